Source: an optimization exercise on an open RTL-to-GDS flow (aim: small area, a short achievable clock period and few clock cycles). Production flows keep margins and buffers that such runs may drop.
In this exercise RTL edits were held to simulation tests only and were not proved equivalent to the original.
The runs stand in the order in which they began. Some may have run side by side, so a run need not build on the results above it, and the first need not be the original design.
Not every run is shown, and edits may drop behaviour that the tests do not exercise.
No activity file was given, so power comes from the tool's default toggle rates.

==> design.v <==
module bfsk_gstep (
    input  wire [7:0]  b_neg,
    input  wire [7:0]  b_one,
    input  wire [7:0]  b_two,
    input  wire [23:0] q1,
    input  wire [23:0] q2,
    input  wire [11:0] x,
    output wire [25:0] t
);
    wire g0 = b_neg[1] ^ (((b_one[0] & q1[2]) | (b_two[0] & q1[1])) ^ b_neg[0]);
    wire g1 = b_neg[1] & (((b_one[0] & q1[2]) | (b_two[0] & q1[1])) ^ b_neg[0]);
    wire g2 = (((b_one[0] & q1[3]) | (b_two[0] & q1[2])) ^ b_neg[0]) ^ (((b_one[1] & q1[1]) | (b_two[1] & q1[0])) ^ b_neg[1]);
    wire g3 = (((b_one[0] & q1[3]) | (b_two[0] & q1[2])) ^ b_neg[0]) & (((b_one[1] & q1[1]) | (b_two[1] & q1[0])) ^ b_neg[1]);
    wire g4 = b_neg[2] ^ (((b_one[0] & q1[4]) | (b_two[0] & q1[3])) ^ b_neg[0]) ^ (((b_one[1] & q1[2]) | (b_two[1] & q1[1])) ^ b_neg[1]);
    wire g5 = (b_neg[2] & (((b_one[0] & q1[4]) | (b_two[0] & q1[3])) ^ b_neg[0])) | (b_neg[2] & (((b_one[1] & q1[2]) | (b_two[1] & q1[1])) ^ b_neg[1])) | ((((b_one[0] & q1[4]) | (b_two[0] & q1[3])) ^ b_neg[0]) & (((b_one[1] & q1[2]) | (b_two[1] & q1[1])) ^ b_neg[1]));
    wire g6 = ((b_one[2] & q1[0]) ^ b_neg[2]) ^ g3;
    wire g7 = ((b_one[2] & q1[0]) ^ b_neg[2]) & g3;
    wire g8 = (((b_one[0] & q1[5]) | (b_two[0] & q1[4])) ^ b_neg[0]) ^ (((b_one[1] & q1[3]) | (b_two[1] & q1[2])) ^ b_neg[1]) ^ (((b_one[2] & q1[1]) | (b_two[2] & q1[0])) ^ b_neg[2]);
    wire g9 = ((((b_one[0] & q1[5]) | (b_two[0] & q1[4])) ^ b_neg[0]) & (((b_one[1] & q1[3]) | (b_two[1] & q1[2])) ^ b_neg[1])) | ((((b_one[0] & q1[5]) | (b_two[0] & q1[4])) ^ b_neg[0]) & (((b_one[2] & q1[1]) | (b_two[2] & q1[0])) ^ b_neg[2])) | ((((b_one[1] & q1[3]) | (b_two[1] & q1[2])) ^ b_neg[1]) & (((b_one[2] & q1[1]) | (b_two[2] & q1[0])) ^ b_neg[2]));
    wire g10 = g5 ^ g8;
    wire g11 = g5 & g8;
    wire g12 = b_neg[3] ^ (((b_one[0] & q1[6]) | (b_two[0] & q1[5])) ^ b_neg[0]) ^ (((b_one[1] & q1[4]) | (b_two[1] & q1[3])) ^ b_neg[1]);
    wire g13 = (b_neg[3] & (((b_one[0] & q1[6]) | (b_two[0] & q1[5])) ^ b_neg[0])) | (b_neg[3] & (((b_one[1] & q1[4]) | (b_two[1] & q1[3])) ^ b_neg[1])) | ((((b_one[0] & q1[6]) | (b_two[0] & q1[5])) ^ b_neg[0]) & (((b_one[1] & q1[4]) | (b_two[1] & q1[3])) ^ b_neg[1]));
    wire g14 = (((b_one[2] & q1[2]) | (b_two[2] & q1[1])) ^ b_neg[2]) ^ ((b_one[3] & q1[0]) ^ b_neg[3]) ^ g9;
    wire g15 = ((((b_one[2] & q1[2]) | (b_two[2] & q1[1])) ^ b_neg[2]) & ((b_one[3] & q1[0]) ^ b_neg[3])) | ((((b_one[2] & q1[2]) | (b_two[2] & q1[1])) ^ b_neg[2]) & g9) | (((b_one[3] & q1[0]) ^ b_neg[3]) & g9);
    wire g16 = g12 ^ g11;
    wire g17 = g12 & g11;
    wire g18 = (((b_one[0] & q1[7]) | (b_two[0] & q1[6])) ^ b_neg[0]) ^ (((b_one[1] & q1[5]) | (b_two[1] & q1[4])) ^ b_neg[1]) ^ (((b_one[2] & q1[3]) | (b_two[2] & q1[2])) ^ b_neg[2]);
    wire g19 = ((((b_one[0] & q1[7]) | (b_two[0] & q1[6])) ^ b_neg[0]) & (((b_one[1] & q1[5]) | (b_two[1] & q1[4])) ^ b_neg[1])) | ((((b_one[0] & q1[7]) | (b_two[0] & q1[6])) ^ b_neg[0]) & (((b_one[2] & q1[3]) | (b_two[2] & q1[2])) ^ b_neg[2])) | ((((b_one[1] & q1[5]) | (b_two[1] & q1[4])) ^ b_neg[1]) & (((b_one[2] & q1[3]) | (b_two[2] & q1[2])) ^ b_neg[2]));
    wire g20 = (((b_one[3] & q1[1]) | (b_two[3] & q1[0])) ^ b_neg[3]) ^ g13 ^ g18;
    wire g21 = ((((b_one[3] & q1[1]) | (b_two[3] & q1[0])) ^ b_neg[3]) & g13) | ((((b_one[3] & q1[1]) | (b_two[3] & q1[0])) ^ b_neg[3]) & g18) | (g13 & g18);
    wire g22 = g15 ^ g20;
    wire g23 = g15 & g20;
    wire g24 = b_neg[4] ^ (((b_one[0] & q1[8]) | (b_two[0] & q1[7])) ^ b_neg[0]) ^ (((b_one[1] & q1[6]) | (b_two[1] & q1[5])) ^ b_neg[1]);
    wire g25 = (b_neg[4] & (((b_one[0] & q1[8]) | (b_two[0] & q1[7])) ^ b_neg[0])) | (b_neg[4] & (((b_one[1] & q1[6]) | (b_two[1] & q1[5])) ^ b_neg[1])) | ((((b_one[0] & q1[8]) | (b_two[0] & q1[7])) ^ b_neg[0]) & (((b_one[1] & q1[6]) | (b_two[1] & q1[5])) ^ b_neg[1]));
    wire g26 = (((b_one[2] & q1[4]) | (b_two[2] & q1[3])) ^ b_neg[2]) ^ (((b_one[3] & q1[2]) | (b_two[3] & q1[1])) ^ b_neg[3]) ^ ((b_one[4] & q1[0]) ^ b_neg[4]);
    wire g27 = ((((b_one[2] & q1[4]) | (b_two[2] & q1[3])) ^ b_neg[2]) & (((b_one[3] & q1[2]) | (b_two[3] & q1[1])) ^ b_neg[3])) | ((((b_one[2] & q1[4]) | (b_two[2] & q1[3])) ^ b_neg[2]) & ((b_one[4] & q1[0]) ^ b_neg[4])) | ((((b_one[3] & q1[2]) | (b_two[3] & q1[1])) ^ b_neg[3]) & ((b_one[4] & q1[0]) ^ b_neg[4]));
    wire g28 = g19 ^ g24 ^ g26;
    wire g29 = (g19 & g24) | (g19 & g26) | (g24 & g26);
    wire g30 = g21 ^ g28;
    wire g31 = g21 & g28;
    wire g32 = (((b_one[0] & q1[9]) | (b_two[0] & q1[8])) ^ b_neg[0]) ^ (((b_one[1] & q1[7]) | (b_two[1] & q1[6])) ^ b_neg[1]) ^ (((b_one[2] & q1[5]) | (b_two[2] & q1[4])) ^ b_neg[2]);
    wire g33 = ((((b_one[0] & q1[9]) | (b_two[0] & q1[8])) ^ b_neg[0]) & (((b_one[1] & q1[7]) | (b_two[1] & q1[6])) ^ b_neg[1])) | ((((b_one[0] & q1[9]) | (b_two[0] & q1[8])) ^ b_neg[0]) & (((b_one[2] & q1[5]) | (b_two[2] & q1[4])) ^ b_neg[2])) | ((((b_one[1] & q1[7]) | (b_two[1] & q1[6])) ^ b_neg[1]) & (((b_one[2] & q1[5]) | (b_two[2] & q1[4])) ^ b_neg[2]));
    wire g34 = (((b_one[3] & q1[3]) | (b_two[3] & q1[2])) ^ b_neg[3]) ^ (((b_one[4] & q1[1]) | (b_two[4] & q1[0])) ^ b_neg[4]) ^ g25;
    wire g35 = ((((b_one[3] & q1[3]) | (b_two[3] & q1[2])) ^ b_neg[3]) & (((b_one[4] & q1[1]) | (b_two[4] & q1[0])) ^ b_neg[4])) | ((((b_one[3] & q1[3]) | (b_two[3] & q1[2])) ^ b_neg[3]) & g25) | ((((b_one[4] & q1[1]) | (b_two[4] & q1[0])) ^ b_neg[4]) & g25);
    wire g36 = g27 ^ g32 ^ g29;
    wire g37 = (g27 & g32) | (g27 & g29) | (g32 & g29);
    wire g38 = g34 ^ g31;
    wire g39 = g34 & g31;
    wire g40 = b_neg[5] ^ (((b_one[0] & q1[10]) | (b_two[0] & q1[9])) ^ b_neg[0]) ^ (((b_one[1] & q1[8]) | (b_two[1] & q1[7])) ^ b_neg[1]);
    wire g41 = (b_neg[5] & (((b_one[0] & q1[10]) | (b_two[0] & q1[9])) ^ b_neg[0])) | (b_neg[5] & (((b_one[1] & q1[8]) | (b_two[1] & q1[7])) ^ b_neg[1])) | ((((b_one[0] & q1[10]) | (b_two[0] & q1[9])) ^ b_neg[0]) & (((b_one[1] & q1[8]) | (b_two[1] & q1[7])) ^ b_neg[1]));
    wire g42 = (((b_one[2] & q1[6]) | (b_two[2] & q1[5])) ^ b_neg[2]) ^ (((b_one[3] & q1[4]) | (b_two[3] & q1[3])) ^ b_neg[3]) ^ (((b_one[4] & q1[2]) | (b_two[4] & q1[1])) ^ b_neg[4]);
    wire g43 = ((((b_one[2] & q1[6]) | (b_two[2] & q1[5])) ^ b_neg[2]) & (((b_one[3] & q1[4]) | (b_two[3] & q1[3])) ^ b_neg[3])) | ((((b_one[2] & q1[6]) | (b_two[2] & q1[5])) ^ b_neg[2]) & (((b_one[4] & q1[2]) | (b_two[4] & q1[1])) ^ b_neg[4])) | ((((b_one[3] & q1[4]) | (b_two[3] & q1[3])) ^ b_neg[3]) & (((b_one[4] & q1[2]) | (b_two[4] & q1[1])) ^ b_neg[4]));
    wire g44 = ((b_one[5] & q1[0]) ^ b_neg[5]) ^ g33 ^ g40;
    wire g45 = (((b_one[5] & q1[0]) ^ b_neg[5]) & g33) | (((b_one[5] & q1[0]) ^ b_neg[5]) & g40) | (g33 & g40);
    wire g46 = g42 ^ g35 ^ g44;
    wire g47 = (g42 & g35) | (g42 & g44) | (g35 & g44);
    wire g48 = g37 ^ g46;
    wire g49 = g37 & g46;
    wire g50 = (((b_one[0] & q1[11]) | (b_two[0] & q1[10])) ^ b_neg[0]) ^ (((b_one[1] & q1[9]) | (b_two[1] & q1[8])) ^ b_neg[1]) ^ (((b_one[2] & q1[7]) | (b_two[2] & q1[6])) ^ b_neg[2]);
    wire g51 = ((((b_one[0] & q1[11]) | (b_two[0] & q1[10])) ^ b_neg[0]) & (((b_one[1] & q1[9]) | (b_two[1] & q1[8])) ^ b_neg[1])) | ((((b_one[0] & q1[11]) | (b_two[0] & q1[10])) ^ b_neg[0]) & (((b_one[2] & q1[7]) | (b_two[2] & q1[6])) ^ b_neg[2])) | ((((b_one[1] & q1[9]) | (b_two[1] & q1[8])) ^ b_neg[1]) & (((b_one[2] & q1[7]) | (b_two[2] & q1[6])) ^ b_neg[2]));
    wire g52 = (((b_one[3] & q1[5]) | (b_two[3] & q1[4])) ^ b_neg[3]) ^ (((b_one[4] & q1[3]) | (b_two[4] & q1[2])) ^ b_neg[4]) ^ (((b_one[5] & q1[1]) | (b_two[5] & q1[0])) ^ b_neg[5]);
    wire g53 = ((((b_one[3] & q1[5]) | (b_two[3] & q1[4])) ^ b_neg[3]) & (((b_one[4] & q1[3]) | (b_two[4] & q1[2])) ^ b_neg[4])) | ((((b_one[3] & q1[5]) | (b_two[3] & q1[4])) ^ b_neg[3]) & (((b_one[5] & q1[1]) | (b_two[5] & q1[0])) ^ b_neg[5])) | ((((b_one[4] & q1[3]) | (b_two[4] & q1[2])) ^ b_neg[4]) & (((b_one[5] & q1[1]) | (b_two[5] & q1[0])) ^ b_neg[5]));
    wire g54 = g41 ^ g43 ^ g50;
    wire g55 = (g41 & g43) | (g41 & g50) | (g43 & g50);
    wire g56 = g52 ^ g45 ^ g54;
    wire g57 = (g52 & g45) | (g52 & g54) | (g45 & g54);
    wire g58 = g47 ^ g56;
    wire g59 = g47 & g56;
    wire g60 = b_neg[6] ^ (((b_one[0] & q1[12]) | (b_two[0] & q1[11])) ^ b_neg[0]) ^ (((b_one[1] & q1[10]) | (b_two[1] & q1[9])) ^ b_neg[1]);
    wire g61 = (b_neg[6] & (((b_one[0] & q1[12]) | (b_two[0] & q1[11])) ^ b_neg[0])) | (b_neg[6] & (((b_one[1] & q1[10]) | (b_two[1] & q1[9])) ^ b_neg[1])) | ((((b_one[0] & q1[12]) | (b_two[0] & q1[11])) ^ b_neg[0]) & (((b_one[1] & q1[10]) | (b_two[1] & q1[9])) ^ b_neg[1]));
    wire g62 = (((b_one[2] & q1[8]) | (b_two[2] & q1[7])) ^ b_neg[2]) ^ (((b_one[3] & q1[6]) | (b_two[3] & q1[5])) ^ b_neg[3]) ^ (((b_one[4] & q1[4]) | (b_two[4] & q1[3])) ^ b_neg[4]);
    wire g63 = ((((b_one[2] & q1[8]) | (b_two[2] & q1[7])) ^ b_neg[2]) & (((b_one[3] & q1[6]) | (b_two[3] & q1[5])) ^ b_neg[3])) | ((((b_one[2] & q1[8]) | (b_two[2] & q1[7])) ^ b_neg[2]) & (((b_one[4] & q1[4]) | (b_two[4] & q1[3])) ^ b_neg[4])) | ((((b_one[3] & q1[6]) | (b_two[3] & q1[5])) ^ b_neg[3]) & (((b_one[4] & q1[4]) | (b_two[4] & q1[3])) ^ b_neg[4]));
    wire g64 = (((b_one[5] & q1[2]) | (b_two[5] & q1[1])) ^ b_neg[5]) ^ ((b_one[6] & q1[0]) ^ b_neg[6]) ^ g51;
    wire g65 = ((((b_one[5] & q1[2]) | (b_two[5] & q1[1])) ^ b_neg[5]) & ((b_one[6] & q1[0]) ^ b_neg[6])) | ((((b_one[5] & q1[2]) | (b_two[5] & q1[1])) ^ b_neg[5]) & g51) | (((b_one[6] & q1[0]) ^ b_neg[6]) & g51);
    wire g66 = g53 ^ g60 ^ g62;
    wire g67 = (g53 & g60) | (g53 & g62) | (g60 & g62);
    wire g68 = g55 ^ g64 ^ g66;
    wire g69 = (g55 & g64) | (g55 & g66) | (g64 & g66);
    wire g70 = g57 ^ g68;
    wire g71 = g57 & g68;
    wire g72 = (((b_one[0] & q1[13]) | (b_two[0] & q1[12])) ^ b_neg[0]) ^ (((b_one[1] & q1[11]) | (b_two[1] & q1[10])) ^ b_neg[1]) ^ (((b_one[2] & q1[9]) | (b_two[2] & q1[8])) ^ b_neg[2]);
    wire g73 = ((((b_one[0] & q1[13]) | (b_two[0] & q1[12])) ^ b_neg[0]) & (((b_one[1] & q1[11]) | (b_two[1] & q1[10])) ^ b_neg[1])) | ((((b_one[0] & q1[13]) | (b_two[0] & q1[12])) ^ b_neg[0]) & (((b_one[2] & q1[9]) | (b_two[2] & q1[8])) ^ b_neg[2])) | ((((b_one[1] & q1[11]) | (b_two[1] & q1[10])) ^ b_neg[1]) & (((b_one[2] & q1[9]) | (b_two[2] & q1[8])) ^ b_neg[2]));
    wire g74 = (((b_one[3] & q1[7]) | (b_two[3] & q1[6])) ^ b_neg[3]) ^ (((b_one[4] & q1[5]) | (b_two[4] & q1[4])) ^ b_neg[4]) ^ (((b_one[5] & q1[3]) | (b_two[5] & q1[2])) ^ b_neg[5]);
    wire g75 = ((((b_one[3] & q1[7]) | (b_two[3] & q1[6])) ^ b_neg[3]) & (((b_one[4] & q1[5]) | (b_two[4] & q1[4])) ^ b_neg[4])) | ((((b_one[3] & q1[7]) | (b_two[3] & q1[6])) ^ b_neg[3]) & (((b_one[5] & q1[3]) | (b_two[5] & q1[2])) ^ b_neg[5])) | ((((b_one[4] & q1[5]) | (b_two[4] & q1[4])) ^ b_neg[4]) & (((b_one[5] & q1[3]) | (b_two[5] & q1[2])) ^ b_neg[5]));
    wire g76 = (((b_one[6] & q1[1]) | (b_two[6] & q1[0])) ^ b_neg[6]) ^ g61 ^ g63;
    wire g77 = ((((b_one[6] & q1[1]) | (b_two[6] & q1[0])) ^ b_neg[6]) & g61) | ((((b_one[6] & q1[1]) | (b_two[6] & q1[0])) ^ b_neg[6]) & g63) | (g61 & g63);
    wire g78 = g72 ^ g74 ^ g65;
    wire g79 = (g72 & g74) | (g72 & g65) | (g74 & g65);
    wire g80 = g67 ^ g76 ^ g78;
    wire g81 = (g67 & g76) | (g67 & g78) | (g76 & g78);
    wire g82 = g69 ^ g71;
    wire g83 = g69 & g71;
    wire g84 = 1'b1 ^ b_neg[7] ^ ~q2[0];
    wire g85 = (1'b1 & b_neg[7]) | (1'b1 & ~q2[0]) | (b_neg[7] & ~q2[0]);
    wire g86 = x[0] ^ (((b_one[0] & q1[14]) | (b_two[0] & q1[13])) ^ b_neg[0]) ^ (((b_one[1] & q1[12]) | (b_two[1] & q1[11])) ^ b_neg[1]);
    wire g87 = (x[0] & (((b_one[0] & q1[14]) | (b_two[0] & q1[13])) ^ b_neg[0])) | (x[0] & (((b_one[1] & q1[12]) | (b_two[1] & q1[11])) ^ b_neg[1])) | ((((b_one[0] & q1[14]) | (b_two[0] & q1[13])) ^ b_neg[0]) & (((b_one[1] & q1[12]) | (b_two[1] & q1[11])) ^ b_neg[1]));
    wire g88 = (((b_one[2] & q1[10]) | (b_two[2] & q1[9])) ^ b_neg[2]) ^ (((b_one[3] & q1[8]) | (b_two[3] & q1[7])) ^ b_neg[3]) ^ (((b_one[4] & q1[6]) | (b_two[4] & q1[5])) ^ b_neg[4]);
    wire g89 = ((((b_one[2] & q1[10]) | (b_two[2] & q1[9])) ^ b_neg[2]) & (((b_one[3] & q1[8]) | (b_two[3] & q1[7])) ^ b_neg[3])) | ((((b_one[2] & q1[10]) | (b_two[2] & q1[9])) ^ b_neg[2]) & (((b_one[4] & q1[6]) | (b_two[4] & q1[5])) ^ b_neg[4])) | ((((b_one[3] & q1[8]) | (b_two[3] & q1[7])) ^ b_neg[3]) & (((b_one[4] & q1[6]) | (b_two[4] & q1[5])) ^ b_neg[4]));
    wire g90 = (((b_one[5] & q1[4]) | (b_two[5] & q1[3])) ^ b_neg[5]) ^ (((b_one[6] & q1[2]) | (b_two[6] & q1[1])) ^ b_neg[6]) ^ ((b_one[7] & q1[0]) ^ b_neg[7]);
    wire g91 = ((((b_one[5] & q1[4]) | (b_two[5] & q1[3])) ^ b_neg[5]) & (((b_one[6] & q1[2]) | (b_two[6] & q1[1])) ^ b_neg[6])) | ((((b_one[5] & q1[4]) | (b_two[5] & q1[3])) ^ b_neg[5]) & ((b_one[7] & q1[0]) ^ b_neg[7])) | ((((b_one[6] & q1[2]) | (b_two[6] & q1[1])) ^ b_neg[6]) & ((b_one[7] & q1[0]) ^ b_neg[7]));
    wire g92 = g84 ^ g73 ^ g75;
    wire g93 = (g84 & g73) | (g84 & g75) | (g73 & g75);
    wire g94 = g86 ^ g88 ^ g90;
    wire g95 = (g86 & g88) | (g86 & g90) | (g88 & g90);
    wire g96 = g77 ^ g92 ^ g94;
    wire g97 = (g77 & g92) | (g77 & g94) | (g92 & g94);
    wire g98 = g79 ^ g96 ^ g81;
    wire g99 = (g79 & g96) | (g79 & g81) | (g96 & g81);
    wire g100 = ~q2[1] ^ x[1] ^ (((b_one[0] & q1[15]) | (b_two[0] & q1[14])) ^ b_neg[0]);
    wire g101 = (~q2[1] & x[1]) | (~q2[1] & (((b_one[0] & q1[15]) | (b_two[0] & q1[14])) ^ b_neg[0])) | (x[1] & (((b_one[0] & q1[15]) | (b_two[0] & q1[14])) ^ b_neg[0]));
    wire g102 = (((b_one[1] & q1[13]) | (b_two[1] & q1[12])) ^ b_neg[1]) ^ (((b_one[2] & q1[11]) | (b_two[2] & q1[10])) ^ b_neg[2]) ^ (((b_one[3] & q1[9]) | (b_two[3] & q1[8])) ^ b_neg[3]);
    wire g103 = ((((b_one[1] & q1[13]) | (b_two[1] & q1[12])) ^ b_neg[1]) & (((b_one[2] & q1[11]) | (b_two[2] & q1[10])) ^ b_neg[2])) | ((((b_one[1] & q1[13]) | (b_two[1] & q1[12])) ^ b_neg[1]) & (((b_one[3] & q1[9]) | (b_two[3] & q1[8])) ^ b_neg[3])) | ((((b_one[2] & q1[11]) | (b_two[2] & q1[10])) ^ b_neg[2]) & (((b_one[3] & q1[9]) | (b_two[3] & q1[8])) ^ b_neg[3]));
    wire g104 = (((b_one[4] & q1[7]) | (b_two[4] & q1[6])) ^ b_neg[4]) ^ (((b_one[5] & q1[5]) | (b_two[5] & q1[4])) ^ b_neg[5]) ^ (((b_one[6] & q1[3]) | (b_two[6] & q1[2])) ^ b_neg[6]);
    wire g105 = ((((b_one[4] & q1[7]) | (b_two[4] & q1[6])) ^ b_neg[4]) & (((b_one[5] & q1[5]) | (b_two[5] & q1[4])) ^ b_neg[5])) | ((((b_one[4] & q1[7]) | (b_two[4] & q1[6])) ^ b_neg[4]) & (((b_one[6] & q1[3]) | (b_two[6] & q1[2])) ^ b_neg[6])) | ((((b_one[5] & q1[5]) | (b_two[5] & q1[4])) ^ b_neg[5]) & (((b_one[6] & q1[3]) | (b_two[6] & q1[2])) ^ b_neg[6]));
    wire g106 = (((b_one[7] & q1[1]) | (b_two[7] & q1[0])) ^ b_neg[7]) ^ g85 ^ g87;
    wire g107 = ((((b_one[7] & q1[1]) | (b_two[7] & q1[0])) ^ b_neg[7]) & g85) | ((((b_one[7] & q1[1]) | (b_two[7] & q1[0])) ^ b_neg[7]) & g87) | (g85 & g87);
    wire g108 = g89 ^ g91 ^ g100;
    wire g109 = (g89 & g91) | (g89 & g100) | (g91 & g100);
    wire g110 = g102 ^ g104 ^ g93;
    wire g111 = (g102 & g104) | (g102 & g93) | (g104 & g93);
    wire g112 = g95 ^ g106 ^ g108;
    wire g113 = (g95 & g106) | (g95 & g108) | (g106 & g108);
    wire g114 = g110 ^ g97 ^ g112;
    wire g115 = (g110 & g97) | (g110 & g112) | (g97 & g112);
    wire g116 = ~q2[2] ^ x[2] ^ (((b_one[0] & q1[16]) | (b_two[0] & q1[15])) ^ b_neg[0]);
    wire g117 = (~q2[2] & x[2]) | (~q2[2] & (((b_one[0] & q1[16]) | (b_two[0] & q1[15])) ^ b_neg[0])) | (x[2] & (((b_one[0] & q1[16]) | (b_two[0] & q1[15])) ^ b_neg[0]));
    wire g118 = (((b_one[1] & q1[14]) | (b_two[1] & q1[13])) ^ b_neg[1]) ^ (((b_one[2] & q1[12]) | (b_two[2] & q1[11])) ^ b_neg[2]) ^ (((b_one[3] & q1[10]) | (b_two[3] & q1[9])) ^ b_neg[3]);
    wire g119 = ((((b_one[1] & q1[14]) | (b_two[1] & q1[13])) ^ b_neg[1]) & (((b_one[2] & q1[12]) | (b_two[2] & q1[11])) ^ b_neg[2])) | ((((b_one[1] & q1[14]) | (b_two[1] & q1[13])) ^ b_neg[1]) & (((b_one[3] & q1[10]) | (b_two[3] & q1[9])) ^ b_neg[3])) | ((((b_one[2] & q1[12]) | (b_two[2] & q1[11])) ^ b_neg[2]) & (((b_one[3] & q1[10]) | (b_two[3] & q1[9])) ^ b_neg[3]));
    wire g120 = (((b_one[4] & q1[8]) | (b_two[4] & q1[7])) ^ b_neg[4]) ^ (((b_one[5] & q1[6]) | (b_two[5] & q1[5])) ^ b_neg[5]) ^ (((b_one[6] & q1[4]) | (b_two[6] & q1[3])) ^ b_neg[6]);
    wire g121 = ((((b_one[4] & q1[8]) | (b_two[4] & q1[7])) ^ b_neg[4]) & (((b_one[5] & q1[6]) | (b_two[5] & q1[5])) ^ b_neg[5])) | ((((b_one[4] & q1[8]) | (b_two[4] & q1[7])) ^ b_neg[4]) & (((b_one[6] & q1[4]) | (b_two[6] & q1[3])) ^ b_neg[6])) | ((((b_one[5] & q1[6]) | (b_two[5] & q1[5])) ^ b_neg[5]) & (((b_one[6] & q1[4]) | (b_two[6] & q1[3])) ^ b_neg[6]));
    wire g122 = (((b_one[7] & q1[2]) | (b_two[7] & q1[1])) ^ b_neg[7]) ^ g101 ^ g103;
    wire g123 = ((((b_one[7] & q1[2]) | (b_two[7] & q1[1])) ^ b_neg[7]) & g101) | ((((b_one[7] & q1[2]) | (b_two[7] & q1[1])) ^ b_neg[7]) & g103) | (g101 & g103);
    wire g124 = g105 ^ g116 ^ g118;
    wire g125 = (g105 & g116) | (g105 & g118) | (g116 & g118);
    wire g126 = g120 ^ g107 ^ g109;
    wire g127 = (g120 & g107) | (g120 & g109) | (g107 & g109);
    wire g128 = g122 ^ g124 ^ g111;
    wire g129 = (g122 & g124) | (g122 & g111) | (g124 & g111);
    wire g130 = g113 ^ g126 ^ g128;
    wire g131 = (g113 & g126) | (g113 & g128) | (g126 & g128);
    wire g132 = ~q2[3] ^ x[3] ^ (((b_one[0] & q1[17]) | (b_two[0] & q1[16])) ^ b_neg[0]);
    wire g133 = (~q2[3] & x[3]) | (~q2[3] & (((b_one[0] & q1[17]) | (b_two[0] & q1[16])) ^ b_neg[0])) | (x[3] & (((b_one[0] & q1[17]) | (b_two[0] & q1[16])) ^ b_neg[0]));
    wire g134 = (((b_one[1] & q1[15]) | (b_two[1] & q1[14])) ^ b_neg[1]) ^ (((b_one[2] & q1[13]) | (b_two[2] & q1[12])) ^ b_neg[2]) ^ (((b_one[3] & q1[11]) | (b_two[3] & q1[10])) ^ b_neg[3]);
    wire g135 = ((((b_one[1] & q1[15]) | (b_two[1] & q1[14])) ^ b_neg[1]) & (((b_one[2] & q1[13]) | (b_two[2] & q1[12])) ^ b_neg[2])) | ((((b_one[1] & q1[15]) | (b_two[1] & q1[14])) ^ b_neg[1]) & (((b_one[3] & q1[11]) | (b_two[3] & q1[10])) ^ b_neg[3])) | ((((b_one[2] & q1[13]) | (b_two[2] & q1[12])) ^ b_neg[2]) & (((b_one[3] & q1[11]) | (b_two[3] & q1[10])) ^ b_neg[3]));
    wire g136 = (((b_one[4] & q1[9]) | (b_two[4] & q1[8])) ^ b_neg[4]) ^ (((b_one[5] & q1[7]) | (b_two[5] & q1[6])) ^ b_neg[5]) ^ (((b_one[6] & q1[5]) | (b_two[6] & q1[4])) ^ b_neg[6]);
    wire g137 = ((((b_one[4] & q1[9]) | (b_two[4] & q1[8])) ^ b_neg[4]) & (((b_one[5] & q1[7]) | (b_two[5] & q1[6])) ^ b_neg[5])) | ((((b_one[4] & q1[9]) | (b_two[4] & q1[8])) ^ b_neg[4]) & (((b_one[6] & q1[5]) | (b_two[6] & q1[4])) ^ b_neg[6])) | ((((b_one[5] & q1[7]) | (b_two[5] & q1[6])) ^ b_neg[5]) & (((b_one[6] & q1[5]) | (b_two[6] & q1[4])) ^ b_neg[6]));
    wire g138 = (((b_one[7] & q1[3]) | (b_two[7] & q1[2])) ^ b_neg[7]) ^ g117 ^ g119;
    wire g139 = ((((b_one[7] & q1[3]) | (b_two[7] & q1[2])) ^ b_neg[7]) & g117) | ((((b_one[7] & q1[3]) | (b_two[7] & q1[2])) ^ b_neg[7]) & g119) | (g117 & g119);
    wire g140 = g121 ^ g132 ^ g134;
    wire g141 = (g121 & g132) | (g121 & g134) | (g132 & g134);
    wire g142 = g136 ^ g123 ^ g125;
    wire g143 = (g136 & g123) | (g136 & g125) | (g123 & g125);
    wire g144 = g138 ^ g140 ^ g127;
    wire g145 = (g138 & g140) | (g138 & g127) | (g140 & g127);
    wire g146 = g142 ^ g129 ^ g144;
    wire g147 = (g142 & g129) | (g142 & g144) | (g129 & g144);
    wire g148 = ~q2[4] ^ x[4] ^ (((b_one[0] & q1[18]) | (b_two[0] & q1[17])) ^ b_neg[0]);
    wire g149 = (~q2[4] & x[4]) | (~q2[4] & (((b_one[0] & q1[18]) | (b_two[0] & q1[17])) ^ b_neg[0])) | (x[4] & (((b_one[0] & q1[18]) | (b_two[0] & q1[17])) ^ b_neg[0]));
    wire g150 = (((b_one[1] & q1[16]) | (b_two[1] & q1[15])) ^ b_neg[1]) ^ (((b_one[2] & q1[14]) | (b_two[2] & q1[13])) ^ b_neg[2]) ^ (((b_one[3] & q1[12]) | (b_two[3] & q1[11])) ^ b_neg[3]);
    wire g151 = ((((b_one[1] & q1[16]) | (b_two[1] & q1[15])) ^ b_neg[1]) & (((b_one[2] & q1[14]) | (b_two[2] & q1[13])) ^ b_neg[2])) | ((((b_one[1] & q1[16]) | (b_two[1] & q1[15])) ^ b_neg[1]) & (((b_one[3] & q1[12]) | (b_two[3] & q1[11])) ^ b_neg[3])) | ((((b_one[2] & q1[14]) | (b_two[2] & q1[13])) ^ b_neg[2]) & (((b_one[3] & q1[12]) | (b_two[3] & q1[11])) ^ b_neg[3]));
    wire g152 = (((b_one[4] & q1[10]) | (b_two[4] & q1[9])) ^ b_neg[4]) ^ (((b_one[5] & q1[8]) | (b_two[5] & q1[7])) ^ b_neg[5]) ^ (((b_one[6] & q1[6]) | (b_two[6] & q1[5])) ^ b_neg[6]);
    wire g153 = ((((b_one[4] & q1[10]) | (b_two[4] & q1[9])) ^ b_neg[4]) & (((b_one[5] & q1[8]) | (b_two[5] & q1[7])) ^ b_neg[5])) | ((((b_one[4] & q1[10]) | (b_two[4] & q1[9])) ^ b_neg[4]) & (((b_one[6] & q1[6]) | (b_two[6] & q1[5])) ^ b_neg[6])) | ((((b_one[5] & q1[8]) | (b_two[5] & q1[7])) ^ b_neg[5]) & (((b_one[6] & q1[6]) | (b_two[6] & q1[5])) ^ b_neg[6]));
    wire g154 = (((b_one[7] & q1[4]) | (b_two[7] & q1[3])) ^ b_neg[7]) ^ g133 ^ g135;
    wire g155 = ((((b_one[7] & q1[4]) | (b_two[7] & q1[3])) ^ b_neg[7]) & g133) | ((((b_one[7] & q1[4]) | (b_two[7] & q1[3])) ^ b_neg[7]) & g135) | (g133 & g135);
    wire g156 = g137 ^ g148 ^ g150;
    wire g157 = (g137 & g148) | (g137 & g150) | (g148 & g150);
    wire g158 = g152 ^ g139 ^ g141;
    wire g159 = (g152 & g139) | (g152 & g141) | (g139 & g141);
    wire g160 = g154 ^ g156 ^ g143;
    wire g161 = (g154 & g156) | (g154 & g143) | (g156 & g143);
    wire g162 = g158 ^ g145 ^ g160;
    wire g163 = (g158 & g145) | (g158 & g160) | (g145 & g160);
    wire g164 = ~q2[5] ^ x[5] ^ (((b_one[0] & q1[19]) | (b_two[0] & q1[18])) ^ b_neg[0]);
    wire g165 = (~q2[5] & x[5]) | (~q2[5] & (((b_one[0] & q1[19]) | (b_two[0] & q1[18])) ^ b_neg[0])) | (x[5] & (((b_one[0] & q1[19]) | (b_two[0] & q1[18])) ^ b_neg[0]));
    wire g166 = (((b_one[1] & q1[17]) | (b_two[1] & q1[16])) ^ b_neg[1]) ^ (((b_one[2] & q1[15]) | (b_two[2] & q1[14])) ^ b_neg[2]) ^ (((b_one[3] & q1[13]) | (b_two[3] & q1[12])) ^ b_neg[3]);
    wire g167 = ((((b_one[1] & q1[17]) | (b_two[1] & q1[16])) ^ b_neg[1]) & (((b_one[2] & q1[15]) | (b_two[2] & q1[14])) ^ b_neg[2])) | ((((b_one[1] & q1[17]) | (b_two[1] & q1[16])) ^ b_neg[1]) & (((b_one[3] & q1[13]) | (b_two[3] & q1[12])) ^ b_neg[3])) | ((((b_one[2] & q1[15]) | (b_two[2] & q1[14])) ^ b_neg[2]) & (((b_one[3] & q1[13]) | (b_two[3] & q1[12])) ^ b_neg[3]));
    wire g168 = (((b_one[4] & q1[11]) | (b_two[4] & q1[10])) ^ b_neg[4]) ^ (((b_one[5] & q1[9]) | (b_two[5] & q1[8])) ^ b_neg[5]) ^ (((b_one[6] & q1[7]) | (b_two[6] & q1[6])) ^ b_neg[6]);
    wire g169 = ((((b_one[4] & q1[11]) | (b_two[4] & q1[10])) ^ b_neg[4]) & (((b_one[5] & q1[9]) | (b_two[5] & q1[8])) ^ b_neg[5])) | ((((b_one[4] & q1[11]) | (b_two[4] & q1[10])) ^ b_neg[4]) & (((b_one[6] & q1[7]) | (b_two[6] & q1[6])) ^ b_neg[6])) | ((((b_one[5] & q1[9]) | (b_two[5] & q1[8])) ^ b_neg[5]) & (((b_one[6] & q1[7]) | (b_two[6] & q1[6])) ^ b_neg[6]));
    wire g170 = (((b_one[7] & q1[5]) | (b_two[7] & q1[4])) ^ b_neg[7]) ^ g149 ^ g151;
    wire g171 = ((((b_one[7] & q1[5]) | (b_two[7] & q1[4])) ^ b_neg[7]) & g149) | ((((b_one[7] & q1[5]) | (b_two[7] & q1[4])) ^ b_neg[7]) & g151) | (g149 & g151);
    wire g172 = g153 ^ g164 ^ g166;
    wire g173 = (g153 & g164) | (g153 & g166) | (g164 & g166);
    wire g174 = g168 ^ g155 ^ g157;
    wire g175 = (g168 & g155) | (g168 & g157) | (g155 & g157);
    wire g176 = g170 ^ g172 ^ g159;
    wire g177 = (g170 & g172) | (g170 & g159) | (g172 & g159);
    wire g178 = g174 ^ g161 ^ g176;
    wire g179 = (g174 & g161) | (g174 & g176) | (g161 & g176);
    wire g180 = ~q2[6] ^ x[6] ^ (((b_one[0] & q1[20]) | (b_two[0] & q1[19])) ^ b_neg[0]);
    wire g181 = (~q2[6] & x[6]) | (~q2[6] & (((b_one[0] & q1[20]) | (b_two[0] & q1[19])) ^ b_neg[0])) | (x[6] & (((b_one[0] & q1[20]) | (b_two[0] & q1[19])) ^ b_neg[0]));
    wire g182 = (((b_one[1] & q1[18]) | (b_two[1] & q1[17])) ^ b_neg[1]) ^ (((b_one[2] & q1[16]) | (b_two[2] & q1[15])) ^ b_neg[2]) ^ (((b_one[3] & q1[14]) | (b_two[3] & q1[13])) ^ b_neg[3]);
    wire g183 = ((((b_one[1] & q1[18]) | (b_two[1] & q1[17])) ^ b_neg[1]) & (((b_one[2] & q1[16]) | (b_two[2] & q1[15])) ^ b_neg[2])) | ((((b_one[1] & q1[18]) | (b_two[1] & q1[17])) ^ b_neg[1]) & (((b_one[3] & q1[14]) | (b_two[3] & q1[13])) ^ b_neg[3])) | ((((b_one[2] & q1[16]) | (b_two[2] & q1[15])) ^ b_neg[2]) & (((b_one[3] & q1[14]) | (b_two[3] & q1[13])) ^ b_neg[3]));
    wire g184 = (((b_one[4] & q1[12]) | (b_two[4] & q1[11])) ^ b_neg[4]) ^ (((b_one[5] & q1[10]) | (b_two[5] & q1[9])) ^ b_neg[5]) ^ (((b_one[6] & q1[8]) | (b_two[6] & q1[7])) ^ b_neg[6]);
    wire g185 = ((((b_one[4] & q1[12]) | (b_two[4] & q1[11])) ^ b_neg[4]) & (((b_one[5] & q1[10]) | (b_two[5] & q1[9])) ^ b_neg[5])) | ((((b_one[4] & q1[12]) | (b_two[4] & q1[11])) ^ b_neg[4]) & (((b_one[6] & q1[8]) | (b_two[6] & q1[7])) ^ b_neg[6])) | ((((b_one[5] & q1[10]) | (b_two[5] & q1[9])) ^ b_neg[5]) & (((b_one[6] & q1[8]) | (b_two[6] & q1[7])) ^ b_neg[6]));
    wire g186 = (((b_one[7] & q1[6]) | (b_two[7] & q1[5])) ^ b_neg[7]) ^ g165 ^ g167;
    wire g187 = ((((b_one[7] & q1[6]) | (b_two[7] & q1[5])) ^ b_neg[7]) & g165) | ((((b_one[7] & q1[6]) | (b_two[7] & q1[5])) ^ b_neg[7]) & g167) | (g165 & g167);
    wire g188 = g169 ^ g180 ^ g182;
    wire g189 = (g169 & g180) | (g169 & g182) | (g180 & g182);
    wire g190 = g184 ^ g171 ^ g173;
    wire g191 = (g184 & g171) | (g184 & g173) | (g171 & g173);
    wire g192 = g186 ^ g188 ^ g175;
    wire g193 = (g186 & g188) | (g186 & g175) | (g188 & g175);
    wire g194 = g190 ^ g177 ^ g192;
    wire g195 = (g190 & g177) | (g190 & g192) | (g177 & g192);
    wire g196 = ~q2[7] ^ x[7] ^ (((b_one[0] & q1[21]) | (b_two[0] & q1[20])) ^ b_neg[0]);
    wire g197 = (~q2[7] & x[7]) | (~q2[7] & (((b_one[0] & q1[21]) | (b_two[0] & q1[20])) ^ b_neg[0])) | (x[7] & (((b_one[0] & q1[21]) | (b_two[0] & q1[20])) ^ b_neg[0]));
    wire g198 = (((b_one[1] & q1[19]) | (b_two[1] & q1[18])) ^ b_neg[1]) ^ (((b_one[2] & q1[17]) | (b_two[2] & q1[16])) ^ b_neg[2]) ^ (((b_one[3] & q1[15]) | (b_two[3] & q1[14])) ^ b_neg[3]);
    wire g199 = ((((b_one[1] & q1[19]) | (b_two[1] & q1[18])) ^ b_neg[1]) & (((b_one[2] & q1[17]) | (b_two[2] & q1[16])) ^ b_neg[2])) | ((((b_one[1] & q1[19]) | (b_two[1] & q1[18])) ^ b_neg[1]) & (((b_one[3] & q1[15]) | (b_two[3] & q1[14])) ^ b_neg[3])) | ((((b_one[2] & q1[17]) | (b_two[2] & q1[16])) ^ b_neg[2]) & (((b_one[3] & q1[15]) | (b_two[3] & q1[14])) ^ b_neg[3]));
    wire g200 = (((b_one[4] & q1[13]) | (b_two[4] & q1[12])) ^ b_neg[4]) ^ (((b_one[5] & q1[11]) | (b_two[5] & q1[10])) ^ b_neg[5]) ^ (((b_one[6] & q1[9]) | (b_two[6] & q1[8])) ^ b_neg[6]);
    wire g201 = ((((b_one[4] & q1[13]) | (b_two[4] & q1[12])) ^ b_neg[4]) & (((b_one[5] & q1[11]) | (b_two[5] & q1[10])) ^ b_neg[5])) | ((((b_one[4] & q1[13]) | (b_two[4] & q1[12])) ^ b_neg[4]) & (((b_one[6] & q1[9]) | (b_two[6] & q1[8])) ^ b_neg[6])) | ((((b_one[5] & q1[11]) | (b_two[5] & q1[10])) ^ b_neg[5]) & (((b_one[6] & q1[9]) | (b_two[6] & q1[8])) ^ b_neg[6]));
    wire g202 = (((b_one[7] & q1[7]) | (b_two[7] & q1[6])) ^ b_neg[7]) ^ g181 ^ g183;
    wire g203 = ((((b_one[7] & q1[7]) | (b_two[7] & q1[6])) ^ b_neg[7]) & g181) | ((((b_one[7] & q1[7]) | (b_two[7] & q1[6])) ^ b_neg[7]) & g183) | (g181 & g183);
    wire g204 = g185 ^ g196 ^ g198;
    wire g205 = (g185 & g196) | (g185 & g198) | (g196 & g198);
    wire g206 = g200 ^ g187 ^ g189;
    wire g207 = (g200 & g187) | (g200 & g189) | (g187 & g189);
    wire g208 = g202 ^ g204 ^ g191;
    wire g209 = (g202 & g204) | (g202 & g191) | (g204 & g191);
    wire g210 = g206 ^ g193 ^ g208;
    wire g211 = (g206 & g193) | (g206 & g208) | (g193 & g208);
    wire g212 = ~q2[8] ^ x[8] ^ (((b_one[0] & q1[22]) | (b_two[0] & q1[21])) ^ b_neg[0]);
    wire g213 = (~q2[8] & x[8]) | (~q2[8] & (((b_one[0] & q1[22]) | (b_two[0] & q1[21])) ^ b_neg[0])) | (x[8] & (((b_one[0] & q1[22]) | (b_two[0] & q1[21])) ^ b_neg[0]));
    wire g214 = (((b_one[1] & q1[20]) | (b_two[1] & q1[19])) ^ b_neg[1]) ^ (((b_one[2] & q1[18]) | (b_two[2] & q1[17])) ^ b_neg[2]) ^ (((b_one[3] & q1[16]) | (b_two[3] & q1[15])) ^ b_neg[3]);
    wire g215 = ((((b_one[1] & q1[20]) | (b_two[1] & q1[19])) ^ b_neg[1]) & (((b_one[2] & q1[18]) | (b_two[2] & q1[17])) ^ b_neg[2])) | ((((b_one[1] & q1[20]) | (b_two[1] & q1[19])) ^ b_neg[1]) & (((b_one[3] & q1[16]) | (b_two[3] & q1[15])) ^ b_neg[3])) | ((((b_one[2] & q1[18]) | (b_two[2] & q1[17])) ^ b_neg[2]) & (((b_one[3] & q1[16]) | (b_two[3] & q1[15])) ^ b_neg[3]));
    wire g216 = (((b_one[4] & q1[14]) | (b_two[4] & q1[13])) ^ b_neg[4]) ^ (((b_one[5] & q1[12]) | (b_two[5] & q1[11])) ^ b_neg[5]) ^ (((b_one[6] & q1[10]) | (b_two[6] & q1[9])) ^ b_neg[6]);
    wire g217 = ((((b_one[4] & q1[14]) | (b_two[4] & q1[13])) ^ b_neg[4]) & (((b_one[5] & q1[12]) | (b_two[5] & q1[11])) ^ b_neg[5])) | ((((b_one[4] & q1[14]) | (b_two[4] & q1[13])) ^ b_neg[4]) & (((b_one[6] & q1[10]) | (b_two[6] & q1[9])) ^ b_neg[6])) | ((((b_one[5] & q1[12]) | (b_two[5] & q1[11])) ^ b_neg[5]) & (((b_one[6] & q1[10]) | (b_two[6] & q1[9])) ^ b_neg[6]));
    wire g218 = (((b_one[7] & q1[8]) | (b_two[7] & q1[7])) ^ b_neg[7]) ^ g197 ^ g199;
    wire g219 = ((((b_one[7] & q1[8]) | (b_two[7] & q1[7])) ^ b_neg[7]) & g197) | ((((b_one[7] & q1[8]) | (b_two[7] & q1[7])) ^ b_neg[7]) & g199) | (g197 & g199);
    wire g220 = g201 ^ g212 ^ g214;
    wire g221 = (g201 & g212) | (g201 & g214) | (g212 & g214);
    wire g222 = g216 ^ g203 ^ g205;
    wire g223 = (g216 & g203) | (g216 & g205) | (g203 & g205);
    wire g224 = g218 ^ g220 ^ g207;
    wire g225 = (g218 & g220) | (g218 & g207) | (g220 & g207);
    wire g226 = g222 ^ g209 ^ g224;
    wire g227 = (g222 & g209) | (g222 & g224) | (g209 & g224);
    wire g228 = ~q2[9] ^ x[9] ^ (((b_one[0] & q1[23]) | (b_two[0] & q1[22])) ^ b_neg[0]);
    wire g229 = (~q2[9] & x[9]) | (~q2[9] & (((b_one[0] & q1[23]) | (b_two[0] & q1[22])) ^ b_neg[0])) | (x[9] & (((b_one[0] & q1[23]) | (b_two[0] & q1[22])) ^ b_neg[0]));
    wire g230 = (((b_one[1] & q1[21]) | (b_two[1] & q1[20])) ^ b_neg[1]) ^ (((b_one[2] & q1[19]) | (b_two[2] & q1[18])) ^ b_neg[2]) ^ (((b_one[3] & q1[17]) | (b_two[3] & q1[16])) ^ b_neg[3]);
    wire g231 = ((((b_one[1] & q1[21]) | (b_two[1] & q1[20])) ^ b_neg[1]) & (((b_one[2] & q1[19]) | (b_two[2] & q1[18])) ^ b_neg[2])) | ((((b_one[1] & q1[21]) | (b_two[1] & q1[20])) ^ b_neg[1]) & (((b_one[3] & q1[17]) | (b_two[3] & q1[16])) ^ b_neg[3])) | ((((b_one[2] & q1[19]) | (b_two[2] & q1[18])) ^ b_neg[2]) & (((b_one[3] & q1[17]) | (b_two[3] & q1[16])) ^ b_neg[3]));
    wire g232 = (((b_one[4] & q1[15]) | (b_two[4] & q1[14])) ^ b_neg[4]) ^ (((b_one[5] & q1[13]) | (b_two[5] & q1[12])) ^ b_neg[5]) ^ (((b_one[6] & q1[11]) | (b_two[6] & q1[10])) ^ b_neg[6]);
    wire g233 = ((((b_one[4] & q1[15]) | (b_two[4] & q1[14])) ^ b_neg[4]) & (((b_one[5] & q1[13]) | (b_two[5] & q1[12])) ^ b_neg[5])) | ((((b_one[4] & q1[15]) | (b_two[4] & q1[14])) ^ b_neg[4]) & (((b_one[6] & q1[11]) | (b_two[6] & q1[10])) ^ b_neg[6])) | ((((b_one[5] & q1[13]) | (b_two[5] & q1[12])) ^ b_neg[5]) & (((b_one[6] & q1[11]) | (b_two[6] & q1[10])) ^ b_neg[6]));
    wire g234 = (((b_one[7] & q1[9]) | (b_two[7] & q1[8])) ^ b_neg[7]) ^ g213 ^ g215;
    wire g235 = ((((b_one[7] & q1[9]) | (b_two[7] & q1[8])) ^ b_neg[7]) & g213) | ((((b_one[7] & q1[9]) | (b_two[7] & q1[8])) ^ b_neg[7]) & g215) | (g213 & g215);
    wire g236 = g217 ^ g228 ^ g230;
    wire g237 = (g217 & g228) | (g217 & g230) | (g228 & g230);
    wire g238 = g232 ^ g219 ^ g221;
    wire g239 = (g232 & g219) | (g232 & g221) | (g219 & g221);
    wire g240 = g234 ^ g236 ^ g223;
    wire g241 = (g234 & g236) | (g234 & g223) | (g236 & g223);
    wire g242 = g238 ^ g225 ^ g240;
    wire g243 = (g238 & g225) | (g238 & g240) | (g225 & g240);
    wire g244 = 1'b1 ^ ~q2[10] ^ x[10];
    wire g245 = (1'b1 & ~q2[10]) | (1'b1 & x[10]) | (~q2[10] & x[10]);
    wire g246 = ~((((b_one[0] & q1[23]) | (b_two[0] & q1[23])) ^ b_neg[0])) ^ (((b_one[1] & q1[22]) | (b_two[1] & q1[21])) ^ b_neg[1]) ^ (((b_one[2] & q1[20]) | (b_two[2] & q1[19])) ^ b_neg[2]);
    wire g247 = (~((((b_one[0] & q1[23]) | (b_two[0] & q1[23])) ^ b_neg[0])) & (((b_one[1] & q1[22]) | (b_two[1] & q1[21])) ^ b_neg[1])) | (~((((b_one[0] & q1[23]) | (b_two[0] & q1[23])) ^ b_neg[0])) & (((b_one[2] & q1[20]) | (b_two[2] & q1[19])) ^ b_neg[2])) | ((((b_one[1] & q1[22]) | (b_two[1] & q1[21])) ^ b_neg[1]) & (((b_one[2] & q1[20]) | (b_two[2] & q1[19])) ^ b_neg[2]));
    wire g248 = (((b_one[3] & q1[18]) | (b_two[3] & q1[17])) ^ b_neg[3]) ^ (((b_one[4] & q1[16]) | (b_two[4] & q1[15])) ^ b_neg[4]) ^ (((b_one[5] & q1[14]) | (b_two[5] & q1[13])) ^ b_neg[5]);
    wire g249 = ((((b_one[3] & q1[18]) | (b_two[3] & q1[17])) ^ b_neg[3]) & (((b_one[4] & q1[16]) | (b_two[4] & q1[15])) ^ b_neg[4])) | ((((b_one[3] & q1[18]) | (b_two[3] & q1[17])) ^ b_neg[3]) & (((b_one[5] & q1[14]) | (b_two[5] & q1[13])) ^ b_neg[5])) | ((((b_one[4] & q1[16]) | (b_two[4] & q1[15])) ^ b_neg[4]) & (((b_one[5] & q1[14]) | (b_two[5] & q1[13])) ^ b_neg[5]));
    wire g250 = (((b_one[6] & q1[12]) | (b_two[6] & q1[11])) ^ b_neg[6]) ^ (((b_one[7] & q1[10]) | (b_two[7] & q1[9])) ^ b_neg[7]) ^ g244;
    wire g251 = ((((b_one[6] & q1[12]) | (b_two[6] & q1[11])) ^ b_neg[6]) & (((b_one[7] & q1[10]) | (b_two[7] & q1[9])) ^ b_neg[7])) | ((((b_one[6] & q1[12]) | (b_two[6] & q1[11])) ^ b_neg[6]) & g244) | ((((b_one[7] & q1[10]) | (b_two[7] & q1[9])) ^ b_neg[7]) & g244);
    wire g252 = g229 ^ g231 ^ g233;
    wire g253 = (g229 & g231) | (g229 & g233) | (g231 & g233);
    wire g254 = g246 ^ g248 ^ g250;
    wire g255 = (g246 & g248) | (g246 & g250) | (g248 & g250);
    wire g256 = g235 ^ g237 ^ g252;
    wire g257 = (g235 & g237) | (g235 & g252) | (g237 & g252);
    wire g258 = g254 ^ g239 ^ g256;
    wire g259 = (g254 & g239) | (g254 & g256) | (g239 & g256);
    wire g260 = g241 ^ g258;
    wire g261 = g241 & g258;
    wire g262 = ~q2[11] ^ ~(x[11]) ^ (((b_one[1] & q1[23]) | (b_two[1] & q1[22])) ^ b_neg[1]);
    wire g263 = (~q2[11] & ~(x[11])) | (~q2[11] & (((b_one[1] & q1[23]) | (b_two[1] & q1[22])) ^ b_neg[1])) | (~(x[11]) & (((b_one[1] & q1[23]) | (b_two[1] & q1[22])) ^ b_neg[1]));
    wire g264 = (((b_one[2] & q1[21]) | (b_two[2] & q1[20])) ^ b_neg[2]) ^ (((b_one[3] & q1[19]) | (b_two[3] & q1[18])) ^ b_neg[3]) ^ (((b_one[4] & q1[17]) | (b_two[4] & q1[16])) ^ b_neg[4]);
    wire g265 = ((((b_one[2] & q1[21]) | (b_two[2] & q1[20])) ^ b_neg[2]) & (((b_one[3] & q1[19]) | (b_two[3] & q1[18])) ^ b_neg[3])) | ((((b_one[2] & q1[21]) | (b_two[2] & q1[20])) ^ b_neg[2]) & (((b_one[4] & q1[17]) | (b_two[4] & q1[16])) ^ b_neg[4])) | ((((b_one[3] & q1[19]) | (b_two[3] & q1[18])) ^ b_neg[3]) & (((b_one[4] & q1[17]) | (b_two[4] & q1[16])) ^ b_neg[4]));
    wire g266 = (((b_one[5] & q1[15]) | (b_two[5] & q1[14])) ^ b_neg[5]) ^ (((b_one[6] & q1[13]) | (b_two[6] & q1[12])) ^ b_neg[6]) ^ (((b_one[7] & q1[11]) | (b_two[7] & q1[10])) ^ b_neg[7]);
    wire g267 = ((((b_one[5] & q1[15]) | (b_two[5] & q1[14])) ^ b_neg[5]) & (((b_one[6] & q1[13]) | (b_two[6] & q1[12])) ^ b_neg[6])) | ((((b_one[5] & q1[15]) | (b_two[5] & q1[14])) ^ b_neg[5]) & (((b_one[7] & q1[11]) | (b_two[7] & q1[10])) ^ b_neg[7])) | ((((b_one[6] & q1[13]) | (b_two[6] & q1[12])) ^ b_neg[6]) & (((b_one[7] & q1[11]) | (b_two[7] & q1[10])) ^ b_neg[7]));
    wire g268 = g245 ^ g247 ^ g249;
    wire g269 = (g245 & g247) | (g245 & g249) | (g247 & g249);
    wire g270 = g262 ^ g264 ^ g266;
    wire g271 = (g262 & g264) | (g262 & g266) | (g264 & g266);
    wire g272 = g251 ^ g253 ^ g268;
    wire g273 = (g251 & g253) | (g251 & g268) | (g253 & g268);
    wire g274 = g270 ^ g255 ^ g257;
    wire g275 = (g270 & g255) | (g270 & g257) | (g255 & g257);
    wire g276 = g272 ^ g259 ^ g274;
    wire g277 = (g272 & g259) | (g272 & g274) | (g259 & g274);
    wire g278 = ~q2[12] ^ ~((((b_one[1] & q1[23]) | (b_two[1] & q1[23])) ^ b_neg[1])) ^ (((b_one[2] & q1[22]) | (b_two[2] & q1[21])) ^ b_neg[2]);
    wire g279 = (~q2[12] & ~((((b_one[1] & q1[23]) | (b_two[1] & q1[23])) ^ b_neg[1]))) | (~q2[12] & (((b_one[2] & q1[22]) | (b_two[2] & q1[21])) ^ b_neg[2])) | (~((((b_one[1] & q1[23]) | (b_two[1] & q1[23])) ^ b_neg[1])) & (((b_one[2] & q1[22]) | (b_two[2] & q1[21])) ^ b_neg[2]));
    wire g280 = (((b_one[3] & q1[20]) | (b_two[3] & q1[19])) ^ b_neg[3]) ^ (((b_one[4] & q1[18]) | (b_two[4] & q1[17])) ^ b_neg[4]) ^ (((b_one[5] & q1[16]) | (b_two[5] & q1[15])) ^ b_neg[5]);
    wire g281 = ((((b_one[3] & q1[20]) | (b_two[3] & q1[19])) ^ b_neg[3]) & (((b_one[4] & q1[18]) | (b_two[4] & q1[17])) ^ b_neg[4])) | ((((b_one[3] & q1[20]) | (b_two[3] & q1[19])) ^ b_neg[3]) & (((b_one[5] & q1[16]) | (b_two[5] & q1[15])) ^ b_neg[5])) | ((((b_one[4] & q1[18]) | (b_two[4] & q1[17])) ^ b_neg[4]) & (((b_one[5] & q1[16]) | (b_two[5] & q1[15])) ^ b_neg[5]));
    wire g282 = (((b_one[6] & q1[14]) | (b_two[6] & q1[13])) ^ b_neg[6]) ^ (((b_one[7] & q1[12]) | (b_two[7] & q1[11])) ^ b_neg[7]) ^ g263;
    wire g283 = ((((b_one[6] & q1[14]) | (b_two[6] & q1[13])) ^ b_neg[6]) & (((b_one[7] & q1[12]) | (b_two[7] & q1[11])) ^ b_neg[7])) | ((((b_one[6] & q1[14]) | (b_two[6] & q1[13])) ^ b_neg[6]) & g263) | ((((b_one[7] & q1[12]) | (b_two[7] & q1[11])) ^ b_neg[7]) & g263);
    wire g284 = g265 ^ g267 ^ g278;
    wire g285 = (g265 & g267) | (g265 & g278) | (g267 & g278);
    wire g286 = g280 ^ g269 ^ g271;
    wire g287 = (g280 & g269) | (g280 & g271) | (g269 & g271);
    wire g288 = g282 ^ g284 ^ g273;
    wire g289 = (g282 & g284) | (g282 & g273) | (g284 & g273);
    wire g290 = g286 ^ g275 ^ g288;
    wire g291 = (g286 & g275) | (g286 & g288) | (g275 & g288);
    wire g292 = 1'b1 ^ ~q2[13] ^ (((b_one[2] & q1[23]) | (b_two[2] & q1[22])) ^ b_neg[2]);
    wire g293 = (1'b1 & ~q2[13]) | (1'b1 & (((b_one[2] & q1[23]) | (b_two[2] & q1[22])) ^ b_neg[2])) | (~q2[13] & (((b_one[2] & q1[23]) | (b_two[2] & q1[22])) ^ b_neg[2]));
    wire g294 = (((b_one[3] & q1[21]) | (b_two[3] & q1[20])) ^ b_neg[3]) ^ (((b_one[4] & q1[19]) | (b_two[4] & q1[18])) ^ b_neg[4]) ^ (((b_one[5] & q1[17]) | (b_two[5] & q1[16])) ^ b_neg[5]);
    wire g295 = ((((b_one[3] & q1[21]) | (b_two[3] & q1[20])) ^ b_neg[3]) & (((b_one[4] & q1[19]) | (b_two[4] & q1[18])) ^ b_neg[4])) | ((((b_one[3] & q1[21]) | (b_two[3] & q1[20])) ^ b_neg[3]) & (((b_one[5] & q1[17]) | (b_two[5] & q1[16])) ^ b_neg[5])) | ((((b_one[4] & q1[19]) | (b_two[4] & q1[18])) ^ b_neg[4]) & (((b_one[5] & q1[17]) | (b_two[5] & q1[16])) ^ b_neg[5]));
    wire g296 = (((b_one[6] & q1[15]) | (b_two[6] & q1[14])) ^ b_neg[6]) ^ (((b_one[7] & q1[13]) | (b_two[7] & q1[12])) ^ b_neg[7]) ^ g279;
    wire g297 = ((((b_one[6] & q1[15]) | (b_two[6] & q1[14])) ^ b_neg[6]) & (((b_one[7] & q1[13]) | (b_two[7] & q1[12])) ^ b_neg[7])) | ((((b_one[6] & q1[15]) | (b_two[6] & q1[14])) ^ b_neg[6]) & g279) | ((((b_one[7] & q1[13]) | (b_two[7] & q1[12])) ^ b_neg[7]) & g279);
    wire g298 = g281 ^ g292 ^ g294;
    wire g299 = (g281 & g292) | (g281 & g294) | (g292 & g294);
    wire g300 = g283 ^ g285 ^ g296;
    wire g301 = (g283 & g285) | (g283 & g296) | (g285 & g296);
    wire g302 = g298 ^ g287 ^ g300;
    wire g303 = (g298 & g287) | (g298 & g300) | (g287 & g300);
    wire g304 = g289 ^ g302;
    wire g305 = g289 & g302;
    wire g306 = ~q2[14] ^ ~((((b_one[2] & q1[23]) | (b_two[2] & q1[23])) ^ b_neg[2])) ^ (((b_one[3] & q1[22]) | (b_two[3] & q1[21])) ^ b_neg[3]);
    wire g307 = (~q2[14] & ~((((b_one[2] & q1[23]) | (b_two[2] & q1[23])) ^ b_neg[2]))) | (~q2[14] & (((b_one[3] & q1[22]) | (b_two[3] & q1[21])) ^ b_neg[3])) | (~((((b_one[2] & q1[23]) | (b_two[2] & q1[23])) ^ b_neg[2])) & (((b_one[3] & q1[22]) | (b_two[3] & q1[21])) ^ b_neg[3]));
    wire g308 = (((b_one[4] & q1[20]) | (b_two[4] & q1[19])) ^ b_neg[4]) ^ (((b_one[5] & q1[18]) | (b_two[5] & q1[17])) ^ b_neg[5]) ^ (((b_one[6] & q1[16]) | (b_two[6] & q1[15])) ^ b_neg[6]);
    wire g309 = ((((b_one[4] & q1[20]) | (b_two[4] & q1[19])) ^ b_neg[4]) & (((b_one[5] & q1[18]) | (b_two[5] & q1[17])) ^ b_neg[5])) | ((((b_one[4] & q1[20]) | (b_two[4] & q1[19])) ^ b_neg[4]) & (((b_one[6] & q1[16]) | (b_two[6] & q1[15])) ^ b_neg[6])) | ((((b_one[5] & q1[18]) | (b_two[5] & q1[17])) ^ b_neg[5]) & (((b_one[6] & q1[16]) | (b_two[6] & q1[15])) ^ b_neg[6]));
    wire g310 = (((b_one[7] & q1[14]) | (b_two[7] & q1[13])) ^ b_neg[7]) ^ g293 ^ g295;
    wire g311 = ((((b_one[7] & q1[14]) | (b_two[7] & q1[13])) ^ b_neg[7]) & g293) | ((((b_one[7] & q1[14]) | (b_two[7] & q1[13])) ^ b_neg[7]) & g295) | (g293 & g295);
    wire g312 = g306 ^ g308 ^ g297;
    wire g313 = (g306 & g308) | (g306 & g297) | (g308 & g297);
    wire g314 = g299 ^ g310 ^ g312;
    wire g315 = (g299 & g310) | (g299 & g312) | (g310 & g312);
    wire g316 = g301 ^ g303 ^ g314;
    wire g317 = (g301 & g303) | (g301 & g314) | (g303 & g314);
    wire g318 = 1'b1 ^ ~q2[15] ^ (((b_one[3] & q1[23]) | (b_two[3] & q1[22])) ^ b_neg[3]);
    wire g319 = (1'b1 & ~q2[15]) | (1'b1 & (((b_one[3] & q1[23]) | (b_two[3] & q1[22])) ^ b_neg[3])) | (~q2[15] & (((b_one[3] & q1[23]) | (b_two[3] & q1[22])) ^ b_neg[3]));
    wire g320 = (((b_one[4] & q1[21]) | (b_two[4] & q1[20])) ^ b_neg[4]) ^ (((b_one[5] & q1[19]) | (b_two[5] & q1[18])) ^ b_neg[5]) ^ (((b_one[6] & q1[17]) | (b_two[6] & q1[16])) ^ b_neg[6]);
    wire g321 = ((((b_one[4] & q1[21]) | (b_two[4] & q1[20])) ^ b_neg[4]) & (((b_one[5] & q1[19]) | (b_two[5] & q1[18])) ^ b_neg[5])) | ((((b_one[4] & q1[21]) | (b_two[4] & q1[20])) ^ b_neg[4]) & (((b_one[6] & q1[17]) | (b_two[6] & q1[16])) ^ b_neg[6])) | ((((b_one[5] & q1[19]) | (b_two[5] & q1[18])) ^ b_neg[5]) & (((b_one[6] & q1[17]) | (b_two[6] & q1[16])) ^ b_neg[6]));
    wire g322 = (((b_one[7] & q1[15]) | (b_two[7] & q1[14])) ^ b_neg[7]) ^ g307 ^ g309;
    wire g323 = ((((b_one[7] & q1[15]) | (b_two[7] & q1[14])) ^ b_neg[7]) & g307) | ((((b_one[7] & q1[15]) | (b_two[7] & q1[14])) ^ b_neg[7]) & g309) | (g307 & g309);
    wire g324 = g318 ^ g320 ^ g311;
    wire g325 = (g318 & g320) | (g318 & g311) | (g320 & g311);
    wire g326 = g322 ^ g313 ^ g324;
    wire g327 = (g322 & g313) | (g322 & g324) | (g313 & g324);
    wire g328 = g315 ^ g326;
    wire g329 = g315 & g326;
    wire g330 = ~q2[16] ^ ~((((b_one[3] & q1[23]) | (b_two[3] & q1[23])) ^ b_neg[3])) ^ (((b_one[4] & q1[22]) | (b_two[4] & q1[21])) ^ b_neg[4]);
    wire g331 = (~q2[16] & ~((((b_one[3] & q1[23]) | (b_two[3] & q1[23])) ^ b_neg[3]))) | (~q2[16] & (((b_one[4] & q1[22]) | (b_two[4] & q1[21])) ^ b_neg[4])) | (~((((b_one[3] & q1[23]) | (b_two[3] & q1[23])) ^ b_neg[3])) & (((b_one[4] & q1[22]) | (b_two[4] & q1[21])) ^ b_neg[4]));
    wire g332 = (((b_one[5] & q1[20]) | (b_two[5] & q1[19])) ^ b_neg[5]) ^ (((b_one[6] & q1[18]) | (b_two[6] & q1[17])) ^ b_neg[6]) ^ (((b_one[7] & q1[16]) | (b_two[7] & q1[15])) ^ b_neg[7]);
    wire g333 = ((((b_one[5] & q1[20]) | (b_two[5] & q1[19])) ^ b_neg[5]) & (((b_one[6] & q1[18]) | (b_two[6] & q1[17])) ^ b_neg[6])) | ((((b_one[5] & q1[20]) | (b_two[5] & q1[19])) ^ b_neg[5]) & (((b_one[7] & q1[16]) | (b_two[7] & q1[15])) ^ b_neg[7])) | ((((b_one[6] & q1[18]) | (b_two[6] & q1[17])) ^ b_neg[6]) & (((b_one[7] & q1[16]) | (b_two[7] & q1[15])) ^ b_neg[7]));
    wire g334 = g319 ^ g321 ^ g330;
    wire g335 = (g319 & g321) | (g319 & g330) | (g321 & g330);
    wire g336 = g332 ^ g323 ^ g334;
    wire g337 = (g332 & g323) | (g332 & g334) | (g323 & g334);
    wire g338 = g325 ^ g336 ^ g327;
    wire g339 = (g325 & g336) | (g325 & g327) | (g336 & g327);
    wire g340 = 1'b1 ^ ~q2[17] ^ (((b_one[4] & q1[23]) | (b_two[4] & q1[22])) ^ b_neg[4]);
    wire g341 = (1'b1 & ~q2[17]) | (1'b1 & (((b_one[4] & q1[23]) | (b_two[4] & q1[22])) ^ b_neg[4])) | (~q2[17] & (((b_one[4] & q1[23]) | (b_two[4] & q1[22])) ^ b_neg[4]));
    wire g342 = (((b_one[5] & q1[21]) | (b_two[5] & q1[20])) ^ b_neg[5]) ^ (((b_one[6] & q1[19]) | (b_two[6] & q1[18])) ^ b_neg[6]) ^ (((b_one[7] & q1[17]) | (b_two[7] & q1[16])) ^ b_neg[7]);
    wire g343 = ((((b_one[5] & q1[21]) | (b_two[5] & q1[20])) ^ b_neg[5]) & (((b_one[6] & q1[19]) | (b_two[6] & q1[18])) ^ b_neg[6])) | ((((b_one[5] & q1[21]) | (b_two[5] & q1[20])) ^ b_neg[5]) & (((b_one[7] & q1[17]) | (b_two[7] & q1[16])) ^ b_neg[7])) | ((((b_one[6] & q1[19]) | (b_two[6] & q1[18])) ^ b_neg[6]) & (((b_one[7] & q1[17]) | (b_two[7] & q1[16])) ^ b_neg[7]));
    wire g344 = g331 ^ g333 ^ g340;
    wire g345 = (g331 & g333) | (g331 & g340) | (g333 & g340);
    wire g346 = g342 ^ g335 ^ g344;
    wire g347 = (g342 & g335) | (g342 & g344) | (g335 & g344);
    wire g348 = g337 ^ g346;
    wire g349 = g337 & g346;
    wire g350 = ~q2[18] ^ ~((((b_one[4] & q1[23]) | (b_two[4] & q1[23])) ^ b_neg[4])) ^ (((b_one[5] & q1[22]) | (b_two[5] & q1[21])) ^ b_neg[5]);
    wire g351 = (~q2[18] & ~((((b_one[4] & q1[23]) | (b_two[4] & q1[23])) ^ b_neg[4]))) | (~q2[18] & (((b_one[5] & q1[22]) | (b_two[5] & q1[21])) ^ b_neg[5])) | (~((((b_one[4] & q1[23]) | (b_two[4] & q1[23])) ^ b_neg[4])) & (((b_one[5] & q1[22]) | (b_two[5] & q1[21])) ^ b_neg[5]));
    wire g352 = (((b_one[6] & q1[20]) | (b_two[6] & q1[19])) ^ b_neg[6]) ^ (((b_one[7] & q1[18]) | (b_two[7] & q1[17])) ^ b_neg[7]) ^ g341;
    wire g353 = ((((b_one[6] & q1[20]) | (b_two[6] & q1[19])) ^ b_neg[6]) & (((b_one[7] & q1[18]) | (b_two[7] & q1[17])) ^ b_neg[7])) | ((((b_one[6] & q1[20]) | (b_two[6] & q1[19])) ^ b_neg[6]) & g341) | ((((b_one[7] & q1[18]) | (b_two[7] & q1[17])) ^ b_neg[7]) & g341);
    wire g354 = g343 ^ g350 ^ g345;
    wire g355 = (g343 & g350) | (g343 & g345) | (g350 & g345);
    wire g356 = g352 ^ g347 ^ g354;
    wire g357 = (g352 & g347) | (g352 & g354) | (g347 & g354);
    wire g358 = 1'b1 ^ ~q2[19] ^ (((b_one[5] & q1[23]) | (b_two[5] & q1[22])) ^ b_neg[5]);
    wire g359 = (1'b1 & ~q2[19]) | (1'b1 & (((b_one[5] & q1[23]) | (b_two[5] & q1[22])) ^ b_neg[5])) | (~q2[19] & (((b_one[5] & q1[23]) | (b_two[5] & q1[22])) ^ b_neg[5]));
    wire g360 = (((b_one[6] & q1[21]) | (b_two[6] & q1[20])) ^ b_neg[6]) ^ (((b_one[7] & q1[19]) | (b_two[7] & q1[18])) ^ b_neg[7]) ^ g351;
    wire g361 = ((((b_one[6] & q1[21]) | (b_two[6] & q1[20])) ^ b_neg[6]) & (((b_one[7] & q1[19]) | (b_two[7] & q1[18])) ^ b_neg[7])) | ((((b_one[6] & q1[21]) | (b_two[6] & q1[20])) ^ b_neg[6]) & g351) | ((((b_one[7] & q1[19]) | (b_two[7] & q1[18])) ^ b_neg[7]) & g351);
    wire g362 = g358 ^ g353 ^ g360;
    wire g363 = (g358 & g353) | (g358 & g360) | (g353 & g360);
    wire g364 = g355 ^ g362;
    wire g365 = g355 & g362;
    wire g366 = ~q2[20] ^ ~((((b_one[5] & q1[23]) | (b_two[5] & q1[23])) ^ b_neg[5])) ^ (((b_one[6] & q1[22]) | (b_two[6] & q1[21])) ^ b_neg[6]);
    wire g367 = (~q2[20] & ~((((b_one[5] & q1[23]) | (b_two[5] & q1[23])) ^ b_neg[5]))) | (~q2[20] & (((b_one[6] & q1[22]) | (b_two[6] & q1[21])) ^ b_neg[6])) | (~((((b_one[5] & q1[23]) | (b_two[5] & q1[23])) ^ b_neg[5])) & (((b_one[6] & q1[22]) | (b_two[6] & q1[21])) ^ b_neg[6]));
    wire g368 = (((b_one[7] & q1[20]) | (b_two[7] & q1[19])) ^ b_neg[7]) ^ g359 ^ g366;
    wire g369 = ((((b_one[7] & q1[20]) | (b_two[7] & q1[19])) ^ b_neg[7]) & g359) | ((((b_one[7] & q1[20]) | (b_two[7] & q1[19])) ^ b_neg[7]) & g366) | (g359 & g366);
    wire g370 = g361 ^ g368 ^ g363;
    wire g371 = (g361 & g368) | (g361 & g363) | (g368 & g363);
    wire g372 = 1'b1 ^ ~q2[21] ^ (((b_one[6] & q1[23]) | (b_two[6] & q1[22])) ^ b_neg[6]);
    wire g373 = (1'b1 & ~q2[21]) | (1'b1 & (((b_one[6] & q1[23]) | (b_two[6] & q1[22])) ^ b_neg[6])) | (~q2[21] & (((b_one[6] & q1[23]) | (b_two[6] & q1[22])) ^ b_neg[6]));
    wire g374 = (((b_one[7] & q1[21]) | (b_two[7] & q1[20])) ^ b_neg[7]) ^ g367 ^ g372;
    wire g375 = ((((b_one[7] & q1[21]) | (b_two[7] & q1[20])) ^ b_neg[7]) & g367) | ((((b_one[7] & q1[21]) | (b_two[7] & q1[20])) ^ b_neg[7]) & g372) | (g367 & g372);
    wire g376 = g369 ^ g374;
    wire g377 = g369 & g374;
    wire g378 = ~q2[22] ^ ~((((b_one[6] & q1[23]) | (b_two[6] & q1[23])) ^ b_neg[6])) ^ (((b_one[7] & q1[22]) | (b_two[7] & q1[21])) ^ b_neg[7]);
    wire g379 = (~q2[22] & ~((((b_one[6] & q1[23]) | (b_two[6] & q1[23])) ^ b_neg[6]))) | (~q2[22] & (((b_one[7] & q1[22]) | (b_two[7] & q1[21])) ^ b_neg[7])) | (~((((b_one[6] & q1[23]) | (b_two[6] & q1[23])) ^ b_neg[6])) & (((b_one[7] & q1[22]) | (b_two[7] & q1[21])) ^ b_neg[7]));
    wire g380 = g373 ^ g378 ^ g375;
    wire g381 = (g373 & g378) | (g373 & g375) | (g378 & g375);
    wire g382 = ~(~q2[23]) ^ (((b_one[7] & q1[23]) | (b_two[7] & q1[22])) ^ b_neg[7]) ^ g379;
    wire g383 = (~(~q2[23]) & (((b_one[7] & q1[23]) | (b_two[7] & q1[22])) ^ b_neg[7])) | (~(~q2[23]) & g379) | ((((b_one[7] & q1[23]) | (b_two[7] & q1[22])) ^ b_neg[7]) & g379);
    wire [39:0] s_v = {1'b1, ~((((b_one[7] & q1[23]) | (b_two[7] & q1[23])) ^ b_neg[7])), g382, g377, g376, g365, g364, g349, g348, g329, g328, g305, g304, g277, g261, g260, g227, g211, g195, g179, g163, g147, g131, g115, g114, g83, g80, g59, g49, g39, g36, g23, g17, g14, g7, g4, g1, ((b_one[1] & q1[0]) ^ b_neg[1]), (((b_one[0] & q1[1]) | (b_two[0] & q1[0])) ^ b_neg[0]), b_neg[0]};
    wire [39:0] c_v = {1'b0, g383, g381, g380, g371, g370, g357, g356, g339, g338, g317, g316, g291, g290, g276, g243, g242, g226, g210, g194, g178, g162, g146, g130, g99, g98, g82, g70, g58, g48, g38, g30, g22, g16, g10, g6, g2, g0, 1'b0, ((b_one[0] & q1[0]) ^ b_neg[0])};
    wire [39:0] sum = s_v + c_v;
    assign t = sum[39:14];
endmodule
module bfsk_power (
    input  wire [3:0]  neg,
    input  wire [3:0]  one,
    input  wire [3:0]  two,
    input  wire [23:0] a0,
    input  wire [25:0] a1,
    input  wire [23:0] a2,
    input  wire [25:0] a3,
    input  wire [28:0] acc,
    output wire [28:0] acc_next,
    output wire sgn
);
    wire p0 = acc[0] ^ neg[0] ^ neg[1];
    wire p1 = (acc[0] & neg[0]) | (acc[0] & neg[1]) | (neg[0] & neg[1]);
    wire p2 = neg[2] ^ neg[3] ^ ((one[0] & a0[0]) ^ neg[0]);
    wire p3 = (neg[2] & neg[3]) | (neg[2] & ((one[0] & a0[0]) ^ neg[0])) | (neg[3] & ((one[0] & a0[0]) ^ neg[0]));
    wire p4 = ((one[1] & a1[0]) ^ neg[1]) ^ ((one[2] & a2[0]) ^ neg[2]) ^ ((one[3] & a3[0]) ^ neg[3]);
    wire p5 = (((one[1] & a1[0]) ^ neg[1]) & ((one[2] & a2[0]) ^ neg[2])) | (((one[1] & a1[0]) ^ neg[1]) & ((one[3] & a3[0]) ^ neg[3])) | (((one[2] & a2[0]) ^ neg[2]) & ((one[3] & a3[0]) ^ neg[3]));
    wire p6 = p0 ^ p2;
    wire p7 = p0 & p2;
    wire p8 = acc[1] ^ (((one[0] & a0[1]) | (two[0] & a0[0])) ^ neg[0]) ^ (((one[1] & a1[1]) | (two[1] & a1[0])) ^ neg[1]);
    wire p9 = (acc[1] & (((one[0] & a0[1]) | (two[0] & a0[0])) ^ neg[0])) | (acc[1] & (((one[1] & a1[1]) | (two[1] & a1[0])) ^ neg[1])) | ((((one[0] & a0[1]) | (two[0] & a0[0])) ^ neg[0]) & (((one[1] & a1[1]) | (two[1] & a1[0])) ^ neg[1]));
    wire p10 = (((one[2] & a2[1]) | (two[2] & a2[0])) ^ neg[2]) ^ (((one[3] & a3[1]) | (two[3] & a3[0])) ^ neg[3]) ^ p1;
    wire p11 = ((((one[2] & a2[1]) | (two[2] & a2[0])) ^ neg[2]) & (((one[3] & a3[1]) | (two[3] & a3[0])) ^ neg[3])) | ((((one[2] & a2[1]) | (two[2] & a2[0])) ^ neg[2]) & p1) | ((((one[3] & a3[1]) | (two[3] & a3[0])) ^ neg[3]) & p1);
    wire p12 = p3 ^ p5 ^ p8;
    wire p13 = (p3 & p5) | (p3 & p8) | (p5 & p8);
    wire p14 = p10 ^ p7;
    wire p15 = p10 & p7;
    wire p16 = acc[2] ^ (((one[0] & a0[2]) | (two[0] & a0[1])) ^ neg[0]) ^ (((one[1] & a1[2]) | (two[1] & a1[1])) ^ neg[1]);
    wire p17 = (acc[2] & (((one[0] & a0[2]) | (two[0] & a0[1])) ^ neg[0])) | (acc[2] & (((one[1] & a1[2]) | (two[1] & a1[1])) ^ neg[1])) | ((((one[0] & a0[2]) | (two[0] & a0[1])) ^ neg[0]) & (((one[1] & a1[2]) | (two[1] & a1[1])) ^ neg[1]));
    wire p18 = (((one[2] & a2[2]) | (two[2] & a2[1])) ^ neg[2]) ^ (((one[3] & a3[2]) | (two[3] & a3[1])) ^ neg[3]) ^ p9;
    wire p19 = ((((one[2] & a2[2]) | (two[2] & a2[1])) ^ neg[2]) & (((one[3] & a3[2]) | (two[3] & a3[1])) ^ neg[3])) | ((((one[2] & a2[2]) | (two[2] & a2[1])) ^ neg[2]) & p9) | ((((one[3] & a3[2]) | (two[3] & a3[1])) ^ neg[3]) & p9);
    wire p20 = p16 ^ p11 ^ p13;
    wire p21 = (p16 & p11) | (p16 & p13) | (p11 & p13);
    wire p22 = p18 ^ p15;
    wire p23 = p18 & p15;
    wire p24 = acc[3] ^ (((one[0] & a0[3]) | (two[0] & a0[2])) ^ neg[0]) ^ (((one[1] & a1[3]) | (two[1] & a1[2])) ^ neg[1]);
    wire p25 = (acc[3] & (((one[0] & a0[3]) | (two[0] & a0[2])) ^ neg[0])) | (acc[3] & (((one[1] & a1[3]) | (two[1] & a1[2])) ^ neg[1])) | ((((one[0] & a0[3]) | (two[0] & a0[2])) ^ neg[0]) & (((one[1] & a1[3]) | (two[1] & a1[2])) ^ neg[1]));
    wire p26 = (((one[2] & a2[3]) | (two[2] & a2[2])) ^ neg[2]) ^ (((one[3] & a3[3]) | (two[3] & a3[2])) ^ neg[3]) ^ p17;
    wire p27 = ((((one[2] & a2[3]) | (two[2] & a2[2])) ^ neg[2]) & (((one[3] & a3[3]) | (two[3] & a3[2])) ^ neg[3])) | ((((one[2] & a2[3]) | (two[2] & a2[2])) ^ neg[2]) & p17) | ((((one[3] & a3[3]) | (two[3] & a3[2])) ^ neg[3]) & p17);
    wire p28 = p24 ^ p19 ^ p26;
    wire p29 = (p24 & p19) | (p24 & p26) | (p19 & p26);
    wire p30 = p23 ^ p21;
    wire p31 = p23 & p21;
    wire p32 = acc[4] ^ (((one[0] & a0[4]) | (two[0] & a0[3])) ^ neg[0]) ^ (((one[1] & a1[4]) | (two[1] & a1[3])) ^ neg[1]);
    wire p33 = (acc[4] & (((one[0] & a0[4]) | (two[0] & a0[3])) ^ neg[0])) | (acc[4] & (((one[1] & a1[4]) | (two[1] & a1[3])) ^ neg[1])) | ((((one[0] & a0[4]) | (two[0] & a0[3])) ^ neg[0]) & (((one[1] & a1[4]) | (two[1] & a1[3])) ^ neg[1]));
    wire p34 = (((one[2] & a2[4]) | (two[2] & a2[3])) ^ neg[2]) ^ (((one[3] & a3[4]) | (two[3] & a3[3])) ^ neg[3]) ^ p25;
    wire p35 = ((((one[2] & a2[4]) | (two[2] & a2[3])) ^ neg[2]) & (((one[3] & a3[4]) | (two[3] & a3[3])) ^ neg[3])) | ((((one[2] & a2[4]) | (two[2] & a2[3])) ^ neg[2]) & p25) | ((((one[3] & a3[4]) | (two[3] & a3[3])) ^ neg[3]) & p25);
    wire p36 = p32 ^ p27 ^ p34;
    wire p37 = (p32 & p27) | (p32 & p34) | (p27 & p34);
    wire p38 = p29 ^ p36;
    wire p39 = p29 & p36;
    wire p40 = acc[5] ^ (((one[0] & a0[5]) | (two[0] & a0[4])) ^ neg[0]) ^ (((one[1] & a1[5]) | (two[1] & a1[4])) ^ neg[1]);
    wire p41 = (acc[5] & (((one[0] & a0[5]) | (two[0] & a0[4])) ^ neg[0])) | (acc[5] & (((one[1] & a1[5]) | (two[1] & a1[4])) ^ neg[1])) | ((((one[0] & a0[5]) | (two[0] & a0[4])) ^ neg[0]) & (((one[1] & a1[5]) | (two[1] & a1[4])) ^ neg[1]));
    wire p42 = (((one[2] & a2[5]) | (two[2] & a2[4])) ^ neg[2]) ^ (((one[3] & a3[5]) | (two[3] & a3[4])) ^ neg[3]) ^ p33;
    wire p43 = ((((one[2] & a2[5]) | (two[2] & a2[4])) ^ neg[2]) & (((one[3] & a3[5]) | (two[3] & a3[4])) ^ neg[3])) | ((((one[2] & a2[5]) | (two[2] & a2[4])) ^ neg[2]) & p33) | ((((one[3] & a3[5]) | (two[3] & a3[4])) ^ neg[3]) & p33);
    wire p44 = p40 ^ p35 ^ p42;
    wire p45 = (p40 & p35) | (p40 & p42) | (p35 & p42);
    wire p46 = p37 ^ p44;
    wire p47 = p37 & p44;
    wire p48 = acc[6] ^ (((one[0] & a0[6]) | (two[0] & a0[5])) ^ neg[0]) ^ (((one[1] & a1[6]) | (two[1] & a1[5])) ^ neg[1]);
    wire p49 = (acc[6] & (((one[0] & a0[6]) | (two[0] & a0[5])) ^ neg[0])) | (acc[6] & (((one[1] & a1[6]) | (two[1] & a1[5])) ^ neg[1])) | ((((one[0] & a0[6]) | (two[0] & a0[5])) ^ neg[0]) & (((one[1] & a1[6]) | (two[1] & a1[5])) ^ neg[1]));
    wire p50 = (((one[2] & a2[6]) | (two[2] & a2[5])) ^ neg[2]) ^ (((one[3] & a3[6]) | (two[3] & a3[5])) ^ neg[3]) ^ p41;
    wire p51 = ((((one[2] & a2[6]) | (two[2] & a2[5])) ^ neg[2]) & (((one[3] & a3[6]) | (two[3] & a3[5])) ^ neg[3])) | ((((one[2] & a2[6]) | (two[2] & a2[5])) ^ neg[2]) & p41) | ((((one[3] & a3[6]) | (two[3] & a3[5])) ^ neg[3]) & p41);
    wire p52 = p48 ^ p43 ^ p50;
    wire p53 = (p48 & p43) | (p48 & p50) | (p43 & p50);
    wire p54 = p45 ^ p52;
    wire p55 = p45 & p52;
    wire p56 = acc[7] ^ (((one[0] & a0[7]) | (two[0] & a0[6])) ^ neg[0]) ^ (((one[1] & a1[7]) | (two[1] & a1[6])) ^ neg[1]);
    wire p57 = (acc[7] & (((one[0] & a0[7]) | (two[0] & a0[6])) ^ neg[0])) | (acc[7] & (((one[1] & a1[7]) | (two[1] & a1[6])) ^ neg[1])) | ((((one[0] & a0[7]) | (two[0] & a0[6])) ^ neg[0]) & (((one[1] & a1[7]) | (two[1] & a1[6])) ^ neg[1]));
    wire p58 = (((one[2] & a2[7]) | (two[2] & a2[6])) ^ neg[2]) ^ (((one[3] & a3[7]) | (two[3] & a3[6])) ^ neg[3]) ^ p49;
    wire p59 = ((((one[2] & a2[7]) | (two[2] & a2[6])) ^ neg[2]) & (((one[3] & a3[7]) | (two[3] & a3[6])) ^ neg[3])) | ((((one[2] & a2[7]) | (two[2] & a2[6])) ^ neg[2]) & p49) | ((((one[3] & a3[7]) | (two[3] & a3[6])) ^ neg[3]) & p49);
    wire p60 = p56 ^ p51 ^ p58;
    wire p61 = (p56 & p51) | (p56 & p58) | (p51 & p58);
    wire p62 = p53 ^ p60;
    wire p63 = p53 & p60;
    wire p64 = acc[8] ^ (((one[0] & a0[8]) | (two[0] & a0[7])) ^ neg[0]) ^ (((one[1] & a1[8]) | (two[1] & a1[7])) ^ neg[1]);
    wire p65 = (acc[8] & (((one[0] & a0[8]) | (two[0] & a0[7])) ^ neg[0])) | (acc[8] & (((one[1] & a1[8]) | (two[1] & a1[7])) ^ neg[1])) | ((((one[0] & a0[8]) | (two[0] & a0[7])) ^ neg[0]) & (((one[1] & a1[8]) | (two[1] & a1[7])) ^ neg[1]));
    wire p66 = (((one[2] & a2[8]) | (two[2] & a2[7])) ^ neg[2]) ^ (((one[3] & a3[8]) | (two[3] & a3[7])) ^ neg[3]) ^ p57;
    wire p67 = ((((one[2] & a2[8]) | (two[2] & a2[7])) ^ neg[2]) & (((one[3] & a3[8]) | (two[3] & a3[7])) ^ neg[3])) | ((((one[2] & a2[8]) | (two[2] & a2[7])) ^ neg[2]) & p57) | ((((one[3] & a3[8]) | (two[3] & a3[7])) ^ neg[3]) & p57);
    wire p68 = p64 ^ p59 ^ p66;
    wire p69 = (p64 & p59) | (p64 & p66) | (p59 & p66);
    wire p70 = p61 ^ p68;
    wire p71 = p61 & p68;
    wire p72 = acc[9] ^ (((one[0] & a0[9]) | (two[0] & a0[8])) ^ neg[0]) ^ (((one[1] & a1[9]) | (two[1] & a1[8])) ^ neg[1]);
    wire p73 = (acc[9] & (((one[0] & a0[9]) | (two[0] & a0[8])) ^ neg[0])) | (acc[9] & (((one[1] & a1[9]) | (two[1] & a1[8])) ^ neg[1])) | ((((one[0] & a0[9]) | (two[0] & a0[8])) ^ neg[0]) & (((one[1] & a1[9]) | (two[1] & a1[8])) ^ neg[1]));
    wire p74 = (((one[2] & a2[9]) | (two[2] & a2[8])) ^ neg[2]) ^ (((one[3] & a3[9]) | (two[3] & a3[8])) ^ neg[3]) ^ p65;
    wire p75 = ((((one[2] & a2[9]) | (two[2] & a2[8])) ^ neg[2]) & (((one[3] & a3[9]) | (two[3] & a3[8])) ^ neg[3])) | ((((one[2] & a2[9]) | (two[2] & a2[8])) ^ neg[2]) & p65) | ((((one[3] & a3[9]) | (two[3] & a3[8])) ^ neg[3]) & p65);
    wire p76 = p72 ^ p67 ^ p74;
    wire p77 = (p72 & p67) | (p72 & p74) | (p67 & p74);
    wire p78 = p69 ^ p76;
    wire p79 = p69 & p76;
    wire p80 = acc[10] ^ (((one[0] & a0[10]) | (two[0] & a0[9])) ^ neg[0]) ^ (((one[1] & a1[10]) | (two[1] & a1[9])) ^ neg[1]);
    wire p81 = (acc[10] & (((one[0] & a0[10]) | (two[0] & a0[9])) ^ neg[0])) | (acc[10] & (((one[1] & a1[10]) | (two[1] & a1[9])) ^ neg[1])) | ((((one[0] & a0[10]) | (two[0] & a0[9])) ^ neg[0]) & (((one[1] & a1[10]) | (two[1] & a1[9])) ^ neg[1]));
    wire p82 = (((one[2] & a2[10]) | (two[2] & a2[9])) ^ neg[2]) ^ (((one[3] & a3[10]) | (two[3] & a3[9])) ^ neg[3]) ^ p73;
    wire p83 = ((((one[2] & a2[10]) | (two[2] & a2[9])) ^ neg[2]) & (((one[3] & a3[10]) | (two[3] & a3[9])) ^ neg[3])) | ((((one[2] & a2[10]) | (two[2] & a2[9])) ^ neg[2]) & p73) | ((((one[3] & a3[10]) | (two[3] & a3[9])) ^ neg[3]) & p73);
    wire p84 = p80 ^ p75 ^ p82;
    wire p85 = (p80 & p75) | (p80 & p82) | (p75 & p82);
    wire p86 = p77 ^ p84;
    wire p87 = p77 & p84;
    wire p88 = acc[11] ^ (((one[0] & a0[11]) | (two[0] & a0[10])) ^ neg[0]) ^ (((one[1] & a1[11]) | (two[1] & a1[10])) ^ neg[1]);
    wire p89 = (acc[11] & (((one[0] & a0[11]) | (two[0] & a0[10])) ^ neg[0])) | (acc[11] & (((one[1] & a1[11]) | (two[1] & a1[10])) ^ neg[1])) | ((((one[0] & a0[11]) | (two[0] & a0[10])) ^ neg[0]) & (((one[1] & a1[11]) | (two[1] & a1[10])) ^ neg[1]));
    wire p90 = (((one[2] & a2[11]) | (two[2] & a2[10])) ^ neg[2]) ^ (((one[3] & a3[11]) | (two[3] & a3[10])) ^ neg[3]) ^ p81;
    wire p91 = ((((one[2] & a2[11]) | (two[2] & a2[10])) ^ neg[2]) & (((one[3] & a3[11]) | (two[3] & a3[10])) ^ neg[3])) | ((((one[2] & a2[11]) | (two[2] & a2[10])) ^ neg[2]) & p81) | ((((one[3] & a3[11]) | (two[3] & a3[10])) ^ neg[3]) & p81);
    wire p92 = p88 ^ p83 ^ p90;
    wire p93 = (p88 & p83) | (p88 & p90) | (p83 & p90);
    wire p94 = p85 ^ p92;
    wire p95 = p85 & p92;
    wire p96 = acc[12] ^ (((one[0] & a0[12]) | (two[0] & a0[11])) ^ neg[0]) ^ (((one[1] & a1[12]) | (two[1] & a1[11])) ^ neg[1]);
    wire p97 = (acc[12] & (((one[0] & a0[12]) | (two[0] & a0[11])) ^ neg[0])) | (acc[12] & (((one[1] & a1[12]) | (two[1] & a1[11])) ^ neg[1])) | ((((one[0] & a0[12]) | (two[0] & a0[11])) ^ neg[0]) & (((one[1] & a1[12]) | (two[1] & a1[11])) ^ neg[1]));
    wire p98 = (((one[2] & a2[12]) | (two[2] & a2[11])) ^ neg[2]) ^ (((one[3] & a3[12]) | (two[3] & a3[11])) ^ neg[3]) ^ p89;
    wire p99 = ((((one[2] & a2[12]) | (two[2] & a2[11])) ^ neg[2]) & (((one[3] & a3[12]) | (two[3] & a3[11])) ^ neg[3])) | ((((one[2] & a2[12]) | (two[2] & a2[11])) ^ neg[2]) & p89) | ((((one[3] & a3[12]) | (two[3] & a3[11])) ^ neg[3]) & p89);
    wire p100 = p96 ^ p91 ^ p98;
    wire p101 = (p96 & p91) | (p96 & p98) | (p91 & p98);
    wire p102 = p93 ^ p100;
    wire p103 = p93 & p100;
    wire p104 = acc[13] ^ (((one[0] & a0[13]) | (two[0] & a0[12])) ^ neg[0]) ^ (((one[1] & a1[13]) | (two[1] & a1[12])) ^ neg[1]);
    wire p105 = (acc[13] & (((one[0] & a0[13]) | (two[0] & a0[12])) ^ neg[0])) | (acc[13] & (((one[1] & a1[13]) | (two[1] & a1[12])) ^ neg[1])) | ((((one[0] & a0[13]) | (two[0] & a0[12])) ^ neg[0]) & (((one[1] & a1[13]) | (two[1] & a1[12])) ^ neg[1]));
    wire p106 = (((one[2] & a2[13]) | (two[2] & a2[12])) ^ neg[2]) ^ (((one[3] & a3[13]) | (two[3] & a3[12])) ^ neg[3]) ^ p97;
    wire p107 = ((((one[2] & a2[13]) | (two[2] & a2[12])) ^ neg[2]) & (((one[3] & a3[13]) | (two[3] & a3[12])) ^ neg[3])) | ((((one[2] & a2[13]) | (two[2] & a2[12])) ^ neg[2]) & p97) | ((((one[3] & a3[13]) | (two[3] & a3[12])) ^ neg[3]) & p97);
    wire p108 = p104 ^ p99 ^ p106;
    wire p109 = (p104 & p99) | (p104 & p106) | (p99 & p106);
    wire p110 = p101 ^ p108;
    wire p111 = p101 & p108;
    wire p112 = acc[14] ^ (((one[0] & a0[14]) | (two[0] & a0[13])) ^ neg[0]) ^ (((one[1] & a1[14]) | (two[1] & a1[13])) ^ neg[1]);
    wire p113 = (acc[14] & (((one[0] & a0[14]) | (two[0] & a0[13])) ^ neg[0])) | (acc[14] & (((one[1] & a1[14]) | (two[1] & a1[13])) ^ neg[1])) | ((((one[0] & a0[14]) | (two[0] & a0[13])) ^ neg[0]) & (((one[1] & a1[14]) | (two[1] & a1[13])) ^ neg[1]));
    wire p114 = (((one[2] & a2[14]) | (two[2] & a2[13])) ^ neg[2]) ^ (((one[3] & a3[14]) | (two[3] & a3[13])) ^ neg[3]) ^ p105;
    wire p115 = ((((one[2] & a2[14]) | (two[2] & a2[13])) ^ neg[2]) & (((one[3] & a3[14]) | (two[3] & a3[13])) ^ neg[3])) | ((((one[2] & a2[14]) | (two[2] & a2[13])) ^ neg[2]) & p105) | ((((one[3] & a3[14]) | (two[3] & a3[13])) ^ neg[3]) & p105);
    wire p116 = p112 ^ p107 ^ p114;
    wire p117 = (p112 & p107) | (p112 & p114) | (p107 & p114);
    wire p118 = p109 ^ p116;
    wire p119 = p109 & p116;
    wire p120 = acc[15] ^ (((one[0] & a0[15]) | (two[0] & a0[14])) ^ neg[0]) ^ (((one[1] & a1[15]) | (two[1] & a1[14])) ^ neg[1]);
    wire p121 = (acc[15] & (((one[0] & a0[15]) | (two[0] & a0[14])) ^ neg[0])) | (acc[15] & (((one[1] & a1[15]) | (two[1] & a1[14])) ^ neg[1])) | ((((one[0] & a0[15]) | (two[0] & a0[14])) ^ neg[0]) & (((one[1] & a1[15]) | (two[1] & a1[14])) ^ neg[1]));
    wire p122 = (((one[2] & a2[15]) | (two[2] & a2[14])) ^ neg[2]) ^ (((one[3] & a3[15]) | (two[3] & a3[14])) ^ neg[3]) ^ p113;
    wire p123 = ((((one[2] & a2[15]) | (two[2] & a2[14])) ^ neg[2]) & (((one[3] & a3[15]) | (two[3] & a3[14])) ^ neg[3])) | ((((one[2] & a2[15]) | (two[2] & a2[14])) ^ neg[2]) & p113) | ((((one[3] & a3[15]) | (two[3] & a3[14])) ^ neg[3]) & p113);
    wire p124 = p120 ^ p115 ^ p122;
    wire p125 = (p120 & p115) | (p120 & p122) | (p115 & p122);
    wire p126 = p117 ^ p124;
    wire p127 = p117 & p124;
    wire p128 = acc[16] ^ (((one[0] & a0[16]) | (two[0] & a0[15])) ^ neg[0]) ^ (((one[1] & a1[16]) | (two[1] & a1[15])) ^ neg[1]);
    wire p129 = (acc[16] & (((one[0] & a0[16]) | (two[0] & a0[15])) ^ neg[0])) | (acc[16] & (((one[1] & a1[16]) | (two[1] & a1[15])) ^ neg[1])) | ((((one[0] & a0[16]) | (two[0] & a0[15])) ^ neg[0]) & (((one[1] & a1[16]) | (two[1] & a1[15])) ^ neg[1]));
    wire p130 = (((one[2] & a2[16]) | (two[2] & a2[15])) ^ neg[2]) ^ (((one[3] & a3[16]) | (two[3] & a3[15])) ^ neg[3]) ^ p121;
    wire p131 = ((((one[2] & a2[16]) | (two[2] & a2[15])) ^ neg[2]) & (((one[3] & a3[16]) | (two[3] & a3[15])) ^ neg[3])) | ((((one[2] & a2[16]) | (two[2] & a2[15])) ^ neg[2]) & p121) | ((((one[3] & a3[16]) | (two[3] & a3[15])) ^ neg[3]) & p121);
    wire p132 = p128 ^ p123 ^ p130;
    wire p133 = (p128 & p123) | (p128 & p130) | (p123 & p130);
    wire p134 = p125 ^ p132;
    wire p135 = p125 & p132;
    wire p136 = acc[17] ^ (((one[0] & a0[17]) | (two[0] & a0[16])) ^ neg[0]) ^ (((one[1] & a1[17]) | (two[1] & a1[16])) ^ neg[1]);
    wire p137 = (acc[17] & (((one[0] & a0[17]) | (two[0] & a0[16])) ^ neg[0])) | (acc[17] & (((one[1] & a1[17]) | (two[1] & a1[16])) ^ neg[1])) | ((((one[0] & a0[17]) | (two[0] & a0[16])) ^ neg[0]) & (((one[1] & a1[17]) | (two[1] & a1[16])) ^ neg[1]));
    wire p138 = (((one[2] & a2[17]) | (two[2] & a2[16])) ^ neg[2]) ^ (((one[3] & a3[17]) | (two[3] & a3[16])) ^ neg[3]) ^ p129;
    wire p139 = ((((one[2] & a2[17]) | (two[2] & a2[16])) ^ neg[2]) & (((one[3] & a3[17]) | (two[3] & a3[16])) ^ neg[3])) | ((((one[2] & a2[17]) | (two[2] & a2[16])) ^ neg[2]) & p129) | ((((one[3] & a3[17]) | (two[3] & a3[16])) ^ neg[3]) & p129);
    wire p140 = p136 ^ p131 ^ p138;
    wire p141 = (p136 & p131) | (p136 & p138) | (p131 & p138);
    wire p142 = p133 ^ p140;
    wire p143 = p133 & p140;
    wire p144 = acc[18] ^ (((one[0] & a0[18]) | (two[0] & a0[17])) ^ neg[0]) ^ (((one[1] & a1[18]) | (two[1] & a1[17])) ^ neg[1]);
    wire p145 = (acc[18] & (((one[0] & a0[18]) | (two[0] & a0[17])) ^ neg[0])) | (acc[18] & (((one[1] & a1[18]) | (two[1] & a1[17])) ^ neg[1])) | ((((one[0] & a0[18]) | (two[0] & a0[17])) ^ neg[0]) & (((one[1] & a1[18]) | (two[1] & a1[17])) ^ neg[1]));
    wire p146 = (((one[2] & a2[18]) | (two[2] & a2[17])) ^ neg[2]) ^ (((one[3] & a3[18]) | (two[3] & a3[17])) ^ neg[3]) ^ p137;
    wire p147 = ((((one[2] & a2[18]) | (two[2] & a2[17])) ^ neg[2]) & (((one[3] & a3[18]) | (two[3] & a3[17])) ^ neg[3])) | ((((one[2] & a2[18]) | (two[2] & a2[17])) ^ neg[2]) & p137) | ((((one[3] & a3[18]) | (two[3] & a3[17])) ^ neg[3]) & p137);
    wire p148 = p144 ^ p139 ^ p146;
    wire p149 = (p144 & p139) | (p144 & p146) | (p139 & p146);
    wire p150 = p141 ^ p148;
    wire p151 = p141 & p148;
    wire p152 = acc[19] ^ (((one[0] & a0[19]) | (two[0] & a0[18])) ^ neg[0]) ^ (((one[1] & a1[19]) | (two[1] & a1[18])) ^ neg[1]);
    wire p153 = (acc[19] & (((one[0] & a0[19]) | (two[0] & a0[18])) ^ neg[0])) | (acc[19] & (((one[1] & a1[19]) | (two[1] & a1[18])) ^ neg[1])) | ((((one[0] & a0[19]) | (two[0] & a0[18])) ^ neg[0]) & (((one[1] & a1[19]) | (two[1] & a1[18])) ^ neg[1]));
    wire p154 = (((one[2] & a2[19]) | (two[2] & a2[18])) ^ neg[2]) ^ (((one[3] & a3[19]) | (two[3] & a3[18])) ^ neg[3]) ^ p145;
    wire p155 = ((((one[2] & a2[19]) | (two[2] & a2[18])) ^ neg[2]) & (((one[3] & a3[19]) | (two[3] & a3[18])) ^ neg[3])) | ((((one[2] & a2[19]) | (two[2] & a2[18])) ^ neg[2]) & p145) | ((((one[3] & a3[19]) | (two[3] & a3[18])) ^ neg[3]) & p145);
    wire p156 = p152 ^ p147 ^ p154;
    wire p157 = (p152 & p147) | (p152 & p154) | (p147 & p154);
    wire p158 = p149 ^ p156;
    wire p159 = p149 & p156;
    wire p160 = acc[20] ^ (((one[0] & a0[20]) | (two[0] & a0[19])) ^ neg[0]) ^ (((one[1] & a1[20]) | (two[1] & a1[19])) ^ neg[1]);
    wire p161 = (acc[20] & (((one[0] & a0[20]) | (two[0] & a0[19])) ^ neg[0])) | (acc[20] & (((one[1] & a1[20]) | (two[1] & a1[19])) ^ neg[1])) | ((((one[0] & a0[20]) | (two[0] & a0[19])) ^ neg[0]) & (((one[1] & a1[20]) | (two[1] & a1[19])) ^ neg[1]));
    wire p162 = (((one[2] & a2[20]) | (two[2] & a2[19])) ^ neg[2]) ^ (((one[3] & a3[20]) | (two[3] & a3[19])) ^ neg[3]) ^ p153;
    wire p163 = ((((one[2] & a2[20]) | (two[2] & a2[19])) ^ neg[2]) & (((one[3] & a3[20]) | (two[3] & a3[19])) ^ neg[3])) | ((((one[2] & a2[20]) | (two[2] & a2[19])) ^ neg[2]) & p153) | ((((one[3] & a3[20]) | (two[3] & a3[19])) ^ neg[3]) & p153);
    wire p164 = p160 ^ p155 ^ p162;
    wire p165 = (p160 & p155) | (p160 & p162) | (p155 & p162);
    wire p166 = p157 ^ p164;
    wire p167 = p157 & p164;
    wire p168 = acc[21] ^ (((one[0] & a0[21]) | (two[0] & a0[20])) ^ neg[0]) ^ (((one[1] & a1[21]) | (two[1] & a1[20])) ^ neg[1]);
    wire p169 = (acc[21] & (((one[0] & a0[21]) | (two[0] & a0[20])) ^ neg[0])) | (acc[21] & (((one[1] & a1[21]) | (two[1] & a1[20])) ^ neg[1])) | ((((one[0] & a0[21]) | (two[0] & a0[20])) ^ neg[0]) & (((one[1] & a1[21]) | (two[1] & a1[20])) ^ neg[1]));
    wire p170 = (((one[2] & a2[21]) | (two[2] & a2[20])) ^ neg[2]) ^ (((one[3] & a3[21]) | (two[3] & a3[20])) ^ neg[3]) ^ p161;
    wire p171 = ((((one[2] & a2[21]) | (two[2] & a2[20])) ^ neg[2]) & (((one[3] & a3[21]) | (two[3] & a3[20])) ^ neg[3])) | ((((one[2] & a2[21]) | (two[2] & a2[20])) ^ neg[2]) & p161) | ((((one[3] & a3[21]) | (two[3] & a3[20])) ^ neg[3]) & p161);
    wire p172 = p168 ^ p163 ^ p170;
    wire p173 = (p168 & p163) | (p168 & p170) | (p163 & p170);
    wire p174 = p165 ^ p172;
    wire p175 = p165 & p172;
    wire p176 = acc[22] ^ (((one[0] & a0[22]) | (two[0] & a0[21])) ^ neg[0]) ^ (((one[1] & a1[22]) | (two[1] & a1[21])) ^ neg[1]);
    wire p177 = (acc[22] & (((one[0] & a0[22]) | (two[0] & a0[21])) ^ neg[0])) | (acc[22] & (((one[1] & a1[22]) | (two[1] & a1[21])) ^ neg[1])) | ((((one[0] & a0[22]) | (two[0] & a0[21])) ^ neg[0]) & (((one[1] & a1[22]) | (two[1] & a1[21])) ^ neg[1]));
    wire p178 = (((one[2] & a2[22]) | (two[2] & a2[21])) ^ neg[2]) ^ (((one[3] & a3[22]) | (two[3] & a3[21])) ^ neg[3]) ^ p169;
    wire p179 = ((((one[2] & a2[22]) | (two[2] & a2[21])) ^ neg[2]) & (((one[3] & a3[22]) | (two[3] & a3[21])) ^ neg[3])) | ((((one[2] & a2[22]) | (two[2] & a2[21])) ^ neg[2]) & p169) | ((((one[3] & a3[22]) | (two[3] & a3[21])) ^ neg[3]) & p169);
    wire p180 = p176 ^ p171 ^ p178;
    wire p181 = (p176 & p171) | (p176 & p178) | (p171 & p178);
    wire p182 = p173 ^ p180;
    wire p183 = p173 & p180;
    wire p184 = acc[23] ^ (((one[0] & a0[23]) | (two[0] & a0[22])) ^ neg[0]) ^ (((one[1] & a1[23]) | (two[1] & a1[22])) ^ neg[1]);
    wire p185 = (acc[23] & (((one[0] & a0[23]) | (two[0] & a0[22])) ^ neg[0])) | (acc[23] & (((one[1] & a1[23]) | (two[1] & a1[22])) ^ neg[1])) | ((((one[0] & a0[23]) | (two[0] & a0[22])) ^ neg[0]) & (((one[1] & a1[23]) | (two[1] & a1[22])) ^ neg[1]));
    wire p186 = (((one[2] & a2[23]) | (two[2] & a2[22])) ^ neg[2]) ^ (((one[3] & a3[23]) | (two[3] & a3[22])) ^ neg[3]) ^ p177;
    wire p187 = ((((one[2] & a2[23]) | (two[2] & a2[22])) ^ neg[2]) & (((one[3] & a3[23]) | (two[3] & a3[22])) ^ neg[3])) | ((((one[2] & a2[23]) | (two[2] & a2[22])) ^ neg[2]) & p177) | ((((one[3] & a3[23]) | (two[3] & a3[22])) ^ neg[3]) & p177);
    wire p188 = p184 ^ p179 ^ p186;
    wire p189 = (p184 & p179) | (p184 & p186) | (p179 & p186);
    wire p190 = p181 ^ p188;
    wire p191 = p181 & p188;
    wire p192 = acc[24] ^ ~((((one[0] & a0[23]) | (two[0] & a0[23])) ^ neg[0])) ^ (((one[1] & a1[24]) | (two[1] & a1[23])) ^ neg[1]);
    wire p193 = (acc[24] & ~((((one[0] & a0[23]) | (two[0] & a0[23])) ^ neg[0]))) | (acc[24] & (((one[1] & a1[24]) | (two[1] & a1[23])) ^ neg[1])) | (~((((one[0] & a0[23]) | (two[0] & a0[23])) ^ neg[0])) & (((one[1] & a1[24]) | (two[1] & a1[23])) ^ neg[1]));
    wire p194 = ~((((one[2] & a2[23]) | (two[2] & a2[23])) ^ neg[2])) ^ (((one[3] & a3[24]) | (two[3] & a3[23])) ^ neg[3]) ^ p185;
    wire p195 = (~((((one[2] & a2[23]) | (two[2] & a2[23])) ^ neg[2])) & (((one[3] & a3[24]) | (two[3] & a3[23])) ^ neg[3])) | (~((((one[2] & a2[23]) | (two[2] & a2[23])) ^ neg[2])) & p185) | ((((one[3] & a3[24]) | (two[3] & a3[23])) ^ neg[3]) & p185);
    wire p196 = p192 ^ p187 ^ p194;
    wire p197 = (p192 & p187) | (p192 & p194) | (p187 & p194);
    wire p198 = p189 ^ p196;
    wire p199 = p189 & p196;
    wire p200 = 1'b1 ^ acc[25] ^ (((one[1] & a1[25]) | (two[1] & a1[24])) ^ neg[1]);
    wire p201 = (1'b1 & acc[25]) | (1'b1 & (((one[1] & a1[25]) | (two[1] & a1[24])) ^ neg[1])) | (acc[25] & (((one[1] & a1[25]) | (two[1] & a1[24])) ^ neg[1]));
    wire p202 = (((one[3] & a3[25]) | (two[3] & a3[24])) ^ neg[3]) ^ p193 ^ p200;
    wire p203 = ((((one[3] & a3[25]) | (two[3] & a3[24])) ^ neg[3]) & p193) | ((((one[3] & a3[25]) | (two[3] & a3[24])) ^ neg[3]) & p200) | (p193 & p200);
    wire p204 = p195 ^ p202 ^ p197;
    wire p205 = (p195 & p202) | (p195 & p197) | (p202 & p197);
    wire p206 = 1'b1 ^ acc[26] ^ ~((((one[1] & a1[25]) | (two[1] & a1[25])) ^ neg[1]));
    wire p207 = (1'b1 & acc[26]) | (1'b1 & ~((((one[1] & a1[25]) | (two[1] & a1[25])) ^ neg[1]))) | (acc[26] & ~((((one[1] & a1[25]) | (two[1] & a1[25])) ^ neg[1])));
    wire p208 = ~((((one[3] & a3[25]) | (two[3] & a3[25])) ^ neg[3])) ^ p201 ^ p206;
    wire p209 = (~((((one[3] & a3[25]) | (two[3] & a3[25])) ^ neg[3])) & p201) | (~((((one[3] & a3[25]) | (two[3] & a3[25])) ^ neg[3])) & p206) | (p201 & p206);
    wire p210 = p203 ^ p208;
    wire p211 = p203 & p208;
    wire p212 = acc[27] ^ p207 ^ p209;
    wire p213 = (acc[27] & p207) | (acc[27] & p209) | (p207 & p209);
    wire [30:0] s_v = {1'b1, 1'b1, ~(acc[28]), p211, p210, p199, p191, p183, p175, p167, p159, p151, p143, p135, p127, p119, p111, p103, p95, p87, p79, p71, p63, p55, p47, p39, p31, p28, p22, p12, p4};
    wire [30:0] c_v = {1'b0, 1'b0, p213, p212, p205, p204, p198, p190, p182, p174, p166, p158, p150, p142, p134, p126, p118, p110, p102, p94, p86, p78, p70, p62, p54, p46, p38, p30, p20, p14, p6};
    wire [30:0] sum = s_v + c_v;
    assign acc_next = sum[30:2];
    assign sgn = sum[30];
endmodule
module bfsk_demod (
    input  wire        clk,
    input  wire        rst,
    input  wire        in_valid,
    output wire        in_ready,
    input  wire [1:0]  in_op,
    input  wire [39:0] in_data,
    output reg         bit_valid,
    output reg         bit_val,
    output reg         bit_lock,
    output reg         byte_valid,
    output wire [7:0]  byte_data
);
    localparam [1:0] OP_SAMPLE = 2'd0;
    localparam [1:0] OP_RESET  = 2'd1;
    localparam [1:0] OP_CFG    = 2'd2;
    reg         rdy;
    reg         v_r;
    reg  [1:0]  op_r;
    reg  [39:0] d_r;
    assign in_ready = rdy;
    wire accept = in_valid && rdy;
    always @(posedge clk) begin
        v_r  <= accept && !rst;
        op_r <= in_op;
        d_r  <= in_data;
    end
    reg        cfg_valid;
    reg  [7:0] sps_m1;                
    reg  [7:0] c0_neg, c0_one, c0_two;
    reg  [7:0] c1_neg, c1_one, c1_two;
    wire do_cfg   = v_r && op_r == OP_CFG && d_r[7:0] != 8'd0;
    wire do_clear = v_r && (op_r == OP_RESET || do_cfg);
    wire do_samp  = v_r && op_r == OP_SAMPLE && cfg_valid;
    function [23:0] booth16(input [15:0] c);
        integer j;
        reg b2, b1, b0;
        begin
            for (j = 0; j < 8; j = j + 1) begin
                b2 = c[2*j+1];
                b1 = c[2*j];
                b0 = (j == 0) ? 1'b0 : c[2*j-1];
                booth16[j]      = b2;                                   
                booth16[8 + j]  = b1 ^ b0;                              
                booth16[16 + j] = (b2 & ~b1 & ~b0) | (~b2 & b1 & b0);   
            end
        end
    endfunction
    wire [23:0] enc0 = booth16(d_r[23:8]);
    wire [23:0] enc1 = booth16(d_r[39:24]);
    always @(posedge clk) begin
        if (rst) begin
            cfg_valid <= 1'b0;
        end else if (do_cfg) begin
            cfg_valid <= 1'b1;
            sps_m1    <= d_r[7:0] - 8'd1;
            {c0_two, c0_one, c0_neg} <= enc0;
            {c1_two, c1_one, c1_neg} <= enc1;
        end
    end
    reg  [7:0]  n;
    reg         fresh;                  
    reg  [23:0] q1_0, q2_0, q1_1, q2_1;
    reg         ld_pend;                
    wire [11:0] x     = d_r[11:0];
    wire [11:0] x_eff = fresh ? 12'd0 : x;
    wire [25:0] t0, t1;
    bfsk_gstep g0 (.b_neg(c0_neg), .b_one(c0_one), .b_two(c0_two),
                   .q1(q1_0), .q2(q2_0), .x(x_eff), .t(t0));
    bfsk_gstep g1 (.b_neg(c1_neg), .b_one(c1_one), .b_two(c1_two),
                   .q1(q1_1), .q2(q2_1), .x(x_eff), .t(t1));
    wire [23:0] xs     = {{12{x[11]}}, x};
    wire [23:0] nq_0   = fresh ? xs : t0[23:0];
    wire [23:0] nq_1   = fresh ? xs : t1[23:0];
    wire        at_end = n == sps_m1;
    wire        close  = do_samp && at_end;
    always @(posedge clk) begin
        if (do_samp) begin
            q1_0 <= nq_0;
            q1_1 <= nq_1;
            q2_0 <= fresh ? 24'd0 : q1_0;
            q2_1 <= fresh ? 24'd0 : q1_1;
        end
    end
    always @(posedge clk) begin
        if (rst) begin
            n       <= 8'd0;
            fresh   <= 1'b1;
            ld_pend <= 1'b0;
        end else begin
            ld_pend <= close;
            if (do_clear) begin
                n     <= 8'd0;
                fresh <= 1'b1;
            end else if (do_samp) begin
                n     <= at_end ? 8'd0 : n + 8'd1;
                fresh <= at_end;
            end
        end
    end
    reg         busy;
    reg  [3:0]  k;
    reg  [23:0] s0, s1, s2, s3;         
    reg  [3:0]  sp;                     
    reg  [23:0] a0, a2;                 
    reg  [25:0] a1, a3;                 
    reg  [28:0] acc;
    reg         bit_r;                  
    reg         bit_pend;
    reg         u_tag, b_tag;           
    wire        last = k == 4'd11;
    wire [3:0]  dn, done_, dtwo;
    wire [3:0]  sg = 4'b0110;           
    wire [3:0]  b2 = {s3[1], s2[1], s1[1], s0[1]};
    wire [3:0]  b1 = {s3[0], s2[0], s1[0], s0[0]};
    assign dn    = b2 ^ sg;
    assign done_ = b1 ^ sp;
    assign dtwo  = (b2 & ~b1 & ~sp) | (~b2 & b1 & sp);
    wire [28:0] acc_nx;
    wire        p_sgn;
    bfsk_power pw (.neg(dn), .one(done_), .two(dtwo),
                   .a0(a0), .a1(a1), .a2(a2), .a3(a3),
                   .acc(acc), .acc_next(acc_nx), .sgn(p_sgn));
    wire finish = busy && last;
    always @(posedge clk) begin
        if (ld_pend) begin
            s0 <= q1_0;  a0 <= q1_0;
            s1 <= q2_0;  a1 <= t0;
            s2 <= q1_1;  a2 <= q1_1;
            s3 <= q2_1;  a3 <= t1;
            sp <= 4'd0;
        end else begin
            s0 <= s0 >> 2;
            s1 <= s1 >> 2;
            s2 <= s2 >> 2;
            s3 <= s3 >> 2;
            sp <= b2;
        end
        acc <= (busy && !last && !rst) ? acc_nx : 29'd0;
        if (finish)
            bit_r <= p_sgn;
    end
    always @(posedge clk) begin
        if (rst) begin
            busy     <= 1'b0;
            k        <= 4'd0;
            bit_pend <= 1'b0;
        end else begin
            bit_pend <= finish;
            if (ld_pend) begin
                busy <= 1'b1;
                k    <= 4'd0;
            end else if (busy) begin
                busy <= !last;
                k    <= k + 4'd1;
            end
        end
    end
    wire inflight   = ld_pend || busy;
    wire sync_clear = (do_clear && !inflight) || (bit_pend && b_tag);
    always @(posedge clk) begin
        if (rst) begin
            u_tag <= 1'b0;
            b_tag <= 1'b0;
        end else begin
            if (finish)
                b_tag <= u_tag || (do_clear && !ld_pend);
            else if (bit_pend)
                b_tag <= 1'b0;
            if (ld_pend)
                u_tag <= do_clear;
            else if (finish)
                u_tag <= 1'b0;
            else if (do_clear && busy)
                u_tag <= 1'b1;
        end
    end
    wire [7:0] n_nx    = do_clear ? 8'd0 : do_samp ? (at_end ? 8'd0 : n + 8'd1) : n;
    wire [7:0] spsm_nx = do_cfg ? d_r[7:0] - 8'd1 : sps_m1;
    wire       acc_smp = accept && in_op == OP_SAMPLE;
    wire       near    = (n_nx + 8'd1 == spsm_nx) || (spsm_nx == 8'd0) ||
                         (n_nx == spsm_nx && !acc_smp) || (accept && in_op == OP_CFG);
    wire       k_nx_lo = ld_pend || (busy && !last && k < 4'd8);
    wire       unit_bz = close || k_nx_lo ||
                         (acc_smp && n_nx == spsm_nx);
    always @(posedge clk) begin
        if (rst)
            rdy <= 1'b1;
        else
            rdy <= !(near && unit_bz);
    end
    reg        locked;
    reg        last_b;
    reg  [6:0] run;                     
    reg  [2:0] bp_cnt;
    reg  [7:0] sh;
    wire       alt      = bit_r != last_b;
    wire [6:0] run_nx   = !alt ? 7'd1 : (run[6] ? run : run + 7'd1);
    wire       lock_now = !locked && bit_r && run_nx[6];
    assign byte_data = sh;
    always @(posedge clk) begin
        if (rst) begin
            locked     <= 1'b0;
            last_b     <= 1'b0;
            run        <= 7'd1;
            bp_cnt     <= 3'd0;
            bit_valid  <= 1'b0;
            byte_valid <= 1'b0;
        end else begin
            bit_valid  <= bit_pend;
            byte_valid <= bit_pend && locked && bp_cnt == 3'd7;
            if (bit_pend) begin
                bit_val  <= bit_r;
                bit_lock <= locked || lock_now;
                if (!locked) begin
                    last_b <= bit_r;
                    run    <= run_nx;
                    if (lock_now) begin
                        locked <= 1'b1;
                        bp_cnt <= 3'd0;
                    end
                end else begin
                    sh     <= {sh[6:0], bit_r};
                    bp_cnt <= bp_cnt + 3'd1;
                end
            end
            if (sync_clear) begin
                locked <= 1'b0;
                last_b <= 1'b0;
                run    <= 7'd1;
                bp_cnt <= 3'd0;
            end
        end
    end
endmodule
==> run.sh <==
#!/bin/bash
# synth_recipe.tcl (not shown) runs the flow's synth.tcl, then flattens the netlist and writes it again
# the make line also repeats each setting of config.mk as NAME=value (left out here)
make -C /OpenROAD-flow-scripts/flow DESIGN_CONFIG=/design/flow/config.mk WORK_HOME=/design/flow/orfs CLKGATE_MAP_FILE= SYNTH_SCRIPT=/design/flow/synth_recipe.tcl finish
==> config.mk <==
export PLATFORM = sky130hd
export DESIGN_NAME = bfsk_demod
export DESIGN_NICKNAME = bfsk_demod
export VERILOG_FILES = /design/flow/design.v
export SDC_FILE = /design/flow/constraint.sdc
export NUM_CORES = 4
export LEC_CHECK = 0
export CAP_MARGIN = 20
export CORE_MARGIN = 2
export CORE_UTILIZATION = 40
export SLEW_MARGIN = 20
==> constraint.sdc <==
create_clock -name core_clock -period 22.0 [get_ports {clk}]
set_input_delay 4.4000 -clock core_clock [delete_from_list [all_inputs] [get_ports {clk}]]
set_output_delay 4.4000 -clock core_clock [all_outputs]
set_load 0.01 [all_outputs]
==> key figures, run 1 <==
Place
  • Dpl ws: 14.79 ns
  • Port buffer count: 57
  • Placed cell count: 5,527
  • Final HPWL DP: 86.2 mm
  • Gp weighted congestion: 0.895

Critical path
  • Critical Path Sink Type: flop
  • Family with the most delay on the worst path: adder cells
  • R2R Path End: q1_0[23]$_DFFE_PP_
  • Worst-path maximum fanout: 16
  • Register-to-Register Path Depth: 22
  • CP dominant cell by count: inv_1
  • Worst path max stage delay: 0.89 ns
  • Startpoint class of the critical path: flop
  • Crit-path slowest cell: edfxtp_1
  • Setup Crit Path Kind: reg -> reg
  • R2R Path Start: c0_neg[5]$_DFFE_PP_
  • R2R Setup Slk: 14.77 ns
  • Critical path buffer and inverter count: 6
  • Crit path DAT: 7.64 ns
  • CP cell instances: inv_1, xnor2_1, fa_1, inv_1, fa_1, inv_1, fa_1, inv_1, fa_1, inv_1, fa_1, inv_1, ha_1, a21oi_1, o21bai_1, a21o_1, a221o_1, or4_1, nor3_1, o311ai_1, and4_1, or3_1
  • WP data required: 22.41 ns

Pwr
  • Leak: 18.2 nW
  • Total Power: 2.62 mW
  • Pwr per Cell Area: 57.1 mW/mm^2
  • Worst VDD drop: 0.0594 mV

Yosys
  • Post-synth EDFFs: 263
  • Compound-Gate Fraction of Synth Area: 17.0%
  • Simple-gate share of the synthesized area: 7.71%
  • Main combinational cell family by area after synthesis: adder cells
  • Yosys cell types: 84
  • Count leader, synth: inv_1
  • Sequential area share after synthesis: 28.5%
  • Share of the synthesized area in the top cell type: 19.6%
  • Syn Inst Count: 4,325
  • Top_reg_cell synth: edfxtp_1
  • Commonest cells post-synth: 528 x inv_1, 417 x a22oi_1, 413 x fa_1
  • Synthesized area: 0.0422 sq mm
  • Ys async rst share: 0%
  • Post-synth top area cell: fa_1
  • Mux cell area share after synthesis: 2.64%
  • Mean Syn Cell Area: 9.76 sq um
  • Synth Register Bits: 469
  • Xor-xnor portion of the synthesized cell area: 10.5%
  • Synth area leaders: fa_1 20%, edfxtp_1 19%, dfxtp_1 9.8%, a22oi_1 7.4%, xnor2_1 5.8%
  • Post-synthesis adder-cell area fraction: 25.7%
  • Synthesized Nets: 4,971
  • Warnings from Yosys: 1

Cells and area
  • Area occupied by registers: 0.0120 sq mm
  • Multi-input logic area: 0.0269 sq mm
  • Share of post-route cells with drive strength above 1: 7.80%
  • N_diodes: 0
  • FILL cells: 10,000
  • Finished Layout Cells: 5,633
  • Syn-to-layout area delta: 8.72%
  • Final net count: 4,840

Clock tree
  • Post-cts resize count: 0
  • CTS tree: built
  • Sink count of the clock tree: 469
  • Htree depth: 2
  • Root Buffer: clkbuf_16
  • Clock insertion delay at the later pin of the skew report: 0.67 ns
  • CTS buffer count: 56
  • Longest Clk Path Bufs: 3
  • CTS clk-pin slew, worst paths: 0.06 ns
  • # Post-CTS Setup Buffers: 0
  • Hold-fix buffers, CTS: 0

Floorplanning
  • Initial core utilization: 40.2%
  • Core Area: 0.105 sq mm
  • Rows: 119
  • Die height: 329 um
  • Die width: 329 um
  • IO Count: 58
  • Die area: 0.108 sq mm

STA
  • Setup TNS: 0 ns
  • Final Max Slew Viols: 0
  • WHS: 0.433 ns
  • Fin. Hold Viols: 0
  • Setup Viol. Count Final: 0
  • Max Clk Rate: 138 MHz
  • Slew HR: 26.9%
  • Slew @ Worst Pin: 1.10 ns
  • Setup ws final: 14.77 ns
  • Tmin final: 7.23 ns
  • Final period utilization: 32.9%
  • Clk_skew: 0.0347 ns
  • RSZ-0062 raised after global routing: false

Global routing
  • Initial antenna violation count: 2
  • Total GRT Usage: 22.7%
  • First-pass GRT wire length: 190 mm
  • Largest net degree at the start of global routing: 118
  • Congestion Overflow GR: 0
  • Number of global-route vias before repair: 31,000

Detailed routing
  • Final ANT Viol Nets: 0
  • DRT Pass-1 Iters: 6
  • DR iter-0 viols: 3,301
  • Final wirelength: 123 mm
  • Vias per inst: 5.62
  • DR vias: 31,600
  • Residual DRC: 0
  • Drt wl/cell: 21.9 um

Hold path
  • WHS Path Cells: 0
  • Worst Hold Path EP: c1_one[0]$_DFFE_PP_
  • Worst hold start: d_r[24]$_DFF_P_
  • Hold Path Class: reg -> reg

Run status
  • Status: no timing/DRC/antenna violations

Run
  • MaxCap Viol Count: 0
[power breakdown]
part / internal (mW) / leakage (nW) / total, mW / switching (mW)
registers: 0.961 / 3.96 / 0.969 / 0.00851
logic: 0.266 / 13.3 / 0.703 / 0.437
clock network: 0.540 / 0.916 / 0.949 / 0.410
total: 1.77 / 18.2 / 2.62 / 0.855
[placed cells by master, fill, tap and decap left out, drive strengths merged, types with 27 or more instances in the layout]
master,count
a21o,27
a21oi,168
a221oi,29
a22oi,417
buf,105
clkbuf,77
clkdlybuf4s50,57
dfxtp,206
edfxtp,263
fa,413
ha,188
inv,535
mux2,91
nand2,191
nor2,232
nor2b,65
nor3,35
o21ai,167
o22ai,98
xnor2,281
xor2,226
[worst max path at each step]
| stage | start | end | slack [ns] | cells after the start |
|---|---|---|---|---|
| after global placement | c0_neg[5]$_DFFE_PP_ | q1_0[23]$_DFFE_PP_ | 14.87 | 22 |
| after global routing | fresh$_SDFFE_PP1P_ | q1_0[23]$_DFFE_PP_ | 14.36 | 22 |
| after floorplan | c0_neg[2]$_DFFE_PP_ | q1_0[23]$_DFFE_PP_ | 15.53 | 23 |
| after CTS | c0_neg[5]$_DFFE_PP_ | q1_0[23]$_DFFE_PP_ | 14.79 | 22 |
| final | c0_neg[5]$_DFFE_PP_ | q1_0[23]$_DFFE_PP_ | 14.77 | 22 |
| after detailed placement | c0_neg[5]$_DFFE_PP_ | q1_0[23]$_DFFE_PP_ | 14.79 | 22 |
[layer usage]
layer	wire length, um	track usage (%)	vias to the layer above	part of all wire, %
li1	-	-	14500	-
met1	54000	32.2	15600	44
met2	55600	35.3	1318	45
met3	9650	3.61	187	7.8
met4	3980	7.52	0	3.2
met5	0	0	-	0
[sequential cells by signal, summed over array words and instances, names as in the netlist, 26 cells and up]
| name | cells |
|---|---|
| a3 | 26 |
| a1 | 26 |
| acc | 29 |
| d_r | 40 |
[stage by stage]
step                cell area (sq um)  utilization [%]
floorplan                       42200                -
global placement                44000             41.9
detailed placement              44000             41.9
CTS                             45900             43.7
global route                    45900             43.7
finish                          45900             43.7
[final cells by class]
| type | count | share of cell area [%] |
|---|---|---|
| Tap cell | 1391 | 3.79 |
| Clock buffer | 77 | 3.48 |
| Multi-Input combinational cell | 2975 | 58.6 |
| Inverter | 530 | 4.34 |
| Timing Repair Buffer | 162 | 2.96 |
| Sequential cell | 469 | 26.2 |
| Clock inverter | 29 | 0.657 |
[logic make-up (layout without fill, tap and decap cells)]
kind of cell	after synthesis	in the layout
compound gates	1061	1061
buf+inv	881	798
simple gates	682	682
fa+ha+maj	625	625
xor+xnor	507	507
flops	469	469
mux	100	100
Testbench counts, summed over its fixed seeds: cycles 88,023.
--- run 2: outline of the changes from run 1 ---
design.v: 865 -> 896 lines; modules unchanged: 0
  bfsk_gstep: edited, 398 -> 418 lines, shown in part
  bfsk_power: edited, 232 -> 236 lines
  bfsk_demod: edited, 235 -> 242 lines
==> module bfsk_gstep as of run 2, first 23 of 418 lines <==
module bfsk_gstep (
    input  wire [7:0]  b_neg,
    input  wire [7:0]  b_one,
    input  wire [7:0]  b_two,
    input  wire [23:0] q1,
    input  wire [23:0] q2,
    input  wire [11:0] x,
    output wire [25:0] t
);
    wire g0 = 1'b1 ^ b_neg[7] ^ ~q2[0];
    wire g1 = (1'b1 & b_neg[7]) | (1'b1 & ~q2[0]) | (b_neg[7] & ~q2[0]);
    wire g2 = x[0] ^ (((b_one[0] & q1[14]) | (b_two[0] & q1[13])) ^ b_neg[0]);
    wire g3 = x[0] & (((b_one[0] & q1[14]) | (b_two[0] & q1[13])) ^ b_neg[0]);
    wire g4 = ~q2[1] ^ x[1] ^ (((b_one[0] & q1[15]) | (b_two[0] & q1[14])) ^ b_neg[0]);
    wire g5 = (~q2[1] & x[1]) | (~q2[1] & (((b_one[0] & q1[15]) | (b_two[0] & q1[14])) ^ b_neg[0])) | (x[1] & (((b_one[0] & q1[15]) | (b_two[0] & q1[14])) ^ b_neg[0]));
    wire g6 = (((b_one[1] & q1[13]) | (b_two[1] & q1[12])) ^ b_neg[1]) ^ (((b_one[2] & q1[11]) | (b_two[2] & q1[10])) ^ b_neg[2]);
    wire g7 = (((b_one[1] & q1[13]) | (b_two[1] & q1[12])) ^ b_neg[1]) & (((b_one[2] & q1[11]) | (b_two[2] & q1[10])) ^ b_neg[2]);
    wire g8 = ~q2[2] ^ x[2] ^ (((b_one[0] & q1[16]) | (b_two[0] & q1[15])) ^ b_neg[0]);
    wire g9 = (~q2[2] & x[2]) | (~q2[2] & (((b_one[0] & q1[16]) | (b_two[0] & q1[15])) ^ b_neg[0])) | (x[2] & (((b_one[0] & q1[16]) | (b_two[0] & q1[15])) ^ b_neg[0]));
    wire g10 = (((b_one[1] & q1[14]) | (b_two[1] & q1[13])) ^ b_neg[1]) ^ (((b_one[2] & q1[12]) | (b_two[2] & q1[11])) ^ b_neg[2]);
    wire g11 = (((b_one[1] & q1[14]) | (b_two[1] & q1[13])) ^ b_neg[1]) & (((b_one[2] & q1[12]) | (b_two[2] & q1[11])) ^ b_neg[2]);
    wire g12 = ~q2[3] ^ x[3] ^ (((b_one[0] & q1[17]) | (b_two[0] & q1[16])) ^ b_neg[0]);
    wire g13 = (~q2[3] & x[3]) | (~q2[3] & (((b_one[0] & q1[17]) | (b_two[0] & q1[16])) ^ b_neg[0])) | (x[3] & (((b_one[0] & q1[17]) | (b_two[0] & q1[16])) ^ b_neg[0]));
==> module bfsk_power as of run 2 <==
module bfsk_power (
    input  wire [3:0]  neg,
    input  wire [3:0]  one,
    input  wire [3:0]  two,
    input  wire [23:0] a0,
    input  wire [25:0] a1,
    input  wire [23:0] a2,
    input  wire [25:0] a3,
    input  wire [28:0] acc,
    output wire [28:0] acc_next,
    output wire sgn
);
    wire p0 = acc[0] ^ neg[0] ^ neg[1];
    wire p1 = (acc[0] & neg[0]) | (acc[0] & neg[1]) | (neg[0] & neg[1]);
    wire p2 = neg[2] ^ neg[3];
    wire p3 = neg[2] & neg[3];
    wire p4 = acc[1] ^ (((one[0] & a0[1]) | (two[0] & a0[0])) ^ neg[0]);
    wire p5 = acc[1] & (((one[0] & a0[1]) | (two[0] & a0[0])) ^ neg[0]);
    wire p6 = p2 ^ ((one[0] & a0[0]) ^ neg[0]) ^ ((one[1] & a1[0]) ^ neg[1]);
    wire p7 = (p2 & ((one[0] & a0[0]) ^ neg[0])) | (p2 & ((one[1] & a1[0]) ^ neg[1])) | (((one[0] & a0[0]) ^ neg[0]) & ((one[1] & a1[0]) ^ neg[1]));
    wire p8 = p3 ^ (((one[1] & a1[1]) | (two[1] & a1[0])) ^ neg[1]) ^ (((one[2] & a2[1]) | (two[2] & a2[0])) ^ neg[2]);
    wire p9 = (p3 & (((one[1] & a1[1]) | (two[1] & a1[0])) ^ neg[1])) | (p3 & (((one[2] & a2[1]) | (two[2] & a2[0])) ^ neg[2])) | ((((one[1] & a1[1]) | (two[1] & a1[0])) ^ neg[1]) & (((one[2] & a2[1]) | (two[2] & a2[0])) ^ neg[2]));
    wire p10 = (((one[3] & a3[1]) | (two[3] & a3[0])) ^ neg[3]) ^ p1;
    wire p11 = (((one[3] & a3[1]) | (two[3] & a3[0])) ^ neg[3]) & p1;
    wire p12 = acc[2] ^ (((one[0] & a0[2]) | (two[0] & a0[1])) ^ neg[0]) ^ (((one[1] & a1[2]) | (two[1] & a1[1])) ^ neg[1]);
    wire p13 = (acc[2] & (((one[0] & a0[2]) | (two[0] & a0[1])) ^ neg[0])) | (acc[2] & (((one[1] & a1[2]) | (two[1] & a1[1])) ^ neg[1])) | ((((one[0] & a0[2]) | (two[0] & a0[1])) ^ neg[0]) & (((one[1] & a1[2]) | (two[1] & a1[1])) ^ neg[1]));
    wire p14 = (((one[2] & a2[2]) | (two[2] & a2[1])) ^ neg[2]) ^ (((one[3] & a3[2]) | (two[3] & a3[1])) ^ neg[3]) ^ p5;
    wire p15 = ((((one[2] & a2[2]) | (two[2] & a2[1])) ^ neg[2]) & (((one[3] & a3[2]) | (two[3] & a3[1])) ^ neg[3])) | ((((one[2] & a2[2]) | (two[2] & a2[1])) ^ neg[2]) & p5) | ((((one[3] & a3[2]) | (two[3] & a3[1])) ^ neg[3]) & p5);
    wire p16 = acc[3] ^ (((one[0] & a0[3]) | (two[0] & a0[2])) ^ neg[0]) ^ (((one[1] & a1[3]) | (two[1] & a1[2])) ^ neg[1]);
    wire p17 = (acc[3] & (((one[0] & a0[3]) | (two[0] & a0[2])) ^ neg[0])) | (acc[3] & (((one[1] & a1[3]) | (two[1] & a1[2])) ^ neg[1])) | ((((one[0] & a0[3]) | (two[0] & a0[2])) ^ neg[0]) & (((one[1] & a1[3]) | (two[1] & a1[2])) ^ neg[1]));
    wire p18 = (((one[2] & a2[3]) | (two[2] & a2[2])) ^ neg[2]) ^ (((one[3] & a3[3]) | (two[3] & a3[2])) ^ neg[3]);
    wire p19 = (((one[2] & a2[3]) | (two[2] & a2[2])) ^ neg[2]) & (((one[3] & a3[3]) | (two[3] & a3[2])) ^ neg[3]);
    wire p20 = acc[4] ^ (((one[0] & a0[4]) | (two[0] & a0[3])) ^ neg[0]) ^ (((one[1] & a1[4]) | (two[1] & a1[3])) ^ neg[1]);
    wire p21 = (acc[4] & (((one[0] & a0[4]) | (two[0] & a0[3])) ^ neg[0])) | (acc[4] & (((one[1] & a1[4]) | (two[1] & a1[3])) ^ neg[1])) | ((((one[0] & a0[4]) | (two[0] & a0[3])) ^ neg[0]) & (((one[1] & a1[4]) | (two[1] & a1[3])) ^ neg[1]));
    wire p22 = (((one[2] & a2[4]) | (two[2] & a2[3])) ^ neg[2]) ^ (((one[3] & a3[4]) | (two[3] & a3[3])) ^ neg[3]);
    wire p23 = (((one[2] & a2[4]) | (two[2] & a2[3])) ^ neg[2]) & (((one[3] & a3[4]) | (two[3] & a3[3])) ^ neg[3]);
    wire p24 = acc[5] ^ (((one[0] & a0[5]) | (two[0] & a0[4])) ^ neg[0]) ^ (((one[1] & a1[5]) | (two[1] & a1[4])) ^ neg[1]);
    wire p25 = (acc[5] & (((one[0] & a0[5]) | (two[0] & a0[4])) ^ neg[0])) | (acc[5] & (((one[1] & a1[5]) | (two[1] & a1[4])) ^ neg[1])) | ((((one[0] & a0[5]) | (two[0] & a0[4])) ^ neg[0]) & (((one[1] & a1[5]) | (two[1] & a1[4])) ^ neg[1]));
    wire p26 = (((one[2] & a2[5]) | (two[2] & a2[4])) ^ neg[2]) ^ (((one[3] & a3[5]) | (two[3] & a3[4])) ^ neg[3]);
    wire p27 = (((one[2] & a2[5]) | (two[2] & a2[4])) ^ neg[2]) & (((one[3] & a3[5]) | (two[3] & a3[4])) ^ neg[3]);
    wire p28 = acc[6] ^ (((one[0] & a0[6]) | (two[0] & a0[5])) ^ neg[0]) ^ (((one[1] & a1[6]) | (two[1] & a1[5])) ^ neg[1]);
    wire p29 = (acc[6] & (((one[0] & a0[6]) | (two[0] & a0[5])) ^ neg[0])) | (acc[6] & (((one[1] & a1[6]) | (two[1] & a1[5])) ^ neg[1])) | ((((one[0] & a0[6]) | (two[0] & a0[5])) ^ neg[0]) & (((one[1] & a1[6]) | (two[1] & a1[5])) ^ neg[1]));
    wire p30 = (((one[2] & a2[6]) | (two[2] & a2[5])) ^ neg[2]) ^ (((one[3] & a3[6]) | (two[3] & a3[5])) ^ neg[3]);
    wire p31 = (((one[2] & a2[6]) | (two[2] & a2[5])) ^ neg[2]) & (((one[3] & a3[6]) | (two[3] & a3[5])) ^ neg[3]);
    wire p32 = acc[7] ^ (((one[0] & a0[7]) | (two[0] & a0[6])) ^ neg[0]) ^ (((one[1] & a1[7]) | (two[1] & a1[6])) ^ neg[1]);
    wire p33 = (acc[7] & (((one[0] & a0[7]) | (two[0] & a0[6])) ^ neg[0])) | (acc[7] & (((one[1] & a1[7]) | (two[1] & a1[6])) ^ neg[1])) | ((((one[0] & a0[7]) | (two[0] & a0[6])) ^ neg[0]) & (((one[1] & a1[7]) | (two[1] & a1[6])) ^ neg[1]));
    wire p34 = (((one[2] & a2[7]) | (two[2] & a2[6])) ^ neg[2]) ^ (((one[3] & a3[7]) | (two[3] & a3[6])) ^ neg[3]);
    wire p35 = (((one[2] & a2[7]) | (two[2] & a2[6])) ^ neg[2]) & (((one[3] & a3[7]) | (two[3] & a3[6])) ^ neg[3]);
    wire p36 = acc[8] ^ (((one[0] & a0[8]) | (two[0] & a0[7])) ^ neg[0]) ^ (((one[1] & a1[8]) | (two[1] & a1[7])) ^ neg[1]);
    wire p37 = (acc[8] & (((one[0] & a0[8]) | (two[0] & a0[7])) ^ neg[0])) | (acc[8] & (((one[1] & a1[8]) | (two[1] & a1[7])) ^ neg[1])) | ((((one[0] & a0[8]) | (two[0] & a0[7])) ^ neg[0]) & (((one[1] & a1[8]) | (two[1] & a1[7])) ^ neg[1]));
    wire p38 = (((one[2] & a2[8]) | (two[2] & a2[7])) ^ neg[2]) ^ (((one[3] & a3[8]) | (two[3] & a3[7])) ^ neg[3]);
    wire p39 = (((one[2] & a2[8]) | (two[2] & a2[7])) ^ neg[2]) & (((one[3] & a3[8]) | (two[3] & a3[7])) ^ neg[3]);
    wire p40 = acc[9] ^ (((one[0] & a0[9]) | (two[0] & a0[8])) ^ neg[0]) ^ (((one[1] & a1[9]) | (two[1] & a1[8])) ^ neg[1]);
    wire p41 = (acc[9] & (((one[0] & a0[9]) | (two[0] & a0[8])) ^ neg[0])) | (acc[9] & (((one[1] & a1[9]) | (two[1] & a1[8])) ^ neg[1])) | ((((one[0] & a0[9]) | (two[0] & a0[8])) ^ neg[0]) & (((one[1] & a1[9]) | (two[1] & a1[8])) ^ neg[1]));
    wire p42 = (((one[2] & a2[9]) | (two[2] & a2[8])) ^ neg[2]) ^ (((one[3] & a3[9]) | (two[3] & a3[8])) ^ neg[3]);
    wire p43 = (((one[2] & a2[9]) | (two[2] & a2[8])) ^ neg[2]) & (((one[3] & a3[9]) | (two[3] & a3[8])) ^ neg[3]);
    wire p44 = acc[10] ^ (((one[0] & a0[10]) | (two[0] & a0[9])) ^ neg[0]) ^ (((one[1] & a1[10]) | (two[1] & a1[9])) ^ neg[1]);
    wire p45 = (acc[10] & (((one[0] & a0[10]) | (two[0] & a0[9])) ^ neg[0])) | (acc[10] & (((one[1] & a1[10]) | (two[1] & a1[9])) ^ neg[1])) | ((((one[0] & a0[10]) | (two[0] & a0[9])) ^ neg[0]) & (((one[1] & a1[10]) | (two[1] & a1[9])) ^ neg[1]));
    wire p46 = (((one[2] & a2[10]) | (two[2] & a2[9])) ^ neg[2]) ^ (((one[3] & a3[10]) | (two[3] & a3[9])) ^ neg[3]);
    wire p47 = (((one[2] & a2[10]) | (two[2] & a2[9])) ^ neg[2]) & (((one[3] & a3[10]) | (two[3] & a3[9])) ^ neg[3]);
    wire p48 = acc[11] ^ (((one[0] & a0[11]) | (two[0] & a0[10])) ^ neg[0]) ^ (((one[1] & a1[11]) | (two[1] & a1[10])) ^ neg[1]);
    wire p49 = (acc[11] & (((one[0] & a0[11]) | (two[0] & a0[10])) ^ neg[0])) | (acc[11] & (((one[1] & a1[11]) | (two[1] & a1[10])) ^ neg[1])) | ((((one[0] & a0[11]) | (two[0] & a0[10])) ^ neg[0]) & (((one[1] & a1[11]) | (two[1] & a1[10])) ^ neg[1]));
    wire p50 = (((one[2] & a2[11]) | (two[2] & a2[10])) ^ neg[2]) ^ (((one[3] & a3[11]) | (two[3] & a3[10])) ^ neg[3]);
    wire p51 = (((one[2] & a2[11]) | (two[2] & a2[10])) ^ neg[2]) & (((one[3] & a3[11]) | (two[3] & a3[10])) ^ neg[3]);
    wire p52 = acc[12] ^ (((one[0] & a0[12]) | (two[0] & a0[11])) ^ neg[0]) ^ (((one[1] & a1[12]) | (two[1] & a1[11])) ^ neg[1]);
    wire p53 = (acc[12] & (((one[0] & a0[12]) | (two[0] & a0[11])) ^ neg[0])) | (acc[12] & (((one[1] & a1[12]) | (two[1] & a1[11])) ^ neg[1])) | ((((one[0] & a0[12]) | (two[0] & a0[11])) ^ neg[0]) & (((one[1] & a1[12]) | (two[1] & a1[11])) ^ neg[1]));
    wire p54 = (((one[2] & a2[12]) | (two[2] & a2[11])) ^ neg[2]) ^ (((one[3] & a3[12]) | (two[3] & a3[11])) ^ neg[3]);
    wire p55 = (((one[2] & a2[12]) | (two[2] & a2[11])) ^ neg[2]) & (((one[3] & a3[12]) | (two[3] & a3[11])) ^ neg[3]);
    wire p56 = acc[13] ^ (((one[0] & a0[13]) | (two[0] & a0[12])) ^ neg[0]) ^ (((one[1] & a1[13]) | (two[1] & a1[12])) ^ neg[1]);
    wire p57 = (acc[13] & (((one[0] & a0[13]) | (two[0] & a0[12])) ^ neg[0])) | (acc[13] & (((one[1] & a1[13]) | (two[1] & a1[12])) ^ neg[1])) | ((((one[0] & a0[13]) | (two[0] & a0[12])) ^ neg[0]) & (((one[1] & a1[13]) | (two[1] & a1[12])) ^ neg[1]));
    wire p58 = (((one[2] & a2[13]) | (two[2] & a2[12])) ^ neg[2]) ^ (((one[3] & a3[13]) | (two[3] & a3[12])) ^ neg[3]);
    wire p59 = (((one[2] & a2[13]) | (two[2] & a2[12])) ^ neg[2]) & (((one[3] & a3[13]) | (two[3] & a3[12])) ^ neg[3]);
    wire p60 = acc[14] ^ (((one[0] & a0[14]) | (two[0] & a0[13])) ^ neg[0]) ^ (((one[1] & a1[14]) | (two[1] & a1[13])) ^ neg[1]);
    wire p61 = (acc[14] & (((one[0] & a0[14]) | (two[0] & a0[13])) ^ neg[0])) | (acc[14] & (((one[1] & a1[14]) | (two[1] & a1[13])) ^ neg[1])) | ((((one[0] & a0[14]) | (two[0] & a0[13])) ^ neg[0]) & (((one[1] & a1[14]) | (two[1] & a1[13])) ^ neg[1]));
    wire p62 = (((one[2] & a2[14]) | (two[2] & a2[13])) ^ neg[2]) ^ (((one[3] & a3[14]) | (two[3] & a3[13])) ^ neg[3]);
    wire p63 = (((one[2] & a2[14]) | (two[2] & a2[13])) ^ neg[2]) & (((one[3] & a3[14]) | (two[3] & a3[13])) ^ neg[3]);
    wire p64 = acc[15] ^ (((one[0] & a0[15]) | (two[0] & a0[14])) ^ neg[0]) ^ (((one[1] & a1[15]) | (two[1] & a1[14])) ^ neg[1]);
    wire p65 = (acc[15] & (((one[0] & a0[15]) | (two[0] & a0[14])) ^ neg[0])) | (acc[15] & (((one[1] & a1[15]) | (two[1] & a1[14])) ^ neg[1])) | ((((one[0] & a0[15]) | (two[0] & a0[14])) ^ neg[0]) & (((one[1] & a1[15]) | (two[1] & a1[14])) ^ neg[1]));
    wire p66 = (((one[2] & a2[15]) | (two[2] & a2[14])) ^ neg[2]) ^ (((one[3] & a3[15]) | (two[3] & a3[14])) ^ neg[3]);
    wire p67 = (((one[2] & a2[15]) | (two[2] & a2[14])) ^ neg[2]) & (((one[3] & a3[15]) | (two[3] & a3[14])) ^ neg[3]);
    wire p68 = acc[16] ^ (((one[0] & a0[16]) | (two[0] & a0[15])) ^ neg[0]) ^ (((one[1] & a1[16]) | (two[1] & a1[15])) ^ neg[1]);
    wire p69 = (acc[16] & (((one[0] & a0[16]) | (two[0] & a0[15])) ^ neg[0])) | (acc[16] & (((one[1] & a1[16]) | (two[1] & a1[15])) ^ neg[1])) | ((((one[0] & a0[16]) | (two[0] & a0[15])) ^ neg[0]) & (((one[1] & a1[16]) | (two[1] & a1[15])) ^ neg[1]));
    wire p70 = (((one[2] & a2[16]) | (two[2] & a2[15])) ^ neg[2]) ^ (((one[3] & a3[16]) | (two[3] & a3[15])) ^ neg[3]);
    wire p71 = (((one[2] & a2[16]) | (two[2] & a2[15])) ^ neg[2]) & (((one[3] & a3[16]) | (two[3] & a3[15])) ^ neg[3]);
    wire p72 = acc[17] ^ (((one[0] & a0[17]) | (two[0] & a0[16])) ^ neg[0]) ^ (((one[1] & a1[17]) | (two[1] & a1[16])) ^ neg[1]);
    wire p73 = (acc[17] & (((one[0] & a0[17]) | (two[0] & a0[16])) ^ neg[0])) | (acc[17] & (((one[1] & a1[17]) | (two[1] & a1[16])) ^ neg[1])) | ((((one[0] & a0[17]) | (two[0] & a0[16])) ^ neg[0]) & (((one[1] & a1[17]) | (two[1] & a1[16])) ^ neg[1]));
    wire p74 = (((one[2] & a2[17]) | (two[2] & a2[16])) ^ neg[2]) ^ (((one[3] & a3[17]) | (two[3] & a3[16])) ^ neg[3]);
    wire p75 = (((one[2] & a2[17]) | (two[2] & a2[16])) ^ neg[2]) & (((one[3] & a3[17]) | (two[3] & a3[16])) ^ neg[3]);
    wire p76 = acc[18] ^ (((one[0] & a0[18]) | (two[0] & a0[17])) ^ neg[0]) ^ (((one[1] & a1[18]) | (two[1] & a1[17])) ^ neg[1]);
    wire p77 = (acc[18] & (((one[0] & a0[18]) | (two[0] & a0[17])) ^ neg[0])) | (acc[18] & (((one[1] & a1[18]) | (two[1] & a1[17])) ^ neg[1])) | ((((one[0] & a0[18]) | (two[0] & a0[17])) ^ neg[0]) & (((one[1] & a1[18]) | (two[1] & a1[17])) ^ neg[1]));
    wire p78 = (((one[2] & a2[18]) | (two[2] & a2[17])) ^ neg[2]) ^ (((one[3] & a3[18]) | (two[3] & a3[17])) ^ neg[3]);
    wire p79 = (((one[2] & a2[18]) | (two[2] & a2[17])) ^ neg[2]) & (((one[3] & a3[18]) | (two[3] & a3[17])) ^ neg[3]);
    wire p80 = acc[19] ^ (((one[0] & a0[19]) | (two[0] & a0[18])) ^ neg[0]) ^ (((one[1] & a1[19]) | (two[1] & a1[18])) ^ neg[1]);
    wire p81 = (acc[19] & (((one[0] & a0[19]) | (two[0] & a0[18])) ^ neg[0])) | (acc[19] & (((one[1] & a1[19]) | (two[1] & a1[18])) ^ neg[1])) | ((((one[0] & a0[19]) | (two[0] & a0[18])) ^ neg[0]) & (((one[1] & a1[19]) | (two[1] & a1[18])) ^ neg[1]));
    wire p82 = (((one[2] & a2[19]) | (two[2] & a2[18])) ^ neg[2]) ^ (((one[3] & a3[19]) | (two[3] & a3[18])) ^ neg[3]);
    wire p83 = (((one[2] & a2[19]) | (two[2] & a2[18])) ^ neg[2]) & (((one[3] & a3[19]) | (two[3] & a3[18])) ^ neg[3]);
    wire p84 = acc[20] ^ (((one[0] & a0[20]) | (two[0] & a0[19])) ^ neg[0]) ^ (((one[1] & a1[20]) | (two[1] & a1[19])) ^ neg[1]);
    wire p85 = (acc[20] & (((one[0] & a0[20]) | (two[0] & a0[19])) ^ neg[0])) | (acc[20] & (((one[1] & a1[20]) | (two[1] & a1[19])) ^ neg[1])) | ((((one[0] & a0[20]) | (two[0] & a0[19])) ^ neg[0]) & (((one[1] & a1[20]) | (two[1] & a1[19])) ^ neg[1]));
    wire p86 = (((one[2] & a2[20]) | (two[2] & a2[19])) ^ neg[2]) ^ (((one[3] & a3[20]) | (two[3] & a3[19])) ^ neg[3]);
    wire p87 = (((one[2] & a2[20]) | (two[2] & a2[19])) ^ neg[2]) & (((one[3] & a3[20]) | (two[3] & a3[19])) ^ neg[3]);
    wire p88 = acc[21] ^ (((one[0] & a0[21]) | (two[0] & a0[20])) ^ neg[0]) ^ (((one[1] & a1[21]) | (two[1] & a1[20])) ^ neg[1]);
    wire p89 = (acc[21] & (((one[0] & a0[21]) | (two[0] & a0[20])) ^ neg[0])) | (acc[21] & (((one[1] & a1[21]) | (two[1] & a1[20])) ^ neg[1])) | ((((one[0] & a0[21]) | (two[0] & a0[20])) ^ neg[0]) & (((one[1] & a1[21]) | (two[1] & a1[20])) ^ neg[1]));
    wire p90 = (((one[2] & a2[21]) | (two[2] & a2[20])) ^ neg[2]) ^ (((one[3] & a3[21]) | (two[3] & a3[20])) ^ neg[3]);
    wire p91 = (((one[2] & a2[21]) | (two[2] & a2[20])) ^ neg[2]) & (((one[3] & a3[21]) | (two[3] & a3[20])) ^ neg[3]);
    wire p92 = acc[22] ^ (((one[0] & a0[22]) | (two[0] & a0[21])) ^ neg[0]) ^ (((one[1] & a1[22]) | (two[1] & a1[21])) ^ neg[1]);
    wire p93 = (acc[22] & (((one[0] & a0[22]) | (two[0] & a0[21])) ^ neg[0])) | (acc[22] & (((one[1] & a1[22]) | (two[1] & a1[21])) ^ neg[1])) | ((((one[0] & a0[22]) | (two[0] & a0[21])) ^ neg[0]) & (((one[1] & a1[22]) | (two[1] & a1[21])) ^ neg[1]));
    wire p94 = (((one[2] & a2[22]) | (two[2] & a2[21])) ^ neg[2]) ^ (((one[3] & a3[22]) | (two[3] & a3[21])) ^ neg[3]);
    wire p95 = (((one[2] & a2[22]) | (two[2] & a2[21])) ^ neg[2]) & (((one[3] & a3[22]) | (two[3] & a3[21])) ^ neg[3]);
    wire p96 = acc[23] ^ (((one[0] & a0[23]) | (two[0] & a0[22])) ^ neg[0]) ^ (((one[1] & a1[23]) | (two[1] & a1[22])) ^ neg[1]);
    wire p97 = (acc[23] & (((one[0] & a0[23]) | (two[0] & a0[22])) ^ neg[0])) | (acc[23] & (((one[1] & a1[23]) | (two[1] & a1[22])) ^ neg[1])) | ((((one[0] & a0[23]) | (two[0] & a0[22])) ^ neg[0]) & (((one[1] & a1[23]) | (two[1] & a1[22])) ^ neg[1]));
    wire p98 = (((one[2] & a2[23]) | (two[2] & a2[22])) ^ neg[2]) ^ (((one[3] & a3[23]) | (two[3] & a3[22])) ^ neg[3]);
    wire p99 = (((one[2] & a2[23]) | (two[2] & a2[22])) ^ neg[2]) & (((one[3] & a3[23]) | (two[3] & a3[22])) ^ neg[3]);
    wire p100 = acc[24] ^ ~((((one[0] & a0[23]) | (two[0] & a0[23])) ^ neg[0])) ^ (((one[1] & a1[24]) | (two[1] & a1[23])) ^ neg[1]);
    wire p101 = (acc[24] & ~((((one[0] & a0[23]) | (two[0] & a0[23])) ^ neg[0]))) | (acc[24] & (((one[1] & a1[24]) | (two[1] & a1[23])) ^ neg[1])) | (~((((one[0] & a0[23]) | (two[0] & a0[23])) ^ neg[0])) & (((one[1] & a1[24]) | (two[1] & a1[23])) ^ neg[1]));
    wire p102 = ~((((one[2] & a2[23]) | (two[2] & a2[23])) ^ neg[2])) ^ (((one[3] & a3[24]) | (two[3] & a3[23])) ^ neg[3]);
    wire p103 = ~((((one[2] & a2[23]) | (two[2] & a2[23])) ^ neg[2])) & (((one[3] & a3[24]) | (two[3] & a3[23])) ^ neg[3]);
    wire p104 = 1'b1 ^ acc[25] ^ (((one[1] & a1[25]) | (two[1] & a1[24])) ^ neg[1]);
    wire p105 = (1'b1 & acc[25]) | (1'b1 & (((one[1] & a1[25]) | (two[1] & a1[24])) ^ neg[1])) | (acc[25] & (((one[1] & a1[25]) | (two[1] & a1[24])) ^ neg[1]));
    wire p106 = 1'b1 ^ acc[26];
    wire p107 = 1'b1 & acc[26];
    wire p108 = ((one[2] & a2[0]) ^ neg[2]) ^ ((one[3] & a3[0]) ^ neg[3]);
    wire p109 = ((one[2] & a2[0]) ^ neg[2]) & ((one[3] & a3[0]) ^ neg[3]);
    wire p110 = p4 ^ p10 ^ p7;
    wire p111 = (p4 & p10) | (p4 & p7) | (p10 & p7);
    wire p112 = p11 ^ p9 ^ p12;
    wire p113 = (p11 & p9) | (p11 & p12) | (p9 & p12);
    wire p114 = p18 ^ p13 ^ p16;
    wire p115 = (p18 & p13) | (p18 & p16) | (p13 & p16);
    wire p116 = p19 ^ p22 ^ p17;
    wire p117 = (p19 & p22) | (p19 & p17) | (p22 & p17);
    wire p118 = p23 ^ p26 ^ p21;
    wire p119 = (p23 & p26) | (p23 & p21) | (p26 & p21);
    wire p120 = p27 ^ p30 ^ p25;
    wire p121 = (p27 & p30) | (p27 & p25) | (p30 & p25);
    wire p122 = p31 ^ p34 ^ p29;
    wire p123 = (p31 & p34) | (p31 & p29) | (p34 & p29);
    wire p124 = p35 ^ p38 ^ p33;
    wire p125 = (p35 & p38) | (p35 & p33) | (p38 & p33);
    wire p126 = p39 ^ p42 ^ p37;
    wire p127 = (p39 & p42) | (p39 & p37) | (p42 & p37);
    wire p128 = p43 ^ p46 ^ p41;
    wire p129 = (p43 & p46) | (p43 & p41) | (p46 & p41);
    wire p130 = p47 ^ p50 ^ p45;
    wire p131 = (p47 & p50) | (p47 & p45) | (p50 & p45);
    wire p132 = p51 ^ p54 ^ p49;
    wire p133 = (p51 & p54) | (p51 & p49) | (p54 & p49);
    wire p134 = p55 ^ p58 ^ p53;
    wire p135 = (p55 & p58) | (p55 & p53) | (p58 & p53);
    wire p136 = p59 ^ p62 ^ p57;
    wire p137 = (p59 & p62) | (p59 & p57) | (p62 & p57);
    wire p138 = p63 ^ p66 ^ p61;
    wire p139 = (p63 & p66) | (p63 & p61) | (p66 & p61);
    wire p140 = p67 ^ p70 ^ p65;
    wire p141 = (p67 & p70) | (p67 & p65) | (p70 & p65);
    wire p142 = p71 ^ p74 ^ p69;
    wire p143 = (p71 & p74) | (p71 & p69) | (p74 & p69);
    wire p144 = p75 ^ p78 ^ p73;
    wire p145 = (p75 & p78) | (p75 & p73) | (p78 & p73);
    wire p146 = p79 ^ p82 ^ p77;
    wire p147 = (p79 & p82) | (p79 & p77) | (p82 & p77);
    wire p148 = p83 ^ p86 ^ p81;
    wire p149 = (p83 & p86) | (p83 & p81) | (p86 & p81);
    wire p150 = p87 ^ p90 ^ p85;
    wire p151 = (p87 & p90) | (p87 & p85) | (p90 & p85);
    wire p152 = p91 ^ p94 ^ p89;
    wire p153 = (p91 & p94) | (p91 & p89) | (p94 & p89);
    wire p154 = p95 ^ p98 ^ p93;
    wire p155 = (p95 & p98) | (p95 & p93) | (p98 & p93);
    wire p156 = p99 ^ p102 ^ p97;
    wire p157 = (p99 & p102) | (p99 & p97) | (p102 & p97);
    wire p158 = (((one[3] & a3[25]) | (two[3] & a3[24])) ^ neg[3]) ^ p103 ^ p101;
    wire p159 = ((((one[3] & a3[25]) | (two[3] & a3[24])) ^ neg[3]) & p103) | ((((one[3] & a3[25]) | (two[3] & a3[24])) ^ neg[3]) & p101) | (p103 & p101);
    wire p160 = p106 ^ ~((((one[1] & a1[25]) | (two[1] & a1[25])) ^ neg[1])) ^ ~((((one[3] & a3[25]) | (two[3] & a3[25])) ^ neg[3]));
    wire p161 = (p106 & ~((((one[1] & a1[25]) | (two[1] & a1[25])) ^ neg[1]))) | (p106 & ~((((one[3] & a3[25]) | (two[3] & a3[25])) ^ neg[3]))) | (~((((one[1] & a1[25]) | (two[1] & a1[25])) ^ neg[1])) & ~((((one[3] & a3[25]) | (two[3] & a3[25])) ^ neg[3])));
    wire p162 = p0 ^ p108;
    wire p163 = p0 & p108;
    wire p164 = p109 ^ p8 ^ p110;
    wire p165 = (p109 & p8) | (p109 & p110) | (p8 & p110);
    wire p166 = p14 ^ p111 ^ p112;
    wire p167 = (p14 & p111) | (p14 & p112) | (p111 & p112);
    wire p168 = p15 ^ p113 ^ p114;
    wire p169 = (p15 & p113) | (p15 & p114) | (p113 & p114);
    wire p170 = p20 ^ p115 ^ p116;
    wire p171 = (p20 & p115) | (p20 & p116) | (p115 & p116);
    wire p172 = p24 ^ p117 ^ p118;
    wire p173 = (p24 & p117) | (p24 & p118) | (p117 & p118);
    wire p174 = p28 ^ p119 ^ p120;
    wire p175 = (p28 & p119) | (p28 & p120) | (p119 & p120);
    wire p176 = p32 ^ p121 ^ p122;
    wire p177 = (p32 & p121) | (p32 & p122) | (p121 & p122);
    wire p178 = p36 ^ p123 ^ p124;
    wire p179 = (p36 & p123) | (p36 & p124) | (p123 & p124);
    wire p180 = p40 ^ p125 ^ p126;
    wire p181 = (p40 & p125) | (p40 & p126) | (p125 & p126);
    wire p182 = p44 ^ p127 ^ p128;
    wire p183 = (p44 & p127) | (p44 & p128) | (p127 & p128);
    wire p184 = p48 ^ p129 ^ p130;
    wire p185 = (p48 & p129) | (p48 & p130) | (p129 & p130);
    wire p186 = p52 ^ p131 ^ p132;
    wire p187 = (p52 & p131) | (p52 & p132) | (p131 & p132);
    wire p188 = p56 ^ p133 ^ p134;
    wire p189 = (p56 & p133) | (p56 & p134) | (p133 & p134);
    wire p190 = p60 ^ p135 ^ p136;
    wire p191 = (p60 & p135) | (p60 & p136) | (p135 & p136);
    wire p192 = p64 ^ p137 ^ p138;
    wire p193 = (p64 & p137) | (p64 & p138) | (p137 & p138);
    wire p194 = p68 ^ p139 ^ p140;
    wire p195 = (p68 & p139) | (p68 & p140) | (p139 & p140);
    wire p196 = p72 ^ p141 ^ p142;
    wire p197 = (p72 & p141) | (p72 & p142) | (p141 & p142);
    wire p198 = p76 ^ p143 ^ p144;
    wire p199 = (p76 & p143) | (p76 & p144) | (p143 & p144);
    wire p200 = p80 ^ p145 ^ p146;
    wire p201 = (p80 & p145) | (p80 & p146) | (p145 & p146);
    wire p202 = p84 ^ p147 ^ p148;
    wire p203 = (p84 & p147) | (p84 & p148) | (p147 & p148);
    wire p204 = p88 ^ p149 ^ p150;
    wire p205 = (p88 & p149) | (p88 & p150) | (p149 & p150);
    wire p206 = p92 ^ p151 ^ p152;
    wire p207 = (p92 & p151) | (p92 & p152) | (p151 & p152);
    wire p208 = p96 ^ p153 ^ p154;
    wire p209 = (p96 & p153) | (p96 & p154) | (p153 & p154);
    wire p210 = p100 ^ p155 ^ p156;
    wire p211 = (p100 & p155) | (p100 & p156) | (p155 & p156);
    wire p212 = p104 ^ p157 ^ p158;
    wire p213 = (p104 & p157) | (p104 & p158) | (p157 & p158);
    wire p214 = p105 ^ p160 ^ p159;
    wire p215 = (p105 & p160) | (p105 & p159) | (p160 & p159);
    wire p216 = acc[27] ^ p107 ^ p161;
    wire p217 = (acc[27] & p107) | (acc[27] & p161) | (p107 & p161);
    wire [30:0] s_v = {1'b1, 1'b1, p217, p215, p213, p211, p209, p207, p205, p203, p201, p199, p197, p195, p193, p191, p189, p187, p185, p183, p181, p179, p177, p175, p173, p171, p169, p167, p165, p163, p162};
    wire [30:0] c_v = {1'b0, 1'b0, ~(acc[28]), p216, p214, p212, p210, p208, p206, p204, p202, p200, p198, p196, p194, p192, p190, p188, p186, p184, p182, p180, p178, p176, p174, p172, p170, p168, p166, p164, p6};
    wire [30:0] sum = s_v + c_v;
    assign acc_next = sum[30:2];
    assign sgn = sum[30];
endmodule
==> module bfsk_demod, changes in run 2 <==
@@ -63,7 +63,7 @@
     reg  [23:0] q1_0, q2_0, q1_1, q2_1;
     reg         ld_pend;                
     wire [11:0] x     = d_r[11:0];
-    wire [11:0] x_eff = fresh ? 12'd0 : x;
+    reg  [11:0] x_eff;                  
     wire [25:0] t0, t1;
     bfsk_gstep g0 (.b_neg(c0_neg), .b_one(c0_one), .b_two(c0_two),
                    .q1(q1_0), .q2(q2_0), .x(x_eff), .t(t0));
@@ -82,40 +82,45 @@
             q2_1 <= fresh ? 24'd0 : q1_1;
         end
     end
-    always @(posedge clk) begin
+    wire fresh_nx = rst || do_clear || (do_samp ? at_end : fresh);
+    always @(posedge clk) begin
+        fresh <= fresh_nx;
+        x_eff <= fresh_nx ? 12'd0 : in_data[11:0];
         if (rst) begin
             n       <= 8'd0;
-            fresh   <= 1'b1;
             ld_pend <= 1'b0;
         end else begin
             ld_pend <= close;
-            if (do_clear) begin
-                n     <= 8'd0;
-                fresh <= 1'b1;
-            end else if (do_samp) begin
-                n     <= at_end ? 8'd0 : n + 8'd1;
-                fresh <= at_end;
-            end
+            if (do_clear)
+                n <= 8'd0;
+            else if (do_samp)
+                n <= at_end ? 8'd0 : n + 8'd1;
         end
     end
     reg         busy;
     reg  [3:0]  k;
-    reg  [23:0] s0, s1, s2, s3;         
-    reg  [3:0]  sp;                     
+    reg  [23:0] s1, s3;                 
+    reg  [1:0]  sp;                     
     reg  [23:0] a0, a2;                 
     reg  [25:0] a1, a3;                 
+    reg  [2:0]  dg0, dg2;                 
     reg  [28:0] acc;
     reg         bit_r;                  
     reg         bit_pend;
     reg         u_tag, b_tag;           
     wire        last = k == 4'd11;
-    wire [3:0]  dn, done_, dtwo;
     wire [3:0]  sg = 4'b0110;           
-    wire [3:0]  b2 = {s3[1], s2[1], s1[1], s0[1]};
-    wire [3:0]  b1 = {s3[0], s2[0], s1[0], s0[0]};
-    assign dn    = b2 ^ sg;
-    assign done_ = b1 ^ sp;
-    assign dtwo  = (b2 & ~b1 & ~sp) | (~b2 & b1 & sp);
+    wire [3:0]  b2 = {s3[1], dg2[2], s1[1], dg0[2]};
+    wire [3:0]  b1 = {s3[0], dg2[1], s1[0], dg0[1]};
+    wire [3:0]  b0 = {sp[1], dg2[0], sp[0], dg0[0]};
+    wire [3:0]  dn    = b2 ^ sg;
+    wire [3:0]  done_ = b1 ^ b0;
+    wire [3:0]  dtwo  = (b2 & ~b1 & ~b0) | (~b2 & b1 & b0);
+    wire [3:0]  kn  = k + 4'd1;
+    wire [24:0] a0x = {a0, 1'b0};
+    wire [24:0] a2x = {a2, 1'b0};
+    wire [2:0]  dg0n = a0x[{kn, 1'b0} +: 3];
+    wire [2:0]  dg2n = a2x[{kn, 1'b0} +: 3];
     wire [28:0] acc_nx;
     wire        p_sgn;
     bfsk_power pw (.neg(dn), .one(done_), .two(dtwo),
@@ -124,19 +129,21 @@
     wire finish = busy && last;
     always @(posedge clk) begin
         if (ld_pend) begin
-            s0 <= q1_0;  a0 <= q1_0;
+            a0 <= q1_0;
             s1 <= q2_0;  a1 <= t0;
-            s2 <= q1_1;  a2 <= q1_1;
+            a2 <= q1_1;
             s3 <= q2_1;  a3 <= t1;
-            sp <= 4'd0;
-        end else begin
-            s0 <= s0 >> 2;
+            dg0 <= {q1_0[1:0], 1'b0};
+            dg2 <= {q1_1[1:0], 1'b0};
+            sp <= 2'd0;
+        end else begin
             s1 <= s1 >> 2;
-            s2 <= s2 >> 2;
             s3 <= s3 >> 2;
-            sp <= b2;
-        end
-        acc <= (busy && !last && !rst) ? acc_nx : 29'd0;
+            sp <= {s3[1], s1[1]};
+            dg0 <= dg0n;
+            dg2 <= dg2n;
+        end
+        acc <= (busy && !last) ? acc_nx : 29'd0;
         if (finish)
             bit_r <= p_sgn;
     end
removed: run.sh
==> flow/run.sh (new file) <==
#!/bin/bash
# The standard ORFS layout, with repair_timing asked to keep 16.5 ns of setup slack at
# the design's 22 ns clock, so that it sizes and buffers the Goertzel loop for speed.
# make's full output goes to flow_make.log in the work folder (ORFS keeps its per-step logs
# under orfs/logs).
set -euo pipefail
bash standard.sh SETUP_SLACK_MARGIN=16.5 finish > flow_make.log 2>&1
==> standard.sh (new file) <==
#!/bin/bash
# synth_recipe.tcl (not shown) runs the flow's synth.tcl, then flattens the netlist and writes it again
# the make line also repeats each setting of config.mk as NAME=value (left out here)
make -C /OpenROAD-flow-scripts/flow DESIGN_CONFIG=/design/flow/config.mk WORK_HOME=/design/flow/orfs CLKGATE_MAP_FILE= SYNTH_SCRIPT=/design/flow/synth_recipe.tcl "${@:-finish}"
==> run 2 against run 1 <==
Effect of this change:
- global-route usage rose by 1.3 points
- clock skew rose by 0.00085 ns
- flip-flop and latch count fell by 32
- final area rose by 7.3%
- final cell count rose by 4.5%
- combinational power rose by 66%
- highest routed layer unchanged
- hold slack improved by 0.013 ns
- still clean
==> key figures, run 2 <==
STA
  • Final period utilization: 27.5% (-5.4 points)
  • Setup TNS: 0 ns (unchanged)
  • WHS: 0.446 ns (+0.0130 ns)
  • Setup Viol. Count Final: 0 (unchanged)
  • Slew @ Worst Pin: 1.17 ns (+0.0776 ns)
  • Final Max Slew Viols: 0 (unchanged)
  • Slew HR: 21.5% (-5.4 points)
  • RSZ-0062 raised after global routing: true
  • Clk_skew: 0.0356 ns (+0.000847 ns)
  • Max Clk Rate: 165 MHz (+19%)
  • Fin. Hold Viols: 0 (unchanged)
  • Tmin final: 6.05 ns (-1.18 ns)

Floorplanning
  • Die height: 328 um (-0.39%)
  • Initial core utilization: 40.4% (+0.19 points)
  • Die width: 328 um (-0.39%)
  • Die area: 0.107 sq mm (-0.78%)
  • IO Count: 58 (unchanged)
  • Core Area: 0.104 sq mm (-1.3%)
  • Rows: 118 (-0.84%)

Place
  • Gp weighted congestion: 0.934 (+4.3%)
  • Placed cell count: 5,532 (+0.090%)
  • Placed cell area: 0.0436 sq mm (-0.81%)
  • Final HPWL DP: 88.8 mm (+3.0%)
  • Port buffer count: 57 (unchanged)

Critical path
  • Critical path buffer and inverter count: 7 (+1)
  • Family with the most delay on the worst path: adder cells
  • CP cell instances: clkbuf_16, a22oi_2, xor2_1, fa_1, inv_1, fa_1, inv_1, fa_2, inv_2, fa_1, fa_1, ha_4, and3_4, a221o_1, a211oi_2, nand4b_1, nand4_1, buf_4, o211ai_1, buf_4, buf_4, xor2_1, a21bo_2
  • Crit-path slowest cell: fa_1
  • Worst-path maximum fanout: 5 (-11)
  • Crit path DAT: 6.46 ns (-1.18 ns)
  • Setup Crit Path Kind: reg -> reg
  • CP dominant cell by count: fa_1
  • WP data required: 22.41 ns (about the same)
  • Critical Path Sink Type: flop
  • Startpoint class of the critical path: flop
  • Worst path max stage delay: 0.55 ns (-0.34 ns)

Clock tree
  • CTS clk-pin slew, worst paths: 0.06 ns (about the same)
  • Clock insertion delay at the later pin of the skew report: 0.66 ns (about the same)
  • Root Buffer: clkbuf_16
  • Htree depth: 2 (unchanged)
  • Longest Clk Path Bufs: 3 (unchanged)
  • CTS buffer count: 52 (-7.1%)
  • Sink count of the clock tree: 437 (-6.8%)
  • Hold-fix buffers, CTS: 0 (unchanged)
  • CTS tree: built

Yosys
  • Top_reg_cell synth: edfxtp_1
  • Share of the synthesized area in the top cell type: 20.0% (+0.39 points)
  • Commonest cells post-synth: 576 x inv_1, 418 x fa_1, 413 x a22oi_1
  • Warnings from Yosys: 1 (unchanged)
  • Sequential area share after synthesis: 27.2% (-1.3 points)
  • Yosys cell types: 73 (-13%)
  • Synthesized area: 0.0419 sq mm (-0.79%)
  • Post-synth EDFFs: 263 (unchanged)
  • Syn Inst Count: 4,357 (+0.74%)
  • Synth Register Bits: 437 (-6.8%)
  • Ys async rst share: 0% (unchanged)
  • Synthesized Nets: 5,020 (+0.99%)
  • Mean Syn Cell Area: 9.61 sq um (-1.5%)
  • Count leader, synth: inv_1
  • Synth area leaders: fa_1 20%, edfxtp_1 19%, dfxtp_1 8.3%, a22oi_1 7.4%, ha_1 6.0%
  • Post-synth top area cell: fa_1

Global routing
  • Largest net degree at the start of global routing: 128 (+8.5%)
  • Congestion Overflow GR: 0 (unchanged)
  • First-pass GRT wire length: 198 mm (+4.6%)
  • Total GRT Usage: 24.0% (+1.3 points)
  • Number of global-route vias before repair: 32,500 (+4.8%)
  • Initial antenna violation count: 0 (-2)

Pwr
  • Worst VDD drop: 0.0616 mV (+3.7%)
  • Pwr per Cell Area: 60.7 mW/mm^2 (+6.2%)
  • Total Power: 2.99 mW (+14%)
  • Leak: 20.3 nW (+12%)

Cells and area
  • Reg with most FFs: d_r
  • Final net count: 5,125 (+5.9%)
  • FILL cells: 9,566 (-4.4%)
  • Finished Layout Cells: 5,886 (+4.5%)
  • Most common cell after layout, fill and taps aside: inv_1
  • Most frequent cells in the layout: 562 x inv_1, 402 x fa_1, 394 x a22oi_1
  • Max reg flops: 40 (unchanged)
  • Top flop regs: d_r: 40 flops, acc: 29 flops
  • Syn-to-layout area delta: 17.6%
  • Cell area after layout: 0.0492 sq mm (+7.3%)
  • Share of post-route cells with drive strength above 1: 16.8% (+9.0 points)
  • N_diodes: 0 (unchanged)

Detailed routing
  • Final ANT Viol Nets: 0 (unchanged)
  • Residual DRC: 0 (unchanged)
  • DR iter-0 viols: 3,637 (+10%)
  • DR vias: 33,400 (+5.5%)
  • Vias per inst: 5.67 (+0.94%)
  • Drt wl/cell: 22.3 um (+1.7%)
  • Final wirelength: 131 mm (+6.3%)
  • DRT Pass-1 Iters: 6 (unchanged)

Hold path
  • Hold Path Class: reg -> reg

Run
  • MaxCap Viol Count: 0 (unchanged)

Run status
  • Status: no timing/DRC/antenna violations
-- run 2: changes by cell type in the layout (fill, tap and decap cells not counted), sizes merged, moves of 13 or more --
cell	change
o22ai	-37
nor2	-31
buf	+246
clkbuf	-13
clkdlybuf4s50	-13
dfxtp	-32
xor2	+21
nand2	+67
mux2	-44
inv	+47
mux4	+14
-- run 2: through the flow --
stage	util (%)	setup slack, ns
after global placement	42.1	15.48
after CTS	46.5	16.12
after global routing	47.5	15.76
after detailed placement	42.1	15.41
after floorplan	-	16.50
final	47.5	15.95
-- run 2: worst register-to-register path, cell delays in order (launching register included) --
cell and delay, ns:
edfxtp_1 0.49, clkbuf_16 0.21, a22oi_2 0.19, xor2_1 0.10
fa_1 0.49, inv_1 0.05, fa_1 0.47, inv_1 0.05
fa_2 0.33, inv_2 0.06, fa_1 0.43, fa_1 0.55
ha_4 0.24, and3_4 0.18, a221o_1 0.36, a211oi_2 0.16
nand4b_1 0.28, nand4_1 0.22, buf_4 0.14, o211ai_1 0.12
buf_4 0.17, buf_4 0.12, xor2_1 0.18, a21bo_2 0.23
-- run 2: cell type report --
| type | count | area (sq um) | share of cell area, % |
|---|---|---|---|
| Timing Repair Buffer | 398 | 3720 | 7.56 |
| Clock inverter | 35 | 369 | 0.750 |
| Tap cell | 1380 | 1730 | 3.51 |
| Inverter | 576 | 2180 | 4.42 |
| Multi-Input combinational cell | 2997 | 28400 | 57.8 |
| Clock buffer | 63 | 1390 | 2.83 |
| Sequential cell | 437 | 11400 | 23.2 |
-- run 2: cells by family (layout without fill, tap and decap cells) --
logic type / Yosys count / count (layout) / synth area share, %
multiplexers: 68 / 68 / 2.19
buffers and inverters: 926 / 1072 / 8.32
XOR/XNOR: 516 / 516 / 10.8
flip-flops: 437 / 437 / 27.2
adder cells (fa/ha/maj): 644 / 644 / 26.6
AND/OR/NAND/NOR: 737 / 740 / 8.29
AO/OA/AOI/OAI: 1029 / 1029 / 16.6
-- run 2: metal layers --
layer | global-route usage, % | up-vias | part of all wire, %
met5 | 0 | - | 0
met4 | 8.39 | 0 | 3.7
met3 | 4.30 | 254 | 8.6
met2 | 37.3 | 1522 | 45
met1 | 33.6 | 16600 | 42
li1 | - | 15000 | -
-- run 2: worst paths after layout --
kind / startpoint / to / slack (ns) / depth (start not counted)
max reg2reg: c1_one[0]$_DFFE_PP_ / q1_1[16]$_DFFE_PP_ / 15.95 / 23
min: sh[1]$_DFFE_PP_ / sh[2]$_DFFE_PP_ / 0.45 / 0
min reg2reg: sh[1]$_DFFE_PP_ / sh[2]$_DFFE_PP_ / 0.45 / 0
max: c1_one[0]$_DFFE_PP_ / q1_1[16]$_DFFE_PP_ / 15.95 / 23
-- run 2: report_power, final --
part	internal, mW	leakage [nW]	switching [mW]
Clock	0.517	0.865	0.385
Sequential	0.904	3.71	0.00750
Combinational	0.536	15.7	0.637
Total	1.96	20.3	1.03
-- run 2: repair_timing --
action / 4_1_cts / 5_1_grt
resized for setup: 219 / 148
setup endpoints to repair: 179 / 123
cloned: 4 / 3
setup buffers: 210 / 39
pin swaps: 85 / 111
Testbench counts for the RTL of run 2, summed over its fixed seeds: cycles 88,023.
==> run 3, diff against run 2 <==
--- a/design.v
+++ b/design.v
@@ -413,7 +413,495 @@
     wire g403 = (~(~q2[23]) & (((b_one[7] & q1[23]) | (b_two[7] & q1[22])) ^ b_neg[7])) | (~(~q2[23]) & g331) | ((((b_one[7] & q1[23]) | (b_two[7] & q1[22])) ^ b_neg[7]) & g331);
     wire [39:0] s_v = {1'b1, g403, g401, g399, g397, g395, g393, g391, g389, g387, g385, g383, g381, g379, g377, g375, g373, g371, g369, g367, g365, g363, g361, g359, g357, g355, g353, g351, g349, g347, g345, g343, g341, g339, g337, g335, g333, g332, (((b_one[0] & q1[1]) | (b_two[0] & q1[0])) ^ b_neg[0]), b_neg[0]};
     wire [39:0] c_v = {1'b0, ~((((b_one[7] & q1[23]) | (b_two[7] & q1[23])) ^ b_neg[7])), g402, g400, g398, g396, g394, g392, g390, g388, g386, g384, g382, g380, g378, g376, g374, g372, g370, g368, g366, g364, g362, g360, g358, g356, g354, g352, g350, g348, g346, g344, g342, g340, g338, g336, g334, ((b_one[1] & q1[0]) ^ b_neg[1]), 1'b0, ((b_one[0] & q1[0]) ^ b_neg[0])};
-    wire [39:0] sum = s_v + c_v;
+    wire [39:0] kp0 = s_v ^ c_v;
+    wire [39:0] kg0 = s_v & c_v;
+    wire [39:0] kg1, kp1;
+    assign kg1[0] = kg0[0];
+    assign kp1[0] = kp0[0];
+    assign kg1[1] = kg0[1] | (kp0[1] & kg0[0]);
+    assign kp1[1] = kp0[1] & kp0[0];
+    assign kg1[2] = kg0[2] | (kp0[2] & kg0[1]);
+    assign kp1[2] = kp0[2] & kp0[1];
+    assign kg1[3] = kg0[3] | (kp0[3] & kg0[2]);
+    assign kp1[3] = kp0[3] & kp0[2];
+    assign kg1[4] = kg0[4] | (kp0[4] & kg0[3]);
+    assign kp1[4] = kp0[4] & kp0[3];
+    assign kg1[5] = kg0[5] | (kp0[5] & kg0[4]);
+    assign kp1[5] = kp0[5] & kp0[4];
+    assign kg1[6] = kg0[6] | (kp0[6] & kg0[5]);
+    assign kp1[6] = kp0[6] & kp0[5];
+    assign kg1[7] = kg0[7] | (kp0[7] & kg0[6]);
+    assign kp1[7] = kp0[7] & kp0[6];
+    assign kg1[8] = kg0[8] | (kp0[8] & kg0[7]);
+    assign kp1[8] = kp0[8] & kp0[7];
+    assign kg1[9] = kg0[9] | (kp0[9] & kg0[8]);
+    assign kp1[9] = kp0[9] & kp0[8];
+    assign kg1[10] = kg0[10] | (kp0[10] & kg0[9]);
+    assign kp1[10] = kp0[10] & kp0[9];
+    assign kg1[11] = kg0[11] | (kp0[11] & kg0[10]);
+    assign kp1[11] = kp0[11] & kp0[10];
+    assign kg1[12] = kg0[12] | (kp0[12] & kg0[11]);
+    assign kp1[12] = kp0[12] & kp0[11];
+    assign kg1[13] = kg0[13] | (kp0[13] & kg0[12]);
+    assign kp1[13] = kp0[13] & kp0[12];
+    assign kg1[14] = kg0[14] | (kp0[14] & kg0[13]);
+    assign kp1[14] = kp0[14] & kp0[13];
+    assign kg1[15] = kg0[15] | (kp0[15] & kg0[14]);
+    assign kp1[15] = kp0[15] & kp0[14];
+    assign kg1[16] = kg0[16] | (kp0[16] & kg0[15]);
+    assign kp1[16] = kp0[16] & kp0[15];
+    assign kg1[17] = kg0[17] | (kp0[17] & kg0[16]);
+    assign kp1[17] = kp0[17] & kp0[16];
+    assign kg1[18] = kg0[18] | (kp0[18] & kg0[17]);
+    assign kp1[18] = kp0[18] & kp0[17];
+    assign kg1[19] = kg0[19] | (kp0[19] & kg0[18]);
+    assign kp1[19] = kp0[19] & kp0[18];
+    assign kg1[20] = kg0[20] | (kp0[20] & kg0[19]);
+    assign kp1[20] = kp0[20] & kp0[19];
+    assign kg1[21] = kg0[21] | (kp0[21] & kg0[20]);
+    assign kp1[21] = kp0[21] & kp0[20];
+    assign kg1[22] = kg0[22] | (kp0[22] & kg0[21]);
+    assign kp1[22] = kp0[22] & kp0[21];
+    assign kg1[23] = kg0[23] | (kp0[23] & kg0[22]);
+    assign kp1[23] = kp0[23] & kp0[22];
+    assign kg1[24] = kg0[24] | (kp0[24] & kg0[23]);
+    assign kp1[24] = kp0[24] & kp0[23];
+    assign kg1[25] = kg0[25] | (kp0[25] & kg0[24]);
+    assign kp1[25] = kp0[25] & kp0[24];
+    assign kg1[26] = kg0[26] | (kp0[26] & kg0[25]);
+    assign kp1[26] = kp0[26] & kp0[25];
+    assign kg1[27] = kg0[27] | (kp0[27] & kg0[26]);
+    assign kp1[27] = kp0[27] & kp0[26];
+    assign kg1[28] = kg0[28] | (kp0[28] & kg0[27]);
+    assign kp1[28] = kp0[28] & kp0[27];
+    assign kg1[29] = kg0[29] | (kp0[29] & kg0[28]);
+    assign kp1[29] = kp0[29] & kp0[28];
+    assign kg1[30] = kg0[30] | (kp0[30] & kg0[29]);
+    assign kp1[30] = kp0[30] & kp0[29];
+    assign kg1[31] = kg0[31] | (kp0[31] & kg0[30]);
+    assign kp1[31] = kp0[31] & kp0[30];
+    assign kg1[32] = kg0[32] | (kp0[32] & kg0[31]);
+    assign kp1[32] = kp0[32] & kp0[31];
+    assign kg1[33] = kg0[33] | (kp0[33] & kg0[32]);
+    assign kp1[33] = kp0[33] & kp0[32];
+    assign kg1[34] = kg0[34] | (kp0[34] & kg0[33]);
+    assign kp1[34] = kp0[34] & kp0[33];
+    assign kg1[35] = kg0[35] | (kp0[35] & kg0[34]);
+    assign kp1[35] = kp0[35] & kp0[34];
+    assign kg1[36] = kg0[36] | (kp0[36] & kg0[35]);
+    assign kp1[36] = kp0[36] & kp0[35];
+    assign kg1[37] = kg0[37] | (kp0[37] & kg0[36]);
+    assign kp1[37] = kp0[37] & kp0[36];
+    assign kg1[38] = kg0[38] | (kp0[38] & kg0[37]);
+    assign kp1[38] = kp0[38] & kp0[37];
+    assign kg1[39] = kg0[39] | (kp0[39] & kg0[38]);
+    assign kp1[39] = kp0[39] & kp0[38];
+    wire [39:0] kg2, kp2;
+    assign kg2[0] = kg1[0];
+    assign kp2[0] = kp1[0];
+    assign kg2[1] = kg1[1];
+    assign kp2[1] = kp1[1];
+    assign kg2[2] = kg1[2] | (kp1[2] & kg1[0]);
+    assign kp2[2] = kp1[2] & kp1[0];
+    assign kg2[3] = kg1[3] | (kp1[3] & kg1[1]);
+    assign kp2[3] = kp1[3] & kp1[1];
+    assign kg2[4] = kg1[4] | (kp1[4] & kg1[2]);
+    assign kp2[4] = kp1[4] & kp1[2];
+    assign kg2[5] = kg1[5] | (kp1[5] & kg1[3]);
+    assign kp2[5] = kp1[5] & kp1[3];
+    assign kg2[6] = kg1[6] | (kp1[6] & kg1[4]);
+    assign kp2[6] = kp1[6] & kp1[4];
+    assign kg2[7] = kg1[7] | (kp1[7] & kg1[5]);
+    assign kp2[7] = kp1[7] & kp1[5];
+    assign kg2[8] = kg1[8] | (kp1[8] & kg1[6]);
+    assign kp2[8] = kp1[8] & kp1[6];
+    assign kg2[9] = kg1[9] | (kp1[9] & kg1[7]);
+    assign kp2[9] = kp1[9] & kp1[7];
+    assign kg2[10] = kg1[10] | (kp1[10] & kg1[8]);
+    assign kp2[10] = kp1[10] & kp1[8];
+    assign kg2[11] = kg1[11] | (kp1[11] & kg1[9]);
+    assign kp2[11] = kp1[11] & kp1[9];
+    assign kg2[12] = kg1[12] | (kp1[12] & kg1[10]);
+    assign kp2[12] = kp1[12] & kp1[10];
+    assign kg2[13] = kg1[13] | (kp1[13] & kg1[11]);
+    assign kp2[13] = kp1[13] & kp1[11];
+    assign kg2[14] = kg1[14] | (kp1[14] & kg1[12]);
+    assign kp2[14] = kp1[14] & kp1[12];
+    assign kg2[15] = kg1[15] | (kp1[15] & kg1[13]);
+    assign kp2[15] = kp1[15] & kp1[13];
+    assign kg2[16] = kg1[16] | (kp1[16] & kg1[14]);
+    assign kp2[16] = kp1[16] & kp1[14];
+    assign kg2[17] = kg1[17] | (kp1[17] & kg1[15]);
+    assign kp2[17] = kp1[17] & kp1[15];
+    assign kg2[18] = kg1[18] | (kp1[18] & kg1[16]);
+    assign kp2[18] = kp1[18] & kp1[16];
+    assign kg2[19] = kg1[19] | (kp1[19] & kg1[17]);
+    assign kp2[19] = kp1[19] & kp1[17];
+    assign kg2[20] = kg1[20] | (kp1[20] & kg1[18]);
+    assign kp2[20] = kp1[20] & kp1[18];
+    assign kg2[21] = kg1[21] | (kp1[21] & kg1[19]);
+    assign kp2[21] = kp1[21] & kp1[19];
+    assign kg2[22] = kg1[22] | (kp1[22] & kg1[20]);
+    assign kp2[22] = kp1[22] & kp1[20];
+    assign kg2[23] = kg1[23] | (kp1[23] & kg1[21]);
+    assign kp2[23] = kp1[23] & kp1[21];
+    assign kg2[24] = kg1[24] | (kp1[24] & kg1[22]);
+    assign kp2[24] = kp1[24] & kp1[22];
+    assign kg2[25] = kg1[25] | (kp1[25] & kg1[23]);
+    assign kp2[25] = kp1[25] & kp1[23];
+    assign kg2[26] = kg1[26] | (kp1[26] & kg1[24]);
+    assign kp2[26] = kp1[26] & kp1[24];
+    assign kg2[27] = kg1[27] | (kp1[27] & kg1[25]);
+    assign kp2[27] = kp1[27] & kp1[25];
+    assign kg2[28] = kg1[28] | (kp1[28] & kg1[26]);
+    assign kp2[28] = kp1[28] & kp1[26];
+    assign kg2[29] = kg1[29] | (kp1[29] & kg1[27]);
+    assign kp2[29] = kp1[29] & kp1[27];
+    assign kg2[30] = kg1[30] | (kp1[30] & kg1[28]);
+    assign kp2[30] = kp1[30] & kp1[28];
+    assign kg2[31] = kg1[31] | (kp1[31] & kg1[29]);
+    assign kp2[31] = kp1[31] & kp1[29];
+    assign kg2[32] = kg1[32] | (kp1[32] & kg1[30]);
+    assign kp2[32] = kp1[32] & kp1[30];
+    assign kg2[33] = kg1[33] | (kp1[33] & kg1[31]);
+    assign kp2[33] = kp1[33] & kp1[31];
+    assign kg2[34] = kg1[34] | (kp1[34] & kg1[32]);
+    assign kp2[34] = kp1[34] & kp1[32];
+    assign kg2[35] = kg1[35] | (kp1[35] & kg1[33]);
+    assign kp2[35] = kp1[35] & kp1[33];
+    assign kg2[36] = kg1[36] | (kp1[36] & kg1[34]);
+    assign kp2[36] = kp1[36] & kp1[34];
+    assign kg2[37] = kg1[37] | (kp1[37] & kg1[35]);
+    assign kp2[37] = kp1[37] & kp1[35];
+    assign kg2[38] = kg1[38] | (kp1[38] & kg1[36]);
+    assign kp2[38] = kp1[38] & kp1[36];
+    assign kg2[39] = kg1[39] | (kp1[39] & kg1[37]);
+    assign kp2[39] = kp1[39] & kp1[37];
+    wire [39:0] kg3, kp3;
+    assign kg3[0] = kg2[0];
+    assign kp3[0] = kp2[0];
+    assign kg3[1] = kg2[1];
+    assign kp3[1] = kp2[1];
+    assign kg3[2] = kg2[2];
+    assign kp3[2] = kp2[2];
+    assign kg3[3] = kg2[3];
+    assign kp3[3] = kp2[3];
+    assign kg3[4] = kg2[4] | (kp2[4] & kg2[0]);
+    assign kp3[4] = kp2[4] & kp2[0];
+    assign kg3[5] = kg2[5] | (kp2[5] & kg2[1]);
+    assign kp3[5] = kp2[5] & kp2[1];
+    assign kg3[6] = kg2[6] | (kp2[6] & kg2[2]);
+    assign kp3[6] = kp2[6] & kp2[2];
+    assign kg3[7] = kg2[7] | (kp2[7] & kg2[3]);
+    assign kp3[7] = kp2[7] & kp2[3];
+    assign kg3[8] = kg2[8] | (kp2[8] & kg2[4]);
+    assign kp3[8] = kp2[8] & kp2[4];
+    assign kg3[9] = kg2[9] | (kp2[9] & kg2[5]);
+    assign kp3[9] = kp2[9] & kp2[5];
+    assign kg3[10] = kg2[10] | (kp2[10] & kg2[6]);
+    assign kp3[10] = kp2[10] & kp2[6];
+    assign kg3[11] = kg2[11] | (kp2[11] & kg2[7]);
+    assign kp3[11] = kp2[11] & kp2[7];
+    assign kg3[12] = kg2[12] | (kp2[12] & kg2[8]);
+    assign kp3[12] = kp2[12] & kp2[8];
+    assign kg3[13] = kg2[13] | (kp2[13] & kg2[9]);
+    assign kp3[13] = kp2[13] & kp2[9];
+    assign kg3[14] = kg2[14] | (kp2[14] & kg2[10]);
+    assign kp3[14] = kp2[14] & kp2[10];
+    assign kg3[15] = kg2[15] | (kp2[15] & kg2[11]);
+    assign kp3[15] = kp2[15] & kp2[11];
+    assign kg3[16] = kg2[16] | (kp2[16] & kg2[12]);
+    assign kp3[16] = kp2[16] & kp2[12];
+    assign kg3[17] = kg2[17] | (kp2[17] & kg2[13]);
+    assign kp3[17] = kp2[17] & kp2[13];
+    assign kg3[18] = kg2[18] | (kp2[18] & kg2[14]);
+    assign kp3[18] = kp2[18] & kp2[14];
+    assign kg3[19] = kg2[19] | (kp2[19] & kg2[15]);
+    assign kp3[19] = kp2[19] & kp2[15];
+    assign kg3[20] = kg2[20] | (kp2[20] & kg2[16]);
+    assign kp3[20] = kp2[20] & kp2[16];
+    assign kg3[21] = kg2[21] | (kp2[21] & kg2[17]);
+    assign kp3[21] = kp2[21] & kp2[17];
+    assign kg3[22] = kg2[22] | (kp2[22] & kg2[18]);
+    assign kp3[22] = kp2[22] & kp2[18];
+    assign kg3[23] = kg2[23] | (kp2[23] & kg2[19]);
+    assign kp3[23] = kp2[23] & kp2[19];
+    assign kg3[24] = kg2[24] | (kp2[24] & kg2[20]);
+    assign kp3[24] = kp2[24] & kp2[20];
+    assign kg3[25] = kg2[25] | (kp2[25] & kg2[21]);
+    assign kp3[25] = kp2[25] & kp2[21];
+    assign kg3[26] = kg2[26] | (kp2[26] & kg2[22]);
+    assign kp3[26] = kp2[26] & kp2[22];
+    assign kg3[27] = kg2[27] | (kp2[27] & kg2[23]);
+    assign kp3[27] = kp2[27] & kp2[23];
+    assign kg3[28] = kg2[28] | (kp2[28] & kg2[24]);
+    assign kp3[28] = kp2[28] & kp2[24];
+    assign kg3[29] = kg2[29] | (kp2[29] & kg2[25]);
+    assign kp3[29] = kp2[29] & kp2[25];
+    assign kg3[30] = kg2[30] | (kp2[30] & kg2[26]);
+    assign kp3[30] = kp2[30] & kp2[26];
+    assign kg3[31] = kg2[31] | (kp2[31] & kg2[27]);
+    assign kp3[31] = kp2[31] & kp2[27];
+    assign kg3[32] = kg2[32] | (kp2[32] & kg2[28]);
+    assign kp3[32] = kp2[32] & kp2[28];
+    assign kg3[33] = kg2[33] | (kp2[33] & kg2[29]);
+    assign kp3[33] = kp2[33] & kp2[29];
+    assign kg3[34] = kg2[34] | (kp2[34] & kg2[30]);
+    assign kp3[34] = kp2[34] & kp2[30];
+    assign kg3[35] = kg2[35] | (kp2[35] & kg2[31]);
+    assign kp3[35] = kp2[35] & kp2[31];
+    assign kg3[36] = kg2[36] | (kp2[36] & kg2[32]);
+    assign kp3[36] = kp2[36] & kp2[32];
+    assign kg3[37] = kg2[37] | (kp2[37] & kg2[33]);
+    assign kp3[37] = kp2[37] & kp2[33];
+    assign kg3[38] = kg2[38] | (kp2[38] & kg2[34]);
+    assign kp3[38] = kp2[38] & kp2[34];
+    assign kg3[39] = kg2[39] | (kp2[39] & kg2[35]);
+    assign kp3[39] = kp2[39] & kp2[35];
+    wire [39:0] kg4, kp4;
+    assign kg4[0] = kg3[0];
+    assign kp4[0] = kp3[0];
+    assign kg4[1] = kg3[1];
+    assign kp4[1] = kp3[1];
+    assign kg4[2] = kg3[2];
+    assign kp4[2] = kp3[2];
+    assign kg4[3] = kg3[3];
+    assign kp4[3] = kp3[3];
+    assign kg4[4] = kg3[4];
+    assign kp4[4] = kp3[4];
+    assign kg4[5] = kg3[5];
+    assign kp4[5] = kp3[5];
+    assign kg4[6] = kg3[6];
+    assign kp4[6] = kp3[6];
+    assign kg4[7] = kg3[7];
+    assign kp4[7] = kp3[7];
+    assign kg4[8] = kg3[8] | (kp3[8] & kg3[0]);
+    assign kp4[8] = kp3[8] & kp3[0];
+    assign kg4[9] = kg3[9] | (kp3[9] & kg3[1]);
+    assign kp4[9] = kp3[9] & kp3[1];
+    assign kg4[10] = kg3[10] | (kp3[10] & kg3[2]);
+    assign kp4[10] = kp3[10] & kp3[2];
+    assign kg4[11] = kg3[11] | (kp3[11] & kg3[3]);
+    assign kp4[11] = kp3[11] & kp3[3];
+    assign kg4[12] = kg3[12] | (kp3[12] & kg3[4]);
+    assign kp4[12] = kp3[12] & kp3[4];
+    assign kg4[13] = kg3[13] | (kp3[13] & kg3[5]);
+    assign kp4[13] = kp3[13] & kp3[5];
+    assign kg4[14] = kg3[14] | (kp3[14] & kg3[6]);
+    assign kp4[14] = kp3[14] & kp3[6];
+    assign kg4[15] = kg3[15] | (kp3[15] & kg3[7]);
+    assign kp4[15] = kp3[15] & kp3[7];
+    assign kg4[16] = kg3[16] | (kp3[16] & kg3[8]);
+    assign kp4[16] = kp3[16] & kp3[8];
+    assign kg4[17] = kg3[17] | (kp3[17] & kg3[9]);
+    assign kp4[17] = kp3[17] & kp3[9];
+    assign kg4[18] = kg3[18] | (kp3[18] & kg3[10]);
+    assign kp4[18] = kp3[18] & kp3[10];
+    assign kg4[19] = kg3[19] | (kp3[19] & kg3[11]);
+    assign kp4[19] = kp3[19] & kp3[11];
+    assign kg4[20] = kg3[20] | (kp3[20] & kg3[12]);
+    assign kp4[20] = kp3[20] & kp3[12];
+    assign kg4[21] = kg3[21] | (kp3[21] & kg3[13]);
+    assign kp4[21] = kp3[21] & kp3[13];
+    assign kg4[22] = kg3[22] | (kp3[22] & kg3[14]);
+    assign kp4[22] = kp3[22] & kp3[14];
+    assign kg4[23] = kg3[23] | (kp3[23] & kg3[15]);
+    assign kp4[23] = kp3[23] & kp3[15];
+    assign kg4[24] = kg3[24] | (kp3[24] & kg3[16]);
+    assign kp4[24] = kp3[24] & kp3[16];
+    assign kg4[25] = kg3[25] | (kp3[25] & kg3[17]);
+    assign kp4[25] = kp3[25] & kp3[17];
+    assign kg4[26] = kg3[26] | (kp3[26] & kg3[18]);
+    assign kp4[26] = kp3[26] & kp3[18];
+    assign kg4[27] = kg3[27] | (kp3[27] & kg3[19]);
+    assign kp4[27] = kp3[27] & kp3[19];
+    assign kg4[28] = kg3[28] | (kp3[28] & kg3[20]);
+    assign kp4[28] = kp3[28] & kp3[20];
+    assign kg4[29] = kg3[29] | (kp3[29] & kg3[21]);
+    assign kp4[29] = kp3[29] & kp3[21];
+    assign kg4[30] = kg3[30] | (kp3[30] & kg3[22]);
+    assign kp4[30] = kp3[30] & kp3[22];
+    assign kg4[31] = kg3[31] | (kp3[31] & kg3[23]);
+    assign kp4[31] = kp3[31] & kp3[23];
+    assign kg4[32] = kg3[32] | (kp3[32] & kg3[24]);
+    assign kp4[32] = kp3[32] & kp3[24];
+    assign kg4[33] = kg3[33] | (kp3[33] & kg3[25]);
+    assign kp4[33] = kp3[33] & kp3[25];
+    assign kg4[34] = kg3[34] | (kp3[34] & kg3[26]);
+    assign kp4[34] = kp3[34] & kp3[26];
+    assign kg4[35] = kg3[35] | (kp3[35] & kg3[27]);
+    assign kp4[35] = kp3[35] & kp3[27];
+    assign kg4[36] = kg3[36] | (kp3[36] & kg3[28]);
+    assign kp4[36] = kp3[36] & kp3[28];
+    assign kg4[37] = kg3[37] | (kp3[37] & kg3[29]);
+    assign kp4[37] = kp3[37] & kp3[29];
+    assign kg4[38] = kg3[38] | (kp3[38] & kg3[30]);
+    assign kp4[38] = kp3[38] & kp3[30];
+    assign kg4[39] = kg3[39] | (kp3[39] & kg3[31]);
+    assign kp4[39] = kp3[39] & kp3[31];
+    wire [39:0] kg5, kp5;
+    assign kg5[0] = kg4[0];
+    assign kp5[0] = kp4[0];
+    assign kg5[1] = kg4[1];
+    assign kp5[1] = kp4[1];
+    assign kg5[2] = kg4[2];
+    assign kp5[2] = kp4[2];
+    assign kg5[3] = kg4[3];
+    assign kp5[3] = kp4[3];
+    assign kg5[4] = kg4[4];
+    assign kp5[4] = kp4[4];
+    assign kg5[5] = kg4[5];
+    assign kp5[5] = kp4[5];
+    assign kg5[6] = kg4[6];
+    assign kp5[6] = kp4[6];
+    assign kg5[7] = kg4[7];
+    assign kp5[7] = kp4[7];
+    assign kg5[8] = kg4[8];
+    assign kp5[8] = kp4[8];
+    assign kg5[9] = kg4[9];
+    assign kp5[9] = kp4[9];
+    assign kg5[10] = kg4[10];
+    assign kp5[10] = kp4[10];
+    assign kg5[11] = kg4[11];
+    assign kp5[11] = kp4[11];
+    assign kg5[12] = kg4[12];
+    assign kp5[12] = kp4[12];
+    assign kg5[13] = kg4[13];
+    assign kp5[13] = kp4[13];
+    assign kg5[14] = kg4[14];
+    assign kp5[14] = kp4[14];
+    assign kg5[15] = kg4[15];
+    assign kp5[15] = kp4[15];
+    assign kg5[16] = kg4[16] | (kp4[16] & kg4[0]);
+    assign kp5[16] = kp4[16] & kp4[0];
+    assign kg5[17] = kg4[17] | (kp4[17] & kg4[1]);
+    assign kp5[17] = kp4[17] & kp4[1];
+    assign kg5[18] = kg4[18] | (kp4[18] & kg4[2]);
+    assign kp5[18] = kp4[18] & kp4[2];
+    assign kg5[19] = kg4[19] | (kp4[19] & kg4[3]);
+    assign kp5[19] = kp4[19] & kp4[3];
+    assign kg5[20] = kg4[20] | (kp4[20] & kg4[4]);
+    assign kp5[20] = kp4[20] & kp4[4];
+    assign kg5[21] = kg4[21] | (kp4[21] & kg4[5]);
+    assign kp5[21] = kp4[21] & kp4[5];
+    assign kg5[22] = kg4[22] | (kp4[22] & kg4[6]);
+    assign kp5[22] = kp4[22] & kp4[6];
+    assign kg5[23] = kg4[23] | (kp4[23] & kg4[7]);
+    assign kp5[23] = kp4[23] & kp4[7];
+    assign kg5[24] = kg4[24] | (kp4[24] & kg4[8]);
+    assign kp5[24] = kp4[24] & kp4[8];
+    assign kg5[25] = kg4[25] | (kp4[25] & kg4[9]);
+    assign kp5[25] = kp4[25] & kp4[9];
+    assign kg5[26] = kg4[26] | (kp4[26] & kg4[10]);
+    assign kp5[26] = kp4[26] & kp4[10];
+    assign kg5[27] = kg4[27] | (kp4[27] & kg4[11]);
+    assign kp5[27] = kp4[27] & kp4[11];
+    assign kg5[28] = kg4[28] | (kp4[28] & kg4[12]);
+    assign kp5[28] = kp4[28] & kp4[12];
+    assign kg5[29] = kg4[29] | (kp4[29] & kg4[13]);
+    assign kp5[29] = kp4[29] & kp4[13];
+    assign kg5[30] = kg4[30] | (kp4[30] & kg4[14]);
+    assign kp5[30] = kp4[30] & kp4[14];
+    assign kg5[31] = kg4[31] | (kp4[31] & kg4[15]);
+    assign kp5[31] = kp4[31] & kp4[15];
+    assign kg5[32] = kg4[32] | (kp4[32] & kg4[16]);
+    assign kp5[32] = kp4[32] & kp4[16];
+    assign kg5[33] = kg4[33] | (kp4[33] & kg4[17]);
+    assign kp5[33] = kp4[33] & kp4[17];
+    assign kg5[34] = kg4[34] | (kp4[34] & kg4[18]);
+    assign kp5[34] = kp4[34] & kp4[18];
+    assign kg5[35] = kg4[35] | (kp4[35] & kg4[19]);
+    assign kp5[35] = kp4[35] & kp4[19];
+    assign kg5[36] = kg4[36] | (kp4[36] & kg4[20]);
+    assign kp5[36] = kp4[36] & kp4[20];
+    assign kg5[37] = kg4[37] | (kp4[37] & kg4[21]);
+    assign kp5[37] = kp4[37] & kp4[21];
+    assign kg5[38] = kg4[38] | (kp4[38] & kg4[22]);
+    assign kp5[38] = kp4[38] & kp4[22];
+    assign kg5[39] = kg4[39] | (kp4[39] & kg4[23]);
+    assign kp5[39] = kp4[39] & kp4[23];
+    wire [39:0] kg6, kp6;
+    assign kg6[0] = kg5[0];
+    assign kp6[0] = kp5[0];
+    assign kg6[1] = kg5[1];
+    assign kp6[1] = kp5[1];
+    assign kg6[2] = kg5[2];
+    assign kp6[2] = kp5[2];
+    assign kg6[3] = kg5[3];
+    assign kp6[3] = kp5[3];
+    assign kg6[4] = kg5[4];
+    assign kp6[4] = kp5[4];
+    assign kg6[5] = kg5[5];
+    assign kp6[5] = kp5[5];
+    assign kg6[6] = kg5[6];
+    assign kp6[6] = kp5[6];
+    assign kg6[7] = kg5[7];
+    assign kp6[7] = kp5[7];
+    assign kg6[8] = kg5[8];
+    assign kp6[8] = kp5[8];
+    assign kg6[9] = kg5[9];
+    assign kp6[9] = kp5[9];
+    assign kg6[10] = kg5[10];
+    assign kp6[10] = kp5[10];
+    assign kg6[11] = kg5[11];
+    assign kp6[11] = kp5[11];
+    assign kg6[12] = kg5[12];
+    assign kp6[12] = kp5[12];
+    assign kg6[13] = kg5[13];
+    assign kp6[13] = kp5[13];
+    assign kg6[14] = kg5[14];
+    assign kp6[14] = kp5[14];
+    assign kg6[15] = kg5[15];
+    assign kp6[15] = kp5[15];
+    assign kg6[16] = kg5[16];
+    assign kp6[16] = kp5[16];
+    assign kg6[17] = kg5[17];
+    assign kp6[17] = kp5[17];
+    assign kg6[18] = kg5[18];
+    assign kp6[18] = kp5[18];
+    assign kg6[19] = kg5[19];
+    assign kp6[19] = kp5[19];
+    assign kg6[20] = kg5[20];
+    assign kp6[20] = kp5[20];
+    assign kg6[21] = kg5[21];
+    assign kp6[21] = kp5[21];
+    assign kg6[22] = kg5[22];
+    assign kp6[22] = kp5[22];
+    assign kg6[23] = kg5[23];
+    assign kp6[23] = kp5[23];
+    assign kg6[24] = kg5[24];
+    assign kp6[24] = kp5[24];
+    assign kg6[25] = kg5[25];
+    assign kp6[25] = kp5[25];
+    assign kg6[26] = kg5[26];
+    assign kp6[26] = kp5[26];
+    assign kg6[27] = kg5[27];
+    assign kp6[27] = kp5[27];
+    assign kg6[28] = kg5[28];
+    assign kp6[28] = kp5[28];
+    assign kg6[29] = kg5[29];
+    assign kp6[29] = kp5[29];
+    assign kg6[30] = kg5[30];
+    assign kp6[30] = kp5[30];
+    assign kg6[31] = kg5[31];
+    assign kp6[31] = kp5[31];
+    assign kg6[32] = kg5[32] | (kp5[32] & kg5[0]);
+    assign kp6[32] = kp5[32] & kp5[0];
+    assign kg6[33] = kg5[33] | (kp5[33] & kg5[1]);
+    assign kp6[33] = kp5[33] & kp5[1];
+    assign kg6[34] = kg5[34] | (kp5[34] & kg5[2]);
+    assign kp6[34] = kp5[34] & kp5[2];
+    assign kg6[35] = kg5[35] | (kp5[35] & kg5[3]);
+    assign kp6[35] = kp5[35] & kp5[3];
+    assign kg6[36] = kg5[36] | (kp5[36] & kg5[4]);
+    assign kp6[36] = kp5[36] & kp5[4];
+    assign kg6[37] = kg5[37] | (kp5[37] & kg5[5]);
+    assign kp6[37] = kp5[37] & kp5[5];
+    assign kg6[38] = kg5[38] | (kp5[38] & kg5[6]);
+    assign kp6[38] = kp5[38] & kp5[6];
+    assign kg6[39] = kg5[39] | (kp5[39] & kg5[7]);
+    assign kp6[39] = kp5[39] & kp5[7];
+    wire [39:0] sum = kp0 ^ {kg6[38:0], 1'b0};
     assign t = sum[39:14];
 endmodule
 module bfsk_power (
@@ -648,7 +1136,324 @@
     wire p217 = (acc[27] & p107) | (acc[27] & p161) | (p107 & p161);
     wire [30:0] s_v = {1'b1, 1'b1, p217, p215, p213, p211, p209, p207, p205, p203, p201, p199, p197, p195, p193, p191, p189, p187, p185, p183, p181, p179, p177, p175, p173, p171, p169, p167, p165, p163, p162};
     wire [30:0] c_v = {1'b0, 1'b0, ~(acc[28]), p216, p214, p212, p210, p208, p206, p204, p202, p200, p198, p196, p194, p192, p190, p188, p186, p184, p182, p180, p178, p176, p174, p172, p170, p168, p166, p164, p6};
-    wire [30:0] sum = s_v + c_v;
+    wire [30:0] kp0 = s_v ^ c_v;
+    wire [30:0] kg0 = s_v & c_v;
+    wire [30:0] kg1, kp1;
+    assign kg1[0] = kg0[0];
+    assign kp1[0] = kp0[0];
+    assign kg1[1] = kg0[1] | (kp0[1] & kg0[0]);
+    assign kp1[1] = kp0[1] & kp0[0];
+    assign kg1[2] = kg0[2] | (kp0[2] & kg0[1]);
+    assign kp1[2] = kp0[2] & kp0[1];
+    assign kg1[3] = kg0[3] | (kp0[3] & kg0[2]);
+    assign kp1[3] = kp0[3] & kp0[2];
+    assign kg1[4] = kg0[4] | (kp0[4] & kg0[3]);
+    assign kp1[4] = kp0[4] & kp0[3];
+    assign kg1[5] = kg0[5] | (kp0[5] & kg0[4]);
+    assign kp1[5] = kp0[5] & kp0[4];
+    assign kg1[6] = kg0[6] | (kp0[6] & kg0[5]);
+    assign kp1[6] = kp0[6] & kp0[5];
+    assign kg1[7] = kg0[7] | (kp0[7] & kg0[6]);
+    assign kp1[7] = kp0[7] & kp0[6];
+    assign kg1[8] = kg0[8] | (kp0[8] & kg0[7]);
+    assign kp1[8] = kp0[8] & kp0[7];
+    assign kg1[9] = kg0[9] | (kp0[9] & kg0[8]);
+    assign kp1[9] = kp0[9] & kp0[8];
+    assign kg1[10] = kg0[10] | (kp0[10] & kg0[9]);
+    assign kp1[10] = kp0[10] & kp0[9];
+    assign kg1[11] = kg0[11] | (kp0[11] & kg0[10]);
+    assign kp1[11] = kp0[11] & kp0[10];
+    assign kg1[12] = kg0[12] | (kp0[12] & kg0[11]);
+    assign kp1[12] = kp0[12] & kp0[11];
+    assign kg1[13] = kg0[13] | (kp0[13] & kg0[12]);
+    assign kp1[13] = kp0[13] & kp0[12];
+    assign kg1[14] = kg0[14] | (kp0[14] & kg0[13]);
+    assign kp1[14] = kp0[14] & kp0[13];
+    assign kg1[15] = kg0[15] | (kp0[15] & kg0[14]);
+    assign kp1[15] = kp0[15] & kp0[14];
+    assign kg1[16] = kg0[16] | (kp0[16] & kg0[15]);
+    assign kp1[16] = kp0[16] & kp0[15];
+    assign kg1[17] = kg0[17] | (kp0[17] & kg0[16]);
+    assign kp1[17] = kp0[17] & kp0[16];
+    assign kg1[18] = kg0[18] | (kp0[18] & kg0[17]);
+    assign kp1[18] = kp0[18] & kp0[17];
+    assign kg1[19] = kg0[19] | (kp0[19] & kg0[18]);
+    assign kp1[19] = kp0[19] & kp0[18];
+    assign kg1[20] = kg0[20] | (kp0[20] & kg0[19]);
+    assign kp1[20] = kp0[20] & kp0[19];
+    assign kg1[21] = kg0[21] | (kp0[21] & kg0[20]);
+    assign kp1[21] = kp0[21] & kp0[20];
+    assign kg1[22] = kg0[22] | (kp0[22] & kg0[21]);
+    assign kp1[22] = kp0[22] & kp0[21];
+    assign kg1[23] = kg0[23] | (kp0[23] & kg0[22]);
+    assign kp1[23] = kp0[23] & kp0[22];
+    assign kg1[24] = kg0[24] | (kp0[24] & kg0[23]);
+    assign kp1[24] = kp0[24] & kp0[23];
+    assign kg1[25] = kg0[25] | (kp0[25] & kg0[24]);
+    assign kp1[25] = kp0[25] & kp0[24];
+    assign kg1[26] = kg0[26] | (kp0[26] & kg0[25]);
+    assign kp1[26] = kp0[26] & kp0[25];
+    assign kg1[27] = kg0[27] | (kp0[27] & kg0[26]);
+    assign kp1[27] = kp0[27] & kp0[26];
+    assign kg1[28] = kg0[28] | (kp0[28] & kg0[27]);
+    assign kp1[28] = kp0[28] & kp0[27];
+    assign kg1[29] = kg0[29] | (kp0[29] & kg0[28]);
+    assign kp1[29] = kp0[29] & kp0[28];
+    assign kg1[30] = kg0[30] | (kp0[30] & kg0[29]);
+    assign kp1[30] = kp0[30] & kp0[29];
+    wire [30:0] kg2, kp2;
+    assign kg2[0] = kg1[0];
+    assign kp2[0] = kp1[0];
+    assign kg2[1] = kg1[1];
+    assign kp2[1] = kp1[1];
+    assign kg2[2] = kg1[2] | (kp1[2] & kg1[0]);
+    assign kp2[2] = kp1[2] & kp1[0];
+    assign kg2[3] = kg1[3] | (kp1[3] & kg1[1]);
+    assign kp2[3] = kp1[3] & kp1[1];
+    assign kg2[4] = kg1[4] | (kp1[4] & kg1[2]);
+    assign kp2[4] = kp1[4] & kp1[2];
+    assign kg2[5] = kg1[5] | (kp1[5] & kg1[3]);
+    assign kp2[5] = kp1[5] & kp1[3];
+    assign kg2[6] = kg1[6] | (kp1[6] & kg1[4]);
+    assign kp2[6] = kp1[6] & kp1[4];
+    assign kg2[7] = kg1[7] | (kp1[7] & kg1[5]);
+    assign kp2[7] = kp1[7] & kp1[5];
+    assign kg2[8] = kg1[8] | (kp1[8] & kg1[6]);
+    assign kp2[8] = kp1[8] & kp1[6];
+    assign kg2[9] = kg1[9] | (kp1[9] & kg1[7]);
+    assign kp2[9] = kp1[9] & kp1[7];
+    assign kg2[10] = kg1[10] | (kp1[10] & kg1[8]);
+    assign kp2[10] = kp1[10] & kp1[8];
+    assign kg2[11] = kg1[11] | (kp1[11] & kg1[9]);
+    assign kp2[11] = kp1[11] & kp1[9];
+    assign kg2[12] = kg1[12] | (kp1[12] & kg1[10]);
+    assign kp2[12] = kp1[12] & kp1[10];
+    assign kg2[13] = kg1[13] | (kp1[13] & kg1[11]);
+    assign kp2[13] = kp1[13] & kp1[11];
+    assign kg2[14] = kg1[14] | (kp1[14] & kg1[12]);
+    assign kp2[14] = kp1[14] & kp1[12];
+    assign kg2[15] = kg1[15] | (kp1[15] & kg1[13]);
+    assign kp2[15] = kp1[15] & kp1[13];
+    assign kg2[16] = kg1[16] | (kp1[16] & kg1[14]);
+    assign kp2[16] = kp1[16] & kp1[14];
+    assign kg2[17] = kg1[17] | (kp1[17] & kg1[15]);
+    assign kp2[17] = kp1[17] & kp1[15];
+    assign kg2[18] = kg1[18] | (kp1[18] & kg1[16]);
+    assign kp2[18] = kp1[18] & kp1[16];
+    assign kg2[19] = kg1[19] | (kp1[19] & kg1[17]);
+    assign kp2[19] = kp1[19] & kp1[17];
+    assign kg2[20] = kg1[20] | (kp1[20] & kg1[18]);
+    assign kp2[20] = kp1[20] & kp1[18];
+    assign kg2[21] = kg1[21] | (kp1[21] & kg1[19]);
+    assign kp2[21] = kp1[21] & kp1[19];
+    assign kg2[22] = kg1[22] | (kp1[22] & kg1[20]);
+    assign kp2[22] = kp1[22] & kp1[20];
+    assign kg2[23] = kg1[23] | (kp1[23] & kg1[21]);
+    assign kp2[23] = kp1[23] & kp1[21];
+    assign kg2[24] = kg1[24] | (kp1[24] & kg1[22]);
+    assign kp2[24] = kp1[24] & kp1[22];
+    assign kg2[25] = kg1[25] | (kp1[25] & kg1[23]);
+    assign kp2[25] = kp1[25] & kp1[23];
+    assign kg2[26] = kg1[26] | (kp1[26] & kg1[24]);
+    assign kp2[26] = kp1[26] & kp1[24];
+    assign kg2[27] = kg1[27] | (kp1[27] & kg1[25]);
+    assign kp2[27] = kp1[27] & kp1[25];
+    assign kg2[28] = kg1[28] | (kp1[28] & kg1[26]);
+    assign kp2[28] = kp1[28] & kp1[26];
+    assign kg2[29] = kg1[29] | (kp1[29] & kg1[27]);
+    assign kp2[29] = kp1[29] & kp1[27];
+    assign kg2[30] = kg1[30] | (kp1[30] & kg1[28]);
+    assign kp2[30] = kp1[30] & kp1[28];
+    wire [30:0] kg3, kp3;
+    assign kg3[0] = kg2[0];
+    assign kp3[0] = kp2[0];
+    assign kg3[1] = kg2[1];
+    assign kp3[1] = kp2[1];
+    assign kg3[2] = kg2[2];
+    assign kp3[2] = kp2[2];
+    assign kg3[3] = kg2[3];
+    assign kp3[3] = kp2[3];
+    assign kg3[4] = kg2[4] | (kp2[4] & kg2[0]);
+    assign kp3[4] = kp2[4] & kp2[0];
+    assign kg3[5] = kg2[5] | (kp2[5] & kg2[1]);
+    assign kp3[5] = kp2[5] & kp2[1];
+    assign kg3[6] = kg2[6] | (kp2[6] & kg2[2]);
+    assign kp3[6] = kp2[6] & kp2[2];
+    assign kg3[7] = kg2[7] | (kp2[7] & kg2[3]);
+    assign kp3[7] = kp2[7] & kp2[3];
+    assign kg3[8] = kg2[8] | (kp2[8] & kg2[4]);
+    assign kp3[8] = kp2[8] & kp2[4];
+    assign kg3[9] = kg2[9] | (kp2[9] & kg2[5]);
+    assign kp3[9] = kp2[9] & kp2[5];
+    assign kg3[10] = kg2[10] | (kp2[10] & kg2[6]);
+    assign kp3[10] = kp2[10] & kp2[6];
+    assign kg3[11] = kg2[11] | (kp2[11] & kg2[7]);
+    assign kp3[11] = kp2[11] & kp2[7];
+    assign kg3[12] = kg2[12] | (kp2[12] & kg2[8]);
+    assign kp3[12] = kp2[12] & kp2[8];
+    assign kg3[13] = kg2[13] | (kp2[13] & kg2[9]);
+    assign kp3[13] = kp2[13] & kp2[9];
+    assign kg3[14] = kg2[14] | (kp2[14] & kg2[10]);
+    assign kp3[14] = kp2[14] & kp2[10];
+    assign kg3[15] = kg2[15] | (kp2[15] & kg2[11]);
+    assign kp3[15] = kp2[15] & kp2[11];
+    assign kg3[16] = kg2[16] | (kp2[16] & kg2[12]);
+    assign kp3[16] = kp2[16] & kp2[12];
+    assign kg3[17] = kg2[17] | (kp2[17] & kg2[13]);
+    assign kp3[17] = kp2[17] & kp2[13];
+    assign kg3[18] = kg2[18] | (kp2[18] & kg2[14]);
+    assign kp3[18] = kp2[18] & kp2[14];
+    assign kg3[19] = kg2[19] | (kp2[19] & kg2[15]);
+    assign kp3[19] = kp2[19] & kp2[15];
+    assign kg3[20] = kg2[20] | (kp2[20] & kg2[16]);
+    assign kp3[20] = kp2[20] & kp2[16];
+    assign kg3[21] = kg2[21] | (kp2[21] & kg2[17]);
+    assign kp3[21] = kp2[21] & kp2[17];
+    assign kg3[22] = kg2[22] | (kp2[22] & kg2[18]);
+    assign kp3[22] = kp2[22] & kp2[18];
+    assign kg3[23] = kg2[23] | (kp2[23] & kg2[19]);
+    assign kp3[23] = kp2[23] & kp2[19];
+    assign kg3[24] = kg2[24] | (kp2[24] & kg2[20]);
+    assign kp3[24] = kp2[24] & kp2[20];
+    assign kg3[25] = kg2[25] | (kp2[25] & kg2[21]);
+    assign kp3[25] = kp2[25] & kp2[21];
+    assign kg3[26] = kg2[26] | (kp2[26] & kg2[22]);
+    assign kp3[26] = kp2[26] & kp2[22];
+    assign kg3[27] = kg2[27] | (kp2[27] & kg2[23]);
+    assign kp3[27] = kp2[27] & kp2[23];
+    assign kg3[28] = kg2[28] | (kp2[28] & kg2[24]);
+    assign kp3[28] = kp2[28] & kp2[24];
+    assign kg3[29] = kg2[29] | (kp2[29] & kg2[25]);
+    assign kp3[29] = kp2[29] & kp2[25];
+    assign kg3[30] = kg2[30] | (kp2[30] & kg2[26]);
+    assign kp3[30] = kp2[30] & kp2[26];
+    wire [30:0] kg4, kp4;
+    assign kg4[0] = kg3[0];
+    assign kp4[0] = kp3[0];
+    assign kg4[1] = kg3[1];
+    assign kp4[1] = kp3[1];
+    assign kg4[2] = kg3[2];
+    assign kp4[2] = kp3[2];
+    assign kg4[3] = kg3[3];
+    assign kp4[3] = kp3[3];
+    assign kg4[4] = kg3[4];
+    assign kp4[4] = kp3[4];
+    assign kg4[5] = kg3[5];
+    assign kp4[5] = kp3[5];
+    assign kg4[6] = kg3[6];
+    assign kp4[6] = kp3[6];
+    assign kg4[7] = kg3[7];
+    assign kp4[7] = kp3[7];
+    assign kg4[8] = kg3[8] | (kp3[8] & kg3[0]);
+    assign kp4[8] = kp3[8] & kp3[0];
+    assign kg4[9] = kg3[9] | (kp3[9] & kg3[1]);
+    assign kp4[9] = kp3[9] & kp3[1];
+    assign kg4[10] = kg3[10] | (kp3[10] & kg3[2]);
+    assign kp4[10] = kp3[10] & kp3[2];
+    assign kg4[11] = kg3[11] | (kp3[11] & kg3[3]);
+    assign kp4[11] = kp3[11] & kp3[3];
+    assign kg4[12] = kg3[12] | (kp3[12] & kg3[4]);
+    assign kp4[12] = kp3[12] & kp3[4];
+    assign kg4[13] = kg3[13] | (kp3[13] & kg3[5]);
+    assign kp4[13] = kp3[13] & kp3[5];
+    assign kg4[14] = kg3[14] | (kp3[14] & kg3[6]);
+    assign kp4[14] = kp3[14] & kp3[6];
+    assign kg4[15] = kg3[15] | (kp3[15] & kg3[7]);
+    assign kp4[15] = kp3[15] & kp3[7];
+    assign kg4[16] = kg3[16] | (kp3[16] & kg3[8]);
+    assign kp4[16] = kp3[16] & kp3[8];
+    assign kg4[17] = kg3[17] | (kp3[17] & kg3[9]);
+    assign kp4[17] = kp3[17] & kp3[9];
+    assign kg4[18] = kg3[18] | (kp3[18] & kg3[10]);
+    assign kp4[18] = kp3[18] & kp3[10];
+    assign kg4[19] = kg3[19] | (kp3[19] & kg3[11]);
+    assign kp4[19] = kp3[19] & kp3[11];
+    assign kg4[20] = kg3[20] | (kp3[20] & kg3[12]);
+    assign kp4[20] = kp3[20] & kp3[12];
+    assign kg4[21] = kg3[21] | (kp3[21] & kg3[13]);
+    assign kp4[21] = kp3[21] & kp3[13];
+    assign kg4[22] = kg3[22] | (kp3[22] & kg3[14]);
+    assign kp4[22] = kp3[22] & kp3[14];
+    assign kg4[23] = kg3[23] | (kp3[23] & kg3[15]);
+    assign kp4[23] = kp3[23] & kp3[15];
+    assign kg4[24] = kg3[24] | (kp3[24] & kg3[16]);
+    assign kp4[24] = kp3[24] & kp3[16];
+    assign kg4[25] = kg3[25] | (kp3[25] & kg3[17]);
+    assign kp4[25] = kp3[25] & kp3[17];
+    assign kg4[26] = kg3[26] | (kp3[26] & kg3[18]);
+    assign kp4[26] = kp3[26] & kp3[18];
+    assign kg4[27] = kg3[27] | (kp3[27] & kg3[19]);
+    assign kp4[27] = kp3[27] & kp3[19];
+    assign kg4[28] = kg3[28] | (kp3[28] & kg3[20]);
+    assign kp4[28] = kp3[28] & kp3[20];
+    assign kg4[29] = kg3[29] | (kp3[29] & kg3[21]);
+    assign kp4[29] = kp3[29] & kp3[21];
+    assign kg4[30] = kg3[30] | (kp3[30] & kg3[22]);
+    assign kp4[30] = kp3[30] & kp3[22];
+    wire [30:0] kg5, kp5;
+    assign kg5[0] = kg4[0];
+    assign kp5[0] = kp4[0];
+    assign kg5[1] = kg4[1];
+    assign kp5[1] = kp4[1];
+    assign kg5[2] = kg4[2];
+    assign kp5[2] = kp4[2];
+    assign kg5[3] = kg4[3];
+    assign kp5[3] = kp4[3];
+    assign kg5[4] = kg4[4];
+    assign kp5[4] = kp4[4];
+    assign kg5[5] = kg4[5];
+    assign kp5[5] = kp4[5];
+    assign kg5[6] = kg4[6];
+    assign kp5[6] = kp4[6];
+    assign kg5[7] = kg4[7];
+    assign kp5[7] = kp4[7];
+    assign kg5[8] = kg4[8];
+    assign kp5[8] = kp4[8];
+    assign kg5[9] = kg4[9];
+    assign kp5[9] = kp4[9];
+    assign kg5[10] = kg4[10];
+    assign kp5[10] = kp4[10];
+    assign kg5[11] = kg4[11];
+    assign kp5[11] = kp4[11];
+    assign kg5[12] = kg4[12];
+    assign kp5[12] = kp4[12];
+    assign kg5[13] = kg4[13];
+    assign kp5[13] = kp4[13];
+    assign kg5[14] = kg4[14];
+    assign kp5[14] = kp4[14];
+    assign kg5[15] = kg4[15];
+    assign kp5[15] = kp4[15];
+    assign kg5[16] = kg4[16] | (kp4[16] & kg4[0]);
+    assign kp5[16] = kp4[16] & kp4[0];
+    assign kg5[17] = kg4[17] | (kp4[17] & kg4[1]);
+    assign kp5[17] = kp4[17] & kp4[1];
+    assign kg5[18] = kg4[18] | (kp4[18] & kg4[2]);
+    assign kp5[18] = kp4[18] & kp4[2];
+    assign kg5[19] = kg4[19] | (kp4[19] & kg4[3]);
+    assign kp5[19] = kp4[19] & kp4[3];
+    assign kg5[20] = kg4[20] | (kp4[20] & kg4[4]);
+    assign kp5[20] = kp4[20] & kp4[4];
+    assign kg5[21] = kg4[21] | (kp4[21] & kg4[5]);
+    assign kp5[21] = kp4[21] & kp4[5];
+    assign kg5[22] = kg4[22] | (kp4[22] & kg4[6]);
+    assign kp5[22] = kp4[22] & kp4[6];
+    assign kg5[23] = kg4[23] | (kp4[23] & kg4[7]);
+    assign kp5[23] = kp4[23] & kp4[7];
+    assign kg5[24] = kg4[24] | (kp4[24] & kg4[8]);
+    assign kp5[24] = kp4[24] & kp4[8];
+    assign kg5[25] = kg4[25] | (kp4[25] & kg4[9]);
+    assign kp5[25] = kp4[25] & kp4[9];
+    assign kg5[26] = kg4[26] | (kp4[26] & kg4[10]);
+    assign kp5[26] = kp4[26] & kp4[10];
+    assign kg5[27] = kg4[27] | (kp4[27] & kg4[11]);
+    assign kp5[27] = kp4[27] & kp4[11];
+    assign kg5[28] = kg4[28] | (kp4[28] & kg4[12]);
+    assign kp5[28] = kp4[28] & kp4[12];
+    assign kg5[29] = kg4[29] | (kp4[29] & kg4[13]);
+    assign kp5[29] = kp4[29] & kp4[13];
+    assign kg5[30] = kg4[30] | (kp4[30] & kg4[14]);
+    assign kp5[30] = kp4[30] & kp4[14];
+    wire [30:0] sum = kp0 ^ {kg5[29:0], 1'b0};
     assign acc_next = sum[30:2];
     assign sgn = sum[30];
 endmodule
@@ -703,11 +1508,12 @@
     wire [23:0] enc0 = booth16(d_r[23:8]);
     wire [23:0] enc1 = booth16(d_r[39:24]);
     always @(posedge clk) begin
-        if (rst) begin
+        if (rst)
             cfg_valid <= 1'b0;
-        end else if (do_cfg) begin
+        else if (do_cfg)
             cfg_valid <= 1'b1;
-            sps_m1    <= d_r[7:0] - 8'd1;
+        if (do_cfg) begin
+            sps_m1 <= d_r[7:0] - 8'd1;
             {c0_two, c0_one, c0_neg} <= enc0;
             {c1_two, c1_one, c1_neg} <= enc1;
         end
==> flow/run.sh (replaced) <==
#!/bin/bash
set -euo pipefail
bash standard.sh SETUP_SLACK_MARGIN=16.5 CTS_CLUSTER_SIZE=24 CTS_CLUSTER_DIAMETER=120 finish \
    > flow_make.log 2>&1
==> run 3 against run 2 <==
Effect of this change:
- largest cell class unchanged
- critical endpoint is now q1_1[20]$_DFFE_PP_
- maximum frequency increased by 3.6%
- final area down 4.2%
- register-to-register slack improved by 0.21 ns
- clock skew is essentially flat
- still clean
- global-route usage fell by 1.4 points
==> key figures, run 3 <==
Run status
  • Status: no timing/DRC/antenna violations

Critical path
  • Critical path buffer and inverter count: 4 (-3)
  • Worst-path maximum fanout: 5 (unchanged)
  • WP data required: 22.40 ns (about the same)
  • CP dominant cell by count: fa_1
  • Worst path max stage delay: 0.55 ns (about the same)
  • Crit path DAT: 6.24 ns (-0.22 ns)
  • Setup Crit Path Kind: reg -> reg
  • R2R Setup Slk: 16.16 ns (+0.21 ns)
  • Crit-path slowest cell: edfxtp_1
  • Critical Path Sink Type: flop
  • Startpoint class of the critical path: flop
  • CP cell instances: buf_6, a22oi_1, xor2_1, fa_1, inv_1, fa_1, inv_1, fa_1, inv_1, fa_1, fa_1, ha_4, a2111oi_4, or3_1, o211a_1, a211o_4, o311ai_4, xor2_2, a21o_1
  • Family with the most delay on the worst path: adder cells

STA
  • Slew HR: 29.1% (+7.6 points)
  • Final Max Slew Viols: 0 (unchanged)
  • Clk_skew: 0.0352 ns (-0.000377 ns)
  • Tmin final: 5.84 ns (-0.208 ns)
  • Slew @ Worst Pin: 1.06 ns (-0.112 ns)
  • Setup TNS: 0 ns (unchanged)
  • Max Clk Rate: 171 MHz (+3.6%)
  • RSZ-0062 raised after global routing: true
  • Fin. Hold Viols: 0 (unchanged)
  • Final period utilization: 26.6% (-0.95 points)
  • Setup Viol. Count Final: 0 (unchanged)

Global routing
  • Initial antenna violation count: 0 (unchanged)
  • Congestion Overflow GR: 0 (unchanged)
  • Number of global-route vias before repair: 32,000 (-1.4%)
  • Largest net degree at the start of global routing: 127 (-0.78%)
  • Total GRT Usage: 22.6% (-1.4 points)
  • First-pass GRT wire length: 189 mm (-4.6%)

Clock tree
  • Clock insertion delay at the later pin of the skew report: 0.63 ns (-0.03 ns)
  • Htree depth: 1 (-1)
  • CTS buffer count: 25 (-52%)
  • CTS clk-pin slew, worst paths: 0.11 ns (+0.05 ns)
  • Longest Clk Path Bufs: 3 (unchanged)
  • Root Buffer: clkbuf_16
  • Sink count of the clock tree: 437 (unchanged)
  • Hold-fix buffers, CTS: 0 (unchanged)
  • CTS tree: built

Yosys
  • Ys async rst share: 0% (unchanged)
  • Synthesized Nets: 5,063 (+0.86%)
  • Mean Syn Cell Area: 9.55 sq um (-0.68%)
  • Syn Inst Count: 4,400 (+0.99%)
  • Count leader, synth: inv_1
  • Sequential area share after synthesis: 26.9% (-0.27 points)
  • Synth Register Bits: 437 (unchanged)
  • Synth area leaders: fa_1 20%, edfxtp_1 18%, dfxtp_1 8.7%, a22oi_1 7.4%, xnor2_1 6.3%
  • Warnings from Yosys: 1 (unchanged)
  • Commonest cells post-synth: 587 x inv_1, 418 x fa_1, 414 x a22oi_1
  • Synthesized area: 0.0420 sq mm (+0.30%)
  • Share of the synthesized area in the top cell type: 19.9% (-0.061 points)
  • Top_reg_cell synth: edfxtp_1
  • Post-synth top area cell: fa_1
  • Post-synth EDFFs: 255 (-3.0%)
  • Yosys cell types: 83 (+14%)

Detailed routing
  • DR vias: 32,300 (-3.3%)
  • Residual DRC: 0 (unchanged)
  • Final wirelength: 123 mm (-6.0%)
  • Vias per inst: 5.57 (-1.7%)
  • Final ANT Viol Nets: 0 (unchanged)
  • Drt wl/cell: 21.3 um (-4.4%)
  • DRT Pass-1 Iters: 6 (unchanged)
  • DR iter-0 viols: 2,834 (-22%)

Run
  • MaxCap Viol Count: 0 (unchanged)

Floorplanning
  • Rows: 118 (unchanged)
  • Die height: 328 um (+0.15%)
  • Core Area: 0.104 sq mm (+0.14%)
  • Initial core utilization: 40.5% (+0.065 points)
  • Die area: 0.108 sq mm (+0.30%)
  • Die width: 328 um (+0.15%)
  • IO Count: 58 (unchanged)

Cells and area
  • Most frequent cells in the layout: 562 x inv_1, 402 x fa_1, 396 x a22oi_1
  • Syn-to-layout area delta: 12.3%
  • Multi-input logic area: 0.0283 sq mm (-0.36%)
  • Cell area after layout: 0.0472 sq mm (-4.2%)
  • Most common cell after layout, fill and taps aside: inv_1
  • Max reg flops: 40 (unchanged)
  • Share of post-route cells with drive strength above 1: 13.6% (-3.2 points)
  • Area occupied by registers: 0.0113 sq mm (-0.79%)
  • Reg with most FFs: d_r
  • Top flop regs: d_r: 40 flops, acc: 29 flops
  • Finished Layout Cells: 5,789 (-1.6%)
  • FILL cells: 9,804 (+2.5%)
  • Final net count: 5,053 (-1.4%)

Pwr
  • Sequential share of power: 29.0% (-1.5 points)
  • Pwr per Cell Area: 68.8 mW/mm^2 (+13%)
  • Leak: 19.4 nW (-4.5%)
  • Total Power: 3.25 mW (+8.7%)
  • Combinational Power Share: 54.7% (+15 points)
  • Sw frac: 39.6% (+5.1 points)
  • Worst VDD drop: 0.0872 mV (+42%)
  • Pint: 1.96 mW (+0.21%)
  • Switching Power: 1.29 mW (+25%)
  • Clk pwr share: 16.4% (-14 points)

Place
  • Gp weighted congestion: 0.949 (+1.7%)
  • Placed cell count: 5,577 (+0.81%)
  • Final HPWL DP: 86.3 mm (-2.8%)
  • Port buffer count: 57 (unchanged)
  • Placed cell area: 0.0437 sq mm (+0.18%)

Hold path
  • Hold Path Class: reg -> reg
==> run 3: per-stage QoR <==
stage	hold slack, ns	setup WS [ns]	util, %
after floorplan	0.409	16.28	-
after global placement	0.419	15.60	42.1
after detailed placement	0.427	15.47	42.1
after CTS	0.449	16.22	44.3
after global routing	0.472	15.93	45.5
final	0.448	16.16	45.5
==> run 3: layout make-up <==
class                   count  area share [%]
diodes                      1         0.00530
repair buffers            313            5.89
inverters                 591            4.74
flip-flops and latches    437            24.0
multi-input cells        3022            60.1
well taps                1380            3.66
clock inverters             9           0.228
clock buffers              36            1.42
==> run 3: power by group through the flow <==
stage / Clock [mW] / Sequential (mW) / Combinational [mW]
global placement: 0 / 0.963 / 1.21
CTS: 0.549 / 0.941 / 1.45
detailed placement: 0 / 0.964 / 1.21
floorplan: 0 / 0.955 / 0.903
global route: 0.573 / 0.942 / 1.92
finish: 0.532 / 0.941 / 1.78
==> run 3: final timing paths <==
kind / start / endpoint / depth (start not counted)
setup / recovery: c1_one[0]$_DFFE_PP_ / q1_1[20]$_DFFE_PP_ / 19
hold / removal: d_r[24]$_DFF_P_ / c1_one[0]$_DFFE_PP_ / 0
setup reg to reg: c1_one[0]$_DFFE_PP_ / q1_1[20]$_DFFE_PP_ / 19
hold reg to reg: d_r[24]$_DFF_P_ / c1_one[0]$_DFFE_PP_ / 0
==> run 3: cell families after synthesis <==
logic type                 count (synthesis)  synth area share (%)
DFF                                      437                  26.9
xor gates and xnor gates                 524                  10.9
AOI/OAI and AO/OA                       1044                  16.8
and+or+nand+nor                          740                  8.21
buffers and inverters                    941                  8.43
adders and majority gates                643                  26.5
muxes                                     71                  2.28
==> run 3: metal layers <==
layer | vias to the layer above | wire length [um] | track usage (%)
li1 | 14800 | - | -
met1 | 16100 | 53400 | 31.4
met2 | 1178 | 56500 | 36.0
met3 | 185 | 8890 | 3.65
met4 | 0 | 4270 | 7.19
met5 | - | 0 | 0
==> run 3: what timing repair did <==
item                                    CTS  global route
gates cloned                              0             0
hold endpoints to repair                  0             0
resized for setup                       204           159
pin swaps                                51            79
setup buffers                           108            58
endpoints found under the setup margin  130           120
Testbench counts for the RTL of run 3, summed over its fixed seeds: cycles 88,023.
==> run 4, diff against run 3 <==
--- a/config.mk
+++ b/config.mk
@@ -7,5 +7,5 @@
 export LEC_CHECK = 0
 export CAP_MARGIN = 20
 export CORE_MARGIN = 2
-export CORE_UTILIZATION = 40
+export CORE_UTILIZATION = 60
 export SLEW_MARGIN = 20
==> run 4 against run 3 <==
Effect of this change:
- synthesized area is the same
- setup slack lost 0.043 ns
- total power shrank 3.1%
- still clean
- final area shrank 1.5%
- clock-buffer cell count grew 1
- largest cell class unchanged
==> key figures, run 4 <==
Run status
  • Status: no timing/DRC/antenna violations

Critical path
  • R2R Path Start: q1_1[17]$_DFFE_PP_
  • Worst-path maximum fanout: 18 (+13)
  • R2R Path End: q1_1[18]$_DFFE_PP_
  • Setup Crit Path Kind: reg -> reg
  • Register-to-Register Path Depth: 24 (+5)
  • R2R Setup Slk: 16.11 ns (-0.04 ns)
  • WP data required: 22.45 ns (+0.05 ns)
  • Crit path DAT: 6.34 ns (+0.10 ns)
  • Critical Path Sink Type: flop
  • Startpoint class of the critical path: flop

Detailed routing
  • Vias per inst: 6.09 (+9.3%)
  • DR vias: 32,600 (+1.0%)
  • DRT Pass-1 Iters: 6 (unchanged)
  • Final wirelength: 122 mm (-0.95%)
  • DR iter-0 viols: 3,328 (+17%)
  • Drt wl/cell: 22.8 um (+7.2%)
  • Final ANT Viol Nets: 0 (unchanged)
  • Residual DRC: 0 (unchanged)

Floorplanning
  • Die height: 269 um (-18%)
  • IO Count: 58 (unchanged)
  • Die width: 269 um (-18%)
  • Die area: 0.0721 sq mm (-33%)
  • Core Area: 0.0697 sq mm (-33%)
  • Initial core utilization: 60.3% (+20 points)
  • Rows: 97 (-18%)

Pwr
  • Clk pwr share: 16.3% (about the same)
  • Sequential share of power: 29.9% (+0.9 points)
  • Worst VDD drop: 0.0742 mV (-15%)
  • Leak: 19.3 nW (-0.12%)
  • Pwr per Cell Area: 67.7 mW/mm^2 (-1.7%)
  • Sw frac: 39.9% (+0.26 points)
  • Pint: 1.89 mW (-3.5%)
  • Switching Power: 1.25 mW (-2.5%)
  • Combinational Power Share: 53.8% (-0.9 points)

Hold path
  • Hold Path Class: reg -> reg
  • Worst hold start: sh[1]$_DFFE_PP_
  • Worst Hold Path EP: sh[2]$_DFFE_PP_
  • WHS Path Cells: 0 (unchanged)

Yosys
  • Post-synth EDFFs: 255 (unchanged)
  • Post-synth top area cell: fa_1
  • Top_reg_cell synth: edfxtp_1
  • Synthesized Nets: 5,063 (unchanged)
  • Count leader, synth: inv_1
  • Synth area leaders: fa_1 20%, edfxtp_1 18%, dfxtp_1 8.7%, a22oi_1 7.4%, xnor2_1 6.3%
  • Syn Inst Count: 4,400 (unchanged)
  • Mean Syn Cell Area: 9.55 sq um (unchanged)
  • Share of the synthesized area in the top cell type: 19.9% (unchanged)
  • Synth Register Bits: 437 (unchanged)
  • Yosys cell types: 83 (unchanged)
  • Ys async rst share: 0% (unchanged)
  • Commonest cells post-synth: 587 x inv_1, 418 x fa_1, 414 x a22oi_1
  • Sequential area share after synthesis: 26.9% (unchanged)
  • Warnings from Yosys: 1 (unchanged)
  • Synthesized area: 0.0420 sq mm (unchanged)

Cells and area
  • N_diodes: 0 (-1)
  • Top flop regs: d_r: 40 flops, acc: 29 flops
  • Most common cell after layout, fill and taps aside: inv_1
  • Max reg flops: 40 (unchanged)
  • Final net count: 5,055 (+0.040%)
  • FILL cells: 5,734 (-42%)
  • Reg with most FFs: d_r
  • Cell area after layout: 0.0465 sq mm (-1.5%)
  • Syn-to-layout area delta: 10.7%
  • Share of post-route cells with drive strength above 1: 13.2% (-0.41 points)
  • Most frequent cells in the layout: 557 x inv_1, 402 x fa_1, 396 x a22oi_1

STA
  • Final Max Slew Viols: 0 (unchanged)
  • Clk_skew: 0.0304 ns (-0.00483 ns)
  • Tmin final: 5.89 ns (+0.0430 ns)
  • RSZ-0062 raised after global routing: true
  • Setup TNS: 0 ns (unchanged)
  • Slew HR: 30.8% (+1.7 points)
  • Setup Viol. Count Final: 0 (unchanged)
  • Final period utilization: 26.8% (+0.20 points)
  • Slew @ Worst Pin: 1.04 ns (-0.0250 ns)
  • WHS: 0.454 ns (+0.00593 ns)
  • Max Clk Rate: 170 MHz (-0.73%)
  • Fin. Hold Viols: 0 (unchanged)

Run
  • MaxCap Viol Count: 0 (unchanged)

Place
  • Gp weighted congestion: 0.939 (-1.1%)
  • Placed cell area: 0.0431 sq mm (-1.3%)
  • Port buffer count: 57 (unchanged)
  • Final HPWL DP: 84.2 mm (-2.4%)

Clock tree
  • CTS buffer count: 24 (-4.0%)
  • CTS tree: built
  • Htree depth: 1 (unchanged)
  • Longest Clk Path Bufs: 3 (unchanged)
  • Root Buffer: clkbuf_16
  • CTS clk-pin slew, worst paths: 0.11 ns (about the same)
  • Clock insertion delay at the later pin of the skew report: 0.62 ns (about the same)
  • Hold-fix buffers, CTS: 0 (unchanged)
  • Sink count of the clock tree: 437 (unchanged)

Global routing
  • Initial antenna violation count: 1 (+1)
  • First-pass GRT wire length: 185 mm (-1.9%)
  • Largest net degree at the start of global routing: 103 (-19%)
  • Total GRT Usage: 33.6% (+11 points)
  • Number of global-route vias before repair: 31,400 (-1.8%)
  • Congestion Overflow GR: 0 (unchanged)
[run 4: changes by cell type in the layout (fill, tap and decap cells not counted), moves of 5 or more]
| cell | change |
|---|---|
| buf_6 | -15 |
| buf_12 | +10 |
| inv_1 | -5 |
| inv_2 | +5 |
| nand2_2 | -5 |
| xnor2_2 | -5 |
[run 4: timing repair]
item | CTS | global route
endpoints found under the setup margin | 132 | 107
pin swaps | 49 | 64
setup buffers | 126 | 44
cloned | 0 | 2
gates resized for setup | 186 | 136
[run 4: worst max-delay path by stage]
| stage | startpoint | endpoint | slack [ns] | cells after the start |
|---|---|---|---|---|
| 4_1_cts | q1_1[20]$_DFFE_PP_ | q1_1[18]$_DFFE_PP_ | 16.18 | 24 |
| 6_report | q1_1[17]$_DFFE_PP_ | q1_1[18]$_DFFE_PP_ | 16.11 | 24 |
| 2_1_floorplan | q1_1[20]$_DFFE_PP_ | q1_1[20]$_DFFE_PP_ | 16.28 | 25 |
| 3_3_place_gp | s1[0]$_DFF_P_ | bit_r$_DFFE_PP_ | 15.31 | 18 |
| 5_1_grt | q1_1[20]$_DFFE_PP_ | q1_1[18]$_DFFE_PP_ | 15.93 | 24 |
| 3_5_place_dp | s1[0]$_DFF_P_ | bit_r$_DFFE_PP_ | 15.24 | 18 |
[run 4: routing by layer]
metal | vias up | global-route usage, % | part of all wire [%] | wire length, um
met2 | 1457 | 51.5 | 45 | 54500
met4 | 2 | 9.32 | 2.9 | 3520
met1 | 16100 | 49.2 | 43 | 52500
met5 | - | 0.135 | 0.0090 | 11
li1 | 14800 | - | - | -
met3 | 196 | 5.98 | 9.4 | 11400
[run 4: metrics by stage]
step	std cells	setup slack (ns)	utilization (%)	total power [mW]
4_1_cts	5304	16.18	65.4	2.90
6_report	5350	16.11	66.7	3.15
3_5_place_dp	5134	15.24	61.9	2.18
2_1_floorplan	4400	16.28	-	1.86
3_3_place_gp	5134	15.31	61.9	2.17
5_1_grt	5350	15.93	66.7	3.32
[run 4: power groups by stage]
stage	Clock [mW]	Sequential [mW]	Combinational (mW)
after CTS	0.527	0.940	1.43
after global routing	0.548	0.941	1.83
after detailed placement	0	0.963	1.22
after global placement	0	0.962	1.21
after floorplan	0	0.955	0.903
final	0.514	0.940	1.69
[run 4: final cells by class]
cell class / count / area, sq um / share of cell area, %
repair buffers: 314 / 2840 / 6.10
inverters: 591 / 2230 / 4.80
clock buffers: 37 / 651 / 1.40
multi-input cells: 3024 / 28200 / 60.6
clock inverters: 7 / 98.8 / 0.213
flip-flops and latches: 437 / 11300 / 24.4
well taps: 940 / 1180 / 2.53
[run 4: worst max-delay path: stages, from the launching register on]
cell       delay, ns
edfxtp_1        0.43
buf_12          0.18
a22oi_2         0.21
xor2_1          0.12
fa_1            0.55
inv_1           0.05
fa_1            0.37
inv_2           0.09
fa_2            0.19
inv_2           0.04
fa_1            0.51
inv_2           0.04
fa_1            0.51
inv_2           0.05
ha_4            0.16
a21o_1          0.19
a21o_1          0.22
a2111oi_4       0.34
nor3_2          0.13
buf_4           0.16
a2111oi_4       0.31
a211o_4         0.25
o21ai_4         0.10
a2111o_1        0.39
nand4_1         0.11
[run 4: kinds of logic after synthesis]
| kind of cell | Yosys count | share of synthesized area, % |
|---|---|---|
| xor gates and xnor gates | 524 | 10.9 |
| and+or+nand+nor | 740 | 8.21 |
| DFF | 437 | 26.9 |
| adders and majority gates | 643 | 26.5 |
| buffers and inverters | 941 | 8.43 |
| AOI/OAI and AO/OA | 1044 | 16.8 |
| muxes | 71 | 2.28 |
==> run 5, diff against run 4 <==
--- a/config.mk
+++ b/config.mk
@@ -5,6 +5,7 @@
 export SDC_FILE = /design/flow/constraint.sdc
 export NUM_CORES = 4
 export LEC_CHECK = 0
+export ABC_AREA = 1
 export CAP_MARGIN = 20
 export CORE_MARGIN = 2
 export CORE_UTILIZATION = 60
==> run 5 against run 4 <==
Effect of this change:
- still clean
- sequential power down 0.4%
- hold slack worse by 0.032 ns
- flip-flop and latch count unchanged
- total power up 5.4%
- global-route usage up 2.2 points
- maximum frequency up 5.2%
- setup slack better by 0.29 ns
- register-to-register slack better by 0.42 ns
- combinational power up 11%
- synthesized cell count up 12%
- first-iteration DRC count up 13%
- final cell count up 12%
- critical endpoint is now byte_data[3]
- highest routed layer unchanged
==> key figures, run 5 <==
Run status
  • Status: no timing/DRC/antenna violations

Global routing
  • Largest net degree at the start of global routing: 81 (-21%)
  • Initial antenna violation count: 2 (+1)
  • Number of global-route vias before repair: 33,500 (+6.6%)
  • First-pass GRT wire length: 200 mm (+7.8%)
  • Congestion Overflow GR: 0 (unchanged)
  • Total GRT Usage: 35.8% (+2.2 points)

Critical path
  • Crit-path slowest cell: edfxtp_1
  • WP data required: 17.60 ns (-4.85 ns)
  • Crit path DAT: 1.20 ns (-5.14 ns)
  • Worst-path maximum fanout: 2 (-16)
  • CP cell instances: buf_2
  • Startpoint class of the critical path: flop
  • Setup Crit Path Kind: reg -> out
  • Critical Path Sink Type: output port
  • Worst path max stage delay: 0.42 ns (-0.13 ns)
  • Critical path buffer and inverter count: 1 (-6)
  • Family with the most delay on the worst path: flip-flops

STA
  • Max Clk Rate: 179 MHz (+5.2%)
  • Fin. Hold Viols: 0 (unchanged)
  • Setup Viol. Count Final: 0 (unchanged)
  • Clk_skew: 0.0205 ns (-0.00983 ns)
  • Slew @ Worst Pin: 1.15 ns (+0.113 ns)
  • Setup TNS: 0 ns (unchanged)
  • Final Max Slew Viols: 0 (unchanged)
  • Tmin final: 5.60 ns (-0.292 ns)
  • Final period utilization: 25.4% (-1.3 points)
  • RSZ-0062 raised after global routing: true
  • Slew HR: 22.8% (-8.0 points)

Floorplanning
  • Core Area: 0.0698 sq mm (+0.17%)
  • Rows: 97 (unchanged)
  • Initial core utilization: 60.5% (+0.17 points)
  • Die area: 0.0725 sq mm (+0.44%)
  • IO Count: 58 (unchanged)
  • Die width: 269 um (+0.22%)
  • Die height: 269 um (+0.22%)

Yosys
  • Post-synth top area cell: fa_1
  • Share of the synthesized area in the top cell type: 19.8% (-0.089 points)
  • Top_reg_cell synth: edfxtp_1
  • Yosys cell types: 62 (-25%)
  • Synthesized Nets: 5,596 (+11%)
  • Warnings from Yosys: 1 (unchanged)
  • Synthesized area: 0.0422 sq mm (+0.45%)
  • Post-synth EDFFs: 255 (unchanged)
  • Synth area leaders: fa_1 20%, edfxtp_1 18%, xor2_1 11%, dfxtp_1 8.6%, inv_1 7.9%
  • Sequential area share after synthesis: 26.8% (-0.12 points)
  • Syn Inst Count: 4,933 (+12%)
  • Mean Syn Cell Area: 8.55 sq um (-10%)
  • Count leader, synth: inv_1
  • Ys async rst share: 0% (unchanged)
  • Commonest cells post-synth: 890 x inv_1, 650 x nand2_1, 532 x xor2_1
  • Synth Register Bits: 437 (unchanged)

Clock tree
  • Longest Clk Path Bufs: 3 (unchanged)
  • Sink count of the clock tree: 437 (unchanged)
  • Htree depth: 1 (unchanged)
  • CTS tree: built
  • Clock insertion delay at the later pin of the skew report: 0.62 ns (about the same)
  • CTS buffer count: 24 (unchanged)
  • Root Buffer: clkbuf_16
  • CTS clk-pin slew, worst paths: 0.10 ns (about the same)
  • Hold-fix buffers, CTS: 0 (unchanged)

Hold path
  • Hold Path Class: reg -> reg

Place
  • Placed cell area: 0.0434 sq mm (+0.59%)
  • Placed cell count: 5,756 (+12%)
  • Final HPWL DP: 98.4 mm (+17%)
  • Gp weighted congestion: 1.03 (+9.6%)
  • Port buffer count: 57 (unchanged)

Cells and area
  • Max reg flops: 40 (unchanged)
  • Syn-to-layout area delta: 10.8%
  • Finished Layout Cells: 5,971 (+12%)
  • Share of post-route cells with drive strength above 1: 11.6% (-1.6 points)
  • Finished Core Util: 67.0% (+0.26 points)
  • Most frequent cells in the layout: 848 x inv_1, 633 x nand2_1, 513 x xor2_1
  • Multi-input logic area: 0.0274 sq mm (-2.8%)
  • N_diodes: 0 (unchanged)
  • Reg with most FFs: d_r
  • Final net count: 5,676 (+12%)
  • FILL cells: 5,950 (+3.8%)
  • Area occupied by registers: 0.0113 sq mm (about the same)
  • Most common cell after layout, fill and taps aside: inv_1
  • Cell area after layout: 0.0468 sq mm (+0.57%)
  • Top flop regs: d_r: 40 flops, acc: 29 flops

Run
  • MaxCap Viol Count: 0 (unchanged)

Pwr
  • Sw frac: 44.4% (+4.5 points)
  • Switching Power: 1.47 mW (+17%)
  • Clk pwr share: 15.4% (-0.9 points)
  • Worst VDD drop: 0.0823 mV (+11%)
  • Combinational Power Share: 56.4% (+2.6 points)
  • Pwr per Cell Area: 70.9 mW/mm^2 (+4.8%)
  • Sequential share of power: 28.2% (-1.7 points)
  • Total Power: 3.32 mW (+5.4%)
  • Leak: 21.0 nW (+8.6%)
  • Pint: 1.84 mW (-2.5%)

Detailed routing
  • Final ANT Viol Nets: 0 (unchanged)
  • DR vias: 35,100 (+7.7%)
  • Residual DRC: 0 (unchanged)
  • Vias per inst: 5.88 (-3.5%)
  • Final wirelength: 134 mm (+9.6%)
  • Drt wl/cell: 22.4 um (-1.8%)
  • DRT Pass-1 Iters: 6 (unchanged)
  • DR iter-0 viols: 3,748 (+13%)
[run 5: repair_timing]
item,CTS,global route
resized for setup,159,263
setup endpoints to repair,151,127
setup buffers,46,104
cloned,14,7
pin swaps,0,61
[run 5: layout make-up]
type                       instances  share of cell area, %
timing repair buffer             244                   4.49
sequential                       437                   24.2
timing repair inverter            20                  0.310
clock inverter                     8                  0.217
tap                              940                   2.52
multi-input combinational       3316                   58.6
clock buffer                      36                   1.38
inverter                         970                   8.34
[run 5: logic make-up after synthesis]
logic type	share of synthesized area, %
simple gates	11.8
buf+inv	10.6
compound gates	13.4
fa+ha+maj	25.8
xor+xnor	11.3
flops	26.8
mux	0.374
[run 5: metrics by stage]
| stage | setup slack, ns | hold WS [ns] |
|---|---|---|
| 6_report | 16.40 | 0.422 |
| 5_1_grt | 16.36 | 0.451 |
| 4_1_cts | 16.39 | 0.418 |
| 3_5_place_dp | 15.64 | 0.405 |
| 3_3_place_gp | 15.69 | 0.401 |
| 2_1_floorplan | 16.65 | 0.396 |
[run 5: per-layer routing]
| layer | track usage [%] | vias to the layer above | wire [um] |
|---|---|---|---|
| met3 | 7.33 | 320 | 14100 |
| met4 | 13.8 | 4 | 6330 |
| met2 | 54.6 | 1882 | 58600 |
| met5 | 0 | - | 20 |
| li1 | - | 16100 | - |
| met1 | 50.5 | 16800 | 54700 |
[run 5: worst paths after layout]
check | start | to | slack [ns] | cells after the start
max | sh[3]$_DFFE_PP_ | byte_data[3] | 16.40 | 1
min | s3[5]$_DFF_P_ | s3[3]$_DFF_P_ | 0.42 | 2
max reg2reg | c1_neg[0]$_DFFE_PP_ | q1_1[21]$_DFFE_PP_ | 16.53 | 22
min reg2reg | s3[5]$_DFF_P_ | s3[3]$_DFF_P_ | 0.42 | 2
[run 5: power groups by stage]
stage | clock network (mW) | registers (mW) | logic, mW
CTS | 0.518 | 0.936 | 1.51
detailed placement | 0 | 0.954 | 1.49
global route | 0.543 | 0.937 | 2.01
floorplan | 0 | 0.949 | 1.02
finish | 0.511 | 0.936 | 1.87
global placement | 0 | 0.954 | 1.48
[run 5: worst reg2reg max path, cell delays in order (launching register included)]
cell	delay (ns)
edfxtp_1	0.47
clkinvlp_4	0.19
buf_12	0.17
buf_4	0.14
xor2_1	0.19
fa_1	0.54
inv_1	0.05
fa_1	0.47
inv_1	0.05
fa_2	0.33
inv_1	0.08
fa_1	0.44
fa_1	0.47
ha_1	0.44
a21oi_1	0.23
o21ai_0	0.15
a21oi_1	0.19
o21bai_1	0.08
a21oi_1	0.14
o21ai_1	0.10
xor2_1	0.16
nand2_1	0.08
nand2_1	0.06
==> run 6, diff against run 5 <==
--- a/design.v
+++ b/design.v
@@ -1468,7 +1468,7 @@
     output reg         bit_val,
     output reg         bit_lock,
     output reg         byte_valid,
-    output wire [7:0]  byte_data
+    output reg  [7:0]  byte_data
 );
     localparam [1:0] OP_SAMPLE = 2'd0;
     localparam [1:0] OP_RESET  = 2'd1;
@@ -1660,11 +1660,15 @@
     reg        last_b;
     reg  [6:0] run;                     
     reg  [2:0] bp_cnt;
-    reg  [7:0] sh;
+    reg  [6:0] sh;                      
     wire       alt      = bit_r != last_b;
     wire [6:0] run_nx   = !alt ? 7'd1 : (run[6] ? run : run + 7'd1);
     wire       lock_now = !locked && bit_r && run_nx[6];
-    assign byte_data = sh;
+    always @(posedge clk) begin
+        bit_val   <= bit_r;
+        bit_lock  <= locked || lock_now;
+        byte_data <= {sh, bit_r};
+    end
     always @(posedge clk) begin
         if (rst) begin
             locked     <= 1'b0;
@@ -1677,8 +1681,6 @@
             bit_valid  <= bit_pend;
             byte_valid <= bit_pend && locked && bp_cnt == 3'd7;
             if (bit_pend) begin
-                bit_val  <= bit_r;
-                bit_lock <= locked || lock_now;
                 if (!locked) begin
                     last_b <= bit_r;
                     run    <= run_nx;
@@ -1687,7 +1689,7 @@
                         bp_cnt <= 3'd0;
                     end
                 end else begin
-                    sh     <= {sh[6:0], bit_r};
+                    sh     <= {sh[5:0], bit_r};
                     bp_cnt <= bp_cnt + 3'd1;
                 end
             end
==> run 6 against run 5 <==
Effect of this change:
- still clean on timing, DRC and antenna
- first-iteration DRC count grew 5.3%
- hold slack worse by 0.072 ns
- clock skew grew 0.015 ns
- flip-flop and latch count rose by 6
- sequential share of layout area rose by 0.061 points
- non-clock buffer count rose by 27
==> key figures, run 6 <==
Pwr
  • Pwr per Cell Area: 70.8 mW/mm^2 (-0.22%)
  • Clk pwr share: 15.9% (+0.5 points)
  • Leak: 21.2 nW (+1.2%)
  • Pint: 1.84 mW (-0.24%)
  • Sequential share of power: 28.4% (+0.2 points)
  • Sw frac: 44.7% (+0.32 points)
  • Worst VDD drop: 0.0927 mV (+13%)
  • Switching Power: 1.49 mW (+1.1%)
  • Combinational Power Share: 55.7% (-0.7 points)

Detailed routing
  • DR vias: 35,600 (+1.6%)
  • Residual DRC: 0 (unchanged)
  • Vias per inst: 5.92 (+0.81%)
  • Drt wl/cell: 22.8 um (+1.7%)
  • DRT Pass-1 Iters: 6 (unchanged)
  • DR iter-0 viols: 3,946 (+5.3%)
  • Final ANT Viol Nets: 0 (unchanged)
  • Final wirelength: 137 mm (+2.4%)

Critical path
  • Critical path buffer and inverter count: 1 (unchanged)
  • Family with the most delay on the worst path: flip-flops
  • WP depth: 1 (unchanged)
  • Crit path DAT: 1.09 ns (-0.11 ns)
  • R2R Setup Slk: 16.55 ns (+0.02 ns)
  • Critical Path Sink Type: output port
  • Crit-path slowest cell: dfxtp_2
  • Worst-path maximum fanout: 2 (unchanged)
  • Worst path max stage delay: 0.36 ns (-0.06 ns)
  • Register-to-Register Path Depth: 20 (-9.1%)
  • Setup Crit Path Kind: reg -> out
  • CP cell instances: buf_6
  • WP data required: 17.60 ns (about the same)
  • Startpoint class of the critical path: flop

Run status
  • Status: no timing/DRC/antenna violations

Yosys
  • Share of the synthesized area in the top cell type: 19.8% (-0.043 points)
  • Synthesized Nets: 5,606 (+0.18%)
  • Top_reg_cell synth: edfxtp_1
  • Ys async rst share: 0% (unchanged)
  • Sequential area share after synthesis: 26.9% (+0.16 points)
  • Synth Register Bits: 443 (+1.4%)
  • Synth area leaders: fa_1 20%, edfxtp_1 18%, xor2_1 11%, dfxtp_1 9.0%, inv_1 8.1%
  • Post-synth EDFFs: 252 (-1.2%)
  • Synthesized area: 0.0423 sq mm (+0.22%)
  • Post-synth top area cell: fa_1
  • Warnings from Yosys: 1 (unchanged)
  • Commonest cells post-synth: 907 x inv_1, 641 x nand2_1, 526 x xor2_1
  • Count leader, synth: inv_1
  • Mean Syn Cell Area: 8.55 sq um (about the same)
  • Yosys cell types: 57 (-8.1%)
  • Syn Inst Count: 4,943 (+0.20%)

Place
  • Final HPWL DP: 100 mm (+1.7%)
  • Port buffer count: 57 (unchanged)
  • Gp weighted congestion: 1.04 (+1.2%)

STA
  • Max Clk Rate: 182 MHz (+2.0%)
  • WHS: 0.350 ns (-0.0716 ns)
  • Setup TNS: 0 ns (unchanged)
  • Clk_skew: 0.0351 ns (+0.0145 ns)
  • RSZ-0062 raised after global routing: true
  • Tmin final: 5.49 ns (-0.109 ns)
  • Final period utilization: 24.9% (-0.50 points)
  • Final Max Slew Viols: 0 (unchanged)
  • Slew @ Worst Pin: 1.08 ns (-0.0675 ns)
  • Setup Viol. Count Final: 0 (unchanged)
  • Fin. Hold Viols: 0 (unchanged)
  • Slew HR: 27.6% (+4.9 points)

Cells and area
  • Final net count: 5,720 (+0.78%)
  • Syn-to-layout area delta: 11.2%
  • Most common cell after layout, fill and taps aside: inv_1
  • Reg with most FFs: d_r
  • Share of post-route cells with drive strength above 1: 11.6% (-0.022 points)
  • Multi-input logic area: 0.0270 sq mm (-1.2%)
  • Top flop regs: d_r: 40 flops, acc: 29 flops
  • FILL cells: 5,972 (+0.37%)
  • Max reg flops: 40 (unchanged)
  • Area occupied by registers: 0.0114 sq mm (+0.81%)
  • Most frequent cells in the layout: 877 x inv_1, 631 x nand2_1, 520 x xor2_1

Floorplanning
  • Die height: 269 um (+0.11%)
  • IO Count: 58 (unchanged)
  • Core Area: 0.0699 sq mm (+0.17%)
  • Initial core utilization: 60.5% (about the same)
  • Die width: 269 um (+0.11%)
  • Die area: 0.0726 sq mm (+0.21%)
  • Rows: 97 (unchanged)

Hold path
  • WHS Path Cells: 0 (-2)
  • Hold Path Class: reg -> reg

Run
  • MaxCap Viol Count: 0 (unchanged)

Clock tree
  • Longest Clk Path Bufs: 3 (unchanged)
  • CTS buffer count: 25 (+4.2%)
  • CTS clk-pin slew, worst paths: 0.10 ns (about the same)
  • Clock insertion delay at the later pin of the skew report: 0.63 ns (about the same)
  • Sink count of the clock tree: 443 (+1.4%)
  • CTS tree: built
  • Htree depth: 1 (unchanged)
  • Root Buffer: clkbuf_16

Global routing
  • Congestion Overflow GR: 0 (unchanged)
  • Number of global-route vias before repair: 33,900 (+1.3%)
  • Initial antenna violation count: 2 (unchanged)
  • Total GRT Usage: 36.5% (+0.65 points)
  • Largest net degree at the start of global routing: 72 (-11%)
  • First-pass GRT wire length: 203 mm (+1.7%)
## run 6: cell count changes in the layout (fill, tap and decap cells not counted), moves of 7 or more
cell,change
a21oi_1,-8
o22ai_1,+8
o21ai_1,-7
buf_4,+17
buf_6,+7
buf_12,+9
inv_2,-13
inv_1,+29
xor2_2,-13
xor2_1,+7
## run 6: worst paths after layout
path,from,end
min,sh[6]$_DFFE_PP_,byte_data[7]$_DFF_P_
max reg2reg,c0_one[0]$_DFFE_PP_,q1_0[20]$_DFFE_PP_
min reg2reg,sh[6]$_DFFE_PP_,byte_data[7]$_DFF_P_
max,byte_data[0]$_DFF_P_,bit_val
## run 6: timing repair
action / in CTS / in global routing
hold buffers: 0 / 0
cloned: 20 / 10
resized for setup: 182 / 206
setup buffers: 62 / 113
endpoints found under the setup margin: 136 / 87
pin swaps: 0 / 24
## run 6: metal layers
layer  GRT usage [%]  vias up  wire, um
met2            56.0     2063     60600
met1            51.0    17100     55500
met5               0        -        13
li1                -    16100         -
met4            13.4        2      6050
met3            7.80      352     14800
## run 6: cell type report
| type | instances | area share, % |
|---|---|---|
| Antenna cell | 1 | 0.00532 |
| Clock buffer | 39 | 1.44 |
| Clock inverter | 6 | 0.216 |
| Inverter | 989 | 8.47 |
| Multi-Input combinational cell | 3297 | 57.5 |
| Sequential cell | 443 | 24.3 |
| Tap cell | 940 | 2.50 |
| Timing Repair Buffer | 271 | 5.16 |
| Timing Repair inverter | 30 | 0.447 |
## run 6: cells by family after synthesis
kind of cell	after synthesis	share of synthesized area (%)
and+or+nand+nor	1175	11.7
DFF	443	26.9
buffers and inverters	1203	10.8
xor gates and xnor gates	535	11.1
adders and majority gates	618	25.7
muxes	14	0.373
AOI/OAI and AO/OA	955	13.4
## run 6: worst register-to-register path, cell delays in order (launching register included)
cell and delay (ns):
edfxtp_1 0.49, clkinv_4 0.20, o22ai_1 0.22, xor2_1 0.19, fa_1 0.44, inv_1 0.08, fa_1 0.43, fa_1 0.40
fa_1 0.55, fa_1 0.46, ha_4 0.32, nand2_1 0.09, nor2_2 0.17, inv_1 0.11, nor2_2 0.22, a21boi_1 0.31
o21ai_0 0.16, nand3_2 0.13, xor2_2 0.09, nand2_1 0.08, nand2_1 0.05
## run 6: through the flow
step	utilization, %	power, mW	setup WS [ns]	instances	cell area (sq um)
floorplan	-	2.00	16.50	4943	42300
detailed placement	62.2	2.51	15.55	5765	43500
finish	67.3	3.33	16.51	6016	47000
CTS	64.7	3.05	16.47	5892	45200
global placement	62.2	2.50	15.61	5765	43500
global route	67.2	3.50	16.39	6015	47000
## run 6: power groups by stage
stage | Sequential, mW | Combinational [mW] | Clock (mW)
after floorplan | 0.959 | 1.04 | 0
after global placement | 0.962 | 1.54 | 0
after detailed placement | 0.963 | 1.54 | 0
after CTS | 0.944 | 1.57 | 0.542
after global routing | 0.945 | 2.00 | 0.563
final | 0.944 | 1.85 | 0.531
Testbench counts for the RTL of run 6, summed over its fixed seeds: cycles 88,023.
==> run 7, diff against run 6 <==
==> flow/run.sh (replaced) <==
#!/bin/bash
set -euo pipefail
sed '1s/yosys synth -nofsm -noshare {/yosys synth -nofsm -noshare -noabc {/' synth_recipe.tcl \
    > synth_noabc.tcl
grep -q -- '-noshare -noabc {' synth_noabc.tcl
bash standard.sh SYNTH_SCRIPT="$PWD/synth_noabc.tcl" \
    SETUP_SLACK_MARGIN=16.5 CTS_CLUSTER_SIZE=24 CTS_CLUSTER_DIAMETER=120 finish \
    > flow_make.log 2>&1
==> run 7 against run 6 <==
Effect of this change:
- non-clock buffer count shrank 11
- flip-flop and latch count did not move
- maximum frequency is 0.64% lower
- total power is 2.3% higher
- setup slack lost 0.035 ns
- hold slack got worse by 0.0087 ns
- largest power group unchanged
- critical endpoint is now a3[24]$_DFFE_PP_
- via count shrank 3.5%
- highest routed layer is now met4
- global-route usage rose by 0.89 points
- die area is 3.7% lower
==> key figures, run 7 <==
Clock tree
  • CTS tree: built
  • Clock insertion delay at the later pin of the skew report: 0.63 ns (about the same)
  • CTS buffer count: 24 (-4.0%)
  • Sink count of the clock tree: 443 (unchanged)
  • Longest Clk Path Bufs: 3 (unchanged)
  • Htree depth: 1 (unchanged)
  • Root Buffer: clkbuf_16
  • Hold-fix buffers, CTS: 0 (unchanged)
  • CTS clk-pin slew, worst paths: 0.10 ns (about the same)

Cells and area
  • N_diodes: 0 (-1)
  • Most common cell after layout, fill and taps aside: nand2_1
  • Max reg flops: 40 (unchanged)
  • FILL cells: 5,431 (-9.1%)
  • Cell area after layout: 0.0457 sq mm (-2.8%)
  • Share of post-route cells with drive strength above 1: 13.6% (+2.0 points)
  • Final net count: 5,253 (-8.2%)
  • Syn-to-layout area delta: 12.3%
  • Top flop regs: d_r: 40 flops, acc: 29 flops
  • Reg with most FFs: d_r
  • Most frequent cells in the layout: 618 x nand2_1, 525 x xor2_1, 459 x inv_1

Detailed routing
  • Residual DRC: 0 (unchanged)
  • Final wirelength: 136 mm (-0.77%)
  • DR iter-0 viols: 4,046 (+2.5%)
  • DR vias: 34,400 (-3.5%)
  • Vias per inst: 6.28 (+6.0%)
  • DRT Pass-1 Iters: 7 (+1)
  • Drt wl/cell: 24.8 um (+9.0%)
  • Final ANT Viol Nets: 0 (unchanged)

Floorplanning
  • Die area: 0.0699 sq mm (-3.7%)
  • Die height: 264 um (-1.9%)
  • Core Area: 0.0672 sq mm (-3.9%)
  • Rows: 95 (-2.1%)
  • IO Count: 58 (unchanged)
  • Initial core utilization: 60.6% (+0.12 points)
  • Die width: 264 um (-1.9%)

Global routing
  • Initial antenna violation count: 0 (-2)
  • Congestion Overflow GR: 0 (unchanged)
  • First-pass GRT wire length: 200 mm (-1.7%)
  • Total GRT Usage: 37.4% (+0.89 points)
  • Number of global-route vias before repair: 32,900 (-2.9%)
  • Largest net degree at the start of global routing: 67 (-6.9%)

Run
  • MaxCap Viol Count: 0 (unchanged)

Critical path
  • CP cell instances: clkinv_4, o22ai_2, xor2_1, fa_1, inv_1, fa_1, fa_2, fa_1, fa_2, ha_4, a21o_1, a31oi_2, o21ai_1, a31oi_2, nand3_4, a211oi_2, xor2_1
  • CP dominant cell by count: fa_1
  • Worst-path maximum fanout: 6 (+4)
  • WP data required: 22.45 ns (+4.85 ns)
  • Critical Path Sink Type: flop
  • Startpoint class of the critical path: flop
  • Worst path max stage delay: 0.64 ns (+0.28 ns)
  • Setup Crit Path Kind: reg -> reg
  • Crit-path slowest cell: fa_2
  • Crit path DAT: 5.97 ns (+4.88 ns)

Run status
  • Status: no timing/DRC/antenna violations

Place
  • Final HPWL DP: 96.8 mm (-3.3%)
  • Port buffer count: 57 (unchanged)
  • Gp weighted congestion: 1.03 (-1.0%)
  • Placed cell area: 0.0418 sq mm (-3.7%)

Yosys
  • Sequential area share after synthesis: 28.0% (+1.0 points)
  • Synthesized area: 0.0407 sq mm (-3.7%)
  • Count leader, synth: nand2_1
  • Synth area leaders: fa_1 21%, edfxtp_1 19%, xor2_1 12%, dfxtp_1 9.4%, o22ai_1 7.1%
  • Post-synth EDFFs: 252 (unchanged)
  • Post-synth top area cell: fa_1
  • Warnings from Yosys: 1 (unchanged)
  • Commonest cells post-synth: 633 x nand2_1, 542 x xor2_1, 496 x inv_1
  • Synthesized Nets: 5,166 (-7.8%)
  • Mean Syn Cell Area: 9.04 sq um (+5.7%)
  • Top_reg_cell synth: edfxtp_1
  • Ys async rst share: 0% (unchanged)
  • Share of the synthesized area in the top cell type: 20.6% (+0.77 points)
  • Yosys cell types: 64 (+12%)
  • Synth Register Bits: 443 (unchanged)
  • Syn Inst Count: 4,500 (-9.0%)

Hold path
  • Hold Path Class: reg -> reg

STA
  • Tmin final: 5.52 ns (+0.0352 ns)
  • Fin. Hold Viols: 0 (unchanged)
  • Slew HR: 27.7% (+0.077 points)
  • Setup Viol. Count Final: 0 (unchanged)
  • Final period utilization: 25.1% (+0.16 points)
  • RSZ-0062 raised after global routing: true
  • Clk_skew: 0.0312 ns (-0.00385 ns)
  • Slew @ Worst Pin: 1.08 ns (-0.00115 ns)
  • Final Max Slew Viols: 0 (unchanged)
  • Setup TNS: 0 ns (unchanged)
  • Max Clk Rate: 181 MHz (-0.64%)

Pwr
  • Worst VDD drop: 0.0786 mV (-15%)
  • Pwr per Cell Area: 74.5 mW/mm^2 (+5.2%)
  • Leak: 19.2 nW (-9.4%)
==> run 7: final cells by class <==
class / instances / area [sq um] / area share (%)
tap: 873 / 1090 / 2.39
sequential: 443 / 11400 / 24.9
timing repair inverter: 26 / 188 / 0.411
inverter: 558 / 2340 / 5.12
timing repair buffer: 260 / 2390 / 5.22
clock inverter: 6 / 85.1 / 0.186
clock buffer: 38 / 654 / 1.43
multi-input combinational: 3274 / 27600 / 60.3
==> run 7: worst max-delay path, delay by kind of cell, from the launching register on <==
kind	cells	cell delay [ns]
buffers and inverters	2	0.27
adders and majority gates	6	2.70
AOI/OAI and AO/OA	6	1.20
and+or+nand+nor	1	0.16
DFF	1	0.56
xor gates and xnor gates	2	0.44
==> run 7: path summary, 6_finish.rpt <==
| path | startpoint | end | slack, ns | cells past startpoint |
|---|---|---|---|---|
| min reg2reg | sh[6]$_DFFE_PP_ | byte_data[7]$_DFF_P_ | 0.34 | 0 |
| max reg2reg | q1_1[22]$_DFFE_PP_ | a3[24]$_DFFE_PP_ | 16.48 | 17 |
| max | q1_1[22]$_DFFE_PP_ | a3[24]$_DFFE_PP_ | 16.48 | 17 |
| min | sh[6]$_DFFE_PP_ | byte_data[7]$_DFF_P_ | 0.34 | 0 |
==> run 7: stage by stage <==
| stage | util [%] | power [mW] | cells | setup slack (ns) | hold WS, ns |
|---|---|---|---|---|---|
| 4_1_cts | 65.3 | 3.02 | 5386 | 16.45 | 0.348 |
| 6_report | 68.1 | 3.40 | 5478 | 16.48 | 0.342 |
| 3_5_place_dp | 62.3 | 2.41 | 5250 | 15.53 | 0.327 |
| 5_1_grt | 68.1 | 3.56 | 5478 | 16.32 | 0.355 |
| 2_1_floorplan | - | 1.93 | 4500 | 16.63 | 0.323 |
| 3_3_place_gp | 62.3 | 2.41 | 5250 | 15.55 | 0.328 |
==> run 7: repair_timing <==
item                                    in CTS  in global routing
setup buffers                               78                 75
gates cloned                                14                 17
endpoints found under the setup margin     144                112
pin swaps                                   14                112
resized for setup                          235                250
==> run 7: power by group <==
part	internal, mW	leakage, nW	switching [mW]
sequential	0.934	3.96	0.00794
clock	0.214	0.353	0.298
combinational	0.770	14.9	1.18
==> run 7: cell families (layout without fill, tap and decap cells) <==
kind of cell,after synthesis,in the layout,share of synthesized area (%)
multiplexers,14,14,0.387
flip-flops,443,443,28.0
XOR/XNOR,555,556,12.0
buffers and inverters,784,888,7.34
AO/OA/AOI/OAI,932,932,13.7
adder cells (fa/ha/maj),621,621,26.8
AND/OR/NAND/NOR,1151,1151,11.8
==> run 7: per-layer routing <==
| metal | vias to the layer above | global-route usage, % | routed length (um) |
|---|---|---|---|
| met3 | 428 | 9.35 | 17000 |
| met1 | 16500 | 52.1 | 53600 |
| met4 | 0 | 12.2 | 5590 |
| li1 | 15200 | - | - |
| met5 | - | 0 | 0 |
| met2 | 2247 | 57.3 | 59700 |
==> run 8, diff against run 7 <==
--- a/design.v
+++ b/design.v
@@ -1523,7 +1523,7 @@
     reg  [23:0] q1_0, q2_0, q1_1, q2_1;
     reg         ld_pend;                
     wire [11:0] x     = d_r[11:0];
-    reg  [11:0] x_eff;                  
+    wire [11:0] x_eff = fresh ? 12'd0 : x;    
     wire [25:0] t0, t1;
     bfsk_gstep g0 (.b_neg(c0_neg), .b_one(c0_one), .b_two(c0_two),
                    .q1(q1_0), .q2(q2_0), .x(x_eff), .t(t0));
@@ -1545,7 +1545,6 @@
     wire fresh_nx = rst || do_clear || (do_samp ? at_end : fresh);
     always @(posedge clk) begin
         fresh <= fresh_nx;
-        x_eff <= fresh_nx ? 12'd0 : in_data[11:0];
         if (rst) begin
             n       <= 8'd0;
             ld_pend <= 1'b0;
--- a/flow/run.sh
+++ b/flow/run.sh
@@ -4,5 +4,6 @@
     > synth_noabc.tcl
 grep -q -- '-noshare -noabc {' synth_noabc.tcl
 bash standard.sh SYNTH_SCRIPT="$PWD/synth_noabc.tcl" \
+    BUFFER_PORTS_ARGS="-buffer_cell sky130_fd_sc_hd__buf_2" \
     SETUP_SLACK_MARGIN=16.5 CTS_CLUSTER_SIZE=24 CTS_CLUSTER_DIAMETER=120 finish \
     > flow_make.log 2>&1
==> run 8 against run 7 <==
Effect of this change:
- via count decreased by 2.5%
- routed wire length is 2.7% lower
- setup slack gained 0.055 ns
- synthesized area is 1.1% lower
- die area shrank 1.1%
- maximum frequency up 1.0%
- total power is 1.0% higher
- largest power group unchanged
==> key figures, run 8 <==
Run status
  • Status: no timing/DRC/antenna violations

STA
  • Fin. Hold Viols: 0 (unchanged)
  • Setup Viol. Count Final: 0 (unchanged)
  • Final period utilization: 24.8% (-0.25 points)
  • Tmin final: 5.47 ns (-0.0552 ns)
  • RSZ-0062 raised after global routing: true
  • Slew @ Worst Pin: 0.977 ns (-0.105 ns)
  • Setup TNS: 0 ns (unchanged)
  • Final Max Slew Viols: 0 (unchanged)
  • Max Clk Rate: 183 MHz (+1.0%)
  • Slew HR: 34.2% (+6.5 points)
  • Clk_skew: 0.0340 ns (+0.00277 ns)

Place
  • Placed cell area: 0.0411 sq mm (-1.8%)
  • Port buffer count: 57 (unchanged)
  • Final HPWL DP: 94.9 mm (-2.0%)
  • Placed cell count: 5,196 (-1.0%)
  • Gp weighted congestion: 1.01 (-1.8%)

Critical path
  • Critical Path Sink Type: output port
  • CP cell instances: buf_6
  • Worst path max stage delay: 0.34 ns (-0.30 ns)
  • WP data required: 17.60 ns (-4.85 ns)
  • Crit-path slowest cell: dfxtp_2
  • Critical path buffer and inverter count: 1 (-1)
  • Crit path DAT: 1.07 ns (-4.90 ns)
  • Family with the most delay on the worst path: flip-flops
  • Worst-path maximum fanout: 2 (-4)
  • Setup Crit Path Kind: reg -> out
  • Startpoint class of the critical path: flop

Yosys
  • Ys async rst share: 0% (unchanged)
  • Sequential area share after synthesis: 27.7% (-0.28 points)
  • Share of the synthesized area in the top cell type: 20.8% (+0.23 points)
  • Warnings from Yosys: 1 (unchanged)
  • Synthesized Nets: 5,128 (-0.74%)
  • Post-synth top area cell: fa_1
  • Count leader, synth: nand2_1
  • Yosys cell types: 54 (-16%)
  • Synth area leaders: fa_1 21%, edfxtp_1 19%, xor2_1 12%, dfxtp_1 8.9%, o22ai_1 7.2%
  • Synthesized area: 0.0403 sq mm (-1.1%)
  • Syn Inst Count: 4,462 (-0.84%)
  • Mean Syn Cell Area: 9.02 sq um (-0.26%)
  • Synth Register Bits: 431 (-2.7%)
  • Commonest cells post-synth: 643 x nand2_1, 537 x xor2_1, 473 x inv_1
  • Post-synth EDFFs: 252 (unchanged)
  • Top_reg_cell synth: edfxtp_1

Clock tree
  • Htree depth: 1 (unchanged)
  • Clock insertion delay at the later pin of the skew report: 0.63 ns (about the same)
  • Sink count of the clock tree: 431 (-2.7%)
  • CTS buffer count: 25 (+4.2%)
  • CTS clk-pin slew, worst paths: 0.09 ns (about the same)
  • Hold-fix buffers, CTS: 0 (unchanged)
  • Longest Clk Path Bufs: 3 (unchanged)
  • CTS tree: built
  • Root Buffer: clkbuf_16

Cells and area
  • FILL cells: 5,413 (-0.33%)
  • Most frequent cells in the layout: 622 x nand2_1, 524 x xor2_1, 446 x o22ai_1
  • Syn-to-layout area delta: 11.1%
  • Reg with most FFs: d_r
  • Area occupied by registers: 0.0112 sq mm (-2.1%)
  • Finished Core Util: 67.7% (-0.37 points)
  • Share of post-route cells with drive strength above 1: 13.1% (-0.49 points)
  • Finished Layout Cells: 5,393 (-1.6%)
  • Most common cell after layout, fill and taps aside: nand2_1
  • Max reg flops: 40 (unchanged)
  • Top flop regs: d_r: 40 flops, acc: 29 flops
  • Final net count: 5,174 (-1.5%)
  • Multi-input logic area: 0.0274 sq mm (-0.70%)
  • Cell area after layout: 0.0447 sq mm (-2.1%)

Hold path
  • Hold Path Class: reg -> reg

Floorplanning
  • Die area: 0.0692 sq mm (-1.1%)
  • Core Area: 0.0661 sq mm (-1.6%)
  • Die width: 263 um (-0.55%)
  • Initial core utilization: 60.9% (+0.29 points)
  • Rows: 94 (-1.1%)
  • Die height: 263 um (-0.55%)
  • IO Count: 58 (unchanged)

Global routing
  • Initial antenna violation count: 2 (+2)
  • First-pass GRT wire length: 195 mm (-2.6%)
  • Congestion Overflow GR: 0 (unchanged)
  • Number of global-route vias before repair: 32,100 (-2.7%)
  • Total GRT Usage: 36.8% (-0.53 points)
  • Largest net degree at the start of global routing: 135 (+100%)

Detailed routing
  • DR iter-0 viols: 3,851 (-4.8%)
  • WL met1: 53.7 mm (about the same)
  • Top routing layer used: met4
  • DRT Pass-1 Iters: 6 (-1)
  • DR WL met3: 15.7 mm (-7.8%)
  • Met2 routed WL: 57.4 mm (-3.8%)
  • Residual DRC: 0 (unchanged)
  • DR vias: 33,500 (-2.5%)
  • Final wirelength: 132 mm (-2.7%)
  • Vias per inst: 6.21 (-0.99%)
  • Drt wl/cell: 24.5 um (-1.2%)
  • Final ANT Viol Nets: 0 (unchanged)

Pwr
  • Worst VDD drop: 0.0713 mV (-9.3%)
  • Pwr per Cell Area: 76.8 mW/mm^2 (+3.2%)
  • Leak: 18.7 nW (-2.7%)

Run
  • MaxCap Viol Count: 0 (unchanged)
[run 8: cell types whose count changed after synthesis, moves of 10 or more]
cell and change:
a21oi_1 +10, o21ai_0 +22, nor2_1 -20, inv_1 -23, dfxtp_1 -12, nand2_1 +10
[run 8: metal layers]
layer | GRT usage, % | vias up
li1 | - | 15000
met1 | 52.9 | 16200
met2 | 55.1 | 2010
met3 | 8.33 | 309
met4 | 12.9 | 0
met5 | 0 | -
[run 8: area by class of cell]
| cell class | instances | share of cell area (%) |
|---|---|---|
| Clock buffer | 38 | 1.51 |
| Clock inverter | 8 | 0.302 |
| Tap cell | 864 | 2.42 |
| Timing Repair Buffer | 223 | 4.26 |
| Timing Repair inverter | 25 | 0.408 |
| Inverter | 528 | 4.99 |
| Multi-Input combinational cell | 3274 | 61.2 |
| Sequential cell | 431 | 24.9 |
| Antenna cell | 2 | 0.0112 |
[run 8: logic make-up after synthesis]
kind of cell             share of synthesized area [%]
adder cells (fa/ha/maj)                           27.1
AO/OA/AOI/OAI                                     14.2
flip-flops                                        27.7
AND/OR/NAND/NOR                                   11.5
multiplexers                                     0.364
XOR/XNOR                                          11.9
buffers and inverters                             7.15
[run 8: final timing paths]
check / cells past startpoint / start / end / slack, ns
max: 1 / byte_data[0]$_DFF_P_ / byte_data[0] / 16.53
min: 0 / sh[6]$_DFFE_PP_ / byte_data[7]$_DFF_P_ / 0.35
max reg2reg: 18 / c1_one[7]$_DFFE_PP_ / q1_1[19]$_DFFE_PP_ / 16.58
min reg2reg: 0 / sh[6]$_DFFE_PP_ / byte_data[7]$_DFF_P_ / 0.35
[run 8: repair_timing]
action / 4_1_cts / 5_1_grt
setup buffers: 61 / 59
setup endpoints to repair: 110 / 106
pin swaps: 11 / 113
hold endpoints to repair: 0 / 0
gates resized for setup: 167 / 243
gates cloned: 14 / 15
[run 8: report_power, final]
part / switching, mW / internal, mW / leakage (nW)
registers: 0.0115 / 0.915 / 3.64
logic: 1.22 / 0.758 / 14.7
clock network: 0.306 / 0.227 / 0.388
[run 8: through the flow]
| step | hold slack, ns | power, mW | setup slack [ns] |
|---|---|---|---|
| 3_3_place_gp | 0.327 | 2.45 | 15.66 |
| 4_1_cts | 0.349 | 3.12 | 16.45 |
| 6_report | 0.348 | 3.44 | 16.53 |
| 3_5_place_dp | 0.327 | 2.46 | 15.53 |
| 2_1_floorplan | 0.323 | 1.96 | 16.50 |
| 5_1_grt | 0.361 | 3.60 | 16.40 |
Testbench counts for the RTL of run 8, summed over its fixed seeds: cycles 88,023.
==> run 9, diff against run 8 <==
--- a/design.v
+++ b/design.v
@@ -912,8 +912,8 @@
     input  wire [25:0] a1,
     input  wire [23:0] a2,
     input  wire [25:0] a3,
-    input  wire [28:0] acc,
-    output wire [28:0] acc_next,
+    input  wire [26:0] acc,
+    output wire [26:0] acc_next,
     output wire sgn
 );
     wire p0 = acc[0] ^ neg[0] ^ neg[1];
@@ -1022,123 +1022,119 @@
     wire p103 = ~((((one[2] & a2[23]) | (two[2] & a2[23])) ^ neg[2])) & (((one[3] & a3[24]) | (two[3] & a3[23])) ^ neg[3]);
     wire p104 = 1'b1 ^ acc[25] ^ (((one[1] & a1[25]) | (two[1] & a1[24])) ^ neg[1]);
     wire p105 = (1'b1 & acc[25]) | (1'b1 & (((one[1] & a1[25]) | (two[1] & a1[24])) ^ neg[1])) | (acc[25] & (((one[1] & a1[25]) | (two[1] & a1[24])) ^ neg[1]));
-    wire p106 = 1'b1 ^ acc[26];
-    wire p107 = 1'b1 & acc[26];
-    wire p108 = ((one[2] & a2[0]) ^ neg[2]) ^ ((one[3] & a3[0]) ^ neg[3]);
-    wire p109 = ((one[2] & a2[0]) ^ neg[2]) & ((one[3] & a3[0]) ^ neg[3]);
-    wire p110 = p4 ^ p10 ^ p7;
-    wire p111 = (p4 & p10) | (p4 & p7) | (p10 & p7);
-    wire p112 = p11 ^ p9 ^ p12;
-    wire p113 = (p11 & p9) | (p11 & p12) | (p9 & p12);
-    wire p114 = p18 ^ p13 ^ p16;
-    wire p115 = (p18 & p13) | (p18 & p16) | (p13 & p16);
-    wire p116 = p19 ^ p22 ^ p17;
-    wire p117 = (p19 & p22) | (p19 & p17) | (p22 & p17);
-    wire p118 = p23 ^ p26 ^ p21;
-    wire p119 = (p23 & p26) | (p23 & p21) | (p26 & p21);
-    wire p120 = p27 ^ p30 ^ p25;
-    wire p121 = (p27 & p30) | (p27 & p25) | (p30 & p25);
-    wire p122 = p31 ^ p34 ^ p29;
-    wire p123 = (p31 & p34) | (p31 & p29) | (p34 & p29);
-    wire p124 = p35 ^ p38 ^ p33;
-    wire p125 = (p35 & p38) | (p35 & p33) | (p38 & p33);
-    wire p126 = p39 ^ p42 ^ p37;
-    wire p127 = (p39 & p42) | (p39 & p37) | (p42 & p37);
-    wire p128 = p43 ^ p46 ^ p41;
-    wire p129 = (p43 & p46) | (p43 & p41) | (p46 & p41);
-    wire p130 = p47 ^ p50 ^ p45;
-    wire p131 = (p47 & p50) | (p47 & p45) | (p50 & p45);
-    wire p132 = p51 ^ p54 ^ p49;
-    wire p133 = (p51 & p54) | (p51 & p49) | (p54 & p49);
-    wire p134 = p55 ^ p58 ^ p53;
-    wire p135 = (p55 & p58) | (p55 & p53) | (p58 & p53);
-    wire p136 = p59 ^ p62 ^ p57;
-    wire p137 = (p59 & p62) | (p59 & p57) | (p62 & p57);
-    wire p138 = p63 ^ p66 ^ p61;
-    wire p139 = (p63 & p66) | (p63 & p61) | (p66 & p61);
-    wire p140 = p67 ^ p70 ^ p65;
-    wire p141 = (p67 & p70) | (p67 & p65) | (p70 & p65);
-    wire p142 = p71 ^ p74 ^ p69;
-    wire p143 = (p71 & p74) | (p71 & p69) | (p74 & p69);
-    wire p144 = p75 ^ p78 ^ p73;
-    wire p145 = (p75 & p78) | (p75 & p73) | (p78 & p73);
-    wire p146 = p79 ^ p82 ^ p77;
-    wire p147 = (p79 & p82) | (p79 & p77) | (p82 & p77);
-    wire p148 = p83 ^ p86 ^ p81;
-    wire p149 = (p83 & p86) | (p83 & p81) | (p86 & p81);
-    wire p150 = p87 ^ p90 ^ p85;
-    wire p151 = (p87 & p90) | (p87 & p85) | (p90 & p85);
-    wire p152 = p91 ^ p94 ^ p89;
-    wire p153 = (p91 & p94) | (p91 & p89) | (p94 & p89);
-    wire p154 = p95 ^ p98 ^ p93;
-    wire p155 = (p95 & p98) | (p95 & p93) | (p98 & p93);
-    wire p156 = p99 ^ p102 ^ p97;
-    wire p157 = (p99 & p102) | (p99 & p97) | (p102 & p97);
-    wire p158 = (((one[3] & a3[25]) | (two[3] & a3[24])) ^ neg[3]) ^ p103 ^ p101;
-    wire p159 = ((((one[3] & a3[25]) | (two[3] & a3[24])) ^ neg[3]) & p103) | ((((one[3] & a3[25]) | (two[3] & a3[24])) ^ neg[3]) & p101) | (p103 & p101);
-    wire p160 = p106 ^ ~((((one[1] & a1[25]) | (two[1] & a1[25])) ^ neg[1])) ^ ~((((one[3] & a3[25]) | (two[3] & a3[25])) ^ neg[3]));
-    wire p161 = (p106 & ~((((one[1] & a1[25]) | (two[1] & a1[25])) ^ neg[1]))) | (p106 & ~((((one[3] & a3[25]) | (two[3] & a3[25])) ^ neg[3]))) | (~((((one[1] & a1[25]) | (two[1] & a1[25])) ^ neg[1])) & ~((((one[3] & a3[25]) | (two[3] & a3[25])) ^ neg[3])));
-    wire p162 = p0 ^ p108;
-    wire p163 = p0 & p108;
-    wire p164 = p109 ^ p8 ^ p110;
-    wire p165 = (p109 & p8) | (p109 & p110) | (p8 & p110);
-    wire p166 = p14 ^ p111 ^ p112;
-    wire p167 = (p14 & p111) | (p14 & p112) | (p111 & p112);
-    wire p168 = p15 ^ p113 ^ p114;
-    wire p169 = (p15 & p113) | (p15 & p114) | (p113 & p114);
-    wire p170 = p20 ^ p115 ^ p116;
-    wire p171 = (p20 & p115) | (p20 & p116) | (p115 & p116);
-    wire p172 = p24 ^ p117 ^ p118;
-    wire p173 = (p24 & p117) | (p24 & p118) | (p117 & p118);
-    wire p174 = p28 ^ p119 ^ p120;
-    wire p175 = (p28 & p119) | (p28 & p120) | (p119 & p120);
-    wire p176 = p32 ^ p121 ^ p122;
-    wire p177 = (p32 & p121) | (p32 & p122) | (p121 & p122);
-    wire p178 = p36 ^ p123 ^ p124;
-    wire p179 = (p36 & p123) | (p36 & p124) | (p123 & p124);
-    wire p180 = p40 ^ p125 ^ p126;
-    wire p181 = (p40 & p125) | (p40 & p126) | (p125 & p126);
-    wire p182 = p44 ^ p127 ^ p128;
-    wire p183 = (p44 & p127) | (p44 & p128) | (p127 & p128);
-    wire p184 = p48 ^ p129 ^ p130;
-    wire p185 = (p48 & p129) | (p48 & p130) | (p129 & p130);
-    wire p186 = p52 ^ p131 ^ p132;
-    wire p187 = (p52 & p131) | (p52 & p132) | (p131 & p132);
-    wire p188 = p56 ^ p133 ^ p134;
-    wire p189 = (p56 & p133) | (p56 & p134) | (p133 & p134);
-    wire p190 = p60 ^ p135 ^ p136;
-    wire p191 = (p60 & p135) | (p60 & p136) | (p135 & p136);
-    wire p192 = p64 ^ p137 ^ p138;
-    wire p193 = (p64 & p137) | (p64 & p138) | (p137 & p138);
-    wire p194 = p68 ^ p139 ^ p140;
-    wire p195 = (p68 & p139) | (p68 & p140) | (p139 & p140);
-    wire p196 = p72 ^ p141 ^ p142;
-    wire p197 = (p72 & p141) | (p72 & p142) | (p141 & p142);
-    wire p198 = p76 ^ p143 ^ p144;
-    wire p199 = (p76 & p143) | (p76 & p144) | (p143 & p144);
-    wire p200 = p80 ^ p145 ^ p146;
-    wire p201 = (p80 & p145) | (p80 & p146) | (p145 & p146);
-    wire p202 = p84 ^ p147 ^ p148;
-    wire p203 = (p84 & p147) | (p84 & p148) | (p147 & p148);
-    wire p204 = p88 ^ p149 ^ p150;
-    wire p205 = (p88 & p149) | (p88 & p150) | (p149 & p150);
-    wire p206 = p92 ^ p151 ^ p152;
-    wire p207 = (p92 & p151) | (p92 & p152) | (p151 & p152);
-    wire p208 = p96 ^ p153 ^ p154;
-    wire p209 = (p96 & p153) | (p96 & p154) | (p153 & p154);
-    wire p210 = p100 ^ p155 ^ p156;
-    wire p211 = (p100 & p155) | (p100 & p156) | (p155 & p156);
-    wire p212 = p104 ^ p157 ^ p158;
-    wire p213 = (p104 & p157) | (p104 & p158) | (p157 & p158);
-    wire p214 = p105 ^ p160 ^ p159;
-    wire p215 = (p105 & p160) | (p105 & p159) | (p160 & p159);
-    wire p216 = acc[27] ^ p107 ^ p161;
-    wire p217 = (acc[27] & p107) | (acc[27] & p161) | (p107 & p161);
-    wire [30:0] s_v = {1'b1, 1'b1, p217, p215, p213, p211, p209, p207, p205, p203, p201, p199, p197, p195, p193, p191, p189, p187, p185, p183, p181, p179, p177, p175, p173, p171, p169, p167, p165, p163, p162};
-    wire [30:0] c_v = {1'b0, 1'b0, ~(acc[28]), p216, p214, p212, p210, p208, p206, p204, p202, p200, p198, p196, p194, p192, p190, p188, p186, p184, p182, p180, p178, p176, p174, p172, p170, p168, p166, p164, p6};
-    wire [30:0] kp0 = s_v ^ c_v;
-    wire [30:0] kg0 = s_v & c_v;
-    wire [30:0] kg1, kp1;
+    wire p106 = ((one[2] & a2[0]) ^ neg[2]) ^ ((one[3] & a3[0]) ^ neg[3]);
+    wire p107 = ((one[2] & a2[0]) ^ neg[2]) & ((one[3] & a3[0]) ^ neg[3]);
+    wire p108 = p4 ^ p10 ^ p7;
+    wire p109 = (p4 & p10) | (p4 & p7) | (p10 & p7);
+    wire p110 = p11 ^ p9 ^ p12;
+    wire p111 = (p11 & p9) | (p11 & p12) | (p9 & p12);
+    wire p112 = p18 ^ p13 ^ p16;
+    wire p113 = (p18 & p13) | (p18 & p16) | (p13 & p16);
+    wire p114 = p19 ^ p22 ^ p17;
+    wire p115 = (p19 & p22) | (p19 & p17) | (p22 & p17);
+    wire p116 = p23 ^ p26 ^ p21;
+    wire p117 = (p23 & p26) | (p23 & p21) | (p26 & p21);
+    wire p118 = p27 ^ p30 ^ p25;
+    wire p119 = (p27 & p30) | (p27 & p25) | (p30 & p25);
+    wire p120 = p31 ^ p34 ^ p29;
+    wire p121 = (p31 & p34) | (p31 & p29) | (p34 & p29);
+    wire p122 = p35 ^ p38 ^ p33;
+    wire p123 = (p35 & p38) | (p35 & p33) | (p38 & p33);
+    wire p124 = p39 ^ p42 ^ p37;
+    wire p125 = (p39 & p42) | (p39 & p37) | (p42 & p37);
+    wire p126 = p43 ^ p46 ^ p41;
+    wire p127 = (p43 & p46) | (p43 & p41) | (p46 & p41);
+    wire p128 = p47 ^ p50 ^ p45;
+    wire p129 = (p47 & p50) | (p47 & p45) | (p50 & p45);
+    wire p130 = p51 ^ p54 ^ p49;
+    wire p131 = (p51 & p54) | (p51 & p49) | (p54 & p49);
+    wire p132 = p55 ^ p58 ^ p53;
+    wire p133 = (p55 & p58) | (p55 & p53) | (p58 & p53);
+    wire p134 = p59 ^ p62 ^ p57;
+    wire p135 = (p59 & p62) | (p59 & p57) | (p62 & p57);
+    wire p136 = p63 ^ p66 ^ p61;
+    wire p137 = (p63 & p66) | (p63 & p61) | (p66 & p61);
+    wire p138 = p67 ^ p70 ^ p65;
+    wire p139 = (p67 & p70) | (p67 & p65) | (p70 & p65);
+    wire p140 = p71 ^ p74 ^ p69;
+    wire p141 = (p71 & p74) | (p71 & p69) | (p74 & p69);
+    wire p142 = p75 ^ p78 ^ p73;
+    wire p143 = (p75 & p78) | (p75 & p73) | (p78 & p73);
+    wire p144 = p79 ^ p82 ^ p77;
+    wire p145 = (p79 & p82) | (p79 & p77) | (p82 & p77);
+    wire p146 = p83 ^ p86 ^ p81;
+    wire p147 = (p83 & p86) | (p83 & p81) | (p86 & p81);
+    wire p148 = p87 ^ p90 ^ p85;
+    wire p149 = (p87 & p90) | (p87 & p85) | (p90 & p85);
+    wire p150 = p91 ^ p94 ^ p89;
+    wire p151 = (p91 & p94) | (p91 & p89) | (p94 & p89);
+    wire p152 = p95 ^ p98 ^ p93;
+    wire p153 = (p95 & p98) | (p95 & p93) | (p98 & p93);
+    wire p154 = p99 ^ p102 ^ p97;
+    wire p155 = (p99 & p102) | (p99 & p97) | (p102 & p97);
+    wire p156 = (((one[3] & a3[25]) | (two[3] & a3[24])) ^ neg[3]) ^ p103 ^ p101;
+    wire p157 = ((((one[3] & a3[25]) | (two[3] & a3[24])) ^ neg[3]) & p103) | ((((one[3] & a3[25]) | (two[3] & a3[24])) ^ neg[3]) & p101) | (p103 & p101);
+    wire p158 = ~(acc[26]) ^ ~((((one[1] & a1[25]) | (two[1] & a1[25])) ^ neg[1])) ^ ~((((one[3] & a3[25]) | (two[3] & a3[25])) ^ neg[3]));
+    wire p159 = (~(acc[26]) & ~((((one[1] & a1[25]) | (two[1] & a1[25])) ^ neg[1]))) | (~(acc[26]) & ~((((one[3] & a3[25]) | (two[3] & a3[25])) ^ neg[3]))) | (~((((one[1] & a1[25]) | (two[1] & a1[25])) ^ neg[1])) & ~((((one[3] & a3[25]) | (two[3] & a3[25])) ^ neg[3])));
+    wire p160 = p0 ^ p106;
+    wire p161 = p0 & p106;
+    wire p162 = p107 ^ p8 ^ p108;
+    wire p163 = (p107 & p8) | (p107 & p108) | (p8 & p108);
+    wire p164 = p14 ^ p109 ^ p110;
+    wire p165 = (p14 & p109) | (p14 & p110) | (p109 & p110);
+    wire p166 = p15 ^ p111 ^ p112;
+    wire p167 = (p15 & p111) | (p15 & p112) | (p111 & p112);
+    wire p168 = p20 ^ p113 ^ p114;
+    wire p169 = (p20 & p113) | (p20 & p114) | (p113 & p114);
+    wire p170 = p24 ^ p115 ^ p116;
+    wire p171 = (p24 & p115) | (p24 & p116) | (p115 & p116);
+    wire p172 = p28 ^ p117 ^ p118;
+    wire p173 = (p28 & p117) | (p28 & p118) | (p117 & p118);
+    wire p174 = p32 ^ p119 ^ p120;
+    wire p175 = (p32 & p119) | (p32 & p120) | (p119 & p120);
+    wire p176 = p36 ^ p121 ^ p122;
+    wire p177 = (p36 & p121) | (p36 & p122) | (p121 & p122);
+    wire p178 = p40 ^ p123 ^ p124;
+    wire p179 = (p40 & p123) | (p40 & p124) | (p123 & p124);
+    wire p180 = p44 ^ p125 ^ p126;
+    wire p181 = (p44 & p125) | (p44 & p126) | (p125 & p126);
+    wire p182 = p48 ^ p127 ^ p128;
+    wire p183 = (p48 & p127) | (p48 & p128) | (p127 & p128);
+    wire p184 = p52 ^ p129 ^ p130;
+    wire p185 = (p52 & p129) | (p52 & p130) | (p129 & p130);
+    wire p186 = p56 ^ p131 ^ p132;
+    wire p187 = (p56 & p131) | (p56 & p132) | (p131 & p132);
+    wire p188 = p60 ^ p133 ^ p134;
+    wire p189 = (p60 & p133) | (p60 & p134) | (p133 & p134);
+    wire p190 = p64 ^ p135 ^ p136;
+    wire p191 = (p64 & p135) | (p64 & p136) | (p135 & p136);
+    wire p192 = p68 ^ p137 ^ p138;
+    wire p193 = (p68 & p137) | (p68 & p138) | (p137 & p138);
+    wire p194 = p72 ^ p139 ^ p140;
+    wire p195 = (p72 & p139) | (p72 & p140) | (p139 & p140);
+    wire p196 = p76 ^ p141 ^ p142;
+    wire p197 = (p76 & p141) | (p76 & p142) | (p141 & p142);
+    wire p198 = p80 ^ p143 ^ p144;
+    wire p199 = (p80 & p143) | (p80 & p144) | (p143 & p144);
+    wire p200 = p84 ^ p145 ^ p146;
+    wire p201 = (p84 & p145) | (p84 & p146) | (p145 & p146);
+    wire p202 = p88 ^ p147 ^ p148;
+    wire p203 = (p88 & p147) | (p88 & p148) | (p147 & p148);
+    wire p204 = p92 ^ p149 ^ p150;
+    wire p205 = (p92 & p149) | (p92 & p150) | (p149 & p150);
+    wire p206 = p96 ^ p151 ^ p152;
+    wire p207 = (p96 & p151) | (p96 & p152) | (p151 & p152);
+    wire p208 = p100 ^ p153 ^ p154;
+    wire p209 = (p100 & p153) | (p100 & p154) | (p153 & p154);
+    wire p210 = p104 ^ p155 ^ p156;
+    wire p211 = (p104 & p155) | (p104 & p156) | (p155 & p156);
+    wire p212 = p105 ^ p158 ^ p157;
+    wire p213 = (p105 & p158) | (p105 & p157) | (p158 & p157);
+    wire [28:0] s_v = {1'b1, p213, p211, p209, p207, p205, p203, p201, p199, p197, p195, p193, p191, p189, p187, p185, p183, p181, p179, p177, p175, p173, p171, p169, p167, p165, p163, p161, p160};
+    wire [28:0] c_v = {1'b0, p159, p212, p210, p208, p206, p204, p202, p200, p198, p196, p194, p192, p190, p188, p186, p184, p182, p180, p178, p176, p174, p172, p170, p168, p166, p164, p162, p6};
+    wire [28:0] kp0 = s_v ^ c_v;
+    wire [28:0] kg0 = s_v & c_v;
+    wire [28:0] kg1, kp1;
     assign kg1[0] = kg0[0];
     assign kp1[0] = kp0[0];
     assign kg1[1] = kg0[1] | (kp0[1] & kg0[0]);
@@ -1197,11 +1193,7 @@
     assign kp1[27] = kp0[27] & kp0[26];
     assign kg1[28] = kg0[28] | (kp0[28] & kg0[27]);
     assign kp1[28] = kp0[28] & kp0[27];
-    assign kg1[29] = kg0[29] | (kp0[29] & kg0[28]);
-    assign kp1[29] = kp0[29] & kp0[28];
-    assign kg1[30] = kg0[30] | (kp0[30] & kg0[29]);
-    assign kp1[30] = kp0[30] & kp0[29];
-    wire [30:0] kg2, kp2;
+    wire [28:0] kg2, kp2;
     assign kg2[0] = kg1[0];
     assign kp2[0] = kp1[0];
     assign kg2[1] = kg1[1];
@@ -1260,11 +1252,7 @@
     assign kp2[27] = kp1[27] & kp1[25];
     assign kg2[28] = kg1[28] | (kp1[28] & kg1[26]);
     assign kp2[28] = kp1[28] & kp1[26];
-    assign kg2[29] = kg1[29] | (kp1[29] & kg1[27]);
-    assign kp2[29] = kp1[29] & kp1[27];
-    assign kg2[30] = kg1[30] | (kp1[30] & kg1[28]);
-    assign kp2[30] = kp1[30] & kp1[28];
-    wire [30:0] kg3, kp3;
+    wire [28:0] kg3, kp3;
     assign kg3[0] = kg2[0];
     assign kp3[0] = kp2[0];
     assign kg3[1] = kg2[1];
@@ -1323,11 +1311,7 @@
     assign kp3[27] = kp2[27] & kp2[23];
     assign kg3[28] = kg2[28] | (kp2[28] & kg2[24]);
     assign kp3[28] = kp2[28] & kp2[24];
-    assign kg3[29] = kg2[29] | (kp2[29] & kg2[25]);
-    assign kp3[29] = kp2[29] & kp2[25];
-    assign kg3[30] = kg2[30] | (kp2[30] & kg2[26]);
-    assign kp3[30] = kp2[30] & kp2[26];
-    wire [30:0] kg4, kp4;
+    wire [28:0] kg4, kp4;
     assign kg4[0] = kg3[0];
     assign kp4[0] = kp3[0];
     assign kg4[1] = kg3[1];
@@ -1386,11 +1370,7 @@
     assign kp4[27] = kp3[27] & kp3[19];
     assign kg4[28] = kg3[28] | (kp3[28] & kg3[20]);
     assign kp4[28] = kp3[28] & kp3[20];
-    assign kg4[29] = kg3[29] | (kp3[29] & kg3[21]);
-    assign kp4[29] = kp3[29] & kp3[21];
-    assign kg4[30] = kg3[30] | (kp3[30] & kg3[22]);
-    assign kp4[30] = kp3[30] & kp3[22];
-    wire [30:0] kg5, kp5;
+    wire [28:0] kg5, kp5;
     assign kg5[0] = kg4[0];
     assign kp5[0] = kp4[0];
     assign kg5[1] = kg4[1];
@@ -1449,13 +1429,9 @@
     assign kp5[27] = kp4[27] & kp4[11];
     assign kg5[28] = kg4[28] | (kp4[28] & kg4[12]);
     assign kp5[28] = kp4[28] & kp4[12];
-    assign kg5[29] = kg4[29] | (kp4[29] & kg4[13]);
-    assign kp5[29] = kp4[29] & kp4[13];
-    assign kg5[30] = kg4[30] | (kp4[30] & kg4[14]);
-    assign kp5[30] = kp4[30] & kp4[14];
-    wire [30:0] sum = kp0 ^ {kg5[29:0], 1'b0};
-    assign acc_next = sum[30:2];
-    assign sgn = sum[30];
+    wire [28:0] sum = kp0 ^ {kg5[27:0], 1'b0};
+    assign acc_next = sum[28:2];
+    assign sgn = sum[28];
 endmodule
 module bfsk_demod (
     input  wire        clk,
@@ -1563,7 +1539,7 @@
     reg  [23:0] a0, a2;                 
     reg  [25:0] a1, a3;                 
     reg  [2:0]  dg0, dg2;                 
-    reg  [28:0] acc;
+    reg  [26:0] acc;
     reg         bit_r;                  
     reg         bit_pend;
     reg         u_tag, b_tag;           
@@ -1580,7 +1556,7 @@
     wire [24:0] a2x = {a2, 1'b0};
     wire [2:0]  dg0n = a0x[{kn, 1'b0} +: 3];
     wire [2:0]  dg2n = a2x[{kn, 1'b0} +: 3];
-    wire [28:0] acc_nx;
+    wire [26:0] acc_nx;
     wire        p_sgn;
     bfsk_power pw (.neg(dn), .one(done_), .two(dtwo),
                    .a0(a0), .a1(a1), .a2(a2), .a3(a3),
@@ -1602,7 +1578,7 @@
             dg0 <= dg0n;
             dg2 <= dg2n;
         end
-        acc <= (busy && !last) ? acc_nx : 29'd0;
+        acc <= (busy && !last) ? acc_nx : 27'd0;
         if (finish)
             bit_r <= p_sgn;
     end
==> run 9 against run 8 <==
Effect of this change:
- maximum frequency shrank 0.25%
- global-route usage rose by 0.23 points
- core utilization shrank 0.24 points
- hold slack improved by 0.0087 ns
- flip-flop and latch count fell by 2
- sequential share of layout area fell by 0.30 points
- clock skew fell by 0.00055 ns
- setup slack got worse by 0.013 ns
- critical path depth grew 21
- non-clock buffer count is 22 higher
- final cell count is 0.69% higher
- final area up 0.88%
==> key figures, run 9 <==
Run status
  • Status: no timing/DRC/antenna violations

Floorplanning
  • Die height: 263 um (+0.18%)
  • IO Count: 58 (unchanged)
  • Die area: 0.0694 sq mm (+0.36%)
  • Initial core utilization: 60.4% (-0.53 points)
  • Die width: 263 um (+0.18%)
  • Core Area: 0.0669 sq mm (+1.2%)
  • Rows: 95 (+1.1%)

Global routing
  • Total GRT Usage: 37.1% (+0.23 points)
  • Initial antenna violation count: 0 (-2)
  • Largest net degree at the start of global routing: 59 (-56%)
  • Number of global-route vias before repair: 32,400 (+0.96%)
  • First-pass GRT wire length: 196 mm (+0.75%)
  • Congestion Overflow GR: 0 (unchanged)

Yosys
  • Mean Syn Cell Area: 9.03 sq um (about the same)
  • Synthesized area: 0.0404 sq mm (+0.36%)
  • Yosys cell types: 62 (+15%)
  • Share of the synthesized area in the top cell type: 20.7% (-0.12 points)
  • Ys async rst share: 0% (unchanged)
  • Count leader, synth: nand2_1
  • Post-synth top area cell: fa_1
  • Warnings from Yosys: 1 (unchanged)
  • Synthesized Nets: 5,139 (+0.21%)
  • Sequential area share after synthesis: 27.5% (-0.20 points)
  • Synth area leaders: fa_1 21%, edfxtp_1 19%, xor2_1 12%, dfxtp_1 8.8%, o22ai_1 7.2%
  • Syn Inst Count: 4,475 (+0.29%)
  • Top_reg_cell synth: edfxtp_1
  • Synth Register Bits: 429 (-0.46%)
  • Post-synth EDFFs: 252 (unchanged)
  • Commonest cells post-synth: 652 x nand2_1, 537 x xor2_1, 483 x inv_1

Hold path
  • Worst hold start: sh[6]$_DFFE_PP_
  • Hold Path Class: reg -> reg
  • WHS Path Cells: 0 (unchanged)

Cells and area
  • Final net count: 5,203 (+0.56%)
  • Most common cell after layout, fill and taps aside: nand2_1
  • Area occupied by registers: 0.0111 sq mm (-0.35%)
  • Syn-to-layout area delta: 11.7%
  • Top flop regs: d_r: 40 flops, acc: 27 flops
  • Share of post-route cells with drive strength above 1: 14.6% (+1.5 points)
  • Most frequent cells in the layout: 628 x nand2_1, 516 x xor2_1, 452 x o22ai_1
  • N_diodes: 0 (-2)
  • Reg with most FFs: d_r
  • FILL cells: 5,597 (+3.4%)
  • Max reg flops: 40 (unchanged)
  • Multi-input logic area: 0.0277 sq mm (+1.2%)

Pwr
  • Pint: 1.98 mW (+4.3%)
  • Sw frac: 44.8% (+0.11 points)
  • Clk pwr share: 14.3% (-1.2 points)
  • Switching Power: 1.61 mW (+4.7%)
  • Sequential share of power: 25.8% (-1.2 points)
  • Combinational Power Share: 59.9% (+2.3 points)
  • Worst VDD drop: 0.0828 mV (+16%)
  • Leak: 18.9 nW (+1.2%)
  • Pwr per Cell Area: 79.6 mW/mm^2 (+3.6%)
  • Total Power: 3.59 mW (+4.5%)

Critical path
  • R2R Path Start: c0_one[0]$_DFFE_PP_
  • WP data required: 22.35 ns (+4.75 ns)
  • Critical path endpoint: q1_0[14]$_DFFE_PP_
  • Worst-path maximum fanout: 4 (+2)
  • Crit path DAT: 5.83 ns (+4.76 ns)
  • R2R Path End: q1_0[14]$_DFFE_PP_
  • Register-to-Register Path Depth: 22 (+4)
  • Crit path from: c0_one[0]$_DFFE_PP_
  • Critical Path Sink Type: flop
  • Startpoint class of the critical path: flop
  • Setup Crit Path Kind: reg -> reg
  • R2R Setup Slk: 16.52 ns (-0.06 ns)

STA
  • Final period utilization: 24.9% (+0.061 points)
  • Slew HR: 37.6% (+3.4 points)
  • Fin. Hold Viols: 0 (unchanged)
  • Final Max Slew Viols: 0 (unchanged)
  • Setup Viol. Count Final: 0 (unchanged)
  • Max Clk Rate: 182 MHz (-0.25%)
  • RSZ-0062 raised after global routing: true
  • Slew @ Worst Pin: 0.936 ns (-0.0411 ns)
  • Tmin final: 5.48 ns (+0.0134 ns)
  • Clk_skew: 0.0335 ns (-0.000551 ns)
  • Setup TNS: 0 ns (unchanged)

Clock tree
  • Longest Clk Path Bufs: 3 (unchanged)
  • Hold-fix buffers, CTS: 0 (unchanged)
  • CTS clk-pin slew, worst paths: 0.10 ns (about the same)
  • Sink count of the clock tree: 429 (-0.46%)
  • Root Buffer: clkbuf_16
  • CTS tree: built
  • Htree depth: 1 (unchanged)
  • Clock insertion delay at the later pin of the skew report: 0.63 ns (about the same)
  • CTS buffer count: 24 (-4.0%)

Detailed routing
  • Vias per inst: 6.23 (+0.20%)
  • Drt wl/cell: 24.5 um (+0.13%)
  • DRT Pass-1 Iters: 6 (unchanged)
  • Final wirelength: 133 mm (+0.81%)
  • DR vias: 33,800 (+0.89%)
  • Residual DRC: 0 (unchanged)
  • DR iter-0 viols: 3,630 (-5.7%)
  • Final ANT Viol Nets: 0 (unchanged)

Place
  • Final HPWL DP: 96.0 mm (+1.1%)
  • Port buffer count: 57 (unchanged)
  • Gp weighted congestion: 1.01 (-0.67%)

Run
  • MaxCap Viol Count: 0 (unchanged)
==> run 9: final cells by class <==
cell class	instances	area share, %
clock buffer	37	1.49
clock inverter	7	0.186
inverter	543	4.96
multi-input combinational	3280	61.4
sequential	429	24.6
tap	873	2.42
timing repair buffer	245	4.69
timing repair inverter	16	0.250
==> run 9: worst max-delay path: stages, from the launching register on <==
cell        delay [ns]
edfxtp_1          0.44
buf_6             0.13
clkinvlp_4        0.11
buf_12            0.16
o22ai_4           0.15
xor2_2            0.10
fa_1              0.55
inv_1             0.05
fa_1              0.46
fa_2              0.37
fa_1              0.49
fa_1              0.59
ha_4              0.25
a21oi_1           0.27
o21a_1            0.21
o21ai_0           0.10
a21oi_1           0.22
nand2_4           0.13
nand2_2           0.09
nand2_2           0.06
xor2_2            0.16
nand2_1           0.08
nand2_1           0.05
==> run 9: kinds of logic after synthesis <==
| logic type | Yosys count | share of synthesized area [%] |
|---|---|---|
| simple gates | 1144 | 11.8 |
| compound gates | 947 | 14.1 |
| buf+inv | 767 | 7.23 |
| fa+ha+maj | 619 | 26.9 |
| xor+xnor | 556 | 12.1 |
| flops | 429 | 27.5 |
| mux | 13 | 0.362 |
==> run 9: metal layers <==
layer | GRT usage [%] | vias up | wire (um)
met4 | 12.0 | 0 | 5460
met5 | 0 | - | 0
met3 | 8.59 | 369 | 15200
met2 | 56.4 | 2001 | 58000
met1 | 52.5 | 16400 | 54600
li1 | - | 15100 | -
==> run 9: power groups by stage <==
stage               sequential, mW  combinational, mW  clock [mW]
floorplan                    0.937               1.05           0
global placement             0.942               1.58           0
detailed placement           0.942               1.57           0
CTS                          0.925               1.69       0.524
global route                 0.926               2.28       0.546
finish                       0.925               2.15       0.514
==> run 9: worst min path at each step <==
stage / slack, ns / end
2_1_floorplan: 0.32 / byte_data[7]$_DFF_P_
3_5_place_dp: 0.33 / byte_data[7]$_DFF_P_
5_1_grt: 0.37 / byte_data[7]$_DFF_P_
3_3_place_gp: 0.33 / byte_data[7]$_DFF_P_
4_1_cts: 0.36 / byte_data[7]$_DFF_P_
6_report: 0.36 / byte_data[7]$_DFF_P_
==> run 9: per-stage QoR <==
stage,worst slack (ns),cells,hold WS [ns],area (sq um),util (%)
after floorplan,16.62,4475,0.323,40400,-
after global placement,15.59,5243,0.325,41400,61.9
after detailed placement,15.59,5243,0.333,41400,61.9
after CTS,16.38,5348,0.355,43300,64.7
after global routing,16.31,5430,0.373,45100,67.4
final,16.52,5430,0.356,45100,67.4
==> run 9: timing repair <==
action | 4_1_cts | 5_1_grt
gates cloned | 14 | 8
resized for setup | 172 | 270
setup endpoints to repair | 106 | 104
setup buffers | 47 | 74
hold endpoints to repair | 0 | 0
pin swaps | 16 | 121
Testbench counts for the RTL of run 9, summed over its fixed seeds: cycles 88,023.

[what the ideal ports hide]
The results above use ideal ports. As a check the final layouts listed here were re-extracted and re-timed, cells and wires unchanged.
Step 1 sets driving cells, clkbuf_16 on the clock port and buf_2 on the other inputs (assumed; they add their load-dependent delay and slew).
Step 2, shift: input delay + t, output delay - t, t = (earliest + latest rising clock arrival at the registers) / 2. This alone moves slack from input paths to output paths.
a / b / c = ideal ports / drivers / drivers and shift; a / b = the first two.
run	t, ns	slack for setup (ns)	worst hold slack (ns)
run 1	0.718	14.770 / 14.770 / 14.770	0.433 / 0.433 / 0.433
run 2	0.719	15.948 / 15.948 / 15.948	0.446 / 0.446 / 0.446
run 3	0.680	16.156 / 16.156 / 15.988	0.448 / 0.448 / 0.448
run 4	0.666	16.112 / 16.112 / 15.592	0.454 / 0.454 / 0.454
run 5	0.673	16.404 / 16.336 / 16.317	0.422 / 0.422 / 0.422
run 6	0.676	16.513 / 16.450 / 16.189	0.350 / 0.350 / 0.350
run 7	0.683	16.478 / 16.454 / 16.265	0.342 / 0.342 / 0.342
run 8	0.685	16.534 / 16.464 / 16.379	0.348 / 0.348 / 0.348
run 9	0.679	16.520 / 16.452 / 16.191	0.356 / 0.356 / 0.356
After both steps setup and hold are still met in every run listed. For run 4, which loses most, drivers alone change the setup slack by 0.000 ns; drivers and shift together by -0.520 ns.
